This design comes from an exercise in tuning for small area, a short achievable clock period and few clock cycles per item on the open sky130 flow, not from production work.
At most, simulation tests tie the RTL to the original design; equivalence was not proved.
Order is by start time. A run may have started before the one above it ended, and the first run may already hold edits.
The series may have gaps, and a smaller design here may also do less where the tests do not look.
For runs 2 to 12, 14, 22, 25, 26, 32, 36, 37 and 46, only the layout was checked, not whether the RTL still works.
Power figures rest on the tool's default switching activity, not on a simulated workload.

==> flow/design.v <==
module olivia_fec_decoder (
    input  wire        clk,
    input  wire        rst,
    input  wire        in_valid,
    output wire        in_ready,
    input  wire [3:0]  in_bps,
    input  wire [47:0] in_soft,
    output wire        out_valid,
    input  wire        out_ready,
    output wire [6:0]  out_char,
    output wire [2:0]  out_index,
    output wire [11:0] out_peak,
    output wire        out_last
);
    localparam [63:0] SCRAMBLING_CODE = 64'hE257E6D0291574EC;
    localparam [2:0] S_LOAD   = 3'd0,
                     S_GATHER = 3'd1,
                     S_FHT    = 3'd2,
                     S_SCAN   = 3'd3,
                     S_OUT    = 3'd4;
    reg  [2:0]  state;
    reg  [5:0]  t_cnt;       
    reg  [2:0]  rot;         
    reg  [2:0]  bps_m1;      
    reg  [2:0]  cw;          
    reg  [2:0]  stage;       
    reg  [5:0]  scan_j;      
    reg  [11:0] pk;          
    reg  [5:0]  pk_pos;
    reg         pk_neg;
    reg signed [5:0]  sbuf [0:63][0:7];
    reg signed [12:0] d [0:63];
    assign in_ready  = (state == S_LOAD);
    assign out_valid = (state == S_OUT);
    assign out_char  = {pk_neg, pk_pos};
    assign out_index = cw;
    assign out_peak  = pk;
    assign out_last  = (cw == bps_m1);
    wire [2:0] in_bm1 = (in_bps == 4'd0) ? 3'd0 :
                        (in_bps >  4'd8) ? 3'd7 : in_bps[2:0] - 3'd1;
    wire [2:0] cur_bm1 = (t_cnt == 6'd0) ? in_bm1 : bps_m1;
    wire [3:0] cur_b   = {1'b0, cur_bm1} + 4'd1;
    wire in_fire  = in_valid && in_ready;
    wire out_fire = out_valid && out_ready;
    integer li;
    reg [3:0] lane;
    always @(posedge clk) begin
        if (in_fire) begin
            for (li = 0; li < 8; li = li + 1) begin
                lane = li + rot;
                if (lane >= cur_b)
                    lane = lane - cur_b;
                sbuf[t_cnt][li] <= in_soft[lane[2:0]*6 +: 6];
            end
        end
    end
    function scr_bit;
        input [2:0] i;
        input [5:0] t;
        reg [5:0] k;
        begin
            k = t + 6'd13 * i;
            scr_bit = SCRAMBLING_CODE[k];
        end
    endfunction
    genvar q;
    generate
        for (q = 0; q < 64; q = q + 1) begin : g_vec
            wire signed [12:0] soft_ext = sbuf[q][cw];
            wire signed [12:0] gathered = scr_bit(cw, q) ? -soft_ext : soft_ext;
            wire signed [12:0] bf_a = d[q >> 1];
            wire signed [12:0] bf_b = d[(q >> 1) + 32];
            wire signed [12:0] bfly = (q & 1) ? bf_b - bf_a : bf_b + bf_a;
            always @(posedge clk) begin
                if (state == S_GATHER)
                    d[q] <= gathered;
                else if (state == S_FHT)
                    d[q] <= bfly;
            end
        end
    endgenerate
    wire signed [12:0] scan_val = d[scan_j];
    wire        [12:0] scan_abs = scan_val[12] ? -scan_val : scan_val;
    always @(posedge clk) begin
        if (rst) begin
            state  <= S_LOAD;
            t_cnt  <= 6'd0;
            rot    <= 3'd0;
            bps_m1 <= 3'd0;
            cw     <= 3'd0;
            stage  <= 3'd0;
            scan_j <= 6'd0;
            pk     <= 12'd0;
            pk_pos <= 6'd0;
            pk_neg <= 1'b0;
        end else begin
            case (state)
                S_LOAD: begin
                    if (in_fire) begin
                        if (t_cnt == 6'd0)
                            bps_m1 <= in_bm1;
                        rot   <= (rot == cur_bm1) ? 3'd0 : rot + 3'd1;
                        t_cnt <= t_cnt + 6'd1;
                        if (t_cnt == 6'd63) begin
                            cw    <= 3'd0;
                            state <= S_GATHER;
                        end
                    end
                end
                S_GATHER: begin
                    stage <= 3'd0;
                    state <= S_FHT;
                end
                S_FHT: begin
                    stage <= stage + 3'd1;
                    if (stage == 3'd5) begin
                        scan_j <= 6'd0;
                        pk     <= 12'd0;
                        pk_pos <= 6'd0;
                        pk_neg <= 1'b0;
                        state  <= S_SCAN;
                    end
                end
                S_SCAN: begin
                    if (scan_abs > {1'b0, pk}) begin
                        pk     <= scan_abs[11:0];
                        pk_pos <= scan_j;
                        pk_neg <= scan_val[12];
                    end
                    scan_j <= scan_j + 6'd1;
                    if (scan_j == 6'd63)
                        state <= S_OUT;
                end
                S_OUT: begin
                    if (out_fire) begin
                        if (cw == bps_m1) begin
                            t_cnt <= 6'd0;
                            rot   <= 3'd0;
                            state <= S_LOAD;
                        end else begin
                            cw    <= cw + 3'd1;
                            state <= S_GATHER;
                        end
                    end
                end
                default: state <= S_LOAD;
            endcase
        end
    end
endmodule
==> flow/run.sh <==
#!/bin/bash
# synth_recipe.tcl (not shown) runs the flow's synth.tcl, then flattens the netlist and writes it again
# the make line also repeats each setting of config.mk as NAME=value (left out here)
make -C /OpenROAD-flow-scripts/flow DESIGN_CONFIG=/design/flow/config.mk WORK_HOME=/design/flow/orfs CLKGATE_MAP_FILE= SYNTH_SCRIPT=/design/flow/synth_recipe.tcl finish
==> flow/config.mk <==
export PLATFORM = sky130hd
export DESIGN_NAME = olivia_fec_decoder
export DESIGN_NICKNAME = olivia_fec_decoder
export VERILOG_FILES = /design/flow/design.v
export SDC_FILE = /design/flow/constraint.sdc
export NUM_CORES = 8
export LEC_CHECK = 0
export CAP_MARGIN = 40
export CORE_MARGIN = 2
export CORE_UTILIZATION = 35
export PLACE_DENSITY = 0.55
export SLEW_MARGIN = 20
==> flow/constraint.sdc <==
create_clock -name core_clock -period 10.0 [get_ports {clk}]
set_input_delay 2.0000 -clock core_clock [delete_from_list [all_inputs] [get_ports {clk}]]
set_output_delay 2.0000 -clock core_clock [all_outputs]
set_load 0.01 [all_outputs]
==> metrics.md, run 1 <==
| Metric | Value |
|---|---|
| Die span in x | `766.5 um` |
| Crit start category | `flop` |
| Routability congestion estimate from global placement | `1.066` |
| FMAX | `128.1 MHz` |
| Async SR Flop Fraction | `0%` |
| Die Area | `587500 sq um` |
| Post-Place Cell Area | `219400 sq um` |
| Post-DRT Antenna Nets | `0` |
| Number of synthesized flops with an enable pin | `3904` |
| Core box area | `580200 sq um` |
| Part of the cycle the worst path needs | `78.04%` |
| HP Class | `reg2reg` |
| Slew Limit Fails | `0` |
| Grt total ovfl | `0` |
| Final core utilization | `40.28%` |
| Hold Path End | `stage[2]$_SDFFE_PP0P_` |
| DR vias | `139500` |
| Crit Path Class | `reg2reg` |
| CTS tree | `done` |
| H-tree depth | `5` |
| Area Overhead vs Synth | `14.85%` |
| Area leader, netlist | `edfxtp_1` |
| Port Buffer Count | `80` |
| Required @ worst endpoint | `10960 ps` |
| Relative slew slack | `26.97%` |
| Hold Buf Count CTS | `0` |
| Vias in the first global route | `127600` |
| RSZ-0062 raised after global routing | `false` |
| # rows | `280` |
| Post-route cell area | `233700 sq um` |
| Clock Path Buffers | `4` |
| Reg2Reg Depth | `23` |
| Fillcell total | `54190` |
| Reg clk slew, reported paths | `60 ps` |
| YS warnings | `2` |
| Number of antenna violations at the first check in global routing | `84` |
| Final net count | `16540` |
| Reg area | `118200 sq um` |
| Share of post-route cells with drive strength above 1 | `16.86%` |
| Reg2Reg Setup Slack | `2200 ps` |
| Wire length per cell | `39.45 um` |
| Initial core utilization | `35.07%` |
| Final Hold Viols | `0` |
| Register bit count reported by yosys | `3953` |
| Resize count post-CTS | `0` |
| DP HPWL | `717.7 mm` |
| Mapped Cells | `14810` |
| # DRC | `0` |
| First-pass GRT wire length | `1217 mm` |
| R2R Path Start | `scan_j[2]$_SDFFE_PP0P_` |
| Syn Area/Cell | `13.74 sq um` |
| Yosys top cell area share | `57.62%` |
| Top-count cell post-synth | `edfxtp_1` |
| Clock root buffer | `clkbuf_16` |
| Total track usage | `30.81%` |
| Post-synth top flop | `edfxtp_1` |
| Max_cap viols | `0` |
| Post-route minimum period | `7804 ps` |
| Area of the multi-input gates | `79770 sq um` |
| Worst Setup SP | `scan_j[2]$_SDFFE_PP0P_` |
| Commonest cells post-synth | `edfxtp_1, inv_1, ha_1, mux4_2, o21ai_0` |
| Worst setup EP type | `flop` |
| WP data arrival | `8760 ps` |
| Number of DRC markers in iteration 0 | `20910` |
| Setup Viol. Count Final | `0` |
| Reg-to-Reg End | `pk[7]$_SDFFE_PP0P_` |
| First-pass DRT Iterations | `6` |
| Hold Path Depth | `2` |
| Vias/cell | `5.898` |
| Num CTS Buffers | `421` |
| CP max FO | `29` |
| Post-CTS Setup Bufs | `0` |
| CTS Sinks | `3953` |
| Die height | `766.5 um` |
| Synthesized net count | `15860` |
| Min-delay src | `stage[2]$_SDFFE_PP0P_` |
| Worst Skew | `158.7 ps` |
| Synth area leaders | `edfxtp_1, mux4_2, ha_1` |
| Worst slew pin tran | `1095 ps` |
| Skew-Pair Late Insertion Delay | `1080 ps` |
| Final wirelength | `933.0 mm` |
| Num ports | `81` |
| Mapped cell area | `203500 sq um` |
| Largest net degree at the start of global routing | `181` |
| Seq/Total Area, Yosys | `58.10%` |
| Outcome | `complete, no violations` |
| Synth cell types | `102` |
[layout make-up]
class	count	area share [%]
multi-input combinational	9178	34.13
tap	7755	4.152
antenna	49	0.05247
clock inverter	262	1.128
timing repair buffer	873	3.553
clock buffer	508	4.665
inverter	1070	1.722
sequential	3953	50.59
[worst max-delay path by stage]
stage                                         to  depth (start not counted)
after floorplan                d[0][0]$_DFFE_PP_                          4
after global placement     sbuf[44][5]$_DFFE_PP_                         19
after detailed placement  sbuf[283][4]$_DFFE_PP_                         21
after CTS                    pk[10]$_SDFFE_PP0P_                         23
after global routing          pk[8]$_SDFFE_PP0P_                         23
final                         pk[7]$_SDFFE_PP0P_                         23
[state kept, by name, summed over array words and instances (netlist names), 6 cells and up, named ones only]
register / count
d: 832
scan_j: 6
t_cnt: 6
pk: 12
sbuf: 3072
pk_pos: 6
[critical path, stage by stage, from the launching register on]
cell and delay [ps]:
dfxtp_2 790, buf_4 540, nand2b_1 170, buf_4 410, nor2_1 290, buf_4 280, a22oi_1 180, nand4_1 200
or4_1 450, or4_4 670, a21oi_1 260, ha_1 240, nor2b_1 410, a21oi_1 150, or3_1 370, ha_1 300
nand3_1 120, a21oi_1 60, o31a_1 240, o21a_1 160, o21ai_0 250, a211o_1 630, nand2_1 320, o2bb2ai_1 210
[per-stage QoR]
stage	worst slack, ps	std cells	TNS, ps	hold WS (ps)
3_5_place_dp	1402	22780	0	515.1
3_3_place_gp	1260	22520	0	498.1
4_1_cts	2451	23550	0	519.1
5_1_grt	2000	23600	0	541.1
2_1_floorplan	-3419	14810	-2846980	451.0
6_report	2196	23650	0	520.8
[logic make-up after synthesis]
family	share of synthesized area, %
mux	12.61
simple gates	7.638
compound gates	8.303
buf+inv	3.255
xor+xnor	3.757
flops	58.10
fa+ha+maj	6.341
[layout by cell type (no fill, tap or decap), types with 60 or more instances in the layout]
cell / Yosys / layout
mux2i_1: 502 / 440
o21ai_0: 812 / 792
a22oi_1: 153 / 153
clkinv_2: 0 / 83
xor2_1: 250 / 249
o31ai_1: 126 / 126
nor2_4: 0 / 66
a21o_1: 167 / 167
and3_1: 212 / 212
nand4_1: 94 / 94
inv_1: 1066 / 1066
nand2b_1: 158 / 158
and2_1: 79 / 78
a21oi_1: 739 / 727
clkbuf_16: 0 / 421
buf_4: 14 / 587
a31oi_1: 68 / 68
nor2_1: 677 / 599
or2_2: 93 / 93
o21bai_1: 161 / 161
buf_6: 9 / 60
nand2_1: 730 / 730
clkbuf_1: 382 / 83
clkinv_1: 3 / 106
xnor2_1: 619 / 617
nand3_1: 412 / 410
or3_1: 130 / 130
edfxtp_1: 3904 / 3904
mux4_2: 873 / 873
nor3_1: 243 / 241
a211oi_1: 71 / 71
ha_1: 912 / 909
clkdlybuf4s50_1: 0 / 79
fa_1: 74 / 74
nor2b_1: 147 / 145
[per-layer routing]
layer	GRT usage [%]	wire length (um)	vias up
li1	-	-	57780
met1	43.63	386600	72560
met2	45.07	398200	7749
met3	4.390	79580	1386
met4	18.29	68560	6
met5	0	37	-
Testbench counts, summed over its fixed seeds: cycles 148,416, chars 1,720.
Power of run 1 is not shown: the default activity estimate is doubtful for this run.
==> run 2: too many edits to list; what changed since run 1 <==
flow/design.v: 150 -> 326 lines; modules unchanged: 0
  olivia_fec_decoder: edited, 150 -> 326 lines, shown in part
==> module olivia_fec_decoder, changes in run 2, first 25 of 441 lines <==
@@ -13,138 +13,314 @@
     output wire        out_last
 );
     localparam [63:0] SCRAMBLING_CODE = 64'hE257E6D0291574EC;
-    localparam [2:0] S_LOAD   = 3'd0,
-                     S_GATHER = 3'd1,
-                     S_FHT    = 3'd2,
-                     S_SCAN   = 3'd3,
-                     S_OUT    = 3'd4;
-    reg  [2:0]  state;
-    reg  [5:0]  t_cnt;       
-    reg  [2:0]  rot;         
-    reg  [2:0]  bps_m1;      
-    reg  [2:0]  cw;          
-    reg  [2:0]  stage;       
-    reg  [5:0]  scan_j;      
-    reg  [11:0] pk;          
-    reg  [5:0]  pk_pos;
-    reg         pk_neg;
-    reg signed [5:0]  sbuf [0:63][0:7];
-    reg signed [12:0] d [0:63];
-    assign in_ready  = (state == S_LOAD);
-    assign out_valid = (state == S_OUT);
-    assign out_char  = {pk_neg, pk_pos};
-    assign out_index = cw;
==> run 2 against run 1 <==
Setup slack lost 540 ps. Flip-flop and latch count grew 120. Critical path depth grew 8.
==> metrics.md, run 2 <==
| Metric | Value |
|---|---|
| Port Buffer Count | `80` |
| Largest register FFs | `3072` |
| Register bit count reported by yosys | `4073` |
| Post-synth top flop | `dfxtp_1` |
| Slew Limit Fails | `0` |
| Skew-Pair Late Insertion Delay | `930 ps` |
| Final net count | `10670` |
| Die Area | `350200 sq um` |
| FMAX | `119.8 MHz` |
| Highest cell delay on the worst timing path | `660 ps` |
| R2R Path Start | `C[3][3]$_DFF_P_` |
| Seq/Total Area, Yosys | `68.35%` |
| First-pass DRT Iterations | `9` |
| Worst slew pin tran | `901.0 ps` |
| DR vias | `66450` |
| Share of post-route cells with drive strength above 1 | `10.36%` |
| Wire length per cell | `18.47 um` |
| CTS tree | `done` |
| Post-route minimum period | `8344 ps` |
| # rows | `215` |
| Clock root buffer | `clkbuf_16` |
| Worst Skew | `75.72 ps` |
| Resize count post-CTS | `0` |
| HP Class | `reg2reg` |
| Number of antenna violations at the first check in global routing | `27` |
| CTS Sinks | `4073` |
| Commonest non-fill, non-tap cell in the layout | `dfxtp_1` |
| First-pass GRT wire length | `415.5 mm` |
| Syn Area/Cell | `12.64 sq um` |
| Max_cap viols | `0` |
| Most frequent cells in the layout | `dfxtp_1, a21oi_1, nor2_1` |
| YS warnings | `4` |
| Num ports | `81` |
| DP HPWL | `192.4 mm` |
| Mapped Cells | `9567` |
| Area Overhead vs Synth | `16.65%` |
| Core box area | `343500 sq um` |
| Min-delay src | `g_ring[4].r[353]$_DFF_P_` |
| Worst setup EP type | `flop` |
| Total track usage | `15.44%` |
| Biggest regs | `g_ring.r x3072, g_rot.g_d.d x280, g_skew.g_d.d x274` |
| Final wirelength | `273.3 mm` |
| Hold Buf Count CTS | `0` |
| Num CTS Buffers | `378` |
| Synth cell types | `87` |
| Number of synthesized flops with an enable pin | `111` |
| Commonest cells post-synth | `dfxtp_1, a21oi_1, nor2_1, ha_1, inv_1` |
| Synthesized net count | `10320` |
| Setup TNS | `0 ps` |
| Fillcell total | `31700` |
| RSZ-0062 raised after global routing | `false` |
| Setup Viol. Count Final | `0` |
| Outcome | `complete, no violations` |
| Clock Path Buffers | `4` |
| Number of DRC markers in iteration 0 | `3967` |
| WP data arrival | `9120 ps` |
| Reg clk slew, reported paths | `70 ps` |
| Die height | `591.8 um` |
| Part of the cycle the worst path needs | `83.44%` |
| Required @ worst endpoint | `10780 ps` |
| Synth area leaders | `dfxtp_1, ha_1, a21oi_1` |
| Top-count cell post-synth | `dfxtp_1` |
| Final Hold Viols | `0` |
| Post-route cell area | `141100 sq um` |
| Area leader, netlist | `dfxtp_1` |
| Crit start category | `flop` |
| Most flops, register | `g_ring.r` |
| Vias in the first global route | `68050` |
| Worst path slowest cell | `a211oi_1` |
| Post-DRT Antenna Nets | `0` |
| Async SR Flop Fraction | `0%` |
| CP max FO | `16` |
| Initial core utilization | `35.20%` |
| Die span in x | `591.8 um` |
| Post-CTS Setup Bufs | `0` |
| # DRC | `0` |
| Vias/cell | `4.489` |
| Mapped cell area | `120900 sq um` |
| Worst Setup SP | `C[3][3]$_DFF_P_` |
| Largest net degree at the start of global routing | `68` |
| Hold_ws | `271.2 ps` |
| Routability congestion estimate from global placement | `0.8542` |
| Yosys top cell area share | `65.60%` |
| Post-Place Cell Area | `127800 sq um` |
| H-tree depth | `5` |
| Crit Path Class | `reg2reg` |
| Relative slew slack | `39.94%` |
| Grt total ovfl | `0` |
-- run 2: cell count changes after synthesis, sizes merged, moves of 420 or more --
cell    delta
o21ai    -668
dfxtp   +3913
edfxtp  -3793
nand2    -420
mux4     -775
inv      -479
-- run 2: cell families (layout without fill, tap and decap cells) --
kind of cell / count (synthesis) / after routing / synth area share, %
DFF: 4073 / 4073 / 68.35
adders and majority gates: 705 / 705 / 7.655
buffers and inverters: 855 / 1523 / 2.681
AOI/OAI and AO/OA: 1628 / 1628 / 8.385
xor gates and xnor gates: 529 / 529 / 3.838
and+or+nand+nor: 1438 / 1438 / 5.124
other: 0 / 10 / 0
muxes: 339 / 339 / 3.964
-- run 2: layer usage --
layer,global-route usage [%],wire (um)
met1,20.01,124700
met3,2.760,12720
met5,0,105
met4,4.620,7390
met2,26.16,128400
-- run 2: worst max-delay path: cells and delay by family, from the launching register on --
family | cells | cell delay [ps]
buffers and inverters | 3 | 740
xor gates and xnor gates | 1 | 210
DFF | 1 | 330
adders and majority gates | 3 | 920
and+or+nand+nor | 12 | 2490
AOI/OAI and AO/OA | 11 | 3010
muxes | 1 | 510
-- run 2: through the flow --
| step | util (%) | cells | worst slack [ps] |
|---|---|---|---|
| finish | 41.06 | 14800 | 1656 |
| global route | 41.06 | 14800 | 869.8 |
| CTS | 41.02 | 14780 | 1535 |
| detailed placement | 37.20 | 14080 | 1574 |
| global placement | 37.00 | 14020 | 1028 |
| floorplan | - | 9567 | 2714 |
-- run 2: layout make-up --
cell class	count	area [sq um]	area share, %
inverters	590	2215	1.570
clock inverters	172	2474	1.754
well taps	4557	5702	4.042
clock buffers	527	10670	7.565
repair buffers	234	2210	1.567
diodes	10	25.02	0.01774
multi-input cells	4639	35080	24.87
flip-flops and latches	4073	82680	58.62
-- run 2: final timing paths --
check                           slack, ps  cells past startpoint                  endpoint
worst max-delay path                 1660                     31           pk_i[1]$_DFF_P_
worst min-delay path                  270                      0  g_ring[4].r[359]$_DFF_P_
worst max register to register       1660                     31           pk_i[1]$_DFF_P_
worst min register to register        270                      0  g_ring[4].r[359]$_DFF_P_
Power of run 2 is left out: the tool's default activity adds up to more than one toggle a clock period on the data nets, which glitch-free logic cannot reach.
==> run 3: too many edits to list; what changed since run 2 <==
flow/design.v: 326 -> 353 lines; modules unchanged: 0
  olivia_fec_decoder: edited, 326 -> 353 lines, shown in part
==> module olivia_fec_decoder, changes in run 3, first 19 of 216 lines <==
@@ -25,13 +25,6 @@
     wire fire = in_valid & rdy;
     wire [2:0] in_bm1 = (in_bps == 4'd0) ? 3'd0 :
                         (in_bps >  4'd8) ? 3'd7 : in_bps[2:0] - 3'd1;
-    wire [2:0] bm1_cur  = (ld_t == 6'd0) ? in_bm1 : ld_bm1;
-    wire       blk_done = fire & (ld_t == 6'd63);
-    wire [5:0] t_nx     = ld_t + {5'd0, fire};
-    wire [5:0] ph_nx    = (fire && ld_t == 6'd0) ? 6'd1 : ld_ph + 6'd1;
-    wire [2:0] rot_nx   = blk_done ? 3'd0 :
-                          fire ? ((ld_rot == bm1_cur) ? 3'd0 : ld_rot + 3'd1) : ld_rot;
-    wire [2:0] lbm1_nx  = (fire && ld_t == 6'd0) ? in_bm1 : ld_bm1;
     reg        dc_busy;       
     reg [2:0]  dc_bm1;
     reg [2:0]  dc_i;          
@@ -39,29 +32,67 @@
     reg        win;           
     reg        dc_last;       
     reg [2:0]  cred;          
-    wire [2:0] dc_m     = dc_ph[2:0];
==> run 3 against run 2 <==
Still clean on timing, DRC and antenna. First-iteration DRC count up 4.7%. Die area up 4.2%. Wire length up 4.4%. Non-clock buffer count down 5. Global-route usage about the same. Clock skew up 12 ps. Design area up 4.3%. Synthesized cell count up 4.3%. Register-to-register slack better by 2000 ps. Utilization down 0.072 points. Via count up 5.4%. Critical endpoint is now xsel[20]$_SDFF_PP0_.
==> metrics.md, run 3 <==
| Metric | Value |
|---|---|
| Crit start category | `primary input` |
| Fraction of the mapped netlist area in simple logic gates | `4.961%` |
| Wire length per cell | `18.53 um` |
| Top-count cell post-synth | `dfxtp_1` |
| Yosys top cell area share | `65.08%` |
| Min-delay src | `g_ring[6].r[362]$_DFF_P_` |
| Core box area | `358900 sq um` |
| Initial core utilization | `35.13%` |
| Number of synthesized flops with an enable pin | `88` |
| XOR/XNOR Fraction of Synth Area | `3.891%` |
| Most flops, register | `g_ring.r` |
| Resize count post-CTS | `0` |
| Worst Skew | `88.03 ps` |
| Register bit count reported by yosys | `4187` |
| Syn Area/Cell | `12.63 sq um` |
| Largest register FFs | `3072` |
| Die height | `604.2 um` |
| Synth cell types | `90` |
| Final wirelength | `285.2 mm` |
| Mapped cell area | `126100 sq um` |
| Final Hold Viols | `0` |
| Post-synthesis compound-gate area fraction | `9.082%` |
| Post-synthesis mux area share | `4.336%` |
| Post-synth top flop | `dfxtp_1` |
| WP data arrival | `7660 ps` |
| # rows | `220` |
| Commonest non-fill, non-tap cell in the layout | `dfxtp_1` |
| Worst slew pin tran | `890.1 ps` |
| Routability congestion estimate from global placement | `0.8529` |
| Synth area leaders | `dfxtp_1, ha_1, a21oi_1` |
| Post-CTS Setup Bufs | `0` |
| FMAX | `145.1 MHz` |
| RSZ-0062 raised after global routing | `false` |
| Num ports | `81` |
| Relative slew slack | `40.58%` |
| Synthesized net count | `10790` |
| # DRC | `0` |
| Part of the cycle the worst path needs | `68.91%` |
| Area leader, netlist | `dfxtp_1` |
| Post-route minimum period | `6891 ps` |
| Max_cap viols | `0` |
| HP Class | `reg2reg` |
| DR vias | `70020` |
| Largest family of logic cells by synthesized area | `compound AO/OA/AOI/OAI gates` |
| Grt total ovfl | `0` |
| Setup TNS | `0 ps` |
| Worst Setup SP | `in_bps[0]` |
| Port Buffer Count | `80` |
| Post-synthesis adder-cell area fraction | `7.871%` |
| Seq/Total Area, Yosys | `67.18%` |
| Mapped Cells | `9982` |
| GRT Max-Usage Layer | `met2` |
| Largest net degree at the start of global routing | `70` |
| Async SR Flop Fraction | `0%` |
| M3 GR Usage | `2.005%` |
| CP max FO | `9` |
| Worst setup EP type | `flop` |
| Required @ worst endpoint | `10770 ps` |
| Skew-Pair Late Insertion Delay | `950 ps` |
| Outcome | `complete, no violations` |
| Clock Path Buffers | `4` |
| Biggest regs | `g_ring.r x3072, g_rot.g_d.d x280, g_skew.g_d.d x274` |
| Setup Viol. Count Final | `0` |
| Number of DRC markers in iteration 0 | `4154` |
| Area Overhead vs Synth | `16.68%` |
| H-tree depth | `5` |
| Slew Limit Fails | `0` |
| Final net count | `11100` |
| Die Area | `365100 sq um` |
| YS warnings | `6` |
| CTS Sinks | `4187` |
| Num CTS Buffers | `388` |
| Commonest cells post-synth | `dfxtp_1, a21oi_1, ha_1, nor2_1, inv_1` |
| Number of antenna violations at the first check in global routing | `6` |
| Post-DRT Antenna Nets | `0` |
| DP HPWL | `200.8 mm` |
| Crit Path Class | `in2reg` |
| Die span in x | `604.2 um` |
| Vias/cell | `4.550` |
| R2R Path Start | `ld_t[4]$_SDFFE_PP0P_` |
| Reg2Reg Setup Slack | `3640 ps` |
| Total track usage | `15.41%` |
| Met2 GRT Util | `26.13%` |
| Vias in the first global route | `72290` |
| First-pass GRT wire length | `436.3 mm` |
| First-pass DRT Iterations | `10` |
| Share of post-route cells with drive strength above 1 | `10.85%` |
| Clock root buffer | `clkbuf_16` |
| CTS tree | `done` |
| Reg clk slew, reported paths | `70 ps` |
| Most frequent cells in the layout | `dfxtp_1, a21oi_1, nor2_1` |
| Met1 usage in global routing | `20.05%` |
| Hold Buf Count CTS | `0` |
run 3: changes by cell type after synthesis, sizes merged, moves of 34 or more:
cell	previous run	this run
o21bai	187	137
a21oi	824	777
xor2	203	169
a21o	69	116
o21ai	152	210
dfxtp	3962	4099
nor2	765	686
clkbuf	230	266
mux2i	102	148
o31a	4	48
ha	639	686
xnor2	326	383
run 3: area by class of cell:
class	instances	area [sq um]
fillers	33180	211800
flip-flops and latches	4187	84730
multi-input cells	4899	38190
clock buffers	543	11230
well taps	4773	5972
clock inverters	171	2510
repair buffers	229	2290
inverters	586	2200
diodes	2	5.005
run 3: final timing paths:
| check | cells after the start | endpoint |
|---|---|---|
| worst max-delay path | 21 | xsel[20]$_SDFF_PP0_ |
| worst min-delay path | 0 | g_ring[6].r[368]$_DFF_P_ |
| worst max register to register | 20 | xsel[20]$_SDFF_PP0_ |
| worst min register to register | 0 | g_ring[6].r[368]$_DFF_P_ |
run 3: stage by stage:
stage                     util, %  hold slack (ps)  cell area (sq um)  instances  worst slack (ps)
after floorplan                 -            309.6             126100       9982              3716
after global routing        40.99            265.1             147100      15390              2660
after CTS                   40.94            271.3             147000      15380              3126
after global placement      36.92            309.6             132500      14610              1932
after detailed placement    37.11            312.1             133200      14660              2140
final                       40.99            270.4             147100      15390              3109
run 3: critical path, cell delays in order:
cell,delay (ps)
clkdlybuf4s50_1,510
inv_1,110
ha_1,210
nand2b_2,130
a21oi_1,290
a22o_1,690
xnor2_1,130
a31oi_1,300
nor2b_1,290
ha_1,260
inv_1,110
fa_1,580
inv_1,160
ha_1,340
a21o_1,190
a21o_1,180
a221oi_1,630
mux2i_1,270
o21ai_0,100
a21oi_1,150
nor2_1,50
run 3: cells by family (layout without fill, tap and decap cells):
family,Yosys count,count (layout)
AND/OR/NAND/NOR,1410,1410
buffers and inverters,896,1529
multiplexers,404,404
adder cells (fa/ha/maj),753,753
flip-flops,4187,4187
AO/OA/AOI/OAI,1778,1778
other,0,2
XOR/XNOR,554,554
run 3: routing by layer:
metal  routed length [um]  vias to the layer above
met5                    0                        -
met4                 9907                        0
met3                10410                      534
met2               134700                     1415
met1               130200                    33730
li1                     -                    34350
Power of run 3 is left out for the same reason.
==> inputs of run 4 (changes only) <==
--- a/flow/config.mk
+++ b/flow/config.mk
@@ -5,6 +5,7 @@
 export SDC_FILE = /design/flow/constraint.sdc
 export NUM_CORES = 8
 export LEC_CHECK = 0
+export ABC_CLOCK_PERIOD_IN_PS = 3000
 export CAP_MARGIN = 40
 export CORE_MARGIN = 2
 export CORE_UTILIZATION = 35
==> run 4 against run 3 <==
Register-to-register slack about the same. Largest cell class unchanged. Global-route usage unchanged. Critical endpoint unchanged. Synthesized area unchanged. Clock-buffer cell count unchanged. Die area unchanged.
==> metrics.md, run 4 <==
| Metric | Value |
|---|---|
| Outcome | `complete, no violations` |
| Clock Path Buffers | `4` |
| Pre-CTS setup slack | `2140 ps` |
| First-pass DRT Iterations | `10` |
| Reg clk slew, reported paths | `70 ps` |
| Required @ worst endpoint | `10770 ps` |
| Area leader, netlist | `dfxtp_1` |
| DP HPWL | `200.8 mm` |
| Max_cap viols | `0` |
| Largest net degree at the start of global routing | `70` |
| Crit start category | `primary input` |
| Skew-Pair Late Insertion Delay | `950 ps` |
| H-tree depth | `5` |
| Post-synth top flop | `dfxtp_1` |
| Vias in the first global route | `72290` |
| Grt total ovfl | `0` |
| FMAX | `145.1 MHz` |
| Number of DRC markers in iteration 0 | `4154` |
| HP Class | `reg2reg` |
| Num ports | `81` |
| Relative slew slack | `40.58%` |
| Routability congestion estimate from global placement | `0.8529` |
| Commonest non-fill, non-tap cell in the layout | `dfxtp_1` |
| Die span in x | `604.2 um` |
| Dpl cells | `14660` |
| # rows | `220` |
| Port Buffer Count | `80` |
| Mapped Cells | `9982` |
| Number of synthesized flops with an enable pin | `88` |
| Synth area leaders | `dfxtp_1, ha_1, a21oi_1` |
| Number of antenna violations at the first check in global routing | `6` |
| Commonest cells post-synth | `dfxtp_1, a21oi_1, ha_1, nor2_1, inv_1` |
| Area Overhead vs Synth | `16.68%` |
| Synthesized net count | `10790` |
| Final Hold Viols | `0` |
| Worst setup EP type | `flop` |
| CP max FO | `9` |
| Core box area | `358900 sq um` |
| Yosys top cell area share | `65.08%` |
| Final WS setup | `3109 ps` |
| Biggest regs | `g_ring.r x3072, g_rot.g_d.d x280, g_skew.g_d.d x274` |
| Die height | `604.2 um` |
| Initial core utilization | `35.13%` |
| DR vias | `70020` |
| Most frequent cells in the layout | `dfxtp_1, a21oi_1, nor2_1` |
| Top-count cell post-synth | `dfxtp_1` |
| Crit Path Class | `in2reg` |
| Part of the cycle the worst path needs | `68.91%` |
| Seq/Total Area, Yosys | `67.18%` |
| Vias/cell | `4.550` |
| Clock root buffer | `clkbuf_16` |
| First-pass GRT wire length | `436.3 mm` |
| Fillcell total | `33180` |
| Syn Area/Cell | `12.63 sq um` |
| Synth cell types | `90` |
| Wire length per cell | `18.53 um` |
| Setup TNS | `0 ps` |
| Largest register FFs | `3072` |
| RSZ-0062 raised after global routing | `false` |
| Reg area | `84730 sq um` |
| Post-CTS Setup Bufs | `0` |
| Async SR Flop Fraction | `0%` |
| Most flops, register | `g_ring.r` |
| # DRC | `0` |
| Slew Limit Fails | `0` |
| Register bit count reported by yosys | `4187` |
| Area of the multi-input gates | `38190 sq um` |
| Share of post-route cells with drive strength above 1 | `10.85%` |
| Resize count post-CTS | `0` |
| Total track usage | `15.41%` |
| Die Area | `365100 sq um` |
| Num CTS Buffers | `388` |
| WP data arrival | `7660 ps` |
| Fin cells | `15390` |
| Hold Buf Count CTS | `0` |
| Mapped cell area | `126100 sq um` |
| Worst slew pin tran | `890.1 ps` |
| YS warnings | `6` |
| CTS tree | `done` |
| Final core utilization | `40.99%` |
| Post-DRT Antenna Nets | `0` |
| Final wirelength | `285.2 mm` |
| Setup Viol. Count Final | `0` |
| Post-route minimum period | `6891 ps` |
| Final net count | `11100` |
| CTS Sinks | `4187` |
| Worst Skew | `88.03 ps` |
run 4: per-stage QoR:
step,area [sq um],hold WS [ps]
after floorplan,126100,309.6
after global placement,132500,309.6
after detailed placement,133200,312.1
after CTS,147000,271.3
after global routing,147100,265.1
final,147100,270.4
run 4: final timing paths:
kind,depth (start not counted),startpoint,to,slack [ps]
worst max register to register,20,ld_t[4]$_SDFFE_PP0P_,xsel[20]$_SDFF_PP0_,3640
worst min register to register,0,g_ring[6].r[362]$_DFF_P_,g_ring[6].r[368]$_DFF_P_,270
worst max-delay path,21,in_bps[0],xsel[20]$_SDFF_PP0_,3110
worst min-delay path,0,g_ring[6].r[362]$_DFF_P_,g_ring[6].r[368]$_DFF_P_,270
run 4: routing by layer:
layer / GRT usage [%] / vias to the layer above / part of all wire (%)
met5: 0 / - / 0
met4: 5.617 / 0 / 3.5
met3: 2.005 / 534 / 3.6
met2: 26.13 / 1415 / 47
met1: 20.05 / 33730 / 46
li1: - / 34350 / -
run 4: area by class of cell:
cell class	count	share of cell area (%)
Inverter	586	1.495
Multi-Input combinational cell	4899	25.96
Clock inverter	171	1.706
Clock buffer	543	7.630
Sequential cell	4187	57.59
Tap cell	4773	4.059
Antenna cell	2	0.003402
Timing Repair Buffer	229	1.556
run 4: critical path, stage by stage:
cell	delay, ps
clkdlybuf4s50_1	510
inv_1	110
ha_1	210
nand2b_2	130
a21oi_1	290
a22o_1	690
xnor2_1	130
a31oi_1	300
nor2b_1	290
ha_1	260
inv_1	110
fa_1	580
inv_1	160
ha_1	340
a21o_1	190
a21o_1	180
a221oi_1	630
mux2i_1	270
o21ai_0	100
a21oi_1	150
nor2_1	50
run 4: kinds of logic after synthesis:
kind of cell / Yosys count / share of synthesized area (%)
flip-flops: 4187 / 67.18
AO/OA/AOI/OAI: 1778 / 9.082
AND/OR/NAND/NOR: 1410 / 4.961
buffers and inverters: 896 / 2.682
adder cells (fa/ha/maj): 753 / 7.871
XOR/XNOR: 554 / 3.891
multiplexers: 404 / 4.336
Power of run 4 is left out for the same reason.
## Run 5: large edit since run 4, in outline
flow/design.v: 353 -> 398 lines; modules unchanged: 0
  olivia_fec_decoder: edited, 353 -> 366 lines, shown in part
  ks_as: new, 32 lines, not shown
==> module olivia_fec_decoder, changes in run 5, first 16 of 236 lines <==
@@ -13,7 +13,7 @@
     output wire        out_last
 );
     localparam [63:0] SCRAMBLING_CODE = 64'hE257E6D0291574EC;
-    localparam integer NCRED = 3;    
+    localparam integer NCRED = 4;    
     genvar s, p, q, x, j;
     reg        rdy;           
     reg [5:0]  ld_t;          
@@ -35,7 +35,7 @@
     wire [2:0] dc_m    = dc_ph[2:0];
     wire       win_end = win & (dc_m == 3'd7);
     wire       out_fire;
-    wire       cred_ok = (cred != 3'd0) | out_fire;
+    wire       cred_ok = (cred != 3'd0);
     wire        n_rdy   [0:1];
--- a/flow/config.mk
+++ b/flow/config.mk
@@ -5,7 +5,6 @@
 export SDC_FILE = /design/flow/constraint.sdc
 export NUM_CORES = 8
 export LEC_CHECK = 0
-export ABC_CLOCK_PERIOD_IN_PS = 3000
 export CAP_MARGIN = 40
 export CORE_MARGIN = 2
 export CORE_UTILIZATION = 35
==> run 5 against run 4 <==
Final cell count grew 3.5%. Sequential share of layout area grew 0.37 points. Setup slack lost 17 ps. Register-to-register slack gained 700 ps. Hold slack lost 2.7 ps. Flip-flop and latch count grew 137. Synthesized area grew 3.1%. Critical path depth grew 1. Via count grew 3.0%. Critical path type unchanged. Largest cell class unchanged.
==> metrics.md, run 5 <==
| Metric | Value |
|---|---|
| Outcome | `complete, no violations` |
| Vias in the first global route | `73810` |
| Worst Setup SP | `in_bps[0]` |
| WP data arrival | `7670 ps` |
| Number of DRC markers in iteration 0 | `4252` |
| Number of antenna violations at the first check in global routing | `18` |
| Routability congestion estimate from global placement | `0.8618` |
| Post-Place Cell Area | `137200 sq um` |
| RSZ-0062 raised after global routing | `false` |
| Pre-CTS setup slack | `2085 ps` |
| Mapped Cells | `10340` |
| Area of the multi-input gates | `38710 sq um` |
| Synth cell types | `96` |
| Wire length per cell | `18.34 um` |
| Post-synthesis compound-gate area fraction | `8.593%` |
| Num CTS Buffers | `398` |
| Clock root buffer | `clkbuf_16` |
| Worst setup EP type | `flop` |
| Post-synthesis adder-cell area fraction | `7.561%` |
| Critical path depth | `22` |
| H-tree depth | `5` |
| Async SR Flop Fraction | `0%` |
| Initial core utilization | `35.20%` |
| Reg clk slew, reported paths | `60 ps` |
| Worst path most repeated cell | `inv_1` |
| Die span in x | `613.5 um` |
| Final Hold Viols | `0` |
| Clock Path Buffers | `4` |
| Biggest regs | `g_ring.r x3072, g_rot.g_d.d x280, g_skew.g_d.d x264` |
| Setup Viol. Count Final | `0` |
| R2R Path Start | `ld_t[4]$_SDFFE_PP0P_` |
| Fin cells | `15930` |
| Worst Skew | `88.54 ps` |
| Most flops, register | `g_ring.r` |
| Worst slew pin tran | `879.1 ps` |
| Mapped cell area | `130000 sq um` |
| Largest net degree at the start of global routing | `67` |
| Grt total ovfl | `0` |
| Post-route minimum period | `6908 ps` |
| Register bit count reported by yosys | `4324` |
| Top-count cell post-synth | `dfxtp_1` |
| Largest family of logic cells by synthesized area | `compound AO/OA/AOI/OAI gates` |
| Required @ worst endpoint | `10760 ps` |
| YS warnings | `31` |
| Yosys top cell area share | `64.86%` |
| Dpl cells | `15180` |
| Part of the cycle the worst path needs | `69.08%` |
| Min-delay src | `g_ring[3].r[241]$_DFF_P_` |
| Final wirelength | `292.2 mm` |
| Commonest non-fill, non-tap cell in the layout | `dfxtp_1` |
| Setup TNS | `0 ps` |
| Skew-Pair Late Insertion Delay | `960 ps` |
| Commonest cells post-synth | `dfxtp_1, nor2_1, a21oi_1, ha_1, inv_1` |
| Syn Area/Cell | `12.58 sq um` |
| HP Class | `reg2reg` |
| Vias/cell | `4.526` |
| CP top delay family | `compound AO/OA/AOI/OAI gates` |
| Die Area | `376400 sq um` |
| Synth area leaders | `dfxtp_1, ha_1, a21oi_1` |
| FMAX | `144.8 MHz` |
| Most frequent cells in the layout | `dfxtp_1, nor2_1, a21oi_1` |
| First-pass DRT Iterations | `9` |
| CTS tree | `done` |
| Post-CTS Setup Bufs | `0` |
| XOR/XNOR Fraction of Synth Area | `3.519%` |
| Final WS setup | `3092 ps` |
| Reg area | `87700 sq um` |
| Number of synthesized flops with an enable pin | `111` |
| Hold Path Depth | `0` |
| Max_cap viols | `0` |
| CP max FO | `7` |
| Worst path bufs/invs | `5` |
| First-pass GRT wire length | `444.3 mm` |
| DR vias | `72090` |
| # rows | `223` |
| Resize count post-CTS | `0` |
| CTS Sinks | `4324` |
| # DRC | `0` |
| Crit Path Class | `in2reg` |
| Slew Limit Fails | `0` |
| Die height | `613.5 um` |
| Fraction of the mapped netlist area in simple logic gates | `5.488%` |
| Total track usage | `15.25%` |
| Synthesized net count | `11140` |
| Reg2Reg Depth | `19` |
| Worst path slowest cell | `a211oi_1` |
| Post-synth top flop | `dfxtp_1` |
| Num ports | `81` |
| Area leader, netlist | `dfxtp_1` |
| Relative slew slack | `41.31%` |
| CP cell instances | `clkdlybuf4s50_1 -> inv_1 -> ha_1 -> inv_1 -> nor2_1 -> maj3_1 -> and2_1 -> a21oi_1 -> o21bai_1 -> ha_1 -> inv_1 -> fa_1 -> inv_1 -> ha_1 -> nor2b_1 -> o21ai_0 -> a22oi_1 -> a211oi_1 -> mux2i_1 -> a211o_1 -> o211ai_1 -> a31oi_1` |
| Post-route cell area | `151300 sq um` |
| Highest cell delay on the worst timing path | `730 ps` |
| Fillcell total | `34300` |
| Largest register FFs | `3072` |
| Seq/Total Area, Yosys | `67.42%` |
| Post-DRT Antenna Nets | `0` |
| Core box area | `369400 sq um` |
| Post-synthesis mux area share | `4.502%` |
| Crit start category | `primary input` |
| Port Buffer Count | `80` |
| Area Overhead vs Synth | `16.36%` |
| DP HPWL | `204.3 mm` |
| Share of post-route cells with drive strength above 1 | `10.93%` |
| Final net count | `11440` |
| Hold Buf Count CTS | `0` |
==> run 5: cell types whose count changed in the layout (fill, tap and decap cells not counted), sizes merged, moves of 29 or more <==
cell | previous run | this run
mux2i | 148 | 100
dfxtp | 4099 | 4213
mux2 | 158 | 235
o31ai | 45 | 14
clkbuf | 545 | 588
o31a | 48 | 3
a21oi | 777 | 739
nor2 | 686 | 787
nand2b | 42 | 72
a31oi | 36 | 75
inv | 599 | 694
nand2 | 318 | 289
==> run 5: layout make-up <==
class / count / share of cell area [%]
clock buffer: 582 / 7.729
clock inverter: 152 / 1.483
sequential: 4324 / 57.96
inverter: 673 / 1.670
timing repair buffer: 228 / 1.473
antenna: 4 / 0.006615
multi-input combinational: 5015 / 25.58
tap: 4950 / 4.093
==> run 5: kinds of logic after synthesis <==
| family | count (synthesis) |
|---|---|
| compound gates | 1737 |
| simple gates | 1579 |
| xor+xnor | 520 |
| mux | 433 |
| buf+inv | 1000 |
| fa+ha+maj | 746 |
| flops | 4324 |
==> run 5: worst paths after layout <==
check / to / slack [ps]
max: xsel[19]$_SDFF_PP0_ / 3090
min: g_ring[3].r[247]$_DFF_P_ / 270
max reg2reg: xsel[19]$_SDFF_PP0_ / 4340
min reg2reg: g_ring[3].r[247]$_DFF_P_ / 270
==> run 5: per-layer routing <==
layer | GRT usage, % | wire length, um | up-vias
met5 | 0 | 35 | -
met4 | 5.231 | 9316 | 6
met3 | 1.873 | 10080 | 506
met2 | 25.23 | 134600 | 1442
met1 | 20.54 | 138100 | 34740
li1 | - | - | 35390
==> run 5: stage by stage <==
stage               hold WS [ps]  util [%]
finish                     267.7     40.96
global route               263.2     40.96
CTS                        257.3     40.91
detailed placement         312.1     37.14
global placement           309.7     36.96
floorplan                  309.6         -
Power of run 5 is not shown: the default activity estimate is doubtful for this run.
--- run 6: outline of the changes from run 5 ---
flow/design.v: 398 -> 436 lines; modules unchanged: 0
  olivia_fec_decoder: edited, 366 -> 405 lines, shown in part
  ks_add: new, 31 lines, not shown
  removed: ks_as
==> module olivia_fec_decoder, changes in run 6, first 24 of 285 lines <==
@@ -14,6 +14,15 @@
 );
     localparam [63:0] SCRAMBLING_CODE = 64'hE257E6D0291574EC;
     localparam integer NCRED = 4;    
+    function [63:0] scr_tab;
+        input integer s;
+        integer i, m;
+        begin
+            for (i = 0; i < 8; i = i + 1)
+                for (m = 0; m < 8; m = m + 1)
+                    scr_tab[8*i + m] = SCRAMBLING_CODE[(8*s + m + 13*i) % 64];
+        end
+    endfunction
     genvar s, p, q, x, j;
     reg        rdy;           
     reg [5:0]  ld_t;          
@@ -22,9 +31,6 @@
     reg [2:0]  ld_rot;        
     reg [7:0]  we;            
     reg [23:0] xsel;          
-    wire fire = in_valid & rdy;
-    wire [2:0] in_bm1 = (in_bps == 4'd0) ? 3'd0 :
-                        (in_bps >  4'd8) ? 3'd7 : in_bps[2:0] - 3'd1;
     reg        dc_busy;       
==> run 6 against run 5 <==
Still clean. Sequential share of layout area up 0.69 points. Wire length shrank 2.7%. Final cell count up 0.89%. Fmax increased by 45%. First-iteration DRC count increased by 1.6%. Synthesized cell count grew 1.7%. Die area increased by 1.4%. Highest routed layer is now met4.
==> metrics.md, run 6 <==
| Metric | Value |
|---|---|
| Outcome | `complete, no violations` |
| CP max FO | `6` |
| Grt total ovfl | `0` |
| Top-count cell post-synth | `dfxtp_1` |
| # DRC | `0` |
| Register bit count reported by yosys | `4434` |
| Post-synthesis compound-gate area fraction | `8.983%` |
| Mapped Cells | `10510` |
| DP HPWL | `197.3 mm` |
| Core box area | `375300 sq um` |
| Worst setup EP type | `flop` |
| First-pass DRT Iterations | `8` |
| Synthesized net count | `11270` |
| Share of post-route cells with drive strength above 1 | `10.49%` |
| Total track usage | `14.63%` |
| Resize count post-CTS | `0` |
| # rows | `225` |
| Die span in x | `617.8 um` |
| Post-synthesis mux area share | `3.620%` |
| Slew Limit Fails | `0` |
| Number of DRC markers in iteration 0 | `4321` |
| DR vias | `72740` |
| Post-synth top flop | `dfxtp_1` |
| Post-route minimum period | `4770 ps` |
| Required @ worst endpoint | `10750 ps` |
| Biggest regs | `g_ring.r x3072, g_rot.g_d.d x280, g_skew.g_d.d x274` |
| Synth cell types | `98` |
| Commonest non-fill, non-tap cell in the layout | `dfxtp_1` |
| Syn Area/Cell | `12.54 sq um` |
| Final core utilization | `40.85%` |
| FMAX | `209.6 MHz` |
| Most frequent cells in the layout | `dfxtp_1, a21oi_1, nor2_1` |
| Mapped cell area | `131800 sq um` |
| Final wirelength | `284.2 mm` |
| Routability congestion estimate from global placement | `0.8443` |
| CTS tree | `done` |
| H-tree depth | `5` |
| Worst slew pin tran | `964.9 ps` |
| Final net count | `11500` |
| Largest family of logic cells by synthesized area | `compound AO/OA/AOI/OAI gates` |
| Vias/cell | `4.526` |
| Number of antenna violations at the first check in global routing | `10` |
| Fraction of the mapped netlist area in simple logic gates | `5.516%` |
| Port Buffer Count | `80` |
| Vias in the first global route | `73770` |
| First-pass GRT wire length | `437.7 mm` |
| Hold Buf Count CTS | `0` |
| Wire length per cell | `17.69 um` |
| Final Hold Viols | `0` |
| HP Class | `reg2reg` |
| Seq/Total Area, Yosys | `68.17%` |
| Worst Skew | `98.01 ps` |
| Crit Path Class | `reg2reg` |
| WP data arrival | `5520 ps` |
| Die Area | `381600 sq um` |
| Commonest cells post-synth | `dfxtp_1, a21oi_1, nor2_1, inv_1, ha_1` |
| Clock Path Buffers | `4` |
| Post-DRT Antenna Nets | `0` |
| Yosys top cell area share | `65.64%` |
| Relative slew slack | `34.85%` |
| RSZ-0062 raised after global routing | `false` |
| Final WS setup | `5230 ps` |
| Setup Viol. Count Final | `0` |
| Post-CTS Setup Bufs | `0` |
| Die height | `617.8 um` |
| Area Overhead vs Synth | `16.28%` |
| Part of the cycle the worst path needs | `47.70%` |
| Max_cap viols | `0` |
| Num ports | `81` |
| YS warnings | `27` |
| Pre-CTS setup slack | `4470 ps` |
| Crit start category | `flop` |
| Async SR Flop Fraction | `0%` |
| XOR/XNOR Fraction of Synth Area | `3.417%` |
| Post-synthesis adder-cell area fraction | `7.087%` |
| Clock root buffer | `clkbuf_16` |
| Area leader, netlist | `dfxtp_1` |
| CTS Sinks | `4434` |
| Largest net degree at the start of global routing | `81` |
| Fillcell total | `34470` |
| Hold_ws | `257.5 ps` |
| Setup TNS | `0 ps` |
| Reg clk slew, reported paths | `60 ps` |
| Number of synthesized flops with an enable pin | `111` |
| Synth area leaders | `dfxtp_1, ha_1, a21oi_1` |
| Most flops, register | `g_ring.r` |
| Largest register FFs | `3072` |
| Skew-Pair Late Insertion Delay | `980 ps` |
| Num CTS Buffers | `411` |
| Initial core utilization | `35.13%` |
-- run 6: critical path, stage by stage, from the launching register on --
cell      delay (ps)
dfxtp_1          380
ha_1             270
and3_1           270
xnor2_1          490
inv_1            280
ha_1             330
xnor3_1          390
inv_1             90
ha_1             330
xnor2_1          200
ha_1             300
and3_1           180
o21ai_0          470
mux2i_1          280
mux2i_1           90
o211ai_1         180
a21oi_1           90
-- run 6: cells by family after synthesis --
| kind of cell | Yosys count |
|---|---|
| AND/OR/NAND/NOR | 1541 |
| XOR/XNOR | 512 |
| adder cells (fa/ha/maj) | 708 |
| flip-flops | 4434 |
| AO/OA/AOI/OAI | 1876 |
| buffers and inverters | 1106 |
| multiplexers | 333 |
-- run 6: metal layers --
metal	track usage [%]	routed length (um)	vias up
met5	0	0	-
met4	4.343	7570	0
met3	1.938	11030	476
met2	24.47	132500	1518
met1	19.68	133100	34970
li1	-	-	35780
-- run 6: final timing paths --
path | from | to | slack [ps] | cells after the start
hold reg to reg | g_ring[3].r[7]$_DFF_P_ | g_ring[3].r[13]$_DFF_P_ | 260 | 0
setup / recovery | ld_t[0]$_SDFFE_PP0P_ | xsel[17]$_SDFF_PP0_ | 5230 | 16
setup reg to reg | ld_t[0]$_SDFFE_PP0P_ | xsel[17]$_SDFF_PP0_ | 5230 | 16
hold / removal | g_ring[3].r[7]$_DFF_P_ | g_ring[3].r[13]$_DFF_P_ | 260 | 0
-- run 6: layout make-up --
cell class              count  area, sq um  area share [%]
well taps                4994         6248           4.076
repair buffers            217         2424           1.581
clock inverters           184         2549           1.662
multi-input cells        4970        37880           24.71
inverters                 699         2624           1.711
clock buffers             567        11650           7.602
flip-flops and latches   4434        89920           58.65
diodes                      5        12.51        0.008161
-- run 6: metrics by stage --
stage                     instances  cell area [sq um]
after floorplan               10510             131800
after global placement        15250             138000
after detailed placement      15300             138800
after CTS                     16050             153000
after global routing          16070             153300
final                         16070             153300
Power of run 6 is not shown: the default activity estimate is doubtful for this run.
==> inputs of run 7 (changes only) <==
--- a/flow/design.v
+++ b/flow/design.v
@@ -26,9 +26,8 @@
     genvar s, p, q, x, j;
     reg        rdy;           
     reg [5:0]  ld_t;          
-    reg [5:0]  ld_ph;         
+    reg [5:0]  ld_diff;       
     reg [2:0]  ld_bm1;        
-    reg [2:0]  ld_rot;        
     reg [7:0]  we;            
     reg [23:0] xsel;          
     reg        dc_busy;       
@@ -49,7 +48,9 @@
     wire       cred_ok = (cred != 3'd0);
     wire       t0      = (ld_t == 6'd0);
     wire       t63     = (ld_t == 6'd63);
+    wire       done    = fire & t63;     
     wire       busy_0  = dc_busy & ~(win_end & (dc_i == dc_bm1));
+    wire [5:0] dph_0   = dc_ph + 6'd1;
     wire [2:0] di_0    = win_end ? dc_i + 3'd1 : dc_i;
     wire       go_0    = busy_0 & (dc_m == 3'd7) & cred_ok &
                          (win ? 1'b1 : (dc_ph[5:3] + 3'd1 == dc_i));
@@ -57,82 +58,41 @@
     wire       free_0  = ~busy_0 | last_0;
     wire       go_1    = cred_ok;
     wire       last_1  = cred_ok & (ld_bm1 == 3'd0);
-    wire        n_rdy   [0:1];
-    wire [5:0]  n_t     [0:1];
-    wire [5:0]  n_ph    [0:1];
-    wire [2:0]  n_lbm1  [0:1];
-    wire [2:0]  n_rot   [0:1];
-    wire [7:0]  n_we    [0:1];
-    wire [23:0] n_xsel  [0:1];
-    wire        n_busy  [0:1];
-    wire [2:0]  n_dbm1  [0:1];
-    wire [2:0]  n_di    [0:1];
-    wire [5:0]  n_dph   [0:1];
-    wire        n_go    [0:1];
-    wire        n_last  [0:1];
-    wire [7:0]  n_neg   [0:1];
-    wire [7:0]  n_phi   [0:1];
-    genvar f;
-    generate
-        for (f = 0; f < 2; f = f + 1) begin : g_nx
-            wire       fi      = (f == 1);
-            wire       done    = fi & t63;
-            wire [5:0] t_nx    = ld_t + {5'd0, fi};
-            wire [5:0] ph_nx   = (fi & t0) ? 6'd1 : ld_ph + 6'd1;
-            wire [2:0] rot_g   = fi ? ((ld_rot == ld_bm1) ? 3'd0 : ld_rot + 3'd1) : ld_rot;
-            wire [2:0] rot_nx  = done ? 3'd0 :
-                                 (fi & t0) ? ((in_bm1 == 3'd0) ? 3'd0 : 3'd1) : rot_g;
-            wire [2:0] lbm1_nx = (fi & t0) ? in_bm1 : ld_bm1;
-            wire       busy_nx = done | busy_0;
-            wire [5:0] dph_nx  = done ? 6'd0 : dc_ph + 6'd1;
-            wire [2:0] di_nx   = done ? 3'd0 : di_0;
-            wire [2:0] dbm1_nx = done ? ld_bm1 : dc_bm1;
-            wire       go_nx   = done ? go_1 : go_0;
-            wire       last_nx = done ? last_1 : last_0;
-            wire       free_nx = done ? last_1 : free_0;
-            wire       rdy_nx  = fi ? (t63 ? last_1 : 1'b1) :
-                                 (t0 ? free_0 : (ld_ph + 6'd1 == ld_t));
-            wire [2:0] s_nx = t_nx[5:3];
-            for (p = 0; p < 8; p = p + 1) begin : g_xsel
-                wire [2:0] cw  = s_nx - p[2:0];
-                wire [3:0] sum = {1'b0, cw} + {1'b0, rot_g};
-                wire [3:0] red = sum - {1'b0, ld_bm1} - 4'd1;
-                wire [2:0] gen = (t_nx == 6'd0) ? cw :
-                                 (sum > {1'b0, ld_bm1}) ? red[2:0] : sum[2:0];
-                localparam [2:0] CW1 = 3'd0 - p[2:0];
-                wire [2:0] one = (in_bm1 == CW1) ? 3'd0 : CW1 + 3'd1;
-                assign n_xsel[f][3*p +: 3] = (fi & t0) ? one : gen;
-            end
-            for (s = 0; s < 8; s = s + 1) begin : g_neg
-                localparam [63:0] TAB = scr_tab(s);
-                assign n_neg[f][s] = TAB[{di_nx, dph_nx[2:0]}];
-            end
-            wire [2:0] phn = dph_nx[2:0] - 3'd2;
-            assign n_phi[f]  = 8'd1 << phn;
-            assign n_rdy[f]  = rdy_nx;
-            assign n_t[f]    = t_nx;
-            assign n_ph[f]   = ph_nx;
-            assign n_lbm1[f] = lbm1_nx;
-            assign n_rot[f]  = rot_nx;
-            assign n_we[f]   = rdy_nx ? (8'd1 << s_nx) : 8'd0;
-            assign n_busy[f] = busy_nx;
-            assign n_dbm1[f] = dbm1_nx;
-            assign n_di[f]   = di_nx;
-            assign n_dph[f]  = dph_nx;
-            assign n_go[f]   = go_nx;
-            assign n_last[f] = last_nx;
-        end
-    endgenerate
-    wire fs = fire;
+    wire       go_nx   = done ? go_1 : go_0;
+    wire [7:0] neg_0;
+    wire [7:0] neg_1;
+    generate
+        for (s = 0; s < 8; s = s + 1) begin : g_neg
+            localparam [63:0] TAB = scr_tab(s);
+            assign neg_0[s] = TAB[{di_0, dph_0[2:0]}];
+            assign neg_1[s] = TAB[0];
+        end
+    endgenerate
+    wire [23:0] xs_init;      
+    wire [23:0] xs_one;       
+    wire [23:0] xs_step;      
+    generate
+        for (p = 0; p < 8; p = p + 1) begin : g_xs
+            localparam [2:0] CW = 3'd0 - p[2:0];
+            wire [2:0] src = (ld_t[2:0] == 3'd7) ? xsel[3*((p + 7) % 8) +: 3] : xsel[3*p +: 3];
+            assign xs_init[3*p +: 3] = CW;
+            assign xs_one[3*p +: 3]  = (in_bm1 == CW) ? 3'd0 : CW + 3'd1;
+            assign xs_step[3*p +: 3] = (src == ld_bm1) ? 3'd0 : src + 3'd1;
+        end
+    endgenerate
+    wire       rdy_0  = t0 ? free_0 : (ld_diff == 6'd1);
+    wire       rdy_1  = t63 ? last_1 : 1'b1;
+    wire [5:0] t_1    = ld_t + 6'd1;
+    wire [7:0] we_0   = rdy_0 ? (8'd1 << ld_t[5:3]) : 8'd0;
+    wire [7:0] we_1   = t63 ? (last_1 ? 8'd1 : 8'd0) : (8'd1 << t_1[5:3]);
     always @(posedge clk) begin
         if (rst) begin
             rdy     <= 1'b0;
             ld_t    <= 6'd0;
-            ld_ph   <= 6'd0;
+            ld_diff <= 6'd0;
             ld_bm1  <= 3'd0;
-            ld_rot  <= 3'd0;
             we      <= 8'd0;
-            xsel    <= 24'd0;
+            xsel    <= xs_init;
             dc_busy <= 1'b0;
             dc_bm1  <= 3'd0;
             dc_i    <= 3'd0;
@@ -140,24 +100,24 @@
             win     <= 1'b0;
             dc_last <= 1'b0;
             cred    <= NCRED[2:0];
+            phi     <= 8'd1 << 6;
         end else begin
-            rdy     <= n_rdy[fs];
-            ld_t    <= n_t[fs];
-            ld_ph   <= n_ph[fs];
-            ld_bm1  <= n_lbm1[fs];
-            ld_rot  <= n_rot[fs];
-            we      <= n_we[fs];
-            xsel    <= n_xsel[fs];
-            dc_busy <= n_busy[fs];
-            dc_bm1  <= n_dbm1[fs];
-            dc_i    <= n_di[fs];
-            dc_ph   <= n_dph[fs];
-            win     <= n_go[fs] | (win & ~win_end);
-            dc_last <= n_last[fs];
-            cred    <= cred - {2'd0, n_go[fs]} + {2'd0, out_fire};
+            rdy     <= fire ? rdy_1 : rdy_0;
+            ld_t    <= fire ? t_1 : ld_t;
+            ld_diff <= fire ? (t0 ? 6'd0 : ld_diff) : ld_diff - 6'd1;
+            ld_bm1  <= (fire & t0) ? in_bm1 : ld_bm1;
+            we      <= fire ? we_1 : we_0;
+            xsel    <= fire ? (t63 ? xs_init : t0 ? xs_one : xs_step) : xsel;
+            dc_busy <= done | busy_0;
+            dc_bm1  <= done ? ld_bm1 : dc_bm1;
+            dc_i    <= done ? 3'd0 : di_0;
+            dc_ph   <= done ? 6'd0 : dph_0;
+            win     <= go_nx | (win & ~win_end);
+            dc_last <= done ? last_1 : last_0;
+            cred    <= cred - {2'd0, go_nx} + {2'd0, out_fire};
+            phi     <= done ? 8'd1 << 6 : {phi[6:0], phi[7]};
         end
-        neg <= n_neg[fs];
-        phi <= n_phi[fs];
+        neg <= done ? neg_1 : neg_0;
     end
     assign in_ready = rdy;
     wire [47:0] xb;           
@@ -303,20 +263,25 @@
                 ks_add #(.W(13)) u (.a({C[q][11], C[q]}), .b(~{C[q - 4][11], C[q - 4]}),
                                     .cin(1'b1), .s(f3));
             end
-            wire [12:0] a = f3[12] ? -f3 : f3;
             always @(posedge clk) begin
-                mg[q] <= a[11:0];
+                mg[q] <= f3[11:0] ^ {12{f3[12]}};
                 sg[q] <= f3[12];
             end
         end
     endgenerate
+    wire [11:0] mag [0:7];
+    generate
+        for (q = 0; q < 8; q = q + 1) begin : g_mag
+            assign mag[q] = mg[q] + {11'd0, sg[q]};
+        end
+    endgenerate
     reg [11:0] l1m [0:3];
     reg [1:0]  l1i [0:3];     
     generate
         for (q = 0; q < 4; q = q + 1) begin : g_l1
-            wire r = mg[2*q + 1] > mg[2*q];
+            wire r = mag[2*q + 1] > mag[2*q];
             always @(posedge clk) begin
-                l1m[q] <= r ? mg[2*q + 1] : mg[2*q];
+                l1m[q] <= r ? mag[2*q + 1] : mag[2*q];
                 l1i[q] <= r ? {1'b1, sg[2*q + 1]} : {1'b0, sg[2*q]};
             end
         end
==> run 7 against run 6 <==
Wire length down 2.2%. Hold slack about the same. Fmax up 14%. Final cell count is 1.4% lower. Clock-buffer cell count grew 27. Flip-flop and latch count rose by 8. Largest cell class unchanged. Highest routed layer unchanged.
==> metrics.md, run 7 <==
| Metric | Value |
|---|---|
| RSZ-0062 raised after global routing | `false` |
| # rows | `224` |
| H-tree depth | `5` |
| Final net count | `11220` |
| Largest register FFs | `3072` |
| Total track usage | `14.25%` |
| Most frequent cells in the layout | `dfxtp_1, nor2_1, a21oi_1` |
| CTS tree | `done` |
| Crit start category | `flop` |
| Vias/cell | `4.552` |
| Num CTS Buffers | `409` |
| Yosys top cell area share | `66.09%` |
| Area leader, netlist | `dfxtp_1` |
| Worst path bufs/invs | `1` |
| Final wirelength | `277.9 mm` |
| Highest cell delay on the worst timing path | `640 ps` |
| Commonest cells post-synth | `dfxtp_1, nor2_1, a21oi_1, inv_1, ha_1` |
| Final WS setup | `5800 ps` |
| Seq/Total Area, Yosys | `68.63%` |
| Post-DRT Antenna Nets | `0` |
| Routability congestion estimate from global placement | `0.8313` |
| Largest net degree at the start of global routing | `82` |
| WP data arrival | `2200 ps` |
| Setup TNS | `0 ps` |
| Worst slew pin tran | `991.9 ps` |
| Grt total ovfl | `0` |
| Die Area | `379800 sq um` |
| Reg clk slew, reported paths | `60 ps` |
| Mapped Cells | `10330` |
| Most flops, register | `g_ring.r` |
| FMAX | `238.1 MHz` |
| Vias in the first global route | `72200` |
| CP top delay family | `buffers and inverters` |
| Num ports | `81` |
| Wire length per cell | `17.54 um` |
| Biggest regs | `g_ring.r x3072, g_rot.g_d.d x280, g_skew.g_d.d x274` |
| Max_cap viols | `0` |
| Outcome | `complete, no violations` |
| Port Buffer Count | `80` |
| Post-route minimum period | `4200 ps` |
| CP cell instances | `clkdlybuf4s50_1` |
| Register bit count reported by yosys | `4442` |
| Crit Path Class | `reg2out` |
| Post-synth top flop | `dfxtp_1` |
| Synth cell types | `97` |
| Syn Area/Cell | `12.70 sq um` |
| Worst Skew | `95.31 ps` |
| Final Hold Viols | `0` |
| Die span in x | `616.2 um` |
| Area Overhead vs Synth | `16.02%` |
| Die height | `616.2 um` |
| YS warnings | `27` |
| Async SR Flop Fraction | `0%` |
| Slew Limit Fails | `0` |
| Commonest non-fill, non-tap cell in the layout | `dfxtp_1` |
| Relative slew slack | `33.36%` |
| Mapped cell area | `131200 sq um` |
| Part of the cycle the worst path needs | `42.00%` |
| # DRC | `0` |
| Number of DRC markers in iteration 0 | `4672` |
| Clock root buffer | `clkbuf_16` |
| Top-count cell post-synth | `dfxtp_1` |
| DP HPWL | `192.4 mm` |
| Core box area | `372800 sq um` |
| Initial core utilization | `35.20%` |
| Required @ worst endpoint | `8000 ps` |
| Worst path slowest cell | `clkdlybuf4s50_1` |
| Number of synthesized flops with an enable pin | `111` |
| Setup Viol. Count Final | `0` |
| Hold Buf Count CTS | `0` |
| First-pass GRT wire length | `425.0 mm` |
| Synth area leaders | `dfxtp_1, ha_1, a21oi_1` |
| Skew-Pair Late Insertion Delay | `950 ps` |
| Resize count post-CTS | `0` |
| Worst setup EP type | `output pin` |
| Clock Path Buffers | `4` |
| CP max FO | `3` |
| Pre-CTS setup slack | `5028 ps` |
| HP Class | `reg2reg` |
| Share of post-route cells with drive strength above 1 | `10.43%` |
| First-pass DRT Iterations | `8` |
| Number of antenna violations at the first check in global routing | `12` |
| Synthesized net count | `11020` |
| DR vias | `72110` |
| CTS Sinks | `4442` |
| Post-CTS Setup Bufs | `0` |
==> run 7: cell types whose count changed in the layout (fill, tap and decap cells not counted), moves of 33 or more <==
cell	before	now
a21oi_1	737	689
ha_1	642	587
inv_1	693	592
mux2i_1	60	99
nand2_1	206	158
nor2_1	723	690
nor3_1	67	121
o21ai_0	261	176
o21bai_1	101	55
xor2_1	150	244
==> run 7: final timing paths <==
path	cells past startpoint	end	slack, ps	from
max	1	in_ready	5800	rdy$_SDFF_PP0_
max reg2reg	13	cred[2]$_SDFF_PP1_	6270	dc_ph[1]$_SDFF_PP0_
min	0	g_ring[7].r[189]$_DFF_P_	260	g_ring[7].r[183]$_DFF_P_
min reg2reg	0	g_ring[7].r[189]$_DFF_P_	260	g_ring[7].r[183]$_DFF_P_
==> run 7: routing by layer <==
layer / vias to the layer above / track usage (%) / share of wire, %
li1: 35180 / - / -
met1: 34580 / 19.18 / 47
met2: 1791 / 23.46 / 46
met3: 561 / 1.987 / 4.4
met4: 0 / 4.861 / 3.1
met5: - / 0 / 0
==> run 7: layout make-up <==
| cell class | instances | area (sq um) |
|---|---|---|
| multi-input combinational | 4869 | 37280 |
| inverter | 593 | 2226 |
| timing repair buffer | 212 | 2328 |
| fill | 34510 | 220500 |
| clock buffer | 594 | 11940 |
| sequential | 4442 | 90080 |
| clock inverter | 156 | 2128 |
| antenna | 4 | 10.01 |
| tap | 4972 | 6221 |
==> run 7: logic make-up after synthesis <==
family                     count (synthesis)  share of synthesized area (%)
muxes                                    351                          3.758
xor gates and xnor gates                 607                          4.074
AOI/OAI and AO/OA                       1729                          8.507
and+or+nand+nor                         1544                          5.647
DFF                                     4442                          68.63
buffers and inverters                   1016                          3.024
adders and majority gates                638                          6.361
==> run 7: stage by stage <==
step / hold slack [ps] / cell area (sq um) / utilization [%] / std cells
finish: 257.3 / 152200 / 40.83 / 15840
global route: 255.7 / 152200 / 40.83 / 15840
CTS: 252.6 / 151900 / 40.75 / 15820
detailed placement: 312.1 / 137800 / 36.98 / 15070
global placement: 309.5 / 137100 / 36.77 / 15020
floorplan: 309.6 / 131200 / - / 10330
Power of run 7 is not shown: the default activity estimate is doubtful for this run.
==> inputs of run 8 (changes only) <==
==> flow/flow/run.sh (new file) <==
#!/bin/bash
# Standard layout, with the ports buffered by buf_4 cells instead of the
# default buffer choice.
set -euo pipefail
export BUFFER_PORTS_ARGS="-buffer_cell sky130_fd_sc_hd__buf_4"
bash standard.sh > standard.log 2>&1
==> flow/standard.sh (new file) <==
#!/bin/bash
# synth_recipe.tcl (not shown) runs the flow's synth.tcl, then flattens the netlist and writes it again
# the make line also repeats each setting of config.mk as NAME=value (left out here)
make -C /OpenROAD-flow-scripts/flow DESIGN_CONFIG=/design/flow/config.mk WORK_HOME=/design/flow/orfs CLKGATE_MAP_FILE= SYNTH_SCRIPT=/design/flow/synth_recipe.tcl "${@:-finish}"
removed: flow/run.sh
==> run 8 against run 7 <==
Still clean on timing, DRC and antenna. Die area unchanged. Critical path depth grew 12. Final cell count barely moved. Clock-buffer cell count shrank 10. Via count down 0.45%. Design area barely moved. Hold slack improved by 19 ps. Utilization is essentially flat. Critical path type is now reg2reg. Critical endpoint is now cred[2]$_SDFF_PP1_.
==> metrics.md, run 8 <==
| Metric | Value |
|---|---|
| Die Area | `379800 sq um` |
| Async SR Flop Fraction | `0%` |
| CP cell instances | `ha_1 -> ha_1 -> nand2_1 -> o41ai_2 -> nor3_1 -> a21o_1 -> ha_1 -> inv_1 -> ha_1 -> inv_1 -> fa_1 -> xnor2_1 -> nand2b_1` |
| RSZ-0062 raised after global routing | `false` |
| Critical path depth | `13` |
| WP data arrival | `4590 ps` |
| HP Class | `reg2reg` |
| R2R Path Start | `dc_ph[1]$_SDFF_PP0_` |
| Port Buffer Count | `80` |
| CTS tree | `done` |
| CP max FO | `13` |
| Crit start category | `flop` |
| Part of the cycle the worst path needs | `37.56%` |
| Min-delay src | `g_ring[1].r[231]$_DFF_P_` |
| Top-count cell post-synth | `dfxtp_1` |
| FMAX | `266.2 MHz` |
| Largest register FFs | `3072` |
| Syn Area/Cell | `12.70 sq um` |
| Clock Path Buffers | `4` |
| Worst setup EP type | `flop` |
| Num CTS Buffers | `408` |
| Core box area | `372800 sq um` |
| Num ports | `81` |
| Synth area leaders | `dfxtp_1, ha_1, a21oi_1` |
| Worst Skew | `83.26 ps` |
| Vias in the first global route | `72090` |
| # DRC | `0` |
| Post-DRT Antenna Nets | `0` |
| Reg clk slew, reported paths | `70 ps` |
| Largest net degree at the start of global routing | `82` |
| Final net count | `11220` |
| Skew-Pair Late Insertion Delay | `950 ps` |
| Mapped Cells | `10330` |
| Reg2Reg Depth | `13` |
| CP top delay family | `adder cells` |
| Required @ worst endpoint | `10830 ps` |
| Area of the multi-input gates | `37270 sq um` |
| Crit Path Class | `reg2reg` |
| Wire length per cell | `17.39 um` |
| Routability congestion estimate from global placement | `0.8537` |
| Worst path most repeated cell | `ha_1` |
| Number of antenna violations at the first check in global routing | `12` |
| Hold Path End | `g_ring[1].r[237]$_DFF_P_` |
| Reg area | `90080 sq um` |
| Number of DRC markers in iteration 0 | `4747` |
| YS warnings | `27` |
| Die span in x | `616.2 um` |
| # rows | `224` |
| Setup TNS | `0 ps` |
| H-tree depth | `5` |
| Synth cell types | `97` |
| Mapped cell area | `131200 sq um` |
| Register bit count reported by yosys | `4442` |
| Yosys top cell area share | `66.09%` |
| Area Overhead vs Synth | `15.96%` |
| Die height | `616.2 um` |
| Final Hold Viols | `0` |
| Reg2Reg Setup Slack | `6240 ps` |
| Worst path slowest cell | `dfxtp_1` |
| Post-CTS Setup Bufs | `0` |
| First-pass DRT Iterations | `6` |
| DR vias | `71790` |
| Seq/Total Area, Yosys | `68.63%` |
| Outcome | `complete, no violations` |
| Initial core utilization | `35.20%` |
| First-pass GRT wire length | `423.1 mm` |
| Most flops, register | `g_ring.r` |
| Hold Path Depth | `0` |
| Synthesized net count | `11020` |
| Grt total ovfl | `0` |
| DP HPWL | `190.4 mm` |
| Setup Viol. Count Final | `0` |
| Post-route minimum period | `3756 ps` |
| Total track usage | `14.15%` |
| Area leader, netlist | `dfxtp_1` |
| Worst path bufs/invs | `2` |
| Relative slew slack | `41.93%` |
| Share of post-route cells with drive strength above 1 | `11.29%` |
| Hold Buf Count CTS | `0` |
| Fillcell total | `34340` |
| Final wirelength | `275.7 mm` |
| Number of synthesized flops with an enable pin | `111` |
| Max_cap viols | `0` |
| Most frequent cells in the layout | `dfxtp_1, nor2_1, a21oi_1` |
| Post-synth top flop | `dfxtp_1` |
| Highest cell delay on the worst timing path | `610 ps` |
| Commonest non-fill, non-tap cell in the layout | `dfxtp_1` |
| CTS Sinks | `4442` |
| Vias/cell | `4.530` |
| Biggest regs | `g_ring.r x3072, g_rot.g_d.d x280, g_skew.g_d.d x274` |
| Clock root buffer | `clkbuf_16` |
| Worst slew pin tran | `871.0 ps` |
| Reg-to-Reg End | `cred[2]$_SDFF_PP1_` |
| Resize count post-CTS | `0` |
| Commonest cells post-synth | `dfxtp_1, nor2_1, a21oi_1, inv_1, ha_1` |
| Slew Limit Fails | `0` |
==> run 8: changes by cell type in the layout (fill, tap and decap cells not counted), sizes merged <==
cell,previous run,this run
clkinv,97,93
bufinv,31,35
clkbuf,596,588
clkdlybuf4s50,79,0
buf,131,210
diode,4,10
clkinvlp,13,16
inv,608,614
==> run 8: worst max path at each step <==
stage / to / start / slack (ps)
after global routing: cred[2]$_SDFF_PP1_ / dc_ph[1]$_SDFF_PP0_ / 5960
after global placement: qd[1][14]$_DFFE_PP_ / out_ready / 5230
after floorplan: qd[1][0]$_DFFE_PP_ / rst / 5510
after CTS: cred[2]$_SDFF_PP1_ / dc_ph[0]$_SDFF_PP0_ / 5990
after detailed placement: cred[2]$_SDFF_PP1_ / in_valid / 5490
final: cred[2]$_SDFF_PP1_ / dc_ph[1]$_SDFF_PP0_ / 6240
==> run 8: stage by stage <==
stage	setup WS, ps	instance area [sq um]	utilization (%)	hold WS [ps]	instances
finish	6244	152100	40.81	276.2	15850
global route	5963	152100	40.81	272.3	15840
CTS	5990	151800	40.73	271.1	15820
detailed placement	5490	137500	36.89	312.1	15070
global placement	5233	136900	36.73	309.5	15030
floorplan	5507	131200	-	309.6	10330
==> run 8: cells by family after synthesis <==
kind of cell               synth area share, %
buffers and inverters                    3.024
AOI/OAI and AO/OA                        8.507
DFF                                      68.63
and+or+nand+nor                          5.647
muxes                                    3.758
adders and majority gates                6.361
xor gates and xnor gates                 4.074
==> run 8: per-layer routing <==
| layer | vias to the layer above | routed length, um | track usage, % |
|---|---|---|---|
| li1 | 35250 | - | - |
| met1 | 34270 | 126800 | 18.87 |
| met2 | 1788 | 127000 | 23.28 |
| met3 | 478 | 13470 | 2.311 |
| met4 | 2 | 8486 | 4.751 |
| met5 | - | 13 | 0 |
==> run 8: area by class of cell <==
cell class                 count  area share, %
antenna                       10        0.01645
clock buffer                 584          7.867
clock inverter               165          1.522
inverter                     593          1.463
multi-input combinational   4869          24.50
sequential                  4442          59.21
tap                         4972          4.089
timing repair buffer         214          1.339
Power of run 8 is not shown: the default activity estimate is doubtful for this run.
==> inputs of run 9 (changes only) <==
--- a/flow/design.v
+++ b/flow/design.v
@@ -26,35 +26,42 @@
     genvar s, p, q, x, j;
     reg        rdy;           
     reg [5:0]  ld_t;          
+    reg [7:0]  ld_s;          
     reg [5:0]  ld_diff;       
     reg [2:0]  ld_bm1;        
     reg [7:0]  we;            
     reg [23:0] xsel;          
     reg        dc_busy;       
-    reg [2:0]  dc_bm1;
-    reg [2:0]  dc_i;          
-    reg [5:0]  dc_ph;         
+    reg [2:0]  dc_bm1;        
+    reg [7:0]  dc_bh;         
+    reg [7:0]  dc_ih;         
+    reg [7:0]  dc_mh;         
+    reg [7:0]  dc_gh;         
     reg        win;           
     reg        dc_last;       
-    reg [2:0]  cred;          
+    reg [NCRED-1:0] cred;     
     reg [7:0]  neg;           
-    reg [7:0]  phi;           
     wire fire = in_valid & rdy;
     wire [2:0] in_bm1 = (in_bps == 4'd0) ? 3'd0 :
                         (in_bps >  4'd8) ? 3'd7 : in_bps[2:0] - 3'd1;
-    wire [2:0] dc_m    = dc_ph[2:0];
-    wire       win_end = win & (dc_m == 3'd7);
+    wire [2:0] dc_m = {dc_mh[4] | dc_mh[5] | dc_mh[6] | dc_mh[7],
+                       dc_mh[2] | dc_mh[3] | dc_mh[6] | dc_mh[7],
+                       dc_mh[1] | dc_mh[3] | dc_mh[5] | dc_mh[7]};
+    wire [7:0] phi  = {dc_mh[1:0], dc_mh[7:2]};
+    wire       win_end = win & dc_mh[7];
     wire       out_fire;
-    wire       cred_ok = (cred != 3'd0);
+    wire       cred_ok = cred[0];
     wire       t0      = (ld_t == 6'd0);
     wire       t63     = (ld_t == 6'd63);
     wire       done    = fire & t63;     
-    wire       busy_0  = dc_busy & ~(win_end & (dc_i == dc_bm1));
-    wire [5:0] dph_0   = dc_ph + 6'd1;
-    wire [2:0] di_0    = win_end ? dc_i + 3'd1 : dc_i;
-    wire       go_0    = busy_0 & (dc_m == 3'd7) & cred_ok &
-                         (win ? 1'b1 : (dc_ph[5:3] + 3'd1 == dc_i));
-    wire       last_0  = (go_0 & (di_0 == dc_bm1)) | (dc_last & busy_0);
+    wire       at_last = |(dc_ih & dc_bh);
+    wire       busy_0  = dc_busy & ~(win_end & at_last);
+    wire [7:0] ih_0    = win_end ? {dc_ih[6:0], dc_ih[7]} : dc_ih;
+    wire [7:0] mh_0    = {dc_mh[6:0], dc_mh[7]};
+    wire [7:0] gh_0    = dc_mh[7] ? {dc_gh[6:0], dc_gh[7]} : dc_gh;
+    wire       al      = |({dc_gh[6:0], dc_gh[7]} & dc_ih);
+    wire       go_0    = busy_0 & dc_mh[7] & cred_ok & (win | al);
+    wire       last_0  = (go_0 & |(ih_0 & dc_bh)) | (dc_last & busy_0);
     wire       free_0  = ~busy_0 | last_0;
     wire       go_1    = cred_ok;
     wire       last_1  = cred_ok & (ld_bm1 == 3'd0);
@@ -64,7 +71,11 @@
     generate
         for (s = 0; s < 8; s = s + 1) begin : g_neg
             localparam [63:0] TAB = scr_tab(s);
-            assign neg_0[s] = TAB[{di_0, dph_0[2:0]}];
+            wire [63:0] hit;
+            for (q = 0; q < 64; q = q + 1) begin : g_h
+                assign hit[q] = TAB[q] & ih_0[q / 8] & mh_0[q % 8];
+            end
+            assign neg_0[s] = |hit;
             assign neg_1[s] = TAB[0];
         end
     endgenerate
@@ -82,40 +93,47 @@
     endgenerate
     wire       rdy_0  = t0 ? free_0 : (ld_diff == 6'd1);
     wire       rdy_1  = t63 ? last_1 : 1'b1;
-    wire [5:0] t_1    = ld_t + 6'd1;
-    wire [7:0] we_0   = rdy_0 ? (8'd1 << ld_t[5:3]) : 8'd0;
-    wire [7:0] we_1   = t63 ? (last_1 ? 8'd1 : 8'd0) : (8'd1 << t_1[5:3]);
+    wire [7:0] s_1    = (ld_t[2:0] == 3'd7) ? {ld_s[6:0], ld_s[7]} : ld_s;
+    wire [7:0] we_0   = rdy_0 ? ld_s : 8'd0;
+    wire [7:0] we_1   = t63 ? (last_1 ? 8'd1 : 8'd0) : s_1;
     always @(posedge clk) begin
         if (rst) begin
             rdy     <= 1'b0;
             ld_t    <= 6'd0;
+            ld_s    <= 8'd1;
             ld_diff <= 6'd0;
             ld_bm1  <= 3'd0;
             we      <= 8'd0;
             xsel    <= xs_init;
             dc_busy <= 1'b0;
             dc_bm1  <= 3'd0;
-            dc_i    <= 3'd0;
-            dc_ph   <= 6'd0;
+            dc_bh   <= 8'd1;
+            dc_ih   <= 8'd1;
+            dc_mh   <= 8'd1;
+            dc_gh   <= 8'd1;
             win     <= 1'b0;
             dc_last <= 1'b0;
-            cred    <= NCRED[2:0];
-            phi     <= 8'd1 << 6;
+            cred    <= {NCRED{1'b1}};
         end else begin
             rdy     <= fire ? rdy_1 : rdy_0;
-            ld_t    <= fire ? t_1 : ld_t;
+            ld_t    <= fire ? ld_t + 6'd1 : ld_t;
+            ld_s    <= fire ? s_1 : ld_s;
             ld_diff <= fire ? (t0 ? 6'd0 : ld_diff) : ld_diff - 6'd1;
             ld_bm1  <= (fire & t0) ? in_bm1 : ld_bm1;
             we      <= fire ? we_1 : we_0;
             xsel    <= fire ? (t63 ? xs_init : t0 ? xs_one : xs_step) : xsel;
             dc_busy <= done | busy_0;
             dc_bm1  <= done ? ld_bm1 : dc_bm1;
-            dc_i    <= done ? 3'd0 : di_0;
-            dc_ph   <= done ? 6'd0 : dph_0;
+            dc_bh   <= done ? (8'd1 << ld_bm1) : dc_bh;
+            dc_ih   <= done ? 8'd1 : ih_0;
+            dc_mh   <= done ? 8'd1 : mh_0;
+            dc_gh   <= done ? 8'd1 : gh_0;
             win     <= go_nx | (win & ~win_end);
             dc_last <= done ? last_1 : last_0;
-            cred    <= cred - {2'd0, go_nx} + {2'd0, out_fire};
-            phi     <= done ? 8'd1 << 6 : {phi[6:0], phi[7]};
+            if (go_nx & ~out_fire)
+                cred <= {1'b0, cred[NCRED-1:1]};
+            else if (out_fire & ~go_nx)
+                cred <= {cred[NCRED-2:0], 1'b1};
         end
         neg <= done ? neg_1 : neg_0;
     end
@@ -309,7 +327,7 @@
     wire [2:0] ypk = dc_m;
     reg [11:0] rm_m;
     reg [6:0]  rm_i;          
-    wire take = (ypk == 3'd0) | (pk_m > rm_m);
+    wire take = dc_mh[0] | (pk_m > rm_m);
     always @(posedge clk) begin
         if (take) begin
             rm_m <= pk_m;
@@ -376,7 +394,16 @@
     input  wire         cin,
     output wire [W-1:0] s
 );
-    localparam integer L = $clog2(W);
+    function integer levels;
+        input integer n;
+        integer v;
+        begin
+            levels = 0;
+            for (v = 1; v < n; v = v * 2)
+                levels = levels + 1;
+        end
+    endfunction
+    localparam integer L = levels(W);
     wire [W-1:0] p0 = a ^ b;
     wire [W-1:0] g  [0:L];
     wire [W-1:0] pp [0:L];
==> flow/flow/run.sh (replaced) <==
#!/bin/bash
# Standard layout with: buf_4 port buffers, no dummy clock loads,
# and timing repair aiming for 6.6 ns of setup slack.
set -euo pipefail
export BUFFER_PORTS_ARGS="-buffer_cell sky130_fd_sc_hd__buf_4"
export CTS_ARGS="-sink_clustering_enable -repair_clock_nets -dont_use_dummy_load"
export SETUP_SLACK_MARGIN=6.6
bash standard.sh > standard.log 2>&1
==> run 9 against run 8 <==
Global-route usage is 0.072 points lower. Clock-buffer cell count down 177. Synthesized area shrank 0.34%. Via count shrank 1.2%. Sequential share of layout area rose by 2.0 points. Die area decreased by 0.34%. Synthesized cell count about the same.
==> metrics.md, run 9 <==
| Metric | Value |
|---|---|
| Slew Limit Fails | `0` |
| Post-synth top flop | `dfxtp_1` |
| Grt total ovfl | `0` |
| Reg clk slew, reported paths | `60 ps` |
| Number of synthesized flops with an enable pin | `111` |
| WP data arrival | `1500 ps` |
| Relative slew slack | `41.08%` |
| Synth cell types | `81` |
| Total track usage | `14.08%` |
| Yosys top cell area share | `66.68%` |
| Die span in x | `615.2 um` |
| Top-count cell post-synth | `dfxtp_1` |
| HP Class | `reg2reg` |
| Seq/Total Area, Yosys | `69.23%` |
| CP max FO | `1` |
| Setup Viol. Count Final | `0` |
| Number of DRC markers in iteration 0 | `4552` |
| Area Overhead vs Synth | `13.20%` |
| Die Area | `378500 sq um` |
| CP cell instances | `buf_6` |
| Num CTS Buffers | `407` |
| Number of antenna violations at the first check in global routing | `8` |
| YS warnings | `27` |
| Syn Area/Cell | `12.65 sq um` |
| Final wirelength | `272.7 mm` |
| Initial core utilization | `35.13%` |
| Clock root buffer | `clkbuf_16` |
| Share of post-route cells with drive strength above 1 | `9.222%` |
| Required @ worst endpoint | `8000 ps` |
| Wire length per cell | `17.59 um` |
| Worst Skew | `121.0 ps` |
| Mapped cell area | `130700 sq um` |
| Vias in the first global route | `71470` |
| Skew-Pair Late Insertion Delay | `920 ps` |
| Mapped Cells | `10330` |
| # rows | `224` |
| Clock Path Buffers | `4` |
| Most flops, register | `g_ring.r` |
| H-tree depth | `5` |
| RSZ-0062 raised after global routing | `true` |
| Worst path bufs/invs | `1` |
| Min-delay src | `g_ring[4].r[3]$_DFF_P_` |
| Worst Setup SP | `od[19]$_DFFE_PP_` |
| First-pass GRT wire length | `418.6 mm` |
| Final Hold Viols | `0` |
| Final net count | `11210` |
| Commonest non-fill, non-tap cell in the layout | `dfxtp_1` |
| Biggest regs | `g_ring.r x3072, g_rot.g_d.d x280, g_skew.g_d.d x274` |
| Port Buffer Count | `80` |
| Crit start category | `flop` |
| Part of the cycle the worst path needs | `34.95%` |
| Largest register FFs | `3072` |
| FMAX | `286.1 MHz` |
| # DRC | `0` |
| Async SR Flop Fraction | `0%` |
| Max_cap viols | `0` |
| CTS Sinks | `4466` |
| Most frequent cells in the layout | `dfxtp_1, nor2_1, a21oi_1` |
| Post-DRT Antenna Nets | `0` |
| Die height | `615.2 um` |
| Worst path slowest cell | `edfxtp_1` |
| Worst slew pin tran | `883.8 ps` |
| Outcome | `complete, no violations` |
| CP top delay family | `flip-flops` |
| CTS tree | `done` |
| Num ports | `81` |
| Area leader, netlist | `dfxtp_1` |
| Setup TNS | `0 ps` |
| Largest net degree at the start of global routing | `85` |
| Register bit count reported by yosys | `4466` |
| DR vias | `70920` |
| R2R Path Start | `C[4][0]$_DFF_P_` |
| Post-route minimum period | `3495 ps` |
| DP HPWL | `189.5 mm` |
| Worst setup EP type | `output pin` |
| First-pass DRT Iterations | `9` |
| Core box area | `372200 sq um` |
| Fillcell total | `34690` |
| Synth area leaders | `dfxtp_1, ha_1, a21oi_1` |
| Crit Path Class | `reg2out` |
| Vias/cell | `4.572` |
| Routability congestion estimate from global placement | `0.8349` |
| Highest cell delay on the worst timing path | `470 ps` |
| Commonest cells post-synth | `dfxtp_1, nor2_1, a21oi_1, ha_1, inv_1` |
| Synthesized net count | `11010` |
[run 9: cell types whose count changed in the layout (fill, tap and decap cells not counted), moves of 36 or more]
cell,change
nand2_1,+64
clkbuf_8,-101
clkinv_2,-62
o21ai_0,+52
clkbuf_1,-70
inv_1,-62
nor2_1,+40
xor2_1,-44
a21oi_1,+37
nand2b_1,-39
o21bai_1,+36
[run 9: cell type report]
type | instances | area [sq um] | area share [%]
timing repair buffer | 226 | 2188 | 1.479
multi-input combinational | 4891 | 36790 | 24.86
inverter | 539 | 2027 | 1.369
clock buffer | 407 | 10180 | 6.881
sequential | 4466 | 90570 | 61.20
antenna | 9 | 22.52 | 0.01522
tap | 4972 | 6221 | 4.203
[run 9: stage by stage]
stage | area, sq um | setup slack, ps | hold slack (ps) | std cells | utilization [%]
floorplan | 130800 | 6477 | 309.6 | 10330 | -
global placement | 136600 | 5248 | 309.5 | 15020 | 36.69
detailed placement | 137300 | 5470 | 312.1 | 15080 | 36.90
CTS | 147700 | 6375 | 254.6 | 15490 | 39.67
global route | 148000 | 6408 | 259.0 | 15500 | 39.76
finish | 148000 | 6505 | 254.7 | 15510 | 39.77
[run 9: repair_timing]
| action | 4_1_cts | 5_1_grt |
|---|---|---|
| pin swaps | 0 | 10 |
| gates resized for setup | 32 | 40 |
| endpoints found under the setup margin | 85 | 144 |
| hold buffers | 0 | 0 |
| setup buffers | 3 | 10 |
[run 9: per-layer routing]
| layer | track usage [%] | vias up | share of wire (%) |
|---|---|---|---|
| met5 | 0 | - | 0 |
| met4 | 5.213 | 0 | 3.5 |
| met3 | 2.028 | 566 | 4.4 |
| met2 | 23.35 | 1727 | 46 |
| met1 | 18.60 | 33800 | 46 |
| li1 | - | 34830 | - |
[run 9: logic make-up after synthesis]
family / count (synthesis) / share of synthesized area, %
compound gates: 1760 / 8.480
xor+xnor: 594 / 3.979
fa+ha+maj: 625 / 6.253
buf+inv: 976 / 2.850
flops: 4466 / 69.23
mux: 321 / 3.518
simple gates: 1591 / 5.691
[run 9: final timing paths]
path | to | slack [ps] | cells past startpoint
min reg2reg | g_ring[4].r[9]$_DFF_P_ | 250 | 0
max reg2reg | mg[6][11]$_DFF_P_ | 6730 | 12
max | out_index[0] | 6500 | 1
min | g_ring[4].r[9]$_DFF_P_ | 250 | 0
Power of run 9 is not shown: the default activity estimate is doubtful for this run.
## Run 10: large edit since run 9, in outline
flow/design.v: 428 -> 570 lines; modules unchanged: 1
  olivia_fec_decoder: edited, 388 -> 530 lines, shown in part
==> module olivia_fec_decoder, changes in run 10, first 29 of 376 lines <==
@@ -24,124 +24,260 @@
         end
     endfunction
     genvar s, p, q, x, j;
+    reg [7:0]  mh;            
+    reg [7:0]  gh;            
     reg        rdy;           
+    reg        hold_v;        
+    reg [47:0] hold;
+    reg [2:0]  hold_bm1;
+    reg        st;            
+    reg        ld_act;        
     reg [5:0]  ld_t;          
     reg [7:0]  ld_s;          
-    reg [5:0]  ld_diff;       
+    reg [7:0]  ld_mh;         
     reg [2:0]  ld_bm1;        
+    reg [7:0]  ld_g;          
+    reg [7:0]  ld_e;          
+    reg [7:0]  ld_m;          
+    reg [2:0]  ld_r;          
     reg [7:0]  we;            
     reg [23:0] xsel;          
-    reg        dc_busy;       
-    reg [2:0]  dc_bm1;        
-    reg [7:0]  dc_bh;         
-    reg [7:0]  dc_ih;         
-    reg [7:0]  dc_mh;         
-    reg [7:0]  dc_gh;         
==> run 10 against run 9 <==
Flip-flop and latch count is 154 higher. Design area is 8.5% higher. Register-to-register slack worse by 1200 ps. Die area is 6.5% higher. Global-route usage is 1.1 points higher. Synthesized area is 6.6% higher. Non-clock buffer count is 146 higher. Setup slack worse by 950 ps. Utilization is 0.80 points higher. Sequential share of layout area is 1.8 points lower. Critical path depth is 18 higher. Clock-buffer cell count is 30 higher.
==> metrics.md, run 10 <==
| Metric | Value |
|---|---|
| Outcome | `complete, no violations` |
| Part of the cycle the worst path needs | `44.42%` |
| Worst path most repeated cell | `xnor2_4` |
| Wire length per cell | `19.39 um` |
| Worst path bufs/invs | `6` |
| Crit start category | `flop` |
| Die height | `634.9 um` |
| Slew Limit Fails | `0` |
| CP max FO | `7` |
| Min-delay src | `g_ring[3].r[182]$_DFF_P_` |
| Post-synth top flop | `dfxtp_1` |
| Dpl cells | `15760` |
| Clock root buffer | `clkbuf_16` |
| Area leader, netlist | `dfxtp_1` |
| Largest net degree at the start of global routing | `87` |
| Mapped cell area | `139300 sq um` |
| Final wirelength | `317.7 mm` |
| FMAX | `225.1 MHz` |
| Fin cells | `16380` |
| Worst slew pin tran | `897.6 ps` |
| # DRC | `0` |
| Fillcell total | `36480` |
| Relative slew slack | `38.45%` |
| Area of the multi-input gates | `41540 sq um` |
| Hold Buf Count CTS | `0` |
| First-pass DRT Iterations | `9` |
| Synth cell types | `89` |
| Most flops, register | `g_ring.r` |
| Register bit count reported by yosys | `4620` |
| Async SR Flop Fraction | `0%` |
| CTS tree | `done` |
| WP data arrival | `5120 ps` |
| Peak supply drop | `0.0001974 V` |
| Core box area | `396000 sq um` |
| YS warnings | `27` |
| Worst Setup SP | `mh[7]$_SDFF_PP0_` |
| DR vias | `76490` |
| Skew-Pair Late Insertion Delay | `980 ps` |
| Hold Path Depth | `0` |
| Max_cap viols | `0` |
| Reg-to-Reg End | `pv[3]$_DFFE_PP_` |
| Reg2Reg Setup Slack | `5560 ps` |
| Top-count cell post-synth | `dfxtp_1` |
| Commonest non-fill, non-tap cell in the layout | `dfxtp_1` |
| Clock Path Buffers | `4` |
| Worst setup EP type | `flop` |
| Routability congestion estimate from global placement | `0.8695` |
| Reg2Reg Depth | `19` |
| Number of DRC markers in iteration 0 | `6229` |
| DP HPWL | `226.6 mm` |
| Most frequent cells in the layout | `dfxtp_1, inv_1, ha_1` |
| Highest cell delay on the worst timing path | `520 ps` |
| H-tree depth | `5` |
| Share of post-route cells with drive strength above 1 | `15.19%` |
| CP cell instances | `mux2_4 -> a222oi_1 -> buf_4 -> buf_6 -> and3_4 -> nor4_2 -> buf_4 -> or4_4 -> fa_2 -> xnor2_4 -> xnor2_4 -> buf_12 -> buf_12 -> xnor2_4 -> inv_2 -> ha_4 -> a21oi_2 -> a21oi_2 -> a21oi_1` |
| Mapped Cells | `10710` |
| HP Class | `reg2reg` |
| Area Overhead vs Synth | `15.29%` |
| Worst path slowest cell | `or4_4` |
| # rows | `231` |
| Setup Viol. Count Final | `0` |
| Setup TNS | `0 ps` |
| Port Buffer Count | `80` |
| Synthesized net count | `11440` |
| Num ports | `81` |
| CP top delay family | `buffers and inverters` |
| Worst Skew | `139.5 ps` |
| Die span in x | `634.9 um` |
| Reg area | `95360 sq um` |
| Die Area | `403100 sq um` |
| Reg clk slew, reported paths | `60 ps` |
| First-pass GRT wire length | `473.9 mm` |
| Hold Path End | `g_ring[3].r[188]$_DFF_P_` |
| Crit Path Class | `reg2reg` |
| Required @ worst endpoint | `10670 ps` |
| Vias/cell | `4.669` |
| Total track usage | `15.20%` |
| Post-DRT Antenna Nets | `0` |
| Commonest cells post-synth | `dfxtp_1, inv_1, ha_1, mux2_2, nor2_1` |
| Biggest regs | `g_ring.r x3072, g_rot.g_d.d x280, g_skew.g_d.d x274` |
| Seq/Total Area, Yosys | `68.41%` |
| Largest register FFs | `3072` |
| R2R Path Start | `mh[7]$_SDFF_PP0_` |
| CTS Sinks | `4620` |
| Number of synthesized flops with an enable pin | `281` |
| Final Hold Viols | `0` |
| Vias in the first global route | `77520` |
| Synth area leaders | `dfxtp_1, edfxtp_1, ha_1` |
| Grt total ovfl | `0` |
| Yosys top cell area share | `62.35%` |
| Num CTS Buffers | `437` |
| PD cells | `324.9 nW/um^2` |
| Final net count | `11860` |
| Number of antenna violations at the first check in global routing | `38` |
| Final Power | `52.19 mW` |
| Leakage | `65.59 nW` |
| Initial core utilization | `35.18%` |
| Post-route minimum period | `4442 ps` |
| Syn Area/Cell | `13.00 sq um` |
| RSZ-0062 raised after global routing | `true` |
[run 10: changes by cell type after synthesis, moves of 67 or more]
| cell | change |
|---|---|
| mux2_2 | +391 |
| nor2_1 | -300 |
| a21oi_1 | -293 |
| edfxtp_1 | +170 |
| nand2_1 | +160 |
| a211oi_1 | +101 |
| inv_1 | +97 |
| o21ai_0 | +75 |
| clkbuf_1 | -67 |
[run 10: worst register-to-register path, delay by kind of cell, from the launching register on]
kind,cells,cell delay [ps]
DFF,1,390
adders and majority gates,2,720
and+or+nand+nor,3,730
muxes,1,330
xor gates and xnor gates,3,520
buffers and inverters,6,880
AOI/OAI and AO/OA,4,660
[run 10: worst max-delay path by stage]
stage | end | slack [ps] | cells past startpoint
2_1_floorplan | pv[1]$_DFFE_PP_ | 5680 | 18
3_3_place_gp | pv[4]$_DFFE_PP_ | 4740 | 16
3_5_place_dp | neg[5]$_DFF_P_ | 4720 | 10
4_1_cts | pv[6]$_DFFE_PP_ | 5590 | 16
5_1_grt | pv[3]$_DFFE_PP_ | 5430 | 19
6_report | pv[3]$_DFFE_PP_ | 5560 | 19
[run 10: power by group]
group / switching, mW / internal [mW]
clock: 6.08 / 7.60
sequential: 1.57 / 21.6
combinational: 8.91 / 6.46
total: 16.6 / 35.6
[run 10: repair_timing]
item / CTS / global route
cloned: 9 / 18
setup buffers: 77 / 60
pin swaps: 37 / 58
resized for setup: 134 / 157
endpoints found under the setup margin: 446 / 293
[run 10: metrics by stage]
stage                     hold slack [ps]  util, %  setup slack, ps  instance area (sq um)
after floorplan                     309.6        -             5680                 140000
after global placement              309.5    36.86             4736                 146000
after detailed placement            312.1    37.05             4720                 146700
after CTS                           236.2    40.16             5593                 159000
after global routing                245.5    40.56             5431                 160600
final                               244.5    40.56             5558                 160600
[run 10: routing by layer]
layer / up-vias / GRT usage, % / routed length (um)
met2: 2122 / 25.25 / 147200
met1: 36890 / 20.21 / 145000
li1: 36880 / - / -
met3: 606 / 2.201 / 14930
met5: - / 0 / 0
met4: 0 / 5.176 / 10630
[run 10: cell families (layout without fill, tap and decap cells)]
| group | count (synthesis) | in the layout | synth area share (%) |
|---|---|---|---|
| other cells | 0 | 13 | 0 |
| xor+xnor | 589 | 589 | 3.708 |
| compound gates | 1733 | 1734 | 8.173 |
| simple gates | 1395 | 1402 | 4.800 |
| fa+ha+maj | 670 | 670 | 6.278 |
| buf+inv | 1038 | 1445 | 2.849 |
| mux | 669 | 669 | 5.786 |
| flops | 4620 | 4620 | 68.41 |
[run 10: area by class of cell]
type | count | area share (%)
Sequential cell | 4620 | 59.37
Multi-Input combinational cell | 5064 | 25.87
Clock buffer | 437 | 6.809
Tap cell | 5242 | 4.084
Timing Repair Buffer | 372 | 2.333
Inverter | 635 | 1.511
Antenna cell | 13 | 0.02025
Timing Repair inverter | 1 | 0.003895
==> inputs of run 11 (changes only) <==
--- a/flow/design.v
+++ b/flow/design.v
@@ -31,6 +31,9 @@
     reg [47:0] hold;
     reg [2:0]  hold_bm1;
     reg        st;            
+    reg [7:0]  ok_r;          
+    reg [7:0]  st_g;          
+    reg [2:0]  st_r;          
     reg        ld_act;        
     reg [5:0]  ld_t;          
     reg [7:0]  ld_s;          
@@ -74,24 +77,27 @@
     wire       go_last = go_q & (q0_um == q0_nx);   
     wire       d_last  = (ld_m == ld_g);            
     wire [7:0] q0_um_n = go_q ? (q0_um & ~q0_nx) : q0_um;
-    wire       t_q1    = q1v;
-    wire       t_q0    = q0v & ~go_last & ~q1v;
-    wire [7:0] unread  = (t_q1 ? q1_m : 8'd0) | (q0v ? q0_um_n : 8'd0);
-    wire [7:0] nstart  = t_q1 ? q1_e : t_q0 ? q0_e : gh_n;
-    wire [7:0] nmask;
-    wire [7:0] nend;
+    wire       res_q0  = q0v & ~go_last;
+    wire       res_q1  = q1v;
+    wire       res_l   = ld_act;
+    wire       allow   = ~(res_q0 & res_q1) & ~(res_q0 & res_l) & ~(res_q1 & res_l);
+    wire [7:0] unread  = (res_q0 ? q0_um_n : 8'd0) | (res_q1 ? q1_m : 8'd0) |
+                         (res_l ? ld_m : 8'd0);
+    wire [7:0] nstart  = res_l ? ld_e : res_q1 ? q1_e : res_q0 ? q0_e : gh_n;
+    wire [7:0] ok_b;          
     generate
-        for (q = 0; q < 8; q = q + 1) begin : g_nm
-            wire [7:0] hit;
-            for (j = 0; j < 8; j = j + 1) begin : g_h
-                assign hit[j] = nstart[(q + 8 - j) % 8] & (j <= hold_bm1);
+        for (j = 0; j < 8; j = j + 1) begin : g_ok
+            wire [7:0] m;
+            for (q = 0; q < 8; q = q + 1) begin : g_m
+                wire [7:0] hit;
+                for (x = 0; x < 8; x = x + 1) begin : g_h
+                    assign hit[x] = nstart[(q + 8 - x) % 8] & (x <= j);
+                end
+                assign m[q] = |hit;
             end
-            assign nmask[q] = |hit;
-            assign nend[q]  = nstart[(q + 7 - hold_bm1) % 8];
+            assign ok_b[j] = allow & ~|(m & unread);
         end
     endgenerate
-    wire       start   = hold_v & ~ld_act & ~st & mh[7] & ~(q0v & q1v & ~go_last) &
-                         ~|(nmask & unread);
     wire [2:0] g_bin = {nstart[4] | nstart[5] | nstart[6] | nstart[7],
                         nstart[2] | nstart[3] | nstart[6] | nstart[7],
                         nstart[1] | nstart[3] | nstart[5] | nstart[7]};
@@ -99,6 +105,24 @@
                         gh_n[2] | gh_n[3] | gh_n[6] | gh_n[7],
                         gh_n[1] | gh_n[3] | gh_n[5] | gh_n[7]};
     wire [2:0] r_n   = g_bin - w_bin;
+    wire       idle    = ~ld_act & ~hold_v & ~st;
+    wire       fast    = fire & idle & mh[0] & ok_r[in_bm1];
+    wire       start   = hold_v & ~st & mh[7] & ok_b[hold_bm1];
+    wire [2:0] b0      = fast ? in_bm1 : hold_bm1;
+    wire [7:0] g0      = fast ? st_g : nstart;
+    wire [2:0] r0      = fast ? st_r : r_n;
+    wire [7:0] g0_m;          
+    wire [7:0] g0_e;          
+    generate
+        for (q = 0; q < 8; q = q + 1) begin : g_nm
+            wire [7:0] hit;
+            for (j = 0; j < 8; j = j + 1) begin : g_h
+                assign hit[j] = g0[(q + 8 - j) % 8] & (j <= b0);
+            end
+            assign g0_m[q] = |hit;
+            assign g0_e[q] = g0[(q + 7 - b0) % 8];
+        end
+    endgenerate
     wire [7:0] ih_n = go_q ? q0_ih : go_d ? 8'd1 : ih;
     generate
         for (s = 0; s < 8; s = s + 1) begin : g_neg
@@ -116,15 +140,17 @@
     wire [23:0] xs_step;      
     generate
         for (p = 0; p < 8; p = p + 1) begin : g_xs
-            wire [2:0] cw  = 3'd0 - p[2:0] - r_n;
-            wire [2:0] c1  = 3'd0 - p[2:0] - ld_r;
+            wire [2:0] cw  = 3'd0 - p[2:0] - r0;
+            wire [2:0] c1  = fast ? cw : 3'd0 - p[2:0] - ld_r;
+            wire [2:0] b1  = fast ? in_bm1 : ld_bm1;
             wire [2:0] src = (ld_t[2:0] == 3'd7) ? xsel[3*((p + 7) % 8) +: 3] : xsel[3*p +: 3];
             assign xs_init[3*p +: 3] = cw;
-            assign pv_init[p]        = (cw <= hold_bm1);
-            assign xs_one[3*p +: 3]  = (c1 == ld_bm1) ? 3'd0 : c1 + 3'd1;
+            assign pv_init[p]        = (cw <= b0);
+            assign xs_one[3*p +: 3]  = (c1 == b1) ? 3'd0 : c1 + 3'd1;
             assign xs_step[3*p +: 3] = (src == ld_bm1) ? 3'd0 : src + 3'd1;
         end
     endgenerate
+    wire [7:0]  pv_w = st ? pv : ld_act ? pv : (fast ? pv_init : 8'd0);
     wire       rdy_al = |(mh_n & ld_mh);
     wire       miss   = rdy & ~in_valid & ld_act;
     wire [7:0] s_1    = (ld_t[2:0] == 3'd7) ? {ld_s[6:0], ld_s[7]} : ld_s;
@@ -147,14 +173,22 @@
         end else begin
             mh <= mh_n;
             gh <= gh_n;
-            if (~ld_act & ~hold_v & ~st) begin
-                if (fire) begin
-                    hold_v <= 1'b1;
-                    rdy    <= 1'b0;
+            if (idle) begin
+                if (fast) begin
+                    ld_act  <= 1'b1;
+                    ld_t    <= 6'd1;
+                    ld_s    <= 8'd1;
+                    ld_mh   <= 8'd2;
+                    rdy     <= 1'b1;
+                    we      <= 8'd1;
+                end else if (fire) begin
+                    hold_v  <= 1'b1;
+                    rdy     <= 1'b0;
+                    we      <= 8'd0;
                 end else begin
-                    rdy    <= 1'b1;
+                    rdy     <= 1'b1;
+                    we      <= mh[7] ? 8'd1 : 8'd0;
                 end
-                we <= 8'd0;
             end else if (hold_v & ~st) begin
                 rdy <= 1'b0;
                 if (start) begin
@@ -180,7 +214,7 @@
                     if (t63) begin
                         ld_act <= 1'b0;
                         rdy    <= 1'b1;
-                        we     <= 8'd0;
+                        we     <= mh[7] ? 8'd1 : 8'd0;
                     end else begin
                         rdy    <= 1'b1;
                         we     <= s_1;
@@ -237,20 +271,27 @@
             else if (out_fire & ~go)
                 cred <= {cred[NCRED-2:0], 1'b1};
         end
-        if (fire & ~ld_act & ~hold_v & ~st) begin
+        if (fire & idle) begin
             hold     <= in_soft;
             hold_bm1 <= in_bm1;
         end
-        if (start) begin
-            ld_bm1 <= hold_bm1;
-            ld_g   <= nstart;
-            ld_e   <= nend;
-            ld_m   <= nmask;
-            ld_r   <= r_n;
+        ok_r <= mh[7] ? ok_b : 8'd0;
+        st_g <= nstart;
+        st_r <= r_n;
+        if (start | fast) begin
+            ld_bm1 <= b0;
+            ld_g   <= g0;
+            ld_e   <= g0_e;
+            ld_m   <= g0_m;
+            ld_r   <= r0;
+        end
+        if (start | (idle & ~fire & mh[7]) | done) begin
             xsel   <= xs_init;
             pv     <= pv_init;
-        end else if (st) begin
+        end else if (st | fast) begin
             xsel   <= xs_one;
+            if (fast)
+                pv <= pv_init;
         end else if (fire & ld_act) begin
             xsel   <= xs_step;
             if (ld_t[2:0] == 3'd7)
@@ -287,7 +328,7 @@
             wire [383:0] sh = {r[377:0], r[383:378]};
             wire [383:0] nx;
             for (p = 0; p < 8; p = p + 1) begin : g_port
-                assign nx[48*p +: 6]      = (we[s] & pv[p]) ? xb[6*p +: 6] : sh[48*p +: 6];
+                assign nx[48*p +: 6]      = (we[s] & pv_w[p]) ? xb[6*p +: 6] : sh[48*p +: 6];
                 assign nx[48*p + 6 +: 42] = sh[48*p + 6 +: 42];
             end
             always @(posedge clk) r <= nx;
--- a/flow/config.mk
+++ b/flow/config.mk
@@ -7,6 +7,6 @@
 export LEC_CHECK = 0
 export CAP_MARGIN = 40
 export CORE_MARGIN = 2
-export CORE_UTILIZATION = 35
-export PLACE_DENSITY = 0.55
+export CORE_UTILIZATION = 60
+export PLACE_DENSITY = 0.7
 export SLEW_MARGIN = 20
==> run 11 against run 10 <==
Setup slack got worse by 940 ps. First-iteration DRC count increased by 10%. Non-clock buffer count increased by 89. Design area increased by 1.0%. Critical path depth increased by 5. Sequential share of layout area decreased by 0.36 points. Global-route usage increased by 11 points. Hold slack got worse by 6.0 ps. Synthesized cell count increased by 1.3%. Sequential power about the same. Die area decreased by 41%. Largest cell class unchanged. Highest routed layer is now met5.
==> metrics.md, run 11 <==
| Metric | Value |
|---|---|
| Mapped Cells | `10850` |
| Highest cell delay on the worst timing path | `450 ps` |
| Synth cell types | `97` |
| Most frequent cells in the layout | `dfxtp_1, inv_1, ha_1` |
| Number of DRC markers in iteration 0 | `6863` |
| Fraction of the mapped netlist area in simple logic gates | `4.905%` |
| Die Area | `238100 sq um` |
| Reg clk slew, reported paths | `70 ps` |
| CTS tree | `done` |
| Clock Path Buffers | `4` |
| Fillcell total | `15710` |
| Commonest cells post-synth | `dfxtp_1, ha_1, inv_1, mux2_2, nor2_1` |
| Int Power | `34.52 mW` |
| DP HPWL | `223.6 mm` |
| Num CTS Buffers | `424` |
| Fin cells | `14520` |
| Initial core utilization | `60.37%` |
| GRT Max-Usage Layer | `met2` |
| Area leader, netlist | `dfxtp_1` |
| XOR/XNOR Fraction of Synth Area | `3.808%` |
| Number of antenna violations at the first check in global routing | `26` |
| Grt total ovfl | `0` |
| DR vias | `79260` |
| Largest register FFs | `3072` |
| Core box area | `232800 sq um` |
| CTS Sinks | `4639` |
| # rows | `177` |
| Num ports | `81` |
| Mapped cell area | `140500 sq um` |
| Routability congestion estimate from global placement | `0.9153` |
| Wire length per cell | `22.58 um` |
| Post-synthesis mux area share | `5.992%` |
| M3 GR Usage | `5.359%` |
| Synthesized net count | `11580` |
| Met1 usage in global routing | `34.73%` |
| Post-route minimum period | `5380 ps` |
| Post-synthesis compound-gate area fraction | `8.199%` |
| Leakage | `67.41 nW` |
| Worst Skew | `138.6 ps` |
| Peak supply drop | `0.0001990 V` |
| # DRC | `0` |
| First-pass DRT Iterations | `8` |
| Worst path bufs/invs | `6` |
| Sequential share of power | `45.8%` |
| Final Hold Viols | `0` |
| Die height | `488.0 um` |
| Post-synth top flop | `dfxtp_1` |
| Outcome | `complete, no violations` |
| Most flops, register | `g_ring.r` |
| Final wirelength | `327.9 mm` |
| Crit Path Class | `reg2reg` |
| Setup Viol. Count Final | `0` |
| Required @ worst endpoint | `10800 ps` |
| CP top delay family | `adder cells` |
| Skew-Pair Late Insertion Delay | `1010 ps` |
| Syn Area/Cell | `12.95 sq um` |
| RSZ-0062 raised after global routing | `true` |
| Slew Limit Fails | `0` |
| Biggest regs | `g_ring.r x3072, g_rot.g_d.d x280, g_skew.g_d.d x274` |
| WP data arrival | `6180 ps` |
| Final core utilization | `69.71%` |
| Die span in x | `488.0 um` |
| Worst slew pin tran | `1213 ps` |
| CP cell instances | `ha_1 -> nand4_1 -> or2_4 -> nor2_4 -> o21ai_4 -> buf_8 -> and3_4 -> buf_12 -> buf_4 -> a211oi_4 -> and3_4 -> fa_2 -> o21ai_4 -> inv_2 -> ha_4 -> inv_4 -> ha_4 -> a21o_1 -> a21oi_2 -> a31o_2 -> a22o_4 -> buf_12 -> nand2_8 -> mux2_4` |
| Largest net degree at the start of global routing | `84` |
| Hold Buf Count CTS | `0` |
| Worst setup EP type | `flop` |
| Worst path slowest cell | `fa_2` |
| Number of synthesized flops with an enable pin | `281` |
| Part of the cycle the worst path needs | `53.80%` |
| PD cells | `306.7 nW/um^2` |
| Clock root buffer | `clkbuf_16` |
| Final WS setup | `4620 ps` |
| Sw frac | `30.65%` |
| First-pass GRT wire length | `476.0 mm` |
| Largest family of logic cells by synthesized area | `compound AO/OA/AOI/OAI gates` |
| Vias/cell | `5.457` |
| FMAX | `185.9 MHz` |
| Total track usage | `26.46%` |
| Clock share of power | `27.0%` |
| Top-count cell post-synth | `dfxtp_1` |
| Share of post-route cells with drive strength above 1 | `17.13%` |
| Setup TNS | `0 ps` |
| Synth area leaders | `dfxtp_1, edfxtp_1, ha_1` |
| Async SR Flop Fraction | `0%` |
| Crit start category | `flop` |
| H-tree depth | `5` |
| Pre-CTS setup slack | `2539 ps` |
| Commonest non-fill, non-tap cell in the layout | `dfxtp_1` |
| Met2 GRT Util | `43.01%` |
| HP Class | `reg2reg` |
| Post-DRT Antenna Nets | `0` |
| Post-synthesis adder-cell area fraction | `6.241%` |
| Yosys top cell area share | `62.08%` |
| CP max FO | `8` |
| Register bit count reported by yosys | `4639` |
| Vias in the first global route | `78300` |
| Dpl cells | `13820` |
| Final net count | `12090` |
| Max_cap viols | `0` |
| Port Buffer Count | `80` |
| Relative slew slack | `19.13%` |
| YS warnings | `27` |
| Comb pwr share | `27.1%` |
| Switching Power | `15.25 mW` |
| Seq/Total Area, Yosys | `68.09%` |
| Area Overhead vs Synth | `15.46%` |
-- run 11: cell count changes after synthesis, sizes merged, moves of 16 or more --
cell,before,now
a21boi,24,8
a21o,80,63
a21oi,436,457
and3,56,73
buf,136,96
clkbuf,267,291
dfxtp,4339,4358
mux2i,79,114
nand2,382,403
nor2,440,501
o211ai,6,25
o21ai,314,330
o31a,40,21
xnor2,361,388
-- run 11: timing repair --
item | 4_1_cts | 5_1_grt
setup buffers | 120 | 98
setup endpoints to repair | 786 | 746
gates cloned | 9 | 11
pin swaps | 103 | 131
resized for setup | 396 | 433
-- run 11: final cells by class --
type | instances | area [sq um] | share of cell area (%)
multi-input cells | 5219 | 44910 | 27.68
inverters | 621 | 2362 | 1.456
clock buffers | 424 | 10610 | 6.539
repair buffers | 461 | 4634 | 2.856
diodes | 27 | 67.56 | 0.04164
well taps | 3132 | 3919 | 2.415
flip-flops and latches | 4639 | 95740 | 59.01
-- run 11: path summary, 6_finish.rpt --
path                            from                       end  slack, ps  cells past startpoint
min reg2reg  g_ring[4].r[89]$_DFF_P_   g_ring[4].r[95]$_DFF_P_        240                      0
max reg2reg       q0_um[2]$_DFFE_PP_  g_ring[2].r[293]$_DFF_P_       4620                     24
max               q0_um[2]$_DFFE_PP_  g_ring[2].r[293]$_DFF_P_       4620                     24
min          g_ring[4].r[89]$_DFF_P_   g_ring[4].r[95]$_DFF_P_        240                      0
-- run 11: per-layer routing --
layer  vias to the layer above  wire length (um)
li1                      37530                 -
met1                     38270            139700
met2                      2703            153100
met3                       740             21110
met4                         8             13940
met5                         -                52
-- run 11: worst register-to-register path: cells and delay by family (launching register included) --
family,cells,cell delay [ps]
mux,1,320
flops,1,440
fa+ha+maj,4,1340
simple gates,6,1190
buf+inv,6,700
compound gates,7,1260
-- run 11: kinds of logic after synthesis --
family / Yosys count
AO/OA/AOI/OAI: 1744
XOR/XNOR: 611
adder cells (fa/ha/maj): 672
buffers and inverters: 1008
flip-flops: 4639
multiplexers: 704
AND/OR/NAND/NOR: 1476
-- run 11: power groups by stage --
stage,clock [mW],sequential [mW],combinational [mW]
final,13.5,22.8,13.5
after global routing,14.4,23.1,14.8
after CTS,13.7,22.8,13.1
after detailed placement,0,23.2,12.9
after global placement,0,23.1,12.6
after floorplan,0,22.4,9.63
-- run 11: through the flow --
stage | cell area [sq um] | hold WS [ps] | total power [mW]
3_5_place_dp | 145500 | 312.1 | 36.07
5_1_grt | 162200 | 235.1 | 52.26
2_1_floorplan | 141300 | 309.6 | 32.08
3_3_place_gp | 144900 | 309.6 | 35.73
4_1_cts | 159000 | 240.7 | 49.62
6_report | 162200 | 238.5 | 49.77
==> inputs of run 12 (changes only) <==
--- a/flow/design.v
+++ b/flow/design.v
@@ -58,8 +58,19 @@
     reg [NCRED-1:0] cred;     
     reg [7:0]  neg;           
     wire fire = in_valid & rdy;
-    wire [2:0] in_bm1 = (in_bps == 4'd0) ? 3'd0 :
-                        (in_bps >  4'd8) ? 3'd7 : in_bps[2:0] - 3'd1;
+    reg  [2:0] in_bm1;
+    always @(*) begin
+        case (in_bps)
+            4'd0, 4'd1: in_bm1 = 3'd0;
+            4'd2:       in_bm1 = 3'd1;
+            4'd3:       in_bm1 = 3'd2;
+            4'd4:       in_bm1 = 3'd3;
+            4'd5:       in_bm1 = 3'd4;
+            4'd6:       in_bm1 = 3'd5;
+            4'd7:       in_bm1 = 3'd6;
+            default:    in_bm1 = 3'd7;
+        endcase
+    end
     wire [2:0] dc_m = {mh[4] | mh[5] | mh[6] | mh[7],
                        mh[2] | mh[3] | mh[6] | mh[7],
                        mh[1] | mh[3] | mh[5] | mh[7]};
@@ -77,34 +88,57 @@
     wire       go_last = go_q & (q0_um == q0_nx);   
     wire       d_last  = (ld_m == ld_g);            
     wire [7:0] q0_um_n = go_q ? (q0_um & ~q0_nx) : q0_um;
-    wire       res_q0  = q0v & ~go_last;
-    wire       res_q1  = q1v;
-    wire       res_l   = ld_act;
-    wire       allow   = ~(res_q0 & res_q1) & ~(res_q0 & res_l) & ~(res_q1 & res_l);
-    wire [7:0] unread  = (res_q0 ? q0_um_n : 8'd0) | (res_q1 ? q1_m : 8'd0) |
-                         (res_l ? ld_m : 8'd0);
-    wire [7:0] nstart  = res_l ? ld_e : res_q1 ? q1_e : res_q0 ? q0_e : gh_n;
-    wire [7:0] ok_b;          
-    generate
-        for (j = 0; j < 8; j = j + 1) begin : g_ok
-            wire [7:0] m;
-            for (q = 0; q < 8; q = q + 1) begin : g_m
-                wire [7:0] hit;
-                for (x = 0; x < 8; x = x + 1) begin : g_h
-                    assign hit[x] = nstart[(q + 8 - x) % 8] & (x <= j);
+    wire [7:0] gh_nn = {gh[6:0], gh[7]};
+    wire [7:0] okv [0:1];
+    wire [7:0] nsv [0:1];
+    wire [2:0] rv  [0:1];
+    genvar v;
+    generate
+        for (v = 0; v < 2; v = v + 1) begin : g_var
+            wire       gl      = (v == 1) & (q0_um == q0_nx);
+            wire [7:0] q0u     = (v == 1) ? (q0_um & ~q0_nx) : q0_um;
+            wire       res_q0  = q0v & ~gl;
+            wire       res_q1  = q1v;
+            wire       res_l   = ld_act;
+            wire       allow   = ~(res_q0 & res_q1) & ~(res_q0 & res_l) & ~(res_q1 & res_l);
+            wire [7:0] unread  = (res_q0 ? q0u : 8'd0) | (res_q1 ? q1_m : 8'd0) |
+                                 (res_l ? ld_m : 8'd0);
+            wire [7:0] nstart  = res_l ? ld_e : res_q1 ? q1_e : res_q0 ? q0_e : gh_nn;
+            for (j = 0; j < 8; j = j + 1) begin : g_ok
+                wire [7:0] m;
+                for (q = 0; q < 8; q = q + 1) begin : g_m
+                    wire [7:0] hit;
+                    for (x = 0; x < 8; x = x + 1) begin : g_h
+                        assign hit[x] = nstart[(q + 8 - x) % 8] & (x <= j);
+                    end
+                    assign m[q] = |hit;
                 end
-                assign m[q] = |hit;
+                assign okv[v][j] = allow & ~|(m & unread);
             end
-            assign ok_b[j] = allow & ~|(m & unread);
+            wire [2:0] g_bin = {nstart[4] | nstart[5] | nstart[6] | nstart[7],
+                                nstart[2] | nstart[3] | nstart[6] | nstart[7],
+                                nstart[1] | nstart[3] | nstart[5] | nstart[7]};
+            wire [2:0] w_bin = {gh_nn[4] | gh_nn[5] | gh_nn[6] | gh_nn[7],
+                                gh_nn[2] | gh_nn[3] | gh_nn[6] | gh_nn[7],
+                                gh_nn[1] | gh_nn[3] | gh_nn[5] | gh_nn[7]};
+            assign nsv[v] = nstart;
+            assign rv[v]  = g_bin - w_bin;
         end
     endgenerate
-    wire [2:0] g_bin = {nstart[4] | nstart[5] | nstart[6] | nstart[7],
-                        nstart[2] | nstart[3] | nstart[6] | nstart[7],
-                        nstart[1] | nstart[3] | nstart[5] | nstart[7]};
-    wire [2:0] w_bin = {gh_n[4] | gh_n[5] | gh_n[6] | gh_n[7],
-                        gh_n[2] | gh_n[3] | gh_n[6] | gh_n[7],
-                        gh_n[1] | gh_n[3] | gh_n[5] | gh_n[7]};
-    wire [2:0] r_n   = g_bin - w_bin;
+    reg  [7:0] pre_ok [0:1];
+    reg  [7:0] pre_ns [0:1];
+    reg  [2:0] pre_r  [0:1];
+    always @(posedge clk) begin
+        pre_ok[0] <= okv[0];
+        pre_ok[1] <= okv[1];
+        pre_ns[0] <= nsv[0];
+        pre_ns[1] <= nsv[1];
+        pre_r[0]  <= rv[0];
+        pre_r[1]  <= rv[1];
+    end
+    wire [7:0] ok_b   = go_q ? pre_ok[1] : pre_ok[0];    
+    wire [7:0] nstart = go_q ? pre_ns[1] : pre_ns[0];
+    wire [2:0] r_n    = go_q ? pre_r[1]  : pre_r[0];
     wire       idle    = ~ld_act & ~hold_v & ~st;
     wire       fast    = fire & idle & mh[0] & ok_r[in_bm1];
     wire       start   = hold_v & ~st & mh[7] & ok_b[hold_bm1];
@@ -123,7 +157,7 @@
             assign g0_e[q] = g0[(q + 7 - b0) % 8];
         end
     endgenerate
-    wire [7:0] ih_n = go_q ? q0_ih : go_d ? 8'd1 : ih;
+    wire [7:0] ih_n = mh[7] ? (q0v ? q0_ih : 8'd1) : ih;
     generate
         for (s = 0; s < 8; s = s + 1) begin : g_neg
             localparam [63:0] TAB = scr_tab(s);
@@ -145,7 +179,7 @@
             wire [2:0] b1  = fast ? in_bm1 : ld_bm1;
             wire [2:0] src = (ld_t[2:0] == 3'd7) ? xsel[3*((p + 7) % 8) +: 3] : xsel[3*p +: 3];
             assign xs_init[3*p +: 3] = cw;
-            assign pv_init[p]        = (cw <= b0);
+            assign pv_init[p]        = fast ? (xsel[3*p +: 3] <= in_bm1) : (cw <= hold_bm1);
             assign xs_one[3*p +: 3]  = (c1 == b1) ? 3'd0 : c1 + 3'd1;
             assign xs_step[3*p +: 3] = (src == ld_bm1) ? 3'd0 : src + 3'd1;
         end
@@ -532,35 +566,31 @@
         else if (res_v)
             rc_i <= rc_last ? 3'd0 : rc_i + 3'd1;
     end
+    reg [22:0] qd [0:NCRED-1];
+    reg [2:0]  qn;            
     reg        ov;
     reg [22:0] od;
-    reg [22:0] qd [0:NCRED-2];
-    reg [1:0]  qn;            
     assign out_fire = ov & out_ready;
+    wire [2:0]  qn_n = qn - {2'd0, out_fire} + {2'd0, res_v};
+    wire [22:0] hd_n = out_fire ? ((qn >= 3'd2) ? qd[1] : res) :
+                                  ((qn != 3'd0) ? qd[0] : res);
     integer k;
     always @(posedge clk) begin
         if (rst) begin
+            qn <= 3'd0;
             ov <= 1'b0;
-            qn <= 2'd0;
         end else begin
-            if (~ov | out_fire) begin
-                if (qn != 2'd0) begin
-                    od <= qd[0];
-                    ov <= 1'b1;
-                    for (k = 0; k < NCRED - 2; k = k + 1)
-                        qd[k] <= qd[k + 1];
-                    if (res_v)
-                        qd[qn - 2'd1] <= res;
-                    else
-                        qn <= qn - 2'd1;
-                end else begin
-                    od <= res;
-                    ov <= res_v;
-                end
-            end else if (res_v) begin
-                qd[qn] <= res;
-                qn <= qn + 2'd1;
-            end
+            qn <= qn_n;
+            ov <= (qn_n != 3'd0);
+        end
+        od <= hd_n;
+        if (out_fire) begin
+            for (k = 0; k < NCRED - 1; k = k + 1)
+                qd[k] <= qd[k + 1];
+            if (res_v)
+                qd[qn - 3'd1] <= res;
+        end else if (res_v) begin
+            qd[qn[1:0]] <= res;
         end
     end
     assign out_valid = ov;
--- a/flow/config.mk
+++ b/flow/config.mk
@@ -7,6 +7,6 @@
 export LEC_CHECK = 0
 export CAP_MARGIN = 40
 export CORE_MARGIN = 2
-export CORE_UTILIZATION = 60
-export PLACE_DENSITY = 0.7
+export CORE_UTILIZATION = 35
+export PLACE_DENSITY = 0.55
 export SLEW_MARGIN = 20
==> run 12 against run 11 <==
Final cell count grew 20%. Sequential power is essentially flat. Utilization shrank 29 points. Still clean. Non-clock buffer count shrank 34. Critical path type is now in2reg. Largest cell class unchanged. Combinational power shrank 4%. Total power shrank 0.65%. Clock power grew 3%. Wire length grew 2.2%. Global-route usage shrank 11 points. Flip-flop and latch count grew 62.
==> metrics.md, run 12 <==
| Metric | Value |
|---|---|
| Outcome | `complete, no violations` |
| Final wirelength | `334.9 mm` |
| Share of post-route cells with drive strength above 1 | `16.01%` |
| Worst path bufs/invs | `6` |
| Post-route minimum period | `4588 ps` |
| Area of the multi-input gates | `47920 sq um` |
| Post-DRT Antenna Nets | `0` |
| Relative slew slack | `36.41%` |
| CP top delay family | `compound AO/OA/AOI/OAI gates` |
| Final Hold Viols | `0` |
| Final Power | `49.45 mW` |
| Skew-Pair Late Insertion Delay | `1020 ps` |
| Async SR Flop Fraction | `0%` |
| Worst Setup SP | `in_bps[1]` |
| XOR/XNOR Fraction of Synth Area | `3.539%` |
| Crit start category | `primary input` |
| CTS tree | `done` |
| DP HPWL | `231.2 mm` |
| Die Area | `420200 sq um` |
| Fillcell total | `38140` |
| Total track usage | `15.39%` |
| Final net count | `12660` |
| Grt total ovfl | `0` |
| Routability congestion estimate from global placement | `0.8422` |
| Register bit count reported by yosys | `4701` |
| Slew Limit Fails | `0` |
| Largest register FFs | `3072` |
| Leakage | `69.70 nW` |
| Reg2Reg Setup Slack | `6030 ps` |
| Peak supply drop | `0.0001953 V` |
| Post-synthesis adder-cell area fraction | `6.319%` |
| CTS Sinks | `4701` |
| Vias in the first global route | `78390` |
| Largest family of logic cells by synthesized area | `compound AO/OA/AOI/OAI gates` |
| Commonest cells post-synth | `dfxtp_1, inv_1, ha_1, mux2_2, nor2_1` |
| Post-synthesis mux area share | `5.882%` |
| Hold_ws | `234.6 ps` |
| Sw frac | `30.35%` |
| R2R Path Start | `mh[7]$_SDFF_PP0_` |
| YS warnings | `33` |
| Top-count cell post-synth | `dfxtp_1` |
| Most frequent cells in the layout | `dfxtp_1, inv_1, ha_1` |
| Comb pwr share | `26.2%` |
| Int Power | `34.44 mW` |
| Clock root buffer | `clkbuf_16` |
| Min-delay src | `g_ring[7].r[109]$_DFF_P_` |
| Number of synthesized flops with an enable pin | `289` |
| Worst Skew | `154.1 ps` |
| PD cells | `290.5 nW/um^2` |
| Wire length per cell | `19.27 um` |
| Biggest regs | `g_ring.r x3072, g_rot.g_d.d x280, g_skew.g_d.d x274` |
| Largest net degree at the start of global routing | `71` |
| First-pass DRT Iterations | `7` |
| Clock share of power | `28.2%` |
| Most flops, register | `g_ring.r` |
| Hold Path Depth | `0` |
| Post-synthesis compound-gate area fraction | `9.279%` |
| Hold Buf Count CTS | `0` |
| Worst slew pin tran | `927.3 ps` |
| FMAX | `218.0 MHz` |
| Part of the cycle the worst path needs | `45.88%` |
| Reg area | `97080 sq um` |
| HP Class | `reg2reg` |
| Commonest non-fill, non-tap cell in the layout | `dfxtp_1` |
| Core box area | `413100 sq um` |
| Mapped cell area | `145300 sq um` |
| WP data arrival | `5210 ps` |
| H-tree depth | `5` |
| Worst path slowest cell | `a311o_1` |
| # DRC | `0` |
| Switching Power | `15.01 mW` |
| CP max FO | `7` |
| Num CTS Buffers | `444` |
| Number of DRC markers in iteration 0 | `6342` |
| Port Buffer Count | `80` |
| Post-synth top flop | `dfxtp_1` |
| Number of antenna violations at the first check in global routing | `30` |
| Required @ worst endpoint | `10620 ps` |
| Reg-to-Reg End | `pv[6]$_DFFE_PP_` |
| Max_cap viols | `0` |
| Num ports | `81` |
| Synth cell types | `100` |
| Highest cell delay on the worst timing path | `340 ps` |
| Reg2Reg Depth | `16` |
| Clock Path Buffers | `4` |
| Setup Viol. Count Final | `0` |
| First-pass GRT wire length | `493.5 mm` |
| Reg clk slew, reported paths | `60 ps` |
| Setup TNS | `0 ps` |
| RSZ-0062 raised after global routing | `true` |
| # rows | `236` |
| DR vias | `80960` |
| Initial core utilization | `35.16%` |
| Syn Area/Cell | `12.69 sq um` |
| Area Overhead vs Synth | `17.19%` |
| Hold Path End | `g_ring[7].r[115]$_DFF_P_` |
| Die height | `648.2 um` |
| Synthesized net count | `12200` |
| Seq/Total Area, Yosys | `66.78%` |
| Yosys top cell area share | `60.81%` |
| Area leader, netlist | `dfxtp_1` |
| Mapped Cells | `11450` |
| Worst setup EP type | `flop` |
| CP cell instances | `buf_8 -> ha_4 -> or2_4 -> nand2_4 -> nand2b_4 -> inv_8 -> mux2_4 -> o211ai_1 -> a21o_4 -> buf_16 -> buf_16 -> nor2_4 -> a21oi_4 -> buf_12 -> xnor2_4 -> inv_2 -> ha_4 -> a21oi_2 -> a31oi_1 -> nor2_1 -> a311o_1` |
| Die span in x | `648.2 um` |
| Sequential share of power | `45.6%` |
| Synth area leaders | `dfxtp_1, edfxtp_1, ha_1` |
| Fraction of the mapped netlist area in simple logic gates | `5.110%` |
| Vias/cell | `4.659` |
| Crit Path Class | `in2reg` |
run 12: cell types whose count changed in the layout (fill, tap and decap cells not counted), moves of 26 or more:
cell     previous run  this run
inv_1             600       691
mux2_2            299       191
dfxtp_1          4331      4370
mux2_4            242       323
mux2i_1           109       135
ha_1              595       624
o21ai_0           281       393
nor3_1             41        79
buf_4             306       253
a21o_1             62        97
run 12: worst max path at each step:
stage / end / slack (ps) / cells after the start
2_1_floorplan: pv[6]$_DFFE_PP_ / 4020 / 17
3_5_place_dp: pv[3]$_DFFE_PP_ / 3160 / 19
5_1_grt: pv[6]$_DFFE_PP_ / 5330 / 21
6_report: pv[3]$_DFFE_PP_ / 5410 / 21
4_1_cts: pv[2]$_DFFE_PP_ / 5470 / 21
3_3_place_gp: pv[3]$_DFFE_PP_ / 2950 / 18
run 12: power by group through the flow:
| stage | logic (mW) | clock network, mW | registers [mW] |
|---|---|---|---|
| after detailed placement | 12.8 | 0 | 23.0 |
| final | 13.0 | 13.9 | 22.6 |
| after CTS | 13.0 | 14.3 | 22.6 |
| after global placement | 12.7 | 0 | 22.9 |
| after global routing | 14.5 | 15.0 | 22.8 |
| after floorplan | 9.41 | 0 | 22.2 |
run 12: worst reg2reg max path, delay by kind of cell, from the launching register on:
kind / cells / cell delay (ps)
AO/OA/AOI/OAI: 6 / 1060
multiplexers: 2 / 770
AND/OR/NAND/NOR: 4 / 600
adder cells (fa/ha/maj): 2 / 560
flip-flops: 1 / 450
buffers and inverters: 2 / 260
run 12: repair_timing:
item | CTS | global route
pin swaps | 121 | 109
resized for setup | 417 | 430
cloned | 19 | 2
setup buffers | 98 | 71
endpoints found under the hold margin | 0 | 0
endpoints found under the setup margin | 704 | 645
run 12: logic make-up (layout without fill, tap and decap cells):
family,after synthesis,in the layout
AO/OA/AOI/OAI,2034,2034
XOR/XNOR,587,587
adder cells (fa/ha/maj),703,703
buffers and inverters,1151,1595
flip-flops,4701,4701
multiplexers,716,717
other,0,6
AND/OR/NAND/NOR,1553,1561
run 12: metal layers:
layer,GRT usage [%],wire [um],vias to the layer above
met5,0,34,-
met4,3.899,7993,6
met3,2.481,17950,529
met2,24.47,150200,2115
met1,21.71,158700,38560
li1,-,-,39740
run 12: final cells by class:
type / instances / share of cell area [%]
sequential: 4701 / 57.03
timing repair buffer: 427 / 2.629
multi-input combinational: 5602 / 28.15
antenna: 6 / 0.008821
clock buffer: 444 / 6.527
tap: 5474 / 4.024
inverter: 724 / 1.627
run 12: through the flow:
step	std cells	setup slack (ps)	util (%)	area, sq um
after floorplan	11450	4022	-	146000
after global placement	16690	2950	36.97	152700
after detailed placement	16730	3157	37.12	153300
after CTS	17290	5473	40.55	167500
after global routing	17380	5332	41.20	170200
final	17380	5412	41.21	170200
## Run 13: large edit since run 12, in outline
flow/design.v: 641 -> 444 lines; modules unchanged: 1
  olivia_fec_decoder: edited, 601 -> 404 lines, shown in part
==> module olivia_fec_decoder, changes in run 13, first 29 of 450 lines <==
@@ -24,37 +24,23 @@
         end
     endfunction
     genvar s, p, q, x, j;
-    reg [7:0]  mh;            
-    reg [7:0]  gh;            
     reg        rdy;           
-    reg        hold_v;        
-    reg [47:0] hold;
-    reg [2:0]  hold_bm1;
-    reg        st;            
-    reg [7:0]  ok_r;          
-    reg [7:0]  st_g;          
-    reg [2:0]  st_r;          
-    reg        ld_act;        
     reg [5:0]  ld_t;          
     reg [7:0]  ld_s;          
+    reg [7:0]  ld_pm;         
+    reg [7:0]  ld_pg;         
     reg [7:0]  ld_mh;         
     reg [2:0]  ld_bm1;        
-    reg [7:0]  ld_g;          
-    reg [7:0]  ld_e;          
-    reg [7:0]  ld_m;          
-    reg [2:0]  ld_r;          
     reg [7:0]  we;            
     reg [23:0] xsel;          
-    reg [7:0]  pv;            
-    reg        q0v, q1v;
==> run 13 against run 12 <==
Sequential share of layout area rose by 3.7 points. Final cell count is 9.1% lower. Synthesized area is 8.1% lower. Largest cell class unchanged.
==> metrics.md, run 13 <==
| Metric | Value |
|---|---|
| Setup Viol. Count Final | `0` |
| Worst setup EP type | `output pin` |
| Final wirelength | `284.1 mm` |
| CP max FO | `2` |
| DP HPWL | `198.0 mm` |
| Largest net degree at the start of global routing | `87` |
| Vias/cell | `4.658` |
| Relative slew slack | `40.78%` |
| Clock Path Buffers | `4` |
| Post-synth top flop | `dfxtp_1` |
| Largest family of logic cells by synthesized area | `compound AO/OA/AOI/OAI gates` |
| Die height | `621.6 um` |
| Most frequent cells in the layout | `dfxtp_1, a21oi_1, nor2_1` |
| Mapped cell area | `133500 sq um` |
| Outcome | `complete, no violations` |
| Number of synthesized flops with an enable pin | `111` |
| Num ports | `81` |
| Max_cap viols | `0` |
| Post-synthesis mux area share | `3.591%` |
| CTS tree | `done` |
| Post-route minimum period | `3480 ps` |
| Port Buffer Count | `80` |
| CTS Sinks | `4508` |
| Crit start category | `flop` |
| Fillcell total | `35300` |
| Synthesized net count | `11290` |
| # rows | `226` |
| Hold Buf Count CTS | `0` |
| Dpl cells | `15370` |
| FMAX | `287.3 MHz` |
| Register bit count reported by yosys | `4508` |
| DR vias | `73620` |
| Area leader, netlist | `dfxtp_1` |
| Final Hold Viols | `0` |
| Reg clk slew, reported paths | `70 ps` |
| Total track usage | `14.27%` |
| Skew-Pair Late Insertion Delay | `990 ps` |
| Final WS setup | `6520 ps` |
| Reg2Reg Setup Slack | `6750 ps` |
| Commonest non-fill, non-tap cell in the layout | `dfxtp_1` |
| Worst path slowest cell | `dfxtp_4` |
| H-tree depth | `5` |
| Final net count | `11470` |
| First-pass GRT wire length | `435.3 mm` |
| Fin cells | `15800` |
| CP cell instances | `buf_6` |
| YS warnings | `27` |
| Worst path bufs/invs | `1` |
| Num CTS Buffers | `415` |
| Routability congestion estimate from global placement | `0.8555` |
| Share of post-route cells with drive strength above 1 | `9.124%` |
| Part of the cycle the worst path needs | `34.80%` |
| CP top delay family | `flip-flops` |
| Post-DRT Antenna Nets | `0` |
| Initial core utilization | `35.20%` |
| Yosys top cell area share | `65.94%` |
| # DRC | `0` |
| Vias in the first global route | `73690` |
| Biggest regs | `g_ring.r x3072, g_rot.g_d.d x280, g_skew.g_d.d x274` |
| Top-count cell post-synth | `dfxtp_1` |
| Die Area | `386400 sq um` |
| Post-synthesis adder-cell area fraction | `6.162%` |
| Core box area | `379200 sq um` |
| Most flops, register | `g_ring.r` |
| Synth area leaders | `dfxtp_1, ha_1, a21oi_1` |
| Grt total ovfl | `0` |
| Largest register FFs | `3072` |
| XOR/XNOR Fraction of Synth Area | `3.981%` |
| Worst slew pin tran | `877.2 ps` |
| Commonest cells post-synth | `dfxtp_1, a21oi_1, nor2_1, inv_1, ha_1` |
| Fraction of the mapped netlist area in simple logic gates | `5.707%` |
| Clock root buffer | `clkbuf_16` |
| Area Overhead vs Synth | `12.76%` |
| Async SR Flop Fraction | `0%` |
| Seq/Total Area, Yosys | `68.44%` |
| Number of antenna violations at the first check in global routing | `15` |
| Slew Limit Fails | `0` |
| Crit Path Class | `reg2out` |
| Worst Skew | `149.8 ps` |
| First-pass DRT Iterations | `7` |
| Mapped Cells | `10610` |
| Post-synthesis compound-gate area fraction | `8.910%` |
| Required @ worst endpoint | `8000 ps` |
| Synth cell types | `99` |
| Wire length per cell | `17.98 um` |
| HP Class | `reg2reg` |
| Highest cell delay on the worst timing path | `360 ps` |
| Setup TNS | `0 ps` |
| Number of DRC markers in iteration 0 | `4866` |
| Syn Area/Cell | `12.59 sq um` |
| Hold_ws | `224.6 ps` |
| WP data arrival | `1480 ps` |
| RSZ-0062 raised after global routing | `true` |
| Die span in x | `621.6 um` |
| Pre-CTS setup slack | `5312 ps` |
run 13: changes by cell type after synthesis, moves of 66 or more:
cell | previous run | this run
nand2_1 | 410 | 247
a21oi_1 | 463 | 696
a211oi_1 | 113 | 33
nor2_1 | 481 | 688
o21bai_1 | 133 | 67
o21ai_0 | 402 | 221
inv_1 | 708 | 635
mux2_2 | 505 | 106
ha_1 | 652 | 579
edfxtp_1 | 289 | 111
run 13: final cells by class:
| class | instances | area [sq um] | share of cell area [%] |
|---|---|---|---|
| flip-flops and latches | 4508 | 91440 | 60.75 |
| diodes | 3 | 7.507 | 0.004987 |
| multi-input cells | 5016 | 38110 | 25.32 |
| repair buffers | 203 | 1884 | 1.252 |
| inverters | 643 | 2420 | 1.608 |
| well taps | 5016 | 6276 | 4.170 |
| clock buffers | 415 | 10390 | 6.899 |
run 13: worst paths after layout:
check | startpoint | endpoint | depth (start not counted)
max | rdy$_SDFF_PP0_ | in_ready | 1
max reg2reg | neg[5]$_SDFF_PP0_ | A[5][7]$_DFF_P_ | 10
min | g_rot[3].rv[6]$_DFF_P_ | g_rot[3].g_d.d[6]$_DFF_P_ | 0
min reg2reg | g_rot[3].rv[6]$_DFF_P_ | g_rot[3].g_d.d[6]$_DFF_P_ | 0
run 13: metal layers:
metal  vias up  global-route usage (%)  wire (um)
li1      35780                       -          -
met1     35460                   19.42     133800
met2      1809                   23.30     129300
met3       566                   2.085      11950
met4         0                   4.597       9106
met5         -                       0          0
run 13: per-stage QoR:
stage / area (sq um) / util (%)
finish: 150500 / 39.70
detailed placement: 139500 / 36.80
global route: 150500 / 39.69
floorplan: 133600 / -
CTS: 150100 / 39.59
global placement: 139100 / 36.69
run 13: kinds of logic (layout without fill, tap and decap cells):
kind of cell | count (synthesis) | after routing
other cells | 0 | 3
compound gates | 1826 | 1827
mux | 341 | 341
simple gates | 1618 | 1618
buf+inv | 1084 | 1261
fa+ha+maj | 628 | 628
flops | 4508 | 4508
xor+xnor | 602 | 602
run 13: repair_timing:
item / 4_1_cts / 5_1_grt
gates resized for setup: 58 / 19
gates cloned: 1 / 0
pin swaps: 2 / 3
endpoints found under the setup margin: 124 / 140
setup buffers: 1 / 6
Testbench counts for the RTL of run 13, summed over its fixed seeds: cycles 35,480, chars 1,720.
Power of run 13 is not shown: the default activity estimate is doubtful for this run.
==> inputs of run 14 (changes only) <==
--- a/flow/design.v
+++ b/flow/design.v
@@ -261,7 +261,7 @@
             end
         end
     endgenerate
-    reg [10:0] C1 [0:7];
+    wire [10:0] C1 [0:7];
     generate
         for (q = 0; q < 8; q = q + 1) begin : g_c1
             wire [10:0] u1;
@@ -272,7 +272,7 @@
                 ks_add #(.W(11)) u (.a({dk[q][9], dk[q]}), .b(~{dk[q - 1][9], dk[q - 1]}),
                                     .cin(1'b1), .s(u1));
             end
-            always @(posedge clk) C1[q] <= u1;
+            assign C1[q] = u1;
         end
     endgenerate
     reg [11:0] C [0:7];
@@ -324,15 +324,13 @@
             end
         end
     endgenerate
-    reg [11:0] l2m [0:1];
-    reg [2:0]  l2i [0:1];
+    wire [11:0] l2m [0:1];
+    wire [2:0]  l2i [0:1];
     generate
         for (q = 0; q < 2; q = q + 1) begin : g_l2
             wire r = l1m[2*q + 1] > l1m[2*q];
-            always @(posedge clk) begin
-                l2m[q] <= r ? l1m[2*q + 1] : l1m[2*q];
-                l2i[q] <= r ? {1'b1, l1i[2*q + 1]} : {1'b0, l1i[2*q]};
-            end
+            assign l2m[q] = r ? l1m[2*q + 1] : l1m[2*q];
+            assign l2i[q] = r ? {1'b1, l1i[2*q + 1]} : {1'b0, l1i[2*q]};
         end
     endgenerate
     wire        l3r = l2m[1] > l2m[0];
@@ -344,22 +342,22 @@
         pk_m <= l3m;
         pk_i <= l3i;
     end
-    wire [2:0] ypk = dc_m;
+    wire [2:0] ypk = dc_m + 3'd2;
     reg [11:0] rm_m;
     reg [6:0]  rm_i;          
-    wire take = dc_mh[0] | (pk_m > rm_m);
+    wire take = dc_mh[6] | (pk_m > rm_m);       
     always @(posedge clk) begin
         if (take) begin
             rm_m <= pk_m;
             rm_i <= {ypk, pk_i};
         end
     end
-    reg [16:0] tok;
+    reg [14:0] tok;
     always @(posedge clk) begin
-        if (rst) tok <= 17'd0;
-        else     tok <= {tok[15:0], win_end};
+        if (rst) tok <= 15'd0;
+        else     tok <= {tok[13:0], win_end};
     end
-    wire res_v = tok[16];
+    wire res_v = tok[14];
     reg  [2:0]  rc_i;
     wire        rc_last = (rc_i == dc_bm1);
     wire [22:0] res = {rc_last, rc_i, rm_i[0], rm_i[6:1], rm_m};    
==> flow/flow/run.sh (replaced) <==
#!/bin/bash
# Standard layout with: buf_4 port buffers, no dummy clock loads, clock sink clusters of up to 28 sinks within 60 um,
# and timing repair aiming for 6.8 ns of setup slack.
set -euo pipefail
export BUFFER_PORTS_ARGS="-buffer_cell sky130_fd_sc_hd__buf_4"
export CTS_ARGS="-sink_clustering_enable -repair_clock_nets -dont_use_dummy_load -sink_clustering_size 28 -sink_clustering_max_diameter 60"
export SETUP_SLACK_MARGIN=6.8
bash standard.sh > standard.log 2>&1
==> run 14 against run 13 <==
Still clean. Fmax shrank 4.6%. Clock-buffer cell count decreased by 129. Flip-flop and latch count shrank 114. First-iteration DRC count increased by 5.8%. Final cell count down 1.1%. Via count is 0.50% lower. Sequential share of layout area down 1.0 points. Utilization increased by 0.40 points. Largest cell class unchanged.
==> metrics.md, run 14 <==
| Metric | Value |
|---|---|
| Reg-to-Reg End | `pk_i[2]$_DFF_P_` |
| Setup Viol. Count Final | `0` |
| Reg clk slew, reported paths | `90 ps` |
| Post-route minimum period | `3647 ps` |
| YS warnings | `21` |
| Max_cap viols | `0` |
| Worst Skew | `135.4 ps` |
| Wire length per cell | `18.64 um` |
| Hold Path Depth | `0` |
| RSZ-0062 raised after global routing | `true` |
| Hold_ws | `230.6 ps` |
| Final Hold Viols | `0` |
| Number of synthesized flops with an enable pin | `111` |
| Worst slew pin tran | `923.1 ps` |
| Fraction of the mapped netlist area in simple logic gates | `5.940%` |
| Synthesized net count | `11180` |
| CTS Sinks | `4394` |
| Post-route cell area | `149500 sq um` |
| Vias/cell | `4.687` |
| Post-synthesis compound-gate area fraction | `9.056%` |
| Final wirelength | `291.3 mm` |
| Final net count | `11340` |
| Met2 GRT Util | `25.13%` |
| Yosys top cell area share | `65.37%` |
| R2R Path Start | `l1m[3][7]$_DFF_P_` |
| Number of DRC markers in iteration 0 | `5146` |
| Worst Setup SP | `l1m[3][7]$_DFF_P_` |
| First-pass DRT Iterations | `9` |
| Area leader, netlist | `dfxtp_1` |
| Hold Buf Count CTS | `0` |
| Outcome | `complete, no violations` |
| Die height | `616.2 um` |
| Post-Place Cell Area | `137600 sq um` |
| Num ports | `81` |
| Required @ worst endpoint | `10790 ps` |
| Min-delay src | `g_ring[6].r[22]$_DFF_P_` |
| CP cell instances | `ha_4 -> and2_4 -> a221o_1 -> a221o_1 -> o22a_4 -> buf_12 -> mux2i_4 -> inv_2 -> ha_4 -> a211oi_4 -> o221ai_4 -> a221oi_4 -> a21oi_4 -> buf_6 -> mux2_4` |
| Part of the cycle the worst path needs | `36.47%` |
| Commonest non-fill, non-tap cell in the layout | `dfxtp_1` |
| Num CTS Buffers | `286` |
| Initial core utilization | `35.19%` |
| Post-synthesis mux area share | `3.506%` |
| Die span in x | `616.2 um` |
| FMAX | `274.2 MHz` |
| WP data arrival | `4440 ps` |
| Clock root buffer | `clkbuf_16` |
| GRT Max-Usage Layer | `met2` |
| First-pass GRT wire length | `440.7 mm` |
| Number of antenna violations at the first check in global routing | `15` |
| Post-DRT Antenna Nets | `0` |
| Most frequent cells in the layout | `dfxtp_1, nor2_1, a21oi_1` |
| Share of post-route cells with drive strength above 1 | `13.12%` |
| Post-synthesis adder-cell area fraction | `6.328%` |
| Mapped cell area | `131200 sq um` |
| Largest net degree at the start of global routing | `85` |
| # rows | `224` |
| Synth area leaders | `dfxtp_1, ha_1, xnor2_1` |
| Highest cell delay on the worst timing path | `350 ps` |
| Setup TNS | `0 ps` |
| Async SR Flop Fraction | `0%` |
| Biggest regs | `g_ring.r x3072, g_rot.g_d.d x280, g_skew.g_d.d x274` |
| Crit start category | `flop` |
| Core box area | `372800 sq um` |
| Reg2Reg Depth | `15` |
| Crit Path Class | `reg2reg` |
| XOR/XNOR Fraction of Synth Area | `4.191%` |
| Worst setup EP type | `flop` |
| Port Buffer Count | `80` |
| CTS tree | `done` |
| Most flops, register | `g_ring.r` |
| DP HPWL | `201.0 mm` |
| Hold Path End | `g_ring[6].r[28]$_DFF_P_` |
| Slew Limit Fails | `0` |
| Total track usage | `14.83%` |
| Reg2Reg Setup Slack | `6350 ps` |
| Worst path slowest cell | `a221o_1` |
| Relative slew slack | `38.46%` |
| Register bit count reported by yosys | `4394` |
| Area Overhead vs Synth | `13.94%` |
| Mapped Cells | `10490` |
| H-tree depth | `5` |
| Largest family of logic cells by synthesized area | `compound AO/OA/AOI/OAI gates` |
| Routability congestion estimate from global placement | `0.8402` |
| Grt total ovfl | `0` |
| Largest register FFs | `3072` |
| Met1 usage in global routing | `19.49%` |
| Vias in the first global route | `73470` |
| Top-count cell post-synth | `dfxtp_1` |
| M3 GR Usage | `1.819%` |
| DR vias | `73250` |
| Commonest cells post-synth | `dfxtp_1, nor2_1, a21oi_1, ha_1, inv_1` |
| Synth cell types | `100` |
| Clock Path Buffers | `4` |
| Syn Area/Cell | `12.51 sq um` |
| Die Area | `379700 sq um` |
| HP Class | `reg2reg` |
| Post-synth top flop | `dfxtp_1` |
| Seq/Total Area, Yosys | `67.91%` |
| # DRC | `0` |
| CP max FO | `7` |
| Skew-Pair Late Insertion Delay | `910 ps` |
[run 14: cell types whose count changed after synthesis, sizes merged, moves of 28 or more]
cell,before,now
dfxtp,4397,4283
mux2i,134,168
nand2b,64,92
nor3,147,109
inv,638,560
clkbuf,296,337
mux2,111,67
[run 14: per-layer routing]
| metal | share of wire (%) | vias up |
|---|---|---|
| met5 | 0.0038 | - |
| met4 | 3.7 | 2 |
| met3 | 4.1 | 567 |
| met2 | 47 | 1761 |
| met1 | 45 | 35520 |
| li1 | - | 35400 |
[run 14: stage by stage]
step | worst slack [ps] | utilization (%) | instances
after floorplan | 6565 | - | 10490
after global placement | 5452 | 36.77 | 15140
after detailed placement | 5612 | 36.92 | 15190
after CTS | 6321 | 39.46 | 15550
after global routing | 6237 | 40.09 | 15620
final | 6353 | 40.09 | 15630
[run 14: timing repair]
action                                  4_1_cts  5_1_grt
gates resized for setup                     359      352
pin swaps                                    96      153
endpoints found under the setup margin      166      176
setup buffers                                77       61
gates cloned                                  1        1
[run 14: cell type report]
class	count	area [sq um]
diodes	7	17.52
clock buffers	286	7157
fillers	34760	223300
inverters	563	2165
multi-input cells	5057	41510
flip-flops and latches	4394	89250
well taps	4972	6221
repair buffers	347	3139
[run 14: critical path, delay by kind of cell, from the launching register on]
kind	cells	cell delay, ps
compound gates	7	1860
mux	2	460
fa+ha+maj	2	410
buf+inv	3	370
flops	1	340
simple gates	1	150
[run 14: kinds of logic after synthesis]
| group | after synthesis |
|---|---|
| buf+inv | 1037 |
| compound gates | 1810 |
| xor+xnor | 622 |
| mux | 331 |
| fa+ha+maj | 634 |
| flops | 4394 |
| simple gates | 1659 |
[run 14: how the worst max path moves through the flow]
| stage | endpoint | depth (start not counted) | slack, ps |
|---|---|---|---|
| floorplan | pk_i[2]$_DFF_P_ | 16 | 6560 |
| global placement | pk_i[2]$_DFF_P_ | 14 | 5450 |
| detailed placement | pk_i[2]$_DFF_P_ | 15 | 5610 |
| CTS | pk_i[2]$_DFF_P_ | 16 | 6320 |
| global route | pk_i[2]$_DFF_P_ | 16 | 6240 |
| finish | pk_i[2]$_DFF_P_ | 15 | 6350 |
Power of run 14 is left out: the tool's default activity adds up to more than one toggle a clock period on the data nets, which glitch-free logic cannot reach.
==> inputs of run 15 (changes only) <==
--- a/flow/design.v
+++ b/flow/design.v
@@ -261,7 +261,7 @@
             end
         end
     endgenerate
-    wire [10:0] C1 [0:7];
+    reg [10:0] C1 [0:7];
     generate
         for (q = 0; q < 8; q = q + 1) begin : g_c1
             wire [10:0] u1;
@@ -272,7 +272,7 @@
                 ks_add #(.W(11)) u (.a({dk[q][9], dk[q]}), .b(~{dk[q - 1][9], dk[q - 1]}),
                                     .cin(1'b1), .s(u1));
             end
-            assign C1[q] = u1;
+            always @(posedge clk) C1[q] <= u1;
         end
     endgenerate
     reg [11:0] C [0:7];
@@ -324,13 +324,15 @@
             end
         end
     endgenerate
-    wire [11:0] l2m [0:1];
-    wire [2:0]  l2i [0:1];
+    reg [11:0] l2m [0:1];
+    reg [2:0]  l2i [0:1];
     generate
         for (q = 0; q < 2; q = q + 1) begin : g_l2
             wire r = l1m[2*q + 1] > l1m[2*q];
-            assign l2m[q] = r ? l1m[2*q + 1] : l1m[2*q];
-            assign l2i[q] = r ? {1'b1, l1i[2*q + 1]} : {1'b0, l1i[2*q]};
+            always @(posedge clk) begin
+                l2m[q] <= r ? l1m[2*q + 1] : l1m[2*q];
+                l2i[q] <= r ? {1'b1, l1i[2*q + 1]} : {1'b0, l1i[2*q]};
+            end
         end
     endgenerate
     wire        l3r = l2m[1] > l2m[0];
@@ -342,22 +344,22 @@
         pk_m <= l3m;
         pk_i <= l3i;
     end
-    wire [2:0] ypk = dc_m + 3'd2;
+    wire [2:0] ypk = dc_m;
     reg [11:0] rm_m;
     reg [6:0]  rm_i;          
-    wire take = dc_mh[6] | (pk_m > rm_m);       
+    wire take = dc_mh[0] | (pk_m > rm_m);
     always @(posedge clk) begin
         if (take) begin
             rm_m <= pk_m;
             rm_i <= {ypk, pk_i};
         end
     end
-    reg [14:0] tok;
+    reg [16:0] tok;
     always @(posedge clk) begin
-        if (rst) tok <= 15'd0;
-        else     tok <= {tok[13:0], win_end};
+        if (rst) tok <= 17'd0;
+        else     tok <= {tok[15:0], win_end};
     end
-    wire res_v = tok[14];
+    wire res_v = tok[16];
     reg  [2:0]  rc_i;
     wire        rc_last = (rc_i == dc_bm1);
     wire [22:0] res = {rc_last, rc_i, rm_i[0], rm_i[6:1], rm_m};    
==> flow/flow/run.sh (replaced) <==
#!/bin/bash
# Standard layout with: buf_4 port buffers, no dummy clock loads, clock sink clusters of up to 28 sinks within 60 um,
# and timing repair aiming for 7.0 ns of setup slack.
set -euo pipefail
export BUFFER_PORTS_ARGS="-buffer_cell sky130_fd_sc_hd__buf_4"
export CTS_ARGS="-sink_clustering_enable -repair_clock_nets -dont_use_dummy_load -sink_clustering_size 28 -sink_clustering_max_diameter 60"
export SETUP_SLACK_MARGIN=7.0
bash standard.sh > standard.log 2>&1
==> run 15 against run 14 <==
Non-clock buffer count decreased by 116. Synthesized cell count up 1.1%. Die area increased by 1.8%. Hold slack worse by 5.3 ps. Utilization down 0.60 points. Final cell count is 0.54% higher. Wire length down 2.5%.
==> metrics.md, run 15 <==
| Metric | Value |
|---|---|
| Outcome | `complete, no violations` |
| First-pass DRT Iterations | `10` |
| Post-synth top flop | `dfxtp_1` |
| RSZ-0062 raised after global routing | `true` |
| H-tree depth | `5` |
| Routability congestion estimate from global placement | `0.8447` |
| Reg clk slew, reported paths | `90 ps` |
| Worst path bufs/invs | `1` |
| Hold_ws | `225.4 ps` |
| Min-delay src | `g_skew[7].g_d.d[28]$_DFF_P_` |
| Hold Buf Count CTS | `0` |
| Post-DRT Antenna Nets | `0` |
| Area leader, netlist | `dfxtp_1` |
| Wire length per cell | `18.08 um` |
| Synth cell types | `99` |
| # DRC | `0` |
| Max_cap viols | `0` |
| Largest net degree at the start of global routing | `86` |
| Num ports | `81` |
| Synth area leaders | `dfxtp_1, ha_1, a21oi_1` |
| Largest register FFs | `3072` |
| Die span in x | `621.6 um` |
| Vias/cell | `4.662` |
| R2R Path Start | `A[3][0]$_DFF_P_` |
| Area Overhead vs Synth | `12.18%` |
| Final Hold Viols | `0` |
| Most frequent cells in the layout | `dfxtp_1, nor2_1, a21oi_1` |
| Worst path slowest cell | `dfxtp_4` |
| Die height | `621.6 um` |
| Mapped Cells | `10610` |
| Commonest cells post-synth | `dfxtp_1, a21oi_1, nor2_1, inv_1, ha_1` |
| Grt total ovfl | `0` |
| Clock Path Buffers | `4` |
| Fillcell total | `35150` |
| Register bit count reported by yosys | `4508` |
| Reg2Reg Setup Slack | `6870 ps` |
| Number of antenna violations at the first check in global routing | `13` |
| Share of post-route cells with drive strength above 1 | `11.31%` |
| CTS tree | `done` |
| Setup Viol. Count Final | `0` |
| Number of DRC markers in iteration 0 | `4976` |
| DR vias | `73240` |
| YS warnings | `27` |
| Setup TNS | `0 ps` |
| Mapped cell area | `133500 sq um` |
| Async SR Flop Fraction | `0%` |
| Num CTS Buffers | `286` |
| Crit start category | `flop` |
| HP Class | `reg2reg` |
| Seq/Total Area, Yosys | `68.44%` |
| Initial core utilization | `35.20%` |
| Commonest non-fill, non-tap cell in the layout | `dfxtp_1` |
| Most flops, register | `g_ring.r` |
| Vias in the first global route | `72820` |
| Worst setup EP type | `output pin` |
| Worst slew pin tran | `909.2 ps` |
| Required @ worst endpoint | `8000 ps` |
| Post-route minimum period | `3383 ps` |
| Top-count cell post-synth | `dfxtp_1` |
| Final net count | `11370` |
| Die Area | `386400 sq um` |
| Relative slew slack | `39.39%` |
| Fin cells | `15710` |
| Synthesized net count | `11290` |
| Slew Limit Fails | `0` |
| Clock root buffer | `clkbuf_16` |
| Yosys top cell area share | `65.94%` |
| DP HPWL | `197.0 mm` |
| # rows | `226` |
| CP max FO | `2` |
| Dpl cells | `15350` |
| First-pass GRT wire length | `432.1 mm` |
| WP data arrival | `1380 ps` |
| Worst Skew | `99.69 ps` |
| FMAX | `295.6 MHz` |
| Core box area | `379200 sq um` |
| Reg area | `91490 sq um` |
| Post-Place Cell Area | `140100 sq um` |
| Biggest regs | `g_ring.r x3072, g_rot.g_d.d x280, g_skew.g_d.d x274` |
| Crit Path Class | `reg2out` |
| Port Buffer Count | `80` |
| Final wirelength | `284.1 mm` |
| Total track usage | `14.18%` |
| Area of the multi-input gates | `40060 sq um` |
| Skew-Pair Late Insertion Delay | `890 ps` |
| Part of the cycle the worst path needs | `33.83%` |
| Syn Area/Cell | `12.59 sq um` |
| CP cell instances | `buf_6` |
| CP top delay family | `flip-flops` |
| Post-route cell area | `149800 sq um` |
| Highest cell delay on the worst timing path | `390 ps` |
| CTS Sinks | `4508` |
| Number of synthesized flops with an enable pin | `111` |
| Worst Setup SP | `rdy$_SDFF_PP0_` |
[run 15: changes by cell type in the layout (fill, tap and decap cells not counted), sizes merged, moves of 28 or more]
cell and change:
buf -119, dfxtp +114, inv +79, mux2 +44, mux2i -34, nand2b -28, nor3 +38
[run 15: kinds of logic (layout without fill, tap and decap cells)]
family,count (synthesis),in the layout,synth area share (%)
adders and majority gates,628,628,6.162
other,0,7,0
buffers and inverters,1084,1160,3.212
xor gates and xnor gates,602,602,3.981
muxes,341,341,3.591
and+or+nand+nor,1618,1619,5.707
DFF,4508,4508,68.44
AOI/OAI and AO/OA,1826,1829,8.910
[run 15: through the flow]
stage / setup slack, ps / util (%)
floorplan: 6652 / -
global placement: 5555 / 36.80
detailed placement: 5574 / 36.93
CTS: 6528 / 39.09
global route: 6544 / 39.49
finish: 6617 / 39.49
[run 15: path summary, 6_finish.rpt]
| check | end | depth (start not counted) |
|---|---|---|
| worst min-delay path | g_skew[7].g_d.d[38]$_DFF_P_ | 0 |
| worst max register to register | B[7][8]$_DFF_P_ | 14 |
| worst max-delay path | in_ready | 1 |
| worst min register to register | g_skew[7].g_d.d[38]$_DFF_P_ | 0 |
[run 15: timing repair]
item | in CTS | in global routing
pin swaps | 28 | 86
setup buffers | 26 | 30
gates resized for setup | 182 | 228
endpoints found under the setup margin | 185 | 180
cloned | 2 | 2
[run 15: cell type report]
class,instances,share of cell area (%)
multi-input combinational,5019,26.75
inverter,643,1.636
sequential,4508,61.09
antenna,7,0.01170
timing repair buffer,231,1.534
clock buffer,286,4.779
tap,5016,4.191
[run 15: per-layer routing]
| metal | vias to the layer above | wire (um) | GRT usage [%] |
|---|---|---|---|
| met5 | - | 11 | 0 |
| met4 | 2 | 9416 | 4.580 |
| met3 | 519 | 11240 | 1.746 |
| met2 | 1696 | 131900 | 23.62 |
| met1 | 35440 | 131500 | 19.09 |
| li1 | 35580 | - | - |
[run 15: worst register-to-register path, cell delays in order, from the launching register on]
cell and delay, ps:
dfxtp_4 360, inv_2 70, ha_4 130, inv_2 40, fa_2 400, a21o_1 210
a21oi_2 190, o21bai_1 120, a21oi_2 230, xnor2_2 190, inv_1 120, ha_4 190
or3_4 340, o221a_4 230, xnor2_2 130
Testbench counts for the RTL of run 15, summed over its fixed seeds: cycles 35,480, chars 1,720.
Power of run 15 is not shown: the default activity estimate is doubtful for this run.
==> inputs of run 16 (changes only) <==
==> flow/flow/run.sh (replaced) <==
#!/bin/bash
# Standard layout with: buf_4 port buffers, no dummy clock loads, clock sink clusters of up to 28 sinks within 60 um,
# and timing repair aiming for 6.8 ns of setup slack.
set -euo pipefail
export BUFFER_PORTS_ARGS="-buffer_cell sky130_fd_sc_hd__buf_4"
export CTS_ARGS="-sink_clustering_enable -repair_clock_nets -dont_use_dummy_load -sink_clustering_size 28 -sink_clustering_max_diameter 60"
export SETUP_SLACK_MARGIN=6.8
bash standard.sh > standard.log 2>&1
==> run 16 against run 15 <==
Critical endpoint unchanged. Still clean on timing, DRC and antenna. First-iteration DRC count grew 7.4%. Design area shrank 1.1%. Setup slack gained 19 ps. Fmax grew 0.57%. Die area is the same. Critical path type unchanged.
==> metrics.md, run 16 <==
| Metric | Value |
|---|---|
| H-tree depth | `5` |
| Share of post-route cells with drive strength above 1 | `9.131%` |
| Number of DRC markers in iteration 0 | `5342` |
| Max_cap viols | `0` |
| DP HPWL | `196.4 mm` |
| Biggest regs | `g_ring.r x3072, g_rot.g_d.d x280, g_skew.g_d.d x274` |
| Async SR Flop Fraction | `0%` |
| Most frequent cells in the layout | `dfxtp_1, a21oi_1, nor2_1` |
| Clock Path Buffers | `4` |
| DR vias | `72800` |
| Reg clk slew, reported paths | `90 ps` |
| CP top delay family | `flip-flops` |
| Worst slew pin tran | `900.5 ps` |
| # rows | `226` |
| Synthesized net count | `11290` |
| First-pass DRT Iterations | `9` |
| Highest cell delay on the worst timing path | `360 ps` |
| Clock root buffer | `clkbuf_16` |
| CP max FO | `2` |
| Top-count cell post-synth | `dfxtp_1` |
| Post-DRT Antenna Nets | `0` |
| HP Class | `reg2reg` |
| Largest net degree at the start of global routing | `86` |
| Part of the cycle the worst path needs | `33.64%` |
| Wire length per cell | `17.90 um` |
| Num ports | `81` |
| Routability congestion estimate from global placement | `0.8378` |
| Commonest non-fill, non-tap cell in the layout | `dfxtp_1` |
| Skew-Pair Late Insertion Delay | `900 ps` |
| Yosys top cell area share | `65.94%` |
| Area Overhead vs Synth | `10.95%` |
| Post-synth top flop | `dfxtp_1` |
| CTS Sinks | `4508` |
| Vias in the first global route | `72340` |
| Worst path bufs/invs | `1` |
| Worst Skew | `113.8 ps` |
| Port Buffer Count | `80` |
| FMAX | `297.3 MHz` |
| Num CTS Buffers | `278` |
| Number of antenna violations at the first check in global routing | `6` |
| Crit start category | `flop` |
| Core box area | `379200 sq um` |
| Vias/cell | `4.637` |
| Mapped cell area | `133500 sq um` |
| Worst setup EP type | `output pin` |
| Most flops, register | `g_ring.r` |
| Outcome | `complete, no violations` |
| Setup Viol. Count Final | `0` |
| Slew Limit Fails | `0` |
| Die Area | `386400 sq um` |
| First-pass GRT wire length | `430.4 mm` |
| Initial core utilization | `35.20%` |
| Final wirelength | `281.0 mm` |
| Final Hold Viols | `0` |
| Synth cell types | `99` |
| Setup TNS | `0 ps` |
| YS warnings | `27` |
| Syn Area/Cell | `12.59 sq um` |
| Largest register FFs | `3072` |
| Relative slew slack | `39.18%` |
| Area leader, netlist | `dfxtp_1` |
| Crit Path Class | `reg2out` |
| Register bit count reported by yosys | `4508` |
| Total track usage | `14.08%` |
| WP data arrival | `1360 ps` |
| Grt total ovfl | `0` |
| Number of synthesized flops with an enable pin | `111` |
| Final net count | `11360` |
| # DRC | `0` |
| RSZ-0062 raised after global routing | `true` |
| Die span in x | `621.6 um` |
| CP cell instances | `buf_6` |
| Required @ worst endpoint | `8000 ps` |
| Die height | `621.6 um` |
| Seq/Total Area, Yosys | `68.44%` |
| CTS tree | `done` |
| Mapped Cells | `10610` |
| Worst path slowest cell | `dfxtp_4` |
| Post-route minimum period | `3364 ps` |
| Commonest cells post-synth | `dfxtp_1, a21oi_1, nor2_1, inv_1, ha_1` |
| Synth area leaders | `dfxtp_1, ha_1, a21oi_1` |
==> run 16: what timing repair did <==
item	CTS	global route
resized for setup	82	97
setup buffers	13	20
gates cloned	1	2
hold buffers	0	0
hold endpoints to repair	0	0
setup endpoints to repair	144	131
pin swaps	7	13
==> run 16: through the flow <==
step           area (sq um)  hold WS [ps]  setup WS (ps)  std cells  utilization [%]
3_3_place_gp         139400         309.6           5511      15330            36.75
6_report             148100         236.7           6636      15700            39.06
4_1_cts              147300         224.0           6549      15660            38.84
2_1_floorplan        133800         309.6           6651      10610                -
3_5_place_dp         139900         312.1           5506      15370            36.89
5_1_grt              148100         227.7           6571      15700            39.05
==> run 16: cell families after synthesis <==
group / synth area share, %
flops: 68.44
xor+xnor: 3.981
buf+inv: 3.212
fa+ha+maj: 6.162
mux: 3.591
simple gates: 5.707
compound gates: 8.910
==> run 16: final timing paths <==
kind	from	to	slack, ps	cells after the start
min reg2reg	g_ring[0].r[155]$_DFF_P_	g_ring[0].r[161]$_DFF_P_	240	0
min	g_ring[0].r[155]$_DFF_P_	g_ring[0].r[161]$_DFF_P_	240	0
max reg2reg	mg[1][2]$_DFF_P_	l1m[0][6]$_DFF_P_	6840	12
max	rdy$_SDFF_PP0_	in_ready	6640	1
==> run 16: final cells by class <==
cell class / count / area (sq um)
Fill cell: 35330 / 231100
Sequential cell: 4508 / 91460
Multi-Input combinational cell: 5018 / 38770
Clock buffer: 278 / 6957
Tap cell: 5016 / 6276
Inverter: 643 / 2445
Timing Repair Buffer: 231 / 2173
Antenna cell: 7 / 17.52
==> run 16: per-layer routing <==
| metal | global-route usage (%) | routed length (um) |
|---|---|---|
| met3 | 1.586 | 9838 |
| met5 | 0 | 0 |
| met1 | 19.20 | 132800 |
| met4 | 4.525 | 9132 |
| met2 | 23.31 | 129200 |
Power of run 16 is not shown: the default activity estimate is doubtful for this run.
==> inputs of run 17 (changes only) <==
==> flow/flow/run.sh (replaced) <==
#!/bin/bash
# Standard layout with: buf_4 port buffers, clkbuf_8 clock buffers, no dummy
# clock loads, clock sink clusters of up to 20 sinks within 50 um, and timing
# repair aiming for 6.8 ns of setup slack.
set -euo pipefail
export BUFFER_PORTS_ARGS="-buffer_cell sky130_fd_sc_hd__buf_4"
export CTS_ARGS="-sink_clustering_enable -repair_clock_nets -dont_use_dummy_load -buf_list sky130_fd_sc_hd__clkbuf_8 -sink_clustering_size 20 -sink_clustering_max_diameter 50"
export SETUP_SLACK_MARGIN=6.8
bash standard.sh > standard.log 2>&1
==> run 17 against run 16 <==
Critical path type unchanged. First-iteration DRC count shrank 3.4%. Still clean. Fmax fell by 5.4%. Synthesized area unchanged. Flip-flop and latch count did not move. Sequential share of layout area increased by 0.92 points. Clock-buffer cell count increased by 71. Critical path depth stayed put. Wire length is 0.12% higher. Clock skew increased by 38 ps. Register-to-register slack better by 50 ps. Die area did not move.
==> metrics.md, run 17 <==
| Metric | Value |
|---|---|
| Hold_ws | `192.8 ps` |
| Routed wl met3 | `11.03 mm` |
| Die Area | `386400 sq um` |
| Worst setup EP type | `output pin` |
| Synth cell types | `99` |
| Wire length per cell | `17.83 um` |
| Part of the cycle the worst path needs | `35.55%` |
| Crit start category | `flop` |
| CTS Sinks | `4508` |
| YS warnings | `27` |
| Worst path bufs/invs | `1` |
| Largest register FFs | `3072` |
| Worst Skew | `151.5 ps` |
| Syn Area/Cell | `12.59 sq um` |
| Synthesized net count | `11290` |
| Most flops, register | `g_ring.r` |
| Area Overhead vs Synth | `9.322%` |
| Top-count cell post-synth | `dfxtp_1` |
| DP HPWL | `196.4 mm` |
| Reg2Reg Depth | `12` |
| WP data arrival | `1560 ps` |
| FMAX | `281.3 MHz` |
| Number of antenna violations at the first check in global routing | `8` |
| Mapped Cells | `10610` |
| Commonest cells post-synth | `dfxtp_1, a21oi_1, nor2_1, inv_1, ha_1` |
| Slew Limit Fails | `0` |
| Skew-Pair Late Insertion Delay | `1080 ps` |
| CTS tree | `done` |
| First-pass DRT Iterations | `12` |
| DR WL met2 | `128.4 mm` |
| Required @ worst endpoint | `8000 ps` |
| First-pass GRT wire length | `431.1 mm` |
| Seq/Total Area, Yosys | `68.44%` |
| Vias in the first global route | `72830` |
| Total track usage | `14.10%` |
| Crit Path Class | `reg2out` |
| Clock root buffer | `clkbuf_8` |
| Final Hold Viols | `0` |
| Die height | `621.6 um` |
| Reg clk slew, reported paths | `100 ps` |
| Outcome | `complete, no violations` |
| Final wirelength | `281.3 mm` |
| Commonest non-fill, non-tap cell in the layout | `dfxtp_1` |
| CP top delay family | `flip-flops` |
| # rows | `226` |
| HP Class | `reg2reg` |
| Core box area | `379200 sq um` |
| Hold Path Depth | `0` |
| Fillcell total | `35610` |
| Hold Buf Count CTS | `0` |
| Async SR Flop Fraction | `0%` |
| Highest cell delay on the worst timing path | `370 ps` |
| Number of DRC markers in iteration 0 | `5162` |
| Clock Path Buffers | `4` |
| CP cell instances | `buf_6` |
| Vias/cell | `4.628` |
| Post-DRT Antenna Nets | `0` |
| Setup Viol. Count Final | `0` |
| Grt total ovfl | `0` |
| Worst path slowest cell | `dfxtp_4` |
| Num ports | `81` |
| Number of synthesized flops with an enable pin | `111` |
| Top Metal Used | `met5` |
| Die span in x | `621.6 um` |
| Setup TNS | `0 ps` |
| Routability congestion estimate from global placement | `0.8378` |
| WL met1 | `132.3 mm` |
| Register bit count reported by yosys | `4508` |
| Share of post-route cells with drive strength above 1 | `9.683%` |
| Synth area leaders | `dfxtp_1, ha_1, a21oi_1` |
| Most frequent cells in the layout | `dfxtp_1, a21oi_1, nor2_1` |
| Area leader, netlist | `dfxtp_1` |
| Post-route minimum period | `3555 ps` |
| Worst slew pin tran | `948.3 ps` |
| Yosys top cell area share | `65.94%` |
| Relative slew slack | `35.95%` |
| Critical path depth | `1` |
| Port Buffer Count | `80` |
| Num CTS Buffers | `349` |
| CP max FO | `1` |
| Initial core utilization | `35.20%` |
| Final net count | `11440` |
| Post-synth top flop | `dfxtp_1` |
| RSZ-0062 raised after global routing | `true` |
| Biggest regs | `g_ring.r x3072, g_rot.g_d.d x280, g_skew.g_d.d x274` |
| DR vias | `73020` |
| # DRC | `0` |
| Largest net degree at the start of global routing | `86` |
| H-tree depth | `5` |
| Max_cap viols | `0` |
| Mapped cell area | `133500 sq um` |
## run 17: cell families after synthesis
logic type | after synthesis | share of synthesized area [%]
xor+xnor | 602 | 3.981
compound gates | 1826 | 8.910
fa+ha+maj | 628 | 6.162
simple gates | 1618 | 5.707
flops | 4508 | 68.44
buf+inv | 1084 | 3.212
mux | 341 | 3.591
## run 17: worst paths after layout
| check | slack (ps) | startpoint | endpoint |
|---|---|---|---|
| setup / recovery | 6440 | od[2]$_DFF_P_ | out_peak[2] |
| hold / removal | 190 | g_rot[6].rv[1]$_DFF_P_ | g_rot[6].g_d.d[1]$_DFF_P_ |
| setup reg to reg | 6890 | mg[1][2]$_DFF_P_ | l1m[0][1]$_DFF_P_ |
| hold reg to reg | 190 | g_rot[6].rv[1]$_DFF_P_ | g_rot[6].g_d.d[1]$_DFF_P_ |
## run 17: repair_timing
action,in CTS,in global routing
pin swaps,7,11
setup endpoints to repair,132,131
resized for setup,80,88
cloned,0,3
setup buffers,11,23
## run 17: per-stage QoR
stage / setup WS [ps] / instance area [sq um] / utilization [%] / std cells
2_1_floorplan: 6651 / 133800 / - / 10610
3_3_place_gp: 5511 / 139400 / 36.75 / 15330
3_5_place_dp: 5506 / 139900 / 36.89 / 15370
4_1_cts: 6296 / 145100 / 38.27 / 15730
5_1_grt: 6316 / 145900 / 38.48 / 15770
6_report: 6445 / 145900 / 38.49 / 15780
## run 17: area by class of cell
class                   count  area [sq um]  area share [%]
diodes                     11         27.53         0.01886
clock buffers             349          4803           3.291
inverters                 643          2445           1.675
multi-input cells        5018         38720           26.53
flip-flops and latches   4508         91470           62.68
well taps                5016          6276           4.301
repair buffers            233          2196           1.505
## run 17: metal layers
layer | track usage (%) | up-vias
met2 | 23.23 | 1675
met4 | 4.439 | 2
met5 | 0 | -
li1 | - | 35640
met3 | 1.911 | 573
met1 | 19.16 | 35130
Power of run 17 is not shown: the default activity estimate is doubtful for this run.
==> inputs of run 18 (changes only) <==
--- a/flow/design.v
+++ b/flow/design.v
@@ -245,8 +245,7 @@
             end
             wire [9:0] sel = terms[9:0]   | terms[19:10] | terms[29:20] | terms[39:30] |
                              terms[49:40] | terms[59:50] | terms[69:60] | terms[79:70];
-            reg  [9:0] rv;
-            always @(posedge clk) rv <= sel;
+            wire [9:0] rv = sel;
             if (x == 7) begin : g_z
                 assign dk[x] = rv;
             end else begin : g_d
@@ -344,22 +343,24 @@
         pk_m <= l3m;
         pk_i <= l3i;
     end
-    wire [2:0] ypk = dc_m;
+    wire [2:0] ypk = dc_m + 3'd1;
     reg [11:0] rm_m;
     reg [6:0]  rm_i;          
-    wire take = dc_mh[0] | (pk_m > rm_m);
+    wire take = dc_mh[7] | (pk_m > rm_m);       
     always @(posedge clk) begin
         if (take) begin
             rm_m <= pk_m;
             rm_i <= {ypk, pk_i};
         end
     end
-    reg [16:0] tok;
+    reg [1:0] wq;
     always @(posedge clk) begin
-        if (rst) tok <= 17'd0;
-        else     tok <= {tok[15:0], win_end};
+        if (rst)
+            wq <= 2'd0;
+        else if (dc_mh[7])
+            wq <= {wq[0], win_end};
     end
-    wire res_v = tok[16];
+    wire res_v = dc_mh[7] & wq[1];
     reg  [2:0]  rc_i;
     wire        rc_last = (rc_i == dc_bm1);
     wire [22:0] res = {rc_last, rc_i, rm_i[0], rm_i[6:1], rm_m};    
==> flow/flow/run.sh (replaced) <==
#!/bin/bash
# Standard layout with: buf_4 port buffers, no dummy clock loads, clock sink clusters of up to 28 sinks within 60 um,
# and timing repair aiming for 6.8 ns of setup slack.
set -euo pipefail
export BUFFER_PORTS_ARGS="-buffer_cell sky130_fd_sc_hd__buf_4"
export CTS_ARGS="-sink_clustering_enable -repair_clock_nets -dont_use_dummy_load -sink_clustering_size 28 -sink_clustering_max_diameter 60"
export SETUP_SLACK_MARGIN=6.8
bash standard.sh > standard.log 2>&1
==> run 18 against run 17 <==
Flip-flop and latch count shrank 95. Via count shrank 2.0%. Synthesized area shrank 1.9%. Final cell count shrank 1.9%.
==> metrics.md, run 18 <==
| Metric | Value |
|---|---|
| Core box area | `372500 sq um` |
| M3 GR Usage | `1.640%` |
| Grt total ovfl | `0` |
| Reg clk slew, reported paths | `90 ps` |
| Most flops, register | `g_ring.r` |
| CTS tree | `done` |
| Setup Viol. Count Final | `0` |
| Slew Limit Fails | `0` |
| Mapped Cells | `10460` |
| Register bit count reported by yosys | `4413` |
| RSZ-0062 raised after global routing | `true` |
| Final wirelength | `276.5 mm` |
| Final Hold Viols | `0` |
| # rows | `224` |
| Number of synthesized flops with an enable pin | `111` |
| CP top delay family | `flip-flops` |
| Die span in x | `615.8 um` |
| Synth area leaders | `dfxtp_1, ha_1, a21oi_1` |
| Largest net degree at the start of global routing | `94` |
| Num CTS Buffers | `264` |
| Highest cell delay on the worst timing path | `410 ps` |
| Post-Place Cell Area | `137500 sq um` |
| Met1 usage in global routing | `19.08%` |
| First-pass GRT wire length | `422.0 mm` |
| Number of antenna violations at the first check in global routing | `11` |
| Crit start category | `flop` |
| CP max FO | `2` |
| Fillcell total | `34870` |
| Share of post-route cells with drive strength above 1 | `8.506%` |
| Met2 GRT Util | `23.64%` |
| HP Class | `reg2reg` |
| H-tree depth | `5` |
| Num ports | `81` |
| Commonest non-fill, non-tap cell in the layout | `dfxtp_1` |
| Post-DRT Antenna Nets | `0` |
| Skew-Pair Late Insertion Delay | `890 ps` |
| First-pass DRT Iterations | `9` |
| Worst setup EP type | `output pin` |
| Area Overhead vs Synth | `10.65%` |
| YS warnings | `27` |
| Post-synth top flop | `dfxtp_1` |
| Relative slew slack | `40.31%` |
| DR vias | `71540` |
| # DRC | `0` |
| Crit Path Class | `reg2out` |
| GRT Max-Usage Layer | `met2` |
| Hold Path End | `g_skew[2].g_d.d[6]$_DFF_P_` |
| Mapped cell area | `131000 sq um` |
| Largest register FFs | `3072` |
| Hold Path Depth | `0` |
| Part of the cycle the worst path needs | `34.05%` |
| FMAX | `293.6 MHz` |
| Worst slew pin tran | `889.3 ps` |
| Biggest regs | `g_ring.r x3072, g_rot.g_d.d x280, g_skew.g_d.d x274` |
| Number of DRC markers in iteration 0 | `4901` |
| Reg2Reg Setup Slack | `6870 ps` |
| Reg-to-Reg End | `C1[6][9]$_DFF_P_` |
| WP data arrival | `1410 ps` |
| Min-delay src | `B[2][6]$_DFF_P_` |
| Worst Skew | `114.0 ps` |
| Total track usage | `14.16%` |
| Outcome | `complete, no violations` |
| Worst path bufs/invs | `1` |
| Routability congestion estimate from global placement | `0.8624` |
| Synth cell types | `91` |
| Vias in the first global route | `71340` |
| Worst path slowest cell | `dfxtp_4` |
| Required @ worst endpoint | `8000 ps` |
| Reg2Reg Depth | `10` |
| Post-route minimum period | `3405 ps` |
| Wire length per cell | `17.86 um` |
| Clock Path Buffers | `4` |
| Synthesized net count | `11140` |
| CTS Sinks | `4413` |
| Most frequent cells in the layout | `dfxtp_1, a21oi_1, nor2_1` |
| CP cell instances | `buf_6` |
| Top-count cell post-synth | `dfxtp_1` |
| DP HPWL | `192.3 mm` |
| Dpl cells | `15180` |
| Port Buffer Count | `80` |
| Fin cells | `15480` |
| Clock root buffer | `clkbuf_16` |
| Vias/cell | `4.621` |
| Commonest cells post-synth | `dfxtp_1, a21oi_1, nor2_1, inv_1, ha_1` |
| Final net count | `11190` |
| Yosys top cell area share | `65.74%` |
| Seq/Total Area, Yosys | `68.28%` |
| Post-route cell area | `145000 sq um` |
| Area leader, netlist | `dfxtp_1` |
| R2R Path Start | `dc_mh[0]$_SDFF_PP1_` |
| Initial core utilization | `35.17%` |
| Die height | `615.8 um` |
| Max_cap viols | `0` |
| Async SR Flop Fraction | `0%` |
| Setup TNS | `0 ps` |
| Die Area | `379200 sq um` |
| Syn Area/Cell | `12.53 sq um` |
==> run 18: area by class of cell <==
type / instances / area (sq um) / area share (%)
repair buffers: 233 / 2312 / 1.595
multi-input cells: 4988 / 37970 / 26.20
inverters: 601 / 2265 / 1.562
flip-flops and latches: 4413 / 89560 / 61.78
well taps: 4972 / 6221 / 4.292
diodes: 9 / 22.52 / 0.01554
clock buffers: 264 / 6606 / 4.557
==> run 18: logic make-up after synthesis <==
kind of cell	after synthesis	synth area share, %
simple gates	1600	5.756
fa+ha+maj	629	6.288
flops	4413	68.28
compound gates	1784	8.614
buf+inv	1058	3.122
xor+xnor	597	3.997
mux	377	3.941
==> run 18: how the worst max path moves through the flow <==
| stage | startpoint | endpoint | slack [ps] | cells past startpoint |
|---|---|---|---|---|
| final | rdy$_SDFF_PP0_ | in_ready | 6590 | 1 |
| after global routing | rdy$_SDFF_PP0_ | in_ready | 6530 | 1 |
| after CTS | ov$_SDFF_PP0_ | out_valid | 6490 | 1 |
| after detailed placement | in_valid | cred[0]$_SDFFE_PP1P_ | 5970 | 9 |
| after global placement | out_ready | qd[2][6]$_DFFE_PP_ | 5700 | 7 |
| after floorplan | in_valid | cred[1]$_SDFFE_PP1P_ | 6550 | 10 |
==> run 18: stage by stage <==
stage                     util, %  setup slack [ps]  hold WS, ps
final                       38.92              6595        228.9
after global routing        38.91              6527        212.3
after CTS                   38.78              6486        221.0
after detailed placement    36.91              5974        312.1
after global placement      36.73              5699        309.8
after floorplan                 -              6550        309.6
==> run 18: what timing repair did <==
item,CTS,global route
hold buffers,0,0
pin swaps,2,9
resized for setup,76,61
setup endpoints to repair,130,157
setup buffers,6,9
hold endpoints to repair,0,0
gates cloned,1,2
==> run 18: metal layers <==
metal  wire length, um  share of wire (%)
met3             10780                3.9
met1            128400                 46
met2            128400                 46
met4              8923                3.2
met5                13             0.0047
Testbench counts for the RTL of run 18, summed over its fixed seeds: cycles 35,472, chars 1,720.
Power of run 18 is not shown: the default activity estimate is doubtful for this run.
==> inputs of run 19 (changes only) <==
==> flow/flow/run.sh (replaced) <==
#!/bin/bash
# Standard layout with: buf_4 port buffers, no dummy clock loads, clock sink clusters of up to 32 sinks within 64 um,
# and timing repair aiming for 6.8 ns of setup slack.
set -euo pipefail
export BUFFER_PORTS_ARGS="-buffer_cell sky130_fd_sc_hd__buf_4"
export CTS_ARGS="-sink_clustering_enable -repair_clock_nets -dont_use_dummy_load -sink_clustering_size 32 -sink_clustering_max_diameter 64"
export SETUP_SLACK_MARGIN=6.8
bash standard.sh > standard.log 2>&1
==> run 19 against run 18 <==
Clock skew is 9.8 ps higher. Wire length shrank 0.39%. Via count down 0.50%. Register-to-register slack barely moved. Hold slack got worse by 4.8 ps. Sequential share of layout area rose by 0.56 points.
==> metrics.md, run 19 <==
| Metric | Value |
|---|---|
| First-pass DRT Iterations | `10` |
| Worst path slowest cell | `dfxtp_4` |
| Synthesized net count | `11140` |
| Die span in x | `615.8 um` |
| # rows | `224` |
| # DRC | `0` |
| CP cell instances | `buf_6` |
| Number of DRC markers in iteration 0 | `4980` |
| Number of synthesized flops with an enable pin | `111` |
| Crit start category | `flop` |
| Grt total ovfl | `0` |
| Port Buffer Count | `80` |
| DR vias | `71180` |
| Final wirelength | `275.4 mm` |
| Post-route cell area | `143600 sq um` |
| Mapped cell area | `131000 sq um` |
| Largest register FFs | `3072` |
| Most frequent cells in the layout | `dfxtp_1, a21oi_1, nor2_1` |
| Die Area | `379200 sq um` |
| Final net count | `11140` |
| Commonest non-fill, non-tap cell in the layout | `dfxtp_1` |
| Async SR Flop Fraction | `0%` |
| CP top delay family | `flip-flops` |
| Total track usage | `14.07%` |
| CTS Sinks | `4413` |
| Hold Buf Count CTS | `0` |
| Post-DRT Antenna Nets | `0` |
| Worst setup EP type | `output pin` |
| Post-route minimum period | `3438 ps` |
| Worst slew pin tran | `810.1 ps` |
| Mapped Cells | `10460` |
| Worst Skew | `123.8 ps` |
| CTS tree | `done` |
| Clock root buffer | `clkbuf_16` |
| Setup TNS | `0 ps` |
| Synth cell types | `91` |
| Initial core utilization | `35.17%` |
| Num ports | `81` |
| Syn Area/Cell | `12.53 sq um` |
| Worst path bufs/invs | `1` |
| Highest cell delay on the worst timing path | `420 ps` |
| Num CTS Buffers | `211` |
| Reg clk slew, reported paths | `110 ps` |
| Vias/cell | `4.613` |
| Seq/Total Area, Yosys | `68.28%` |
| Reg area | `89560 sq um` |
| YS warnings | `27` |
| Share of post-route cells with drive strength above 1 | `7.992%` |
| Required @ worst endpoint | `8000 ps` |
| Register bit count reported by yosys | `4413` |
| Vias in the first global route | `70780` |
| Number of antenna violations at the first check in global routing | `10` |
| Crit Path Class | `reg2out` |
| Die height | `615.8 um` |
| Part of the cycle the worst path needs | `34.38%` |
| WP data arrival | `1440 ps` |
| RSZ-0062 raised after global routing | `true` |
| Post-synth top flop | `dfxtp_1` |
| Fillcell total | `34930` |
| Most flops, register | `g_ring.r` |
| Area of the multi-input gates | `37960 sq um` |
| Outcome | `complete, no violations` |
| Slew Limit Fails | `0` |
| Post-Place Cell Area | `137500 sq um` |
| H-tree depth | `4` |
| Clock Path Buffers | `4` |
| Area Overhead vs Synth | `9.645%` |
| Biggest regs | `g_ring.r x3072, g_rot.g_d.d x280, g_skew.g_d.d x274` |
| Relative slew slack | `44.45%` |
| HP Class | `reg2reg` |
| Commonest cells post-synth | `dfxtp_1, a21oi_1, nor2_1, inv_1, ha_1` |
| FMAX | `290.8 MHz` |
| First-pass GRT wire length | `419.5 mm` |
| Largest net degree at the start of global routing | `94` |
| Synth area leaders | `dfxtp_1, ha_1, a21oi_1` |
| Top-count cell post-synth | `dfxtp_1` |
| Setup Viol. Count Final | `0` |
| CP max FO | `2` |
| Max_cap viols | `0` |
| Wire length per cell | `17.85 um` |
| DP HPWL | `192.3 mm` |
| Core box area | `372500 sq um` |
| Routability congestion estimate from global placement | `0.8624` |
| Skew-Pair Late Insertion Delay | `930 ps` |
| Final Hold Viols | `0` |
| Area leader, netlist | `dfxtp_1` |
| Yosys top cell area share | `65.74%` |
==> run 19: cell count changes in the layout (fill, tap and decap cells not counted), moves of 2 or more <==
cell       delta
buf_4         +3
buf_6         -4
buf_8         +4
clkbuf_16    -53
ha_2          -2
ha_4          +2
nor2_1        +2
nor2_2        -2
xor2_1        +3
xor2_2        -3
==> run 19: layer usage <==
metal  wire length [um]  global-route usage (%)  up-vias
li1                   -                       -    34870
met1             129000                   19.04    34290
met2             128000                   23.64     1596
met3              10330                   1.604      430
met4               8029                   4.025        2
met5                 13                       0        -
==> run 19: repair_timing <==
action,CTS,global route
hold endpoints to repair,0,0
gates cloned,1,2
setup buffers,5,13
setup endpoints to repair,122,157
pin swaps,2,10
resized for setup,78,61
==> run 19: worst paths after layout <==
kind,start,end,slack [ps],cells after the start
min,g_ring[2].r[132]$_DFF_P_,g_ring[2].r[138]$_DFF_P_,220,0
min reg2reg,g_ring[2].r[132]$_DFF_P_,g_ring[2].r[138]$_DFF_P_,220,0
max reg2reg,dc_mh[4]$_SDFF_PP0_,C1[6][9]$_DFF_P_,6880,10
max,rdy$_SDFF_PP0_,in_ready,6560,1
==> run 19: metrics by stage <==
stage | setup WS (ps) | hold slack (ps) | instances | utilization (%)
CTS | 6460 | 215.0 | 15400 | 38.42
detailed placement | 5974 | 312.1 | 15180 | 36.91
global placement | 5699 | 309.8 | 15130 | 36.73
global route | 6489 | 206.3 | 15420 | 38.56
finish | 6562 | 224.2 | 15430 | 38.57
floorplan | 6550 | 309.6 | 10460 | -
==> run 19: cells by family (layout without fill, tap and decap cells) <==
| family | Yosys count | count (layout) | share of synthesized area [%] |
|---|---|---|---|
| compound gates | 1784 | 1785 | 8.614 |
| mux | 377 | 377 | 3.941 |
| flops | 4413 | 4413 | 68.28 |
| buf+inv | 1058 | 1047 | 3.122 |
| fa+ha+maj | 629 | 629 | 6.288 |
| xor+xnor | 597 | 597 | 3.997 |
| other cells | 0 | 9 | 0 |
| simple gates | 1600 | 1600 | 5.756 |
==> run 19: layout make-up <==
class | count | area share, %
diodes | 9 | 0.01568
clock buffers | 211 | 3.676
inverters | 601 | 1.577
multi-input cells | 4988 | 26.43
flip-flops and latches | 4413 | 62.34
well taps | 4972 | 4.331
repair buffers | 235 | 1.631
Power of run 19 is not shown: the default activity estimate is doubtful for this run.
==> inputs of run 20 (changes only) <==
==> flow/flow/run.sh (replaced) <==
#!/bin/bash
# Standard layout with: buf_4 port buffers, no dummy clock loads, clock sink clusters of up to 24 sinks within 60 um,
# and timing repair aiming for 6.8 ns of setup slack.
set -euo pipefail
export BUFFER_PORTS_ARGS="-buffer_cell sky130_fd_sc_hd__buf_4"
export CTS_ARGS="-sink_clustering_enable -repair_clock_nets -dont_use_dummy_load -sink_clustering_size 24 -sink_clustering_max_diameter 60"
export SETUP_SLACK_MARGIN=6.8
bash standard.sh > standard.log 2>&1
==> run 20 against run 19 <==
Register-to-register slack lost 60 ps. Critical path depth stayed put. Fmax up 1.3%. Clock-buffer cell count grew 67. Die area unchanged. Non-clock buffer count unchanged. Final cell count increased by 0.44%. Via count increased by 0.78%. Clock skew down 9.2 ps. Wire length is 0.34% higher. Hold slack better by 1.7 ps. Setup slack better by 46 ps.
==> metrics.md, run 20 <==
| Metric | Value |
|---|---|
| Setup Viol. Count Final | `0` |
| Biggest regs | `g_ring.r x3072, g_rot.g_d.d x280, g_skew.g_d.d x274` |
| Area Overhead vs Synth | `10.92%` |
| Skew-Pair Late Insertion Delay | `890 ps` |
| Crit start category | `flop` |
| Syn Area/Cell | `12.53 sq um` |
| DP HPWL | `192.3 mm` |
| Relative slew slack | `44.40%` |
| Slew Limit Fails | `0` |
| Clock Path Buffers | `4` |
| Vias in the first global route | `71490` |
| Vias/cell | `4.629` |
| First-pass DRT Iterations | `10` |
| Number of DRC markers in iteration 0 | `4792` |
| Largest register FFs | `3072` |
| Seq/Total Area, Yosys | `68.28%` |
| Initial core utilization | `35.17%` |
| Yosys top cell area share | `65.74%` |
| Reg-to-Reg End | `C1[6][9]$_DFF_P_` |
| Post-DRT Antenna Nets | `0` |
| Total track usage | `14.17%` |
| CP top delay family | `flip-flops` |
| Hold Buf Count CTS | `0` |
| Core box area | `372500 sq um` |
| Num CTS Buffers | `278` |
| Part of the cycle the worst path needs | `33.93%` |
| H-tree depth | `5` |
| Worst Skew | `114.7 ps` |
| YS warnings | `27` |
| Share of post-route cells with drive strength above 1 | `8.635%` |
| Register bit count reported by yosys | `4413` |
| Synth area leaders | `dfxtp_1, ha_1, a21oi_1` |
| Final wirelength | `276.3 mm` |
| Commonest non-fill, non-tap cell in the layout | `dfxtp_1` |
| Number of synthesized flops with an enable pin | `111` |
| Reg2Reg Depth | `11` |
| CTS Sinks | `4413` |
| Synth cell types | `91` |
| CTS tree | `done` |
| Routability congestion estimate from global placement | `0.8624` |
| Reg2Reg Setup Slack | `6820 ps` |
| RSZ-0062 raised after global routing | `true` |
| Most flops, register | `g_ring.r` |
| Die height | `615.8 um` |
| Required @ worst endpoint | `8000 ps` |
| First-pass GRT wire length | `422.5 mm` |
| Area of the multi-input gates | `37980 sq um` |
| Largest net degree at the start of global routing | `94` |
| Post-synth top flop | `dfxtp_1` |
| # rows | `224` |
| Mapped Cells | `10460` |
| Hold Path End | `g_skew[2].g_d.d[6]$_DFF_P_` |
| Worst setup EP type | `output pin` |
| Max_cap viols | `0` |
| Clock root buffer | `clkbuf_16` |
| Top-count cell post-synth | `dfxtp_1` |
| Synthesized net count | `11140` |
| Grt total ovfl | `0` |
| Reg clk slew, reported paths | `80 ps` |
| Final net count | `11200` |
| Post-route minimum period | `3393 ps` |
| Commonest cells post-synth | `dfxtp_1, a21oi_1, nor2_1, inv_1, ha_1` |
| Fillcell total | `34840` |
| Worst path slowest cell | `dfxtp_4` |
| Highest cell delay on the worst timing path | `400 ps` |
| DR vias | `71740` |
| Async SR Flop Fraction | `0%` |
| R2R Path Start | `dc_mh[0]$_SDFF_PP1_` |
| Worst slew pin tran | `810.8 ps` |
| # DRC | `0` |
| CP cell instances | `buf_6` |
| Crit Path Class | `reg2out` |
| CP max FO | `2` |
| Number of antenna violations at the first check in global routing | `10` |
| Min-delay src | `B[2][6]$_DFF_P_` |
| Die Area | `379200 sq um` |
| Reg area | `89550 sq um` |
| HP Class | `reg2reg` |
| Worst path bufs/invs | `1` |
| Die span in x | `615.8 um` |
| Setup TNS | `0 ps` |
| Port Buffer Count | `80` |
| WP data arrival | `1390 ps` |
| Most frequent cells in the layout | `dfxtp_1, a21oi_1, nor2_1` |
| FMAX | `294.8 MHz` |
| Area leader, netlist | `dfxtp_1` |
| Hold Path Depth | `0` |
| Final Hold Viols | `0` |
| Mapped cell area | `131000 sq um` |
| Wire length per cell | `17.83 um` |
| Outcome | `complete, no violations` |
| Num ports | `81` |
==> run 20: changes by cell type in the layout (fill, tap and decap cells not counted), sizes merged <==
cell,delta
clkbuf,+68
buf,-1
diode,+1
==> run 20: per-layer routing <==
metal  share of wire [%]  up-vias  track usage (%)
li1                    -    35030                -
met1                  46    34540            19.07
met2                  47     1692            23.73
met3                 4.0      476            1.709
met4                 3.0        0            4.396
met5                   0        -                0
==> run 20: final cells by class <==
cell class / count / area share [%]
multi-input combinational: 4988 / 26.14
clock buffer: 278 / 4.787
sequential: 4413 / 61.63
timing repair buffer: 235 / 1.591
inverter: 601 / 1.558
tap: 4972 / 4.281
antenna: 10 / 0.01722
==> run 20: worst max-delay path by stage <==
stage / startpoint / end / slack [ps] / cells after the start
after detailed placement: in_valid / cred[0]$_SDFFE_PP1P_ / 5970 / 9
after floorplan: in_valid / cred[1]$_SDFFE_PP1P_ / 6550 / 10
after global routing: rdy$_SDFF_PP0_ / in_ready / 6520 / 1
after global placement: out_ready / qd[2][6]$_DFFE_PP_ / 5700 / 7
final: rdy$_SDFF_PP0_ / in_ready / 6610 / 1
after CTS: ov$_SDFF_PP0_ / out_valid / 6480 / 1
==> run 20: cell families (layout without fill, tap and decap cells) <==
| family | count (synthesis) | count (layout) | share of synthesized area (%) |
|---|---|---|---|
| AOI/OAI and AO/OA | 1784 | 1785 | 8.614 |
| and+or+nand+nor | 1600 | 1600 | 5.756 |
| muxes | 377 | 377 | 3.941 |
| xor gates and xnor gates | 597 | 597 | 3.997 |
| buffers and inverters | 1058 | 1114 | 3.122 |
| DFF | 4413 | 4413 | 68.28 |
| other | 0 | 10 | 0 |
| adders and majority gates | 629 | 629 | 6.288 |
==> run 20: worst register-to-register path: cells and delay by family, from the launching register on <==
kind,cells,cell delay [ps]
AOI/OAI and AO/OA,6,1760
and+or+nand+nor,3,440
DFF,1,340
adders and majority gates,1,340
buffers and inverters,1,170
==> run 20: metrics by stage <==
step,instance area [sq um],setup WS (ps),hold slack [ps],std cells,util [%]
after floorplan,131200,6550,309.6,10460,-
after global placement,136800,5699,309.8,15130,36.73
after detailed placement,137500,5974,312.1,15180,36.91
after CTS,144800,6485,212.3,15470,38.87
after global routing,145300,6524,203.1,15490,39.01
final,145300,6607,225.9,15500,39.01
==> run 20: repair_timing <==
item / CTS / global route
pin swaps: 2 / 14
setup buffers: 6 / 12
setup endpoints to repair: 134 / 162
gates cloned: 1 / 1
endpoints found under the hold margin: 0 / 0
resized for setup: 76 / 64
Power of run 20 is not shown: the default activity estimate is doubtful for this run.
==> inputs of run 21 (changes only) <==
==> flow/flow/run.sh (replaced) <==
#!/bin/bash
# Standard layout with: buf_4 port buffers, no dummy clock loads, clock sink clusters of up to 28 sinks within 60 um,
# and timing repair aiming for 6.8 ns of setup slack.
set -euo pipefail
export BUFFER_PORTS_ARGS="-buffer_cell sky130_fd_sc_hd__buf_4"
export CTS_ARGS="-sink_clustering_enable -repair_clock_nets -dont_use_dummy_load -sink_clustering_size 28 -sink_clustering_max_diameter 60"
export SETUP_SLACK_MARGIN=6.8
bash standard.sh > standard.log 2>&1
--- a/flow/config.mk
+++ b/flow/config.mk
@@ -7,6 +7,6 @@
 export LEC_CHECK = 0
 export CAP_MARGIN = 40
 export CORE_MARGIN = 2
-export CORE_UTILIZATION = 35
-export PLACE_DENSITY = 0.55
+export CORE_UTILIZATION = 45
+export PLACE_DENSITY = 0.65
 export SLEW_MARGIN = 20
==> run 21 against run 20 <==
Design area shrank 2.0%. Die area shrank 22%. Clock-buffer cell count fell by 51. Flip-flop and latch count is the same. Final cell count shrank 7.3%. Synthesized area did not move. Global-route usage increased by 3.2 points. Largest cell class unchanged.
==> metrics.md, run 21 <==
| Metric | Value |
|---|---|
| Reg2Reg Setup Slack | `6920 ps` |
| # DRC | `0` |
| CP max FO | `5` |
| Hold_ws | `198.0 ps` |
| First-pass DRT Iterations | `8` |
| Most flops, register | `g_ring.r` |
| DP HPWL | `185.3 mm` |
| Worst path slowest cell | `dfxtp_4` |
| Reg-to-Reg End | `B[2][9]$_DFF_P_` |
| Routability congestion estimate from global placement | `0.8662` |
| Mapped Cells | `10460` |
| Initial core utilization | `45.12%` |
| Reg clk slew, reported paths | `100 ps` |
| Crit start category | `flop` |
| Most frequent cells in the layout | `dfxtp_1, a21oi_1, nor2_1` |
| Post-DRT Antenna Nets | `0` |
| Async SR Flop Fraction | `0%` |
| Vias/cell | `4.988` |
| Synthesized net count | `11140` |
| Slew Limit Fails | `0` |
| Critical path depth | `1` |
| Synth area leaders | `dfxtp_1, ha_1, a21oi_1` |
| Reg2Reg Depth | `11` |
| Number of antenna violations at the first check in global routing | `12` |
| Post-Place Cell Area | `136000 sq um` |
| Final net count | `11150` |
| R2R Path Start | `A[0][1]$_DFF_P_` |
| Reg area | `89570 sq um` |
| Final wirelength | `264.0 mm` |
| Mapped cell area | `131000 sq um` |
| Num CTS Buffers | `227` |
| Fillcell total | `25260` |
| Worst Skew | `131.1 ps` |
| Required @ worst endpoint | `8000 ps` |
| Min-delay src | `g_ring[2].r[14]$_DFF_P_` |
| Yosys top cell area share | `65.74%` |
| Area of the multi-input gates | `37910 sq um` |
| CTS tree | `done` |
| FMAX | `290.8 MHz` |
| RSZ-0062 raised after global routing | `true` |
| Post-route cell area | `142400 sq um` |
| Vias in the first global route | `70460` |
| Area Overhead vs Synth | `8.700%` |
| CP top delay family | `flip-flops` |
| Top-count cell post-synth | `dfxtp_1` |
| Syn Area/Cell | `12.53 sq um` |
| Hold Path Depth | `0` |
| Biggest regs | `g_ring.r x3072, g_rot.g_d.d x280, g_skew.g_d.d x274` |
| Clock Path Buffers | `4` |
| Share of post-route cells with drive strength above 1 | `8.098%` |
| Number of synthesized flops with an enable pin | `111` |
| Worst path bufs/invs | `1` |
| Largest register FFs | `3072` |
| Max_cap viols | `0` |
| Post-synth top flop | `dfxtp_1` |
| Total track usage | `17.42%` |
| Hold Path End | `g_ring[2].r[20]$_DFF_P_` |
| Final core utilization | `49.05%` |
| Commonest non-fill, non-tap cell in the layout | `dfxtp_1` |
| # rows | `198` |
| Commonest cells post-synth | `dfxtp_1, a21oi_1, nor2_1, inv_1, ha_1` |
| Synth cell types | `91` |
| Die Area | `295500 sq um` |
| Setup Viol. Count Final | `0` |
| First-pass GRT wire length | `404.7 mm` |
| Part of the cycle the worst path needs | `34.39%` |
| CTS Sinks | `4413` |
| Clock root buffer | `clkbuf_16` |
| Core box area | `290300 sq um` |
| Number of DRC markers in iteration 0 | `5366` |
| Die height | `543.6 um` |
| Setup TNS | `0 ps` |
| CP cell instances | `buf_6` |
| Worst setup EP type | `output pin` |
| DR vias | `71650` |
| Seq/Total Area, Yosys | `68.28%` |
| Wire length per cell | `18.37 um` |
| YS warnings | `27` |
| H-tree depth | `4` |
| Final Hold Viols | `0` |
| Num ports | `81` |
| Die span in x | `543.6 um` |
| Port Buffer Count | `80` |
| Grt total ovfl | `0` |
| Register bit count reported by yosys | `4413` |
| Highest cell delay on the worst timing path | `420 ps` |
| Post-route minimum period | `3439 ps` |
| Outcome | `complete, no violations` |
| WP data arrival | `1440 ps` |
| Largest net degree at the start of global routing | `69` |
| Area leader, netlist | `dfxtp_1` |
| Crit Path Class | `reg2out` |
| Skew-Pair Late Insertion Delay | `920 ps` |
| Worst slew pin tran | `904.1 ps` |
| HP Class | `reg2reg` |
| Relative slew slack | `39.66%` |
==> run 21: cell counts after synthesis <==
No cell type changed its count.
==> run 21: metal layers <==
layer	part of all wire, %	GRT usage [%]
met5	0.0049	0
met4	3.1	5.250
met3	4.6	2.364
met2	46	28.60
met1	46	23.87
==> run 21: cell families (layout without fill, tap and decap cells) <==
group | Yosys count | in the layout | synth area share, %
buf+inv | 1058 | 1058 | 3.122
compound gates | 1784 | 1785 | 8.614
fa+ha+maj | 629 | 629 | 6.288
mux | 377 | 377 | 3.941
other cells | 0 | 6 | 0
flops | 4413 | 4413 | 68.28
xor+xnor | 597 | 597 | 3.997
simple gates | 1600 | 1600 | 5.756
==> run 21: cell type report <==
| class | count | share of cell area [%] |
|---|---|---|
| Sequential cell | 4413 | 62.89 |
| Multi-Input combinational cell | 4988 | 26.62 |
| Clock buffer | 227 | 3.989 |
| Antenna cell | 6 | 0.01054 |
| Timing Repair Buffer | 230 | 1.470 |
| Tap cell | 3900 | 3.427 |
| Inverter | 601 | 1.590 |
==> run 21: worst max-delay path by stage <==
stage | from | slack [ps] | end
after detailed placement | in_valid | 5930 | cred[0]$_SDFFE_PP1P_
final | rdy$_SDFF_PP0_ | 6560 | in_ready
after floorplan | in_valid | 6550 | cred[1]$_SDFFE_PP1P_
after CTS | rdy$_SDFF_PP0_ | 6480 | in_ready
after global routing | rdy$_SDFF_PP0_ | 6500 | in_ready
after global placement | out_ready | 5880 | qd[2][4]$_DFFE_PP_
==> run 21: stage by stage <==
stage               std cells  setup slack, ps
floorplan               10460             6550
global placement        14060             5878
detailed placement      14100             5926
CTS                     14340             6484
global route            14360             6495
finish                  14370             6561
==> run 21: what timing repair did <==
action / CTS / global route
resized for setup: 68 / 63
endpoints found under the setup margin: 107 / 140
cloned: 0 / 1
pin swaps: 1 / 10
hold buffers: 0 / 0
setup buffers: 6 / 15
Power of run 21 is not shown: the default activity estimate is doubtful for this run.
==> inputs of run 22 (changes only) <==
--- a/flow/design.v
+++ b/flow/design.v
@@ -323,15 +323,13 @@
             end
         end
     endgenerate
-    reg [11:0] l2m [0:1];
-    reg [2:0]  l2i [0:1];
+    wire [11:0] l2m [0:1];
+    wire [2:0]  l2i [0:1];
     generate
         for (q = 0; q < 2; q = q + 1) begin : g_l2
             wire r = l1m[2*q + 1] > l1m[2*q];
-            always @(posedge clk) begin
-                l2m[q] <= r ? l1m[2*q + 1] : l1m[2*q];
-                l2i[q] <= r ? {1'b1, l1i[2*q + 1]} : {1'b0, l1i[2*q]};
-            end
+            assign l2m[q] = r ? l1m[2*q + 1] : l1m[2*q];
+            assign l2i[q] = r ? {1'b1, l1i[2*q + 1]} : {1'b0, l1i[2*q]};
         end
     endgenerate
     wire        l3r = l2m[1] > l2m[0];
@@ -343,10 +341,10 @@
         pk_m <= l3m;
         pk_i <= l3i;
     end
-    wire [2:0] ypk = dc_m + 3'd1;
+    wire [2:0] ypk = dc_m + 3'd2;
     reg [11:0] rm_m;
     reg [6:0]  rm_i;          
-    wire take = dc_mh[7] | (pk_m > rm_m);       
+    wire take = dc_mh[6] | (pk_m > rm_m);       
     always @(posedge clk) begin
         if (take) begin
             rm_m <= pk_m;
@@ -360,7 +358,7 @@
         else if (dc_mh[7])
             wq <= {wq[0], win_end};
     end
-    wire res_v = dc_mh[7] & wq[1];
+    wire res_v = dc_mh[6] & wq[1];
     reg  [2:0]  rc_i;
     wire        rc_last = (rc_i == dc_bm1);
     wire [22:0] res = {rc_last, rc_i, rm_i[0], rm_i[6:1], rm_m};    
==> flow/flow/run.sh (replaced) <==
#!/bin/bash
# Standard layout with: buf_4 port buffers, no dummy clock loads, clock sink clusters of up to 28 sinks within 60 um,
# and timing repair aiming for 6.9 ns of setup slack.
set -euo pipefail
export BUFFER_PORTS_ARGS="-buffer_cell sky130_fd_sc_hd__buf_4"
export CTS_ARGS="-sink_clustering_enable -repair_clock_nets -dont_use_dummy_load -sink_clustering_size 28 -sink_clustering_max_diameter 60"
export SETUP_SLACK_MARGIN=6.9
bash standard.sh > standard.log 2>&1
--- a/flow/config.mk
+++ b/flow/config.mk
@@ -7,6 +7,6 @@
 export LEC_CHECK = 0
 export CAP_MARGIN = 40
 export CORE_MARGIN = 2
-export CORE_UTILIZATION = 45
-export PLACE_DENSITY = 0.65
+export CORE_UTILIZATION = 35
+export PLACE_DENSITY = 0.55
 export SLEW_MARGIN = 20
==> run 22 against run 21 <==
Highest routed layer unchanged. Design area increased by 3.4%. Register-to-register slack got worse by 530 ps. Final cell count increased by 7.6%. Utilization fell by 9.2 points. Synthesized cell count shrank 1.0%. Setup slack got worse by 170 ps.
==> metrics.md, run 22 <==
| Metric | Value |
|---|---|
| CP max FO | `5` |
| Outcome | `complete, no violations` |
| Post-route minimum period | `3611 ps` |
| Hold Path End | `g_ring[6].r[40]$_DFF_P_` |
| Largest net degree at the start of global routing | `65` |
| Reg2Reg Depth | `19` |
| Clock Path Buffers | `4` |
| Vias/cell | `4.606` |
| Reg-to-Reg End | `pk_i[2]$_DFF_P_` |
| Area Overhead vs Synth | `13.42%` |
| Post-route cell area | `147200 sq um` |
| Vias in the first global route | `71420` |
| YS warnings | `23` |
| Clock root buffer | `clkbuf_16` |
| Num ports | `81` |
| Commonest non-fill, non-tap cell in the layout | `dfxtp_1` |
| Die Area | `375700 sq um` |
| Register bit count reported by yosys | `4383` |
| Port Buffer Count | `80` |
| DP HPWL | `196.8 mm` |
| Final Hold Viols | `0` |
| R2R Path Start | `l1m[2][5]$_DFF_P_` |
| WP data arrival | `4340 ps` |
| Worst slew pin tran | `878.3 ps` |
| Seq/Total Area, Yosys | `68.47%` |
| FMAX | `276.9 MHz` |
| Number of synthesized flops with an enable pin | `111` |
| Most flops, register | `g_ring.r` |
| Number of antenna violations at the first check in global routing | `14` |
| Slew Limit Fails | `0` |
| Synthesized net count | `11040` |
| Min-delay src | `g_ring[6].r[34]$_DFF_P_` |
| DR vias | `71200` |
| Highest cell delay on the worst timing path | `360 ps` |
| # DRC | `0` |
| Most frequent cells in the layout | `dfxtp_1, nor2_1, a21oi_1` |
| Hold_ws | `237.5 ps` |
| Routability congestion estimate from global placement | `0.8482` |
| CP top delay family | `compound AO/OA/AOI/OAI gates` |
| Reg2Reg Setup Slack | `6390 ps` |
| Largest register FFs | `3072` |
| Crit Path Class | `reg2reg` |
| Commonest cells post-synth | `dfxtp_1, nor2_1, a21oi_1, ha_1, inv_1` |
| Crit start category | `flop` |
| Post-Place Cell Area | `136800 sq um` |
| Mapped Cells | `10350` |
| Setup TNS | `0 ps` |
| CTS tree | `done` |
| Biggest regs | `g_ring.r x3072, g_rot.g_d.d x280, g_skew.g_d.d x274` |
| Worst path bufs/invs | `5` |
| Share of post-route cells with drive strength above 1 | `12.19%` |
| Num CTS Buffers | `275` |
| Relative slew slack | `40.83%` |
| Hold Path Depth | `0` |
| Area leader, netlist | `dfxtp_1` |
| First-pass DRT Iterations | `7` |
| Post-synth top flop | `dfxtp_1` |
| Grt total ovfl | `0` |
| Total track usage | `14.76%` |
| Worst path slowest cell | `a2111oi_2` |
| Top-count cell post-synth | `dfxtp_1` |
| Die span in x | `612.9 um` |
| Final wirelength | `284.1 mm` |
| Syn Area/Cell | `12.54 sq um` |
| # rows | `223` |
| Worst Skew | `102.4 ps` |
| Pre-CTS setup slack | `5394 ps` |
| Post-DRT Antenna Nets | `0` |
| RSZ-0062 raised after global routing | `true` |
| Core box area | `369100 sq um` |
| Worst setup EP type | `flop` |
| Reg clk slew, reported paths | `100 ps` |
| Synth cell types | `83` |
| CTS Sinks | `4383` |
| Async SR Flop Fraction | `0%` |
| Max_cap viols | `0` |
| Final WS setup | `6389 ps` |
| First-pass GRT wire length | `431.4 mm` |
| Wire length per cell | `18.38 um` |
| Die height | `612.9 um` |
| Setup Viol. Count Final | `0` |
| Part of the cycle the worst path needs | `36.11%` |
| Required @ worst endpoint | `10730 ps` |
| Number of DRC markers in iteration 0 | `4289` |
| H-tree depth | `5` |
| Initial core utilization | `35.15%` |
| Final net count | `11190` |
| HP Class | `reg2reg` |
| CP cell instances | `inv_1 -> ha_1 -> a21oi_2 -> o21ai_1 -> a221oi_4 -> buf_6 -> a21oi_4 -> buf_6 -> a21oi_4 -> inv_1 -> ha_1 -> nand4_1 -> nor2_1 -> nand2_1 -> a21oi_2 -> a2111oi_2 -> nor2_2 -> buf_6 -> mux2_4` |
| Mapped cell area | `129800 sq um` |
| Skew-Pair Late Insertion Delay | `900 ps` |
| Worst path most repeated cell | `buf_6` |
| Synth area leaders | `dfxtp_1, ha_1, a21oi_1` |
| Yosys top cell area share | `65.90%` |
==> run 22: final cells by class <==
cell class	count	area, sq um
multi-input cells	4954	39820
fillers	34350	221900
well taps	4950	6193
inverters	564	2143
repair buffers	324	3087
clock buffers	275	6882
flip-flops and latches	4383	89050
diodes	9	22.52
==> run 22: logic make-up after synthesis <==
logic type	after synthesis	synth area share [%]
adder cells (fa/ha/maj)	627	6.329
multiplexers	368	3.871
flip-flops	4383	68.47
AO/OA/AOI/OAI	1735	8.503
XOR/XNOR	607	4.097
buffers and inverters	1017	2.998
AND/OR/NAND/NOR	1615	5.732
==> run 22: timing repair <==
item / CTS / global route
pin swaps: 48 / 100
setup buffers: 71 / 39
resized for setup: 272 / 292
endpoints found under the setup margin: 193 / 179
hold buffers: 0 / 0
gates cloned: 4 / 2
==> run 22: metal layers <==
layer	vias to the layer above	share of wire, %	track usage (%)
met4	4	3.3	4.675
li1	34740	-	-
met2	1494	47	25.07
met1	34440	46	19.51
met3	523	3.6	1.777
met5	-	0.0095	0
==> run 22: how the worst max path moves through the flow <==
stage,cells after the start,start,slack (ps),to
after floorplan,10,in_valid,6510,cred[1]$_SDFFE_PP1P_
after global placement,18,l1m[0][3]$_DFF_P_,5290,pk_i[2]$_DFF_P_
after detailed placement,18,l1m[0][3]$_DFF_P_,5390,pk_i[2]$_DFF_P_
after CTS,18,l1m[2][1]$_DFF_P_,6470,pk_i[2]$_DFF_P_
after global routing,21,l1m[2][5]$_DFF_P_,6210,pk_i[2]$_DFF_P_
final,19,l1m[2][5]$_DFF_P_,6390,pk_i[2]$_DFF_P_
==> run 22: through the flow <==
step,utilization (%),instances
5_1_grt,39.87,15450
4_1_cts,39.41,15410
2_1_floorplan,-,10350
6_report,39.87,15460
3_3_place_gp,36.89,15010
3_5_place_dp,37.05,15060
Power of run 22 is not shown: the default activity estimate is doubtful for this run.
==> inputs of run 23 (changes only) <==
--- a/flow/design.v
+++ b/flow/design.v
@@ -323,13 +323,15 @@
             end
         end
     endgenerate
-    wire [11:0] l2m [0:1];
-    wire [2:0]  l2i [0:1];
+    reg [11:0] l2m [0:1];
+    reg [2:0]  l2i [0:1];
     generate
         for (q = 0; q < 2; q = q + 1) begin : g_l2
             wire r = l1m[2*q + 1] > l1m[2*q];
-            assign l2m[q] = r ? l1m[2*q + 1] : l1m[2*q];
-            assign l2i[q] = r ? {1'b1, l1i[2*q + 1]} : {1'b0, l1i[2*q]};
+            always @(posedge clk) begin
+                l2m[q] <= r ? l1m[2*q + 1] : l1m[2*q];
+                l2i[q] <= r ? {1'b1, l1i[2*q + 1]} : {1'b0, l1i[2*q]};
+            end
         end
     endgenerate
     wire        l3r = l2m[1] > l2m[0];
@@ -341,10 +343,10 @@
         pk_m <= l3m;
         pk_i <= l3i;
     end
-    wire [2:0] ypk = dc_m + 3'd2;
+    wire [2:0] ypk = dc_m + 3'd1;
     reg [11:0] rm_m;
     reg [6:0]  rm_i;          
-    wire take = dc_mh[6] | (pk_m > rm_m);       
+    wire take = dc_mh[7] | (pk_m > rm_m);       
     always @(posedge clk) begin
         if (take) begin
             rm_m <= pk_m;
@@ -358,7 +360,7 @@
         else if (dc_mh[7])
             wq <= {wq[0], win_end};
     end
-    wire res_v = dc_mh[6] & wq[1];
+    wire res_v = dc_mh[7] & wq[1];
     reg  [2:0]  rc_i;
     wire        rc_last = (rc_i == dc_bm1);
     wire [22:0] res = {rc_last, rc_i, rm_i[0], rm_i[6:1], rm_m};    
==> flow/flow/run.sh (replaced) <==
#!/bin/bash
# Standard layout with: buf_4 port buffers, no dummy clock loads, clock sink clusters of up to 32 sinks within 64 um,
# and timing repair aiming for 6.9 ns of setup slack.
set -euo pipefail
export BUFFER_PORTS_ARGS="-buffer_cell sky130_fd_sc_hd__buf_4"
export CTS_ARGS="-sink_clustering_enable -repair_clock_nets -dont_use_dummy_load -sink_clustering_size 32 -sink_clustering_max_diameter 64"
export SETUP_SLACK_MARGIN=6.9
bash standard.sh > standard.log 2>&1
==> run 23 against run 22 <==
Flip-flop and latch count up 30. Non-clock buffer count down 57. Clock-buffer cell count down 57. Sequential share of layout area up 1.5 points. Critical path depth down 18. Final cell count about the same. Critical endpoint is now in_ready. Setup slack better by 190 ps. Synthesized cell count up 1.0%. Highest routed layer is now met4. Clock skew up 65 ps. Die area up 0.95%.
==> metrics.md, run 23 <==
| Metric | Value |
|---|---|
| Number of DRC markers in iteration 0 | `5743` |
| # DRC | `0` |
| Die height | `615.8 um` |
| Async SR Flop Fraction | `0%` |
| Slew Limit Fails | `0` |
| Seq/Total Area, Yosys | `68.28%` |
| Worst path bufs/invs | `1` |
| Port Buffer Count | `80` |
| Worst Skew | `167.4 ps` |
| WP data arrival | `1420 ps` |
| Min-delay src | `g_ring[6].r[70]$_DFF_P_` |
| Final wirelength | `274.2 mm` |
| R2R Path Start | `win$_SDFF_PP0_` |
| CTS Sinks | `4413` |
| Die span in x | `615.8 um` |
| First-pass GRT wire length | `413.7 mm` |
| Top-count cell post-synth | `dfxtp_1` |
| Num CTS Buffers | `218` |
| First-pass DRT Iterations | `10` |
| Total track usage | `13.85%` |
| Part of the cycle the worst path needs | `34.16%` |
| CP max FO | `2` |
| Highest cell delay on the worst timing path | `380 ps` |
| Mapped cell area | `131000 sq um` |
| Register bit count reported by yosys | `4413` |
| Syn Area/Cell | `12.53 sq um` |
| Setup Viol. Count Final | `0` |
| Fillcell total | `34840` |
| CP top delay family | `flip-flops` |
| Hold Path End | `g_ring[6].r[76]$_DFF_P_` |
| Commonest non-fill, non-tap cell in the layout | `dfxtp_1` |
| Share of post-route cells with drive strength above 1 | `9.019%` |
| Synth area leaders | `dfxtp_1, ha_1, a21oi_1` |
| FMAX | `292.7 MHz` |
| Setup TNS | `0 ps` |
| # rows | `224` |
| Max_cap viols | `0` |
| Yosys top cell area share | `65.74%` |
| Post-route minimum period | `3416 ps` |
| Reg clk slew, reported paths | `100 ps` |
| Synth cell types | `91` |
| Synthesized net count | `11140` |
| Initial core utilization | `35.17%` |
| Number of synthesized flops with an enable pin | `111` |
| Core box area | `372500 sq um` |
| Area leader, netlist | `dfxtp_1` |
| Worst setup EP type | `output pin` |
| Area Overhead vs Synth | `10.29%` |
| Number of antenna violations at the first check in global routing | `13` |
| Largest register FFs | `3072` |
| Clock Path Buffers | `4` |
| Most frequent cells in the layout | `dfxtp_1, a21oi_1, nor2_1` |
| Grt total ovfl | `0` |
| Crit Path Class | `reg2out` |
| Final net count | `11180` |
| Mapped Cells | `10460` |
| CP cell instances | `buf_6` |
| Post-DRT Antenna Nets | `0` |
| Worst path slowest cell | `dfxtp_4` |
| YS warnings | `27` |
| Vias/cell | `4.615` |
| Hold Buf Count CTS | `0` |
| Most flops, register | `g_ring.r` |
| Required @ worst endpoint | `8000 ps` |
| Clock root buffer | `clkbuf_16` |
| Hold Path Depth | `0` |
| Die Area | `379200 sq um` |
| Worst slew pin tran | `941.6 ps` |
| Num ports | `81` |
| Reg-to-Reg End | `neg[1]$_SDFF_PP0_` |
| Relative slew slack | `37.07%` |
| DR vias | `71390` |
| CTS tree | `done` |
| Vias in the first global route | `70530` |
| RSZ-0062 raised after global routing | `true` |
| DP HPWL | `190.9 mm` |
| Skew-Pair Late Insertion Delay | `910 ps` |
| Largest net degree at the start of global routing | `56` |
| Outcome | `complete, no violations` |
| Reg2Reg Depth | `6` |
| H-tree depth | `4` |
| Wire length per cell | `17.72 um` |
| Commonest cells post-synth | `dfxtp_1, a21oi_1, nor2_1, inv_1, ha_1` |
| Final Hold Viols | `0` |
| Reg2Reg Setup Slack | `6990 ps` |
| HP Class | `reg2reg` |
| Biggest regs | `g_ring.r x3072, g_rot.g_d.d x280, g_skew.g_d.d x274` |
| Post-synth top flop | `dfxtp_1` |
| Crit start category | `flop` |
| Routability congestion estimate from global placement | `0.8470` |
run 23: cell families (layout without fill, tap and decap cells):
| logic type | after synthesis | in the layout | share of synthesized area (%) |
|---|---|---|---|
| flops | 4413 | 4413 | 68.28 |
| compound gates | 1784 | 1785 | 8.614 |
| simple gates | 1600 | 1602 | 5.756 |
| buf+inv | 1058 | 1086 | 3.122 |
| fa+ha+maj | 629 | 629 | 6.288 |
| xor+xnor | 597 | 597 | 3.997 |
| mux | 377 | 377 | 3.941 |
| other cells | 0 | 8 | 0 |
run 23: worst max path at each step:
stage,start,to,slack (ps),cells after the start
floorplan,in_valid,cred[1]$_SDFFE_PP1P_,6550,10
global placement,in_valid,xsel[14]$_SDFFE_PP1P_,5640,7
detailed placement,in_valid,cred[0]$_SDFFE_PP1P_,5890,9
CTS,rdy$_SDFF_PP0_,in_ready,6490,1
global route,rdy$_SDFF_PP0_,in_ready,6530,1
finish,rdy$_SDFF_PP0_,in_ready,6580,1
run 23: cell type report:
type | instances | area (sq um) | area share [%]
flip-flops and latches | 4413 | 89590 | 62.00
multi-input cells | 4990 | 38340 | 26.54
well taps | 4972 | 6221 | 4.306
clock buffers | 218 | 5455 | 3.776
repair buffers | 267 | 2581 | 1.786
inverters | 601 | 2277 | 1.576
diodes | 8 | 20.02 | 0.01386
run 23: per-layer routing:
metal | share of wire, % | GRT usage (%) | vias up
li1 | - | - | 34950
met1 | 46 | 18.62 | 34320
met2 | 46 | 23.21 | 1627
met3 | 4.1 | 1.662 | 481
met4 | 3.3 | 4.325 | 0
met5 | 0 | 0 | -
run 23: timing repair:
action	in CTS	in global routing
setup buffers	14	37
endpoints found under the setup margin	122	218
gates resized for setup	102	115
pin swaps	7	28
endpoints found under the hold margin	0	0
cloned	3	6
run 23: stage by stage:
stage	setup slack [ps]	cells	hold slack (ps)	cell area, sq um	util (%)
floorplan	6550	10460	309.6	131300	-
detailed placement	5890	15180	312.1	137500	36.92
global placement	5635	15130	309.6	136900	36.76
CTS	6494	15410	231.6	143500	38.53
global route	6529	15460	231.3	144500	38.79
finish	6584	15470	244.5	144500	38.79
Testbench counts for the RTL of run 23, summed over its fixed seeds: cycles 35,472, chars 1,720.
Power of run 23 is not shown: the default activity estimate is doubtful for this run.
==> inputs of run 24 (changes only) <==
==> flow/flow/run.sh (replaced) <==
#!/bin/bash
# Standard layout with: buf_4 port buffers, no dummy clock loads, clock sink clusters of up to 28 sinks within 60 um,
# and timing repair aiming for 6.9 ns of setup slack.
set -euo pipefail
export BUFFER_PORTS_ARGS="-buffer_cell sky130_fd_sc_hd__buf_4"
export CTS_ARGS="-sink_clustering_enable -repair_clock_nets -dont_use_dummy_load -sink_clustering_size 28 -sink_clustering_max_diameter 60"
export SETUP_SLACK_MARGIN=6.9
bash standard.sh > standard.log 2>&1
==> run 24 against run 23 <==
Design area grew 0.86%. Via count increased by 0.60%. Still clean. Flip-flop and latch count did not move. Hold slack lost 4.1 ps. First-iteration DRC count shrank 7.8%. Register-to-register slack lost 70 ps. Synthesized cell count unchanged. Sequential share of layout area is 0.52 points lower. Synthesized area unchanged. Final cell count rose by 0.30%. Non-clock buffer count fell by 2. Critical path type unchanged.
==> metrics.md, run 24 <==
| Metric | Value |
|---|---|
| Post-synth top flop | `dfxtp_1` |
| CP top delay family | `flip-flops` |
| CTS tree | `done` |
| Final wirelength | `275.7 mm` |
| Largest register FFs | `3072` |
| Commonest non-fill, non-tap cell in the layout | `dfxtp_1` |
| Die height | `615.8 um` |
| Final core utilization | `39.12%` |
| Area of the multi-input gates | `38340 sq um` |
| Required @ worst endpoint | `8000 ps` |
| Hold Path Depth | `0` |
| Outcome | `complete, no violations` |
| Setup Viol. Count Final | `0` |
| Commonest cells post-synth | `dfxtp_1, a21oi_1, nor2_1, inv_1, ha_1` |
| Vias/cell | `4.628` |
| Mapped cell area | `131000 sq um` |
| H-tree depth | `5` |
| Most flops, register | `g_ring.r` |
| Syn Area/Cell | `12.53 sq um` |
| Crit Path Class | `reg2out` |
| Worst setup EP type | `output pin` |
| First-pass DRT Iterations | `9` |
| Final Hold Viols | `0` |
| R2R Path Start | `win$_SDFF_PP0_` |
| Most frequent cells in the layout | `dfxtp_1, a21oi_1, nor2_1` |
| YS warnings | `27` |
| Slew Limit Fails | `0` |
| Max_cap viols | `0` |
| First-pass GRT wire length | `416.7 mm` |
| Worst Skew | `147.9 ps` |
| Die Area | `379200 sq um` |
| Number of DRC markers in iteration 0 | `5293` |
| Highest cell delay on the worst timing path | `380 ps` |
| FMAX | `297.1 MHz` |
| Seq/Total Area, Yosys | `68.28%` |
| Reg2Reg Depth | `6` |
| Crit start category | `flop` |
| DR vias | `71820` |
| Clock Path Buffers | `4` |
| Number of antenna violations at the first check in global routing | `9` |
| Synth area leaders | `dfxtp_1, ha_1, a21oi_1` |
| Port Buffer Count | `80` |
| CTS Sinks | `4413` |
| Wire length per cell | `17.77 um` |
| Vias in the first global route | `70950` |
| # rows | `224` |
| CP max FO | `2` |
| Share of post-route cells with drive strength above 1 | `9.424%` |
| Biggest regs | `g_ring.r x3072, g_rot.g_d.d x280, g_skew.g_d.d x274` |
| Async SR Flop Fraction | `0%` |
| Fin cells | `15520` |
| Reg clk slew, reported paths | `100 ps` |
| Min-delay src | `g_ring[2].r[81]$_DFF_P_` |
| Initial core utilization | `35.17%` |
| Relative slew slack | `34.84%` |
| Setup TNS | `0 ps` |
| Num CTS Buffers | `268` |
| Die span in x | `615.8 um` |
| Reg area | `89590 sq um` |
| Area leader, netlist | `dfxtp_1` |
| Top-count cell post-synth | `dfxtp_1` |
| Area Overhead vs Synth | `11.23%` |
| Final net count | `11220` |
| Part of the cycle the worst path needs | `33.65%` |
| Dpl cells | `15180` |
| Clock root buffer | `clkbuf_16` |
| Number of synthesized flops with an enable pin | `111` |
| Reg2Reg Setup Slack | `6920 ps` |
| Fillcell total | `34700` |
| WP data arrival | `1370 ps` |
| Total track usage | `13.97%` |
| Grt total ovfl | `0` |
| Core box area | `372500 sq um` |
| Post-DRT Antenna Nets | `0` |
| # DRC | `0` |
| DP HPWL | `190.9 mm` |
| Yosys top cell area share | `65.74%` |
| Synthesized net count | `11140` |
| HP Class | `reg2reg` |
| Hold Path End | `g_ring[2].r[87]$_DFF_P_` |
| Hold Buf Count CTS | `0` |
| Post-route minimum period | `3365 ps` |
| Reg-to-Reg End | `neg[1]$_SDFF_PP0_` |
| Synth cell types | `91` |
| Routability congestion estimate from global placement | `0.8470` |
| Worst path bufs/invs | `1` |
| CP cell instances | `buf_6` |
| Worst path slowest cell | `dfxtp_4` |
| Skew-Pair Late Insertion Delay | `900 ps` |
| Register bit count reported by yosys | `4413` |
| RSZ-0062 raised after global routing | `true` |
| Mapped Cells | `10460` |
| Worst slew pin tran | `972.9 ps` |
| Num ports | `81` |
| Largest net degree at the start of global routing | `56` |
run 24: changes by cell type in the layout (fill, tap and decap cells not counted), moves of 2 or more:
cell / before / now
and3_4: 0 / 2
a21oi_2: 15 / 13
xor2_2: 15 / 13
clkbuf_16: 220 / 270
xor2_1: 195 / 197
ha_2: 12 / 14
a21oi_1: 717 / 719
and3_1: 38 / 36
buf_4: 188 / 184
run 24: through the flow:
stage          hold WS (ps)  worst slack (ps)  cell area (sq um)
4_1_cts               234.3              6523             144800
2_1_floorplan         309.6              6550             131300
6_report              240.4              6635             145700
5_1_grt               237.8              6587             145700
3_5_place_dp          312.1              5890             137500
3_3_place_gp          309.6              5635             136900
run 24: cell type report:
| type | instances | share of cell area, % |
|---|---|---|
| multi-input cells | 4990 | 26.31 |
| inverters | 601 | 1.563 |
| clock buffers | 268 | 4.602 |
| repair buffers | 265 | 1.762 |
| well taps | 4972 | 4.269 |
| flip-flops and latches | 4413 | 61.48 |
| diodes | 7 | 0.01202 |
run 24: layer usage:
| layer | GRT usage, % | wire length [um] | up-vias |
|---|---|---|---|
| li1 | - | - | 35060 |
| met1 | 18.73 | 127700 | 34540 |
| met2 | 23.32 | 127900 | 1695 |
| met3 | 1.635 | 10790 | 525 |
| met4 | 4.704 | 9344 | 0 |
| met5 | 0 | 0 | - |
run 24: cell families after synthesis:
kind of cell / Yosys count / share of synthesized area (%)
fa+ha+maj: 629 / 6.288
xor+xnor: 597 / 3.997
flops: 4413 / 68.28
mux: 377 / 3.941
compound gates: 1784 / 8.614
buf+inv: 1058 / 3.122
simple gates: 1600 / 5.756
run 24: repair_timing:
item | in CTS | in global routing
pin swaps | 9 | 34
setup endpoints to repair | 123 | 212
setup buffers | 15 | 34
gates cloned | 3 | 6
resized for setup | 101 | 116
hold endpoints to repair | 0 | 0
run 24: how the worst max path moves through the flow:
stage	slack [ps]	cells after the start	endpoint	startpoint
floorplan	6550	10	cred[1]$_SDFFE_PP1P_	in_valid
global placement	5640	7	xsel[14]$_SDFFE_PP1P_	in_valid
detailed placement	5890	9	cred[0]$_SDFFE_PP1P_	in_valid
CTS	6520	1	out_valid	ov$_SDFF_PP0_
global route	6590	1	in_ready	rdy$_SDFF_PP0_
finish	6630	1	in_ready	rdy$_SDFF_PP0_
Power of run 24 is not shown: the default activity estimate is doubtful for this run.
==> inputs of run 25 (changes only) <==
--- a/flow/design.v
+++ b/flow/design.v
@@ -43,6 +43,7 @@
     reg        dc_last;       
     reg [NCRED-1:0] cred;     
     reg [7:0]  neg;           
+    reg [7:0]  neg4;          
     wire fire = in_valid & rdy;
     reg  [2:0] in_bm1;
     always @(*) begin
@@ -60,7 +61,7 @@
     wire [2:0] dc_m = {dc_mh[4] | dc_mh[5] | dc_mh[6] | dc_mh[7],
                        dc_mh[2] | dc_mh[3] | dc_mh[6] | dc_mh[7],
                        dc_mh[1] | dc_mh[3] | dc_mh[5] | dc_mh[7]};
-    wire [7:0] phi  = {dc_mh[1:0], dc_mh[7:2]};
+    wire [7:0] phi  = {dc_mh[5:0], dc_mh[7:6]};
     wire       win_end = win & dc_mh[7];
     wire       out_fire;
     wire       cred_ok = cred[0];
@@ -79,6 +80,13 @@
     wire       go_1    = cred_ok & ld_pg[7];
     wire       last_1  = go_1 & (ld_bm1 == 3'd0);
     wire       go_nx   = done ? go_1 : go_0;
+    wire       rephase = ~dc_busy & ld_pg[7] & ld_pm[3] & ~t0;
+    wire [7:0] mh_nx   = done ? 8'd1 : rephase ? 8'd16 : mh_0;
+    wire [7:0] ih_4    = (busy_0 & ~win_end) ? (win ? {dc_ih[6:0], dc_ih[7]} : dc_ih) :
+                         (busy_0 & win_end) ? ih_0 : 8'd1;
+    wire       hi_nx   = |mh_nx[7:4];
+    wire [7:0] i4_nx   = hi_nx ? ih_4 : (done ? 8'd1 : ih_0);
+    wire [7:0] m4_nx   = {mh_nx[3:0], mh_nx[7:4]};
     wire [7:0] neg_0;
     wire [7:0] neg_1;
     generate
@@ -90,6 +98,11 @@
             end
             assign neg_0[s] = |hit;
             assign neg_1[s] = TAB[0];
+            wire [63:0] hit4;
+            for (q = 0; q < 64; q = q + 1) begin : g_h4
+                assign hit4[q] = TAB[q] & i4_nx[q / 8] & m4_nx[q % 8];
+            end
+            always @(posedge clk) neg4[s] <= |hit4;
         end
     endgenerate
     wire [23:0] xs_init;      
@@ -146,7 +159,7 @@
             dc_bm1  <= done ? ld_bm1 : dc_bm1;
             dc_bh   <= done ? (8'd1 << ld_bm1) : dc_bh;
             dc_ih   <= done ? 8'd1 : ih_0;
-            dc_mh   <= done ? 8'd1 : mh_0;
+            dc_mh   <= mh_nx;
             dc_gh   <= done ? {ld_pg[6:0], ld_pg[7]} : gh_0;
             win     <= go_nx | (win & ~win_end);
             dc_last <= done ? last_1 : last_0;
@@ -165,6 +178,7 @@
         end
     endgenerate
     wire [47:0] taps;
+    wire [47:0] taps4;        
     generate
         for (s = 0; s < 8; s = s + 1) begin : g_ring
             reg  [383:0] r;
@@ -175,22 +189,27 @@
                 assign nx[48*p + 6 +: 42] = sh[48*p + 6 +: 42];
             end
             always @(posedge clk) r <= nx;
-            assign taps[6*s +: 6] = r[383:378];
+            assign taps[6*s +: 6]  = r[383:378];
+            assign taps4[6*s +: 6] = r[359:354];
         end
     endgenerate
     reg [7:0] A [0:7];
     generate
-        for (q = 0; q < 8; q = q + 2) begin : g_a
+        for (q = 0; q < 4; q = q + 1) begin : g_a
+            wire [7:0] pa = {{2{taps4[6*q + 5]}}, taps4[6*q +: 6]};
+            wire [7:0] pb = {{2{taps4[6*q + 29]}}, taps4[6*q + 24 +: 6]};
+            wire [7:0] xp = pa ^ {8{neg4[q]}};
+            wire [7:0] vp = (pb ^ {8{neg4[q + 4]}}) + {7'd0, neg4[q + 4]};
             wire [7:0] ua = {{2{taps[6*q + 5]}}, taps[6*q +: 6]};
-            wire [7:0] ub = {{2{taps[6*q + 11]}}, taps[6*q + 6 +: 6]};
+            wire [7:0] ub = {{2{taps[6*q + 29]}}, taps[6*q + 24 +: 6]};
             wire [7:0] xa = ua ^ {8{neg[q]}};
-            wire [7:0] vb = (ub ^ {8{neg[q + 1]}}) + {7'd0, neg[q + 1]};
+            wire [7:0] vb = (ub ^ {8{neg[q + 4]}}) + {7'd0, neg[q + 4]};
             wire [7:0] sm, df;
-            ks_add #(.W(8)) u_s (.a(vb), .b(xa),  .cin(neg[q]),  .s(sm));
+            ks_add #(.W(8)) u_s (.a(vp), .b(xp),  .cin(neg4[q]), .s(sm));
             ks_add #(.W(8)) u_d (.a(vb), .b(~xa), .cin(~neg[q]), .s(df));
             always @(posedge clk) begin
                 A[q]     <= sm;
-                A[q + 1] <= df;
+                A[q + 4] <= df;
             end
         end
     endgenerate
@@ -198,18 +217,18 @@
     wire [9:0] w3 [0:7];
     generate
         for (q = 0; q < 8; q = q + 1) begin : g_b
-            if ((q & 2) == 0) begin : g_lo2
-                ks_add #(.W(9)) u (.a({A[q + 2][7], A[q + 2]}), .b({A[q][7], A[q]}),
+            if ((q & 1) == 0) begin : g_lo1
+                ks_add #(.W(9)) u (.a({A[q + 1][7], A[q + 1]}), .b({A[q][7], A[q]}),
                                    .cin(1'b0), .s(w2[q]));
-            end else begin : g_hi2
-                ks_add #(.W(9)) u (.a({A[q][7], A[q]}), .b(~{A[q - 2][7], A[q - 2]}),
+            end else begin : g_hi1
+                ks_add #(.W(9)) u (.a({A[q][7], A[q]}), .b(~{A[q - 1][7], A[q - 1]}),
                                    .cin(1'b1), .s(w2[q]));
             end
-            if ((q & 4) == 0) begin : g_lo4
-                ks_add #(.W(10)) u (.a({w2[q + 4][8], w2[q + 4]}), .b({w2[q][8], w2[q]}),
+            if ((q & 2) == 0) begin : g_lo2
+                ks_add #(.W(10)) u (.a({w2[q + 2][8], w2[q + 2]}), .b({w2[q][8], w2[q]}),
                                     .cin(1'b0), .s(w3[q]));
-            end else begin : g_hi4
-                ks_add #(.W(10)) u (.a({w2[q][8], w2[q]}), .b(~{w2[q - 4][8], w2[q - 4]}),
+            end else begin : g_hi2
+                ks_add #(.W(10)) u (.a({w2[q][8], w2[q]}), .b(~{w2[q - 2][8], w2[q - 2]}),
                                     .cin(1'b1), .s(w3[q]));
             end
         end
@@ -223,16 +242,17 @@
     wire [9:0] sk [0:7];
     generate
         for (j = 0; j < 8; j = j + 1) begin : g_skew
-            if (j == 0) begin : g_z
+            localparam integer K = j % 4;
+            if (K == 0) begin : g_z
                 assign sk[j] = B[j];
             end else begin : g_d
-                reg [10*j-1:0] d;
-                if (j == 1) begin : g_1
+                reg [10*K-1:0] d;
+                if (K == 1) begin : g_1
                     always @(posedge clk) d <= B[j];
                 end else begin : g_n
-                    always @(posedge clk) d <= {d[10*j-11:0], B[j]};
+                    always @(posedge clk) d <= {d[10*K-11:0], B[j]};
                 end
-                assign sk[j] = d[10*j-1 -: 10];
+                assign sk[j] = d[10*K-1 -: 10];
             end
         end
     endgenerate
@@ -343,10 +363,10 @@
         pk_m <= l3m;
         pk_i <= l3i;
     end
-    wire [2:0] ypk = dc_m + 3'd1;
+    wire [2:0] ypk = dc_m + 3'd5;
     reg [11:0] rm_m;
     reg [6:0]  rm_i;          
-    wire take = dc_mh[7] | (pk_m > rm_m);       
+    wire take = dc_mh[3] | (pk_m > rm_m);       
     always @(posedge clk) begin
         if (take) begin
             rm_m <= pk_m;
@@ -360,7 +380,7 @@
         else if (dc_mh[7])
             wq <= {wq[0], win_end};
     end
-    wire res_v = dc_mh[7] & wq[1];
+    wire res_v = dc_mh[3] & wq[1];
     reg  [2:0]  rc_i;
     wire        rc_last = (rc_i == dc_bm1);
     wire [22:0] res = {rc_last, rc_i, rm_i[0], rm_i[6:1], rm_m};    
==> run 25 against run 24 <==
Still clean. Setup slack lost 87 ps. First-iteration DRC count shrank 5.2%. Sequential share of layout area shrank 2.0 points. Clock skew grew 18 ps. Clock-buffer cell count shrank 25. Flip-flop and latch count shrank 148. Via count grew 1.3%. Fmax shrank 2.5%. Final cell count is essentially flat. Critical path type is now in2reg. Largest cell class unchanged. Highest routed layer unchanged.
==> metrics.md, run 25 <==
| Metric | Value |
|---|---|
| Post-route minimum period | `3452 ps` |
| Hold Path End | `g_ring[0].r[259]$_DFF_P_` |
| Synthesized net count | `11220` |
| CP max FO | `6` |
| First-pass DRT Iterations | `7` |
| Most frequent cells in the layout | `dfxtp_1, nor2_1, a21oi_1` |
| Number of antenna violations at the first check in global routing | `8` |
| FMAX | `289.7 MHz` |
| Wire length per cell | `18.89 um` |
| HP Class | `reg2reg` |
| # rows | `223` |
| Hold Buf Count CTS | `0` |
| Reg-to-Reg End | `neg4[2]$_DFF_P_` |
| Synth area leaders | `dfxtp_1, ha_1, a21oi_1` |
| Die height | `611.6 um` |
| H-tree depth | `4` |
| Num CTS Buffers | `243` |
| Biggest regs | `g_ring.r x3072, g_rot.g_d.d x280, g_skew.g_d.d x118` |
| Num ports | `81` |
| Commonest non-fill, non-tap cell in the layout | `dfxtp_1` |
| Reg2Reg Depth | `7` |
| Vias in the first global route | `72700` |
| Relative slew slack | `31.11%` |
| # DRC | `0` |
| Die Area | `374100 sq um` |
| First-pass GRT wire length | `438.8 mm` |
| Synth cell types | `86` |
| Seq/Total Area, Yosys | `66.93%` |
| Area leader, netlist | `dfxtp_1` |
| Die span in x | `611.6 um` |
| RSZ-0062 raised after global routing | `true` |
| Max_cap viols | `0` |
| Share of post-route cells with drive strength above 1 | `11.64%` |
| Crit start category | `primary input` |
| Routability congestion estimate from global placement | `0.8437` |
| Hold Path Depth | `0` |
| Setup TNS | `0 ps` |
| Post-DRT Antenna Nets | `0` |
| Worst Skew | `166.0 ps` |
| Reg clk slew, reported paths | `100 ps` |
| Worst setup EP type | `flop` |
| Largest register FFs | `3072` |
| Async SR Flop Fraction | `0%` |
| Reg2Reg Setup Slack | `6790 ps` |
| Register bit count reported by yosys | `4265` |
| Mapped cell area | `129200 sq um` |
| Yosys top cell area share | `64.35%` |
| Top-count cell post-synth | `dfxtp_1` |
| YS warnings | `27` |
| Commonest cells post-synth | `dfxtp_1, a21oi_1, nor2_1, ha_1, inv_1` |
| Slew Limit Fails | `0` |
| Number of DRC markers in iteration 0 | `5020` |
| Skew-Pair Late Insertion Delay | `1010 ps` |
| Hold_ws | `205.1 ps` |
| DR vias | `72710` |
| Worst slew pin tran | `1029 ps` |
| Number of synthesized flops with an enable pin | `111` |
| Final Hold Viols | `0` |
| Post-synth top flop | `dfxtp_1` |
| WP data arrival | `4150 ps` |
| Clock Path Buffers | `4` |
| Syn Area/Cell | `12.28 sq um` |
| Part of the cycle the worst path needs | `34.52%` |
| R2R Path Start | `dc_ih[0]$_SDFF_PP1_` |
| Initial core utilization | `35.09%` |
| Setup Viol. Count Final | `0` |
| DP HPWL | `200.3 mm` |
| Vias/cell | `4.687` |
| Required @ worst endpoint | `10700 ps` |
| Outcome | `complete, no violations` |
| Total track usage | `15.11%` |
| Port Buffer Count | `80` |
| Grt total ovfl | `0` |
| Final wirelength | `293.1 mm` |
| Final net count | `11360` |
| Most flops, register | `g_ring.r` |
| Crit Path Class | `in2reg` |
| Clock root buffer | `clkbuf_16` |
| CTS Sinks | `4265` |
| Largest net degree at the start of global routing | `73` |
| Core box area | `368300 sq um` |
| Mapped Cells | `10530` |
| Min-delay src | `g_ring[0].r[253]$_DFF_P_` |
| Area Overhead vs Synth | `12.62%` |
| CTS tree | `done` |
-- run 25: changes by cell type in the layout (fill, tap and decap cells not counted), sizes merged, moves of 22 or more --
cell    previous run  this run
dfxtp           4302      4154
o22ai             10        39
buf              256       362
nor3             104       126
xnor2            386       436
nand2            228       282
nor2             711       761
o31a               7        44
inv              597       555
nand3            102        75
clkbuf           275       249
o21ai            209       245
mux2i            136       102
a21oi            732       771
-- run 25: critical path: stages --
cell	delay (ps)
buf_12	100
nand2_8	50
or3_4	440
and3_4	230
nor2_4	120
o211ai_1	120
or4_4	540
or4_1	540
-- run 25: how the worst max path moves through the flow --
stage / start / end / slack [ps] / cells past startpoint
floorplan: in_valid / neg4[2]$_DFF_P_ / 5900 / 9
global placement: in_valid / neg4[2]$_DFF_P_ / 4700 / 8
detailed placement: in_valid / neg4[2]$_DFF_P_ / 4870 / 8
CTS: ov$_SDFF_PP0_ / out_valid / 6430 / 1
global route: ov$_SDFF_PP0_ / out_valid / 6520 / 1
finish: in_valid / neg4[2]$_DFF_P_ / 6550 / 8
-- run 25: repair_timing --
item,in CTS,in global routing
pin swaps,32,72
endpoints found under the setup margin,185,195
setup buffers,71,54
gates cloned,9,8
gates resized for setup,221,233
-- run 25: per-stage QoR --
| step | instance area [sq um] | setup WS [ps] | instances | util [%] |
|---|---|---|---|---|
| after floorplan | 129800 | 5903 | 10530 | - |
| after global placement | 135400 | 4703 | 15070 | 36.77 |
| after detailed placement | 136000 | 4874 | 15120 | 36.94 |
| after CTS | 143900 | 6428 | 15440 | 39.07 |
| after global routing | 145500 | 6518 | 15510 | 39.51 |
| final | 145500 | 6548 | 15510 | 39.51 |
-- run 25: cell families after synthesis --
group	synth area share [%]
flip-flops	66.93
AO/OA/AOI/OAI	9.473
AND/OR/NAND/NOR	5.938
buffers and inverters	3.043
XOR/XNOR	4.433
adder cells (fa/ha/maj)	6.443
multiplexers	3.736
-- run 25: layer usage --
layer | track usage, % | up-vias | routed length [um]
met3 | 1.760 | 567 | 10830
li1 | - | 35540 | -
met4 | 5.148 | 0 | 10640
met5 | 0 | - | 0
met2 | 25.74 | 1656 | 138800
met1 | 19.81 | 34950 | 132800
-- run 25: area by class of cell --
type	instances	area, sq um
antenna	9	22.52
clock buffer	243	6081
fill	34480	222800
inverter	556	2123
multi-input combinational	5233	40950
sequential	4265	86610
tap	4837	6052
timing repair buffer	371	3680
Power of run 25 is not shown: the default activity estimate is doubtful for this run.
==> inputs of run 26 (changes only) <==
==> flow/flow/run.sh (replaced) <==
#!/bin/bash
# Standard layout with: buf_4 port buffers, no dummy clock loads, clock sink clusters of up to 28 sinks within 60 um,
# and timing repair aiming for 6.8 ns of setup slack.
set -euo pipefail
export BUFFER_PORTS_ARGS="-buffer_cell sky130_fd_sc_hd__buf_4"
export CTS_ARGS="-sink_clustering_enable -repair_clock_nets -dont_use_dummy_load -sink_clustering_size 28 -sink_clustering_max_diameter 60"
export SETUP_SLACK_MARGIN=6.8
bash standard.sh > standard.log 2>&1
==> run 26 against run 25 <==
Utilization decreased by 0.33 points. Synthesized cell count unchanged. Wire length shrank 0.87%. First-iteration DRC count fell by 4.9%. Clock skew is 20 ps lower. Hold slack better by 52 ps. Fmax decreased by 0.17%. Synthesized area is the same. Non-clock buffer count fell by 46. Critical path type unchanged. Critical endpoint unchanged.
==> metrics.md, run 26 <==
| Metric | Value |
|---|---|
| Clock Path Buffers | `4` |
| HP Class | `reg2reg` |
| Synthesized net count | `11220` |
| Most frequent cells in the layout | `dfxtp_1, nor2_1, a21oi_1` |
| Final wirelength | `290.5 mm` |
| Largest net degree at the start of global routing | `61` |
| Synth area leaders | `dfxtp_1, ha_1, a21oi_1` |
| Vias/cell | `4.681` |
| Number of DRC markers in iteration 0 | `4775` |
| Die span in x | `611.6 um` |
| Worst Skew | `145.9 ps` |
| Register bit count reported by yosys | `4265` |
| Required @ worst endpoint | `10680 ps` |
| CTS tree | `done` |
| Share of post-route cells with drive strength above 1 | `10.43%` |
| Commonest cells post-synth | `dfxtp_1, a21oi_1, nor2_1, ha_1, inv_1` |
| Biggest regs | `g_ring.r x3072, g_rot.g_d.d x280, g_skew.g_d.d x118` |
| Outcome | `complete, no violations` |
| Wire length per cell | `18.79 um` |
| DP HPWL | `202.5 mm` |
| Grt total ovfl | `0` |
| Relative slew slack | `40.64%` |
| Final WS setup | `6542 ps` |
| Largest register FFs | `3072` |
| Core box area | `368300 sq um` |
| H-tree depth | `4` |
| Mapped cell area | `129200 sq um` |
| Clock root buffer | `clkbuf_16` |
| Post-route cell area | `144300 sq um` |
| Post-Place Cell Area | `136000 sq um` |
| Hold Buf Count CTS | `0` |
| Syn Area/Cell | `12.28 sq um` |
| Vias in the first global route | `72670` |
| Worst setup EP type | `flop` |
| Crit Path Class | `in2reg` |
| Area leader, netlist | `dfxtp_1` |
| RSZ-0062 raised after global routing | `true` |
| Number of synthesized flops with an enable pin | `111` |
| Slew Limit Fails | `0` |
| CP cell instances | `buf_12 -> nand2_8 -> nor3_2 -> buf_4 -> buf_4 -> a21oi_4 -> a21oi_1 -> or4_4 -> or4_1` |
| WP data arrival | `4140 ps` |
| Setup TNS | `0 ps` |
| Skew-Pair Late Insertion Delay | `980 ps` |
| Num CTS Buffers | `241` |
| Setup Viol. Count Final | `0` |
| Crit start category | `primary input` |
| First-pass DRT Iterations | `10` |
| # DRC | `0` |
| CP top delay family | `simple AND/OR/NAND/NOR gates` |
| Die height | `611.6 um` |
| First-pass GRT wire length | `436.9 mm` |
| CTS Sinks | `4265` |
| FMAX | `289.2 MHz` |
| Post-synth top flop | `dfxtp_1` |
| # rows | `223` |
| Post-route minimum period | `3458 ps` |
| Commonest non-fill, non-tap cell in the layout | `dfxtp_1` |
| Reg clk slew, reported paths | `100 ps` |
| Routability congestion estimate from global placement | `0.8471` |
| CP max FO | `10` |
| YS warnings | `27` |
| Synth cell types | `86` |
| DR vias | `72390` |
| Initial core utilization | `35.09%` |
| Most flops, register | `g_ring.r` |
| Final Hold Viols | `0` |
| Pre-CTS setup slack | `4921 ps` |
| Post-DRT Antenna Nets | `0` |
| Part of the cycle the worst path needs | `34.58%` |
| Mapped Cells | `10530` |
| Yosys top cell area share | `64.35%` |
| Worst path most repeated cell | `buf_4` |
| Seq/Total Area, Yosys | `66.93%` |
| Worst path bufs/invs | `3` |
| Async SR Flop Fraction | `0%` |
| Worst slew pin tran | `889.2 ps` |
| Num ports | `81` |
| Fillcell total | `34650` |
| Max_cap viols | `0` |
| Total track usage | `14.99%` |
| Area Overhead vs Synth | `11.69%` |
| Highest cell delay on the worst timing path | `560 ps` |
| Final net count | `11320` |
| Die Area | `374100 sq um` |
| Final core utilization | `39.19%` |
| Top-count cell post-synth | `dfxtp_1` |
| Number of antenna violations at the first check in global routing | `9` |
| Port Buffer Count | `80` |
| Worst path slowest cell | `or4_4` |
## run 26: worst register-to-register path, stage by stage, from the launching register on
cell	delay (ps)
dfxtp_1	350
inv_1	70
ha_1	130
nor2b_1	290
a21boi_1	130
buf_4	210
nor2_2	400
o21a_4	260
a21oi_1	60
or4_4	560
or4_1	540
## run 26: per-stage QoR
step                      cells  hold WS, ps
after detailed placement  15120        312.1
after floorplan           10530        309.6
after global routing      15460        250.5
after CTS                 15390        246.1
final                     15470        257.3
after global placement    15070        309.5
## run 26: area by class of cell
cell class              instances  area, sq um  share of cell area (%)
repair buffers                325         3134                   2.172
inverters                     556         2113                   1.464
clock buffers                 241         6031                   4.179
diodes                          8        20.02                 0.01387
multi-input cells            5234        40360                   27.97
well taps                    4837         6052                   4.193
flip-flops and latches       4265        86610                   60.01
## run 26: path summary, 6_finish.rpt
check,from,to,slack [ps],depth (start not counted)
max,in_valid,neg4[2]$_DFF_P_,6540,9
min,g_ring[7].r[261]$_DFF_P_,g_ring[7].r[267]$_DFF_P_,260,0
max reg2reg,ld_t[0]$_SDFFE_PP0N_,neg4[2]$_DFF_P_,6780,10
min reg2reg,g_ring[7].r[261]$_DFF_P_,g_ring[7].r[267]$_DFF_P_,260,0
## run 26: logic make-up after synthesis
logic type,count (synthesis),synth area share (%)
compound gates,1938,9.473
xor+xnor,654,4.433
fa+ha+maj,636,6.443
buf+inv,1028,3.043
flops,4265,66.93
mux,344,3.736
simple gates,1660,5.938
## run 26: timing repair
item                                    4_1_cts  5_1_grt
setup buffers                                27       56
endpoints found under the setup margin      148      180
pin swaps                                    17       57
gates cloned                                  6        6
gates resized for setup                     157      172
## run 26: layer usage
metal  vias up  routed length [um]  track usage (%)
met4         4               10960            5.231
met5         -                  26                0
li1      35450                   -                -
met1     34830              132100            19.60
met2      1547              137200            25.51
met3       567               10270            1.786
Power of run 26 is not shown: the default activity estimate is doubtful for this run.
==> inputs of run 27 (changes only) <==
--- a/flow/design.v
+++ b/flow/design.v
@@ -82,22 +82,22 @@
     wire       go_nx   = done ? go_1 : go_0;
     wire       rephase = ~dc_busy & ld_pg[7] & ld_pm[3] & ~t0;
     wire [7:0] mh_nx   = done ? 8'd1 : rephase ? 8'd16 : mh_0;
+    wire [7:0] mh_n    = rephase ? 8'd16 : mh_0;
+    wire [7:0] ih_n    = dc_busy ? ih_0 : 8'd1;
     wire [7:0] ih_4    = (busy_0 & ~win_end) ? (win ? {dc_ih[6:0], dc_ih[7]} : dc_ih) :
                          (busy_0 & win_end) ? ih_0 : 8'd1;
-    wire       hi_nx   = |mh_nx[7:4];
-    wire [7:0] i4_nx   = hi_nx ? ih_4 : (done ? 8'd1 : ih_0);
-    wire [7:0] m4_nx   = {mh_nx[3:0], mh_nx[7:4]};
+    wire       hi_nx   = |mh_n[7:4];
+    wire [7:0] i4_nx   = hi_nx ? ih_4 : ih_n;
+    wire [7:0] m4_nx   = {mh_n[3:0], mh_n[7:4]};
     wire [7:0] neg_0;
-    wire [7:0] neg_1;
     generate
         for (s = 0; s < 8; s = s + 1) begin : g_neg
             localparam [63:0] TAB = scr_tab(s);
             wire [63:0] hit;
             for (q = 0; q < 64; q = q + 1) begin : g_h
-                assign hit[q] = TAB[q] & ih_0[q / 8] & mh_0[q % 8];
+                assign hit[q] = TAB[q] & ih_n[q / 8] & mh_n[q % 8];
             end
             assign neg_0[s] = |hit;
-            assign neg_1[s] = TAB[0];
             wire [63:0] hit4;
             for (q = 0; q < 64; q = q + 1) begin : g_h4
                 assign hit4[q] = TAB[q] & i4_nx[q / 8] & m4_nx[q % 8];
@@ -168,7 +168,7 @@
             else if (out_fire & ~go_nx)
                 cred <= {cred[NCRED-2:0], 1'b1};
         end
-        neg <= done ? neg_1 : neg_0;
+        neg <= neg_0;
     end
     assign in_ready = rdy;
     wire [47:0] xb;           
==> flow/flow/run.sh (replaced) <==
#!/bin/bash
# Standard layout with: buf_4 port buffers, no dummy clock loads, clock sink clusters of up to 28 sinks within 60 um,
# and timing repair aiming for 6.9 ns of setup slack.
set -euo pipefail
export BUFFER_PORTS_ARGS="-buffer_cell sky130_fd_sc_hd__buf_4"
export CTS_ARGS="-sink_clustering_enable -repair_clock_nets -dont_use_dummy_load -sink_clustering_size 28 -sink_clustering_max_diameter 60"
export SETUP_SLACK_MARGIN=6.9
bash standard.sh > standard.log 2>&1
==> run 27 against run 26 <==
Synthesized cell count fell by 0.85%. First-iteration DRC count rose by 23%. Final cell count fell by 0.68%. Register-to-register slack improved by 180 ps. Critical path depth fell by 8. Wire length fell by 0.70%. Largest cell class unchanged. Still clean. Fmax rose by 2.9%. Die area fell by 0.27%. Clock skew fell by 35 ps.
==> metrics.md, run 27 <==
| Metric | Value |
|---|---|
| Worst slew pin tran | `876.2 ps` |
| Skew-Pair Late Insertion Delay | `890 ps` |
| DP HPWL | `200.5 mm` |
| Async SR Flop Fraction | `0%` |
| Area Overhead vs Synth | `12.04%` |
| Initial core utilization | `35.20%` |
| Post-DRT Antenna Nets | `0` |
| Vias in the first global route | `71640` |
| Register bit count reported by yosys | `4265` |
| CTS Sinks | `4265` |
| YS warnings | `27` |
| Worst path slowest cell | `dfxtp_4` |
| Required @ worst endpoint | `8000 ps` |
| Highest cell delay on the worst timing path | `370 ps` |
| CP max FO | `2` |
| Routability congestion estimate from global placement | `0.8488` |
| Most frequent cells in the layout | `dfxtp_1, nor2_1, a21oi_1` |
| Clock Path Buffers | `4` |
| Commonest non-fill, non-tap cell in the layout | `dfxtp_1` |
| Largest net degree at the start of global routing | `70` |
| Syn Area/Cell | `12.35 sq um` |
| Share of post-route cells with drive strength above 1 | `10.89%` |
| Setup Viol. Count Final | `0` |
| Slew Limit Fails | `0` |
| Worst Skew | `111.2 ps` |
| Outcome | `complete, no violations` |
| FMAX | `297.6 MHz` |
| Area of the multi-input gates | `39860 sq um` |
| Reg area | `86630 sq um` |
| Final Hold Viols | `0` |
| Most flops, register | `g_ring.r` |
| RSZ-0062 raised after global routing | `true` |
| Post-route minimum period | `3361 ps` |
| Fillcell total | `34340` |
| # rows | `222` |
| Port Buffer Count | `80` |
| Mapped cell area | `128900 sq um` |
| M3 GR Usage | `1.990%` |
| Post-route cell area | `144400 sq um` |
| Crit start category | `flop` |
| Worst setup EP type | `output pin` |
| First-pass GRT wire length | `432.7 mm` |
| Largest register FFs | `3072` |
| Seq/Total Area, Yosys | `67.12%` |
| Synthesized net count | `11130` |
| Worst path bufs/invs | `1` |
| WP data arrival | `1360 ps` |
| Setup TNS | `0 ps` |
| Reg clk slew, reported paths | `90 ps` |
| Die Area | `373100 sq um` |
| Die height | `610.8 um` |
| CP top delay family | `flip-flops` |
| Post-Place Cell Area | `135100 sq um` |
| Crit Path Class | `reg2out` |
| Biggest regs | `g_ring.r x3072, g_rot.g_d.d x280, g_skew.g_d.d x118` |
| CP cell instances | `buf_6` |
| Final wirelength | `288.5 mm` |
| Num ports | `81` |
| Synth cell types | `87` |
| Wire length per cell | `18.78 um` |
| CTS tree | `done` |
| H-tree depth | `5` |
| Synth area leaders | `dfxtp_1, ha_1, a21oi_1` |
| Grt total ovfl | `0` |
| DR vias | `72260` |
| HP Class | `reg2reg` |
| Final net count | `11230` |
| Area leader, netlist | `dfxtp_1` |
| Top-count cell post-synth | `dfxtp_1` |
| # DRC | `0` |
| Total track usage | `14.93%` |
| Clock root buffer | `clkbuf_16` |
| Mapped Cells | `10440` |
| Number of antenna violations at the first check in global routing | `15` |
| Max_cap viols | `0` |
| Core box area | `366100 sq um` |
| Number of DRC markers in iteration 0 | `5882` |
| Vias/cell | `4.704` |
| Met2 GRT Util | `24.23%` |
| Relative slew slack | `41.59%` |
| GRT Max-Usage Layer | `met2` |
| Commonest cells post-synth | `dfxtp_1, nor2_1, a21oi_1, ha_1, inv_1` |
| Part of the cycle the worst path needs | `33.61%` |
| Met1 usage in global routing | `20.39%` |
| Die span in x | `610.8 um` |
| Number of synthesized flops with an enable pin | `111` |
| Post-synth top flop | `dfxtp_1` |
| First-pass DRT Iterations | `10` |
| Num CTS Buffers | `278` |
| Yosys top cell area share | `64.53%` |
[run 27: changes by cell type in the layout (fill, tap and decap cells not counted), moves of 17 or more]
cell / previous run / this run
o21ai_0: 223 / 197
mux2_2: 105 / 152
clkbuf_16: 243 / 283
dfxtp_2: 30 / 49
mux2_4: 41 / 2
dfxtp_1: 4102 / 4085
xnor2_1: 423 / 393
buf_4: 226 / 189
a21oi_1: 740 / 720
[run 27: through the flow]
stage	cells	setup WS [ps]	utilization, %	hold WS, ps
final	15360	6639	39.44	214.4
after global routing	15350	6583	39.43	207.4
after CTS	15310	6555	39.05	214.9
after detailed placement	15000	6099	36.92	312.1
after global placement	14960	5798	36.78	309.5
after floorplan	10440	6622	-	309.6
[run 27: path summary, 6_finish.rpt]
path | startpoint | to | slack (ps) | cells past startpoint
worst max register to register | C[0][0]$_DFF_P_ | mg[6][1]$_DFF_P_ | 6960 | 14
worst max-delay path | rdy$_SDFF_PP0_ | in_ready | 6640 | 1
worst min-delay path | g_rot[1].g_d.d[4]$_DFF_P_ | g_rot[1].g_d.d[14]$_DFF_P_ | 210 | 0
worst min register to register | g_rot[1].g_d.d[4]$_DFF_P_ | g_rot[1].g_d.d[14]$_DFF_P_ | 210 | 0
[run 27: layout make-up]
| cell class | instances | area share, % |
|---|---|---|
| tap | 4816 | 4.173 |
| timing repair buffer | 282 | 1.939 |
| sequential | 4265 | 60.00 |
| antenna | 11 | 0.01906 |
| clock buffer | 278 | 4.818 |
| multi-input combinational | 5159 | 27.60 |
| inverter | 550 | 1.448 |
[run 27: cells by family (layout without fill, tap and decap cells)]
logic type	Yosys count	in the layout	synth area share, %
adder cells (fa/ha/maj)	636	636	6.460
flip-flops	4265	4265	67.12
buffers and inverters	1012	1110	3.046
AND/OR/NAND/NOR	1630	1630	5.799
AO/OA/AOI/OAI	1883	1883	9.281
XOR/XNOR	651	651	4.424
other	0	11	0
multiplexers	359	359	3.873
[run 27: per-layer routing]
metal,part of all wire (%),vias up
li1,-,35110
met1,47,34690
met2,45,1874
met3,4.5,583
met4,3.8,0
met5,0,-
[run 27: timing repair]
action,4_1_cts,5_1_grt
endpoints found under the setup margin,170,200
hold buffers,0,0
endpoints found under the hold margin,0,0
pin swaps,15,53
resized for setup,143,227
setup buffers,28,26
cloned,4,7
Testbench counts for the RTL of run 27, summed over its fixed seeds: cycles 35,440, chars 1,720.
Power of run 27 is not shown: the default activity estimate is doubtful for this run.
==> inputs of run 28 (changes only) <==
--- a/flow/config.mk
+++ b/flow/config.mk
@@ -7,6 +7,6 @@
 export LEC_CHECK = 0
 export CAP_MARGIN = 40
 export CORE_MARGIN = 2
-export CORE_UTILIZATION = 35
-export PLACE_DENSITY = 0.55
+export CORE_UTILIZATION = 45
+export PLACE_DENSITY = 0.65
 export SLEW_MARGIN = 20
==> run 28 against run 27 <==
Die area is 22% lower. Via count is 0.13% lower. Clock-buffer cell count is 62 lower. Largest cell class unchanged. Global-route usage is 3.2 points higher. Highest routed layer is now met5.
==> metrics.md, run 28 <==
| Metric | Value |
|---|---|
| Outcome | `complete, no violations` |
| CP top delay family | `flip-flops` |
| DR vias | `72170` |
| Setup TNS | `0 ps` |
| Clock root buffer | `clkbuf_16` |
| Most frequent cells in the layout | `dfxtp_1, nor2_1, a21oi_1` |
| R2R Path Start | `C[4][0]$_DFF_P_` |
| # rows | `196` |
| RSZ-0062 raised after global routing | `true` |
| Crit Path Class | `reg2out` |
| Min-delay src | `g_ring[1].r[169]$_DFF_P_` |
| # DRC | `0` |
| Reg-to-Reg End | `mg[4][9]$_DFF_P_` |
| Largest register FFs | `3072` |
| First-pass DRT Iterations | `8` |
| Die height | `539.1 um` |
| Post-synthesis compound-gate area fraction | `9.281%` |
| Post-route minimum period | `3364 ps` |
| Setup Viol. Count Final | `0` |
| Commonest cells post-synth | `dfxtp_1, nor2_1, a21oi_1, ha_1, inv_1` |
| Final Hold Viols | `0` |
| Worst slew pin tran | `924.8 ps` |
| Slew Limit Fails | `0` |
| Area Overhead vs Synth | `9.715%` |
| Wire length per cell | `19.19 um` |
| Commonest non-fill, non-tap cell in the layout | `dfxtp_1` |
| Hold Path End | `g_ring[1].r[175]$_DFF_P_` |
| Top Metal Used | `met5` |
| Relative slew slack | `38.35%` |
| Post-route cell area | `141400 sq um` |
| Die span in x | `539.1 um` |
| Synthesized net count | `11130` |
| Mapped Cells | `10440` |
| Top-count cell post-synth | `dfxtp_1` |
| Max_cap viols | `0` |
| Most flops, register | `g_ring.r` |
| Number of antenna violations at the first check in global routing | `11` |
| Largest family of logic cells by synthesized area | `compound AO/OA/AOI/OAI gates` |
| Synth cell types | `87` |
| Core box area | `285000 sq um` |
| Required @ worst endpoint | `8000 ps` |
| Share of post-route cells with drive strength above 1 | `10.30%` |
| FMAX | `297.3 MHz` |
| CP cell instances | `buf_6` |
| Mapped cell area | `128900 sq um` |
| Post-synthesis mux area share | `3.873%` |
| XOR/XNOR Fraction of Synth Area | `4.424%` |
| DR WL met2 | `125.9 mm` |
| Routability congestion estimate from global placement | `0.8587` |
| Total track usage | `18.13%` |
| Syn Area/Cell | `12.35 sq um` |
| H-tree depth | `4` |
| Clock Path Buffers | `4` |
| Num CTS Buffers | `216` |
| Area leader, netlist | `dfxtp_1` |
| Highest cell delay on the worst timing path | `370 ps` |
| Part of the cycle the worst path needs | `33.64%` |
| Seq/Total Area, Yosys | `67.12%` |
| Number of synthesized flops with an enable pin | `111` |
| Skew-Pair Late Insertion Delay | `920 ps` |
| Reg clk slew, reported paths | `100 ps` |
| Yosys top cell area share | `64.53%` |
| Worst Skew | `125.1 ps` |
| Worst setup EP type | `output pin` |
| Final wirelength | `272.8 mm` |
| Worst path slowest cell | `dfxtp_4` |
| Die Area | `290700 sq um` |
| Post-DRT Antenna Nets | `0` |
| Crit start category | `flop` |
| Num ports | `81` |
| Post-Place Cell Area | `133700 sq um` |
| Grt total ovfl | `0` |
| WP data arrival | `1360 ps` |
| YS warnings | `27` |
| CTS tree | `done` |
| Number of DRC markers in iteration 0 | `5360` |
| CTS Sinks | `4265` |
| Largest net degree at the start of global routing | `59` |
| Vias in the first global route | `71120` |
| Async SR Flop Fraction | `0%` |
| Register bit count reported by yosys | `4265` |
| Fraction of the mapped netlist area in simple logic gates | `5.799%` |
| Port Buffer Count | `80` |
| Worst path bufs/invs | `1` |
| Reg2Reg Depth | `15` |
| Hold Buf Count CTS | `0` |
| Hold Path Depth | `0` |
| DP HPWL | `191.6 mm` |
| Reg2Reg Setup Slack | `6890 ps` |
| CP max FO | `2` |
| Initial core utilization | `45.22%` |
| Vias/cell | `5.075` |
| Post-synth top flop | `dfxtp_1` |
| Final core utilization | `49.62%` |
| WL met1 | `124.1 mm` |
| First-pass GRT wire length | `413.7 mm` |
| HP Class | `reg2reg` |
| Final net count | `11150` |
| Biggest regs | `g_ring.r x3072, g_rot.g_d.d x280, g_skew.g_d.d x118` |
| Post-synthesis adder-cell area fraction | `6.460%` |
| Routed wl met3 | `12.01 mm` |
| Synth area leaders | `dfxtp_1, ha_1, a21oi_1` |
-- run 28: metal layers --
metal	up-vias	GRT usage, %
li1	34920	-
met4	4	6.316
met1	34830	24.25
met5	-	0
met3	528	2.467
met2	1883	30.08
-- run 28: cells by family after synthesis --
family,count (synthesis)
buffers and inverters,1012
muxes,359
DFF,4265
AOI/OAI and AO/OA,1883
adders and majority gates,636
xor gates and xnor gates,651
and+or+nand+nor,1630
-- run 28: worst max path at each step --
stage	endpoint	depth (start not counted)	slack [ps]	from
2_1_floorplan	qd[1][10]$_DFFE_PP_	7	6620	out_ready
3_3_place_gp	qd[2][21]$_DFFE_PP_	7	5730	out_ready
3_5_place_dp	qd[2][16]$_DFFE_PP_	8	5980	out_ready
4_1_cts	in_ready	1	6560	rdy$_SDFF_PP0_
6_report	in_ready	1	6640	rdy$_SDFF_PP0_
5_1_grt	in_ready	1	6570	rdy$_SDFF_PP0_
-- run 28: through the flow --
step           setup slack [ps]  hold slack [ps]  instances
5_1_grt                    6574            244.4      14220
3_5_place_dp               5979            312.1      13920
2_1_floorplan              6622            309.6      10440
3_3_place_gp               5731            309.5      13880
6_report                   6636            242.7      14220
4_1_cts                    6562            246.3      14180
-- run 28: cell type report --
type	instances	area (sq um)
inverter	550	2091
antenna	6	15.01
timing repair buffer	262	2554
fill	24580	143600
clock buffer	216	5405
multi-input combinational	5159	40000
tap	3762	4707
sequential	4265	86620
-- run 28: timing repair --
action	4_1_cts	5_1_grt
resized for setup	145	235
pin swaps	14	71
cloned	6	2
setup endpoints to repair	173	200
setup buffers	31	30
Power of run 28 is not shown: the default activity estimate is doubtful for this run.
==> inputs of run 29 (changes only) <==
==> flow/config.mk (replaced) <==
export PLATFORM = sky130hd
export DESIGN_NAME = olivia_fec_decoder
export DESIGN_NICKNAME = olivia_fec_decoder
export VERILOG_FILES = /design/flow/design.v
export SDC_FILE = /design/flow/constraint.sdc
export NUM_CORES = 8
export LEC_CHECK = 0
export CAP_MARGIN = 10
export CORE_MARGIN = 2
export CORE_UTILIZATION = 35
export PLACE_DENSITY = 0.55
export SLEW_MARGIN = 10
==> run 29 against run 28 <==
Clock-buffer cell count grew 59. Fmax increased by 0.57%. Register-to-register slack better by 50 ps. Synthesized cell count unchanged. Global-route usage fell by 3.2 points. Hold slack worse by 60 ps. Flip-flop and latch count stayed put. Final cell count grew 7.8%. Highest routed layer is now met4.
==> metrics.md, run 29 <==
| Metric | Value |
|---|---|
| Number of synthesized flops with an enable pin | `111` |
| Area Overhead vs Synth | `11.87%` |
| Commonest non-fill, non-tap cell in the layout | `dfxtp_1` |
| CTS Sinks | `4265` |
| Num CTS Buffers | `275` |
| Clock root buffer | `clkbuf_16` |
| CP cell instances | `buf_6` |
| Slew Limit Fails | `0` |
| Commonest cells post-synth | `dfxtp_1, nor2_1, a21oi_1, ha_1, inv_1` |
| M3 GR Usage | `1.950%` |
| Worst Setup SP | `rdy$_SDFF_PP0_` |
| FMAX | `299.0 MHz` |
| Setup Viol. Count Final | `0` |
| First-pass GRT wire length | `430.8 mm` |
| Vias in the first global route | `71020` |
| Async SR Flop Fraction | `0%` |
| Synth cell types | `87` |
| Reg clk slew, reported paths | `90 ps` |
| Worst slew pin tran | `1292 ps` |
| GRT Max-Usage Layer | `met2` |
| Worst Skew | `131.7 ps` |
| WP data arrival | `1350 ps` |
| Fillcell total | `34300` |
| First-pass DRT Iterations | `9` |
| Syn Area/Cell | `12.35 sq um` |
| CTS tree | `done` |
| Crit start category | `flop` |
| DP HPWL | `199.8 mm` |
| Reg area | `86630 sq um` |
| Mapped Cells | `10440` |
| Synth area leaders | `dfxtp_1, ha_1, a21oi_1` |
| Setup TNS | `0 ps` |
| Area leader, netlist | `dfxtp_1` |
| Mapped cell area | `128900 sq um` |
| Crit Path Class | `reg2out` |
| R2R Path Start | `A[1][0]$_DFF_P_` |
| CP top delay family | `flip-flops` |
| Largest register FFs | `3072` |
| DR vias | `72020` |
| Post-route cell area | `144200 sq um` |
| Hold Buf Count CTS | `0` |
| # DRC | `0` |
| Die Area | `373100 sq um` |
| Worst path slowest cell | `dfxtp_4` |
| Port Buffer Count | `80` |
| Outcome | `complete, no violations` |
| RSZ-0062 raised after global routing | `true` |
| Register bit count reported by yosys | `4265` |
| Synthesized net count | `11130` |
| Min-delay src | `g_rot[2].g_d.d[3]$_DFF_P_` |
| Part of the cycle the worst path needs | `33.45%` |
| Largest net degree at the start of global routing | `70` |
| Die height | `610.8 um` |
| HP Class | `reg2reg` |
| Skew-Pair Late Insertion Delay | `900 ps` |
| CP max FO | `2` |
| Die span in x | `610.8 um` |
| Final net count | `11190` |
| Clock Path Buffers | `4` |
| Final wirelength | `289.8 mm` |
| Post-DRT Antenna Nets | `0` |
| Worst path bufs/invs | `1` |
| Area of the multi-input gates | `40130 sq um` |
| Post-route minimum period | `3345 ps` |
| Vias/cell | `4.699` |
| Most flops, register | `g_ring.r` |
| Share of post-route cells with drive strength above 1 | `10.85%` |
| Number of DRC markers in iteration 0 | `5480` |
| Seq/Total Area, Yosys | `67.12%` |
| YS warnings | `27` |
| Top-count cell post-synth | `dfxtp_1` |
| Core box area | `366100 sq um` |
| Grt total ovfl | `0` |
| H-tree depth | `5` |
| Post-Place Cell Area | `134700 sq um` |
| Biggest regs | `g_ring.r x3072, g_rot.g_d.d x280, g_skew.g_d.d x118` |
| # rows | `222` |
| Relative slew slack | `13.86%` |
| Final Hold Viols | `0` |
| Post-synth top flop | `dfxtp_1` |
| Num ports | `81` |
| Total track usage | `14.90%` |
| Initial core utilization | `35.20%` |
| Met2 GRT Util | `24.09%` |
| Highest cell delay on the worst timing path | `370 ps` |
| Most frequent cells in the layout | `dfxtp_1, nor2_1, a21oi_1` |
| Max_cap viols | `0` |
| Required @ worst endpoint | `8000 ps` |
| Met1 usage in global routing | `20.36%` |
| Routability congestion estimate from global placement | `0.8488` |
| Number of antenna violations at the first check in global routing | `19` |
| Wire length per cell | `18.91 um` |
| Yosys top cell area share | `64.53%` |
| Worst setup EP type | `output pin` |
==> run 29: metal layers <==
| metal | share of wire (%) | vias to the layer above |
|---|---|---|
| li1 | - | 35040 |
| met1 | 47 | 34720 |
| met2 | 45 | 1751 |
| met3 | 4.2 | 514 |
| met4 | 3.7 | 0 |
| met5 | 0 | - |
==> run 29: final timing paths <==
check                                    end  slack (ps)  depth (start not counted)
setup reg to reg             B[3][8]$_DFF_P_        6940                         15
hold / removal    g_rot[2].g_d.d[13]$_DFF_P_         180                          0
setup / recovery                    in_ready        6650                          1
hold reg to reg   g_rot[2].g_d.d[13]$_DFF_P_         180                          0
==> run 29: metrics by stage <==
step / worst slack [ps] / std cells / hold WS [ps] / util [%]
finish: 6655 / 15330 / 183.0 / 39.38
global route: 6602 / 15320 / 168.3 / 39.37
CTS: 6561 / 15260 / 171.9 / 38.92
detailed placement: 5808 / 14960 / 312.1 / 36.78
global placement: 5798 / 14960 / 309.5 / 36.78
floorplan: 6622 / 10440 / 309.6 / -
==> run 29: what timing repair did <==
item,CTS,global route
pin swaps,14,82
setup endpoints to repair,233,210
resized for setup,152,265
gates cloned,7,9
setup buffers,19,46
==> run 29: worst register-to-register path, stage by stage, from the launching register on <==
cell	delay (ps)
dfxtp_2	330
inv_1	50
ha_2	160
inv_2	50
fa_2	440
a21o_1	230
a21oi_4	140
buf_6	130
xnor2_4	160
ha_4	270
buf_4	140
o21bai_1	200
a21oi_2	100
o21bai_1	190
a21oi_1	120
xor2_1	230
==> run 29: cells by family (layout without fill, tap and decap cells) <==
logic type / after synthesis / in the layout / synth area share, %
DFF: 4265 / 4265 / 67.12
AOI/OAI and AO/OA: 1883 / 1886 / 9.281
and+or+nand+nor: 1630 / 1630 / 5.799
buffers and inverters: 1012 / 1073 / 3.046
xor gates and xnor gates: 651 / 651 / 4.424
adders and majority gates: 636 / 636 / 6.460
muxes: 359 / 359 / 3.873
other: 0 / 10 / 0
==> run 29: cell type report <==
class | instances | area share [%]
antenna | 10 | 0.01736
clock buffer | 275 | 4.774
inverter | 550 | 1.450
multi-input combinational | 5162 | 27.84
sequential | 4265 | 60.09
tap | 4816 | 4.180
timing repair buffer | 248 | 1.649
Power of run 29 is not shown: the default activity estimate is doubtful for this run.
==> inputs of run 30 (changes only) <==
==> flow/config.mk (replaced) <==
export PLATFORM = sky130hd
export DESIGN_NAME = olivia_fec_decoder
export DESIGN_NICKNAME = olivia_fec_decoder
export VERILOG_FILES = /design/flow/design.v
export SDC_FILE = /design/flow/constraint.sdc
export NUM_CORES = 8
export LEC_CHECK = 0
export CAP_MARGIN = 40
export CORE_MARGIN = 2
export CORE_UTILIZATION = 55
export PLACE_DENSITY = 0.75
export SLEW_MARGIN = 20
==> run 30 against run 29 <==
Still clean on timing, DRC and antenna. Final cell count fell by 11%. Non-clock buffer count rose by 26. Die area fell by 36%. Wire length fell by 3.7%. Synthesized area did not move. Critical endpoint is now out_index[0]. Highest routed layer unchanged.
==> metrics.md, run 30 <==
| Metric | Value |
|---|---|
| Outcome | `complete, no violations` |
| Number of synthesized flops with an enable pin | `111` |
| Synthesized net count | `11130` |
| Worst Skew | `132.5 ps` |
| CP cell instances | `buf_6` |
| Share of post-route cells with drive strength above 1 | `9.968%` |
| YS warnings | `27` |
| Initial core utilization | `55.37%` |
| Fin cells | `13590` |
| Biggest regs | `g_ring.r x3072, g_rot.g_d.d x280, g_skew.g_d.d x118` |
| Num ports | `81` |
| Clock Path Buffers | `3` |
| Top-count cell post-synth | `dfxtp_1` |
| Worst path bufs/invs | `1` |
| Required @ worst endpoint | `8000 ps` |
| # DRC | `0` |
| First-pass GRT wire length | `417.6 mm` |
| Vias in the first global route | `71750` |
| Area Overhead vs Synth | `8.870%` |
| # rows | `177` |
| RSZ-0062 raised after global routing | `true` |
| Setup Viol. Count Final | `0` |
| Highest cell delay on the worst timing path | `370 ps` |
| Relative slew slack | `40.45%` |
| Crit Path Class | `reg2out` |
| Final wirelength | `279.0 mm` |
| R2R Path Start | `dc_busy$_SDFF_PP0_` |
| Min-delay src | `g_ring[4].r[369]$_DFF_P_` |
| Hold Path Depth | `0` |
| Worst setup EP type | `output pin` |
| Slew Limit Fails | `0` |
| Post-route minimum period | `3366 ps` |
| Syn Area/Cell | `12.35 sq um` |
| Reg clk slew, reported paths | `100 ps` |
| Final WS setup | `6634 ps` |
| DP HPWL | `189.7 mm` |
| Core box area | `232800 sq um` |
| Reg2Reg Depth | `7` |
| WP data arrival | `1370 ps` |
| Register bit count reported by yosys | `4265` |
| Final Hold Viols | `0` |
| H-tree depth | `4` |
| Total track usage | `22.62%` |
| Reg-to-Reg End | `neg[7]$_DFF_P_` |
| Max_cap viols | `0` |
| Skew-Pair Late Insertion Delay | `890 ps` |
| Async SR Flop Fraction | `0%` |
| FMAX | `297.1 MHz` |
| Area leader, netlist | `dfxtp_1` |
| Number of antenna violations at the first check in global routing | `5` |
| Vias/cell | `5.388` |
| Hold Path End | `g_ring[4].r[375]$_DFF_P_` |
| Mapped Cells | `10440` |
| Post-DRT Antenna Nets | `0` |
| Routability congestion estimate from global placement | `0.9122` |
| Area of the multi-input gates | `39630 sq um` |
| Yosys top cell area share | `64.53%` |
| Part of the cycle the worst path needs | `33.66%` |
| Die height | `488.1 um` |
| Setup TNS | `0 ps` |
| Synth area leaders | `dfxtp_1, ha_1, a21oi_1` |
| Synth cell types | `87` |
| First-pass DRT Iterations | `8` |
| Pre-CTS setup slack | `6128 ps` |
| Seq/Total Area, Yosys | `67.12%` |
| Largest register FFs | `3072` |
| Grt total ovfl | `0` |
| Final net count | `11150` |
| Fillcell total | `17580` |
| Clock root buffer | `clkbuf_16` |
| CTS tree | `done` |
| CP top delay family | `flip-flops` |
| Commonest non-fill, non-tap cell in the layout | `dfxtp_1` |
| Dpl cells | `13300` |
| Num CTS Buffers | `205` |
| HP Class | `reg2reg` |
| Crit start category | `flop` |
| Reg2Reg Setup Slack | `6960 ps` |
| Port Buffer Count | `80` |
| Die Area | `238200 sq um` |
| DR vias | `73220` |
| Most frequent cells in the layout | `dfxtp_1, nor2_1, a21oi_1` |
| Final core utilization | `60.28%` |
| Reg area | `86630 sq um` |
| Commonest cells post-synth | `dfxtp_1, nor2_1, a21oi_1, ha_1, inv_1` |
| Post-synth top flop | `dfxtp_1` |
| Mapped cell area | `128900 sq um` |
| Most flops, register | `g_ring.r` |
| CP max FO | `1` |
| Hold Buf Count CTS | `0` |
| Worst slew pin tran | `868.4 ps` |
| Worst path slowest cell | `dfxtp_4` |
| Largest net degree at the start of global routing | `87` |
| CTS Sinks | `4265` |
| Wire length per cell | `20.53 um` |
| Number of DRC markers in iteration 0 | `5942` |
| Die span in x | `488.1 um` |
| Worst Setup SP | `od[19]$_DFF_P_` |
## run 30: cell types whose count changed in the layout (fill, tap and decap cells not counted), moves of 5 or more
cell       change
fa_1           +5
o21ai_0        +5
a21oi_1        +6
nor2_1         +5
buf_16        +10
o311ai_4       -6
a21oi_2        -5
nor2_4         -5
fa_2           -5
clkbuf_16     -66
ha_1           +7
diode_2        -7
buf_2          +6
clkbuf_4       +6
## run 30: what timing repair did
action | CTS | global route
resized for setup | 107 | 222
setup buffers | 11 | 39
cloned | 2 | 16
endpoints found under the hold margin | 0 | 0
endpoints found under the setup margin | 146 | 186
pin swaps | 2 | 34
## run 30: worst max-delay path by stage
stage / end / slack, ps / cells past startpoint
2_1_floorplan: qd[1][10]$_DFFE_PP_ / 6620 / 7
3_3_place_gp: qd[2][19]$_DFFE_PP_ / 5890 / 7
3_5_place_dp: xsel[15]$_SDFFE_PP1P_ / 6130 / 5
4_1_cts: out_index[0] / 6560 / 1
5_1_grt: out_index[0] / 6560 / 1
6_report: out_index[0] / 6630 / 1
## run 30: worst reg2reg max path, stage by stage, from the launching register on
cell and delay [ps]:
dfxtp_2 430, and3b_1 340, a21bo_4 350, and2_1 380, a22oi_1 410, o21ai_0 180, nor4_1 420, nand3_1 290
## run 30: per-layer routing
metal | vias up | share of wire [%] | global-route usage (%) | wire length [um]
met2 | 2265 | 47 | 37.63 | 130800
met1 | 35440 | 44 | 30.49 | 123900
met5 | - | 0 | 0 | 0
met4 | 0 | 3.5 | 7.170 | 9883
met3 | 606 | 5.2 | 3.269 | 14370
li1 | 34910 | - | - | -
## run 30: final cells by class
cell class	instances	area share, %
well taps	3132	2.793
clock buffers	205	3.656
inverters	550	1.488
multi-input cells	5159	28.25
diodes	3	0.005351
flip-flops and latches	4265	61.75
repair buffers	274	2.062
## run 30: cells by family after synthesis
logic type	Yosys count	synth area share (%)
compound gates	1883	9.281
flops	4265	67.12
simple gates	1630	5.799
buf+inv	1012	3.046
mux	359	3.873
fa+ha+maj	636	6.460
xor+xnor	651	4.424
## run 30: through the flow
stage / instance area, sq um / hold slack [ps]
6_report: 140300 / 249.5
5_1_grt: 140300 / 257.6
4_1_cts: 138700 / 248.1
3_5_place_dp: 133000 / 312.1
3_3_place_gp: 132400 / 309.5
2_1_floorplan: 129200 / 309.6
Power of run 30 is not shown: the default activity estimate is doubtful for this run.
==> inputs of run 31 (changes only) <==
==> flow/config.mk (replaced) <==
export PLATFORM = sky130hd
export DESIGN_NAME = olivia_fec_decoder
export DESIGN_NICKNAME = olivia_fec_decoder
export VERILOG_FILES = /design/flow/design.v
export SDC_FILE = /design/flow/constraint.sdc
export NUM_CORES = 8
export LEC_CHECK = 0
export CAP_MARGIN = 10
export CORE_MARGIN = 2
export CORE_UTILIZATION = 45
export PLACE_DENSITY = 0.65
export SLEW_MARGIN = 10
==> run 31 against run 30 <==
Synthesized cell count did not move. Clock-buffer cell count rose by 9. Sequential share of layout area fell by 0.21 points. Hold slack lost 8.8 ps. Die area grew 22%. Clock skew up 18 ps. Utilization shrank 11 points. Design area increased by 0.34%. Synthesized area unchanged. Global-route usage is 4.4 points lower. Critical path type unchanged.
==> metrics.md, run 31 <==
| Metric | Value |
|---|---|
| Mapped cell area | `128900 sq um` |
| Clock Path Buffers | `4` |
| Outcome | `complete, no violations` |
| Num CTS Buffers | `214` |
| Worst path bufs/invs | `1` |
| Wire length per cell | `19.25 um` |
| Part of the cycle the worst path needs | `33.30%` |
| Fillcell total | `24530` |
| CTS Sinks | `4265` |
| First-pass GRT wire length | `415.2 mm` |
| Total track usage | `18.18%` |
| Reg-to-Reg End | `mg[5][9]$_DFF_P_` |
| Highest cell delay on the worst timing path | `360 ps` |
| Post-DRT Antenna Nets | `0` |
| # rows | `196` |
| Relative slew slack | `18.53%` |
| CP max FO | `2` |
| Reg2Reg Setup Slack | `6880 ps` |
| Yosys top cell area share | `64.53%` |
| Initial core utilization | `45.22%` |
| # DRC | `0` |
| Die height | `539.1 um` |
| CTS tree | `done` |
| Hold Buf Count CTS | `0` |
| Commonest non-fill, non-tap cell in the layout | `dfxtp_1` |
| Mapped Cells | `10440` |
| Largest register FFs | `3072` |
| Reg2Reg Depth | `15` |
| Setup TNS | `0 ps` |
| Reg area | `86630 sq um` |
| YS warnings | `27` |
| Crit Path Class | `reg2out` |
| H-tree depth | `4` |
| HP Class | `reg2reg` |
| Most frequent cells in the layout | `dfxtp_1, nor2_1, a21oi_1` |
| Die span in x | `539.1 um` |
| Area of the multi-input gates | `39980 sq um` |
| Grt total ovfl | `0` |
| Crit start category | `flop` |
| Biggest regs | `g_ring.r x3072, g_rot.g_d.d x280, g_skew.g_d.d x118` |
| Skew-Pair Late Insertion Delay | `960 ps` |
| Port Buffer Count | `80` |
| FMAX | `300.3 MHz` |
| Area Overhead vs Synth | `9.239%` |
| Min-delay src | `g_ring[1].r[367]$_DFF_P_` |
| Number of DRC markers in iteration 0 | `5247` |
| Synthesized net count | `11130` |
| Worst Skew | `150.3 ps` |
| Post-route minimum period | `3330 ps` |
| Most flops, register | `g_ring.r` |
| Register bit count reported by yosys | `4265` |
| Core box area | `285000 sq um` |
| Num ports | `81` |
| Area leader, netlist | `dfxtp_1` |
| Worst Setup SP | `rdy$_SDFF_PP0_` |
| Setup Viol. Count Final | `0` |
| Max_cap viols | `0` |
| Final wirelength | `272.8 mm` |
| WP data arrival | `1330 ps` |
| Final net count | `11100` |
| CP cell instances | `buf_6` |
| Vias in the first global route | `71080` |
| Final Hold Viols | `0` |
| Final core utilization | `49.40%` |
| Worst setup EP type | `output pin` |
| DR vias | `71990` |
| Slew Limit Fails | `0` |
| DP HPWL | `189.9 mm` |
| RSZ-0062 raised after global routing | `true` |
| Synth area leaders | `dfxtp_1, ha_1, a21oi_1` |
| Commonest cells post-synth | `dfxtp_1, nor2_1, a21oi_1, ha_1, inv_1` |
| Post-synth top flop | `dfxtp_1` |
| Syn Area/Cell | `12.35 sq um` |
| First-pass DRT Iterations | `8` |
| Die Area | `290700 sq um` |
| Vias/cell | `5.080` |
| Top-count cell post-synth | `dfxtp_1` |
| Largest net degree at the start of global routing | `95` |
| Number of synthesized flops with an enable pin | `111` |
| Routability congestion estimate from global placement | `0.8587` |
| R2R Path Start | `C[4][0]$_DFF_P_` |
| Worst path slowest cell | `dfxtp_4` |
| Worst slew pin tran | `1188 ps` |
| Seq/Total Area, Yosys | `67.12%` |
| Share of post-route cells with drive strength above 1 | `9.804%` |
| Clock root buffer | `clkbuf_16` |
| Synth cell types | `87` |
| Number of antenna violations at the first check in global routing | `12` |
| Async SR Flop Fraction | `0%` |
| Critical path depth | `1` |
| Reg clk slew, reported paths | `90 ps` |
| CP top delay family | `flip-flops` |
| Required @ worst endpoint | `8000 ps` |
| Worst setup path endpoint | `in_ready` |
## run 31: cells by family after synthesis
family	after synthesis	synth area share (%)
buffers and inverters	1012	3.046
flip-flops	4265	67.12
AO/OA/AOI/OAI	1883	9.281
XOR/XNOR	651	4.424
adder cells (fa/ha/maj)	636	6.460
AND/OR/NAND/NOR	1630	5.799
multiplexers	359	3.873
## run 31: how the worst min path moves through the flow
| stage | end | cells past startpoint |
|---|---|---|
| detailed placement | g_ring[1].r[161]$_DFF_P_ | 0 |
| finish | g_ring[1].r[373]$_DFF_P_ | 0 |
| floorplan | g_ring[0].r[102]$_DFF_P_ | 0 |
| CTS | g_ring[1].r[373]$_DFF_P_ | 0 |
| global placement | g_ring[3].r[367]$_DFF_P_ | 0 |
| global route | g_ring[1].r[373]$_DFF_P_ | 0 |
## run 31: area by class of cell
class | count | share of cell area [%]
diodes | 4 | 0.007110
clock buffers | 214 | 3.804
inverters | 550 | 1.485
multi-input cells | 5160 | 28.40
flip-flops and latches | 4265 | 61.53
well taps | 3762 | 3.344
repair buffers | 215 | 1.427
## run 31: per-stage QoR
step                      hold WS (ps)  instances  instance area, sq um  setup WS, ps
after global placement           309.5      13880                133200          5731
after CTS                        236.8      14130                139400          6587
after floorplan                  309.6      10440                129200          6622
final                            240.7      14170                140800          6670
after detailed placement         312.1      13880                133200          5777
after global routing             253.1      14170                140800          6604
## run 31: layer usage
| metal | vias up | global-route usage (%) | share of wire, % |
|---|---|---|---|
| met2 | 1843 | 30.40 | 47 |
| met1 | 34800 | 24.20 | 45 |
| met4 | 6 | 5.925 | 3.6 |
| met3 | 520 | 2.582 | 4.5 |
| li1 | 34820 | - | - |
| met5 | - | 0 | 0.014 |
## run 31: timing repair
| action | 4_1_cts | 5_1_grt |
|---|---|---|
| pin swaps | 26 | 61 |
| gates resized for setup | 159 | 224 |
| endpoints found under the setup margin | 219 | 193 |
| setup buffers | 32 | 30 |
| gates cloned | 4 | 5 |
Power of run 31 is not shown: the default activity estimate is doubtful for this run.
==> run 32: too many edits to list; what changed since run 31 <==
flow/design.v: 465 -> 575 lines; modules unchanged: 1
  olivia_fec_decoder: edited, 425 -> 535 lines, shown in part
==> module olivia_fec_decoder, changes in run 32, first 18 of 353 lines <==
@@ -31,16 +31,32 @@
     reg [7:0]  ld_pg;         
     reg [7:0]  ld_mh;         
     reg [2:0]  ld_bm1;        
+    reg        ld_ov;         
+    reg [7:0]  ld_ig;         
     reg [7:0]  we;            
     reg [23:0] xsel;          
+    reg [7:0]  pv;            
+    reg        hold_v;        
+    reg [47:0] hold;
+    reg [2:0]  hold_bm1;
+    reg        st_free;
+    reg        st_ov;
+    reg [2:0]  st_thr;
+    reg [7:0]  st_ig;
     reg        dc_busy;       
-    reg [2:0]  dc_bm1;        
==> flow/config.mk (replaced) <==
export PLATFORM = sky130hd
export DESIGN_NAME = olivia_fec_decoder
export DESIGN_NICKNAME = olivia_fec_decoder
export VERILOG_FILES = /design/flow/design.v
export SDC_FILE = /design/flow/constraint.sdc
export NUM_CORES = 8
export LEC_CHECK = 0
export CAP_MARGIN = 40
export CORE_MARGIN = 2
export CORE_UTILIZATION = 50
export PLACE_DENSITY = 0.68
export SLEW_MARGIN = 20
==> run 32 against run 31 <==
Die area down 4.6%. Hold slack worse by 54 ps. Final cell count grew 4.0%. Setup slack got worse by 1200 ps. Sequential share of layout area fell by 3.3 points. Synthesized cell count up 3.8%. Design area is 10% higher. Fmax fell by 26%. Critical path depth is 18 higher. Synthesized area is 6.0% higher. Highest routed layer unchanged. Via count grew 7.6%. Largest cell class unchanged. Still clean on timing, DRC and antenna.
==> metrics.md, run 32 <==
| Metric | Value |
|---|---|
| Setup TNS | `0 ps` |
| Commonest non-fill, non-tap cell in the layout | `dfxtp_1` |
| Routability congestion estimate from global placement | `0.9120` |
| Setup Viol. Count Final | `0` |
| Seq/Total Area, Yosys | `66.04%` |
| Grt total ovfl | `0` |
| DR vias | `77470` |
| Clock root buffer | `clkbuf_16` |
| FMAX | `223.1 MHz` |
| Yosys top cell area share | `60.98%` |
| Outcome | `complete, no violations` |
| Worst slew pin tran | `961.7 ps` |
| Mapped cell area | `136600 sq um` |
| Mapped Cells | `10840` |
| Most flops, register | `g_ring.r` |
| Crit Path Class | `in2reg` |
| Top-count cell post-synth | `dfxtp_1` |
| Synth cell types | `90` |
| Reg clk slew, reported paths | `90 ps` |
| Port Buffer Count | `80` |
| Hold_ws | `186.9 ps` |
| WP data arrival | `5110 ps` |
| CP cell instances | `buf_12 -> nand2_8 -> nor3_4 -> nand2_2 -> a311oi_2 -> a21oi_2 -> a21oi_2 -> a21oi_2 -> nor2b_4 -> ha_4 -> nor3b_4 -> xnor2_1 -> or3_4 -> o2111ai_4 -> or3_4 -> ha_4 -> a21boi_2 -> nor3_2 -> o31ai_2` |
| Synthesized net count | `11600` |
| First-pass GRT wire length | `465.6 mm` |
| Num CTS Buffers | `229` |
| Number of DRC markers in iteration 0 | `6861` |
| Worst path most repeated cell | `a21oi_2` |
| YS warnings | `27` |
| Worst Skew | `167.2 ps` |
| Biggest regs | `g_ring.r x3072, g_rot.g_d.d x280, g_skew.g_d.d x118` |
| Num ports | `81` |
| Post-synth top flop | `dfxtp_1` |
| Area leader, netlist | `dfxtp_1` |
| Final net count | `11920` |
| Largest net degree at the start of global routing | `79` |
| Reg area | `90320 sq um` |
| Pre-CTS setup slack | `3734 ps` |
| Max_cap viols | `0` |
| Wire length per cell | `21.38 um` |
| CTS tree | `done` |
| Hold Buf Count CTS | `0` |
| Most frequent cells in the layout | `dfxtp_1, ha_1, inv_1` |
| Worst path bufs/invs | `1` |
| Required @ worst endpoint | `10630 ps` |
| Async SR Flop Fraction | `0%` |
| # DRC | `0` |
| Worst path slowest cell | `or3_4` |
| Total track usage | `21.83%` |
| Fillcell total | `21310` |
| Largest register FFs | `3072` |
| Syn Area/Cell | `12.61 sq um` |
| Clock Path Buffers | `4` |
| Number of synthesized flops with an enable pin | `230` |
| Area of the multi-input gates | `46890 sq um` |
| Die height | `526.7 um` |
| DP HPWL | `222.3 mm` |
| Part of the cycle the worst path needs | `44.81%` |
| Post-route minimum period | `4481 ps` |
| Initial core utilization | `50.36%` |
| CP max FO | `4` |
| Final WS setup | `5519 ps` |
| Core box area | `271200 sq um` |
| Die span in x | `526.7 um` |
| Register bit count reported by yosys | `4391` |
| Die Area | `277400 sq um` |
| Slew Limit Fails | `0` |
| HP Class | `reg2reg` |
| Share of post-route cells with drive strength above 1 | `18.09%` |
| Number of antenna violations at the first check in global routing | `21` |
| Vias in the first global route | `76360` |
| CTS Sinks | `4391` |
| Worst setup EP type | `flop` |
| Area Overhead vs Synth | `13.55%` |
| First-pass DRT Iterations | `9` |
| Highest cell delay on the worst timing path | `480 ps` |
| Crit start category | `primary input` |
| Vias/cell | `5.255` |
| Commonest cells post-synth | `dfxtp_1, ha_1, inv_1, mux2_2, nor2_1` |
| # rows | `191` |
| CP top delay family | `simple AND/OR/NAND/NOR gates` |
| RSZ-0062 raised after global routing | `true` |
| Final wirelength | `315.2 mm` |
| Synth area leaders | `dfxtp_1, ha_1, edfxtp_1` |
| Relative slew slack | `34.05%` |
| H-tree depth | `4` |
| Final core utilization | `57.19%` |
| Final Hold Viols | `0` |
| Post-DRT Antenna Nets | `0` |
| Skew-Pair Late Insertion Delay | `950 ps` |
[run 32: cell count changes in the layout (fill, tap and decap cells not counted), sizes merged, moves of 39 or more]
cell	delta
buf	+291
xor2	+40
edfxtp	+119
o21ai	+109
o22ai	-39
mux4	-43
inv	+39
nor2	-322
a21oi	-313
a211oi	+63
ha	+66
nand2	+184
mux2	+379
[run 32: final timing paths]
| kind | cells after the start | end | startpoint | slack (ps) |
|---|---|---|---|---|
| max | 19 | xsel[14]$_DFFE_PP_ | in_valid | 5520 |
| min | 0 | g_ring[6].r[378]$_DFF_P_ | g_ring[6].r[372]$_DFF_P_ | 190 |
| max reg2reg | 20 | xsel[23]$_DFFE_PP_ | ld_bm1[0]$_DFFE_PP_ | 5550 |
| min reg2reg | 0 | g_ring[6].r[378]$_DFF_P_ | g_ring[6].r[372]$_DFF_P_ | 190 |
[run 32: routing by layer]
metal	up-vias	wire [um]	GRT usage (%)
li1	37270	-	-
met1	37510	140100	29.44
met2	2208	147100	36.07
met3	474	16710	3.066
met4	4	11240	7.258
met5	-	27	0
[run 32: final cells by class]
class | instances | area share, %
clock buffers | 229 | 3.694
multi-input cells | 5425 | 30.23
diodes | 15 | 0.02420
flip-flops and latches | 4391 | 58.23
repair buffers | 522 | 3.458
well taps | 3570 | 2.880
inverters | 591 | 1.491
[run 32: cells by family after synthesis]
group	count (synthesis)	synth area share [%]
flip-flops	4391	66.04
AO/OA/AOI/OAI	1777	8.528
multiplexers	701	6.116
buffers and inverters	1025	2.854
AND/OR/NAND/NOR	1583	5.541
adder cells (fa/ha/maj)	703	6.714
XOR/XNOR	656	4.212
[run 32: stage by stage]
step / cell area, sq um / cells
2_1_floorplan: 138300 / 10840
3_5_place_dp: 142900 / 14200
3_3_place_gp: 142200 / 14150
5_1_grt: 155100 / 14740
4_1_cts: 151600 / 14550
6_report: 155100 / 14740
[run 32: timing repair]
| item | CTS | global route |
|---|---|---|
| gates cloned | 13 | 9 |
| setup buffers | 106 | 147 |
| pin swaps | 96 | 161 |
| gates resized for setup | 399 | 456 |
| setup endpoints to repair | 746 | 721 |
Power of run 32 is not shown: the default activity estimate is doubtful for this run.
==> inputs of run 33 (changes only) <==
==> flow/design.v: back to that of run 27 <==
==> run 33 against run 32 <==
Design area is 9.6% lower. Final cell count decreased by 6.2%. Via count fell by 6.7%. Clock skew is 33 ps lower.
==> metrics.md, run 33 <==
| Metric | Value |
|---|---|
| Outcome | `complete, no violations` |
| Yosys top cell area share | `64.53%` |
| Relative slew slack | `38.64%` |
| Vias in the first global route | `70470` |
| CP max FO | `2` |
| Crit start category | `flop` |
| Worst setup EP type | `output pin` |
| Reg2Reg Setup Slack | `7000 ps` |
| Mapped Cells | `10440` |
| CTS Sinks | `4265` |
| Grt total ovfl | `0` |
| Slew Limit Fails | `0` |
| Hold_ws | `264.5 ps` |
| Initial core utilization | `50.20%` |
| Post-Place Cell Area | `133400 sq um` |
| Commonest cells post-synth | `dfxtp_1, nor2_1, a21oi_1, ha_1, inv_1` |
| Worst Skew | `134.5 ps` |
| Worst Setup SP | `rdy$_SDFF_PP0_` |
| DR vias | `72290` |
| Share of post-route cells with drive strength above 1 | `9.423%` |
| First-pass GRT wire length | `410.4 mm` |
| Worst path bufs/invs | `1` |
| Top-count cell post-synth | `dfxtp_1` |
| Number of antenna violations at the first check in global routing | `13` |
| Part of the cycle the worst path needs | `33.37%` |
| Pre-CTS setup slack | `6127 ps` |
| Largest register FFs | `3072` |
| Num CTS Buffers | `207` |
| Setup Viol. Count Final | `0` |
| Syn Area/Cell | `12.35 sq um` |
| Post-route cell area | `140200 sq um` |
| FMAX | `299.7 MHz` |
| Biggest regs | `g_ring.r x3072, g_rot.g_d.d x280, g_skew.g_d.d x118` |
| # DRC | `0` |
| Register bit count reported by yosys | `4265` |
| Die height | `511.7 um` |
| Area leader, netlist | `dfxtp_1` |
| Mapped cell area | `128900 sq um` |
| HP Class | `reg2reg` |
| Setup TNS | `0 ps` |
| Seq/Total Area, Yosys | `67.12%` |
| H-tree depth | `4` |
| Number of DRC markers in iteration 0 | `6099` |
| Clock root buffer | `clkbuf_16` |
| Die Area | `261800 sq um` |
| Reg clk slew, reported paths | `100 ps` |
| Worst path slowest cell | `dfxtp_4` |
| Post-synth top flop | `dfxtp_1` |
| Final net count | `11140` |
| Required @ worst endpoint | `8000 ps` |
| WP data arrival | `1340 ps` |
| Final WS setup | `6663 ps` |
| Most flops, register | `g_ring.r` |
| Synth area leaders | `dfxtp_1, ha_1, a21oi_1` |
| Synthesized net count | `11130` |
| Highest cell delay on the worst timing path | `370 ps` |
| Num ports | `81` |
| # rows | `186` |
| Wire length per cell | `19.78 um` |
| CTS tree | `done` |
| Min-delay src | `g_ring[6].r[63]$_DFF_P_` |
| Vias/cell | `5.225` |
| Max_cap viols | `0` |
| R2R Path Start | `A[1][0]$_DFF_P_` |
| Largest net degree at the start of global routing | `55` |
| Clock Path Buffers | `3` |
| Number of synthesized flops with an enable pin | `111` |
| Hold Buf Count CTS | `0` |
| Final wirelength | `273.6 mm` |
| Synth cell types | `87` |
| CP top delay family | `flip-flops` |
| Commonest non-fill, non-tap cell in the layout | `dfxtp_1` |
| Routability congestion estimate from global placement | `0.8896` |
| Core box area | `256700 sq um` |
| Skew-Pair Late Insertion Delay | `940 ps` |
| Async SR Flop Fraction | `0%` |
| Post-route minimum period | `3337 ps` |
| Most frequent cells in the layout | `dfxtp_1, nor2_1, a21oi_1` |
| Area Overhead vs Synth | `8.773%` |
| Final Hold Viols | `0` |
| Total track usage | `20.14%` |
| Port Buffer Count | `80` |
| YS warnings | `27` |
| Post-DRT Antenna Nets | `0` |
| DP HPWL | `192.2 mm` |
| Crit Path Class | `reg2out` |
| First-pass DRT Iterations | `11` |
| Die span in x | `511.7 um` |
| Worst slew pin tran | `920.4 ps` |
| CP cell instances | `buf_6` |
| RSZ-0062 raised after global routing | `true` |
## run 33: path summary, 6_finish.rpt
check / end / cells past startpoint
worst max-delay path: in_ready / 1
worst min-delay path: g_ring[6].r[69]$_DFF_P_ / 0
worst max register to register: B[1][8]$_DFF_P_ / 14
worst min register to register: g_ring[6].r[69]$_DFF_P_ / 0
## run 33: final cells by class
type,count,area [sq um]
fillers,20920,116500
repair buffers,262,2618
well taps,3384,4234
diodes,7,17.52
flip-flops and latches,4265,86620
multi-input cells,5159,39420
clock buffers,207,5180
inverters,550,2091
## run 33: logic make-up (layout without fill, tap and decap cells)
kind of cell / after synthesis / after routing / synth area share, %
mux: 359 / 359 / 3.873
buf+inv: 1012 / 1019 / 3.046
simple gates: 1630 / 1630 / 5.799
compound gates: 1883 / 1883 / 9.281
xor+xnor: 651 / 651 / 4.424
fa+ha+maj: 636 / 636 / 6.460
flops: 4265 / 4265 / 67.12
other cells: 0 / 7 / 0
## run 33: repair_timing
item	CTS	global route
pin swaps	0	32
endpoints found under the setup margin	137	210
setup buffers	3	37
cloned	4	9
gates resized for setup	112	159
## run 33: metal layers
metal,GRT usage [%],vias to the layer above,wire length (um)
met5,0,-,13
met4,7.171,2,10310
met3,2.734,525,13490
met2,33.00,1993,126200
met1,27.32,34810,123600
li1,-,34950,-
## run 33: through the flow
step / util, % / cells
final: 54.61 / 13830
after global routing: 54.60 / 13830
after CTS: 54.16 / 13770
after detailed placement: 51.95 / 13560
after global placement: 51.70 / 13510
after floorplan: - / 10440
Testbench counts for the RTL of run 33, summed over its fixed seeds: cycles 35,440, chars 1,720.
Power of run 33 is not shown: the default activity estimate is doubtful for this run.
==> inputs of run 34 (changes only) <==
==> flow/flow/run.sh (replaced) <==
#!/bin/bash
# Standard layout with: buf_4 port buffers, no dummy clock loads, clock sink clusters of up to 28 sinks within 60 um,
# and timing repair aiming for 7.0 ns of setup slack.
set -euo pipefail
export BUFFER_PORTS_ARGS="-buffer_cell sky130_fd_sc_hd__buf_4"
export CTS_ARGS="-sink_clustering_enable -repair_clock_nets -dont_use_dummy_load -sink_clustering_size 28 -sink_clustering_max_diameter 60"
export SETUP_SLACK_MARGIN=7.0
bash standard.sh > standard.log 2>&1
==> run 34 against run 33 <==
Fmax down 1.9%. Still clean. Die area unchanged. Critical path type unchanged. Clock-buffer cell count up 12. Clock skew up 5.3 ps. Sequential share of layout area down 0.48 points.
==> metrics.md, run 34 <==
| Metric | Value |
|---|---|
| Commonest cells post-synth | `dfxtp_1, nor2_1, a21oi_1, ha_1, inv_1` |
| Area leader, netlist | `dfxtp_1` |
| XOR/XNOR Fraction of Synth Area | `4.424%` |
| Met1 usage in global routing | `26.80%` |
| Fillcell total | `20830` |
| Worst path slowest cell | `dfxtp_4` |
| Final Hold Viols | `0` |
| Outcome | `complete, no violations` |
| CTS tree | `done` |
| Total track usage | `20.21%` |
| Post-synthesis adder-cell area fraction | `6.460%` |
| Max_cap viols | `0` |
| CP cell instances | `buf_6` |
| Die span in x | `511.7 um` |
| CP top delay family | `flip-flops` |
| Async SR Flop Fraction | `0%` |
| Syn Area/Cell | `12.35 sq um` |
| Worst path bufs/invs | `1` |
| Die Area | `261800 sq um` |
| CP max FO | `2` |
| Number of synthesized flops with an enable pin | `111` |
| Biggest regs | `g_ring.r x3072, g_rot.g_d.d x280, g_skew.g_d.d x118` |
| First-pass DRT Iterations | `7` |
| # rows | `186` |
| DP HPWL | `190.0 mm` |
| Wire length per cell | `19.89 um` |
| Crit start category | `flop` |
| Post-DRT Antenna Nets | `0` |
| Area Overhead vs Synth | `9.677%` |
| Share of post-route cells with drive strength above 1 | `11.04%` |
| Register bit count reported by yosys | `4265` |
| Hold Buf Count CTS | `0` |
| Post-route minimum period | `3402 ps` |
| Top-count cell post-synth | `dfxtp_1` |
| Post-synthesis mux area share | `3.873%` |
| Seq/Total Area, Yosys | `67.12%` |
| Grt total ovfl | `0` |
| Largest family of logic cells by synthesized area | `compound AO/OA/AOI/OAI gates` |
| Skew-Pair Late Insertion Delay | `960 ps` |
| Port Buffer Count | `80` |
| Met2 GRT Util | `33.69%` |
| WP data arrival | `1400 ps` |
| Routability congestion estimate from global placement | `0.8899` |
| Initial core utilization | `50.20%` |
| Setup TNS | `0 ps` |
| Num ports | `81` |
| Post-synthesis compound-gate area fraction | `9.281%` |
| Worst Skew | `139.8 ps` |
| Core box area | `256700 sq um` |
| Fraction of the mapped netlist area in simple logic gates | `5.799%` |
| Synth cell types | `87` |
| First-pass GRT wire length | `415.5 mm` |
| Clock root buffer | `clkbuf_16` |
| Commonest non-fill, non-tap cell in the layout | `dfxtp_1` |
| M3 GR Usage | `2.637%` |
| Vias in the first global route | `72030` |
| Num CTS Buffers | `219` |
| Crit Path Class | `reg2out` |
| Reg clk slew, reported paths | `100 ps` |
| Worst slew pin tran | `846.5 ps` |
| GRT Max-Usage Layer | `met2` |
| Post-synth top flop | `dfxtp_1` |
| Most frequent cells in the layout | `dfxtp_1, nor2_1, a21oi_1` |
| Mapped cell area | `128900 sq um` |
| Yosys top cell area share | `64.53%` |
| Final net count | `11120` |
| Synth area leaders | `dfxtp_1, ha_1, a21oi_1` |
| Required @ worst endpoint | `8000 ps` |
| Mapped Cells | `10440` |
| Setup Viol. Count Final | `0` |
| Number of DRC markers in iteration 0 | `5428` |
| DR vias | `72170` |
| Number of antenna violations at the first check in global routing | `7` |
| CTS Sinks | `4265` |
| Most flops, register | `g_ring.r` |
| Synthesized net count | `11130` |
| Worst setup EP type | `output pin` |
| Slew Limit Fails | `0` |
| Final wirelength | `274.9 mm` |
| Part of the cycle the worst path needs | `34.02%` |
| H-tree depth | `4` |
| FMAX | `294.0 MHz` |
| Largest register FFs | `3072` |
| Vias/cell | `5.223` |
| Relative slew slack | `42.45%` |
| Clock Path Buffers | `4` |
| RSZ-0062 raised after global routing | `true` |
| Largest net degree at the start of global routing | `55` |
| YS warnings | `27` |
| Highest cell delay on the worst timing path | `400 ps` |
| HP Class | `reg2reg` |
| Die height | `511.7 um` |
| # DRC | `0` |
## run 34: cell counts after synthesis
No cell type changed its count.
## run 34: final timing paths
check / depth (start not counted) / startpoint / to / slack (ps)
setup / recovery: 1 / rdy$_SDFF_PP0_ / in_ready / 6600
setup reg to reg: 14 / A[5][0]$_DFF_P_ / B[5][8]$_DFF_P_ / 7000
hold / removal: 0 / g_ring[1].r[342]$_DFF_P_ / g_ring[1].r[348]$_DFF_P_ / 220
hold reg to reg: 0 / g_ring[1].r[342]$_DFF_P_ / g_ring[1].r[348]$_DFF_P_ / 220
## run 34: cells by family after synthesis
family                     count (synthesis)
AOI/OAI and AO/OA                       1883
xor gates and xnor gates                 651
muxes                                    359
DFF                                     4265
and+or+nand+nor                         1630
buffers and inverters                   1012
adders and majority gates                636
## run 34: area by class of cell
| cell class | instances | area [sq um] | area share [%] |
|---|---|---|---|
| Clock buffer | 219 | 5480 | 3.877 |
| Antenna cell | 4 | 10.01 | 0.007082 |
| Timing Repair Buffer | 235 | 2511 | 1.777 |
| Tap cell | 3384 | 4234 | 2.996 |
| Sequential cell | 4265 | 86660 | 61.31 |
| Inverter | 550 | 2097 | 1.484 |
| Multi-Input combinational cell | 5161 | 40350 | 28.55 |
## run 34: repair_timing
action | in CTS | in global routing
setup buffers | 12 | 36
gates resized for setup | 147 | 290
pin swaps | 11 | 58
gates cloned | 5 | 13
setup endpoints to repair | 186 | 247
endpoints found under the hold margin | 0 | 0
## run 34: through the flow
| stage | setup slack, ps | hold WS, ps | utilization (%) | std cells | cell area [sq um] |
|---|---|---|---|---|---|
| after floorplan | 6622 | 309.6 | - | 10440 | 129400 |
| after global placement | 5807 | 309.5 | 51.77 | 13500 | 132900 |
| after detailed placement | 6106 | 312.1 | 51.93 | 13530 | 133300 |
| after CTS | 6549 | 215.9 | 54.38 | 13760 | 139600 |
| after global routing | 6542 | 220.0 | 55.06 | 13820 | 141300 |
| final | 6598 | 223.0 | 55.06 | 13820 | 141300 |
## run 34: metal layers
layer  vias up  routed length [um]
met5         -                  32
met4         4               12020
met3       611               12160
met2      1834              128000
met1     34850              122700
li1      34880                   -
Power of run 34 is not shown: the default activity estimate is doubtful for this run.
==> inputs of run 35 (changes only) <==
==> flow/flow/run.sh (replaced) <==
#!/bin/bash
# Standard layout with: buf_4 port buffers, no dummy clock loads, clock sink clusters of up to 28 sinks within 60 um,
# and timing repair aiming for 6.9 ns of setup slack.
set -euo pipefail
export BUFFER_PORTS_ARGS="-buffer_cell sky130_fd_sc_hd__buf_4"
export CTS_ARGS="-sink_clustering_enable -repair_clock_nets -dont_use_dummy_load -sink_clustering_size 28 -sink_clustering_max_diameter 60"
export SETUP_SLACK_MARGIN=6.9
bash standard.sh > standard.log 2>&1
==> flow/config.mk (replaced) <==
export PLATFORM = sky130hd
export DESIGN_NAME = olivia_fec_decoder
export DESIGN_NICKNAME = olivia_fec_decoder
export VERILOG_FILES = /design/flow/design.v
export SDC_FILE = /design/flow/constraint.sdc
export NUM_CORES = 8
export LEC_CHECK = 0
export CAP_MARGIN = 10
export CORE_MARGIN = 2
export CORE_UTILIZATION = 55
export PLACE_DENSITY = 0.75
export SLEW_MARGIN = 10
==> run 35 against run 34 <==
Synthesized area stayed put. Global-route usage rose by 2.3 points. Setup slack gained 20 ps. Flip-flop and latch count unchanged. Via count is 1.2% higher. Wire length rose by 1.7%. Clock-buffer cell count is 15 lower. Utilization rose by 5.0 points. Final cell count fell by 2.0%. First-iteration DRC count grew 12%. Fmax up 0.59%. Critical endpoint is now out_index[0].
==> metrics.md, run 35 <==
| Metric | Value |
|---|---|
| Vias in the first global route | `71470` |
| Largest net degree at the start of global routing | `87` |
| Yosys top cell area share | `64.53%` |
| First-pass GRT wire length | `415.7 mm` |
| Number of synthesized flops with an enable pin | `111` |
| Worst Skew | `151.9 ps` |
| Worst slew pin tran | `1203 ps` |
| Largest register FFs | `3072` |
| First-pass DRT Iterations | `12` |
| Syn Area/Cell | `12.35 sq um` |
| Post-synth top flop | `dfxtp_1` |
| CP cell instances | `buf_6` |
| Mapped Cells | `10440` |
| Die Area | `238200 sq um` |
| Area leader, netlist | `dfxtp_1` |
| Core box area | `232800 sq um` |
| Crit start category | `flop` |
| Num CTS Buffers | `204` |
| Highest cell delay on the worst timing path | `380 ps` |
| # DRC | `0` |
| Worst path bufs/invs | `1` |
| Commonest non-fill, non-tap cell in the layout | `dfxtp_1` |
| Relative slew slack | `17.53%` |
| Outcome | `complete, no violations` |
| RSZ-0062 raised after global routing | `true` |
| Crit Path Class | `reg2out` |
| H-tree depth | `4` |
| Vias/cell | `5.393` |
| Mapped cell area | `128900 sq um` |
| Max_cap viols | `0` |
| YS warnings | `27` |
| Synthesized net count | `11130` |
| Die height | `488.1 um` |
| Die span in x | `488.1 um` |
| Biggest regs | `g_ring.r x3072, g_rot.g_d.d x280, g_skew.g_d.d x118` |
| Final Hold Viols | `0` |
| Synth area leaders | `dfxtp_1, ha_1, a21oi_1` |
| Wire length per cell | `20.64 um` |
| Worst path slowest cell | `dfxtp_4` |
| FMAX | `295.7 MHz` |
| Routability congestion estimate from global placement | `0.9122` |
| Fillcell total | `17640` |
| Setup TNS | `0 ps` |
| Setup Viol. Count Final | `0` |
| Slew Limit Fails | `0` |
| Required @ worst endpoint | `8000 ps` |
| CTS Sinks | `4265` |
| Part of the cycle the worst path needs | `33.82%` |
| Post-DRT Antenna Nets | `0` |
| CP top delay family | `flip-flops` |
| Hold Buf Count CTS | `0` |
| Top-count cell post-synth | `dfxtp_1` |
| # rows | `177` |
| Clock Path Buffers | `3` |
| Final wirelength | `279.5 mm` |
| Async SR Flop Fraction | `0%` |
| DP HPWL | `187.7 mm` |
| Reg clk slew, reported paths | `100 ps` |
| Seq/Total Area, Yosys | `67.12%` |
| Number of antenna violations at the first check in global routing | `9` |
| Most frequent cells in the layout | `dfxtp_1, nor2_1, a21oi_1` |
| Skew-Pair Late Insertion Delay | `950 ps` |
| Total track usage | `22.49%` |
| DR vias | `73020` |
| Initial core utilization | `55.37%` |
| CTS tree | `done` |
| HP Class | `reg2reg` |
| Post-route minimum period | `3382 ps` |
| Number of DRC markers in iteration 0 | `6059` |
| Area Overhead vs Synth | `8.476%` |
| Final net count | `11100` |
| WP data arrival | `1380 ps` |
| CP max FO | `1` |
| Synth cell types | `87` |
| Clock root buffer | `clkbuf_16` |
| Port Buffer Count | `80` |
| Worst setup EP type | `output pin` |
| Commonest cells post-synth | `dfxtp_1, nor2_1, a21oi_1, ha_1, inv_1` |
| Register bit count reported by yosys | `4265` |
| Most flops, register | `g_ring.r` |
| Share of post-route cells with drive strength above 1 | `9.572%` |
| Grt total ovfl | `0` |
| Num ports | `81` |
run 35: area by class of cell:
cell class,instances,area (sq um),share of cell area (%)
antenna,3,7.507,0.005370
clock buffer,204,5105,3.652
inverter,550,2091,1.496
multi-input combinational,5159,39710,28.41
sequential,4265,86630,61.97
tap,3132,3919,2.803
timing repair buffer,227,2325,1.663
run 35: cells by family (layout without fill, tap and decap cells):
kind of cell | after synthesis | after routing | synth area share [%]
compound gates | 1883 | 1883 | 9.281
xor+xnor | 651 | 651 | 4.424
buf+inv | 1012 | 981 | 3.046
simple gates | 1630 | 1630 | 5.799
fa+ha+maj | 636 | 636 | 6.460
flops | 4265 | 4265 | 67.12
other cells | 0 | 3 | 0
mux | 359 | 359 | 3.873
run 35: worst paths after layout:
check,endpoint,slack [ps],startpoint,cells past startpoint
worst max-delay path,out_index[0],6620,od[19]$_DFF_P_,1
worst min-delay path,g_ring[2].r[212]$_DFF_P_,250,g_ring[2].r[206]$_DFF_P_,0
worst max register to register,mg[4][1]$_DFF_P_,6930,C[4][0]$_DFF_P_,14
worst min register to register,g_ring[2].r[212]$_DFF_P_,250,g_ring[2].r[206]$_DFF_P_,0
run 35: stage by stage:
stage               util [%]  cells  hold slack (ps)  instance area (sq um)  setup slack (ps)
detailed placement     56.88  13250            312.1                 132400              5837
global route           60.06  13540            264.2                 139800              6549
floorplan                  -  10440            309.6                 129200              6622
finish                 60.06  13540            254.5                 139800              6618
global placement       56.88  13250            309.5                 132400              5885
CTS                    59.33  13470            248.9                 138100              6557
run 35: repair_timing:
action | in CTS | in global routing
pin swaps | 6 | 43
endpoints found under the setup margin | 211 | 223
resized for setup | 119 | 226
gates cloned | 5 | 18
setup buffers | 9 | 48
run 35: metal layers:
layer / share of wire (%) / track usage, % / wire, um / up-vias
met2: 47 / 37.34 / 131200 / 2304
met4: 3.6 / 7.008 / 9949 / 4
met1: 44 / 30.80 / 123200 / 35300
li1: - / - / - / 34810
met3: 5.4 / 2.691 / 15130 / 596
met5: 0.010 / 0 / 29 / -
Power of run 35 is not shown: the default activity estimate is doubtful for this run.
==> inputs of run 36 (changes only) <==
--- a/flow/design.v
+++ b/flow/design.v
@@ -256,16 +256,24 @@
             end
         end
     endgenerate
+    wire [2:0] kr = {phi[4] | phi[5] | phi[6] | phi[7], phi[2] | phi[3] | phi[6] | phi[7],
+                    phi[1] | phi[3] | phi[5] | phi[7]};
+    wire [9:0] r0 [0:7];
+    wire [9:0] r1 [0:7];
+    wire [9:0] r2 [0:7];
+    wire [9:0] r3 [0:7];
+    generate
+        for (x = 0; x < 8; x = x + 1) begin : g_rv
+            assign r0[x] = sk[(8 - x) % 8];
+            assign r1[x] = kr[0] ? r0[(x + 7) % 8] : r0[x];
+            assign r2[x] = kr[1] ? r1[(x + 6) % 8] : r1[x];
+            assign r3[x] = kr[2] ? r2[(x + 4) % 8] : r2[x];
+        end
+    endgenerate
     wire [9:0] dk [0:7];
     generate
         for (x = 0; x < 8; x = x + 1) begin : g_rot
-            wire [79:0] terms;
-            for (j = 0; j < 8; j = j + 1) begin : g_t
-                assign terms[10*j +: 10] = sk[j] & {10{phi[(j + x) % 8]}};
-            end
-            wire [9:0] sel = terms[9:0]   | terms[19:10] | terms[29:20] | terms[39:30] |
-                             terms[49:40] | terms[59:50] | terms[69:60] | terms[79:70];
-            wire [9:0] rv = sel;
+            wire [9:0] rv = r3[x];
             if (x == 7) begin : g_z
                 assign dk[x] = rv;
             end else begin : g_d
--- a/flow/config.mk
+++ b/flow/config.mk
@@ -7,6 +7,6 @@
 export LEC_CHECK = 0
 export CAP_MARGIN = 10
 export CORE_MARGIN = 2
-export CORE_UTILIZATION = 55
-export PLACE_DENSITY = 0.75
+export CORE_UTILIZATION = 50
+export PLACE_DENSITY = 0.68
 export SLEW_MARGIN = 10
==> run 36 against run 35 <==
Setup slack got worse by 480 ps. Still clean. Fmax down 12%. Flip-flop and latch count unchanged. Synthesized cell count is 2.5% lower. Non-clock buffer count up 34. Sequential share of layout area fell by 0.49 points. Final cell count is 0.99% higher. Critical endpoint is now C1[6][10]$_DFF_P_. Design area increased by 0.77%. Critical path depth increased by 19.
==> metrics.md, run 36 <==
| Metric | Value |
|---|---|
| Synth cell types | `91` |
| CTS tree | `done` |
| Post-synthesis mux area share | `5.863%` |
| Hold Path End | `g_ring[6].r[382]$_DFF_P_` |
| H-tree depth | `4` |
| Reg-to-Reg End | `C1[6][10]$_DFF_P_` |
| Worst setup EP type | `flop` |
| Num ports | `81` |
| First-pass DRT Iterations | `6` |
| Met1 usage in global routing | `26.23%` |
| Highest cell delay on the worst timing path | `650 ps` |
| Post-synthesis adder-cell area fraction | `6.500%` |
| Final wirelength | `265.9 mm` |
| Register bit count reported by yosys | `4265` |
| DP HPWL | `184.2 mm` |
| Post-synth top flop | `dfxtp_1` |
| Post-DRT Antenna Nets | `0` |
| CP cell instances | `or4_4 -> buf_16 -> mux2i_1 -> mux2i_1 -> mux2i_1 -> buf_4 -> buf_6 -> buf_6 -> buf_6 -> inv_4 -> ha_4 -> fa_2 -> nand2b_1 -> a21oi_2 -> o21bai_1 -> a21oi_1 -> nor2_1 -> o21bai_1 -> a21oi_2 -> o221a_2` |
| Vias/cell | `5.065` |
| Mapped cell area | `128300 sq um` |
| Crit Path Class | `reg2reg` |
| Area Overhead vs Synth | `9.825%` |
| Seq/Total Area, Yosys | `67.43%` |
| Worst path slowest cell | `or4_4` |
| Hold Path Depth | `0` |
| Setup Viol. Count Final | `0` |
| Clock Path Buffers | `3` |
| CP max FO | `5` |
| Die height | `510.5 um` |
| Post-route minimum period | `3864 ps` |
| Number of synthesized flops with an enable pin | `111` |
| Routed wl met3 | `10.40 mm` |
| Top Metal Used | `met5` |
| Final Hold Viols | `0` |
| Relative slew slack | `12.19%` |
| Worst slew pin tran | `1314 ps` |
| Top-count cell post-synth | `dfxtp_1` |
| WP data arrival | `4590 ps` |
| First-pass GRT wire length | `401.1 mm` |
| Reg clk slew, reported paths | `100 ps` |
| Slew Limit Fails | `0` |
| Share of post-route cells with drive strength above 1 | `11.45%` |
| Routability congestion estimate from global placement | `0.8784` |
| Syn Area/Cell | `12.61 sq um` |
| Number of antenna violations at the first check in global routing | `21` |
| Core box area | `254600 sq um` |
| Biggest regs | `g_ring.r x3072, g_rot.g_d.d x280, g_skew.g_d.d x118` |
| R2R Path Start | `dc_mh[7]$_SDFF_PP0_` |
| Vias in the first global route | `68780` |
| RSZ-0062 raised after global routing | `true` |
| Clock root buffer | `clkbuf_16` |
| Hold_ws | `248.1 ps` |
| Num CTS Buffers | `207` |
| HP Class | `reg2reg` |
| Port Buffer Count | `80` |
| # rows | `185` |
| DR vias | `69270` |
| Die span in x | `510.5 um` |
| Final net count | `11000` |
| Hold Buf Count CTS | `0` |
| Synth area leaders | `dfxtp_1, ha_1, a21oi_1` |
| WL met1 | `120.5 mm` |
| # DRC | `0` |
| Most flops, register | `g_ring.r` |
| Initial core utilization | `50.38%` |
| Die Area | `260600 sq um` |
| FMAX | `258.8 MHz` |
| YS warnings | `27` |
| Commonest non-fill, non-tap cell in the layout | `dfxtp_1` |
| CTS Sinks | `4265` |
| Area leader, netlist | `dfxtp_1` |
| DR WL met2 | `126.8 mm` |
| Required @ worst endpoint | `10730 ps` |
| Crit start category | `flop` |
| Met2 GRT Util | `33.95%` |
| Post-synthesis compound-gate area fraction | `7.595%` |
| Worst Skew | `119.5 ps` |
| Commonest cells post-synth | `dfxtp_1, a21oi_1, nor2_1, ha_1, inv_1` |
| Yosys top cell area share | `64.83%` |
| Most frequent cells in the layout | `dfxtp_1, a21oi_1, nor2_1` |
| Part of the cycle the worst path needs | `38.64%` |
| GRT Max-Usage Layer | `met2` |
| Fraction of the mapped netlist area in simple logic gates | `5.363%` |
| M3 GR Usage | `2.780%` |
| Fillcell total | `20590` |
| Max_cap viols | `0` |
| Largest net degree at the start of global routing | `96` |
| Grt total ovfl | `0` |
| Setup TNS | `0 ps` |
| Synthesized net count | `10870` |
| Reg2Reg Depth | `20` |
| Async SR Flop Fraction | `0%` |
| Min-delay src | `g_ring[6].r[376]$_DFF_P_` |
| Largest family of logic cells by synthesized area | `compound AO/OA/AOI/OAI gates` |
| Mapped Cells | `10170` |
| XOR/XNOR Fraction of Synth Area | `4.479%` |
| Reg2Reg Setup Slack | `6140 ps` |
| Skew-Pair Late Insertion Delay | `900 ps` |
| Wire length per cell | `19.44 um` |
| Number of DRC markers in iteration 0 | `4318` |
| Total track usage | `19.90%` |
| Largest register FFs | `3072` |
| Outcome | `complete, no violations` |
==> run 36: cell types whose count changed after synthesis, sizes merged, moves of 14 or more <==
cell / delta
a22oi: -327
mux2i: +151
nand4: -84
mux2: +81
clkbuf: -73
buf: -47
nor2: -40
inv: +36
a222oi: +22
o22ai: -18
nand2: -15
nand3: -14
==> run 36: cell type report <==
| type | instances | area, sq um | share of cell area (%) |
|---|---|---|---|
| Sequential cell | 4265 | 86610 | 61.48 |
| Antenna cell | 4 | 10.01 | 0.007105 |
| Tap cell | 3366 | 4212 | 2.990 |
| Multi-Input combinational cell | 4984 | 40260 | 28.58 |
| Inverter | 585 | 2246 | 1.594 |
| Timing Repair Buffer | 261 | 2337 | 1.659 |
| Clock buffer | 207 | 5180 | 3.677 |
| Timing Repair inverter | 2 | 17.52 | 0.01243 |
==> run 36: metrics by stage <==
stage          setup slack, ps  area [sq um]  cells  utilization (%)
2_1_floorplan             6276        129000  10170                -
3_3_place_gp              5314        132900  13340            52.20
3_5_place_dp              5439        132900  13340            52.20
4_1_cts                   6162        139400  13620            54.73
5_1_grt                   6008        140900  13670            55.33
6_report                  6136        140900  13670            55.33
==> run 36: worst max-delay path by stage <==
stage | start | endpoint | slack [ps] | cells after the start
after detailed placement | dc_mh[7]$_SDFF_PP0_ | C1[7][10]$_DFF_P_ | 5440 | 16
after floorplan | dc_mh[7]$_SDFF_PP0_ | C1[7][10]$_DFF_P_ | 6280 | 19
after global routing | dc_mh[7]$_SDFF_PP0_ | C1[6][10]$_DFF_P_ | 6010 | 20
final | dc_mh[7]$_SDFF_PP0_ | C1[6][10]$_DFF_P_ | 6140 | 20
after CTS | dc_mh[1]$_SDFF_PP0_ | C1[7][10]$_DFF_P_ | 6160 | 16
after global placement | dc_mh[7]$_SDFF_PP0_ | C1[7][10]$_DFF_P_ | 5310 | 16
==> run 36: cells by family (layout without fill, tap and decap cells) <==
| family | count (synthesis) | after routing |
|---|---|---|
| multiplexers | 595 | 595 |
| flip-flops | 4265 | 4265 |
| other | 0 | 4 |
| buffers and inverters | 927 | 1055 |
| adder cells (fa/ha/maj) | 637 | 637 |
| AO/OA/AOI/OAI | 1586 | 1588 |
| XOR/XNOR | 656 | 656 |
| AND/OR/NAND/NOR | 1506 | 1508 |
==> run 36: worst max-delay path: cells and delay by family, from the launching register on <==
| kind | cells | cell delay (ps) |
|---|---|---|
| and+or+nand+nor | 3 | 910 |
| adders and majority gates | 2 | 490 |
| muxes | 3 | 580 |
| AOI/OAI and AO/OA | 6 | 800 |
| buffers and inverters | 6 | 650 |
| DFF | 1 | 360 |
==> run 36: what timing repair did <==
item / in CTS / in global routing
setup buffers: 60 / 47
setup endpoints to repair: 271 / 259
resized for setup: 191 / 238
pin swaps: 36 / 69
cloned: 9 / 6
Power of run 36 is not shown: the default activity estimate is doubtful for this run.
==> inputs of run 37 (changes only) <==
--- a/flow/design.v
+++ b/flow/design.v
@@ -256,8 +256,11 @@
             end
         end
     endgenerate
-    wire [2:0] kr = {phi[4] | phi[5] | phi[6] | phi[7], phi[2] | phi[3] | phi[6] | phi[7],
-                    phi[1] | phi[3] | phi[5] | phi[7]};
+    wire [7:0] phi_n = {mh_nx[5:0], mh_nx[7:6]};
+    reg  [2:0] kr;
+    always @(posedge clk)
+        kr <= {phi_n[4] | phi_n[5] | phi_n[6] | phi_n[7], phi_n[2] | phi_n[3] | phi_n[6] | phi_n[7],
+               phi_n[1] | phi_n[3] | phi_n[5] | phi_n[7]};
     wire [9:0] r0 [0:7];
     wire [9:0] r1 [0:7];
     wire [9:0] r2 [0:7];
==> run 37 against run 36 <==
Global-route usage shrank 0.056 points. Synthesized area grew 0.17%. Highest routed layer is now met4. Clock-buffer cell count up 2. Hold slack worse by 34 ps. Wire length about the same. Via count is 1.0% higher. Die area up 0.17%. Still clean.
==> metrics.md, run 37 <==
| Metric | Value |
|---|---|
| Outcome | `complete, no violations` |
| Post-DRT Antenna Nets | `0` |
| Top-count cell post-synth | `dfxtp_1` |
| Post-Place Cell Area | `133000 sq um` |
| Worst slew pin tran | `1225 ps` |
| Min-delay src | `g_rot[0].g_d.d[25]$_DFF_P_` |
| Worst Setup SP | `rdy$_SDFF_PP0_` |
| Met1 usage in global routing | `26.85%` |
| Clock root buffer | `clkbuf_16` |
| Relative slew slack | `15.97%` |
| Highest cell delay on the worst timing path | `370 ps` |
| Core box area | `256200 sq um` |
| Syn Area/Cell | `12.64 sq um` |
| WP data arrival | `1340 ps` |
| Slew Limit Fails | `0` |
| RSZ-0062 raised after global routing | `true` |
| Setup TNS | `0 ps` |
| Area Overhead vs Synth | `9.324%` |
| R2R Path Start | `C[0][0]$_DFF_P_` |
| Post-synth top flop | `dfxtp_1` |
| Reg area | `86680 sq um` |
| Synth cell types | `90` |
| Commonest cells post-synth | `dfxtp_1, nor2_1, a21oi_1, ha_1, inv_1` |
| Reg clk slew, reported paths | `100 ps` |
| Num CTS Buffers | `209` |
| Post-route minimum period | `3344 ps` |
| HP Class | `reg2reg` |
| Most frequent cells in the layout | `dfxtp_1, nor2_1, a21oi_1` |
| Max_cap viols | `0` |
| Skew-Pair Late Insertion Delay | `950 ps` |
| # rows | `186` |
| Commonest non-fill, non-tap cell in the layout | `dfxtp_1` |
| Worst setup EP type | `output pin` |
| Port Buffer Count | `80` |
| Num ports | `81` |
| Met2 GRT Util | `33.10%` |
| Largest register FFs | `3072` |
| Final net count | `10940` |
| DP HPWL | `186.8 mm` |
| Vias/cell | `5.132` |
| Die Area | `261000 sq um` |
| Area of the multi-input gates | `40360 sq um` |
| Number of antenna violations at the first check in global routing | `8` |
| Die height | `510.9 um` |
| Vias in the first global route | `69690` |
| Required @ worst endpoint | `8000 ps` |
| DR vias | `69960` |
| Grt total ovfl | `0` |
| Setup Viol. Count Final | `0` |
| Synth area leaders | `dfxtp_1, ha_1, a21oi_1` |
| Number of synthesized flops with an enable pin | `111` |
| Mapped cell area | `128500 sq um` |
| Yosys top cell area share | `64.77%` |
| First-pass GRT wire length | `404.0 mm` |
| Crit start category | `flop` |
| Worst Skew | `131.0 ps` |
| H-tree depth | `4` |
| Part of the cycle the worst path needs | `33.44%` |
| Hold Path Depth | `0` |
| YS warnings | `27` |
| Register bit count reported by yosys | `4268` |
| CP max FO | `2` |
| Final Hold Viols | `0` |
| Post-route cell area | `140500 sq um` |
| CTS tree | `done` |
| Final wirelength | `265.7 mm` |
| Total track usage | `19.84%` |
| Hold Path End | `g_rot[0].g_d.d[35]$_DFF_P_` |
| First-pass DRT Iterations | `6` |
| Hold Buf Count CTS | `0` |
| Largest net degree at the start of global routing | `100` |
| Worst path slowest cell | `dfxtp_4` |
| Most flops, register | `g_ring.r` |
| CP top delay family | `flip-flops` |
| Initial core utilization | `50.15%` |
| Reg2Reg Depth | `13` |
| Crit Path Class | `reg2out` |
| Synthesized net count | `10860` |
| Die span in x | `510.9 um` |
| Reg-to-Reg End | `mg[6][11]$_DFF_P_` |
| Worst path bufs/invs | `1` |
| Mapped Cells | `10170` |
| FMAX | `299.1 MHz` |
| Async SR Flop Fraction | `0%` |
| # DRC | `0` |
| Hold_ws | `214.4 ps` |
| Clock Path Buffers | `3` |
| Share of post-route cells with drive strength above 1 | `11.41%` |
| Reg2Reg Setup Slack | `6860 ps` |
| CP cell instances | `buf_6` |
| M3 GR Usage | `2.534%` |
| Routability congestion estimate from global placement | `0.8697` |
| Number of DRC markers in iteration 0 | `4494` |
| Seq/Total Area, Yosys | `67.36%` |
| CTS Sinks | `4268` |
| Fillcell total | `20760` |
| Wire length per cell | `19.49 um` |
| Biggest regs | `g_ring.r x3072, g_rot.g_d.d x280, g_skew.g_d.d x118` |
| Final core utilization | `54.82%` |
| Area leader, netlist | `dfxtp_1` |
| GRT Max-Usage Layer | `met2` |
run 37: cell type report:
class / count / share of cell area (%)
clock buffers: 209 / 3.723
diodes: 7 / 0.01247
repair buffers: 212 / 1.353
flip-flops and latches: 4268 / 61.71
multi-input cells: 5016 / 28.73
well taps: 3384 / 3.014
inverters: 536 / 1.457
run 37: metal layers:
metal	share of wire, %	routed length [um]	vias up
met1	46	122900	34070
li1	-	-	34020
met5	0	0	-
met2	47	124600	1414
met3	3.8	10160	451
met4	3.1	8144	0
run 37: kinds of logic after synthesis:
kind of cell               count (synthesis)  share of synthesized area (%)
and+or+nand+nor                         1636                          5.824
xor gates and xnor gates                 651                          4.438
buffers and inverters                    887                          2.647
DFF                                     4268                          67.36
AOI/OAI and AO/OA                       1598                          7.562
adders and majority gates                636                          6.480
muxes                                    491                          5.687
run 37: worst max path at each step:
stage	endpoint	cells after the start
floorplan	cred[1]$_SDFFE_PP1P_	8
global placement	cred[0]$_SDFFE_PP1P_	9
detailed placement	cred[2]$_SDFFE_PP1P_	9
CTS	in_ready	1
global route	in_ready	1
finish	in_ready	1
run 37: what timing repair did:
action                                  in CTS  in global routing
gates resized for setup                    158                219
pin swaps                                   20                 57
endpoints found under the setup margin     214                253
setup buffers                               25                 37
cloned                                       9                  5
run 37: metrics by stage:
step                      setup slack, ps  std cells
after floorplan                      6498      10170
after global placement               5904      13340
after detailed placement             5935      13340
after CTS                            6580      13580
after global routing                 6587      13630
final                                6656      13630
Power of run 37 is not shown: the default activity estimate is doubtful for this run.
==> inputs of run 38 (changes only) <==
--- a/flow/design.v
+++ b/flow/design.v
@@ -256,27 +256,16 @@
             end
         end
     endgenerate
-    wire [7:0] phi_n = {mh_nx[5:0], mh_nx[7:6]};
-    reg  [2:0] kr;
-    always @(posedge clk)
-        kr <= {phi_n[4] | phi_n[5] | phi_n[6] | phi_n[7], phi_n[2] | phi_n[3] | phi_n[6] | phi_n[7],
-               phi_n[1] | phi_n[3] | phi_n[5] | phi_n[7]};
-    wire [9:0] r0 [0:7];
-    wire [9:0] r1 [0:7];
-    wire [9:0] r2 [0:7];
-    wire [9:0] r3 [0:7];
-    generate
-        for (x = 0; x < 8; x = x + 1) begin : g_rv
-            assign r0[x] = sk[(8 - x) % 8];
-            assign r1[x] = kr[0] ? r0[(x + 7) % 8] : r0[x];
-            assign r2[x] = kr[1] ? r1[(x + 6) % 8] : r1[x];
-            assign r3[x] = kr[2] ? r2[(x + 4) % 8] : r2[x];
-        end
-    endgenerate
     wire [9:0] dk [0:7];
     generate
         for (x = 0; x < 8; x = x + 1) begin : g_rot
-            wire [9:0] rv = r3[x];
+            wire [79:0] terms;
+            for (j = 0; j < 8; j = j + 1) begin : g_t
+                assign terms[10*j +: 10] = sk[j] & {10{phi[(j + x) % 8]}};
+            end
+            wire [9:0] sel = terms[9:0]   | terms[19:10] | terms[29:20] | terms[39:30] |
+                             terms[49:40] | terms[59:50] | terms[69:60] | terms[79:70];
+            wire [9:0] rv = sel;
             if (x == 7) begin : g_z
                 assign dk[x] = rv;
             end else begin : g_d
==> run 38 against run 37 <==
Still clean. Synthesized cell count up 2.6%. Flip-flop and latch count is 3 lower. First-iteration DRC count is 41% higher. Non-clock buffer count unchanged. Global-route usage increased by 0.33 points. Critical path depth unchanged. Final cell count increased by 1.1%. Via count increased by 3.2%. Utilization is 0.37 points lower. Setup slack improved by 8.6 ps. Wire length grew 3.8%. Clock-buffer cell count stayed put.
==> metrics.md, run 38 <==
| Metric | Value |
|---|---|
| Vias/cell | `5.237` |
| Setup TNS | `0 ps` |
| Clock root buffer | `clkbuf_16` |
| Seq/Total Area, Yosys | `67.12%` |
| FMAX | `299.8 MHz` |
| Reg-to-Reg End | `C1[6][9]$_DFF_P_` |
| Final net count | `11090` |
| Core box area | `256700 sq um` |
| DR vias | `72210` |
| Required @ worst endpoint | `8000 ps` |
| H-tree depth | `4` |
| Number of synthesized flops with an enable pin | `111` |
| Mapped Cells | `10440` |
| Final Hold Viols | `0` |
| Commonest cells post-synth | `dfxtp_1, nor2_1, a21oi_1, ha_1, inv_1` |
| Total track usage | `20.17%` |
| Largest register FFs | `3072` |
| Met1 usage in global routing | `27.20%` |
| Grt total ovfl | `0` |
| WP data arrival | `1340 ps` |
| DP HPWL | `189.8 mm` |
| GRT Max-Usage Layer | `met2` |
| Setup Viol. Count Final | `0` |
| R2R Path Start | `dc_mh[6]$_SDFF_PP0_` |
| RSZ-0062 raised after global routing | `true` |
| First-pass DRT Iterations | `8` |
| Worst path bufs/invs | `1` |
| Syn Area/Cell | `12.35 sq um` |
| M3 GR Usage | `3.201%` |
| Clock Path Buffers | `3` |
| Crit start category | `flop` |
| Relative slew slack | `19.93%` |
| CP top delay family | `flip-flops` |
| Area leader, netlist | `dfxtp_1` |
| First-pass GRT wire length | `411.2 mm` |
| Reg2Reg Setup Slack | `6950 ps` |
| Commonest non-fill, non-tap cell in the layout | `dfxtp_1` |
| Worst Setup SP | `rdy$_SDFF_PP0_` |
| Crit Path Class | `reg2out` |
| Register bit count reported by yosys | `4265` |
| Part of the cycle the worst path needs | `33.35%` |
| Largest net degree at the start of global routing | `94` |
| Slew Limit Fails | `0` |
| Worst setup EP type | `output pin` |
| Most frequent cells in the layout | `dfxtp_1, nor2_1, a21oi_1` |
| HP Class | `reg2reg` |
| # rows | `186` |
| Die height | `511.7 um` |
| Die span in x | `511.7 um` |
| Critical path depth | `1` |
| Post-route minimum period | `3335 ps` |
| Fillcell total | `21010` |
| Top-count cell post-synth | `dfxtp_1` |
| Worst setup path endpoint | `in_ready` |
| Number of antenna violations at the first check in global routing | `12` |
| # DRC | `0` |
| Highest cell delay on the worst timing path | `380 ps` |
| Wire length per cell | `20.00 um` |
| Worst slew pin tran | `1168 ps` |
| Port Buffer Count | `80` |
| CTS tree | `done` |
| Vias in the first global route | `70270` |
| Mapped cell area | `128900 sq um` |
| Routability congestion estimate from global placement | `0.8896` |
| Worst Skew | `132.1 ps` |
| CP cell instances | `buf_6` |
| Share of post-route cells with drive strength above 1 | `9.003%` |
| YS warnings | `27` |
| Post-DRT Antenna Nets | `0` |
| Most flops, register | `g_ring.r` |
| Max_cap viols | `0` |
| Met2 GRT Util | `32.67%` |
| CP max FO | `3` |
| Skew-Pair Late Insertion Delay | `930 ps` |
| CTS Sinks | `4265` |
| Reg2Reg Depth | `11` |
| Worst path slowest cell | `dfxtp_4` |
| Post-synth top flop | `dfxtp_1` |
| Reg clk slew, reported paths | `90 ps` |
| Biggest regs | `g_ring.r x3072, g_rot.g_d.d x280, g_skew.g_d.d x118` |
| Async SR Flop Fraction | `0%` |
| Number of DRC markers in iteration 0 | `6324` |
| Yosys top cell area share | `64.53%` |
| Area Overhead vs Synth | `8.454%` |
| Synthesized net count | `11130` |
| Synth cell types | `87` |
| Initial core utilization | `50.20%` |
| Num CTS Buffers | `209` |
| Outcome | `complete, no violations` |
| Num ports | `81` |
| Final wirelength | `275.8 mm` |
| Die Area | `261800 sq um` |
| Synth area leaders | `dfxtp_1, ha_1, a21oi_1` |
run 38: worst min path at each step:
| stage | depth (start not counted) | endpoint | slack, ps | from |
|---|---|---|---|---|
| final | 0 | g_ring[5].r[297]$_DFF_P_ | 250 | g_ring[5].r[291]$_DFF_P_ |
| after global routing | 0 | g_ring[5].r[297]$_DFF_P_ | 240 | g_ring[5].r[291]$_DFF_P_ |
| after CTS | 0 | g_ring[5].r[297]$_DFF_P_ | 250 | g_ring[5].r[291]$_DFF_P_ |
| after floorplan | 0 | g_ring[0].r[102]$_DFF_P_ | 310 | g_ring[0].r[96]$_DFF_P_ |
| after detailed placement | 0 | g_ring[1].r[187]$_DFF_P_ | 310 | g_ring[1].r[181]$_DFF_P_ |
| after global placement | 0 | g_ring[3].r[170]$_DFF_P_ | 310 | g_ring[3].r[164]$_DFF_P_ |
run 38: kinds of logic after synthesis:
logic type / synth area share (%)
flops: 67.12
compound gates: 9.281
simple gates: 5.799
buf+inv: 3.046
xor+xnor: 4.424
fa+ha+maj: 6.460
mux: 3.873
run 38: through the flow:
step                setup slack [ps]  cell area [sq um]  std cells  hold WS (ps)  utilization [%]
floorplan                       6622             129200      10440         309.6                -
global placement                5803             132700      13510         309.5            51.70
detailed placement              5788             132700      13510         312.1            51.70
CTS                             6596             138400      13720         246.5            53.91
global route                    6600             139700      13780         244.0            54.44
finish                          6665             139800      13790         245.2            54.45
run 38: metal layers:
metal	share of wire, %	vias up	wire (um)
met4	4.2	2	11540
li1	-	34800	-
met2	46	2000	126100
met5	0.0047	-	13
met3	5.2	551	14290
met1	45	34860	123900
run 38: cell type report:
type / count / area [sq um] / area share [%]
diodes: 8 / 20.02 / 0.01432
multi-input cells: 5160 / 39460 / 28.23
repair buffers: 212 / 2108 / 1.508
inverters: 550 / 2091 / 1.496
clock buffers: 209 / 5230 / 3.742
flip-flops and latches: 4265 / 86620 / 61.98
well taps: 3384 / 4234 / 3.029
run 38: repair_timing:
| action | 4_1_cts | 5_1_grt |
|---|---|---|
| hold buffers | 0 | 0 |
| cloned | 3 | 15 |
| pin swaps | 3 | 30 |
| setup buffers | 5 | 40 |
| setup endpoints to repair | 176 | 223 |
| gates resized for setup | 106 | 174 |
Testbench counts for the RTL of run 38, summed over its fixed seeds: cycles 35,440, chars 1,720.
Power of run 38 is not shown: the default activity estimate is doubtful for this run.
==> inputs of run 39 (changes only) <==
--- a/flow/design.v
+++ b/flow/design.v
@@ -284,11 +284,11 @@
     generate
         for (q = 0; q < 8; q = q + 1) begin : g_c1
             wire [10:0] u1;
-            if ((q & 1) == 0) begin : g_lo
-                ks_add #(.W(11)) u (.a({dk[q + 1][9], dk[q + 1]}), .b({dk[q][9], dk[q]}),
+            if ((q & 4) == 0) begin : g_lo
+                ks_add #(.W(11)) u (.a({dk[q + 4][9], dk[q + 4]}), .b({dk[q][9], dk[q]}),
                                     .cin(1'b0), .s(u1));
             end else begin : g_hi
-                ks_add #(.W(11)) u (.a({dk[q][9], dk[q]}), .b(~{dk[q - 1][9], dk[q - 1]}),
+                ks_add #(.W(11)) u (.a({dk[q][9], dk[q]}), .b(~{dk[q - 4][9], dk[q - 4]}),
                                     .cin(1'b1), .s(u1));
             end
             always @(posedge clk) C1[q] <= u1;
@@ -308,38 +308,23 @@
             always @(posedge clk) C[q] <= u2;
         end
     endgenerate
-    reg [11:0] mg [0:7];
-    reg        sg [0:7];
-    generate
-        for (q = 0; q < 8; q = q + 1) begin : g_m
-            wire [12:0] f3;
-            if ((q & 4) == 0) begin : g_lo4
-                ks_add #(.W(13)) u (.a({C[q + 4][11], C[q + 4]}), .b({C[q][11], C[q]}),
-                                    .cin(1'b0), .s(f3));
-            end else begin : g_hi4
-                ks_add #(.W(13)) u (.a({C[q][11], C[q]}), .b(~{C[q - 4][11], C[q - 4]}),
-                                    .cin(1'b1), .s(f3));
-            end
-            always @(posedge clk) begin
-                mg[q] <= f3[11:0] ^ {12{f3[12]}};
-                sg[q] <= f3[12];
-            end
-        end
-    endgenerate
-    wire [11:0] mag [0:7];
-    generate
-        for (q = 0; q < 8; q = q + 1) begin : g_mag
-            assign mag[q] = mg[q] + {11'd0, sg[q]};
-        end
-    endgenerate
     reg [11:0] l1m [0:3];
     reg [1:0]  l1i [0:3];     
     generate
         for (q = 0; q < 4; q = q + 1) begin : g_l1
-            wire r = mag[2*q + 1] > mag[2*q];
+            wire [11:0] a  = C[2*q];
+            wire [11:0] b  = C[2*q + 1];
+            wire        sa = a[11];
+            wire        sb = b[11];
+            wire        za = (a == 12'd0);
+            wire        zb = (b == 12'd0);
+            wire [11:0] ma = (a ^ {12{sa}}) + {11'd0, sa};     
+            wire [11:0] m;
+            ks_add #(.W(12)) u (.a(ma), .b(b ^ {12{sb}}), .cin(sb), .s(m));
+            wire        hi = (sa ^ sb) & ~za & ~zb;
             always @(posedge clk) begin
-                l1m[q] <= r ? mag[2*q + 1] : mag[2*q];
-                l1i[q] <= r ? {1'b1, sg[2*q + 1]} : {1'b0, sg[2*q]};
+                l1m[q] <= m;
+                l1i[q] <= {hi, (hi | za) ? sb : sa};
             end
         end
     endgenerate
@@ -363,10 +348,10 @@
         pk_m <= l3m;
         pk_i <= l3i;
     end
-    wire [2:0] ypk = dc_m + 3'd5;
+    wire [2:0] ypk = dc_m + 3'd6;
     reg [11:0] rm_m;
     reg [6:0]  rm_i;          
-    wire take = dc_mh[3] | (pk_m > rm_m);       
+    wire take = dc_mh[2] | (pk_m > rm_m);       
     always @(posedge clk) begin
         if (take) begin
             rm_m <= pk_m;
@@ -380,7 +365,7 @@
         else if (dc_mh[7])
             wq <= {wq[0], win_end};
     end
-    wire res_v = dc_mh[3] & wq[1];
+    wire res_v = dc_mh[2] & wq[1];
     reg  [2:0]  rc_i;
     wire        rc_last = (rc_i == dc_bm1);
     wire [22:0] res = {rc_last, rc_i, rm_i[0], rm_i[6:1], rm_m};    
==> run 39 against run 38 <==
Clock skew fell by 25 ps. Setup slack got worse by 15 ps. Flip-flop and latch count fell by 104. Register-to-register slack got worse by 70 ps. Fmax fell by 0.44%. Wire length fell by 7.6%. Via count fell by 6.1%. Clock-buffer cell count fell by 12. Utilization rose by 0.080 points. Final cell count fell by 6.1%. Die area fell by 4.8%. Global-route usage fell by 0.48 points. Critical path type unchanged.
==> metrics.md, run 39 <==
| Metric | Value |
|---|---|
| Die Area | `249200 sq um` |
| Die span in x | `499.2 um` |
| Wire length per cell | `19.67 um` |
| H-tree depth | `4` |
| Routed wl met3 | `12.61 mm` |
| Final net count | `10340` |
| Seq/Total Area, Yosys | `68.85%` |
| Hold Buf Count CTS | `0` |
| CTS Sinks | `4161` |
| Largest register FFs | `3072` |
| Commonest non-fill, non-tap cell in the layout | `dfxtp_1` |
| RSZ-0062 raised after global routing | `true` |
| Leakage | `54.30 nW` |
| Fin cells | `12950` |
| Post-synth top flop | `dfxtp_1` |
| Routability congestion estimate from global placement | `0.8902` |
| CTS tree | `done` |
| Outcome | `complete, no violations` |
| Syn Area/Cell | `12.51 sq um` |
| Most flops, register | `g_ring.r` |
| Yosys top cell area share | `66.13%` |
| Dpl cells | `12700` |
| Setup Viol. Count Final | `0` |
| Final Hold Viols | `0` |
| Worst Skew | `107.3 ps` |
| PD cells | `341.9 nW/um^2` |
| Async SR Flop Fraction | `0%` |
| Part of the cycle the worst path needs | `33.50%` |
| Post-DRT Antenna Nets | `0` |
| Initial core utilization | `50.36%` |
| DR vias | `67840` |
| Setup TNS | `0 ps` |
| Clock Path Buffers | `3` |
| Worst path bufs/invs | `1` |
| Sw frac | `34.14%` |
| Reg clk slew, reported paths | `90 ps` |
| Comb pwr share | `35.7%` |
| Post-route minimum period | `3350 ps` |
| Number of DRC markers in iteration 0 | `5878` |
| Num CTS Buffers | `197` |
| Sequential share of power | `46.3%` |
| WP data arrival | `1350 ps` |
| Relative slew slack | `21.40%` |
| Commonest cells post-synth | `dfxtp_1, a21oi_1, nor2_1, inv_1, ha_1` |
| Top Metal Used | `met5` |
| Synth cell types | `87` |
| Biggest regs | `g_ring.r x3072, g_rot.g_d.d x280, g_skew.g_d.d x118` |
| Final wirelength | `254.8 mm` |
| Crit Path Class | `reg2out` |
| Max_cap viols | `0` |
| Mapped cell area | `122600 sq um` |
| Synth area leaders | `dfxtp_1, ha_1, a21oi_1` |
| Core box area | `243500 sq um` |
| Worst setup EP type | `output pin` |
| Required @ worst endpoint | `8000 ps` |
| Number of antenna violations at the first check in global routing | `8` |
| Highest cell delay on the worst timing path | `370 ps` |
| First-pass GRT wire length | `384.2 mm` |
| Most frequent cells in the layout | `dfxtp_1, a21oi_1, nor2_1` |
| Area Overhead vs Synth | `8.278%` |
| Num ports | `81` |
| Int Power | `29.89 mW` |
| Vias/cell | `5.238` |
| Total track usage | `19.70%` |
| Synthesized net count | `10390` |
| FMAX | `298.5 MHz` |
| Clock root buffer | `clkbuf_16` |
| Slew Limit Fails | `0` |
| Die height | `499.2 um` |
| Crit start category | `flop` |
| # rows | `181` |
| DP HPWL | `173.1 mm` |
| Grt total ovfl | `0` |
| Skew-Pair Late Insertion Delay | `900 ps` |
| # DRC | `0` |
| Vias in the first global route | `66740` |
| Share of post-route cells with drive strength above 1 | `8.948%` |
| Switching Power | `15.50 mW` |
| Top-count cell post-synth | `dfxtp_1` |
| DR WL met2 | `117.9 mm` |
| Largest net degree at the start of global routing | `95` |
| HP Class | `reg2reg` |
| CP max FO | `2` |
| YS warnings | `22` |
| CP top delay family | `flip-flops` |
| Area leader, netlist | `dfxtp_1` |
| Worst slew pin tran | `1179 ps` |
| Clock share of power | `18.0%` |
| Final Power | `45.38 mW` |
| Number of synthesized flops with an enable pin | `111` |
| Peak supply drop | `0.0002619 V` |
| Mapped Cells | `9797` |
| Port Buffer Count | `80` |
| Register bit count reported by yosys | `4161` |
| WL met1 | `116.2 mm` |
| Worst path slowest cell | `dfxtp_4` |
| CP cell instances | `buf_6` |
| First-pass DRT Iterations | `9` |
==> run 39: cell count changes after synthesis, sizes merged, moves of 21 or more <==
cell,change
a21oi,+23
a222oi,+22
dfxtp,-104
ha,-98
inv,-48
mux2i,-21
nand3,-40
nor2,-70
o22ai,-23
o31a,-31
xnor2,-102
==> run 39: per-layer routing <==
metal	track usage, %	vias to the layer above
met3	2.799	465
met2	32.36	1876
met4	5.856	4
met5	0	-
li1	-	32660
met1	27.06	32830
==> run 39: final cells by class <==
type	instances	area [sq um]
antenna	3	7.507
sequential	4161	84560
fill	19830	110700
inverter	500	1918
multi-input combinational	4696	35520
tap	3202	4006
clock buffer	197	4930
timing repair buffer	191	1813
==> run 39: path summary, 6_finish.rpt <==
kind                            start                        to  slack, ps  cells past startpoint
max reg2reg       dc_ih[0]$_SDFF_PP1_           neg4[3]$_DFF_P_       6880                      9
min          g_ring[2].r[280]$_DFF_P_  g_ring[2].r[286]$_DFF_P_        260                      0
min reg2reg  g_ring[2].r[280]$_DFF_P_  g_ring[2].r[286]$_DFF_P_        260                      0
max                    rdy$_SDFF_PP0_                  in_ready       6650                      1
==> run 39: through the flow <==
stage | instance area (sq um) | hold WS [ps] | worst slack, ps | util [%]
2_1_floorplan | 123000 | 309.6 | 6567 | -
3_3_place_gp | 126400 | 309.5 | 5623 | 51.91
3_5_place_dp | 126400 | 312.1 | 5685 | 51.91
4_1_cts | 131800 | 256.0 | 6567 | 54.12
5_1_grt | 132700 | 258.2 | 6563 | 54.53
6_report | 132800 | 258.4 | 6650 | 54.53
==> run 39: timing repair <==
action	in CTS	in global routing
endpoints found under the setup margin	126	101
resized for setup	114	145
setup buffers	10	31
pin swaps	7	43
gates cloned	0	5
==> run 39: power groups by stage <==
stage	logic, mW	registers [mW]	clock network, mW
floorplan	11.7	20.3	0
global placement	14.6	21.3	0
detailed placement	15.0	21.4	0
CTS	15.3	21.0	8.38
global route	17.9	21.3	8.96
finish	16.2	21.0	8.18
==> run 39: logic make-up after synthesis <==
kind of cell	count (synthesis)	synth area share (%)
XOR/XNOR	557	3.979
adder cells (fa/ha/maj)	534	5.725
AND/OR/NAND/NOR	1480	5.577
flip-flops	4161	68.85
multiplexers	321	3.746
buffers and inverters	940	2.913
AO/OA/AOI/OAI	1804	9.209
Testbench counts for the RTL of run 39, summed over its fixed seeds: cycles 35,432, chars 1,720.
==> inputs of run 40 (changes only) <==
--- a/flow/design.v
+++ b/flow/design.v
@@ -13,7 +13,7 @@
     output wire        out_last
 );
     localparam [63:0] SCRAMBLING_CODE = 64'hE257E6D0291574EC;
-    localparam integer NCRED = 4;    
+    localparam integer NCRED = 3;    
     function [63:0] scr_tab;
         input integer s;
         integer i, m;
==> run 40 against run 39 <==
Setup slack better by 41 ps. Die area shrank 0.95%. Register-to-register slack hardly changed. Clock-buffer cell count fell by 5. Wire length fell by 1.8%. Synthesized cell count down 0.86%. Critical path depth did not move. Non-clock buffer count increased by 50. Sequential share of layout area shrank 0.29 points. Via count down 0.83%. Global-route usage is 0.15 points lower. Critical path type unchanged. Highest routed layer unchanged.
==> metrics.md, run 40 <==
| Metric | Value |
|---|---|
| Outcome | `complete, no violations` |
| Dpl cells | `12600` |
| Seq/Total Area, Yosys | `68.93%` |
| Required @ worst endpoint | `8000 ps` |
| Crit Path Class | `reg2out` |
| Largest net degree at the start of global routing | `74` |
| Worst Skew | `150.8 ps` |
| Synthesized net count | `10300` |
| FMAX | `302.2 MHz` |
| Post-route cell area | `132200 sq um` |
| Initial core utilization | `50.39%` |
| DR vias | `67270` |
| Reg2Reg Depth | `16` |
| Setup Viol. Count Final | `0` |
| Yosys top cell area share | `66.75%` |
| Number of DRC markers in iteration 0 | `5612` |
| # DRC | `0` |
| Fin cells | `12890` |
| First-pass GRT wire length | `379.5 mm` |
| Post-Place Cell Area | `125100 sq um` |
| Synth cell types | `81` |
| Post-DRT Antenna Nets | `0` |
| Clock root buffer | `clkbuf_16` |
| Core box area | `241000 sq um` |
| Reg-to-Reg End | `l1m[3][11]$_DFF_P_` |
| Die height | `496.8 um` |
| CTS tree | `done` |
| Slew Limit Fails | `0` |
| CP top delay family | `flip-flops` |
| Most flops, register | `g_ring.r` |
| Top-count cell post-synth | `dfxtp_1` |
| Mapped cell area | `121400 sq um` |
| Post-route minimum period | `3309 ps` |
| Final wirelength | `250.2 mm` |
| Num CTS Buffers | `192` |
| Setup TNS | `0 ps` |
| Port Buffer Count | `80` |
| Final Hold Viols | `0` |
| Final net count | `10300` |
| H-tree depth | `4` |
| Worst setup EP type | `output pin` |
| Num ports | `81` |
| Skew-Pair Late Insertion Delay | `920 ps` |
| Hold Buf Count CTS | `0` |
| Area Overhead vs Synth | `8.891%` |
| Vias in the first global route | `65920` |
| Biggest regs | `g_ring.r x3072, g_rot.g_d.d x280, g_skew.g_d.d x118` |
| Worst path bufs/invs | `1` |
| Largest register FFs | `3072` |
| Worst path slowest cell | `dfxtp_2` |
| Wire length per cell | `19.41 um` |
| Mapped Cells | `9713` |
| Die span in x | `496.8 um` |
| RSZ-0062 raised after global routing | `true` |
| CP max FO | `1` |
| Relative slew slack | `11.27%` |
| Crit start category | `flop` |
| Grt total ovfl | `0` |
| Commonest cells post-synth | `dfxtp_1, a21oi_1, nor2_1, ha_1, inv_1` |
| Synth area leaders | `dfxtp_1, ha_1, a21oi_1` |
| Highest cell delay on the worst timing path | `340 ps` |
| Min-delay src | `g_ring[1].r[352]$_DFF_P_` |
| Hold Path Depth | `0` |
| Worst slew pin tran | `1294 ps` |
| Part of the cycle the worst path needs | `33.09%` |
| DP HPWL | `170.0 mm` |
| Routability congestion estimate from global placement | `0.8562` |
| CP cell instances | `buf_6` |
| Syn Area/Cell | `12.50 sq um` |
| Commonest non-fill, non-tap cell in the layout | `dfxtp_1` |
| Max_cap viols | `0` |
| Clock Path Buffers | `3` |
| # rows | `180` |
| Share of post-route cells with drive strength above 1 | `9.900%` |
| Number of antenna violations at the first check in global routing | `11` |
| Fillcell total | `19600` |
| WP data arrival | `1310 ps` |
| First-pass DRT Iterations | `12` |
| R2R Path Start | `C[0][0]$_DFF_P_` |
| Vias/cell | `5.217` |
| Register bit count reported by yosys | `4137` |
| Reg clk slew, reported paths | `100 ps` |
| HP Class | `reg2reg` |
| Post-synth top flop | `dfxtp_1` |
| CTS Sinks | `4137` |
| Hold Path End | `g_ring[1].r[358]$_DFF_P_` |
| Total track usage | `19.54%` |
| Reg2Reg Setup Slack | `6890 ps` |
| Number of synthesized flops with an enable pin | `88` |
| Async SR Flop Fraction | `0%` |
| Most frequent cells in the layout | `dfxtp_1, a21oi_1, nor2_1` |
| Area leader, netlist | `dfxtp_1` |
| Die Area | `246800 sq um` |
| YS warnings | `22` |
[run 40: cell types whose count changed after synthesis, sizes merged, moves of 15 or more]
cell	change
a21o	-16
edfxtp	-23
mux2	-19
nand2	-32
o21ai	-30
o22ai	+15
o31ai	+20
[run 40: worst max-delay path by stage]
stage                    from                   end  slack, ps  depth (start not counted)
2_1_floorplan        in_valid  cred[1]$_SDFFE_PP1P_       6480                         10
3_3_place_gp         in_valid  cred[0]$_SDFFE_PP1P_       5350                         10
3_5_place_dp         in_valid  cred[0]$_SDFFE_PP1P_       5310                         10
4_1_cts        od[20]$_DFF_P_          out_index[1]       6620                          1
5_1_grt        od[20]$_DFF_P_          out_index[1]       6620                          1
6_report       od[20]$_DFF_P_          out_index[1]       6690                          1
[run 40: kinds of logic (layout without fill, tap and decap cells)]
| logic type | after synthesis | count (layout) | synth area share [%] |
|---|---|---|---|
| simple gates | 1507 | 1507 | 5.808 |
| compound gates | 1752 | 1752 | 9.006 |
| other cells | 0 | 2 | 0 |
| xor+xnor | 549 | 549 | 3.960 |
| flops | 4137 | 4137 | 68.93 |
| buf+inv | 929 | 923 | 2.889 |
| fa+ha+maj | 534 | 534 | 5.781 |
| mux | 305 | 305 | 3.625 |
[run 40: layout make-up]
type	instances	area (sq um)	share of cell area [%]
Timing Repair Buffer	241	2222	1.681
Sequential cell	4137	83840	63.41
Antenna cell	2	5.005	0.003785
Tap cell	3185	3985	3.014
Clock buffer	192	4805	3.634
Multi-Input combinational cell	4647	35500	26.85
Inverter	490	1868	1.413
[run 40: per-stage QoR]
| step | utilization (%) | hold slack (ps) | worst slack, ps |
|---|---|---|---|
| after global routing | 54.87 | 251.5 | 6621 |
| final | 54.87 | 263.9 | 6691 |
| after global placement | 51.92 | 309.5 | 5348 |
| after floorplan | - | 309.6 | 6477 |
| after detailed placement | 51.92 | 312.1 | 5314 |
| after CTS | 54.28 | 238.7 | 6617 |
[run 40: what timing repair did]
| item | 4_1_cts | 5_1_grt |
|---|---|---|
| pin swaps | 24 | 99 |
| gates resized for setup | 157 | 196 |
| setup endpoints to repair | 125 | 111 |
| gates cloned | 0 | 4 |
| setup buffers | 33 | 63 |
[run 40: layer usage]
layer	GRT usage, %	vias up	wire length, um
li1	-	32520	-
met1	26.43	32330	113700
met2	32.38	1894	115900
met3	2.607	526	11760
met4	6.534	2	8855
met5	0	-	12
Testbench counts for the RTL of run 40, summed over its fixed seeds: cycles 35,432, chars 1,720.
Power of run 40 is not shown: the default activity estimate is doubtful for this run.
==> inputs of run 41 (changes only) <==
--- a/flow/config.mk
+++ b/flow/config.mk
@@ -7,6 +7,6 @@
 export LEC_CHECK = 0
 export CAP_MARGIN = 10
 export CORE_MARGIN = 2
-export CORE_UTILIZATION = 50
-export PLACE_DENSITY = 0.68
+export CORE_UTILIZATION = 55
+export PLACE_DENSITY = 0.72
 export SLEW_MARGIN = 10
==> run 41 against run 40 <==
Clock-buffer cell count increased by 4. Synthesized cell count is the same. Largest cell class unchanged. Non-clock buffer count increased by 25. Wire length rose by 2.1%. Still clean. Final cell count fell by 2.2%. Via count increased by 0.36%. Clock skew is 42 ps lower. Design area up 0.19%. Register-to-register slack about the same. Global-route usage up 2.4 points.
==> metrics.md, run 41 <==
| Metric | Value |
|---|---|
| Number of DRC markers in iteration 0 | `6213` |
| Mapped cell area | `121400 sq um` |
| First-pass GRT wire length | `382.9 mm` |
| Post-synth top flop | `dfxtp_1` |
| Die height | `473.9 um` |
| Crit Path Class | `reg2out` |
| Area leader, netlist | `dfxtp_1` |
| Critical path depth | `1` |
| CP max FO | `1` |
| Share of post-route cells with drive strength above 1 | `10.54%` |
| Worst Skew | `108.5 ps` |
| RSZ-0062 raised after global routing | `true` |
| Reg clk slew, reported paths | `100 ps` |
| Max_cap viols | `0` |
| Required @ worst endpoint | `8000 ps` |
| Total track usage | `21.99%` |
| PD cells | `349.3 nW/um^2` |
| Port Buffer Count | `80` |
| Most frequent cells in the layout | `dfxtp_1, a21oi_1, nor2_1` |
| First-pass DRT Iterations | `11` |
| DP HPWL | `169.2 mm` |
| Number of synthesized flops with an enable pin | `88` |
| Largest register FFs | `3072` |
| Clock Path Buffers | `3` |
| CP cell instances | `buf_6` |
| Most flops, register | `g_ring.r` |
| HP Class | `reg2reg` |
| R2R Path Start | `C[0][0]$_DFF_P_` |
| Syn Area/Cell | `12.50 sq um` |
| Vias in the first global route | `66310` |
| Worst path slowest cell | `dfxtp_4` |
| Synthesized net count | `10300` |
| Final wirelength | `255.4 mm` |
| # rows | `172` |
| Post-route cell area | `132500 sq um` |
| YS warnings | `22` |
| DR vias | `67520` |
| Reg2Reg Depth | `16` |
| # DRC | `0` |
| Clock root buffer | `clkbuf_16` |
| Setup TNS | `0 ps` |
| Post-route minimum period | `3346 ps` |
| Relative slew slack | `12.34%` |
| Final Hold Viols | `0` |
| Register bit count reported by yosys | `4137` |
| Async SR Flop Fraction | `0%` |
| Commonest cells post-synth | `dfxtp_1, a21oi_1, nor2_1, ha_1, inv_1` |
| Hold Buf Count CTS | `0` |
| Synth area leaders | `dfxtp_1, ha_1, a21oi_1` |
| CP top delay family | `flip-flops` |
| Hold Path End | `g_ring[5].r[334]$_DFF_P_` |
| Final net count | `10330` |
| Worst path bufs/invs | `1` |
| WP data arrival | `1350 ps` |
| Commonest non-fill, non-tap cell in the layout | `dfxtp_1` |
| FMAX | `298.8 MHz` |
| Reg2Reg Setup Slack | `6890 ps` |
| Biggest regs | `g_ring.r x3072, g_rot.g_d.d x280, g_skew.g_d.d x118` |
| Seq/Total Area, Yosys | `68.93%` |
| Peak supply drop | `0.0003398 V` |
| Skew-Pair Late Insertion Delay | `860 ps` |
| Highest cell delay on the worst timing path | `370 ps` |
| Worst setup EP type | `output pin` |
| CTS tree | `done` |
| CTS Sinks | `4137` |
| Grt total ovfl | `0` |
| Outcome | `complete, no violations` |
| Largest net degree at the start of global routing | `95` |
| Part of the cycle the worst path needs | `33.46%` |
| Number of antenna violations at the first check in global routing | `12` |
| Die span in x | `473.9 um` |
| Hold Path Depth | `0` |
| Core box area | `219500 sq um` |
| Top-count cell post-synth | `dfxtp_1` |
| Wire length per cell | `20.25 um` |
| Yosys top cell area share | `66.75%` |
| Crit start category | `flop` |
| Num CTS Buffers | `196` |
| Die Area | `224500 sq um` |
| Worst slew pin tran | `1278 ps` |
| H-tree depth | `4` |
| Hold_ws | `251.6 ps` |
| Reg-to-Reg End | `l1m[3][11]$_DFF_P_` |
| Synth cell types | `81` |
| Post-Place Cell Area | `124700 sq um` |
| Leakage | `54.43 nW` |
| Area Overhead vs Synth | `9.099%` |
| Post-DRT Antenna Nets | `0` |
| Setup Viol. Count Final | `0` |
| Min-delay src | `g_ring[5].r[328]$_DFF_P_` |
| Slew Limit Fails | `0` |
| Routability congestion estimate from global placement | `0.8836` |
| Vias/cell | `5.354` |
| Mapped Cells | `9713` |
| Num ports | `81` |
| Initial core utilization | `55.32%` |
==> run 41: cell types whose count changed in the layout (fill, tap and decap cells not counted), sizes merged <==
cell,change
inv,+2
and2,+1
diode,+1
bufbuf,+4
clkinvlp,-2
buf,+18
clkbuf,+7
==> run 41: layout make-up <==
cell class	count	area (sq um)
antenna	3	7.507
clock buffer	196	4905
fill	16780	87040
inverter	490	1861
multi-input combinational	4648	35690
sequential	4137	83860
tap	2871	3592
timing repair buffer	266	2562
==> run 41: timing repair <==
item	in CTS	in global routing
gates resized for setup	191	198
cloned	4	8
pin swaps	32	108
setup buffers	57	62
endpoints found under the setup margin	127	115
endpoints found under the hold margin	0	0
==> run 41: cells by family (layout without fill, tap and decap cells) <==
family | Yosys count | count (layout) | share of synthesized area, %
fa+ha+maj | 534 | 534 | 5.781
buf+inv | 929 | 952 | 2.889
compound gates | 1752 | 1752 | 9.006
mux | 305 | 305 | 3.625
other cells | 0 | 3 | 0
flops | 4137 | 4137 | 68.93
simple gates | 1507 | 1508 | 5.808
xor+xnor | 549 | 549 | 3.960
==> run 41: where the power goes <==
| part | switching (mW) | internal [mW] | leakage [nW] |
|---|---|---|---|
| Clock | 4.66 | 3.48 | 2.42 |
| Sequential | 1.66 | 19.2 | 34.4 |
| Combinational | 9.57 | 7.67 | 17.6 |
| Total | 15.9 | 30.4 | 54.4 |
==> run 41: metal layers <==
metal / global-route usage [%] / share of wire [%]
met1: 29.66 / 45
met2: 36.70 / 47
met3: 2.985 / 4.8
met5: 0 / 0.0059
met4: 6.995 / 3.5
==> run 41: per-stage QoR <==
step / util (%) / total power, mW / setup slack (ps) / instances
detailed placement: 56.81 / 36.19 / 5011 / 12280
CTS: 59.64 / 45.12 / 6594 / 12540
finish: 60.35 / 46.28 / 6654 / 12610
global placement: 56.79 / 35.73 / 4985 / 12280
global route: 60.35 / 48.96 / 6599 / 12610
floorplan: - / 31.84 / 6477 / 9713
==> run 41: worst max path at each step <==
stage | slack [ps] | to | from
after floorplan | 6480 | cred[1]$_SDFFE_PP1P_ | in_valid
after global placement | 4980 | cred[0]$_SDFFE_PP1P_ | in_valid
after detailed placement | 5010 | cred[0]$_SDFFE_PP1P_ | in_valid
after CTS | 6590 | out_valid | ov$_SDFF_PP0_
after global routing | 6600 | out_peak[4] | od[4]$_DFF_P_
final | 6650 | out_peak[4] | od[4]$_DFF_P_
==> inputs of run 42 (changes only) <==
--- a/flow/config.mk
+++ b/flow/config.mk
@@ -7,6 +7,6 @@
 export LEC_CHECK = 0
 export CAP_MARGIN = 10
 export CORE_MARGIN = 2
-export CORE_UTILIZATION = 55
-export PLACE_DENSITY = 0.72
+export CORE_UTILIZATION = 45
+export PLACE_DENSITY = 0.62
 export SLEW_MARGIN = 10
==> run 42 against run 41 <==
Setup slack better by 6.5 ps. Flip-flop and latch count stayed put. Utilization is 11 points lower. Fmax is 0.20% higher. Wire length is 0.12% lower. Die area is 22% higher. Synthesized cell count stayed put. Non-clock buffer count is 25 lower. Sequential share of layout area is 0.22 points lower. Design area is 0.33% higher. Largest cell class unchanged.
==> metrics.md, run 42 <==
| Metric | Value |
|---|---|
| Outcome | `complete, no violations` |
| Fin cells | `13280` |
| Port Buffer Count | `80` |
| H-tree depth | `4` |
| Area of the multi-input gates | `35460 sq um` |
| Final net count | `10310` |
| Top-count cell post-synth | `dfxtp_1` |
| Post-route minimum period | `3340 ps` |
| Clock root buffer | `clkbuf_16` |
| Synth area leaders | `dfxtp_1, ha_1, a21oi_1` |
| Share of post-route cells with drive strength above 1 | `10.03%` |
| Required @ worst endpoint | `8000 ps` |
| Most frequent cells in the layout | `dfxtp_1, a21oi_1, nor2_1` |
| First-pass DRT Iterations | `8` |
| Commonest non-fill, non-tap cell in the layout | `dfxtp_1` |
| Final WS setup | `6660 ps` |
| Biggest regs | `g_ring.r x3072, g_rot.g_d.d x280, g_skew.g_d.d x118` |
| Clock Path Buffers | `4` |
| Worst path bufs/invs | `1` |
| Reg clk slew, reported paths | `100 ps` |
| Worst Skew | `106.0 ps` |
| Mapped Cells | `9713` |
| Vias in the first global route | `65590` |
| YS warnings | `22` |
| Most flops, register | `g_ring.r` |
| Skew-Pair Late Insertion Delay | `910 ps` |
| Wire length per cell | `19.21 um` |
| Crit Path Class | `reg2out` |
| FMAX | `299.4 MHz` |
| Pre-CTS setup slack | `5587 ps` |
| Post-DRT Antenna Nets | `0` |
| Initial core utilization | `45.28%` |
| Dpl cells | `12980` |
| CTS Sinks | `4137` |
| Largest net degree at the start of global routing | `95` |
| CP top delay family | `flip-flops` |
| Syn Area/Cell | `12.50 sq um` |
| Seq/Total Area, Yosys | `68.93%` |
| Mapped cell area | `121400 sq um` |
| First-pass GRT wire length | `385.6 mm` |
| Fillcell total | `23270` |
| Number of DRC markers in iteration 0 | `5288` |
| Area leader, netlist | `dfxtp_1` |
| Async SR Flop Fraction | `0%` |
| Grt total ovfl | `0` |
| # DRC | `0` |
| Relative slew slack | `19.51%` |
| Synthesized net count | `10300` |
| Num ports | `81` |
| Crit start category | `flop` |
| DP HPWL | `174.1 mm` |
| Part of the cycle the worst path needs | `33.40%` |
| Highest cell delay on the worst timing path | `400 ps` |
| Reg area | `83850 sq um` |
| Slew Limit Fails | `0` |
| Area Overhead vs Synth | `9.456%` |
| Synth cell types | `81` |
| # rows | `190` |
| Commonest cells post-synth | `dfxtp_1, a21oi_1, nor2_1, ha_1, inv_1` |
| Setup Viol. Count Final | `0` |
| Die span in x | `523.5 um` |
| Final Hold Viols | `0` |
| Die Area | `274000 sq um` |
| Worst path slowest cell | `dfxtp_4` |
| Largest register FFs | `3072` |
| Die height | `523.5 um` |
| CP max FO | `2` |
| Number of antenna violations at the first check in global routing | `9` |
| Post-synth top flop | `dfxtp_1` |
| Routability congestion estimate from global placement | `0.8479` |
| RSZ-0062 raised after global routing | `true` |
| WP data arrival | `1340 ps` |
| Total track usage | `18.10%` |
| CTS tree | `done` |
| Core box area | `268200 sq um` |
| Worst setup EP type | `output pin` |
| Vias/cell | `5.044` |
| HP Class | `reg2reg` |
| CP cell instances | `buf_6` |
| Num CTS Buffers | `205` |
| Worst slew pin tran | `1174 ps` |
| Max_cap viols | `0` |
| Final wirelength | `255.1 mm` |
| Number of synthesized flops with an enable pin | `88` |
| Setup TNS | `0 ps` |
| Yosys top cell area share | `66.75%` |
| Register bit count reported by yosys | `4137` |
| DR vias | `66960` |
run 42: cell counts after synthesis:
No cell type changed its count.
run 42: area by class of cell:
type	count	area share [%]
Antenna cell	2	0.003766
Inverter	490	1.406
Multi-Input combinational cell	4648	26.68
Sequential cell	4137	63.09
Clock buffer	205	3.860
Timing Repair Buffer	241	1.620
Tap cell	3552	3.344
run 42: timing repair:
action / CTS / global route
setup buffers: 33 / 55
gates resized for setup: 166 / 172
gates cloned: 1 / 3
setup endpoints to repair: 111 / 103
hold buffers: 0 / 0
pin swaps: 33 / 72
run 42: stage by stage:
step,area [sq um],utilization [%],hold WS (ps)
finish,132900,49.56,252.6
global route,132900,49.56,253.6
CTS,131700,49.13,248.1
detailed placement,125600,46.85,312.1
global placement,125600,46.85,309.6
floorplan,121800,-,309.6
run 42: cell families (layout without fill, tap and decap cells):
logic type	after synthesis	count (layout)	synth area share, %
XOR/XNOR	549	549	3.960
AO/OA/AOI/OAI	1752	1752	9.006
flip-flops	4137	4137	68.93
adder cells (fa/ha/maj)	534	534	5.781
other	0	2	0
buffers and inverters	929	936	2.889
AND/OR/NAND/NOR	1507	1508	5.808
multiplexers	305	305	3.625
run 42: routing by layer:
layer	track usage (%)	share of wire [%]	vias to the layer above
li1	-	-	32510
met1	24.86	46	32310
met2	29.69	46	1676
met3	2.456	4.4	465
met4	5.499	3.2	2
met5	0	0.024	-
run 42: final timing paths:
check                                start                        to  slack [ps]  cells past startpoint
setup / recovery            rdy$_SDFF_PP0_                  in_ready        6660                      1
hold / removal    g_ring[7].r[371]$_DFF_P_  g_ring[7].r[377]$_DFF_P_         250                      0
setup reg to reg           C[0][0]$_DFF_P_        l1m[1][10]$_DFF_P_        6890                     16
hold reg to reg   g_ring[7].r[371]$_DFF_P_  g_ring[7].r[377]$_DFF_P_         250                      0
Power of run 42 is not shown: the default activity estimate is doubtful for this run.
==> inputs of run 43 (changes only) <==
==> flow/flow/run.sh (replaced) <==
#!/bin/bash
# Standard layout with: buf_4 port buffers, no dummy clock loads, clock sink clusters of up to 28 sinks within 60 um,
# and timing repair aiming for 7.0 ns of setup slack.
set -euo pipefail
export BUFFER_PORTS_ARGS="-buffer_cell sky130_fd_sc_hd__buf_4"
export CTS_ARGS="-sink_clustering_enable -repair_clock_nets -dont_use_dummy_load -sink_clustering_size 28 -sink_clustering_max_diameter 60"
export SETUP_SLACK_MARGIN=7.0
bash standard.sh > standard.log 2>&1
--- a/flow/config.mk
+++ b/flow/config.mk
@@ -7,6 +7,6 @@
 export LEC_CHECK = 0
 export CAP_MARGIN = 10
 export CORE_MARGIN = 2
-export CORE_UTILIZATION = 45
-export PLACE_DENSITY = 0.62
+export CORE_UTILIZATION = 50
+export PLACE_DENSITY = 0.68
 export SLEW_MARGIN = 10
==> run 43 against run 42 <==
Setup slack gained 48 ps. Non-clock buffer count grew 29. Clock-buffer cell count down 10. Design area rose by 0.18%. First-iteration DRC count up 12%. Via count up 0.66%. Wire length is 0.66% lower. Fmax up 1.4%.
==> metrics.md, run 43 <==
| Metric | Value |
|---|---|
| Worst path slowest cell | `dfxtp_4` |
| CP cell instances | `buf_6` |
| Commonest non-fill, non-tap cell in the layout | `dfxtp_1` |
| Fillcell total | `19580` |
| Outcome | `complete, no violations` |
| Wire length per cell | `19.60 um` |
| Final wirelength | `253.4 mm` |
| YS warnings | `22` |
| Post-DRT Antenna Nets | `0` |
| Vias in the first global route | `66240` |
| Die height | `496.8 um` |
| Number of synthesized flops with an enable pin | `88` |
| Number of antenna violations at the first check in global routing | `4` |
| Worst slew pin tran | `1299 ps` |
| # DRC | `0` |
| Worst Skew | `106.2 ps` |
| Hold Buf Count CTS | `0` |
| Synth cell types | `81` |
| Required @ worst endpoint | `8000 ps` |
| Initial core utilization | `50.39%` |
| Post-route minimum period | `3292 ps` |
| Largest register FFs | `3072` |
| CP top delay family | `flip-flops` |
| Mapped Cells | `9713` |
| First-pass GRT wire length | `381.6 mm` |
| Area Overhead vs Synth | `9.655%` |
| Largest net degree at the start of global routing | `82` |
| Grt total ovfl | `0` |
| Most flops, register | `g_ring.r` |
| Share of post-route cells with drive strength above 1 | `11.30%` |
| Num CTS Buffers | `195` |
| First-pass DRT Iterations | `7` |
| DP HPWL | `169.6 mm` |
| DR vias | `67400` |
| CP max FO | `2` |
| Area of the multi-input gates | `35950 sq um` |
| Post-synth top flop | `dfxtp_1` |
| Most frequent cells in the layout | `dfxtp_1, a21oi_1, nor2_1` |
| Worst setup EP type | `output pin` |
| Worst Setup SP | `ov$_SDFF_PP0_` |
| Num ports | `81` |
| Die Area | `246800 sq um` |
| Final Hold Viols | `0` |
| WP data arrival | `1290 ps` |
| Die span in x | `496.8 um` |
| Highest cell delay on the worst timing path | `390 ps` |
| Setup TNS | `0 ps` |
| Crit Path Class | `reg2out` |
| Syn Area/Cell | `12.50 sq um` |
| HP Class | `reg2reg` |
| Skew-Pair Late Insertion Delay | `880 ps` |
| CTS Sinks | `4137` |
| Worst path bufs/invs | `1` |
| Final net count | `10330` |
| CTS tree | `done` |
| H-tree depth | `4` |
| Reg area | `83860 sq um` |
| RSZ-0062 raised after global routing | `true` |
| Clock root buffer | `clkbuf_16` |
| Yosys top cell area share | `66.75%` |
| Area leader, netlist | `dfxtp_1` |
| Synth area leaders | `dfxtp_1, ha_1, a21oi_1` |
| Register bit count reported by yosys | `4137` |
| Routability congestion estimate from global placement | `0.8631` |
| Min-delay src | `B[3][2]$_DFF_P_` |
| Biggest regs | `g_ring.r x3072, g_rot.g_d.d x280, g_skew.g_d.d x118` |
| FMAX | `303.7 MHz` |
| # rows | `180` |
| Mapped cell area | `121400 sq um` |
| Seq/Total Area, Yosys | `68.93%` |
| Total track usage | `19.62%` |
| Part of the cycle the worst path needs | `32.92%` |
| Synthesized net count | `10300` |
| Commonest cells post-synth | `dfxtp_1, a21oi_1, nor2_1, ha_1, inv_1` |
| R2R Path Start | `C[0][0]$_DFF_P_` |
| Max_cap viols | `0` |
| Core box area | `241000 sq um` |
| Relative slew slack | `13.31%` |
| Reg clk slew, reported paths | `80 ps` |
| Setup Viol. Count Final | `0` |
| Slew Limit Fails | `0` |
| Async SR Flop Fraction | `0%` |
| Vias/cell | `5.213` |
| Top-count cell post-synth | `dfxtp_1` |
| Clock Path Buffers | `3` |
| Crit start category | `flop` |
| Port Buffer Count | `80` |
| Number of DRC markers in iteration 0 | `5941` |
==> run 43: routing by layer <==
| layer | wire (um) | part of all wire, % | GRT usage (%) |
|---|---|---|---|
| met5 | 0 | 0 | 0 |
| met4 | 9624 | 3.8 | 6.607 |
| met3 | 13070 | 5.2 | 3.097 |
| met2 | 119100 | 47 | 32.92 |
| met1 | 111600 | 44 | 25.85 |
==> run 43: stage by stage <==
step	instance area, sq um	setup WS, ps	std cells	util (%)	hold WS (ps)
2_1_floorplan	122100	6477	9713	-	309.6
3_3_place_gp	125300	5737	12600	52.00	309.6
3_5_place_dp	125300	5696	12600	52.00	312.1
4_1_cts	131600	6624	12860	54.59	278.7
5_1_grt	133100	6627	12930	55.25	280.8
6_report	133200	6708	12930	55.25	277.6
==> run 43: cell type report <==
| cell class | instances | share of cell area, % |
|---|---|---|
| Sequential cell | 4137 | 62.98 |
| Multi-Input combinational cell | 4649 | 27.00 |
| Clock buffer | 195 | 3.665 |
| Tap cell | 3185 | 2.993 |
| Timing Repair Buffer | 270 | 1.959 |
| Inverter | 490 | 1.401 |
| Antenna cell | 3 | 0.005638 |
==> run 43: timing repair <==
| action | CTS | global route |
|---|---|---|
| setup endpoints to repair | 143 | 146 |
| setup buffers | 61 | 58 |
| pin swaps | 42 | 109 |
| gates cloned | 4 | 11 |
| resized for setup | 203 | 223 |
==> run 43: cell families (layout without fill, tap and decap cells) <==
group	Yosys count	after routing	share of synthesized area (%)
AND/OR/NAND/NOR	1507	1508	5.808
XOR/XNOR	549	549	3.960
other	0	3	0
flip-flops	4137	4137	68.93
adder cells (fa/ha/maj)	534	534	5.781
buffers and inverters	929	955	2.889
AO/OA/AOI/OAI	1752	1753	9.006
multiplexers	305	305	3.625
==> run 43: final timing paths <==
| check | end | slack [ps] | depth (start not counted) |
|---|---|---|---|
| setup / recovery | out_valid | 6710 | 1 |
| hold / removal | g_skew[3].g_d.d[2]$_DFF_P_ | 280 | 0 |
| setup reg to reg | l1m[0][7]$_DFF_P_ | 6820 | 16 |
| hold reg to reg | g_skew[3].g_d.d[2]$_DFF_P_ | 280 | 0 |
Power of run 43 is not shown: the default activity estimate is doubtful for this run.
==> inputs of run 44 (changes only) <==
==> flow/flow/run.sh (replaced) <==
#!/bin/bash
# Standard layout with: buf_4 port buffers, clkbuf_16 and clkbuf_8 clock
# buffers, no dummy clock loads, clock sink clusters of up to 28 sinks within
# 60 um, and timing repair aiming for 6.9 ns of setup slack.
set -euo pipefail
export BUFFER_PORTS_ARGS="-buffer_cell sky130_fd_sc_hd__buf_4"
export CTS_ARGS="-sink_clustering_enable -repair_clock_nets -dont_use_dummy_load -buf_list {sky130_fd_sc_hd__clkbuf_16 sky130_fd_sc_hd__clkbuf_8} -sink_clustering_size 28 -sink_clustering_max_diameter 60"
export SETUP_SLACK_MARGIN=6.9
bash standard.sh > standard.log 2>&1
==> run 44 against run 43 <==
Still clean. Wire length fell by 1.2%. Synthesized area did not move. Flip-flop and latch count did not move. Register-to-register slack improved by 70 ps. Clock skew rose by 45 ps. First-iteration DRC count fell by 5.5%. Critical path depth did not move. Design area fell by 0.70%. Via count fell by 0.19%. Critical path type unchanged. Largest cell class unchanged. Highest routed layer is now met5.
==> metrics.md, run 44 <==
| Metric | Value |
|---|---|
| # rows | `180` |
| Synth cell types | `81` |
| Clock root buffer | `clkbuf_16` |
| Routability congestion estimate from global placement | `0.8562` |
| Largest register FFs | `3072` |
| First-pass GRT wire length | `379.5 mm` |
| FMAX | `302.2 MHz` |
| Number of synthesized flops with an enable pin | `88` |
| Area leader, netlist | `dfxtp_1` |
| H-tree depth | `4` |
| DR vias | `67270` |
| Worst path bufs/invs | `1` |
| Final Hold Viols | `0` |
| Crit start category | `flop` |
| Die Area | `246800 sq um` |
| Required @ worst endpoint | `8000 ps` |
| Relative slew slack | `11.27%` |
| Post-synthesis compound-gate area fraction | `9.006%` |
| Worst path slowest cell | `dfxtp_2` |
| Clock Path Buffers | `3` |
| Fraction of the mapped netlist area in simple logic gates | `5.808%` |
| Biggest regs | `g_ring.r x3072, g_rot.g_d.d x280, g_skew.g_d.d x118` |
| Max_cap viols | `0` |
| Register bit count reported by yosys | `4137` |
| Skew-Pair Late Insertion Delay | `920 ps` |
| Vias/cell | `5.217` |
| Grt total ovfl | `0` |
| Wire length per cell | `19.41 um` |
| Synthesized net count | `10300` |
| CP top delay family | `flip-flops` |
| DP HPWL | `170.0 mm` |
| Setup TNS | `0 ps` |
| CP max FO | `1` |
| Worst slew pin tran | `1294 ps` |
| Total track usage | `19.54%` |
| Hold Path End | `g_ring[1].r[358]$_DFF_P_` |
| Mapped cell area | `121400 sq um` |
| Hold Path Depth | `0` |
| CTS Sinks | `4137` |
| Port Buffer Count | `80` |
| Share of post-route cells with drive strength above 1 | `9.900%` |
| Largest net degree at the start of global routing | `74` |
| First-pass DRT Iterations | `12` |
| Post-synth top flop | `dfxtp_1` |
| Largest family of logic cells by synthesized area | `compound AO/OA/AOI/OAI gates` |
| Die span in x | `496.8 um` |
| Setup Viol. Count Final | `0` |
| Final wirelength | `250.2 mm` |
| Synth area leaders | `dfxtp_1, ha_1, a21oi_1` |
| HP Class | `reg2reg` |
| Post-synthesis adder-cell area fraction | `5.781%` |
| Reg2Reg Setup Slack | `6890 ps` |
| Vias in the first global route | `65920` |
| Post-route minimum period | `3309 ps` |
| Most flops, register | `g_ring.r` |
| Final net count | `10300` |
| CTS tree | `done` |
| Reg2Reg Depth | `16` |
| Reg clk slew, reported paths | `100 ps` |
| Core box area | `241000 sq um` |
| Commonest cells post-synth | `dfxtp_1, a21oi_1, nor2_1, ha_1, inv_1` |
| CP cell instances | `buf_6` |
| # DRC | `0` |
| Die height | `496.8 um` |
| Mapped Cells | `9713` |
| YS warnings | `22` |
| Highest cell delay on the worst timing path | `340 ps` |
| Min-delay src | `g_ring[1].r[352]$_DFF_P_` |
| RSZ-0062 raised after global routing | `true` |
| Num ports | `81` |
| Crit Path Class | `reg2out` |
| Area Overhead vs Synth | `8.891%` |
| Num CTS Buffers | `192` |
| Number of antenna violations at the first check in global routing | `11` |
| WP data arrival | `1310 ps` |
| Most frequent cells in the layout | `dfxtp_1, a21oi_1, nor2_1` |
| Post-DRT Antenna Nets | `0` |
| Async SR Flop Fraction | `0%` |
| Reg-to-Reg End | `l1m[3][11]$_DFF_P_` |
| Number of DRC markers in iteration 0 | `5612` |
| Part of the cycle the worst path needs | `33.09%` |
| Yosys top cell area share | `66.75%` |
| Slew Limit Fails | `0` |
| R2R Path Start | `C[0][0]$_DFF_P_` |
| XOR/XNOR Fraction of Synth Area | `3.960%` |
| Worst Skew | `150.8 ps` |
| Worst setup EP type | `output pin` |
| Syn Area/Cell | `12.50 sq um` |
| Post-synthesis mux area share | `3.625%` |
| Initial core utilization | `50.39%` |
| Commonest non-fill, non-tap cell in the layout | `dfxtp_1` |
| Seq/Total Area, Yosys | `68.93%` |
| Top-count cell post-synth | `dfxtp_1` |
| Outcome | `complete, no violations` |
| Hold Buf Count CTS | `0` |
run 44: repair_timing:
item / CTS / global route
pin swaps: 24 / 99
gates resized for setup: 157 / 196
endpoints found under the setup margin: 125 / 111
setup buffers: 33 / 63
gates cloned: 0 / 4
run 44: how the worst max path moves through the flow:
| stage | startpoint | endpoint | depth (start not counted) |
|---|---|---|---|
| after floorplan | in_valid | cred[1]$_SDFFE_PP1P_ | 10 |
| after CTS | od[20]$_DFF_P_ | out_index[1] | 1 |
| after global routing | od[20]$_DFF_P_ | out_index[1] | 1 |
| after detailed placement | in_valid | cred[0]$_SDFFE_PP1P_ | 10 |
| after global placement | in_valid | cred[0]$_SDFFE_PP1P_ | 10 |
| final | od[20]$_DFF_P_ | out_index[1] | 1 |
run 44: through the flow:
step	utilization [%]	area, sq um	setup slack [ps]	instances	hold slack, ps
2_1_floorplan	-	121800	6477	9713	309.6
3_3_place_gp	51.92	125100	5348	12600	309.5
3_5_place_dp	51.92	125100	5314	12600	312.1
4_1_cts	54.28	130800	6617	12830	238.7
5_1_grt	54.87	132200	6621	12890	251.5
6_report	54.87	132200	6691	12890	263.9
run 44: metal layers:
layer / share of wire [%] / wire length (um) / vias up / GRT usage (%)
met5: 0.0048 / 12 / - / 0
met4: 3.5 / 8855 / 2 / 6.534
met3: 4.7 / 11760 / 526 / 2.607
met2: 46 / 115900 / 1894 / 32.38
met1: 45 / 113700 / 32330 / 26.43
li1: - / - / 32520 / -
run 44: logic make-up after synthesis:
logic type | Yosys count
compound gates | 1752
xor+xnor | 549
fa+ha+maj | 534
buf+inv | 929
flops | 4137
mux | 305
simple gates | 1507
run 44: final cells by class:
type	instances	area [sq um]
Antenna cell	2	5.005
Clock buffer	192	4805
Fill cell	19600	108800
Inverter	490	1868
Multi-Input combinational cell	4647	35500
Sequential cell	4137	83840
Tap cell	3185	3985
Timing Repair Buffer	241	2222
Power of run 44 is not shown: the default activity estimate is doubtful for this run.
==> inputs of run 45 (changes only) <==
==> flow/flow/run.sh (replaced) <==
#!/bin/bash
# Standard layout with: buf_4 port buffers, no dummy clock loads, clock sink clusters of up to 32 sinks within 60 um,
# and timing repair aiming for 6.9 ns of setup slack.
set -euo pipefail
export BUFFER_PORTS_ARGS="-buffer_cell sky130_fd_sc_hd__buf_4"
export CTS_ARGS="-sink_clustering_enable -repair_clock_nets -dont_use_dummy_load -sink_clustering_size 32 -sink_clustering_max_diameter 60"
export SETUP_SLACK_MARGIN=6.9
bash standard.sh > standard.log 2>&1
==> run 45 against run 44 <==
Still clean on timing, DRC and antenna. Sequential share of layout area grew 0.20 points. Flip-flop and latch count is the same. Clock-buffer cell count shrank 11. Global-route usage is essentially flat. Synthesized area is the same. Fmax shrank 1.7%. Synthesized cell count is the same. Critical path type unchanged. Largest cell class unchanged.
==> metrics.md, run 45 <==
| Metric | Value |
|---|---|
| Post-synth top flop | `dfxtp_1` |
| Post-synthesis compound-gate area fraction | `9.006%` |
| Seq/Total Area, Yosys | `68.93%` |
| Routability congestion estimate from global placement | `0.8562` |
| Skew-Pair Late Insertion Delay | `920 ps` |
| Most frequent cells in the layout | `dfxtp_1, a21oi_1, nor2_1` |
| Mapped Cells | `9713` |
| Worst path slowest cell | `dfxtp_4` |
| Clock Path Buffers | `3` |
| CP max FO | `2` |
| Final Hold Viols | `0` |
| Outcome | `complete, no violations` |
| Die height | `496.8 um` |
| Num CTS Buffers | `181` |
| Wire length per cell | `19.36 um` |
| Die span in x | `496.8 um` |
| Grt total ovfl | `0` |
| Async SR Flop Fraction | `0%` |
| Largest net degree at the start of global routing | `74` |
| Required @ worst endpoint | `8000 ps` |
| Max_cap viols | `0` |
| Worst slew pin tran | `1343 ps` |
| Commonest non-fill, non-tap cell in the layout | `dfxtp_1` |
| Syn Area/Cell | `12.50 sq um` |
| Reg clk slew, reported paths | `110 ps` |
| # DRC | `0` |
| Fillcell total | `19680` |
| Number of synthesized flops with an enable pin | `88` |
| Yosys top cell area share | `66.75%` |
| Largest family of logic cells by synthesized area | `compound AO/OA/AOI/OAI gates` |
| HP Class | `reg2reg` |
| Final net count | `10280` |
| XOR/XNOR Fraction of Synth Area | `3.960%` |
| CP top delay family | `flip-flops` |
| CP cell instances | `buf_6` |
| Post-synthesis adder-cell area fraction | `5.781%` |
| Crit Path Class | `reg2out` |
| Min-delay src | `g_ring[0].r[263]$_DFF_P_` |
| Vias/cell | `5.208` |
| Post-synthesis mux area share | `3.625%` |
| Clock root buffer | `clkbuf_16` |
| Final WS setup | `6633 ps` |
| Reg area | `83840 sq um` |
| Hold Buf Count CTS | `0` |
| Commonest cells post-synth | `dfxtp_1, a21oi_1, nor2_1, ha_1, inv_1` |
| Area of the multi-input gates | `35420 sq um` |
| Number of antenna violations at the first check in global routing | `12` |
| First-pass GRT wire length | `379.0 mm` |
| Die Area | `246800 sq um` |
| Highest cell delay on the worst timing path | `410 ps` |
| Number of DRC markers in iteration 0 | `5496` |
| Total track usage | `19.54%` |
| DP HPWL | `170.0 mm` |
| Worst path bufs/invs | `1` |
| Hold Path End | `g_ring[0].r[269]$_DFF_P_` |
| Post-DRT Antenna Nets | `0` |
| Final core utilization | `54.70%` |
| Synth cell types | `81` |
| Part of the cycle the worst path needs | `33.67%` |
| Area leader, netlist | `dfxtp_1` |
| Crit start category | `flop` |
| CTS Sinks | `4137` |
| # rows | `180` |
| Post-route minimum period | `3367 ps` |
| Top-count cell post-synth | `dfxtp_1` |
| RSZ-0062 raised after global routing | `true` |
| Area Overhead vs Synth | `8.551%` |
| Setup Viol. Count Final | `0` |
| Hold Path Depth | `0` |
| Slew Limit Fails | `0` |
| Reg2Reg Setup Slack | `6900 ps` |
| Worst setup EP type | `output pin` |
| Reg-to-Reg End | `l1m[3][11]$_DFF_P_` |
| Final wirelength | `249.5 mm` |
| CTS tree | `done` |
| R2R Path Start | `C[0][0]$_DFF_P_` |
| Num ports | `81` |
| Register bit count reported by yosys | `4137` |
| WP data arrival | `1370 ps` |
| Setup TNS | `0 ps` |
| Port Buffer Count | `80` |
| Fraction of the mapped netlist area in simple logic gates | `5.808%` |
| H-tree depth | `4` |
| Worst Skew | `167.9 ps` |
| Synthesized net count | `10300` |
| Hold_ws | `244.1 ps` |
| Biggest regs | `g_ring.r x3072, g_rot.g_d.d x280, g_skew.g_d.d x118` |
| Vias in the first global route | `65810` |
| Largest register FFs | `3072` |
| Reg2Reg Depth | `16` |
| FMAX | `297.0 MHz` |
| Core box area | `241000 sq um` |
| Synth area leaders | `dfxtp_1, ha_1, a21oi_1` |
| Mapped cell area | `121400 sq um` |
| Pre-CTS setup slack | `5314 ps` |
| First-pass DRT Iterations | `14` |
| YS warnings | `22` |
| DR vias | `67100` |
| Most flops, register | `g_ring.r` |
| Relative slew slack | `7.876%` |
| Initial core utilization | `50.39%` |
| Share of post-route cells with drive strength above 1 | `9.699%` |
-- run 45: worst register-to-register path: stages (launching register included) --
cell,delay [ps]
dfxtp_4,400
clkinvlp_4,110
buf_6,130
buf_6,110
ha_4,150
ha_4,180
xnor2_2,130
xnor2_1,140
ha_1,360
and3_4,200
a221oi_4,230
a211o_1,230
o21ai_2,80
nor3_2,200
o21bai_1,80
a21oi_1,160
xnor2_1,90
-- run 45: routing by layer --
layer	global-route usage (%)	vias to the layer above	part of all wire (%)
li1	-	32470	-
met1	26.47	32380	46
met2	32.22	1753	46
met3	2.692	492	4.6
met4	6.599	2	3.6
met5	0	-	0.0052
-- run 45: how the worst max path moves through the flow --
stage	from	to	slack (ps)	depth (start not counted)
2_1_floorplan	in_valid	cred[1]$_SDFFE_PP1P_	6480	10
3_3_place_gp	in_valid	cred[0]$_SDFFE_PP1P_	5350	10
3_5_place_dp	in_valid	cred[0]$_SDFFE_PP1P_	5310	10
4_1_cts	rdy$_SDFF_PP0_	in_ready	6570	1
5_1_grt	rdy$_SDFF_PP0_	in_ready	6580	1
6_report	rdy$_SDFF_PP0_	in_ready	6630	1
-- run 45: cell type report --
type,count,share of cell area [%]
antenna,7,0.01329
multi-input combinational,4647,26.88
tap,3185,3.023
inverter,490,1.417
clock buffer,181,3.436
timing repair buffer,237,1.627
sequential,4137,63.61
-- run 45: metrics by stage --
step                std cells  instance area (sq um)
detailed placement      12600                 125100
global route            12880                 131800
CTS                     12810                 130500
global placement        12600                 125100
finish                  12880                 131800
floorplan                9713                 121800
-- run 45: cells by family (layout without fill, tap and decap cells) --
kind of cell / count (synthesis) / count (layout)
AO/OA/AOI/OAI: 1752 / 1752
XOR/XNOR: 549 / 549
adder cells (fa/ha/maj): 534 / 534
buffers and inverters: 929 / 908
flip-flops: 4137 / 4137
multiplexers: 305 / 305
other: 0 / 7
AND/OR/NAND/NOR: 1507 / 1507
-- run 45: what timing repair did --
item                                    CTS  global route
endpoints found under the setup margin  126           105
gates cloned                              0             3
gates resized for setup                 157           180
pin swaps                                25            90
setup buffers                            32            61
endpoints found under the hold margin     0             0
Power of run 45 is not shown: the default activity estimate is doubtful for this run.
==> inputs of run 46 (changes only) <==
--- a/flow/design.v
+++ b/flow/design.v
@@ -256,16 +256,27 @@
             end
         end
     endgenerate
+    wire [7:0] phi_n = {mh_nx[5:0], mh_nx[7:6]};
+    reg  [2:0] kr;
+    always @(posedge clk)
+        kr <= {phi_n[4] | phi_n[5] | phi_n[6] | phi_n[7], phi_n[2] | phi_n[3] | phi_n[6] | phi_n[7],
+               phi_n[1] | phi_n[3] | phi_n[5] | phi_n[7]};
+    wire [9:0] r0 [0:7];
+    wire [9:0] r1 [0:7];
+    wire [9:0] r2 [0:7];
+    wire [9:0] r3 [0:7];
+    generate
+        for (x = 0; x < 8; x = x + 1) begin : g_rv
+            assign r0[x] = sk[(8 - x) % 8];
+            assign r1[x] = kr[0] ? r0[(x + 7) % 8] : r0[x];
+            assign r2[x] = kr[1] ? r1[(x + 6) % 8] : r1[x];
+            assign r3[x] = kr[2] ? r2[(x + 4) % 8] : r2[x];
+        end
+    endgenerate
     wire [9:0] dk [0:7];
     generate
         for (x = 0; x < 8; x = x + 1) begin : g_rot
-            wire [79:0] terms;
-            for (j = 0; j < 8; j = j + 1) begin : g_t
-                assign terms[10*j +: 10] = sk[j] & {10{phi[(j + x) % 8]}};
-            end
-            wire [9:0] sel = terms[9:0]   | terms[19:10] | terms[29:20] | terms[39:30] |
-                             terms[49:40] | terms[59:50] | terms[69:60] | terms[79:70];
-            wire [9:0] rv = sel;
+            wire [9:0] rv = r3[x];
             if (x == 7) begin : g_z
                 assign dk[x] = rv;
             end else begin : g_d
==> flow/flow/run.sh (replaced) <==
#!/bin/bash
# Standard layout with: buf_4 port buffers, no dummy clock loads, clock sink clusters of up to 28 sinks within 60 um,
# and timing repair aiming for 6.9 ns of setup slack.
set -euo pipefail
export BUFFER_PORTS_ARGS="-buffer_cell sky130_fd_sc_hd__buf_4"
export CTS_ARGS="-sink_clustering_enable -repair_clock_nets -dont_use_dummy_load -sink_clustering_size 28 -sink_clustering_max_diameter 60"
export SETUP_SLACK_MARGIN=6.9
bash standard.sh > standard.log 2>&1
==> run 46 against run 45 <==
Fmax rose by 0.21%. Sequential share of layout area increased by 0.35 points. First-iteration DRC count decreased by 19%. Die area down 0.44%. Utilization shrank 0.17 points. Clock skew decreased by 72 ps. Register-to-register slack worse by 170 ps. Design area decreased by 0.50%. Clock-buffer cell count rose by 14. Synthesized area decreased by 0.45%.
==> metrics.md, run 46 <==
| Metric | Value |
|---|---|
| Grt total ovfl | `0` |
| Setup TNS | `0 ps` |
| Pre-CTS setup slack | `5999 ps` |
| FMAX | `297.6 MHz` |
| Routability congestion estimate from global placement | `0.8784` |
| Largest net degree at the start of global routing | `65` |
| Crit start category | `flop` |
| Largest register FFs | `3072` |
| Async SR Flop Fraction | `0%` |
| Post-DRT Antenna Nets | `0` |
| Share of post-route cells with drive strength above 1 | `10.43%` |
| Vias/cell | `5.047` |
| Synthesized net count | `9974` |
| Register bit count reported by yosys | `4140` |
| Reg2Reg Setup Slack | `6730 ps` |
| Vias in the first global route | `62520` |
| CTS Sinks | `4140` |
| CTS tree | `done` |
| Number of synthesized flops with an enable pin | `88` |
| Number of antenna violations at the first check in global routing | `12` |
| First-pass GRT wire length | `368.8 mm` |
| Commonest non-fill, non-tap cell in the layout | `dfxtp_1` |
| Final wirelength | `245.3 mm` |
| Commonest cells post-synth | `dfxtp_1, a21oi_1, nor2_1, inv_1, ha_1` |
| Dpl cells | `12400` |
| Seq/Total Area, Yosys | `69.29%` |
| CP cell instances | `buf_6` |
| Yosys top cell area share | `67.10%` |
| Outcome | `complete, no violations` |
| Required @ worst endpoint | `8000 ps` |
| Number of DRC markers in iteration 0 | `4450` |
| Fillcell total | `19680` |
| Clock root buffer | `clkbuf_16` |
| RSZ-0062 raised after global routing | `true` |
| CP max FO | `2` |
| WP data arrival | `1360 ps` |
| Most frequent cells in the layout | `dfxtp_1, a21oi_1, nor2_1` |
| Post-synth top flop | `dfxtp_1` |
| Reg clk slew, reported paths | `100 ps` |
| CP top delay family | `flip-flops` |
| Total track usage | `19.53%` |
| Num ports | `81` |
| Num CTS Buffers | `195` |
| Final core utilization | `54.53%` |
| YS warnings | `22` |
| Part of the cycle the worst path needs | `33.60%` |
| Biggest regs | `g_ring.r x3072, g_rot.g_d.d x280, g_skew.g_d.d x118` |
| Initial core utilization | `50.26%` |
| Port Buffer Count | `80` |
| # rows | `180` |
| Die span in x | `495.7 um` |
| Skew-Pair Late Insertion Delay | `920 ps` |
| Fin cells | `12650` |
| Worst Skew | `95.81 ps` |
| Slew Limit Fails | `0` |
| Worst path slowest cell | `dfxtp_4` |
| Final Hold Viols | `0` |
| Die Area | `245700 sq um` |
| DP HPWL | `169.8 mm` |
| Post-route minimum period | `3360 ps` |
| Relative slew slack | `8.213%` |
| Most flops, register | `g_ring.r` |
| Die height | `495.7 um` |
| Worst path bufs/invs | `1` |
| Worst setup EP type | `output pin` |
| Synth cell types | `81` |
| Area leader, netlist | `dfxtp_1` |
| Mapped cell area | `120900 sq um` |
| First-pass DRT Iterations | `10` |
| Worst slew pin tran | `1377 ps` |
| # DRC | `0` |
| Setup Viol. Count Final | `0` |
| Final WS setup | `6640 ps` |
| DR vias | `63840` |
| Crit Path Class | `reg2out` |
| Top-count cell post-synth | `dfxtp_1` |
| Synth area leaders | `dfxtp_1, ha_1, a21oi_1` |
| Final net count | `10050` |
| Core box area | `240500 sq um` |
| Area Overhead vs Synth | `8.499%` |
| Mapped Cells | `9384` |
| Syn Area/Cell | `12.88 sq um` |
| Clock Path Buffers | `3` |
| Highest cell delay on the worst timing path | `380 ps` |
| H-tree depth | `4` |
| HP Class | `reg2reg` |
| Wire length per cell | `19.39 um` |
| Max_cap viols | `0` |
-- run 46: changes by cell type after synthesis, sizes merged, moves of 13 or more --
cell	previous run	this run
mux2i	91	104
buf	92	52
mux2	118	194
clkbuf	347	260
a22oi	335	24
o31ai	36	12
mux4	96	168
nand4	116	24
o21bai	89	105
a21o	58	80
nand2	235	252
o21ai	174	213
-- run 46: timing repair --
| action | 4_1_cts | 5_1_grt |
|---|---|---|
| setup buffers | 24 | 21 |
| hold endpoints to repair | 0 | 0 |
| pin swaps | 12 | 19 |
| hold buffers | 0 | 0 |
| gates cloned | 0 | 1 |
| gates resized for setup | 132 | 127 |
| endpoints found under the setup margin | 104 | 106 |
-- run 46: path summary, 6_finish.rpt --
| check | from | cells past startpoint | endpoint |
|---|---|---|---|
| min | g_ring[0].r[170]$_DFF_P_ | 0 | g_ring[0].r[176]$_DFF_P_ |
| min reg2reg | g_ring[0].r[170]$_DFF_P_ | 0 | g_ring[0].r[176]$_DFF_P_ |
| max | rdy$_SDFF_PP0_ | 1 | in_ready |
| max reg2reg | ld_t[1]$_SDFFE_PP0P_ | 10 | neg4[7]$_DFF_P_ |
-- run 46: area by class of cell --
cell class	instances	area [sq um]	area share (%)
Tap cell	3185	3985	3.038
Antenna cell	7	17.52	0.01336
Inverter	496	1893	1.443
Multi-Input combinational cell	4437	34860	26.58
Sequential cell	4140	83880	63.95
Clock buffer	195	4880	3.721
Timing Repair Buffer	190	1639	1.250
-- run 46: cell families after synthesis --
kind of cell | synth area share, %
AO/OA/AOI/OAI | 7.382
XOR/XNOR | 3.963
adder cells (fa/ha/maj) | 5.807
buffers and inverters | 2.518
flip-flops | 69.29
multiplexers | 5.798
AND/OR/NAND/NOR | 5.241
-- run 46: worst reg2reg max path, cell delays in order (launching register included) --
cell and delay (ps):
dfxtp_2 370, inv_1 50, ha_1 180, or4b_4 240, buf_4 140, o21a_1 300
o22ai_4 160, a21oi_4 390, o22ai_1 150, or4b_1 570, or4_1 510
-- run 46: stage by stage --
step	area [sq um]	hold slack (ps)
final	131200	241.6
after floorplan	121200	309.6
after detailed placement	125000	312.1
after CTS	130600	235.8
after global routing	131100	235.5
after global placement	125000	309.5
-- run 46: routing by layer --
layer / part of all wire [%] / track usage (%) / vias to the layer above
li1: - / - / 31240
met1: 47 / 27.30 / 31060
met2: 46 / 31.90 / 1210
met3: 4.4 / 3.062 / 330
met4: 2.3 / 4.646 / 4
met5: 0.0094 / 0 / -
Power of run 46 is not shown: the default activity estimate is doubtful for this run.
==> inputs of run 47 (changes only) <==
--- a/flow/design.v
+++ b/flow/design.v
@@ -256,27 +256,16 @@
             end
         end
     endgenerate
-    wire [7:0] phi_n = {mh_nx[5:0], mh_nx[7:6]};
-    reg  [2:0] kr;
-    always @(posedge clk)
-        kr <= {phi_n[4] | phi_n[5] | phi_n[6] | phi_n[7], phi_n[2] | phi_n[3] | phi_n[6] | phi_n[7],
-               phi_n[1] | phi_n[3] | phi_n[5] | phi_n[7]};
-    wire [9:0] r0 [0:7];
-    wire [9:0] r1 [0:7];
-    wire [9:0] r2 [0:7];
-    wire [9:0] r3 [0:7];
-    generate
-        for (x = 0; x < 8; x = x + 1) begin : g_rv
-            assign r0[x] = sk[(8 - x) % 8];
-            assign r1[x] = kr[0] ? r0[(x + 7) % 8] : r0[x];
-            assign r2[x] = kr[1] ? r1[(x + 6) % 8] : r1[x];
-            assign r3[x] = kr[2] ? r2[(x + 4) % 8] : r2[x];
-        end
-    endgenerate
     wire [9:0] dk [0:7];
     generate
         for (x = 0; x < 8; x = x + 1) begin : g_rot
-            wire [9:0] rv = r3[x];
+            wire [79:0] terms;
+            for (j = 0; j < 8; j = j + 1) begin : g_t
+                assign terms[10*j +: 10] = sk[j] & {10{phi[(j + x) % 8]}};
+            end
+            wire [9:0] sel = terms[9:0]   | terms[19:10] | terms[29:20] | terms[39:30] |
+                             terms[49:40] | terms[59:50] | terms[69:60] | terms[79:70];
+            wire [9:0] rv = sel;
             if (x == 7) begin : g_z
                 assign dk[x] = rv;
             end else begin : g_d
==> flow/flow/run.sh (replaced) <==
#!/bin/bash
# Standard layout with: buf_4 port buffers, no dummy clock loads, clock sink clusters of up to 28 sinks within 60 um,
# and timing repair aiming for 6.8 ns of setup slack.
set -euo pipefail
export BUFFER_PORTS_ARGS="-buffer_cell sky130_fd_sc_hd__buf_4"
export CTS_ARGS="-sink_clustering_enable -repair_clock_nets -dont_use_dummy_load -sink_clustering_size 28 -sink_clustering_max_diameter 60"
export SETUP_SLACK_MARGIN=6.8
bash standard.sh > standard.log 2>&1
==> run 47 against run 46 <==
Still clean on timing, DRC and antenna. Global-route usage barely moved. Final cell count increased by 1.7%. Fmax rose by 0.52%.
==> metrics.md, run 47 <==
| Metric | Value |
|---|---|
| Biggest regs | `g_ring.r x3072, g_rot.g_d.d x280, g_skew.g_d.d x118` |
| Syn Area/Cell | `12.50 sq um` |
| Largest net degree at the start of global routing | `95` |
| Number of synthesized flops with an enable pin | `88` |
| Wire length per cell | `19.57 um` |
| Outcome | `complete, no violations` |
| HP Class | `reg2reg` |
| Grt total ovfl | `0` |
| Synth area leaders | `dfxtp_1, ha_1, a21oi_1` |
| Post-route minimum period | `3343 ps` |
| Clock root buffer | `clkbuf_16` |
| Final core utilization | `54.59%` |
| Min-delay src | `B[7][6]$_DFF_P_` |
| R2R Path Start | `C[0][0]$_DFF_P_` |
| CP top delay family | `flip-flops` |
| Part of the cycle the worst path needs | `33.43%` |
| Vias/cell | `5.227` |
| # rows | `180` |
| CP cell instances | `buf_6` |
| Peak supply drop | `0.0002970 V` |
| Leakage | `53.91 nW` |
| Required @ worst endpoint | `8000 ps` |
| Setup TNS | `0 ps` |
| Die height | `496.8 um` |
| Routability congestion estimate from global placement | `0.8590` |
| First-pass GRT wire length | `379.1 mm` |
| Top-count cell post-synth | `dfxtp_1` |
| Clock Path Buffers | `3` |
| FMAX | `299.1 MHz` |
| Share of post-route cells with drive strength above 1 | `8.752%` |
| Vias in the first global route | `65680` |
| Port Buffer Count | `80` |
| Commonest non-fill, non-tap cell in the layout | `dfxtp_1` |
| CTS Sinks | `4137` |
| DR vias | `67250` |
| WP data arrival | `1340 ps` |
| Final wirelength | `251.9 mm` |
| Worst path slowest cell | `dfxtp_4` |
| Most flops, register | `g_ring.r` |
| Post-synth top flop | `dfxtp_1` |
| Commonest cells post-synth | `dfxtp_1, a21oi_1, nor2_1, ha_1, inv_1` |
| Max_cap viols | `0` |
| Hold Buf Count CTS | `0` |
| CTS tree | `done` |
| Final Power | `45.28 mW` |
| First-pass DRT Iterations | `10` |
| Die span in x | `496.8 um` |
| CP max FO | `2` |
| Yosys top cell area share | `66.75%` |
| Most frequent cells in the layout | `dfxtp_1, a21oi_1, nor2_1` |
| Total track usage | `19.53%` |
| Crit start category | `flop` |
| PD cells | `344.2 nW/um^2` |
| Num ports | `81` |
| Worst slew pin tran | `1333 ps` |
| Pre-CTS setup slack | `5690 ps` |
| GRT Max-Usage Layer | `met2` |
| H-tree depth | `4` |
| Worst Skew | `108.3 ps` |
| Slew Limit Fails | `0` |
| Worst path bufs/invs | `1` |
| Die Area | `246800 sq um` |
| Core box area | `241000 sq um` |
| Reg clk slew, reported paths | `90 ps` |
| Mapped Cells | `9713` |
| Number of DRC markers in iteration 0 | `5567` |
| Synthesized net count | `10300` |
| Final net count | `10270` |
| Final WS setup | `6657 ps` |
| DP HPWL | `171.3 mm` |
| Area Overhead vs Synth | `8.334%` |
| Largest register FFs | `3072` |
| Mapped cell area | `121400 sq um` |
| Final Hold Viols | `0` |
| Skew-Pair Late Insertion Delay | `910 ps` |
| Post-DRT Antenna Nets | `0` |
| M3 GR Usage | `2.659%` |
| Async SR Flop Fraction | `0%` |
| Num CTS Buffers | `198` |
| Worst Setup SP | `rdy$_SDFF_PP0_` |
| Initial core utilization | `50.39%` |
| Relative slew slack | `8.621%` |
| Worst setup EP type | `output pin` |
| RSZ-0062 raised after global routing | `true` |
| Number of antenna violations at the first check in global routing | `9` |
| Met2 GRT Util | `32.56%` |
| # DRC | `0` |
| Reg2Reg Setup Slack | `6840 ps` |
| Setup Viol. Count Final | `0` |
| Area leader, netlist | `dfxtp_1` |
| Synth cell types | `81` |
| YS warnings | `22` |
| Crit Path Class | `reg2out` |
| Seq/Total Area, Yosys | `68.93%` |
| Highest cell delay on the worst timing path | `400 ps` |
| Met1 usage in global routing | `26.70%` |
| Register bit count reported by yosys | `4137` |
| Fillcell total | `19680` |
## run 47: logic make-up (layout without fill, tap and decap cells)
logic type | count (synthesis) | after routing | share of synthesized area (%)
other | 0 | 4 | 0
muxes | 305 | 305 | 3.625
AOI/OAI and AO/OA | 1752 | 1752 | 9.006
and+or+nand+nor | 1507 | 1507 | 5.808
buffers and inverters | 929 | 894 | 2.889
xor gates and xnor gates | 549 | 549 | 3.960
DFF | 4137 | 4137 | 68.93
adders and majority gates | 534 | 534 | 5.781
## run 47: layout make-up
class | instances | area (sq um) | share of cell area, %
Sequential cell | 4137 | 83840 | 63.74
Clock buffer | 198 | 4955 | 3.767
Antenna cell | 4 | 10.01 | 0.007609
Multi-Input combinational cell | 4647 | 35010 | 26.61
Inverter | 490 | 1852 | 1.408
Timing Repair Buffer | 206 | 1896 | 1.441
Tap cell | 3185 | 3985 | 3.029
## run 47: stage by stage
stage          cells  hold slack [ps]  cell area, sq um
6_report       12870            253.9            131500
5_1_grt        12870            255.2            131500
4_1_cts        12820            250.6            130500
3_5_place_dp   12600            312.1            125000
3_3_place_gp   12600            309.6            125000
2_1_floorplan   9713            309.6            121700
## run 47: power by group
part	leakage, nW	internal [mW]	total (mW)	switching [mW]
registers	34.4	19.2	20.9	1.64
clock network	2.44	3.52	8.18	4.66
logic	17.1	7.09	16.2	9.15
## run 47: metal layers
layer | vias to the layer above | routed length (um) | part of all wire, %
met5 | - | 0 | 0
met4 | 0 | 7142 | 2.8
met3 | 431 | 11540 | 4.6
met2 | 1811 | 118100 | 47
met1 | 32590 | 115000 | 46
li1 | 32420 | - | -
## run 47: timing repair
action | CTS | global route
setup endpoints to repair | 111 | 83
setup buffers | 20 | 46
gates resized for setup | 125 | 125
cloned | 0 | 2
pin swaps | 14 | 55
## run 47: path summary, 6_finish.rpt
kind	cells past startpoint	endpoint
max	1	in_ready
min	0	g_skew[7].g_d.d[6]$_DFF_P_
max reg2reg	16	l1m[1][10]$_DFF_P_
min reg2reg	0	g_skew[7].g_d.d[6]$_DFF_P_
Testbench counts for the RTL of run 47, summed over its fixed seeds: cycles 35,432, chars 1,720.
==> inputs of run 48 (changes only) <==
==> flow/flow/run.sh (replaced) <==
#!/bin/bash
# Standard layout with: buf_4 port buffers, no dummy clock loads, clock sink clusters of up to 28 sinks within 60 um,
# and timing repair aiming for 6.9 ns of setup slack.
set -euo pipefail
export BUFFER_PORTS_ARGS="-buffer_cell sky130_fd_sc_hd__buf_4"
export CTS_ARGS="-sink_clustering_enable -repair_clock_nets -dont_use_dummy_load -sink_clustering_size 28 -sink_clustering_max_diameter 60"
export SETUP_SLACK_MARGIN=6.9
bash standard.sh > standard.log 2>&1
--- a/flow/config.mk
+++ b/flow/config.mk
@@ -8,5 +8,5 @@
 export CAP_MARGIN = 10
 export CORE_MARGIN = 2
 export CORE_UTILIZATION = 50
-export PLACE_DENSITY = 0.68
+export PLACE_DENSITY = 0.74
 export SLEW_MARGIN = 10
==> run 48 against run 47 <==
Flip-flop and latch count unchanged. Still clean. Final cell count grew 0.10%. Clock-buffer cell count decreased by 4. Register-to-register slack better by 40 ps. Highest routed layer is now met5. Critical path type unchanged. Sequential share of layout area down 0.26 points. Hold slack better by 19 ps. Setup slack worse by 4.5 ps.
==> metrics.md, run 48 <==
| Metric | Value |
|---|---|
| Worst Skew | `87.03 ps` |
| FMAX | `298.7 MHz` |
| Synth cell types | `81` |
| Final Hold Viols | `0` |
| Die Area | `246800 sq um` |
| Critical path depth | `1` |
| Slew Limit Fails | `0` |
| Number of synthesized flops with an enable pin | `88` |
| Crit Path Class | `reg2out` |
| Seq/Total Area, Yosys | `68.93%` |
| Number of DRC markers in iteration 0 | `5643` |
| Num ports | `81` |
| Largest net degree at the start of global routing | `64` |
| Yosys top cell area share | `66.75%` |
| Part of the cycle the worst path needs | `33.47%` |
| WP data arrival | `1350 ps` |
| Dpl cells | `12600` |
| Reg clk slew, reported paths | `90 ps` |
| Most frequent cells in the layout | `dfxtp_1, a21oi_1, nor2_1` |
| Final WS setup | `6653 ps` |
| Async SR Flop Fraction | `0%` |
| RSZ-0062 raised after global routing | `true` |
| Worst path slowest cell | `dfxtp_4` |
| Max_cap viols | `0` |
| Reg2Reg Setup Slack | `6880 ps` |
| Outcome | `complete, no violations` |
| Worst slew pin tran | `1129 ps` |
| CP max FO | `2` |
| Register bit count reported by yosys | `4137` |
| DP HPWL | `168.9 mm` |
| Clock Path Buffers | `3` |
| Mapped Cells | `9713` |
| R2R Path Start | `C[0][0]$_DFF_P_` |
| CTS Sinks | `4137` |
| Crit start category | `flop` |
| Min-delay src | `g_ring[6].r[184]$_DFF_P_` |
| YS warnings | `22` |
| Fin cells | `12880` |
| Total track usage | `19.54%` |
| Required @ worst endpoint | `8000 ps` |
| Hold Buf Count CTS | `0` |
| Post-route minimum period | `3347 ps` |
| HP Class | `reg2reg` |
| Core box area | `241000 sq um` |
| Clock root buffer | `clkbuf_16` |
| # DRC | `0` |
| Num CTS Buffers | `194` |
| Mapped cell area | `121400 sq um` |
| Setup Viol. Count Final | `0` |
| First-pass GRT wire length | `381.4 mm` |
| Pre-CTS setup slack | `5723 ps` |
| Most flops, register | `g_ring.r` |
| Worst Setup SP | `rdy$_SDFF_PP0_` |
| Post-DRT Antenna Nets | `0` |
| Number of antenna violations at the first check in global routing | `8` |
| Wire length per cell | `19.50 um` |
| Highest cell delay on the worst timing path | `400 ps` |
| Die height | `496.8 um` |
| Area leader, netlist | `dfxtp_1` |
| CTS tree | `done` |
| CP cell instances | `buf_6` |
| Commonest non-fill, non-tap cell in the layout | `dfxtp_1` |
| Port Buffer Count | `80` |
| Reg2Reg Depth | `14` |
| Final net count | `10280` |
| Commonest cells post-synth | `dfxtp_1, a21oi_1, nor2_1, ha_1, inv_1` |
| Post-synth top flop | `dfxtp_1` |
| Setup TNS | `0 ps` |
| Worst setup EP type | `output pin` |
| Largest register FFs | `3072` |
| Vias/cell | `5.280` |
| Fillcell total | `19270` |
| Synth area leaders | `dfxtp_1, ha_1, a21oi_1` |
| Relative slew slack | `22.58%` |
| Final core utilization | `54.81%` |
| Grt total ovfl | `0` |
| Initial core utilization | `50.39%` |
| Worst setup path endpoint | `in_ready` |
| Skew-Pair Late Insertion Delay | `880 ps` |
| Final wirelength | `251.1 mm` |
| DR vias | `68010` |
| Syn Area/Cell | `12.50 sq um` |
| Die span in x | `496.8 um` |
| Biggest regs | `g_ring.r x3072, g_rot.g_d.d x280, g_skew.g_d.d x118` |
| Vias in the first global route | `66690` |
| First-pass DRT Iterations | `11` |
| Synthesized net count | `10300` |
| Share of post-route cells with drive strength above 1 | `9.483%` |
| Top-count cell post-synth | `dfxtp_1` |
| Worst path bufs/invs | `1` |
| CP top delay family | `flip-flops` |
| H-tree depth | `4` |
| Routability congestion estimate from global placement | `0.9051` |
| # rows | `180` |
| Reg-to-Reg End | `l1m[3][11]$_DFF_P_` |
| Area Overhead vs Synth | `8.784%` |
## run 48: layout make-up
class | instances | area, sq um | area share [%]
flip-flops and latches | 4137 | 83840 | 63.47
multi-input cells | 4647 | 35290 | 26.72
clock buffers | 194 | 4855 | 3.675
well taps | 3185 | 3985 | 3.017
repair buffers | 223 | 2246 | 1.700
inverters | 490 | 1861 | 1.409
diodes | 4 | 10.01 | 0.007578
## run 48: cell families after synthesis
| family | Yosys count | share of synthesized area, % |
|---|---|---|
| muxes | 305 | 3.625 |
| DFF | 4137 | 68.93 |
| adders and majority gates | 534 | 5.781 |
| buffers and inverters | 929 | 2.889 |
| xor gates and xnor gates | 549 | 3.960 |
| and+or+nand+nor | 1507 | 5.808 |
| AOI/OAI and AO/OA | 1752 | 9.006 |
## run 48: metal layers
| layer | up-vias | wire length (um) | global-route usage (%) |
|---|---|---|---|
| met5 | - | 9 | 0 |
| met4 | 2 | 7646 | 5.789 |
| met3 | 558 | 14140 | 3.131 |
| met2 | 2209 | 116100 | 32.15 |
| met1 | 32790 | 113200 | 26.59 |
| li1 | 32450 | - | - |
## run 48: metrics by stage
| stage | instance area [sq um] | hold slack (ps) |
|---|---|---|
| floorplan | 121800 | 309.6 |
| global placement | 125100 | 309.5 |
| detailed placement | 125100 | 312.1 |
| CTS | 130800 | 272.5 |
| global route | 132100 | 269.3 |
| finish | 132100 | 273.0 |
## run 48: how the worst min path moves through the flow
stage / endpoint / slack [ps] / cells after the start
2_1_floorplan: g_ring[0].r[102]$_DFF_P_ / 310 / 0
3_3_place_gp: g_ring[1].r[379]$_DFF_P_ / 310 / 0
3_5_place_dp: g_ring[1].r[59]$_DFF_P_ / 310 / 0
4_1_cts: g_skew[3].g_d.d[16]$_DFF_P_ / 270 / 0
5_1_grt: g_skew[3].g_d.d[16]$_DFF_P_ / 270 / 0
6_report: g_ring[6].r[190]$_DFF_P_ / 270 / 0
## run 48: timing repair
| action | 4_1_cts | 5_1_grt |
|---|---|---|
| resized for setup | 155 | 173 |
| setup buffers | 18 | 50 |
| setup endpoints to repair | 121 | 99 |
| pin swaps | 12 | 74 |
| cloned | 3 | 8 |
Power of run 48 is not shown: the default activity estimate is doubtful for this run.

## static timing again, ports no longer ideal
How much do the figures lean on ideal ports? The routed layouts below were timed once more, with nothing changed but the port constraints.
Step 1 (the two cells are an assumption about what drives the block):
set clk [get_ports {clk}]
set_driving_cell -lib_cell sky130_fd_sc_hd__clkbuf_16 $clk
set_driving_cell -lib_cell sky130_fd_sc_hd__buf_2 [delete_from_list [all_inputs] $clk]
Step 2 adds t to the input delays and takes it off the output delays; t is the mean of the earliest and latest rising clock arrival at the registers after step 1. Input paths then give back, and output paths get back, about the clock's delay inside the block.
Three values: no drivers, after step 1, after step 2; two values: the first two.
run | t, ns | setup WS [ns] | worst hold slack (ns) | worst data-port slew with drivers (ns)
run 1 | 1.125 | 2.196 / 2.196 / 1.503 | 0.521 / 0.521 / 0.521 | 0.04
run 2 | 0.996 | 1.656 / 1.656 / 1.656 | 0.271 / 0.271 / 0.271 | 0.14
run 3 | 1.004 | 3.109 / 3.160 / 2.156 | 0.270 / 0.270 / 0.270 | 0.10
run 4 | 1.004 | 3.109 / 3.160 / 2.156 | 0.270 / 0.270 / 0.270 | 0.10
run 5 | 1.003 | 3.092 / 3.093 / 2.090 | 0.268 / 0.268 / 0.268 | 0.09
run 6 | 1.019 | 5.230 / 5.230 / 4.467 | 0.258 / 0.258 / 0.258 | 0.12
run 7 | 0.998 | 5.800 / 5.707 / 5.072 | 0.257 / 0.257 / 0.257 | 0.16
run 8 | 1.012 | 6.244 / 6.230 / 5.508 | 0.276 / 0.276 / 0.276 | 0.15
run 9 | 0.993 | 6.505 / 6.406 / 5.743 | 0.255 / 0.255 / 0.255 | 0.12
run 10 | 1.011 | 5.558 / 5.558 / 5.527 | 0.245 / 0.245 / 0.245 | 0.40
run 11 | 1.035 | 4.620 / 4.620 / 3.801 | 0.238 / 0.238 / 0.238 | 0.36
run 12 | 1.056 | 5.412 / 5.425 / 4.369 | 0.235 / 0.235 / 0.235 | 0.12
run 13 | 0.994 | 6.520 / 6.428 / 5.784 | 0.225 / 0.225 / 0.225 | 0.13
run 14 | 0.965 | 6.353 / 6.353 / 5.965 | 0.231 / 0.231 / 0.231 | 0.14
run 15 | 0.954 | 6.617 / 6.522 / 6.109 | 0.225 / 0.225 / 0.225 | 0.13
run 16 | 0.964 | 6.636 / 6.543 / 5.918 | 0.237 / 0.237 / 0.237 | 0.12
run 17 | 1.103 | 6.445 / 6.356 / 5.932 | 0.193 / 0.193 / 0.193 | 0.11
run 18 | 0.946 | 6.595 / 6.497 / 5.934 | 0.229 / 0.229 / 0.229 | 0.16
run 19 | 0.975 | 6.562 / 6.460 / 5.879 | 0.224 / 0.224 / 0.224 | 0.16
run 20 | 0.946 | 6.607 / 6.509 / 5.845 | 0.226 / 0.226 / 0.226 | 0.16
run 21 | 0.945 | 6.561 / 6.470 / 6.026 | 0.198 / 0.198 / 0.198 | 0.06
run 22 | 0.961 | 6.389 / 6.389 / 5.961 | 0.237 / 0.237 / 0.237 | 0.16
run 23 | 0.944 | 6.584 / 6.489 / 5.960 | 0.244 / 0.244 / 0.244 | 0.16
run 24 | 0.933 | 6.635 / 6.540 / 5.937 | 0.240 / 0.240 / 0.240 | 0.18
run 25 | 0.999 | 6.548 / 6.478 / 5.560 | 0.205 / 0.205 / 0.205 | 0.09
run 26 | 0.988 | 6.542 / 6.499 / 5.523 | 0.257 / 0.257 / 0.257 | 0.14
run 27 | 0.943 | 6.639 / 6.545 / 5.995 | 0.214 / 0.214 / 0.214 | 0.21
run 28 | 0.963 | 6.636 / 6.538 / 6.048 | 0.243 / 0.243 / 0.243 | 0.21
run 29 | 0.942 | 6.655 / 6.561 / 6.106 | 0.183 / 0.183 / 0.183 | 0.22
run 30 | 0.932 | 6.634 / 6.543 / 6.096 | 0.249 / 0.249 / 0.249 | 0.11
run 31 | 0.966 | 6.670 / 6.573 / 6.020 | 0.241 / 0.241 / 0.241 | 0.20
run 32 | 0.960 | 5.519 / 5.481 / 4.521 | 0.187 / 0.187 / 0.187 | 0.14
run 33 | 0.951 | 6.663 / 6.561 / 6.111 | 0.265 / 0.265 / 0.265 | 0.10
run 34 | 0.958 | 6.598 / 6.509 / 6.106 | 0.223 / 0.223 / 0.223 | 0.09
run 35 | 0.947 | 6.618 / 6.524 / 6.027 | 0.255 / 0.255 / 0.255 | 0.11
run 36 | 0.916 | 6.136 / 6.136 / 6.009 | 0.248 / 0.248 / 0.248 | 0.23
run 37 | 0.938 | 6.656 / 6.565 / 6.006 | 0.214 / 0.214 / 0.214 | 0.08
run 38 | 0.939 | 6.665 / 6.573 / 6.030 | 0.245 / 0.245 / 0.245 | 0.10
run 39 | 0.926 | 6.650 / 6.551 / 6.049 | 0.258 / 0.258 / 0.258 | 0.11
run 40 | 0.924 | 6.691 / 6.598 / 5.986 | 0.264 / 0.264 / 0.264 | 0.20
run 41 | 0.907 | 6.654 / 6.567 / 6.048 | 0.252 / 0.252 / 0.252 | 0.11
run 42 | 0.941 | 6.660 / 6.566 / 6.056 | 0.253 / 0.253 / 0.253 | 0.24
run 43 | 0.911 | 6.708 / 6.619 / 6.153 | 0.278 / 0.278 / 0.278 | 0.20
run 44 | 0.924 | 6.691 / 6.598 / 5.986 | 0.264 / 0.264 / 0.264 | 0.20
run 45 | 0.921 | 6.633 / 6.540 / 5.965 | 0.244 / 0.244 / 0.244 | 0.19
run 46 | 0.925 | 6.640 / 6.550 / 6.030 | 0.242 / 0.242 / 0.242 | 0.15
run 47 | 0.917 | 6.657 / 6.567 / 5.947 | 0.254 / 0.254 / 0.254 | 0.12
run 48 | 0.920 | 6.653 / 6.560 / 6.023 | 0.273 / 0.273 / 0.273 | 0.22
After both steps setup and hold are still met in every run listed. The setup slack of run 12, which loses most, moves by +0.013 ns with the drivers and by -1.043 ns with both steps.
